This is an optimization exercise on Yosys and OpenROAD, whose aim is a short achievable clock period and few clock cycles, not a production implementation.
RTL that was checked went through simulation tests only; none was proved equivalent to the original.
Runs are listed by start time; runs that overlapped did not see each other's results, and the first one shown may already differ from the original design.
The series may have gaps, and a smaller design here may also do less where the tests do not look.
The RTL of runs 1 to 5, 9 to 22, 24 to 29, 31, 34, 36 to 38 and 40 was laid out without a check of its function.
Power figures rest on the tool's default switching activity, not on a simulated workload.

==> run.sh <==
#!/bin/bash
# synth_recipe.tcl (not shown) runs the flow's synth.tcl, then flattens the netlist and writes it again
# the make line also repeats each setting of config.mk as NAME=value (left out here)
make -C /OpenROAD-flow-scripts/flow DESIGN_CONFIG=/design/flow/config.mk WORK_HOME=/design/flow/orfs CLKGATE_MAP_FILE= SYNTH_SCRIPT=/design/flow/synth_recipe.tcl finish
==> design.v <==
module jcpu8 (
    input  wire        clk,
    input  wire        rst,         
    input  wire        stall,       
    output wire [15:0] mem_addr,
    output wire        mem_we,
    output wire [7:0]  mem_wdata,
    input  wire [7:0]  mem_rdata,
    input  wire [7:0]  io0,
    output wire        io_event,
    output wire [7:0]  io_value,
    output wire        fault
);
    localparam [3:0] ID_MOV = 4'h1, ID_LW  = 4'h2, ID_SW  = 4'h3, ID_LDA = 4'h4,
                     ID_PUSH = 4'h5, ID_POP = 4'h6, ID_JNZ = 4'h7, ID_ADD = 4'h8,
                     ID_ADC = 4'h9, ID_AND = 4'hA, ID_NOR = 4'hB, ID_CMP = 4'hC;
    localparam [7:0] CARRY = 8'h01, GREATER = 8'h02, EQUAL = 8'h04, LESS = 8'h08;
    reg [7:0]  ra, rb, rc, rd, rl, rh, rf;
    reg [15:0] pc;
    reg [15:0] sp;
    reg [7:0]  ir, arg1, arg2;
    reg [2:0]  phase;
    reg [7:0]  io_prev;
    reg        faulted;
    wire       imm = ir[7];
    wire [2:0] rfield = ir[6:4];
    wire [3:0] id = ir[3:0];
    function automatic is_defined(input [7:0] b);
        begin
            if (b[3:0] == ID_LW || b[3:0] == ID_SW)
                is_defined = 1'b1;
            else if (b[6:4] != 3'd0)
                is_defined = 1'b0;
            else case (b[3:0])
                ID_MOV, ID_ADD, ID_ADC, ID_AND, ID_NOR, ID_CMP,
                ID_PUSH, ID_JNZ: is_defined = 1'b1;
                ID_LDA:          is_defined = b[7];
                ID_POP:          is_defined = ~b[7];
                default:         is_defined = 1'b0;
            endcase
        end
    endfunction
    wire needs2 = !(id == ID_PUSH || id == ID_POP || id == ID_JNZ);
    function automatic [7:0] rdreg(input [7:0] c,
                                   input [7:0] a, input [7:0] b, input [7:0] cc,
                                   input [7:0] d, input [7:0] l, input [7:0] h,
                                   input [7:0] f);
        begin
            case (c)
                8'd0: rdreg = a;
                8'd1: rdreg = b;
                8'd2: rdreg = cc;
                8'd3: rdreg = d;
                8'd4: rdreg = l;
                8'd5: rdreg = h;
                8'd6: rdreg = f;
                default: rdreg = 8'hFF;
            endcase
        end
    endfunction
    function automatic [7:0] cmpbits(input [7:0] x, input [7:0] y);
        begin
            if (x > y)       cmpbits = GREATER;
            else if (x == y) cmpbits = EQUAL;
            else             cmpbits = LESS;
        end
    endfunction
    wire [7:0] x_arg1 = rdreg(arg1, ra, rb, rc, rd, rl, rh, rf);
    wire [7:0] x_arg2 = rdreg(arg2, ra, rb, rc, rd, rl, rh, rf);
    wire [7:0] x_rf   = rdreg({5'd0, rfield}, ra, rb, rc, rd, rl, rh, rf);
    wire [7:0] op1    = imm ? arg1 : x_arg1;
    wire [7:0] op2    = imm ? arg2 : x_arg2;
    wire [15:0] ls_addr = imm ? {arg1, arg2} : {x_arg1, x_arg2};
    wire [15:0] sp_dec  = sp - 16'd1;
    wire [8:0] sum = {1'b0, x_arg1} + {1'b0, op2} + {8'd0, (id == ID_ADC) & rf[0]};
    wire active = !faulted && !stall;
    reg [15:0] addr_c;
    reg        we_c;
    reg [7:0]  wdata_c;
    always @* begin
        addr_c  = pc;
        we_c    = 1'b0;
        wdata_c = 8'h00;
        if (phase == 3'd2 && !needs2) begin
            if (id == ID_PUSH) begin
                addr_c  = sp_dec;
                we_c    = sp_dec[15];
                wdata_c = op1;
            end else if (id == ID_POP) begin
                addr_c  = sp;
            end
        end else if (phase == 3'd3) begin
            if (id == ID_LW) begin
                addr_c = ls_addr;
            end else if (id == ID_SW) begin
                addr_c  = ls_addr;
                we_c    = ls_addr[15];
                wdata_c = x_rf;
            end
        end
    end
    assign mem_addr  = addr_c;
    assign mem_we    = we_c && active;
    assign mem_wdata = wdata_c;
    assign io_event = active && phase == 3'd0 && io0 != io_prev;
    assign io_value = io0;
    assign fault    = faulted;
    task automatic wrreg(input [7:0] c, input [7:0] v);
        begin
            case (c)
                8'd0: ra <= v;
                8'd1: rb <= v;
                8'd2: rc <= v;
                8'd3: rd <= v;
                8'd4: rl <= v;
                8'd5: rh <= v;
                8'd6: rf <= v;
                default: ;
            endcase
        end
    endtask
    always @(posedge clk) begin
        if (rst) begin
            ra <= 8'd0; rb <= 8'd0; rc <= 8'd0; rd <= 8'd0;
            rl <= 8'd0; rh <= 8'd0; rf <= 8'd0;
            pc <= 16'd0; sp <= 16'd0;
            ir <= 8'd0; arg1 <= 8'd0; arg2 <= 8'd0;
            phase <= 3'd0; io_prev <= 8'd0; faulted <= 1'b0;
        end else if (active) begin
            case (phase)
                3'd0: begin
                    if (io0 != io_prev) io_prev <= io0;
                    ir <= mem_rdata;
                    pc <= pc + 16'd1;
                    if (is_defined(mem_rdata)) phase <= 3'd1;
                    else faulted <= 1'b1;
                end
                3'd1: begin
                    arg1  <= mem_rdata;
                    pc    <= pc + 16'd1;
                    phase <= 3'd2;
                end
                3'd2: begin
                    if (needs2) begin
                        arg2  <= mem_rdata;
                        pc    <= pc + 16'd1;
                        phase <= 3'd3;
                    end else begin
                        phase <= 3'd0;
                        case (id)
                            ID_PUSH: begin
                                if (!sp_dec[15]) begin
                                    faulted <= 1'b1;       
                                end else begin
                                    sp <= sp_dec;
                                    if (sp_dec == 16'hFFFE) sp <= {sp_dec[15:8], op1};
                                    if (sp_dec == 16'hFFFF) sp <= {op1, sp_dec[7:0]};
                                end
                            end
                            ID_POP: begin
                                sp <= sp + 16'd1;
                                wrreg(arg1, mem_rdata);
                            end
                            ID_JNZ: begin
                                if (op1 != 8'd0) pc <= {rh, rl};
                            end
                            default: ;
                        endcase
                    end
                end
                3'd3: begin
                    phase <= 3'd0;
                    case (id)
                        ID_MOV: wrreg(arg1, op2);
                        ID_LDA: begin
                            rh <= arg1;
                            rl <= arg2;
                        end
                        ID_LW:  wrreg({5'd0, rfield}, mem_rdata);
                        ID_SW: begin
                            if (!ls_addr[15]) begin
                                faulted <= 1'b1;           
                            end else begin
                                if (ls_addr == 16'hFFFE) sp[7:0]  <= x_rf;
                                if (ls_addr == 16'hFFFF) sp[15:8] <= x_rf;
                            end
                        end
                        ID_ADD, ID_ADC: begin
                            wrreg(arg1, sum[7:0]);
                            if (sum[8]) begin
                                if (arg1 == 8'd6) rf <= sum[7:0] | CARRY;
                                else              rf <= rf | CARRY;
                            end
                            phase <= 3'd4;
                        end
                        ID_AND: wrreg(arg1, x_arg1 & op2);
                        ID_NOR: wrreg(arg1, ~(x_arg1 | op2));
                        ID_CMP: rf <= cmpbits(x_arg1, op2);
                        default: ;
                    endcase
                end
                default: begin
                    rf    <= rf | cmpbits(x_arg1, op2);
                    phase <= 3'd0;
                end
            endcase
        end
    end
endmodule
==> config.mk <==
export PLATFORM = sky130hd
export DESIGN_NAME = jcpu8
export DESIGN_NICKNAME = jcpu8
export VERILOG_FILES = /design/flow/design.v
export SDC_FILE = /design/flow/constraint.sdc
export NUM_CORES = 4
export LEC_CHECK = 0
export CAP_MARGIN = 20
export CORE_MARGIN = 2
export CORE_UTILIZATION = 25
export GPL_ROUTABILITY_DRIVEN = 1
export PLACE_DENSITY = 0.45
export SLEW_MARGIN = 20
==> constraint.sdc <==
create_clock -name core_clock -period 6.0 [get_ports {clk}]
set_input_delay 1.2000 -clock core_clock [delete_from_list [all_inputs] [get_ports {clk}]]
set_output_delay 1.2000 -clock core_clock [all_outputs]
set_load 0.01 [all_outputs]
==> results of run 1 <==
layout make-up:
cell class	count	area [sq um]	share of cell area
multi-input combinational	1163	7670	0.608
sequential	124	2480	0.197
timing repair buffer	102	893	0.0708
tap	585	732	0.0580
clock buffer	19	453	0.0359
clock inverter	13	199	0.0158
inverter	47	176	0.0140
antenna	2	5.00	0.000397
cells in the mapped netlist (all sizes together), types with 8 or more instances:
master,instances,share of area
a221o,15,0.014
mux2i,87,0.080
a21o,8,0.0055
nand2,156,0.054
and3,16,0.0092
o211ai,23,0.016
a21oi,130,0.060
ha,29,0.033
o31ai,13,0.0094
a22oi,12,0.0096
clkbuf,86,0.030
and2,8,0.0046
a221oi,14,0.014
mux2,18,0.019
a211oi,25,0.018
or2,9,0.0052
nor3b,8,0.0055
dfxtp,124,0.23
a31oi,17,0.0098
nor2b,21,0.012
a211o,9,0.0073
or3,12,0.0074
nor2,146,0.051
mux4,11,0.023
xnor2,13,0.010
nand3b,11,0.0076
buf,38,0.022
nor3,36,0.017
o32ai,9,0.0073
inv,45,0.016
nand3,54,0.025
o21ai,74,0.035
o22ai,16,0.0092
nand2b,31,0.018
xor2,21,0.017
nor4,16,0.0098
worst max-delay path, stage by stage (launching register included):
cell	delay (ns)
dfxtp_1	0.90
buf_4	0.33
mux4_2	0.56
a211o_1	0.34
o31ai_2	0.21
buf_4	0.21
nor2_1	0.06
a211oi_1	0.19
a21oi_1	0.06
clkdlybuf4s50_1	0.50
cells by family after synthesis:
kind of cell    after synthesis
buf+inv                     171
fa+ha+maj                    31
simple gates                545
compound gates              437
xor+xnor                     34
flops                       124
mux                         116
worst paths after layout:
check,to,slack (ns),cells after the start
worst min register to register,ir[6],0.46,2
worst max-delay path,mem_addr[15],0.96,9
worst min-delay path,ir[6],0.46,2
worst max register to register,rd[7],1.14,14
where the power goes:
group | switching [W] | leakage, nW | internal, W
clock | 0.000458 | 0.314 | 0.000728
combinational | 0.000641 | 3.01 | 0.000329
sequential | 0.0000619 | 1.00 | 0.000855
per-layer routing:
metal	vias to the layer above	wire, um	track usage
li1	5378	-	-
met2	504	22300	0.346
met1	5749	22800	0.308
met3	87	3680	0.0452
met5	-	0	0
met4	0	1900	0.0912
per-stage QoR:
stage	cell area [sq um]	hold WS [ns]	setup slack, ns
after floorplan	10900	0.448	1.91
after global placement	11900	0.452	1.24
after detailed placement	11900	0.458	1.24
after CTS	12600	0.468	0.909
after global routing	12600	0.489	0.711
final	12600	0.464	0.963
==> impl_metrics.yaml, run 1 <==
yosys:
  syn_area_per_cell_sq_um: 7.45
  synth_fa_ha_area_frac: 0.0371
  seq_area_frac_synth: 0.228
  synth_flop_cell: "dfxtp_1"
  synth_compound_area_frac: 0.273
  ys_types: 87
  synthMuxAreaShare: 0.122
  synth_warnings: 1
  async_flop_share: 0
  syn_nets: 1508
  netlist_area_sq_um: 10900
  synth_xor_area_frac: 0.0274
  synth_comb_area_leader: "compound AO/OA/AOI/OAI gates"
  synth-simple-area-share: 0.245
  ys_ff_latch: 124
  synth_edf_count: 0
  syn_inst: 1458
timing:
  grt_setup_unrepaired: "false"
  finalMaxSlewViolations: 0
  clock_skew_ns: 0.0150
  fin_setup_tns_ns: 0
  post-route-period-util: 0.840
  slew_headroom: 0.247
  timing.final.hold_violations: 0
  tightest_slew_ns: 1.10
  finalCriticalPeriod_ns: 5.04
  timing.fmax_mhz: 199
  setup_viol: 0
global_route:
  grt-ovfl-total: 0
  grt_pass1_wl_mm: 74.8
  antenna_found_initial: 0
  track_usage: 0.226
  grt_max_degree: 63
  grt_pass1_vias: 11015
power_and_ir_drop:
  p_total_w: 0.00307
  leakagePower_nw: 4.32
  vdd_drop_max_v: 0.000212
  p_per_area_nw_per_um2: 244
route:
  dr.first_iter.drc_count: 1266
  postRouteWirelength_mm: 50.7
  firstDrtPassIters: 6
  vias_per_cell: 5.70
  drc: 0
  ant_nets: 0
  wl_per_cell_um: 24.7
  vias: 11718
clock_network:
  cts_setup_buffers: 0
  clk_pin_slew_worst_paths_ns: 0.07
  cts-root-buf: "clkbuf_16"
  numCtsBuffers: 17
  holdBufCountCts: 0
  clock_latency_ns: 0.46
  cts_tree: "built"
  cts.sink_count: 124
  post_cts_resize_count: 0
  htree_levels: 4
  clockBufferDepth: 2
place:
  place.port_buffers: 53
  gp_routability_congestion: 0.928
  dp_hpwl_mm: 37.3
  dp.cells: 2019
die:
  die-area_sq_um: 45100
  io_pins: 54
  die_w_um: 212
  die_h_um: 212
  rows: 76
  start_util: 0.253
  fp.coreArea_sq_um: 43000
finish:
  fin_util: 0.293
  largestRegisters: "pc: 16 flops, sp: 16 flops"
  area_growth_pct: 16.1
  fillers: 4687
  layout_commonest_cell: "nand2_1"
  mostFrequentLayoutCells: "nand2_1, nor2_1, a21oi_1, dfxtp_1, mux2i_1"
  layout-drive-gt1-share: 0.100
  finalNonFillerCells: 2055
  nets: 1505
critical_path:
  path_class: "reg -> out"
  reg2reg_from: "arg1[0]"
  startpoint_type: "flip-flop"
  critical_path_required_ns: 4.80
  cp-startpoint: "arg1[1]"
  cp_max_fo: 25
  arrival_ns: 3.84
  end_kind: "output pin"
hold_path:
  hp-start: "ir[6]"
  hp-class: "reg -> reg"
flow_run:
  drv_cap: 0
run_status:
  status: "no timing/DRC/antenna violations"
==> run 2, diff against run 1 <==
==> design.v (replaced) <==
module jcpu8 (
    input  wire        clk,
    input  wire        rst,         
    input  wire        stall,       
    output wire [15:0] mem_addr,
    output wire        mem_we,
    output wire [7:0]  mem_wdata,
    input  wire [7:0]  mem_rdata,
    input  wire [7:0]  io0,
    output wire        io_event,
    output wire [7:0]  io_value,
    output wire        fault
);
    localparam [3:0] ID_MOV = 4'h1, ID_LW  = 4'h2, ID_SW  = 4'h3, ID_LDA = 4'h4,
                     ID_PUSH = 4'h5, ID_POP = 4'h6, ID_JNZ = 4'h7, ID_ADD = 4'h8,
                     ID_ADC = 4'h9, ID_AND = 4'hA, ID_NOR = 4'hB, ID_CMP = 4'hC;
    localparam [2:0] EX_MOV = 3'd0, EX_AND = 3'd1, EX_NOR = 3'd2, EX_ADD = 3'd3,
                     EX_ADC = 3'd4, EX_CMP = 3'd5, EX_LDA = 3'd6;
    reg [7:0]  ra, rb, rc, rd, rl, rh, rf;
    reg [15:0] pc;          
    reg [15:0] sp;
    reg [7:0]  io_prev;
    reg        faulted;
    reg        pF, pA1, pA2, pM;    
    reg [15:0] addr_q;
    reg        we_q;
    reg        imm;
    reg        c_lw, c_sw, c_push, c_pop, c_jnz, c_three;
    reg [2:0]  c_eop;
    reg [7:0]  rf_sel;      
    reg [7:0]  arg1;
    reg [7:0]  a1_sel;      
    reg [8:0]  w_sel;       
    reg        ex_v;        
    reg        fl_v;        
    reg [2:0]  ex_op;
    reg [7:0]  ex_d;        
    reg [8:0]  ex_s;        
    reg [7:0]  ex_imm;
    reg [7:0]  ex_hi;       
    reg        ev_q;
    reg [7:0]  ev_val;
    wire active = !stall && !faulted;
    function automatic [7:0] onehot(input [7:0] c);
        begin
            onehot = 8'd0;
            case (c)
                8'd0: onehot[0] = 1'b1;
                8'd1: onehot[1] = 1'b1;
                8'd2: onehot[2] = 1'b1;
                8'd3: onehot[3] = 1'b1;
                8'd4: onehot[4] = 1'b1;
                8'd5: onehot[5] = 1'b1;
                8'd6: onehot[6] = 1'b1;
                default: onehot[7] = 1'b1;
            endcase
        end
    endfunction
    function automatic [7:0] rsel(input [7:0] s,
                                  input [7:0] a, input [7:0] b, input [7:0] c,
                                  input [7:0] d, input [7:0] l, input [7:0] h,
                                  input [7:0] f);
        begin
            rsel = ({8{s[0]}} & a) | ({8{s[1]}} & b) | ({8{s[2]}} & c) |
                   ({8{s[3]}} & d) | ({8{s[4]}} & l) | ({8{s[5]}} & h) |
                   ({8{s[6]}} & f) | {8{s[7]}};
        end
    endfunction
    function automatic [7:0] cmpbits(input [7:0] x, input [7:0] y);
        begin
            if (x > y)       cmpbits = 8'h02;
            else if (x == y) cmpbits = 8'h04;
            else             cmpbits = 8'h08;
        end
    endfunction
    function automatic is_defined(input [7:0] b);
        begin
            if (b[3:0] == ID_LW || b[3:0] == ID_SW)
                is_defined = 1'b1;
            else if (b[6:4] != 3'd0)
                is_defined = 1'b0;
            else case (b[3:0])
                ID_MOV, ID_ADD, ID_ADC, ID_AND, ID_NOR, ID_CMP,
                ID_PUSH, ID_JNZ: is_defined = 1'b1;
                ID_LDA:          is_defined = b[7];
                ID_POP:          is_defined = ~b[7];
                default:         is_defined = 1'b0;
            endcase
        end
    endfunction
    wire [7:0] wdata = rsel(w_sel[7:0], ra, rb, rc, rd, rl, rh, rf) | ({8{w_sel[8]}} & arg1);
    assign mem_addr  = addr_q;
    assign mem_we    = we_q;
    assign mem_wdata = wdata;
    assign io_event  = ev_q;
    assign io_value  = ev_val;
    assign fault     = faulted && !ev_q;
    wire [7:0]  rd_sel  = onehot(mem_rdata);
    wire [7:0]  x_rd    = rsel(rd_sel, ra, rb, rc, rd, rl, rh, rf);
    wire [7:0]  x_a1    = rsel(a1_sel, ra, rb, rc, rd, rl, rh, rf);
    wire [15:0] pc_inc  = pc + 16'd1;
    wire [15:0] sp_dec  = sp - 16'd1;
    wire [15:0] sp_inc  = sp + 16'd1;
    wire [15:0] ls_addr = imm ? {arg1, mem_rdata} : {x_a1, x_rd};
    wire [6:0]  nz = {(|rf) | fl_v, |rh, |rl, |rd, |rc, |rb, |ra};
    wire        nz_rd = |(rd_sel[6:0] & nz) | rd_sel[7];
    wire        taken = imm ? (|mem_rdata) : nz_rd;
    wire [3:0]  nid = mem_rdata[3:0];
    always @(posedge clk) begin
        if (rst) begin
            pF <= 1'b1; pA1 <= 1'b0; pA2 <= 1'b0; pM <= 1'b0;
            addr_q <= 16'd0; we_q <= 1'b0;
            pc <= 16'd0; sp <= 16'd0;
            io_prev <= 8'd0; faulted <= 1'b0;
        end else if (active) begin
            we_q <= 1'b0;
            if (pF) begin
                if (io0 != io_prev) io_prev <= io0;
                imm     <= mem_rdata[7];
                c_lw    <= nid == ID_LW;
                c_sw    <= nid == ID_SW;
                c_push  <= nid == ID_PUSH;
                c_pop   <= nid == ID_POP;
                c_jnz   <= nid == ID_JNZ;
                c_three <= !(nid == ID_PUSH || nid == ID_POP || nid == ID_JNZ);
                case (nid)
                    ID_AND:  c_eop <= EX_AND;
                    ID_NOR:  c_eop <= EX_NOR;
                    ID_ADD:  c_eop <= EX_ADD;
                    ID_ADC:  c_eop <= EX_ADC;
                    ID_CMP:  c_eop <= EX_CMP;
                    ID_LDA:  c_eop <= EX_LDA;
                    default: c_eop <= EX_MOV;
                endcase
                rf_sel  <= onehot({5'd0, mem_rdata[6:4]});
                if (!is_defined(mem_rdata)) faulted <= 1'b1;
                pc      <= pc_inc;
                addr_q  <= pc_inc;
                pF <= 1'b0; pA1 <= 1'b1;
            end
            if (pA1) begin
                arg1   <= mem_rdata;
                a1_sel <= rd_sel;
                pA1    <= 1'b0;
                if (c_three) begin
                    pc     <= pc_inc;
                    addr_q <= pc_inc;
                    pA2    <= 1'b1;
                end else if (c_push) begin
                    pc     <= pc_inc;
                    addr_q <= sp_dec;
                    we_q   <= sp_dec[15];
                    w_sel  <= imm ? 9'h100 : {1'b0, rd_sel};
                    pM     <= 1'b1;
                end else if (c_pop) begin
                    pc     <= pc_inc;
                    addr_q <= sp;
                    pM     <= 1'b1;
                end else begin
                    pc     <= taken ? {rh, rl} : pc_inc;
                    addr_q <= taken ? {rh, rl} : pc_inc;
                    pF     <= 1'b1;
                end
            end
            if (pA2) begin
                pc     <= pc_inc;
                pA2    <= 1'b0;
                if (c_lw || c_sw) begin
                    addr_q <= ls_addr;
                    we_q   <= c_sw && ls_addr[15];
                    w_sel  <= {1'b0, rf_sel};
                    pM     <= 1'b1;
                end else begin
                    addr_q <= pc_inc;
                    pF     <= 1'b1;
                end
            end
            if (pM) begin
                addr_q <= pc;
                pM     <= 1'b0;
                pF     <= 1'b1;
                if (c_push) begin
                    if (!sp_dec[15]) begin
                        faulted <= 1'b1;
                    end else begin
                        sp <= sp_dec;
                        if (sp_dec == 16'hFFFE) sp[7:0]  <= wdata;
                        if (sp_dec == 16'hFFFF) sp[15:8] <= wdata;
                    end
                end
                if (c_pop) sp <= sp_inc;
                if (c_sw) begin
                    if (!addr_q[15]) begin
                        faulted <= 1'b1;
                    end else begin
                        if (addr_q == 16'hFFFE) sp[7:0]  <= wdata;
                        if (addr_q == 16'hFFFF) sp[15:8] <= wdata;
                    end
                end
            end
        end
    end
    always @(posedge clk) begin
        if (rst) begin
            ev_q <= 1'b0;
        end else if (!stall) begin
            ev_q <= active && pF && io0 != io_prev;
        end
        if (!stall && pF) ev_val <= io0;
    end
    wire [7:0] x1  = rsel(ex_d, ra, rb, rc, rd, rl, rh, rf);
    wire [7:0] op2 = rsel(ex_s[7:0], ra, rb, rc, rd, rl, rh, rf) | ({8{ex_s[8]}} & ex_imm);
    wire       cin = (ex_op == EX_ADC) & rf[0];
    wire [8:0] sum = {1'b0, x1} + {1'b0, op2} + {8'd0, cin};
    wire [7:0] cmp = cmpbits(x1, op2);
    reg [7:0] res;
    always @* begin
        case (ex_op)
            EX_AND:  res = x1 & op2;
            EX_NOR:  res = ~(x1 | op2);
            EX_ADD, EX_ADC: res = sum[7:0];
            default: res = op2;
        endcase
    end
    wire ex_w   = ex_v && ex_op != EX_CMP && ex_op != EX_LDA;
    wire ex_add = ex_v && (ex_op == EX_ADD || ex_op == EX_ADC);
    always @(posedge clk) begin
        if (rst) begin
            ra <= 8'd0; rb <= 8'd0; rc <= 8'd0; rd <= 8'd0;
            rl <= 8'd0; rh <= 8'd0; rf <= 8'd0;
            ex_v <= 1'b0; fl_v <= 1'b0;
        end else if (active) begin
            if (ex_w && ex_d[0]) ra <= res;
            if (ex_w && ex_d[1]) rb <= res;
            if (ex_w && ex_d[2]) rc <= res;
            if (ex_w && ex_d[3]) rd <= res;
            if (ex_w && ex_d[4]) rl <= res;
            if (ex_w && ex_d[5]) rh <= res;
            if (ex_v && ex_op == EX_LDA) begin
                rh <= ex_hi;
                rl <= ex_imm;
            end
            if (ex_add) begin
                if (ex_d[6]) rf <= res | {7'd0, sum[8]};
                else         rf <= rf | {7'd0, sum[8]};
            end else if (ex_w && ex_d[6]) begin
                rf <= res;
            end else if (ex_v && ex_op == EX_CMP) begin
                rf <= cmp;
            end else if (fl_v) begin
                rf <= rf | cmp;
            end
            fl_v <= ex_add;
            ex_v <= 1'b0;
            if (pA2 && !(c_lw || c_sw)) begin
                ex_v   <= 1'b1;
                ex_op  <= c_eop;
                ex_d   <= a1_sel;
                ex_s   <= imm ? 9'h100 : {1'b0, rd_sel};
                ex_imm <= mem_rdata;
                ex_hi  <= arg1;
            end
            if (pM && (c_lw || c_pop)) begin
                ex_v   <= 1'b1;
                ex_op  <= EX_MOV;
                ex_d   <= c_lw ? rf_sel : a1_sel;
                ex_s   <= 9'h100;
                ex_imm <= mem_rdata;
            end
        end
    end
endmodule
--- a/config.mk
+++ b/config.mk
@@ -5,9 +5,11 @@
 export SDC_FILE = /design/flow/constraint.sdc
 export NUM_CORES = 4
 export LEC_CHECK = 0
+export ABC_CLOCK_PERIOD_IN_PS = 2000
 export CAP_MARGIN = 20
 export CORE_MARGIN = 2
 export CORE_UTILIZATION = 25
 export GPL_ROUTABILITY_DRIVEN = 1
 export PLACE_DENSITY = 0.45
+export SETUP_SLACK_MARGIN = 4.0
 export SLEW_MARGIN = 20
==> impl_metrics.yaml, run 2 <==
finish:
  layout_commonest_cell: "nor2_1"
  finalInstanceArea_sq_um: 20500
  antennaDiodeCount: 0
  fin_util: 0.358
  fillers: 5895
  nets: 1974
  largestRegisters: "addr_q: 16 flops, pc: 16 flops, sp: 16 flops"
  area_growth_pct: 41.9
  layout-drive-gt1-share: 0.353
  mostFrequentLayoutCells: "nor2_1, buf_4, nand2_1, buf_6, a21oi_1"
power_and_ir_drop:
  combPwrFrac: 0.190
  p_total_w: 0.00406
  power.sequential.fraction: 0.384
  swShare: 0.289
  p_int_w: 0.00289
  vdd_drop_max_v: 0.000201
  p_per_area_nw_per_um2: 198
  leakagePower_nw: 7.27
  p_sw_w: 0.00117
  pwr-share-clk: 0.426
timing:
  timing.fmax_mhz: 294
  timing.final.hold_violations: 0
  setup_viol: 0
  worst_slack_ns: 2.59
  fin_setup_tns_ns: 0
  clock_skew_ns: 0.0202
  grt_setup_unrepaired: "true"
  finalMaxSlewViolations: 0
  finalCriticalPeriod_ns: 3.41
  tightest_slew_ns: 1.09
  post-route-period-util: 0.568
  slew_headroom: 0.265
yosys:
  netlist_top_cells_area: "edfxtp_1, dfxtp_1, a21oi_1"
  syn_area_per_cell_sq_um: 8.31
  synth_commonest_cells: "nor2_1, nand2_1, a21oi_1"
  seq_area_frac_synth: 0.346
  async_flop_share: 0
  ys_types: 90
  netlist_area_sq_um: 14500
  syn_nets: 1792
  ys_ff_latch: 207
  synth-simple-area-share: 0.214
  synth_warnings: 1
  yosys.area.top_type: "edfxtp_1"
  synth_compound_area_frac: 0.281
  synth_comb_area_leader: "compound AO/OA/AOI/OAI gates"
  synth_top_area_share: 0.178
  synth_fa_ha_area_frac: 0.0278
  synth_xor_area_frac: 0.0236
  syn_inst: 1742
  synth_edf_count: 86
  yosysMostFrequentCell: "nor2_1"
  synthMuxAreaShare: 0.0491
  synth_flop_cell: "dfxtp_1"
place:
  place.port_buffers: 53
  dpl-instance-area_sq_um: 16100
  preCtsSetupSlack_ns: 1.23
  gp_routability_congestion: 0.955
  dp_hpwl_mm: 49.7
die:
  fp.coreArea_sq_um: 57500
  rows: 88
  die-area_sq_um: 59900
  die_h_um: 245
  start_util: 0.252
  io_pins: 54
  die_w_um: 245
run_status:
  status: "no timing/DRC/antenna violations"
clock_network:
  clk_pin_slew_worst_paths_ns: 0.07
  cts.sink_count: 207
  holdBufCountCts: 0
  clock_latency_ns: 0.57
  cts-root-buf: "clkbuf_16"
  numCtsBuffers: 26
  clockBufferDepth: 3
  htree_levels: 1
  cts_tree: "built"
critical_path:
  cp_max_fo: 5
  critical_path_required_ns: 6.50
  startpoint_type: "flip-flop"
  arrival_ns: 3.90
  slowest_stage: "edfxtp_1"
  path_cells: "a22o_1, a221oi_2, nand4_1, fa_2, nor2b_4, o2111a_2, or4_4, a31oi_4, o211a_4, buf_12, nand2_4, a21oi_2"
  path_class: "reg -> reg"
  end_kind: "flip-flop"
  max_stage_delay_ns: 0.54
global_route:
  grt_pass1_vias: 15140
  track_usage: 0.234
  grt_pass1_wl_mm: 105
  grt_max_degree: 54
  antenna_found_initial: 1
  grt-ovfl-total: 0
route:
  wl_per_cell_um: 26.8
  drc: 0
  dr.first_iter.drc_count: 1796
  vias: 16125
  firstDrtPassIters: 9
  postRouteWirelength_mm: 72.6
  ant_nets: 0
  vias_per_cell: 5.95
flow_run:
  drv_cap: 0
hold_path:
  hp-class: "reg -> reg"
==> run 2: cell count changes in the layout (fill, tap and decap cells not counted), moves of 36 or more <==
cell / before / now
buf_4: 49 / 145
nand4_1: 4 / 40
clkdlybuf4s50_1: 52 / 0
dfxtp_1: 124 / 81
edfxtp_1: 0 / 86
buf_6: 0 / 107
mux2i_1: 87 / 42
==> run 2: worst max-delay path: cells and delay by family, from the launching register on <==
family                   cells  cell delay, ns
flip-flops                   1            0.54
adder cells (fa/ha/maj)      1            0.44
AND/OR/NAND/NOR              4            0.95
AO/OA/AOI/OAI                6            1.30
buffers and inverters        1            0.12
==> run 2: cell type report <==
class                   count  area [sq um]  area share
multi-input cells        1325         10200       0.497
repair buffers            308          3110       0.151
inverters                  55           230      0.0112
flip-flops and latches    207          5100       0.248
well taps                 765           957      0.0466
clock buffers              32           704      0.0343
clock inverters            16           216      0.0105
repair inverters            1          7.51    0.000365
==> run 2: per-stage QoR <==
stage / instances / hold WS (ns)
finish: 2709 / 0.501
floorplan: 1742 / 0.442
detailed placement: 2427 / 0.470
global placement: 2426 / 0.464
global route: 2709 / 0.529
CTS: 2661 / 0.503
==> run 2: final timing paths <==
kind                end  slack (ns)    start  depth (start not counted)
setup reg to reg  rl[5]        2.59  ex_d[0]                         12
hold reg to reg    ev_q        0.50     ev_q                          2
hold / removal     ev_q        0.50     ev_q                          2
setup / recovery  rl[5]        2.59  ex_d[0]                         12
==> run 2: cells by family after synthesis <==
group,after synthesis
adders and majority gates,31
buffers and inverters,211
and+or+nand+nor,613
AOI/OAI and AO/OA,578
DFF,207
muxes,63
xor gates and xnor gates,39
==> run 2: power groups by stage <==
| stage | sequential [W] | combinational [W] | clock (W) |
|---|---|---|---|
| after global routing | 0.00156 | 0.000812 | 0.00181 |
| after global placement | 0.00160 | 0.000517 | 0 |
| after detailed placement | 0.00160 | 0.000518 | 0 |
| final | 0.00156 | 0.000773 | 0.00173 |
| after CTS | 0.00156 | 0.000683 | 0.00176 |
| after floorplan | 0.00156 | 0.000351 | 0 |
==> run 2: timing repair <==
item | CTS | global route
setup buffers | 179 | 48
pin swaps | 131 | 116
gates cloned | 7 | 0
resized for setup | 510 | 129
endpoints found under the setup margin | 277 | 214
==> run 2: layer usage <==
metal  vias up  global-route usage  routed length [um]
li1       7035                   -                   -
met1      7984               0.323               30700
met2       909               0.362               31900
met3       195              0.0319                6230
met4         2               0.104                3820
met5         -                   0                  13
==> run 3, diff against run 2 <==
--- a/config.mk
+++ b/config.mk
@@ -5,11 +5,9 @@
 export SDC_FILE = /design/flow/constraint.sdc
 export NUM_CORES = 4
 export LEC_CHECK = 0
-export ABC_CLOCK_PERIOD_IN_PS = 2000
 export CAP_MARGIN = 20
 export CORE_MARGIN = 2
 export CORE_UTILIZATION = 25
 export GPL_ROUTABILITY_DRIVEN = 1
 export PLACE_DENSITY = 0.45
-export SETUP_SLACK_MARGIN = 4.0
 export SLEW_MARGIN = 20
==> impl_metrics.yaml, run 3 <==
timing:
  finalCriticalPeriod_ns: 4.26
  tightest_slew_ns: 1.12
  slew_headroom: 0.254
  post-route-period-util: 0.711
  timing.final.hold_violations: 0
  clock_skew_ns: 0.0242
  setup_viol: 0
  timing.fmax_mhz: 234
  finalMaxSlewViolations: 0
  grt_setup_unrepaired: "false"
  fin_setup_tns_ns: 0
critical_path:
  cp_max_fo: 17
  end_kind: "flip-flop"
  arrival_ns: 4.74
  startpoint_type: "primary input"
  critical_path_required_ns: 6.47
  path_class: "in -> reg"
clock_network:
  cts_setup_buffers: 0
  cts.sink_count: 207
  post_cts_resize_count: 0
  htree_levels: 1
  clock_latency_ns: 0.59
  holdBufCountCts: 0
  clk_pin_slew_worst_paths_ns: 0.06
  cts_tree: "built"
  cts-root-buf: "clkbuf_16"
  numCtsBuffers: 26
  clockBufferDepth: 3
power_and_ir_drop:
  combPwrFrac: 0.140
  p_int_w: 0.00262
  power.sequential.fraction: 0.423
  p_per_area_nw_per_um2: 225
  swShare: 0.291
  p_sw_w: 0.00108
  leakagePower_nw: 5.49
  pwr-share-clk: 0.437
  vdd_drop_max_v: 0.000181
die:
  io_pins: 54
  die-area_sq_um: 59900
  die_w_um: 245
  fp.coreArea_sq_um: 57500
  start_util: 0.252
  rows: 88
  die_h_um: 245
finish:
  largestRegisters: "addr_q: 16 flops, pc: 16 flops, sp: 16 flops"
  finalInstanceArea_sq_um: 16500
  area_growth_pct: 13.6
  mostFrequentLayoutCells: "nor2_1, nand2_1, a21oi_1, dfxtp_1, o21ai_0"
  nets: 1753
  fin_util: 0.286
  antennaDiodeCount: 0
  layout_commonest_cell: "nor2_1"
  layout-drive-gt1-share: 0.0813
yosys:
  yosys.area.top_type: "edfxtp_1"
  async_flop_share: 0
  syn_area_per_cell_sq_um: 8.31
  ys_types: 90
  synth_edf_count: 86
  seq_area_frac_synth: 0.346
  synth_top_area_share: 0.178
  syn_inst: 1742
  synth_commonest_cells: "nor2_1, nand2_1, a21oi_1"
  ys_ff_latch: 207
  netlist_top_cells_area: "edfxtp_1, dfxtp_1, a21oi_1"
  syn_nets: 1792
  synth_warnings: 1
  yosysMostFrequentCell: "nor2_1"
  synth_flop_cell: "dfxtp_1"
  netlist_area_sq_um: 14500
global_route:
  grt-ovfl-total: 0
  grt_pass1_vias: 13912
  track_usage: 0.221
  grt.busiest_layer: "met2"
  use_met3: 0.0335
  grt_max_degree: 54
  gr-usage-met1: 0.318
  antenna_found_initial: 0
  met2_usage: 0.335
  grt_pass1_wl_mm: 99.6
place:
  dpl-instance-area_sq_um: 15600
  place.port_buffers: 53
  gp_routability_congestion: 0.955
  dp_hpwl_mm: 49.6
flow_run:
  drv_cap: 0
route:
  drc: 0
  wl_per_cell_um: 27.5
  firstDrtPassIters: 6
  ant_nets: 0
  vias_per_cell: 6.03
  postRouteWirelength_mm: 68.4
  vias: 14991
  dr.first_iter.drc_count: 1897
hold_path:
  hp-class: "reg -> reg"
run_status:
  status: "no timing/DRC/antenna violations"
[run 3: cell counts after synthesis]
No cell type changed its count.
[run 3: metrics by stage]
stage	setup slack, ns	hold slack (ns)	power (W)	cells
2_1_floorplan	1.22	0.442	0.00188	1742
5_1_grt	1.49	0.509	0.00381	2488
3_5_place_dp	1.20	0.473	0.00210	2440
4_1_cts	1.78	0.482	0.00370	2488
3_3_place_gp	1.26	0.464	0.00210	2440
6_report	1.74	0.478	0.00370	2488
[run 3: final timing paths]
path | startpoint | end | slack, ns | depth (start not counted)
setup reg to reg | ex_d[0] | rl[6] | 1.79 | 13
hold / removal | ev_q | ev_q | 0.48 | 2
setup / recovery | mem_rdata[5] | pc[2] | 1.74 | 9
hold reg to reg | ev_q | ev_q | 0.48 | 2
[run 3: logic make-up after synthesis]
kind of cell             Yosys count  synth area share
AO/OA/AOI/OAI                    578             0.281
XOR/XNOR                          39            0.0236
adder cells (fa/ha/maj)           31            0.0278
buffers and inverters            211            0.0587
flip-flops                       207             0.346
multiplexers                      63            0.0491
AND/OR/NAND/NOR                  613             0.214
[run 3: metal layers]
layer	routed length [um]	share of wire	vias to the layer above
li1	-	-	6550
met1	30000	0.44	7407
met2	29500	0.43	892
met3	6420	0.094	142
met4	2500	0.037	0
met5	0	0	-
[run 3: cell type report]
class | count | area [sq um]
fill | 6177 | 41000
tap | 765 | 957
clock inverter | 11 | 116
multi-input combinational | 1324 | 8630
clock buffer | 37 | 733
timing repair buffer | 89 | 798
sequential | 207 | 5000
inverter | 55 | 208
[run 3: power by group through the flow]
stage / registers, W / logic [W] / clock network [W]
5_1_grt: 0.00157 / 0.000552 / 0.00169
6_report: 0.00157 / 0.000519 / 0.00161
2_1_floorplan: 0.00156 / 0.000320 / 0
3_3_place_gp: 0.00159 / 0.000506 / 0
3_5_place_dp: 0.00159 / 0.000505 / 0
4_1_cts: 0.00156 / 0.000507 / 0.00163
[run 3: critical path, stage by stage]
cell             delay, ns
clkdlybuf4s50_1       0.66
or4_4                 0.75
nor2_2                0.42
nand3_1               0.16
and4_1                0.24
buf_4                 0.19
a211oi_4              0.70
o21ai_1               0.12
a32o_1                0.28
==> run 4, diff against run 3 <==
--- a/design.v
+++ b/design.v
@@ -24,22 +24,31 @@
     reg        pF, pA1, pA2, pM;    
     reg [15:0] addr_q;
     reg        we_q;
+    reg [7:0]  wd_q;
     reg        imm;
-    reg        c_lw, c_sw, c_push, c_pop, c_jnz, c_three;
+    reg        c_lw, c_sw, c_push, c_pop, c_three;
     reg [2:0]  c_eop;
     reg [7:0]  rf_sel;      
     reg [7:0]  arg1;
     reg [7:0]  a1_sel;      
-    reg [8:0]  w_sel;       
     reg        ex_v;        
     reg        fl_v;        
     reg [2:0]  ex_op;
     reg [7:0]  ex_d;        
-    reg [8:0]  ex_s;        
-    reg [7:0]  ex_imm;
+    reg [7:0]  x1_q;        
+    reg [7:0]  op2_q;       
     reg [7:0]  ex_hi;       
+    reg        ex_s_reg;    
+    reg        ex_s_same;   
+    reg        ex_s_f;      
+    reg [7:0]  res_q;       
+    reg        fl_d_f;      
+    reg        fl_d_inv;    
+    reg        fl_s_reg, fl_s_same, fl_s_f;
+    reg [7:0]  fl_op2;
     reg        ev_q;
     reg [7:0]  ev_val;
+    reg        fault_q;
     wire active = !stall && !faulted;
     function automatic [7:0] onehot(input [7:0] c);
         begin
@@ -88,23 +97,27 @@
             endcase
         end
     endfunction
-    wire [7:0] wdata = rsel(w_sel[7:0], ra, rb, rc, rd, rl, rh, rf) | ({8{w_sel[8]}} & arg1);
     assign mem_addr  = addr_q;
     assign mem_we    = we_q;
-    assign mem_wdata = wdata;
+    assign mem_wdata = wd_q;
     assign io_event  = ev_q;
     assign io_value  = ev_val;
-    assign fault     = faulted && !ev_q;
+    assign fault     = fault_q;
     wire [7:0]  rd_sel  = onehot(mem_rdata);
     wire [7:0]  x_rd    = rsel(rd_sel, ra, rb, rc, rd, rl, rh, rf);
     wire [7:0]  x_a1    = rsel(a1_sel, ra, rb, rc, rd, rl, rh, rf);
+    wire [7:0]  x_rf    = rsel(rf_sel, ra, rb, rc, rd, rl, rh, rf);
+    wire [7:0]  opv     = imm ? mem_rdata : x_rd;
     wire [15:0] pc_inc  = pc + 16'd1;
     wire [15:0] sp_dec  = sp - 16'd1;
     wire [15:0] sp_inc  = sp + 16'd1;
+    wire        sp_ffff = &sp;             
+    wire        sp_zero = ~|sp;            
     wire [15:0] ls_addr = imm ? {arg1, mem_rdata} : {x_a1, x_rd};
-    wire [6:0]  nz = {(|rf) | fl_v, |rh, |rl, |rd, |rc, |rb, |ra};
-    wire        nz_rd = |(rd_sel[6:0] & nz) | rd_sel[7];
+    wire [7:0]  nz = {1'b1, (|rf) | fl_v, |rh, |rl, |rd, |rc, |rb, |ra};
+    wire        nz_rd = nz[mem_rdata[2:0]] | (|mem_rdata[7:3]);
     wire        taken = imm ? (|mem_rdata) : nz_rd;
+    wire        push_wait = fl_v && !imm && rd_sel[6];
     wire [3:0]  nid = mem_rdata[3:0];
     always @(posedge clk) begin
         if (rst) begin
@@ -121,7 +134,6 @@
                 c_sw    <= nid == ID_SW;
                 c_push  <= nid == ID_PUSH;
                 c_pop   <= nid == ID_POP;
-                c_jnz   <= nid == ID_JNZ;
                 c_three <= !(nid == ID_PUSH || nid == ID_POP || nid == ID_JNZ);
                 case (nid)
                     ID_AND:  c_eop <= EX_AND;
@@ -141,24 +153,29 @@
             if (pA1) begin
                 arg1   <= mem_rdata;
                 a1_sel <= rd_sel;
-                pA1    <= 1'b0;
                 if (c_three) begin
                     pc     <= pc_inc;
                     addr_q <= pc_inc;
+                    pA1    <= 1'b0;
                     pA2    <= 1'b1;
                 end else if (c_push) begin
-                    pc     <= pc_inc;
-                    addr_q <= sp_dec;
-                    we_q   <= sp_dec[15];
-                    w_sel  <= imm ? 9'h100 : {1'b0, rd_sel};
-                    pM     <= 1'b1;
+                    if (!push_wait) begin
+                        pc     <= pc_inc;
+                        addr_q <= sp_dec;
+                        we_q   <= sp_dec[15];
+                        wd_q   <= opv;
+                        pA1    <= 1'b0;
+                        pM     <= 1'b1;
+                    end
                 end else if (c_pop) begin
                     pc     <= pc_inc;
                     addr_q <= sp;
+                    pA1    <= 1'b0;
                     pM     <= 1'b1;
                 end else begin
                     pc     <= taken ? {rh, rl} : pc_inc;
                     addr_q <= taken ? {rh, rl} : pc_inc;
+                    pA1    <= 1'b0;
                     pF     <= 1'b1;
                 end
             end
@@ -168,7 +185,7 @@
                 if (c_lw || c_sw) begin
                     addr_q <= ls_addr;
                     we_q   <= c_sw && ls_addr[15];
-                    w_sel  <= {1'b0, rf_sel};
+                    wd_q   <= x_rf;
                     pM     <= 1'b1;
                 end else begin
                     addr_q <= pc_inc;
@@ -184,8 +201,8 @@
                         faulted <= 1'b1;
                     end else begin
                         sp <= sp_dec;
-                        if (sp_dec == 16'hFFFE) sp[7:0]  <= wdata;
-                        if (sp_dec == 16'hFFFF) sp[15:8] <= wdata;
+                        if (sp_ffff) sp[7:0]  <= wd_q;
+                        if (sp_zero) sp[15:8] <= wd_q;
                     end
                 end
                 if (c_pop) sp <= sp_inc;
@@ -193,35 +210,42 @@
                     if (!addr_q[15]) begin
                         faulted <= 1'b1;
                     end else begin
-                        if (addr_q == 16'hFFFE) sp[7:0]  <= wdata;
-                        if (addr_q == 16'hFFFF) sp[15:8] <= wdata;
+                        if (addr_q == 16'hFFFE) sp[7:0]  <= wd_q;
+                        if (addr_q == 16'hFFFF) sp[15:8] <= wd_q;
                     end
                 end
             end
         end
     end
+    wire fault_set = active && ((pF && !is_defined(mem_rdata)) ||
+                                (pM && c_push && !sp_dec[15]) ||
+                                (pM && c_sw && !addr_q[15]));
+    wire ev_next   = active && pF && io0 != io_prev;
     always @(posedge clk) begin
         if (rst) begin
-            ev_q <= 1'b0;
+            ev_q    <= 1'b0;
+            fault_q <= 1'b0;
         end else if (!stall) begin
-            ev_q <= active && pF && io0 != io_prev;
+            ev_q    <= ev_next;
+            fault_q <= (faulted || fault_set) && !ev_next;
         end
         if (!stall && pF) ev_val <= io0;
     end
-    wire [7:0] x1  = rsel(ex_d, ra, rb, rc, rd, rl, rh, rf);
-    wire [7:0] op2 = rsel(ex_s[7:0], ra, rb, rc, rd, rl, rh, rf) | ({8{ex_s[8]}} & ex_imm);
     wire       cin = (ex_op == EX_ADC) & rf[0];
-    wire [8:0] sum = {1'b0, x1} + {1'b0, op2} + {8'd0, cin};
-    wire [7:0] cmp = cmpbits(x1, op2);
+    wire [8:0] sum = {1'b0, x1_q} + {1'b0, op2_q} + {8'd0, cin};
     reg [7:0] res;
     always @* begin
         case (ex_op)
-            EX_AND:  res = x1 & op2;
-            EX_NOR:  res = ~(x1 | op2);
+            EX_AND:  res = x1_q & op2_q;
+            EX_NOR:  res = ~(x1_q | op2_q);
             EX_ADD, EX_ADC: res = sum[7:0];
-            default: res = op2;
+            default: res = op2_q;
         endcase
     end
+    wire [7:0] fl_x1  = fl_d_inv ? 8'hFF : fl_d_f ? rf : res_q;
+    wire [7:0] fl_y   = !fl_s_reg ? fl_op2 : fl_s_same ? fl_x1 : fl_s_f ? rf : fl_op2;
+    wire [7:0] fl_cmp = cmpbits(fl_x1, fl_y);
+    wire [7:0] ex_cmp = cmpbits(x1_q, op2_q);
     wire ex_w   = ex_v && ex_op != EX_CMP && ex_op != EX_LDA;
     wire ex_add = ex_v && (ex_op == EX_ADD || ex_op == EX_ADC);
     always @(posedge clk) begin
@@ -238,7 +262,7 @@
             if (ex_w && ex_d[5]) rh <= res;
             if (ex_v && ex_op == EX_LDA) begin
                 rh <= ex_hi;
-                rl <= ex_imm;
+                rl <= op2_q;
             end
             if (ex_add) begin
                 if (ex_d[6]) rf <= res | {7'd0, sum[8]};
@@ -246,26 +270,35 @@
             end else if (ex_w && ex_d[6]) begin
                 rf <= res;
             end else if (ex_v && ex_op == EX_CMP) begin
-                rf <= cmp;
+                rf <= ex_cmp;
             end else if (fl_v) begin
-                rf <= rf | cmp;
-            end
-            fl_v <= ex_add;
+                rf <= rf | fl_cmp;
+            end
+            fl_v      <= ex_add;
+            res_q     <= res;
+            fl_d_f    <= ex_d[6];
+            fl_d_inv  <= ex_d[7];
+            fl_s_reg  <= ex_s_reg;
+            fl_s_same <= ex_s_same;
+            fl_s_f    <= ex_s_f;
+            fl_op2    <= op2_q;
             ex_v <= 1'b0;
             if (pA2 && !(c_lw || c_sw)) begin
-                ex_v   <= 1'b1;
-                ex_op  <= c_eop;
-                ex_d   <= a1_sel;
-                ex_s   <= imm ? 9'h100 : {1'b0, rd_sel};
-                ex_imm <= mem_rdata;
-                ex_hi  <= arg1;
+                ex_v      <= 1'b1;
+                ex_op     <= c_eop;
+                ex_d      <= a1_sel;
+                x1_q      <= x_a1;
+                op2_q     <= opv;
+                ex_hi     <= arg1;
+                ex_s_reg  <= !imm;
+                ex_s_same <= !imm && rd_sel[6:0] == a1_sel[6:0] && !a1_sel[7];
+                ex_s_f    <= !imm && rd_sel[6];
             end
             if (pM && (c_lw || c_pop)) begin
                 ex_v   <= 1'b1;
                 ex_op  <= EX_MOV;
                 ex_d   <= c_lw ? rf_sel : a1_sel;
-                ex_s   <= 9'h100;
-                ex_imm <= mem_rdata;
+                op2_q  <= mem_rdata;
             end
         end
     end
--- a/config.mk
+++ b/config.mk
@@ -5,9 +5,11 @@
 export SDC_FILE = /design/flow/constraint.sdc
 export NUM_CORES = 4
 export LEC_CHECK = 0
+export ABC_CLOCK_PERIOD_IN_PS = 2000
 export CAP_MARGIN = 20
 export CORE_MARGIN = 2
 export CORE_UTILIZATION = 25
 export GPL_ROUTABILITY_DRIVEN = 1
 export PLACE_DENSITY = 0.45
+export SETUP_SLACK_MARGIN = 4.0
 export SLEW_MARGIN = 20
==> impl_metrics.yaml, run 4 <==
power_and_ir_drop:
  combPwrFrac: 0.210
  p_sw_w: 0.00141
  power.sequential.fraction: 0.384
  p_int_w: 0.00321
  swShare: 0.306
  vdd_drop_max_v: 0.000279
  p_per_area_nw_per_um2: 210
  leakagePower_nw: 7.91
  pwr-share-clk: 0.406
place:
  place.port_buffers: 53
  dp.cells: 2567
  dpl-instance-area_sq_um: 16800
  dp_hpwl_mm: 49.6
  gp_routability_congestion: 0.930
critical_path:
  critical_path_required_ns: 6.47
  cp_max_fo: 5
  slowest_stage: "or4_4"
  max_stage_delay_ns: 0.58
  startpoint_type: "primary input"
  r2r_end: "rl[6]"
  r2r_cells: 12
  path_cells: "buf_12, or4_4, buf_6, buf_12, nor3_4, buf_6, nand2_8, mux2i_1, a221oi_2, a221o_1, o2111ai_2, a32o_1"
  end_kind: "flip-flop"
  reg2reg_from: "ex_op[1]"
  arrival_ns: 3.60
  r2r_slack_ns: 3.02
  path_class: "in -> reg"
timing:
  setup_viol: 0
  tightest_slew_ns: 1.07
  whs_ns: 0.447
  timing.final.hold_violations: 0
  clock_skew_ns: 0.0304
  post-route-period-util: 0.522
  slew_headroom: 0.288
  fin_setup_tns_ns: 0
  grt_setup_unrepaired: "true"
  finalMaxSlewViolations: 0
  finalCriticalPeriod_ns: 3.13
  timing.fmax_mhz: 319
route:
  vias: 17090
  wl_per_cell_um: 26.9
  vias_per_cell: 5.95
  ant_nets: 0
  firstDrtPassIters: 6
  postRouteWirelength_mm: 77.4
  dr.first_iter.drc_count: 2012
  drc: 0
die:
  fp.coreArea_sq_um: 60500
  rows: 90
  die_h_um: 252
  io_pins: 54
  die-area_sq_um: 63300
  die_w_um: 252
  start_util: 0.254
global_route:
  grt_pass1_vias: 16301
  antenna_found_initial: 3
  grt_max_degree: 51
  track_usage: 0.236
  grt_pass1_wl_mm: 112
  grt-ovfl-total: 0
clock_network:
  cts_tree: "built"
  numCtsBuffers: 29
  cts.sink_count: 230
  holdBufCountCts: 0
  clockBufferDepth: 3
  clock_latency_ns: 0.60
  clk_pin_slew_worst_paths_ns: 0.06
  cts-root-buf: "clkbuf_16"
  htree_levels: 1
finish:
  layout_commonest_cell: "buf_4"
  largestRegisters: "addr_q: 16 flops, pc: 16 flops, sp: 16 flops"
  finalNonFillerCells: 2874
  mostFrequentLayoutCells: "buf_4, nor2_1, nand2_1, a21oi_1, edfxtp_1"
  area_growth_pct: 43.5
  fillers: 6055
  nets: 2122
  fin_util: 0.364
  layout-drive-gt1-share: 0.359
  finalInstanceArea_sq_um: 22000
hold_path:
  hold_depth: 0
  hp-start: "ex_d[7]"
  whs_endpoint: "fl_d_inv"
  hp-class: "reg -> reg"
yosys:
  synth_flop_cell: "dfxtp_1"
  ys_ff_latch: 230
  yosys.area.top_type: "edfxtp_1"
  seq_area_frac_synth: 0.371
  synth_top_area_share: 0.211
  synth_edf_count: 108
  synth_warnings: 1
  ys_types: 85
  syn_nets: 1912
  syn_inst: 1855
  netlist_area_sq_um: 15300
  syn_area_per_cell_sq_um: 8.27
  synth_commonest_cells: "nor2_1, nand2_1, a21oi_1"
  yosysMostFrequentCell: "nor2_1"
  async_flop_share: 0
  netlist_top_cells_area: "edfxtp_1, dfxtp_1, a21oi_1"
run_status:
  status: "no timing/DRC/antenna violations"
flow_run:
  drv_cap: 0
==> run 4: changes by cell type in the layout (fill, tap and decap cells not counted), moves of 29 or more <==
cell,previous run,this run
a211oi_2,0,29
dfxtp_1,121,87
o21ai_1,10,43
buf_4,37,175
buf_6,0,80
clkdlybuf4s50_1,52,0
==> run 4: worst max-delay path, delay by kind of cell <==
| family | cells | cell delay [ns] |
|---|---|---|
| compound gates | 4 | 0.91 |
| buf+inv | 4 | 0.55 |
| mux | 1 | 0.18 |
| simple gates | 3 | 0.76 |
==> run 4: repair_timing <==
| item | CTS | global route |
|---|---|---|
| setup buffers | 169 | 65 |
| endpoints found under the setup margin | 305 | 211 |
| pin swaps | 143 | 96 |
| resized for setup | 586 | 141 |
| cloned | 15 | 0 |
==> run 4: area by class of cell <==
| type | instances | area [sq um] | area share |
|---|---|---|---|
| multi-input cells | 1425 | 10800 | 0.491 |
| flip-flops and latches | 230 | 5780 | 0.263 |
| repair buffers | 318 | 3160 | 0.144 |
| well taps | 782 | 978 | 0.0445 |
| clock buffers | 33 | 751 | 0.0341 |
| inverters | 61 | 272 | 0.0123 |
| clock inverters | 21 | 245 | 0.0111 |
| diodes | 4 | 10.0 | 0.000455 |
==> run 4: worst max-delay path by stage <==
stage | from | to | slack, ns | depth (start not counted)
floorplan | mem_rdata[4] | pc[6] | 2.61 | 10
global route | mem_rdata[5] | addr_q[0] | 2.82 | 12
finish | mem_rdata[5] | addr_q[0] | 2.87 | 12
detailed placement | mem_rdata[5] | pc[8] | 1.09 | 11
global placement | mem_rdata[5] | pc[8] | 1.11 | 11
CTS | mem_rdata[7] | pc[8] | 2.95 | 9
==> run 4: logic make-up after synthesis <==
group,Yosys count,synth area share
buf+inv,210,0.0525
compound gates,655,0.284
xor+xnor,41,0.0234
flops,230,0.371
simple gates,621,0.192
mux,60,0.0459
fa+ha+maj,38,0.0320
==> run 4: metrics by stage <==
stage          setup WS, ns  total power (W)
6_report               2.87          0.00462
5_1_grt                2.82          0.00477
4_1_cts                2.95          0.00455
3_5_place_dp           1.09          0.00249
3_3_place_gp           1.11          0.00249
2_1_floorplan          2.61          0.00224
==> run 4: power by group through the flow <==
stage               clock network (W)  registers (W)  logic [W]
floorplan                           0        0.00177   0.000472
global placement                    0        0.00182   0.000667
detailed placement                  0        0.00182   0.000667
CTS                           0.00191        0.00177   0.000872
global route                  0.00197        0.00178    0.00102
finish                        0.00188        0.00177   0.000971
==> run 4: layer usage <==
layer,track usage,up-vias,routed length [um]
li1,-,7433,-
met1,0.306,8427,30500
met2,0.376,1000,35500
met3,0.0381,228,7020
met4,0.126,2,4420
met5,0,-,13
==> run 5, diff against run 4 <==
==> config.mk (replaced) <==
export PLATFORM = sky130hd
export DESIGN_NAME = jcpu8
export DESIGN_NICKNAME = jcpu8
export VERILOG_FILES = /design/flow/design.v
export SDC_FILE = /design/flow/constraint.sdc
export NUM_CORES = 4
export LEC_CHECK = 0
export ABC_CLOCK_PERIOD_IN_PS = 1500
export CAP_MARGIN = 20
export CORE_MARGIN = 2
export CORE_UTILIZATION = 25
export GPL_ROUTABILITY_DRIVEN = 1
export PLACE_DENSITY = 0.45
export SETUP_SLACK_MARGIN = 4.5
export SLEW_MARGIN = 20
export TNS_END_PERCENT = 100
==> impl_metrics.yaml, run 5 <==
critical_path:
  max_stage_delay_ns: 0.56
  critical_path_required_ns: 6.48
  startpoint_type: "primary input"
  slowest_stage: "or4_4"
  critical_path_buf_inv_count: 3
  path_class: "in -> reg"
  path_cells: "buf_6, buf_6, or4_4, nor3_1, a31o_4, bufbuf_16, nor2_1, a21oi_4, a21oi_1, a2111oi_1"
  arrival_ns: 3.63
  end_kind: "flip-flop"
  cp_max_fo: 4
  cp_common_cell: "buf_6"
  crit_family: "simple AND/OR/NAND/NOR gates"
finish:
  nets: 2188
  largestRegisters: "addr_q: 16 flops, pc: 16 flops, sp: 16 flops"
  finalInstanceArea_sq_um: 23100
  layout_commonest_cell: "buf_4"
  area_growth_pct: 50.8
  layout-drive-gt1-share: 0.385
  mostFrequentLayoutCells: "buf_4, nor2_1, nand2_1, a21oi_1, buf_6"
timing:
  fin_setup_tns_ns: 0
  slew_headroom: 0.389
  setup_viol: 0
  finalMaxSlewViolations: 0
  whs_ns: 0.428
  tightest_slew_ns: 0.914
  finalCriticalPeriod_ns: 3.15
  timing.final.hold_violations: 0
  timing.fmax_mhz: 318
  clock_skew_ns: 0.0124
  grt_setup_unrepaired: "true"
  post-route-period-util: 0.525
global_route:
  track_usage: 0.241
  grt_pass1_vias: 16628
  grt_max_degree: 63
  grt-ovfl-total: 0
  antenna_found_initial: 2
  grt_pass1_wl_mm: 114
route:
  firstDrtPassIters: 9
  postRouteWirelength_mm: 81.5
  dr.first_iter.drc_count: 1852
  drc: 0
  vias: 17754
  ant_nets: 0
  vias_per_cell: 6.04
  wl_per_cell_um: 27.7
power_and_ir_drop:
  combPwrFrac: 0.219
  p_per_area_nw_per_um2: 203
  power.sequential.fraction: 0.378
  leakagePower_nw: 8.44
  p_int_w: 0.00321
  swShare: 0.318
  pwr-share-clk: 0.403
  vdd_drop_max_v: 0.000190
  p_sw_w: 0.00150
clock_network:
  cts.sink_count: 230
  clockBufferDepth: 3
  cts_tree: "built"
  clk_pin_slew_worst_paths_ns: 0.07
  htree_levels: 1
  numCtsBuffers: 31
  clock_latency_ns: 0.60
  cts-root-buf: "clkbuf_16"
die:
  fp.coreArea_sq_um: 60500
  rows: 90
  start_util: 0.254
  die_w_um: 252
  die-area_sq_um: 63300
  die_h_um: 252
  io_pins: 54
place:
  dpl-instance-area_sq_um: 16900
  place.port_buffers: 53
  gp_routability_congestion: 0.953
  dp_hpwl_mm: 50.3
yosys:
  synth_commonest_cells: "nor2_1, nand2_1, a21oi_1"
  synth_top_area_share: 0.211
  synth_flop_cell: "dfxtp_1"
  syn_area_per_cell_sq_um: 8.27
  seq_area_frac_synth: 0.371
  yosysMostFrequentCell: "nor2_1"
  async_flop_share: 0
  syn_inst: 1855
  yosys.area.top_type: "edfxtp_1"
  synth_warnings: 1
  ys_ff_latch: 230
  synth_edf_count: 108
  syn_nets: 1912
  netlist_top_cells_area: "edfxtp_1, dfxtp_1, a21oi_1"
  ys_types: 85
  netlist_area_sq_um: 15300
run_status:
  status: "no timing/DRC/antenna violations"
flow_run:
  drv_cap: 0
hold_path:
  hp-class: "reg -> reg"
run 5: cell types whose count changed in the layout (fill, tap and decap cells not counted), moves of 9 or more:
cell,delta
nand3_2,+9
buf_6,+30
a211oi_2,-13
buf_4,+11
a211oi_1,+14
run 5: power by group through the flow:
stage,clock network [W],logic [W],registers (W)
finish,0.00190,0.00103,0.00178
CTS,0.00193,0.000886,0.00177
global route,0.00198,0.00108,0.00178
global placement,0,0.000671,0.00182
detailed placement,0,0.000672,0.00182
floorplan,0,0.000481,0.00177
run 5: metrics by stage:
| step | setup slack [ns] | utilization | power [W] | std cells |
|---|---|---|---|---|
| floorplan | 2.61 | - | 0.00225 | 1855 |
| CTS | 2.88 | 0.354 | 0.00459 | 2856 |
| detailed placement | 1.30 | 0.280 | 0.00249 | 2567 |
| finish | 2.85 | 0.382 | 0.00471 | 2940 |
| global placement | 1.39 | 0.280 | 0.00249 | 2567 |
| global route | 2.81 | 0.382 | 0.00484 | 2938 |
run 5: logic make-up (layout without fill, tap and decap cells):
group	Yosys count	in the layout	share of synthesized area
AOI/OAI and AO/OA	655	657	0.284
xor gates and xnor gates	41	41	0.0234
adders and majority gates	38	38	0.0320
buffers and inverters	210	499	0.0525
DFF	230	230	0.371
muxes	60	60	0.0459
other	0	2	0
and+or+nand+nor	621	631	0.192
run 5: timing repair:
item                                    in CTS  in global routing
pin swaps                                  133                126
hold buffers                                 0                  0
gates resized for setup                    550                218
endpoints found under the setup margin     341                327
hold endpoints to repair                     0                  0
setup buffers                              217                 70
gates cloned                                14                 12
run 5: worst paths after layout:
path | slack [ns] | start | cells after the start | to
max | 2.85 | mem_rdata[6] | 10 | pc[6]
min reg2reg | 0.43 | ex_d[7] | 0 | fl_d_inv
max reg2reg | 2.93 | pc[0] | 9 | addr_q[14]
min | 0.43 | ex_d[7] | 0 | fl_d_inv
run 5: worst register-to-register path, stage by stage (launching register included):
cell and delay [ns]:
dfxtp_2 0.52, ha_2 0.33, nand2_1 0.25, nor3_4 0.26, nand2_1 0.11, xor2_2 0.34
o221ai_1 0.23, a2111oi_0 0.53, o311a_1 0.28, a211oi_1 0.06
run 5: final cells by class:
class / count / area, sq um
diodes: 2 / 5.00
clock buffers: 33 / 783
clock inverters: 25 / 236
fillers: 5923 / 37300
inverters: 61 / 300
multi-input cells: 1427 / 11000
flip-flops and latches: 230 / 5790
well taps: 782 / 978
repair buffers: 377 / 3940
repair inverters: 3 / 76.3
run 5: per-layer routing:
| metal | up-vias | global-route usage | wire length, um |
|---|---|---|---|
| li1 | 7594 | - | - |
| met1 | 8746 | 0.305 | 32600 |
| met2 | 1097 | 0.379 | 35800 |
| met3 | 315 | 0.0608 | 7950 |
| met4 | 2 | 0.126 | 5100 |
| met5 | - | 0 | 13 |
==> run 6, diff against run 5 <==
==> design.v (replaced) <==
module jcpu8 (
    input  wire        clk,
    input  wire        rst,         
    input  wire        stall,       
    output wire [15:0] mem_addr,
    output wire        mem_we,
    output wire [7:0]  mem_wdata,
    input  wire [7:0]  mem_rdata,
    input  wire [7:0]  io0,
    output wire        io_event,
    output wire [7:0]  io_value,
    output wire        fault
);
    localparam [3:0] ID_MOV = 4'h1, ID_LW  = 4'h2, ID_SW  = 4'h3, ID_LDA = 4'h4,
                     ID_PUSH = 4'h5, ID_POP = 4'h6, ID_JNZ = 4'h7, ID_ADD = 4'h8,
                     ID_ADC = 4'h9, ID_AND = 4'hA, ID_NOR = 4'hB, ID_CMP = 4'hC;
    reg [7:0]  ra, rb, rc, rd, rl, rh, rf;
    reg [15:0] sp;
    reg [7:0]  io_prev;
    reg        faulted;
    reg        pF, pA1, pA2, pM;    
    reg [15:0] addr_q;      
    reg [15:0] ret_q;       
    reg        we_q;
    reg [7:0]  wd_q;
    reg        imm;
    reg        c_lw, c_sw, c_push, c_pop, c_jnz, c_three, c_ls;
    reg        c_mov, c_and, c_nor, c_add, c_adc, c_cmp, c_lda;
    reg [7:0]  rf_sel;      
    reg [7:0]  arg1;
    reg [7:0]  a1_sel;      
    reg [6:0]  ex_we;       
    reg        ex_lda, ex_add, ex_cmp, ex_and, ex_nor, ex_sum;
    reg        cin_q;
    reg        fl_v;        
    reg [7:0]  x1_q;        
    reg [7:0]  op2_q;       
    reg [7:0]  ex_hi;       
    reg        ex_d_f, ex_d_inv;
    reg        ex_s_reg, ex_s_same, ex_s_f;
    reg [7:0]  res_q;       
    reg        fl_d_f, fl_d_inv, fl_s_reg, fl_s_same, fl_s_f;
    reg [7:0]  fl_op2;
    reg        ev_q;
    reg [7:0]  ev_val;
    reg        fault_q;
    wire active = !stall && !faulted;
    function automatic [7:0] onehot(input [7:0] c);
        begin
            onehot = 8'd0;
            case (c)
                8'd0: onehot[0] = 1'b1;
                8'd1: onehot[1] = 1'b1;
                8'd2: onehot[2] = 1'b1;
                8'd3: onehot[3] = 1'b1;
                8'd4: onehot[4] = 1'b1;
                8'd5: onehot[5] = 1'b1;
                8'd6: onehot[6] = 1'b1;
                default: onehot[7] = 1'b1;
            endcase
        end
    endfunction
    function automatic [7:0] rsel(input [7:0] s,
                                  input [7:0] a, input [7:0] b, input [7:0] c,
                                  input [7:0] d, input [7:0] l, input [7:0] h,
                                  input [7:0] f);
        begin
            rsel = ({8{s[0]}} & a) | ({8{s[1]}} & b) | ({8{s[2]}} & c) |
                   ({8{s[3]}} & d) | ({8{s[4]}} & l) | ({8{s[5]}} & h) |
                   ({8{s[6]}} & f) | {8{s[7]}};
        end
    endfunction
    function automatic [7:0] cmpbits(input [7:0] x, input [7:0] y);
        begin
            if (x > y)       cmpbits = 8'h02;
            else if (x == y) cmpbits = 8'h04;
            else             cmpbits = 8'h08;
        end
    endfunction
    function automatic is_defined(input [7:0] b);
        begin
            if (b[3:0] == ID_LW || b[3:0] == ID_SW)
                is_defined = 1'b1;
            else if (b[6:4] != 3'd0)
                is_defined = 1'b0;
            else case (b[3:0])
                ID_MOV, ID_ADD, ID_ADC, ID_AND, ID_NOR, ID_CMP,
                ID_PUSH, ID_JNZ: is_defined = 1'b1;
                ID_LDA:          is_defined = b[7];
                ID_POP:          is_defined = ~b[7];
                default:         is_defined = 1'b0;
            endcase
        end
    endfunction
    assign mem_addr  = addr_q;
    assign mem_we    = we_q;
    assign mem_wdata = wd_q;
    assign io_event  = ev_q;
    assign io_value  = ev_val;
    assign fault     = fault_q;
    wire        hi_nz = |mem_rdata[7:3];
    reg  [7:0]  x_lo;
    always @* begin
        case (mem_rdata[2:0])
            3'd0: x_lo = ra;
            3'd1: x_lo = rb;
            3'd2: x_lo = rc;
            3'd3: x_lo = rd;
            3'd4: x_lo = rl;
            3'd5: x_lo = rh;
            3'd6: x_lo = rf;
            default: x_lo = 8'hFF;
        endcase
    end
    wire [7:0]  x_rd    = x_lo | {8{hi_nz}};
    wire [7:0]  rd_sel  = onehot(mem_rdata);
    wire [7:0]  x_a1    = rsel(a1_sel, ra, rb, rc, rd, rl, rh, rf);
    wire [7:0]  x_rf    = rsel(rf_sel, ra, rb, rc, rd, rl, rh, rf);
    wire [7:0]  opv     = imm ? mem_rdata : x_rd;
    wire [15:0] pc_inc  = addr_q + 16'd1;
    wire [15:0] sp_dec  = sp - 16'd1;
    wire [15:0] sp_inc  = sp + 16'd1;
    wire        sp_ffff = &sp;             
    wire        sp_zero = ~|sp;            
    wire [15:0] ls_addr = imm ? {arg1, mem_rdata} : {x_a1, x_rd};
    wire [7:0]  nz = {1'b1, (|rf) | fl_v, |rh, |rl, |rd, |rc, |rb, |ra};
    wire        taken = imm ? (|mem_rdata) : (nz[mem_rdata[2:0]] | hi_nz);
    wire        push_wait = fl_v && !imm;
    wire        go_ls  = pA2 && c_ls;
    wire        go_jnz = pA1 && c_jnz;
    wire [15:0] addr_early = pM ? ret_q :
                             (pA1 && c_push) ? sp_dec :
                             (pA1 && c_pop)  ? sp : pc_inc;
    wire [15:0] addr_next = go_ls ? ls_addr :
                            (go_jnz && taken) ? {rh, rl} : addr_early;
    wire        adv = !(pA1 && c_push && push_wait);
    wire [3:0]  nid = mem_rdata[3:0];
    always @(posedge clk) begin
        if (rst) begin
            pF <= 1'b1; pA1 <= 1'b0; pA2 <= 1'b0; pM <= 1'b0;
            addr_q <= 16'd0; we_q <= 1'b0;
            sp <= 16'd0;
            io_prev <= 8'd0; faulted <= 1'b0;
        end else if (active) begin
            if (adv) addr_q <= addr_next;
            we_q <= (pA1 && c_push && !push_wait && sp_dec[15]) ||
                    (pA2 && c_sw && ls_addr[15]);
            if (pF) begin
                if (io0 != io_prev) io_prev <= io0;
                if (!is_defined(mem_rdata)) faulted <= 1'b1;
                pF <= 1'b0; pA1 <= 1'b1;
            end
            if (pA1 && adv) begin
                pA1 <= 1'b0;
                if (c_three)         pA2 <= 1'b1;
                else if (c_jnz)      pF  <= 1'b1;
                else                 pM  <= 1'b1;
            end
            if (pA2) begin
                pA2 <= 1'b0;
                if (c_ls) pM <= 1'b1;
                else      pF <= 1'b1;
            end
            if (pM) begin
                pM <= 1'b0;
                pF <= 1'b1;
                if (c_push) begin
                    if (!sp_dec[15]) begin
                        faulted <= 1'b1;
                    end else begin
                        sp <= sp_dec;
                        if (sp_ffff) sp[7:0]  <= wd_q;
                        if (sp_zero) sp[15:8] <= wd_q;
                    end
                end
                if (c_pop) sp <= sp_inc;
                if (c_sw) begin
                    if (!addr_q[15]) begin
                        faulted <= 1'b1;
                    end else begin
                        if (addr_q == 16'hFFFE) sp[7:0]  <= wd_q;
                        if (addr_q == 16'hFFFF) sp[15:8] <= wd_q;
                    end
                end
            end
        end
    end
    always @(posedge clk) begin
        if (pF) begin
            imm     <= mem_rdata[7];
            c_lw    <= nid == ID_LW;
            c_sw    <= nid == ID_SW;
            c_ls    <= nid == ID_LW || nid == ID_SW;
            c_push  <= nid == ID_PUSH;
            c_pop   <= nid == ID_POP;
            c_jnz   <= nid == ID_JNZ;
            c_three <= !(nid == ID_PUSH || nid == ID_POP || nid == ID_JNZ);
            c_mov   <= nid == ID_MOV;
            c_and   <= nid == ID_AND;
            c_nor   <= nid == ID_NOR;
            c_add   <= nid == ID_ADD || nid == ID_ADC;
            c_adc   <= nid == ID_ADC;
            c_cmp   <= nid == ID_CMP;
            c_lda   <= nid == ID_LDA;
            rf_sel  <= onehot({5'd0, mem_rdata[6:4]});
        end
        if (pA1) begin
            arg1   <= mem_rdata;
            a1_sel <= rd_sel;
            wd_q   <= opv;
        end
        if (pA2) begin
            wd_q   <= x_rf;
        end
        if (pA1 || pA2) ret_q <= pc_inc;
    end
    wire fault_set = active && ((pF && !is_defined(mem_rdata)) ||
                                (pM && c_push && !sp_dec[15]) ||
                                (pM && c_sw && !addr_q[15]));
    wire ev_next   = active && pF && io0 != io_prev;
    always @(posedge clk) begin
        if (rst) begin
            ev_q    <= 1'b0;
            fault_q <= 1'b0;
        end else if (!stall) begin
            ev_q    <= ev_next;
            fault_q <= (faulted || fault_set) && !ev_next;
        end
        if (pF) ev_val <= io0;
    end
    wire [8:0] sum = {1'b0, x1_q} + {1'b0, op2_q} + {8'd0, cin_q};
    wire [7:0] res = ({8{ex_sum}} & sum[7:0]) |
                     ({8{ex_and}} & (x1_q & op2_q)) |
                     ({8{ex_nor}} & ~(x1_q | op2_q)) |
                     ({8{!(ex_sum || ex_and || ex_nor)}} & op2_q);
    wire       carry = ex_add & sum[8];
    wire [7:0] fl_x1  = fl_d_inv ? 8'hFF : fl_d_f ? rf : res_q;
    wire [7:0] fl_y   = !fl_s_reg ? fl_op2 : fl_s_same ? fl_x1 : fl_s_f ? rf : fl_op2;
    wire [7:0] fl_cmp = cmpbits(fl_x1, fl_y);
    wire [7:0] ex_cmpv = cmpbits(x1_q, op2_q);
    wire setup_alu = pA2 && !c_ls;
    wire setup_ld  = pM && (c_lw || c_pop);
    wire [7:0] ld_sel = c_lw ? rf_sel : a1_sel;
    always @(posedge clk) begin
        if (rst) begin
            ra <= 8'd0; rb <= 8'd0; rc <= 8'd0; rd <= 8'd0;
            rl <= 8'd0; rh <= 8'd0; rf <= 8'd0;
            ex_we <= 7'd0; ex_lda <= 1'b0; ex_add <= 1'b0; ex_cmp <= 1'b0;
            fl_v <= 1'b0;
        end else if (active) begin
            if (ex_we[0]) ra <= res;
            if (ex_we[1]) rb <= res;
            if (ex_we[2]) rc <= res;
            if (ex_we[3]) rd <= res;
            if (ex_we[4]) rl <= res;
            else if (ex_lda) rl <= op2_q;
            if (ex_we[5]) rh <= res;
            else if (ex_lda) rh <= ex_hi;
            if (ex_we[6])    rf <= res | {7'd0, carry};
            else if (ex_add) rf <= rf | {7'd0, carry};
            else if (ex_cmp) rf <= ex_cmpv;
            else if (fl_v)   rf <= rf | fl_cmp;
            fl_v   <= ex_add;
            ex_we  <= 7'd0;
            ex_lda <= 1'b0;
            ex_add <= 1'b0;
            ex_cmp <= 1'b0;
            if (setup_alu) begin
                ex_we  <= (c_cmp || c_lda) ? 7'd0 : a1_sel[6:0];
                ex_lda <= c_lda;
                ex_add <= c_add;
                ex_cmp <= c_cmp;
            end
            if (setup_ld) begin
                ex_we  <= ld_sel[6:0];
            end
        end
    end
    always @(posedge clk) begin
        if (setup_alu) begin
            ex_sum    <= c_add;
            ex_and    <= c_and;
            ex_nor    <= c_nor;
            cin_q     <= c_adc & rf[0];
            x1_q      <= x_a1;
            op2_q     <= opv;
            ex_hi     <= arg1;
            ex_d_f    <= a1_sel[6];
            ex_d_inv  <= a1_sel[7];
            ex_s_reg  <= !imm;
            ex_s_same <= !imm && rd_sel[6:0] == a1_sel[6:0] && !a1_sel[7];
            ex_s_f    <= !imm && rd_sel[6];
        end
        if (setup_ld) begin
            ex_sum <= 1'b0;
            ex_and <= 1'b0;
            ex_nor <= 1'b0;
            op2_q  <= mem_rdata;
        end
        if (!stall) begin
            res_q     <= res;
            fl_d_f    <= ex_d_f;
            fl_d_inv  <= ex_d_inv;
            fl_s_reg  <= ex_s_reg;
            fl_s_same <= ex_s_same;
            fl_s_f    <= ex_s_f;
            fl_op2    <= op2_q;
        end
    end
endmodule
==> config.mk (replaced) <==
export PLATFORM = sky130hd
export DESIGN_NAME = jcpu8
export DESIGN_NICKNAME = jcpu8
export VERILOG_FILES = /design/flow/design.v
export SDC_FILE = /design/flow/constraint.sdc
export NUM_CORES = 4
export LEC_CHECK = 0
export ABC_CLOCK_PERIOD_IN_PS = 2000
export CAP_MARGIN = 20
export CORE_MARGIN = 2
export CORE_UTILIZATION = 25
export GPL_ROUTABILITY_DRIVEN = 1
export PLACE_DENSITY = 0.45
export SETUP_SLACK_MARGIN = 4.0
export SLEW_MARGIN = 20
==> impl_metrics.yaml, run 6 <==
run_status:
  status: "no timing/DRC/antenna violations"
clock_network:
  cts_tree: "built"
  numCtsBuffers: 28
  clockBufferDepth: 3
  clk_pin_slew_worst_paths_ns: 0.06
  htree_levels: 1
  clock_latency_ns: 0.57
  holdBufCountCts: 0
  cts.sink_count: 239
  cts-root-buf: "clkbuf_16"
route:
  drc: 0
  ant_nets: 0
  postRouteWirelength_mm: 65.6
  firstDrtPassIters: 6
  wl_per_cell_um: 26.2
  vias: 14090
  dr.first_iter.drc_count: 1413
  vias_per_cell: 5.62
yosys:
  syn_nets: 1630
  ys_types: 77
  synth_compound_area_frac: 0.227
  synth_flop_cell: "edfxtp_1"
  synth-simple-area-share: 0.195
  syn_inst: 1572
  async_flop_share: 0
  yosys.area.top_type: "edfxtp_1"
  synth_commonest_cells: "nor2_1, nand2_1, edfxtp_1"
  synthMuxAreaShare: 0.0389
  netlist_top_cells_area: "edfxtp_1, dfxtp_1, nor2_1"
  ys_ff_latch: 239
  synth_edf_count: 121
  synth_xor_area_frac: 0.0238
  synth_warnings: 1
  yosysMostFrequentCell: "nor2_1"
  syn_area_per_cell_sq_um: 8.89
  synth_fa_ha_area_frac: 0.0360
  netlist_area_sq_um: 14000
  synth_top_area_share: 0.260
  seq_area_frac_synth: 0.429
  synth_comb_area_leader: "compound AO/OA/AOI/OAI gates"
global_route:
  grt_pass1_vias: 13596
  grt-ovfl-total: 0
  antenna_found_initial: 4
  grt_pass1_wl_mm: 94.7
  track_usage: 0.222
  grt_max_degree: 67
critical_path:
  arrival_ns: 3.13
  cp_max_fo: 8
  path_class: "in -> reg"
  critical_path_required_ns: 6.44
  startpoint_type: "primary input"
  end_kind: "flip-flop"
finish:
  largestRegisters: "addr_q: 16 flops, ret_q: 16 flops, sp: 16 flops"
  fillers: 5572
  antennaDiodeCount: 0
  layout-drive-gt1-share: 0.352
  finalNonFillerCells: 2509
  fin_util: 0.354
  mostFrequentLayoutCells: "nor2_1, buf_4, nand2_1, edfxtp_1, dfxtp_1"
  area_growth_pct: 39.6
  nets: 1797
  layout_commonest_cell: "nor2_1"
timing:
  clock_skew_ns: 0.0256
  setup_viol: 0
  slew_headroom: 0.446
  tightest_slew_ns: 0.829
  timing.fmax_mhz: 371
  post-route-period-util: 0.449
  timing.final.hold_violations: 0
  fin_setup_tns_ns: 0
  whs_ns: 0.423
  finalMaxSlewViolations: 0
  grt_setup_unrepaired: "true"
  finalCriticalPeriod_ns: 2.69
flow_run:
  drv_cap: 0
die:
  rows: 86
  die-area_sq_um: 57800
  start_util: 0.253
  fp.coreArea_sq_um: 55200
  io_pins: 54
  die_h_um: 240
  die_w_um: 240
place:
  place.port_buffers: 53
  gp_routability_congestion: 0.918
  dp.cells: 2275
  dp_hpwl_mm: 44.5
power_and_ir_drop:
  vdd_drop_max_v: 0.000222
  leakagePower_nw: 7.03
  p_total_w: 0.00471
  p_per_area_nw_per_um2: 241
hold_path:
  hp-class: "reg -> reg"
## run 6: cell count changes in the layout (fill, tap and decap cells not counted), sizes merged, moves of 16 or more
cell	change
a21oi	-76
buf	-120
mux2i	-16
nand2	-24
nor2	-22
o21ai	-66
## run 6: kinds of logic (layout without fill, tap and decap cells)
logic type               after synthesis  in the layout
adder cells (fa/ha/maj)               39             39
multiplexers                          45             45
AND/OR/NAND/NOR                      570            573
flip-flops                           239            239
AO/OA/AOI/OAI                        460            460
XOR/XNOR                              38             38
buffers and inverters                181            367
## run 6: worst max-delay path, stage by stage
cell     delay (ns)
buf_2          0.19
or4_4          0.44
or3_4          0.36
a41oi_2        0.20
o31a_4         0.21
or2_4          0.21
mux2i_1        0.20
o22ai_1        0.09
## run 6: through the flow
step	setup slack, ns	instance area [sq um]
2_1_floorplan	2.84	14600
3_3_place_gp	1.67	15500
3_5_place_dp	1.67	15500
4_1_cts	3.30	18300
5_1_grt	3.28	19500
6_report	3.31	19500
## run 6: report_power, final
part	total (W)	switching [W]	internal, W
Combinational	0.00106	0.000598	0.000460
Clock	0.00171	0.000729	0.000978
Sequential	0.00195	0.000130	0.00182
## run 6: worst paths after layout
kind                 from        end  slack, ns  cells past startpoint
min              ex_d_inv   fl_d_inv       0.42                      0
min reg2reg      ex_d_inv   fl_d_inv       0.42                      0
max reg2reg         rf[1]      rf[3]       3.36                     11
max          mem_rdata[7]  addr_q[6]       3.31                      8
## run 6: timing repair
| item | CTS | global route |
|---|---|---|
| resized for setup | 474 | 185 |
| endpoints found under the setup margin | 230 | 182 |
| setup buffers | 122 | 54 |
| pin swaps | 56 | 76 |
| cloned | 5 | 1 |
## run 6: cell type report
cell class | instances | area [sq um] | area share
well taps | 748 | 936 | 0.0480
repair buffers | 253 | 2390 | 0.123
inverters | 61 | 244 | 0.0125
flip-flops and latches | 239 | 6110 | 0.313
clock inverters | 13 | 98.8 | 0.00507
repair inverters | 1 | 5.00 | 0.000256
multi-input cells | 1155 | 8920 | 0.457
clock buffers | 39 | 805 | 0.0412
## run 6: routing by layer
layer,vias to the layer above,GRT usage,share of wire
met5,-,0,0.00049
met2,645,0.359,0.46
li1,6253,-,-
met4,4,0.0775,0.037
met1,7044,0.297,0.42
met3,144,0.0400,0.081
Testbench counts for the RTL of run 6, summed over its fixed seeds: cycles 171,981.
==> run 7, diff against run 6 <==
--- a/config.mk
+++ b/config.mk
@@ -5,7 +5,7 @@
 export SDC_FILE = /design/flow/constraint.sdc
 export NUM_CORES = 4
 export LEC_CHECK = 0
-export ABC_CLOCK_PERIOD_IN_PS = 2000
+export ABC_CLOCK_PERIOD_IN_PS = 100
 export CAP_MARGIN = 20
 export CORE_MARGIN = 2
 export CORE_UTILIZATION = 25
==> impl_metrics.yaml, run 7 <==
yosys:
  seq_area_frac_synth: 0.429
  synth_warnings: 1
  yosysMostFrequentCell: "nor2_1"
  yosys.area.top_type: "edfxtp_1"
  ys_types: 77
  netlist_top_cells_area: "edfxtp_1, dfxtp_1, nor2_1"
  synth_flop_cell: "edfxtp_1"
  synth_top_area_share: 0.260
  syn_area_per_cell_sq_um: 8.89
  ys_ff_latch: 239
  syn_nets: 1630
  synth_commonest_cells: "nor2_1, nand2_1, edfxtp_1"
  netlist_area_sq_um: 14000
  synth_edf_count: 121
  syn_inst: 1572
  async_flop_share: 0
run_status:
  status: "no timing/DRC/antenna violations"
route:
  drc: 0
  vias: 14090
  wl_per_cell_um: 26.2
  ant_nets: 0
  firstDrtPassIters: 6
  dr.first_iter.drc_count: 1413
  vias_per_cell: 5.62
  postRouteWirelength_mm: 65.6
power_and_ir_drop:
  leakagePower_nw: 7.03
  vdd_drop_max_v: 0.000222
  p_per_area_nw_per_um2: 241
critical_path:
  path_class: "in -> reg"
  r2r_slack_ns: 3.36
  arrival_ns: 3.13
  path_cells: "buf_2, or4_4, or3_4, a41oi_2, o31a_4, or2_4, mux2i_1, o22ai_1"
  max_stage_delay_ns: 0.44
  critical_path_required_ns: 6.44
  startpoint_type: "primary input"
  end_kind: "flip-flop"
  slowest_stage: "or4_4"
  cp_max_fo: 8
global_route:
  grt_max_degree: 67
  grt_pass1_vias: 13596
  track_usage: 0.222
  antenna_found_initial: 4
  grt_pass1_wl_mm: 94.7
  grt-ovfl-total: 0
clock_network:
  clock_latency_ns: 0.57
  cts.sink_count: 239
  numCtsBuffers: 28
  cts_tree: "built"
  htree_levels: 1
  clk_pin_slew_worst_paths_ns: 0.06
  clockBufferDepth: 3
  cts-root-buf: "clkbuf_16"
die:
  fp.coreArea_sq_um: 55200
  start_util: 0.253
  rows: 86
  die_h_um: 240
  io_pins: 54
  die-area_sq_um: 57800
  die_w_um: 240
finish:
  area_growth_pct: 39.6
  antennaDiodeCount: 0
  layout-drive-gt1-share: 0.352
  finalNonFillerCells: 2509
  largestRegisters: "addr_q: 16 flops, ret_q: 16 flops, sp: 16 flops"
  layout_commonest_cell: "nor2_1"
  mostFrequentLayoutCells: "nor2_1, buf_4, nand2_1, edfxtp_1, dfxtp_1"
  finalInstanceArea_sq_um: 19500
  nets: 1797
timing:
  post-route-period-util: 0.449
  whs_ns: 0.423
  timing.fmax_mhz: 371
  clock_skew_ns: 0.0256
  slew_headroom: 0.446
  fin_setup_tns_ns: 0
  timing.final.hold_violations: 0
  grt_setup_unrepaired: "true"
  finalCriticalPeriod_ns: 2.69
  tightest_slew_ns: 0.829
  setup_viol: 0
  finalMaxSlewViolations: 0
place:
  place.port_buffers: 53
  dpl-instance-area_sq_um: 15500
  dp_hpwl_mm: 44.5
  gp_routability_congestion: 0.918
  dp.cells: 2275
flow_run:
  drv_cap: 0
hold_path:
  hp-class: "reg -> reg"
==> run 7: where the power goes <==
part | leakage [nW] | switching [W] | internal, W | total (W)
logic | 4.44 | 0.000598 | 0.000460 | 0.00106
clock network | 0.438 | 0.000729 | 0.000978 | 0.00171
registers | 2.14 | 0.000130 | 0.00182 | 0.00195
total | 7.03 | 0.00146 | 0.00325 | 0.00471
==> run 7: final timing paths <==
path | cells after the start | endpoint | from
max | 8 | addr_q[6] | mem_rdata[7]
min | 0 | fl_d_inv | ex_d_inv
max reg2reg | 11 | rf[3] | rf[1]
min reg2reg | 0 | fl_d_inv | ex_d_inv
==> run 7: per-stage QoR <==
| stage | setup WS, ns | util | power (W) |
|---|---|---|---|
| floorplan | 2.84 | - | 0.00237 |
| global placement | 1.67 | 0.281 | 0.00270 |
| detailed placement | 1.67 | 0.282 | 0.00270 |
| CTS | 3.30 | 0.332 | 0.00464 |
| global route | 3.28 | 0.354 | 0.00487 |
| finish | 3.31 | 0.354 | 0.00471 |
==> run 7: per-layer routing <==
| layer | part of all wire | GRT usage | up-vias |
|---|---|---|---|
| li1 | - | - | 6253 |
| met2 | 0.46 | 0.359 | 645 |
| met3 | 0.081 | 0.0400 | 144 |
| met4 | 0.037 | 0.0775 | 4 |
| met5 | 0.00049 | 0 | - |
| met1 | 0.42 | 0.297 | 7044 |
==> run 7: worst max-delay path: cells and delay by family <==
family / cells / cell delay (ns)
AO/OA/AOI/OAI: 3 / 0.50
AND/OR/NAND/NOR: 3 / 1.01
buffers and inverters: 1 / 0.19
multiplexers: 1 / 0.20
==> run 7: cells by family (layout without fill, tap and decap cells) <==
kind of cell	count (synthesis)	in the layout	synth area share
flip-flops	239	239	0.429
XOR/XNOR	38	38	0.0238
adder cells (fa/ha/maj)	39	39	0.0360
buffers and inverters	181	367	0.0506
AO/OA/AOI/OAI	460	460	0.227
multiplexers	45	45	0.0389
AND/OR/NAND/NOR	570	573	0.195
==> run 7: layout make-up <==
class	count	area, sq um
Clock inverter	13	98.8
Fill cell	5572	35700
Inverter	61	244
Sequential cell	239	6110
Timing Repair inverter	1	5.00
Clock buffer	39	805
Tap cell	748	936
Multi-Input combinational cell	1155	8920
Timing Repair Buffer	253	2390
==> run 7: repair_timing <==
action / in CTS / in global routing
setup endpoints to repair: 230 / 182
pin swaps: 56 / 76
cloned: 5 / 1
setup buffers: 122 / 54
hold buffers: 0 / 0
gates resized for setup: 474 / 185
==> run 8, diff against run 7 <==
--- a/config.mk
+++ b/config.mk
@@ -5,7 +5,6 @@
 export SDC_FILE = /design/flow/constraint.sdc
 export NUM_CORES = 4
 export LEC_CHECK = 0
-export ABC_CLOCK_PERIOD_IN_PS = 100
 export CAP_MARGIN = 20
 export CORE_MARGIN = 2
 export CORE_UTILIZATION = 25
==> impl_metrics.yaml, run 8 <==
yosys:
  ys_types: 77
  seq_area_frac_synth: 0.429
  synth_edf_count: 121
  yosysMostFrequentCell: "nor2_1"
  synth_commonest_cells: "nor2_1, nand2_1, edfxtp_1"
  synth_warnings: 1
  syn_inst: 1572
  synth_flop_cell: "edfxtp_1"
  ys_ff_latch: 239
  syn_area_per_cell_sq_um: 8.89
  netlist_area_sq_um: 14000
  synth_top_area_share: 0.260
  netlist_top_cells_area: "edfxtp_1, dfxtp_1, nor2_1"
  async_flop_share: 0
  yosys.area.top_type: "edfxtp_1"
  syn_nets: 1630
clock_network:
  htree_levels: 1
  holdBufCountCts: 0
  clk_pin_slew_worst_paths_ns: 0.06
  cts_tree: "built"
  clock_latency_ns: 0.57
  clockBufferDepth: 3
  numCtsBuffers: 28
  cts-root-buf: "clkbuf_16"
  cts.sink_count: 239
timing:
  post-route-period-util: 0.449
  fin_setup_tns_ns: 0
  clock_skew_ns: 0.0256
  finalCriticalPeriod_ns: 2.69
  grt_setup_unrepaired: "true"
  timing.fmax_mhz: 371
  worst_slack_ns: 3.31
  tightest_slew_ns: 0.829
  slew_headroom: 0.446
  timing.final.hold_violations: 0
  setup_viol: 0
  finalMaxSlewViolations: 0
critical_path:
  path_cells: "buf_2, or4_4, or3_4, a41oi_2, o31a_4, or2_4, mux2i_1, o22ai_1"
  end_kind: "flip-flop"
  startpoint_type: "primary input"
  cp_max_fo: 8
  r2r_cells: 11
  r2r_end: "rf[3]"
  r2r_slack_ns: 3.36
  arrival_ns: 3.13
  critical_path_required_ns: 6.44
  path_class: "in -> reg"
  slowest_stage: "or4_4"
  max_stage_delay_ns: 0.44
  reg2reg_from: "rf[1]"
die:
  die-area_sq_um: 57800
  die_w_um: 240
  start_util: 0.253
  fp.coreArea_sq_um: 55200
  io_pins: 54
  rows: 86
  die_h_um: 240
hold_path:
  hp-start: "ex_d_inv"
  whs_endpoint: "fl_d_inv"
  hold_depth: 0
  hp-class: "reg -> reg"
route:
  vias: 14090
  postRouteWirelength_mm: 65.6
  ant_nets: 0
  vias_per_cell: 5.62
  firstDrtPassIters: 6
  dr.first_iter.drc_count: 1413
  wl_per_cell_um: 26.2
  drc: 0
finish:
  mostFrequentLayoutCells: "nor2_1, buf_4, nand2_1, edfxtp_1, dfxtp_1"
  antennaDiodeCount: 0
  seqCellArea_sq_um: 6110
  multi_input_area_sq_um: 8920
  fillers: 5572
  layout-drive-gt1-share: 0.352
  area_growth_pct: 39.6
  nets: 1797
  layout_commonest_cell: "nor2_1"
  largestRegisters: "addr_q: 16 flops, ret_q: 16 flops, sp: 16 flops"
place:
  preCtsSetupSlack_ns: 1.67
  place.port_buffers: 53
  gp_routability_congestion: 0.918
  dp_hpwl_mm: 44.5
global_route:
  grt-ovfl-total: 0
  antenna_found_initial: 4
  grt_pass1_wl_mm: 94.7
  track_usage: 0.222
  grt_pass1_vias: 13596
  grt_max_degree: 67
power_and_ir_drop:
  leakagePower_nw: 7.03
  p_per_area_nw_per_um2: 241
  vdd_drop_max_v: 0.000222
run_status:
  status: "no timing/DRC/antenna violations"
flow_run:
  drv_cap: 0
## run 8: cell families after synthesis
family          count (synthesis)  synth area share
compound gates                460             0.227
xor+xnor                       38            0.0238
buf+inv                       181            0.0506
flops                         239             0.429
fa+ha+maj                      39            0.0360
simple gates                  570             0.195
mux                            45            0.0389
## run 8: routing by layer
metal | vias up | part of all wire | GRT usage
li1 | 6253 | - | -
met2 | 645 | 0.46 | 0.359
met4 | 4 | 0.037 | 0.0775
met3 | 144 | 0.081 | 0.0400
met1 | 7044 | 0.42 | 0.297
met5 | - | 0.00049 | 0
## run 8: layout make-up
cell class,instances,share of cell area
Inverter,61,0.0125
Timing Repair inverter,1,0.000256
Tap cell,748,0.0480
Clock buffer,39,0.0412
Sequential cell,239,0.313
Timing Repair Buffer,253,0.123
Clock inverter,13,0.00507
Multi-Input combinational cell,1155,0.457
## run 8: critical path: cells and delay by family
family,cells,cell delay [ns]
buf+inv,1,0.19
simple gates,3,1.01
compound gates,3,0.50
mux,1,0.20
## run 8: worst max-delay path by stage
stage,start,to,slack [ns]
6_report,mem_rdata[7],addr_q[6],3.31
5_1_grt,mem_rdata[4],wd_q[0],3.28
3_5_place_dp,mem_rdata[0],addr_q[2],1.67
2_1_floorplan,mem_rdata[4],addr_q[6],2.84
3_3_place_gp,mem_rdata[0],addr_q[3],1.67
4_1_cts,mem_rdata[4],addr_q[6],3.30
## run 8: report_power, final
group / total, W / switching (W) / internal, W
logic: 0.00106 / 0.000598 / 0.000460
registers: 0.00195 / 0.000130 / 0.00182
clock network: 0.00171 / 0.000729 / 0.000978
## run 8: stage by stage
step	hold WS, ns	total power [W]	instances	instance area (sq um)	utilization
6_report	0.423	0.00471	2509	19500	0.354
3_5_place_dp	0.405	0.00270	2275	15500	0.282
2_1_floorplan	0.400	0.00237	1572	14600	-
4_1_cts	0.424	0.00464	2454	18300	0.332
3_3_place_gp	0.404	0.00270	2273	15500	0.281
5_1_grt	0.427	0.00487	2509	19500	0.354
## run 8: what timing repair did
item	CTS	global route
pin swaps	56	76
setup endpoints to repair	230	182
cloned	5	1
gates resized for setup	474	185
setup buffers	122	54
==> run 9, diff against run 8 <==
--- a/design.v
+++ b/design.v
@@ -37,9 +37,13 @@
     reg [7:0]  op2_q;       
     reg [7:0]  ex_hi;       
     reg        ex_d_f, ex_d_inv;
-    reg        ex_s_reg, ex_s_same, ex_s_f;
+    reg        ex_s_reg;    
+    reg [2:0]  ex_s_lo;     
+    reg        ex_s_hi;     
+    reg [2:0]  ex_d_lo;     
     reg [7:0]  res_q;       
-    reg        fl_d_f, fl_d_inv, fl_s_reg, fl_s_same, fl_s_f;
+    reg        fl_c;        
+    reg        fl_d_f, fl_d_inv, fl_s_same, fl_s_f;
     reg [7:0]  fl_op2;
     reg        ev_q;
     reg [7:0]  ev_val;
@@ -123,8 +127,8 @@
     wire        sp_ffff = &sp;             
     wire        sp_zero = ~|sp;            
     wire [15:0] ls_addr = imm ? {arg1, mem_rdata} : {x_a1, x_rd};
-    wire [7:0]  nz = {1'b1, (|rf) | fl_v, |rh, |rl, |rd, |rc, |rb, |ra};
-    wire        taken = imm ? (|mem_rdata) : (nz[mem_rdata[2:0]] | hi_nz);
+    wire [7:0]  zr = {1'b0, ~((|rf) | fl_v), ~|rh, ~|rl, ~|rd, ~|rc, ~|rb, ~|ra};
+    wire        taken = imm ? (|mem_rdata) : !(zr[mem_rdata[2:0]] && !hi_nz);
     wire        push_wait = fl_v && !imm;
     wire        go_ls  = pA2 && c_ls;
     wire        go_jnz = pA1 && c_jnz;
@@ -234,8 +238,8 @@
                      ({8{ex_nor}} & ~(x1_q | op2_q)) |
                      ({8{!(ex_sum || ex_and || ex_nor)}} & op2_q);
     wire       carry = ex_add & sum[8];
-    wire [7:0] fl_x1  = fl_d_inv ? 8'hFF : fl_d_f ? rf : res_q;
-    wire [7:0] fl_y   = !fl_s_reg ? fl_op2 : fl_s_same ? fl_x1 : fl_s_f ? rf : fl_op2;
+    wire [7:0] fl_x1  = res_q | {7'd0, fl_d_f & fl_c} | {8{fl_d_inv}};
+    wire [7:0] fl_y   = fl_s_same ? fl_x1 : fl_s_f ? rf : fl_op2;
     wire [7:0] fl_cmp = cmpbits(fl_x1, fl_y);
     wire [7:0] ex_cmpv = cmpbits(x1_q, op2_q);
     wire setup_alu = pA2 && !c_ls;
@@ -288,8 +292,9 @@
             ex_d_f    <= a1_sel[6];
             ex_d_inv  <= a1_sel[7];
             ex_s_reg  <= !imm;
-            ex_s_same <= !imm && rd_sel[6:0] == a1_sel[6:0] && !a1_sel[7];
-            ex_s_f    <= !imm && rd_sel[6];
+            ex_s_lo   <= mem_rdata[2:0];
+            ex_s_hi   <= hi_nz;
+            ex_d_lo   <= arg1[2:0];
         end
         if (setup_ld) begin
             ex_sum <= 1'b0;
@@ -299,11 +304,11 @@
         end
         if (!stall) begin
             res_q     <= res;
+            fl_c      <= carry;
             fl_d_f    <= ex_d_f;
             fl_d_inv  <= ex_d_inv;
-            fl_s_reg  <= ex_s_reg;
-            fl_s_same <= ex_s_same;
-            fl_s_f    <= ex_s_f;
+            fl_s_same <= ex_s_reg && !ex_s_hi && !ex_d_inv && ex_s_lo == ex_d_lo;
+            fl_s_f    <= ex_s_reg && !ex_s_hi && ex_s_lo == 3'd6;
             fl_op2    <= op2_q;
         end
     end
--- a/config.mk
+++ b/config.mk
@@ -5,6 +5,7 @@
 export SDC_FILE = /design/flow/constraint.sdc
 export NUM_CORES = 4
 export LEC_CHECK = 0
+export ABC_CLOCK_PERIOD_IN_PS = 2000
 export CAP_MARGIN = 20
 export CORE_MARGIN = 2
 export CORE_UTILIZATION = 25
==> impl_metrics.yaml, run 9 <==
timing:
  grt_setup_unrepaired: "true"
  tightest_slew_ns: 1.12
  finalCriticalPeriod_ns: 2.67
  post-route-period-util: 0.445
  finalMaxSlewViolations: 0
  setup_viol: 0
  fin_setup_tns_ns: 0
  slew_headroom: 0.255
  timing.fmax_mhz: 375
  clock_skew_ns: 0.0145
  timing.final.hold_violations: 0
finish:
  largestRegisters: "addr_q: 16 flops, ret_q: 16 flops, sp: 16 flops"
  mostFrequentLayoutCells: "nor2_1, buf_4, edfxtp_1, nand2_1, dfxtp_1"
  finalInstanceArea_sq_um: 20000
  layout_commonest_cell: "nor2_1"
  layout-drive-gt1-share: 0.374
  nets: 1794
  antennaDiodeCount: 0
  area_growth_pct: 43.7
  fillers: 5489
yosys:
  netlist_area_sq_um: 13900
  seq_area_frac_synth: 0.436
  async_flop_share: 0
  synth_warnings: 1
  ys_types: 86
  syn_area_per_cell_sq_um: 9.02
  ys_ff_latch: 241
  yosys.area.top_type: "edfxtp_1"
  syn_inst: 1540
  synth_commonest_cells: "nor2_1, nand2_1, edfxtp_1"
  yosysMostFrequentCell: "nor2_1"
  synth_edf_count: 123
  synth_flop_cell: "edfxtp_1"
  syn_nets: 1598
  netlist_top_cells_area: "edfxtp_1, dfxtp_1, nor2_1"
  synth_top_area_share: 0.266
clock_network:
  htree_levels: 1
  clock_latency_ns: 0.58
  clockBufferDepth: 3
  numCtsBuffers: 30
  cts-root-buf: "clkbuf_16"
  clk_pin_slew_worst_paths_ns: 0.06
  cts_tree: "built"
  cts.sink_count: 241
global_route:
  grt-ovfl-total: 0
  use_met3: 0.0316
  met2_usage: 0.340
  grt.busiest_layer: "met2"
  grt_max_degree: 71
  grt_pass1_wl_mm: 91.8
  antenna_found_initial: 1
  gr-usage-met1: 0.289
  grt_pass1_vias: 13366
  track_usage: 0.216
route:
  ant_nets: 0
  firstDrtPassIters: 6
  vias: 13906
  wl_per_cell_um: 25.2
  vias_per_cell: 5.54
  drc: 0
  dr.first_iter.drc_count: 1360
  postRouteWirelength_mm: 63.3
die:
  die-area_sq_um: 57500
  rows: 86
  die_w_um: 240
  start_util: 0.253
  io_pins: 54
  die_h_um: 240
  fp.coreArea_sq_um: 55000
critical_path:
  cp_max_fo: 5
  r2r_slack_ns: 3.46
  startpoint_type: "primary input"
  end_kind: "flip-flop"
  arrival_ns: 3.14
  path_class: "in -> reg"
  critical_path_required_ns: 6.48
place:
  dp_hpwl_mm: 41.8
  place.port_buffers: 53
  gp_routability_congestion: 0.958
  dpl-instance-area_sq_um: 15500
power_and_ir_drop:
  vdd_drop_max_v: 0.000196
  leakagePower_nw: 7.26
  p_per_area_nw_per_um2: 246
flow_run:
  drv_cap: 0
run_status:
  status: "no timing/DRC/antenna violations"
hold_path:
  hp-class: "reg -> reg"
[run 9: cell count changes after synthesis, moves of 8 or more]
cell,previous run,this run
o221ai_1,15,5
mux2i_1,25,51
a21oi_1,90,101
nand3_1,60,38
buf_2,3,12
a211o_1,13,5
clkbuf_1,97,82
and3_1,17,7
nor2b_1,19,7
nand2_1,142,130
nor2_1,172,188
[run 9: per-layer routing]
layer  up-vias  routed length (um)
li1       6160                   -
met1      6892               26600
met2       672               28800
met3       182                4660
met4         0                3230
met5         -                   0
[run 9: final timing paths]
check	cells past startpoint	from	end
hold / removal	0	ex_d_f	fl_d_f
setup / recovery	9	mem_rdata[4]	addr_q[1]
setup reg to reg	7	rb[7]	addr_q[10]
hold reg to reg	0	ex_d_f	fl_d_f
[run 9: cell type report]
cell class                      instances  area, sq um  area share
Clock buffer                           40          798      0.0400
Inverter                               65          273      0.0137
Tap cell                              748          936      0.0469
Sequential cell                       241         6170       0.309
Clock inverter                         16          170     0.00852
Timing Repair Buffer                  271         2690       0.135
Multi-Input combinational cell       1127         8930       0.447
[run 9: kinds of logic after synthesis]
logic type,after synthesis,share of synthesized area
fa+ha+maj,39,0.0362
mux,65,0.0497
buf+inv,175,0.0504
flops,241,0.436
simple gates,534,0.183
compound gates,448,0.219
xor+xnor,38,0.0253
[run 9: power breakdown]
group          switching [W]  leakage [nW]  internal [W]
Clock               0.000766         0.467       0.00106
Sequential          0.000120          2.16       0.00183
Combinational       0.000614          4.63      0.000515
Total                0.00150          7.26       0.00341
[run 9: per-stage QoR]
stage / worst slack [ns] / cells / power [W] / hold WS (ns) / utilization
after floorplan: 2.96 / 1540 / 0.00241 / 0.400 / -
after global placement: 1.86 / 2249 / 0.00269 / 0.407 / 0.282
after detailed placement: 1.76 / 2249 / 0.00269 / 0.416 / 0.282
after CTS: 3.32 / 2466 / 0.00481 / 0.431 / 0.345
after global routing: 3.32 / 2508 / 0.00508 / 0.437 / 0.363
final: 3.33 / 2508 / 0.00491 / 0.425 / 0.363
[run 9: worst max-delay path, stage by stage]
cell and delay (ns):
buf_12 0.10, or3_4 0.40, clkinv_4 0.09, o211ai_1 0.20
buf_4 0.21, or4_4 0.49, o21ai_4 0.10, nand2_1 0.08
a32o_1 0.28
[run 9: repair_timing]
item,in CTS,in global routing
cloned,7,0
setup buffers,154,42
hold buffers,0,0
endpoints found under the setup margin,251,176
pin swaps,93,83
resized for setup,537,157
==> run 10, diff against run 9 <==
==> config.mk (replaced) <==
export PLATFORM = sky130hd
export DESIGN_NAME = jcpu8
export DESIGN_NICKNAME = jcpu8
export VERILOG_FILES = /design/flow/design.v
export SDC_FILE = /design/flow/constraint.sdc
export NUM_CORES = 4
export LEC_CHECK = 0
export CAP_MARGIN = 20
export CORE_MARGIN = 2
export CORE_UTILIZATION = 45
export GPL_ROUTABILITY_DRIVEN = 1
export GPL_TIMING_DRIVEN = 1
export PLACE_DENSITY = 0.6
export SETUP_SLACK_MARGIN = 4.0
export SLEW_MARGIN = 20
==> impl_metrics.yaml, run 10 <==
run_status:
  status: "no timing/DRC/antenna violations"
critical_path:
  arrival_ns: 3.10
  path_class: "in -> reg"
  cp_max_fo: 7
  startpoint_type: "primary input"
  end_kind: "flip-flop"
  critical_path_required_ns: 6.46
finish:
  nets: 1766
  layout-drive-gt1-share: 0.349
  multi_input_area_sq_um: 8600
  largestRegisters: "addr_q: 16 flops, ret_q: 16 flops, sp: 16 flops"
  area_growth_pct: 34.9
  mostFrequentLayoutCells: "nor2_1, buf_4, edfxtp_1, nand2_1, dfxtp_1"
  layout_commonest_cell: "nor2_1"
  fillers: 2574
  fin_util: 0.614
  seqCellArea_sq_um: 6160
  antennaDiodeCount: 0
yosys:
  ys_ff_latch: 241
  netlist_area_sq_um: 13900
  yosys.area.top_type: "edfxtp_1"
  synth_top_area_share: 0.266
  async_flop_share: 0
  netlist_top_cells_area: "edfxtp_1, dfxtp_1, nor2_1"
  ys_types: 86
  syn_area_per_cell_sq_um: 9.02
  synth_edf_count: 123
  syn_nets: 1598
  synth_commonest_cells: "nor2_1, nand2_1, edfxtp_1"
  syn_inst: 1540
  yosysMostFrequentCell: "nor2_1"
  synth_warnings: 1
  seq_area_frac_synth: 0.436
  synth_flop_cell: "edfxtp_1"
route:
  dr.first_iter.drc_count: 1878
  vias_per_cell: 6.56
  wl_met1_mm: 23.5
  top_layer_used: "met4"
  wl_met3_mm: 5.80
  routed-wl-met2_mm: 25.3
  vias: 13943
  ant_nets: 0
  drc: 0
  postRouteWirelength_mm: 57.0
  firstDrtPassIters: 7
  wl_per_cell_um: 26.8
power_and_ir_drop:
  p_per_area_nw_per_um2: 251
  leakagePower_nw: 6.98
  vdd_drop_max_v: 0.000210
clock_network:
  htree_levels: 1
  cts.sink_count: 241
  clk_pin_slew_worst_paths_ns: 0.07
  numCtsBuffers: 28
  cts_tree: "built"
  clockBufferDepth: 3
  cts-root-buf: "clkbuf_16"
  clock_latency_ns: 0.58
timing:
  timing.fmax_mhz: 379
  tightest_slew_ns: 1.05
  post-route-period-util: 0.440
  timing.final.hold_violations: 0
  setup_viol: 0
  grt_setup_unrepaired: "true"
  finalCriticalPeriod_ns: 2.64
  slew_headroom: 0.302
  finalMaxSlewViolations: 0
  clock_skew_ns: 0.0242
  fin_setup_tns_ns: 0
flow_run:
  drv_cap: 0
global_route:
  antenna_found_initial: 0
  track_usage: 0.335
  grt-ovfl-total: 0
  grt_pass1_wl_mm: 83.2
  grt_pass1_vias: 12856
  grt_max_degree: 77
die:
  die_h_um: 180
  rows: 64
  die-area_sq_um: 32300
  fp.coreArea_sq_um: 30500
  start_util: 0.455
  io_pins: 54
  die_w_um: 180
place:
  dp_hpwl_mm: 38.1
  place.port_buffers: 53
  gp_routability_congestion: 1.01
hold_path:
  hp-class: "reg -> reg"
==> run 10: cell counts after synthesis <==
Identical to the previous run, type by type.
==> run 10: through the flow <==
stage               total power (W)  instances  hold WS [ns]  cell area [sq um]  worst slack, ns
global route                0.00485       2126         0.457              18700             3.34
floorplan                   0.00241       1540         0.400              14700             2.96
CTS                         0.00459       2084         0.446              17900             3.38
detailed placement          0.00266       1892         0.428              15000             1.63
global placement            0.00266       1892         0.423              15000             1.73
finish                      0.00471       2126         0.446              18700             3.36
==> run 10: timing repair <==
item	CTS	global route
pin swaps	88	69
cloned	4	3
hold buffers	0	0
setup endpoints to repair	253	178
resized for setup	461	128
setup buffers	136	39
==> run 10: kinds of logic after synthesis <==
| group | after synthesis | synth area share |
|---|---|---|
| AO/OA/AOI/OAI | 448 | 0.219 |
| XOR/XNOR | 38 | 0.0253 |
| adder cells (fa/ha/maj) | 39 | 0.0362 |
| buffers and inverters | 175 | 0.0504 |
| flip-flops | 241 | 0.436 |
| multiplexers | 65 | 0.0497 |
| AND/OR/NAND/NOR | 534 | 0.183 |
==> run 10: report_power, final <==
part | total (W) | internal [W] | switching [W] | leakage, nW
registers | 0.00195 | 0.00183 | 0.000121 | 2.16
clock network | 0.00170 | 0.000947 | 0.000750 | 0.444
logic | 0.00106 | 0.000477 | 0.000583 | 4.37
total | 0.00471 | 0.00326 | 0.00145 | 6.98
==> run 10: critical path, cell delays in order <==
cell,delay [ns]
buf_12,0.10
or3_4,0.40
clkinv_4,0.09
nand3_4,0.09
o32ai_4,0.23
nor2_2,0.08
and4_4,0.24
or3_1,0.38
a311oi_2,0.29
==> run 10: cell type report <==
| class | instances | area share |
|---|---|---|
| multi-input cells | 1128 | 0.459 |
| inverters | 65 | 0.0143 |
| repair inverters | 1 | 0.000267 |
| clock buffers | 34 | 0.0402 |
| repair buffers | 243 | 0.122 |
| flip-flops and latches | 241 | 0.329 |
| clock inverters | 18 | 0.00862 |
| well taps | 396 | 0.0264 |
==> run 10: worst paths after layout <==
path,from,to,slack (ns),cells after the start
hold / removal,ex_d_f,fl_d_f,0.45,0
hold reg to reg,ex_d_f,fl_d_f,0.45,0
setup / recovery,mem_rdata[4],addr_q[6],3.36,9
setup reg to reg,rf[4],addr_q[6],3.41,7
==> run 10: per-layer routing <==
metal / up-vias / GRT usage
met4: 0 / 0.125
met1: 6794 / 0.477
met2: 876 / 0.510
met3: 175 / 0.0598
met5: - / 0
li1: 6098 / -
==> run 11, diff against run 10 <==
==> design.v (replaced) <==
module jcpu8 (
    input  wire        clk,
    input  wire        rst,         
    input  wire        stall,       
    output wire [15:0] mem_addr,
    output wire        mem_we,
    output wire [7:0]  mem_wdata,
    input  wire [7:0]  mem_rdata,
    input  wire [7:0]  io0,
    output wire        io_event,
    output wire [7:0]  io_value,
    output wire        fault
);
    localparam [3:0] ID_MOV = 4'h1, ID_LW  = 4'h2, ID_SW  = 4'h3, ID_LDA = 4'h4,
                     ID_PUSH = 4'h5, ID_POP = 4'h6, ID_JNZ = 4'h7, ID_ADD = 4'h8,
                     ID_ADC = 4'h9, ID_AND = 4'hA, ID_NOR = 4'hB, ID_CMP = 4'hC;
    reg [7:0]  ra, rb, rc, rd, rl, rh, rf;
    reg [15:0] sp;
    reg [7:0]  io_prev;
    reg        faulted;
    reg        pF, pA1, pA2, pX, pM;    
    reg        spec;        
    reg [15:0] addr_q;      
    reg [15:0] ret_q;       
    reg        we_q;
    reg [7:0]  wd_q;
    reg        imm;
    reg        c_lw, c_sw, c_ls, c_push, c_pop, c_jnz, c_three;
    reg        c_and, c_nor, c_add, c_adc, c_cmp, c_lda;
    reg [7:0]  rf_sel;      
    reg [7:0]  arg1;
    reg [7:0]  a1_sel;      
    reg [7:0]  a2_sel;      
    reg        e1;          
    reg        e1_and, e1_nor, e1_add, e1_adc, e1_cmp, e1_lda, e1_w;
    reg        e1_imm;      
    reg [7:0]  e1_d;        
    reg [7:0]  e1_s;        
    reg [7:0]  e1_val;      
    reg [7:0]  e1_hi;       
    reg [5:0]  e2_we;       
    reg        e2_fw;       
    reg        e2_add, e2_cmp, e2_lda;
    reg [7:0]  res_q;
    reg        c_q;         
    reg [7:0]  cmp_q;       
    reg [7:0]  op2_q;       
    reg [7:0]  hi_q;        
    reg        d_f, d_inv, s_same, s_f;
    reg        ev_q;
    reg [7:0]  ev_val;
    reg        fault_q;
    wire active = !stall && !faulted;
    function automatic [7:0] onehot(input [7:0] c);
        begin
            onehot = 8'd0;
            case (c)
                8'd0: onehot[0] = 1'b1;
                8'd1: onehot[1] = 1'b1;
                8'd2: onehot[2] = 1'b1;
                8'd3: onehot[3] = 1'b1;
                8'd4: onehot[4] = 1'b1;
                8'd5: onehot[5] = 1'b1;
                8'd6: onehot[6] = 1'b1;
                default: onehot[7] = 1'b1;
            endcase
        end
    endfunction
    function automatic [7:0] rsel(input [7:0] s,
                                  input [7:0] a, input [7:0] b, input [7:0] c,
                                  input [7:0] d, input [7:0] l, input [7:0] h,
                                  input [7:0] f);
        begin
            rsel = ({8{s[0]}} & a) | ({8{s[1]}} & b) | ({8{s[2]}} & c) |
                   ({8{s[3]}} & d) | ({8{s[4]}} & l) | ({8{s[5]}} & h) |
                   ({8{s[6]}} & f) | {8{s[7]}};
        end
    endfunction
    function automatic [7:0] cmpbits(input [7:0] x, input [7:0] y);
        begin
            if (x > y)       cmpbits = 8'h02;
            else if (x == y) cmpbits = 8'h04;
            else             cmpbits = 8'h08;
        end
    endfunction
    function automatic is_defined(input [7:0] b);
        begin
            if (b[3:0] == ID_LW || b[3:0] == ID_SW)
                is_defined = 1'b1;
            else if (b[6:4] != 3'd0)
                is_defined = 1'b0;
            else case (b[3:0])
                ID_MOV, ID_ADD, ID_ADC, ID_AND, ID_NOR, ID_CMP,
                ID_PUSH, ID_JNZ: is_defined = 1'b1;
                ID_LDA:          is_defined = b[7];
                ID_POP:          is_defined = ~b[7];
                default:         is_defined = 1'b0;
            endcase
        end
    endfunction
    assign mem_addr  = addr_q;
    assign mem_we    = we_q;
    assign mem_wdata = wd_q;
    assign io_event  = ev_q;
    assign io_value  = ev_val;
    assign fault     = fault_q;
    wire [7:0]  x_a1    = rsel(a1_sel, ra, rb, rc, rd, rl, rh, rf);
    wire [7:0]  x_a2    = rsel(a2_sel, ra, rb, rc, rd, rl, rh, rf);
    wire [7:0]  x_rf    = rsel(rf_sel, ra, rb, rc, rd, rl, rh, rf);
    wire [15:0] pc_inc  = addr_q + 16'd1;
    wire [15:0] sp_dec  = sp - 16'd1;
    wire [15:0] sp_inc  = sp + 16'd1;
    wire        sp_ffff = &sp;             
    wire        sp_zero = ~|sp;            
    wire [7:0]  hl_h = e2_lda ? hi_q : e2_we[5] ? res_q : rh;
    wire [7:0]  hl_l = (e2_lda || e2_we[4]) ? res_q : rl;
    wire        squash  = spec && !(|x_a1);
    wire        go_ls_imm = pA2 && c_ls && imm;
    wire        go_jnz_i  = pA1 && c_jnz && imm;
    wire        jnz_taken = |mem_rdata;
    reg  [15:0] addr_early;
    always @* begin
        addr_early = pc_inc;
        if (pF && squash)                   addr_early = ret_q;
        if (pA1 && c_push && imm)           addr_early = sp_dec;
        if (pA1 && c_pop)                   addr_early = sp;
        if (pA1 && c_jnz && !imm)           addr_early = {hl_h, hl_l};
        if (pX && c_ls)                     addr_early = {x_a1, x_a2};
        if (pX && c_push)                   addr_early = sp_dec;
        if (pM)                             addr_early = ret_q;
    end
    wire [15:0] addr_next = go_ls_imm ? {arg1, mem_rdata} :
                            (go_jnz_i && jnz_taken) ? {hl_h, hl_l} : addr_early;
    wire [3:0]  nid = mem_rdata[3:0];
    always @(posedge clk) begin
        if (rst) begin
            pF <= 1'b1; pA1 <= 1'b0; pA2 <= 1'b0; pX <= 1'b0; pM <= 1'b0;
            spec <= 1'b0;
            addr_q <= 16'd0; we_q <= 1'b0;
            sp <= 16'd0;
            io_prev <= 8'd0; faulted <= 1'b0;
        end else if (active) begin
            addr_q <= addr_next;
            we_q   <= (pA1 && c_push && imm && sp_dec[15]) ||
                      (pX && c_push && sp_dec[15]) ||
                      (pA2 && c_sw && imm && arg1[7]) ||
                      (pX && c_sw && x_a1[7]);
            spec   <= pA1 && c_jnz && !imm;
            if (pF && !squash) begin
                if (io0 != io_prev) io_prev <= io0;
                if (!is_defined(mem_rdata)) faulted <= 1'b1;
                pF <= 1'b0; pA1 <= 1'b1;
            end
            if (pA1) begin
                pA1 <= 1'b0;
                if (c_three)                   pA2 <= 1'b1;
                else if (c_jnz)                pF  <= 1'b1;
                else if (c_push && !imm)       pX  <= 1'b1;
                else                           pM  <= 1'b1;
            end
            if (pA2) begin
                pA2 <= 1'b0;
                if (c_ls && !imm)  pX <= 1'b1;
                else if (c_ls)     pM <= 1'b1;
                else               pF <= 1'b1;
            end
            if (pX) begin
                pX <= 1'b0;
                pM <= 1'b1;
            end
            if (pM) begin
                pM <= 1'b0;
                pF <= 1'b1;
                if (c_push) begin
                    if (!sp_dec[15]) begin
                        faulted <= 1'b1;
                    end else begin
                        sp <= sp_dec;
                        if (sp_ffff) sp[7:0]  <= wd_q;
                        if (sp_zero) sp[15:8] <= wd_q;
                    end
                end
                if (c_pop) sp <= sp_inc;
                if (c_sw) begin
                    if (!addr_q[15]) begin
                        faulted <= 1'b1;
                    end else begin
                        if (addr_q == 16'hFFFE) sp[7:0]  <= wd_q;
                        if (addr_q == 16'hFFFF) sp[15:8] <= wd_q;
                    end
                end
            end
        end
    end
    always @(posedge clk) begin
        if (pF) begin
            imm     <= mem_rdata[7];
            c_lw    <= nid == ID_LW;
            c_sw    <= nid == ID_SW;
            c_ls    <= nid == ID_LW || nid == ID_SW;
            c_push  <= nid == ID_PUSH;
            c_pop   <= nid == ID_POP;
            c_jnz   <= nid == ID_JNZ;
            c_three <= !(nid == ID_PUSH || nid == ID_POP || nid == ID_JNZ);
            c_and   <= nid == ID_AND;
            c_nor   <= nid == ID_NOR;
            c_add   <= nid == ID_ADD || nid == ID_ADC;
            c_adc   <= nid == ID_ADC;
            c_cmp   <= nid == ID_CMP;
            c_lda   <= nid == ID_LDA;
            rf_sel  <= onehot({5'd0, mem_rdata[6:4]});
        end
        if (pA1) begin
            arg1   <= mem_rdata;
            a1_sel <= onehot(mem_rdata);
            if (c_push) wd_q <= mem_rdata;
            ret_q  <= pc_inc;
        end
        if (pA2) begin
            a2_sel <= onehot(mem_rdata);
            wd_q   <= x_rf;
            ret_q  <= pc_inc;
        end
        if (pX && c_push) wd_q <= x_a1;
    end
    wire fault_set = active && ((pF && !squash && !is_defined(mem_rdata)) ||
                                (pM && c_push && !sp_dec[15]) ||
                                (pM && c_sw && !addr_q[15]));
    wire ev_next   = active && pF && !squash && io0 != io_prev;
    always @(posedge clk) begin
        if (rst) begin
            ev_q    <= 1'b0;
            fault_q <= 1'b0;
        end else if (!stall) begin
            ev_q    <= ev_next;
            fault_q <= (faulted || fault_set) && !ev_next;
        end
        if (pF) ev_val <= io0;
    end
    wire [7:0] x1   = rsel(e1_d, ra, rb, rc, rd, rl, rh, rf);
    wire [7:0] op2  = e1_imm ? e1_val : rsel(e1_s, ra, rb, rc, rd, rl, rh, rf);
    wire       cin  = e1_adc & rf[0];
    wire [8:0] sum  = {1'b0, x1} + {1'b0, op2} + {8'd0, cin};
    wire [7:0] res  = e1_add ? sum[7:0] :
                      e1_and ? (x1 & op2) :
                      e1_nor ? ~(x1 | op2) : op2;
    wire [7:0] f_c   = (d_f ? res_q : rf) | {7'd0, c_q};
    wire [7:0] x1_n  = res_q | {7'd0, d_f & c_q} | {8{d_inv}};
    wire [7:0] y_n   = s_same ? x1_n : s_f ? f_c : op2_q;
    wire [7:0] f_add = f_c | cmpbits(x1_n, y_n);
    wire set_alu = pA2 && !c_ls;
    wire set_ld  = pM && (c_lw || c_pop);
    always @(posedge clk) begin
        if (rst) begin
            ra <= 8'd0; rb <= 8'd0; rc <= 8'd0; rd <= 8'd0;
            rl <= 8'd0; rh <= 8'd0; rf <= 8'd0;
            e1 <= 1'b0;
            e2_we <= 6'd0; e2_fw <= 1'b0;
            e2_add <= 1'b0; e2_cmp <= 1'b0; e2_lda <= 1'b0;
        end else if (active) begin
            if (e2_we[0]) ra <= res_q;
            if (e2_we[1]) rb <= res_q;
            if (e2_we[2]) rc <= res_q;
            if (e2_we[3]) rd <= res_q;
            if (e2_we[4] || e2_lda) rl <= res_q;
            if (e2_we[5]) rh <= res_q;
            else if (e2_lda) rh <= hi_q;
            if (e2_add)      rf <= f_add;
            else if (e2_fw)  rf <= res_q;
            else if (e2_cmp) rf <= cmp_q;
            e2_we  <= e1 && e1_w ? e1_d[5:0] : 6'd0;
            e2_fw  <= e1 && e1_w && e1_d[6];
            e2_add <= e1 && e1_add;
            e2_cmp <= e1 && e1_cmp;
            e2_lda <= e1 && e1_lda;
            e1     <= set_alu || set_ld;
        end
    end
    always @(posedge clk) begin
        if (set_alu) begin
            e1_and <= c_and;
            e1_nor <= c_nor;
            e1_add <= c_add;
            e1_adc <= c_adc;
            e1_cmp <= c_cmp;
            e1_lda <= c_lda;
            e1_w   <= !(c_cmp || c_lda);
            e1_imm <= imm;
            e1_d   <= a1_sel;
            e1_s   <= onehot(mem_rdata);
            e1_val <= mem_rdata;
            e1_hi  <= arg1;
        end
        if (set_ld) begin
            e1_and <= 1'b0;
            e1_nor <= 1'b0;
            e1_add <= 1'b0;
            e1_adc <= 1'b0;
            e1_cmp <= 1'b0;
            e1_lda <= 1'b0;
            e1_w   <= 1'b1;
            e1_imm <= 1'b1;
            e1_d   <= c_lw ? rf_sel : a1_sel;
            e1_val <= mem_rdata;
        end
        if (e1) begin
            res_q  <= res;
            c_q    <= e1_add & sum[8];
            cmp_q  <= cmpbits(x1, op2);
            op2_q  <= op2;
            hi_q   <= e1_hi;
            d_f    <= e1_d[6];
            d_inv  <= e1_d[7];
            s_same <= !e1_imm && e1_s[6:0] == e1_d[6:0] && !e1_d[7];
            s_f    <= !e1_imm && e1_s[6];
        end
    end
endmodule
==> config.mk (replaced) <==
export PLATFORM = sky130hd
export DESIGN_NAME = jcpu8
export DESIGN_NICKNAME = jcpu8
export VERILOG_FILES = /design/flow/design.v
export SDC_FILE = /design/flow/constraint.sdc
export NUM_CORES = 4
export LEC_CHECK = 0
export ABC_CLOCK_PERIOD_IN_PS = 2000
export CAP_MARGIN = 20
export CORE_MARGIN = 2
export CORE_UTILIZATION = 25
export GPL_ROUTABILITY_DRIVEN = 1
export PLACE_DENSITY = 0.45
export SETUP_SLACK_MARGIN = 4.0
export SLEW_MARGIN = 20
==> impl_metrics.yaml, run 11 <==
finish:
  multi_input_area_sq_um: 9860
  mostFrequentLayoutCells: "nand2_1, buf_4, edfxtp_1, nor2_1, a21oi_1"
  largestRegisters: "addr_q: 16 flops, ret_q: 16 flops, sp: 16 flops"
  nets: 2064
  fillers: 6517
  fin_util: 0.344
  area_growth_pct: 35.8
  layout_commonest_cell: "nand2_1"
  layout-drive-gt1-share: 0.317
  seqCellArea_sq_um: 6870
  antennaDiodeCount: 0
power_and_ir_drop:
  p_total_w: 0.00572
  leakagePower_nw: 7.74
  vdd_drop_max_v: 0.000187
  p_per_area_nw_per_um2: 264
global_route:
  grt.busiest_layer: "met2"
  met2_usage: 0.353
  track_usage: 0.219
  grt_pass1_wl_mm: 109
  antenna_found_initial: 1
  grt-ovfl-total: 0
  grt_max_degree: 67
  use_met3: 0.0429
  grt_pass1_vias: 15813
  gr-usage-met1: 0.280
timing:
  slew_headroom: 0.426
  clock_skew_ns: 0.0332
  finalCriticalPeriod_ns: 3.08
  whs_ns: 0.420
  post-route-period-util: 0.513
  timing.fmax_mhz: 325
  finalMaxSlewViolations: 0
  tightest_slew_ns: 0.859
  grt_setup_unrepaired: "true"
  timing.final.hold_violations: 0
  worst_slack_ns: 2.92
  fin_setup_tns_ns: 0
  setup_viol: 0
die:
  die_w_um: 257
  io_pins: 54
  die_h_um: 257
  fp.coreArea_sq_um: 63100
  rows: 92
  start_util: 0.253
  die-area_sq_um: 65900
route:
  wl_per_cell_um: 25.8
  postRouteWirelength_mm: 74.1
  ant_nets: 0
  drc: 0
  vias: 16239
  vias_per_cell: 5.64
  firstDrtPassIters: 9
  dr.first_iter.drc_count: 1848
yosys:
  yosys.area.top_type: "edfxtp_1"
  ys_types: 78
  netlist_top_cells_area: "edfxtp_1, dfxtp_1, nand2_1"
  synth_top_area_share: 0.267
  synth_commonest_cells: "nand2_1, nor2_1, a21oi_1"
  netlist_area_sq_um: 16000
  syn_inst: 1836
  syn_area_per_cell_sq_um: 8.70
  seq_area_frac_synth: 0.424
  syn_nets: 1894
  yosysMostFrequentCell: "nand2_1"
  synth_warnings: 1
  synth_flop_cell: "edfxtp_1"
  synth_edf_count: 142
  ys_ff_latch: 267
  async_flop_share: 0
clock_network:
  cts-root-buf: "clkbuf_16"
  holdBufCountCts: 0
  cts.sink_count: 267
  clk_pin_slew_worst_paths_ns: 0.06
  cts_tree: "built"
  numCtsBuffers: 35
  htree_levels: 2
  clock_latency_ns: 0.57
  clockBufferDepth: 3
hold_path:
  hp-class: "reg -> reg"
  hold_depth: 0
critical_path:
  r2r_cells: 15
  startpoint_type: "flip-flop"
  path_class: "reg -> reg"
  critical_path_required_ns: 6.28
  cp_max_fo: 3
  end_kind: "flip-flop"
  r2r_slack_ns: 2.92
  arrival_ns: 3.35
place:
  gp_routability_congestion: 0.970
  dp_hpwl_mm: 49.3
  preCtsSetupSlack_ns: 2.06
  place.port_buffers: 53
run_status:
  status: "no timing/DRC/antenna violations"
flow_run:
  drv_cap: 0
[run 11: cell count changes after synthesis, sizes merged, moves of 9 or more]
cell	before	now
edfxtp	123	142
nand4	17	33
nor2	188	175
a22o	7	20
inv	62	38
nand3	39	59
a22oi	39	81
nand2	130	241
clkbuf	82	130
a21oi	102	164
a222oi	6	15
a211oi	56	38
[run 11: per-layer routing]
layer | up-vias | share of wire
met1 | 7966 | 0.41
met5 | - | 0.00019
met2 | 850 | 0.46
met4 | 2 | 0.059
li1 | 7183 | -
met3 | 238 | 0.078
[run 11: cell type report]
cell class | instances | share of cell area
Clock buffer | 49 | 0.0485
Inverter | 41 | 0.00791
Multi-Input combinational cell | 1375 | 0.455
Sequential cell | 267 | 0.317
Tap cell | 846 | 0.0488
Clock inverter | 13 | 0.00693
Timing Repair Buffer | 286 | 0.116
[run 11: repair_timing]
action / in CTS / in global routing
resized for setup: 470 / 107
endpoints found under the setup margin: 233 / 159
cloned: 3 / 0
setup buffers: 172 / 34
pin swaps: 107 / 68
[run 11: where the power goes]
| part | total [W] | leakage, nW | internal [W] | switching [W] |
|---|---|---|---|---|
| combinational | 0.00126 | 4.78 | 0.000531 | 0.000728 |
| sequential | 0.00223 | 2.38 | 0.00206 | 0.000173 |
| clock | 0.00223 | 0.585 | 0.00135 | 0.000872 |
| total | 0.00572 | 7.74 | 0.00395 | 0.00177 |
[run 11: critical path, stage by stage, from the launching register on]
cell,delay [ns]
edfxtp_1,0.47
buf_6,0.16
buf_6,0.11
a22o_1,0.20
a221oi_2,0.19
nand4_1,0.14
buf_6,0.16
buf_6,0.12
fa_2,0.41
a21oi_2,0.17
o21bai_2,0.09
a21oi_2,0.16
o21bai_2,0.10
xor2_1,0.15
nand2_1,0.07
o21ai_1,0.08
[run 11: kinds of logic after synthesis]
logic type,Yosys count,share of synthesized area
and+or+nand+nor,676,0.198
adders and majority gates,39,0.0315
muxes,67,0.0430
AOI/OAI and AO/OA,540,0.228
xor gates and xnor gates,50,0.0274
buffers and inverters,197,0.0477
DFF,267,0.424
[run 11: through the flow]
| stage | cells | area (sq um) |
|---|---|---|
| after floorplan | 1836 | 16700 |
| after global placement | 2606 | 17500 |
| after detailed placement | 2606 | 17500 |
| after CTS | 2843 | 21000 |
| after global routing | 2877 | 21700 |
| final | 2877 | 21700 |
[run 11: final timing paths]
check / startpoint / to
setup / recovery: e1_d[3] / res_q[6]
hold / removal: e1_hi[4] / hi_q[4]
setup reg to reg: e1_d[3] / res_q[6]
hold reg to reg: e1_hi[4] / hi_q[4]
==> run 12, diff against run 11 <==
--- a/design.v
+++ b/design.v
@@ -147,7 +147,7 @@
                       (pX && c_sw && x_a1[7]);
             spec   <= pA1 && c_jnz && !imm;
             if (pF && !squash) begin
-                if (io0 != io_prev) io_prev <= io0;
+                io_prev <= io0;
                 if (!is_defined(mem_rdata)) faulted <= 1'b1;
                 pF <= 1'b0; pA1 <= 1'b1;
             end
@@ -193,6 +193,15 @@
         end
     end
     always @(posedge clk) begin
+        if (rst) begin
+            imm <= 1'b0;
+            c_lw <= 1'b0; c_sw <= 1'b0; c_ls <= 1'b0; c_push <= 1'b0;
+            c_pop <= 1'b0; c_jnz <= 1'b0; c_three <= 1'b0;
+            c_and <= 1'b0; c_nor <= 1'b0; c_add <= 1'b0; c_adc <= 1'b0;
+            c_cmp <= 1'b0; c_lda <= 1'b0;
+            rf_sel <= 8'd0; arg1 <= 8'd0; a1_sel <= 8'd0; a2_sel <= 8'd0;
+            wd_q <= 8'd0; ret_q <= 16'd0;
+        end else begin
         if (pF) begin
             imm     <= mem_rdata[7];
             c_lw    <= nid == ID_LW;
@@ -222,6 +231,7 @@
             ret_q  <= pc_inc;
         end
         if (pX && c_push) wd_q <= x_a1;
+        end
     end
     wire fault_set = active && ((pF && !squash && !is_defined(mem_rdata)) ||
                                 (pM && c_push && !sp_dec[15]) ||
@@ -277,6 +287,11 @@
         end
     end
     always @(posedge clk) begin
+        if (rst) begin
+            e1_and <= 1'b0; e1_nor <= 1'b0; e1_add <= 1'b0; e1_adc <= 1'b0;
+            e1_cmp <= 1'b0; e1_lda <= 1'b0; e1_w <= 1'b0; e1_imm <= 1'b0;
+            e1_d <= 8'd0; e1_s <= 8'd0; e1_val <= 8'd0; e1_hi <= 8'd0;
+        end else begin
         if (set_alu) begin
             e1_and <= c_and;
             e1_nor <= c_nor;
@@ -303,7 +318,10 @@
             e1_d   <= c_lw ? rf_sel : a1_sel;
             e1_val <= mem_rdata;
         end
-        if (e1) begin
+        end
+    end
+    always @(posedge clk) begin
+        begin
             res_q  <= res;
             c_q    <= e1_add & sum[8];
             cmp_q  <= cmpbits(x1, op2);
==> config.mk (replaced) <==
export PLATFORM = sky130hd
export DESIGN_NAME = jcpu8
export DESIGN_NICKNAME = jcpu8
export VERILOG_FILES = /design/flow/design.v
export SDC_FILE = /design/flow/constraint.sdc
export NUM_CORES = 4
export LEC_CHECK = 0
export CAP_MARGIN = 20
export CORE_MARGIN = 2
export CORE_UTILIZATION = 45
export GPL_ROUTABILITY_DRIVEN = 1
export GPL_TIMING_DRIVEN = 1
export PLACE_DENSITY = 0.6
export SETUP_SLACK_MARGIN = 4.0
export SLEW_MARGIN = 20
==> impl_metrics.yaml, run 12 <==
run_status:
  status: "no timing/DRC/antenna violations"
clock_network:
  clk_pin_slew_worst_paths_ns: 0.06
  numCtsBuffers: 31
  clock_latency_ns: 0.61
  cts.sink_count: 267
  cts_tree: "built"
  cts-root-buf: "clkbuf_16"
  clockBufferDepth: 3
  htree_levels: 1
  holdBufCountCts: 0
finish:
  layout-drive-gt1-share: 0.294
  nets: 2240
  finalNonFillerCells: 2668
  fillers: 3190
  layout_commonest_cell: "nand2_1"
  area_growth_pct: 28.5
  finalInstanceArea_sq_um: 20900
  mostFrequentLayoutCells: "nand2_1, a21oi_1, nor2_1, dfxtp_1, buf_4"
  antennaDiodeCount: 0
  largestRegisters: "addr_q: 16 flops, ret_q: 16 flops, sp: 16 flops"
route:
  vias: 17770
  firstDrtPassIters: 6
  drc: 0
  wl_per_cell_um: 27.6
  vias_per_cell: 6.66
  ant_nets: 0
  dr.first_iter.drc_count: 2525
  postRouteWirelength_mm: 73.7
timing:
  timing.final.hold_violations: 0
  worst_slack_ns: 3.23
  slew_headroom: 0.476
  finalMaxSlewViolations: 0
  grt_setup_unrepaired: "true"
  timing.fmax_mhz: 362
  finalCriticalPeriod_ns: 2.77
  tightest_slew_ns: 0.785
  post-route-period-util: 0.461
  setup_viol: 0
  clock_skew_ns: 0.0304
  fin_setup_tns_ns: 0
critical_path:
  max_stage_delay_ns: 0.38
  end_kind: "flip-flop"
  arrival_ns: 3.23
  critical_path_buf_inv_count: 10
  path_cells: "a22o_1, a221oi_2, nand4_1, inv_2, buf_4, buf_6, buf_4, buf_4, buf_4, buf_6, buf_6, buf_6, ha_4, inv_2, a21oi_2, o21bai_1, a21oi_2, o21ai_2, nor2b_1"
  cp_max_fo: 3
  startpoint_type: "flip-flop"
  path_class: "reg -> reg"
  critical_path_required_ns: 6.46
  crit_family: "compound AO/OA/AOI/OAI gates"
  slowest_stage: "dfxtp_4"
place:
  dp.cells: 2455
  dp_hpwl_mm: 46.6
  place.port_buffers: 53
  dpl-instance-area_sq_um: 17200
  preCtsSetupSlack_ns: 1.70
  gp_routability_congestion: 1.00
yosys:
  ys_types: 91
  seq_area_frac_synth: 0.333
  synth_edf_count: 8
  synth_flop_cell: "dfxtp_1"
  ys_ff_latch: 267
  syn_area_per_cell_sq_um: 7.71
  syn_nets: 2168
  yosys.area.top_type: "dfxtp_1"
  netlist_top_cells_area: "dfxtp_1, a21oi_1, nand2_1"
  async_flop_share: 0
  synth_top_area_share: 0.319
  yosysMostFrequentCell: "nand2_1"
  synth_warnings: 1
  synth_commonest_cells: "nand2_1, dfxtp_1, a21oi_1"
  syn_inst: 2110
  netlist_area_sq_um: 16300
global_route:
  grt.busiest_layer: "met2"
  antenna_found_initial: 2
  met2_usage: 0.544
  grt_pass1_wl_mm: 109
  grt_pass1_vias: 16671
  track_usage: 0.374
  grt-ovfl-total: 0
  grt_max_degree: 90
  gr-usage-met1: 0.529
  use_met3: 0.0910
power_and_ir_drop:
  leakagePower_nw: 7.48
  p_per_area_nw_per_um2: 220
  vdd_drop_max_v: 0.000237
hold_path:
  hp-class: "reg -> reg"
die:
  die_w_um: 194
  start_util: 0.457
  die-area_sq_um: 37700
  fp.coreArea_sq_um: 35600
  die_h_um: 194
  rows: 69
  io_pins: 54
flow_run:
  drv_cap: 0
## run 12: changes by cell type after synthesis, sizes merged, moves of 17 or more
cell	change
dfxtp	+134
edfxtp	-134
a21oi	+78
nor2	+58
nand2	+39
buf	+26
a211oi	+25
mux2i	+19
a221oi	+17
o211ai	+17
## run 12: path summary, 6_finish.rpt
kind / start / end / slack, ns / cells past startpoint
worst max-delay path: rd[0] / cmp_q[1] / 3.23 / 19
worst min-delay path: e1_hi[5] / hi_q[5] / 0.35 / 0
worst max register to register: rd[0] / cmp_q[1] / 3.23 / 19
worst min register to register: e1_hi[5] / hi_q[5] / 0.35 / 0
## run 12: layout make-up
class	instances	area (sq um)	share of cell area
Clock buffer	44	925	0.0442
Tap cell	461	577	0.0276
Timing Repair Buffer	229	2240	0.107
Multi-Input combinational cell	1615	11200	0.534
Clock inverter	14	168	0.00802
Inverter	38	143	0.00682
Sequential cell	267	5680	0.272
## run 12: report_power, final
part | switching (W) | total, W | internal, W
sequential | 0.0000914 | 0.00192 | 0.00183
clock | 0.000828 | 0.00203 | 0.00120
combinational | 0.000374 | 0.000643 | 0.000269
total | 0.00129 | 0.00459 | 0.00330
## run 12: stage by stage
step	hold slack [ns]	power [W]	util
global route	0.354	0.00472	0.588
CTS	0.353	0.00455	0.568
detailed placement	0.339	0.00245	0.483
floorplan	0.329	0.00229	-
finish	0.351	0.00459	0.588
global placement	0.338	0.00244	0.483
## run 12: cell families after synthesis
group	count (synthesis)	synth area share
flops	267	0.333
compound gates	658	0.268
buf+inv	234	0.0636
mux	82	0.0514
xor+xnor	61	0.0333
fa+ha+maj	39	0.0309
simple gates	769	0.219
## run 12: routing by layer
metal  share of wire  wire [um]  up-vias
met5               0          0        -
met4           0.049       3590        0
met3            0.12       8770      244
met2            0.41      30300     1192
met1            0.42      31000     8495
li1                -          -     7839
## run 12: timing repair
item,in CTS,in global routing
resized for setup,502,106
gates cloned,11,0
pin swaps,75,67
setup buffers,113,31
endpoints found under the setup margin,247,179
## run 12: worst register-to-register path, cell delays in order (launching register included)
cell and delay, ns:
dfxtp_4 0.38, a22o_1 0.24, a221oi_2 0.17, nand4_1 0.19, inv_2 0.11, buf_4 0.11, buf_6 0.08, buf_4 0.10
buf_4 0.09, buf_4 0.10, buf_6 0.08, buf_6 0.08, buf_6 0.09, ha_4 0.12, inv_2 0.03, a21oi_2 0.15
o21bai_1 0.12, a21oi_2 0.19, o21ai_2 0.09, nor2b_1 0.14
==> run 13, diff against run 12 <==
==> config.mk (replaced) <==
export PLATFORM = sky130hd
export DESIGN_NAME = jcpu8
export DESIGN_NICKNAME = jcpu8
export VERILOG_FILES = /design/flow/design.v
export SDC_FILE = /design/flow/constraint.sdc
export NUM_CORES = 4
export LEC_CHECK = 0
export ABC_CLOCK_PERIOD_IN_PS = 2000
export CAP_MARGIN = 20
export CORE_MARGIN = 2
export CORE_UTILIZATION = 25
export GPL_ROUTABILITY_DRIVEN = 1
export PLACE_DENSITY = 0.45
export SETUP_SLACK_MARGIN = 4.0
export SLEW_MARGIN = 20
==> impl_metrics.yaml, run 13 <==
power_and_ir_drop:
  combPwrFrac: 0.137
  power.sequential.fraction: 0.397
  p_int_w: 0.00346
  leakagePower_nw: 7.68
  p_per_area_nw_per_um2: 222
  swShare: 0.285
  pwr-share-clk: 0.467
  p_sw_w: 0.00138
  vdd_drop_max_v: 0.000150
clock_network:
  cts.sink_count: 267
  cts_tree: "built"
  clk_pin_slew_worst_paths_ns: 0.06
  htree_levels: 2
  clock_latency_ns: 0.58
  numCtsBuffers: 36
  clockBufferDepth: 3
  cts-root-buf: "clkbuf_16"
route:
  ant_nets: 0
  dr.first_iter.drc_count: 1918
  vias_per_cell: 5.68
  vias: 17601
  wl_per_cell_um: 25.5
  firstDrtPassIters: 9
  top_layer_used: "met4"
  routed-wl-met2_mm: 34.2
  drc: 0
  postRouteWirelength_mm: 78.9
  wl_met1_mm: 34.3
  wl_met3_mm: 6.85
yosys:
  synth_compound_area_frac: 0.268
  syn_nets: 2168
  yosysMostFrequentCell: "nand2_1"
  syn_inst: 2110
  synth_top_area_share: 0.319
  synth_commonest_cells: "nand2_1, dfxtp_1, a21oi_1"
  synth_flop_cell: "dfxtp_1"
  synth_xor_area_frac: 0.0333
  ys_types: 91
  syn_area_per_cell_sq_um: 7.71
  synth-simple-area-share: 0.219
  synth_warnings: 1
  netlist_area_sq_um: 16300
  synth_comb_area_leader: "compound AO/OA/AOI/OAI gates"
  netlist_top_cells_area: "dfxtp_1, a21oi_1, nand2_1"
  seq_area_frac_synth: 0.333
  synth_fa_ha_area_frac: 0.0309
  async_flop_share: 0
  synth_edf_count: 8
  synthMuxAreaShare: 0.0514
  ys_ff_latch: 267
  yosys.area.top_type: "dfxtp_1"
timing:
  timing.final.hold_violations: 0
  timing.fmax_mhz: 370
  post-route-period-util: 0.451
  finalCriticalPeriod_ns: 2.71
  clock_skew_ns: 0.0376
  grt_setup_unrepaired: "true"
  finalMaxSlewViolations: 0
  slew_headroom: 0.472
  tightest_slew_ns: 0.793
  fin_setup_tns_ns: 0
  setup_viol: 0
global_route:
  antenna_found_initial: 0
  grt_pass1_vias: 16549
  grt-ovfl-total: 0
  grt_max_degree: 97
  grt_pass1_wl_mm: 115
  track_usage: 0.228
finish:
  layout_commonest_cell: "nand2_1"
  finalNonFillerCells: 3100
  layout-drive-gt1-share: 0.307
  mostFrequentLayoutCells: "nand2_1, a21oi_1, nor2_1, dfxtp_1, buf_4"
  area_growth_pct: 34.1
  antennaDiodeCount: 0
  largestRegisters: "addr_q: 16 flops, ret_q: 16 flops, sp: 16 flops"
  nets: 2277
die:
  rows: 93
  fp.coreArea_sq_um: 64300
  io_pins: 54
  die_w_um: 259
  die_h_um: 259
  die-area_sq_um: 67100
  start_util: 0.253
critical_path:
  reg2reg_from: "rd[0]"
  end_kind: "flip-flop"
  cp-startpoint: "rd[0]"
  critical_path_required_ns: 6.44
  cp_max_fo: 3
  path_class: "reg -> reg"
  startpoint_type: "flip-flop"
  arrival_ns: 3.15
place:
  gp_routability_congestion: 0.925
  dp_hpwl_mm: 51.5
  place.port_buffers: 53
  dp.cells: 2857
hold_path:
  hp-start: "e1_hi[1]"
  hp-class: "reg -> reg"
run_status:
  status: "no timing/DRC/antenna violations"
flow_run:
  drv_cap: 0
## run 13: cell counts after synthesis
No cell type changed its count.
## run 13: layer usage
metal  up-vias  GRT usage
li1       7911          -
met1      8614      0.315
met2       883      0.344
met3       193     0.0442
met4         0     0.0939
met5         -          0
## run 13: what timing repair did
action | CTS | global route
gates cloned | 3 | 3
setup buffers | 141 | 32
setup endpoints to repair | 234 | 187
gates resized for setup | 549 | 75
pin swaps | 92 | 56
hold buffers | 0 | 0
## run 13: cells by family (layout without fill, tap and decap cells)
family | after synthesis | after routing
buffers and inverters | 234 | 367
and+or+nand+nor | 769 | 769
DFF | 267 | 267
xor gates and xnor gates | 61 | 61
adders and majority gates | 39 | 39
AOI/OAI and AO/OA | 658 | 658
muxes | 82 | 84
## run 13: final cells by class
class	count	area, sq um
flip-flops and latches	267	5670
repair buffers	265	2530
fillers	6664	42500
multi-input cells	1611	11200
clock inverters	16	200
inverters	38	143
well taps	855	1070
clock buffers	48	1030
## run 13: stage by stage
step / power [W] / area (sq um) / worst slack [ns] / hold WS, ns / util
after CTS: 0.00482 / 21200 / 3.33 / 0.351 / 0.329
final: 0.00483 / 21800 / 3.29 / 0.350 / 0.339
after floorplan: 0.00229 / 17000 / 2.99 / 0.329 / -
after detailed placement: 0.00247 / 17700 / 1.77 / 0.337 / 0.276
after global placement: 0.00246 / 17700 / 1.79 / 0.336 / 0.276
after global routing: 0.00499 / 21800 / 3.13 / 0.353 / 0.339
## run 13: final timing paths
check	to	slack [ns]	cells after the start
hold reg to reg	hi_q[1]	0.35	0
setup / recovery	c_q	3.29	14
hold / removal	hi_q[1]	0.35	0
setup reg to reg	c_q	3.29	14
## run 13: critical path: stages (launching register included)
cell,delay (ns)
dfxtp_4,0.37
a22o_1,0.24
a221oi_2,0.19
nand4_1,0.21
inv_2,0.13
fa_2,0.22
inv_2,0.04
fa_2,0.35
a21oi_2,0.13
o21bai_1,0.09
a21oi_1,0.16
o21bai_1,0.11
a21oi_1,0.14
nor2_1,0.05
o21a_1,0.15
## run 13: power by group through the flow
stage / registers (W) / logic [W] / clock network [W]
final: 0.00192 / 0.000661 / 0.00226
after global routing: 0.00192 / 0.000705 / 0.00236
after CTS: 0.00191 / 0.000616 / 0.00229
after detailed placement: 0.00197 / 0.000493 / 0
after global placement: 0.00197 / 0.000488 / 0
after floorplan: 0.00192 / 0.000364 / 0
==> run 14, diff against run 13 <==
--- a/design.v
+++ b/design.v
@@ -77,10 +77,50 @@
         end
     endfunction
     function automatic [7:0] cmpbits(input [7:0] x, input [7:0] y);
+        reg [7:0] g1, e1;
+        reg [3:0] g2, e2;
+        reg [1:0] g3, e3;
+        reg       g4, e4;
+        integer i;
         begin
-            if (x > y)       cmpbits = 8'h02;
-            else if (x == y) cmpbits = 8'h04;
-            else             cmpbits = 8'h08;
+            g1 = x & ~y;
+            e1 = ~(x ^ y);
+            for (i = 0; i < 4; i = i + 1) begin
+                g2[i] = g1[2*i+1] | (e1[2*i+1] & g1[2*i]);
+                e2[i] = e1[2*i+1] & e1[2*i];
+            end
+            for (i = 0; i < 2; i = i + 1) begin
+                g3[i] = g2[2*i+1] | (e2[2*i+1] & g2[2*i]);
+                e3[i] = e2[2*i+1] & e2[2*i];
+            end
+            g4 = g3[1] | (e3[1] & g3[0]);
+            e4 = e3[1] & e3[0];
+            cmpbits = {4'd0, !g4 && !e4, e4, g4, 1'b0};
+        end
+    endfunction
+    function automatic [8:0] add8(input [7:0] a, input [7:0] b, input cin);
+        reg [7:0] g, p, gg, pp, gn, pn;
+        reg [8:0] c;
+        integer i, k;
+        begin
+            g = a & b;
+            p = a ^ b;
+            gg = g;
+            pp = p;
+            for (k = 1; k < 8; k = k * 2) begin
+                gn = gg;
+                pn = pp;
+                for (i = k; i < 8; i = i + 1) begin
+                    gn[i] = gg[i] | (pp[i] & gg[i-k]);
+                    pn[i] = pp[i] & pp[i-k];
+                end
+                gg = gn;
+                pp = pn;
+            end
+            c[0] = cin;
+            for (i = 0; i < 8; i = i + 1)
+                c[i+1] = gg[i] | (pp[i] & cin);
+            add8 = {c[8], p ^ c[7:0]};
         end
     endfunction
     function automatic is_defined(input [7:0] b);
@@ -114,7 +154,8 @@
     wire        sp_zero = ~|sp;            
     wire [7:0]  hl_h = e2_lda ? hi_q : e2_we[5] ? res_q : rh;
     wire [7:0]  hl_l = (e2_lda || e2_we[4]) ? res_q : rl;
-    wire        squash  = spec && !(|x_a1);
+    reg  [6:0]  zr_q;
+    wire        squash  = spec && |(a1_sel[6:0] & zr_q);
     wire        go_ls_imm = pA2 && c_ls && imm;
     wire        go_jnz_i  = pA1 && c_jnz && imm;
     wire        jnz_taken = |mem_rdata;
@@ -250,7 +291,7 @@
     wire [7:0] x1   = rsel(e1_d, ra, rb, rc, rd, rl, rh, rf);
     wire [7:0] op2  = e1_imm ? e1_val : rsel(e1_s, ra, rb, rc, rd, rl, rh, rf);
     wire       cin  = e1_adc & rf[0];
-    wire [8:0] sum  = {1'b0, x1} + {1'b0, op2} + {8'd0, cin};
+    wire [8:0] sum  = add8(x1, op2, cin);
     wire [7:0] res  = e1_add ? sum[7:0] :
                       e1_and ? (x1 & op2) :
                       e1_nor ? ~(x1 | op2) : op2;
@@ -320,6 +361,20 @@
         end
         end
     end
+    wire       res_z = ~|res_q;
+    always @(posedge clk) begin
+        if (active && e2_we[0]) zr_q[0] <= res_z; else zr_q[0] <= ~|ra;
+        if (active && e2_we[1]) zr_q[1] <= res_z; else zr_q[1] <= ~|rb;
+        if (active && e2_we[2]) zr_q[2] <= res_z; else zr_q[2] <= ~|rc;
+        if (active && e2_we[3]) zr_q[3] <= res_z; else zr_q[3] <= ~|rd;
+        if (active && (e2_we[4] || e2_lda)) zr_q[4] <= res_z; else zr_q[4] <= ~|rl;
+        if (active && e2_we[5]) zr_q[5] <= res_z;
+        else if (active && e2_lda) zr_q[5] <= ~|hi_q;
+        else zr_q[5] <= ~|rh;
+        if (active && (e2_add || e2_cmp)) zr_q[6] <= 1'b0;
+        else if (active && e2_fw) zr_q[6] <= res_z;
+        else zr_q[6] <= ~|rf;
+    end
     always @(posedge clk) begin
         begin
             res_q  <= res;
==> config.mk (replaced) <==
export PLATFORM = sky130hd
export DESIGN_NAME = jcpu8
export DESIGN_NICKNAME = jcpu8
export VERILOG_FILES = /design/flow/design.v
export SDC_FILE = /design/flow/constraint.sdc
export NUM_CORES = 4
export LEC_CHECK = 0
export CAP_MARGIN = 20
export CORE_MARGIN = 2
export CORE_UTILIZATION = 45
export GPL_ROUTABILITY_DRIVEN = 1
export GPL_TIMING_DRIVEN = 1
export PLACE_DENSITY = 0.6
export SETUP_SLACK_MARGIN = 4.0
export SLEW_MARGIN = 20
==> impl_metrics.yaml, run 14 <==
route:
  dr.first_iter.drc_count: 2460
  firstDrtPassIters: 24
  wl_per_cell_um: 28.6
  vias_per_cell: 6.78
  drc: 0
  vias: 18181
  postRouteWirelength_mm: 76.7
  ant_nets: 0
power_and_ir_drop:
  vdd_drop_max_v: 0.000223
  pwr-share-clk: 0.449
  leakagePower_nw: 7.73
  p_int_w: 0.00335
  p_sw_w: 0.00125
  power.sequential.fraction: 0.424
  p_per_area_nw_per_um2: 216
  combPwrFrac: 0.127
  swShare: 0.272
critical_path:
  critical_path_buf_inv_count: 0
  slowest_stage: "dfxtp_4"
  end_kind: "flip-flop"
  critical_path_required_ns: 6.42
  r2r_slack_ns: 3.29
  path_cells: "a22o_1, a221oi_2, nand4_1, o21ai_2, ha_1, nand3b_1, a21oi_2, o21ai_2, a32oi_2, a21oi_2, xnor2_1, mux2_4"
  crit_family: "compound AO/OA/AOI/OAI gates"
  max_stage_delay_ns: 0.38
  cp_max_fo: 5
  r2r_cells: 12
  r2r_end: "res_q[7]"
  arrival_ns: 3.13
  reg2reg_from: "e1_s[2]"
  path_class: "reg -> reg"
  cp-startpoint: "e1_s[2]"
  startpoint_type: "flip-flop"
finish:
  mostFrequentLayoutCells: "nand2_1, a21oi_1, dfxtp_1, nor2_1, buf_4"
  finalNonFillerCells: 2681
  layout-drive-gt1-share: 0.291
  layout_commonest_cell: "nand2_1"
  multi_input_area_sq_um: 11300
  antennaDiodeCount: 0
  area_growth_pct: 30.8
  fillers: 3195
  finalInstanceArea_sq_um: 21300
  nets: 2258
  seqCellArea_sq_um: 5800
  largestRegisters: "addr_q: 16 flops, ret_q: 16 flops, sp: 16 flops"
yosys:
  synth-simple-area-share: 0.217
  netlist_top_cells_area: "dfxtp_1, nand2_1, a21oi_1"
  netlist_area_sq_um: 16300
  async_flop_share: 0
  synth_edf_count: 8
  synth_commonest_cells: "nand2_1, dfxtp_1, a21oi_1"
  synth_comb_area_leader: "compound AO/OA/AOI/OAI gates"
  synthMuxAreaShare: 0.0541
  yosysMostFrequentCell: "nand2_1"
  syn_inst: 2127
  syn_nets: 2184
  synth_warnings: 1
  synth_compound_area_frac: 0.266
  synth_fa_ha_area_frac: 0.0296
  ys_ff_latch: 274
  yosys.area.top_type: "dfxtp_1"
  synth_flop_cell: "dfxtp_1"
  ys_types: 75
  seq_area_frac_synth: 0.341
  synth_top_area_share: 0.327
  syn_area_per_cell_sq_um: 7.67
  synth_xor_area_frac: 0.0333
global_route:
  grt_pass1_wl_mm: 112
  antenna_found_initial: 2
  grt_max_degree: 85
  grt-ovfl-total: 0
  grt_pass1_vias: 17093
  track_usage: 0.393
hold_path:
  whs_endpoint: "hi_q[7]"
  hp-start: "e1_hi[7]"
  hp-class: "reg -> reg"
  hold_depth: 0
timing:
  finalMaxSlewViolations: 0
  clock_skew_ns: 0.0314
  slew_headroom: 0.360
  timing.final.hold_violations: 0
  timing.fmax_mhz: 369
  grt_setup_unrepaired: "true"
  setup_viol: 0
  worst_slack_ns: 3.29
  tightest_slew_ns: 0.958
  finalCriticalPeriod_ns: 2.71
  post-route-period-util: 0.451
  fin_setup_tns_ns: 0
  whs_ns: 0.346
die:
  fp.coreArea_sq_um: 35700
  io_pins: 54
  rows: 69
  die-area_sq_um: 37800
  start_util: 0.457
  die_w_um: 194
  die_h_um: 194
clock_network:
  cts_tree: "built"
  clock_latency_ns: 0.56
  cts.sink_count: 274
  holdBufCountCts: 0
  cts-root-buf: "clkbuf_16"
  numCtsBuffers: 34
  clk_pin_slew_worst_paths_ns: 0.06
  htree_levels: 2
  clockBufferDepth: 3
flow_run:
  drv_cap: 0
place:
  dp_hpwl_mm: 49.0
  dpl-instance-area_sq_um: 17200
  gp_routability_congestion: 0.986
  preCtsSetupSlack_ns: 1.93
  dp.cells: 2455
  place.port_buffers: 53
run_status:
  status: "no timing/DRC/antenna violations"
[run 14: cell count changes after synthesis, sizes merged, moves of 17 or more]
cell | previous run | this run
clkbuf | 142 | 180
nor2 | 233 | 194
o21ai | 67 | 86
nor4 | 13 | 32
a21oi | 242 | 205
buf | 52 | 35
[run 14: worst max path at each step]
stage	endpoint	cells past startpoint
4_1_cts	res_q[7]	11
5_1_grt	res_q[7]	12
6_report	res_q[7]	12
3_3_place_gp	addr_q[11]	9
3_5_place_dp	addr_q[11]	9
2_1_floorplan	addr_q[0]	7
[run 14: repair_timing]
item	CTS	global route
cloned	9	2
endpoints found under the setup margin	253	187
resized for setup	543	124
setup buffers	133	27
pin swaps	82	79
[run 14: layer usage]
layer  vias up  share of wire  track usage
met4         4          0.068        0.215
met2      1180           0.44        0.613
met3       325           0.11       0.0987
met5         -        0.00033            0
li1       7914              -            -
met1      8758           0.38        0.499
[run 14: final cells by class]
| type | instances | area share |
|---|---|---|
| multi-input cells | 1607 | 0.529 |
| flip-flops and latches | 274 | 0.272 |
| repair buffers | 249 | 0.114 |
| clock buffers | 51 | 0.0490 |
| well taps | 461 | 0.0270 |
| inverters | 35 | 0.00657 |
| clock inverters | 4 | 0.00241 |
[run 14: kinds of logic after synthesis]
group | after synthesis
flip-flops | 274
buffers and inverters | 250
AO/OA/AOI/OAI | 649
multiplexers | 87
adder cells (fa/ha/maj) | 38
XOR/XNOR | 62
AND/OR/NAND/NOR | 767
[run 14: stage by stage]
stage,total power [W],util
global placement,0.00242,0.484
finish,0.00461,0.598
CTS,0.00456,0.576
floorplan,0.00228,-
global route,0.00473,0.598
detailed placement,0.00243,0.484
[run 14: power groups by stage]
stage	logic (W)	registers, W	clock network [W]
after floorplan	0.000319	0.00196	0
after global placement	0.000416	0.00201	0
after detailed placement	0.000423	0.00201	0
after CTS	0.000538	0.00195	0.00208
after global routing	0.000622	0.00196	0.00215
final	0.000587	0.00195	0.00207
==> run 15, diff against run 14 <==
==> config.mk (replaced) <==
export PLATFORM = sky130hd
export DESIGN_NAME = jcpu8
export DESIGN_NICKNAME = jcpu8
export VERILOG_FILES = /design/flow/design.v
export SDC_FILE = /design/flow/constraint.sdc
export NUM_CORES = 4
export LEC_CHECK = 0
export ABC_CLOCK_PERIOD_IN_PS = 2000
export CAP_MARGIN = 20
export CORE_MARGIN = 2
export CORE_UTILIZATION = 25
export GPL_ROUTABILITY_DRIVEN = 1
export PLACE_DENSITY = 0.45
export SETUP_SLACK_MARGIN = 4.0
export SLEW_MARGIN = 20
==> impl_metrics.yaml, run 15 <==
run_status:
  status: "no timing/DRC/antenna violations"
power_and_ir_drop:
  combPwrFrac: 0.119
  power.sequential.fraction: 0.411
  p_int_w: 0.00348
  pwr-share-clk: 0.470
  leakagePower_nw: 7.65
  vdd_drop_max_v: 0.000141
  p_sw_w: 0.00129
  swShare: 0.271
  p_per_area_nw_per_um2: 219
die:
  fp.coreArea_sq_um: 64500
  die_h_um: 259
  die_w_um: 259
  rows: 93
  start_util: 0.253
  die-area_sq_um: 67300
  io_pins: 54
timing:
  timing.final.hold_violations: 0
  finalMaxSlewViolations: 0
  fin_setup_tns_ns: 0
  post-route-period-util: 0.448
  grt_setup_unrepaired: "true"
  clock_skew_ns: 0.0237
  timing.fmax_mhz: 372
  tightest_slew_ns: 0.856
  finalCriticalPeriod_ns: 2.69
  setup_viol: 0
  slew_headroom: 0.429
  whs_ns: 0.349
critical_path:
  arrival_ns: 3.13
  crit_end: "res_q[7]"
  critical_path_required_ns: 6.44
  cp_common_cell: "a21oi_2"
  end_kind: "flip-flop"
  cp-startpoint: "ra[0]"
  critical_path_buf_inv_count: 0
  r2r_end: "res_q[7]"
  cp.depth: 11
  max_stage_delay_ns: 0.37
  r2r_cells: 11
  path_cells: "a22o_1, a221oi_2, nand4_1, ha_1, nand3b_1, a21oi_2, o21ai_2, a32oi_2, a21oi_2, xnor2_1, mux2_4"
  r2r_slack_ns: 3.31
  startpoint_type: "flip-flop"
  reg2reg_from: "ra[0]"
  slowest_stage: "dfxtp_4"
  path_class: "reg -> reg"
  crit_family: "compound AO/OA/AOI/OAI gates"
  cp_max_fo: 2
yosys:
  seq_area_frac_synth: 0.341
  netlist_area_sq_um: 16300
  yosys.area.top_type: "dfxtp_1"
  synth_top_area_share: 0.327
  synth_edf_count: 8
  syn_nets: 2184
  syn_area_per_cell_sq_um: 7.67
  ys_ff_latch: 274
  synth_flop_cell: "dfxtp_1"
  syn_inst: 2127
  netlist_top_cells_area: "dfxtp_1, nand2_1, a21oi_1"
  ys_types: 75
  synth_commonest_cells: "nand2_1, dfxtp_1, a21oi_1"
  async_flop_share: 0
  synth_warnings: 1
  yosysMostFrequentCell: "nand2_1"
clock_network:
  numCtsBuffers: 34
  cts.sink_count: 274
  htree_levels: 2
  clockBufferDepth: 3
  clk_pin_slew_worst_paths_ns: 0.06
  cts-root-buf: "clkbuf_16"
  cts_tree: "built"
  clock_latency_ns: 0.56
  holdBufCountCts: 0
route:
  vias: 17606
  firstDrtPassIters: 8
  ant_nets: 0
  postRouteWirelength_mm: 79.2
  drc: 0
  vias_per_cell: 5.75
  wl_per_cell_um: 25.8
  dr.first_iter.drc_count: 2059
finish:
  mostFrequentLayoutCells: "nand2_1, a21oi_1, dfxtp_1, nor2_1, buf_4"
  finalInstanceArea_sq_um: 21800
  area_growth_pct: 33.8
  layout-drive-gt1-share: 0.285
  largestRegisters: "addr_q: 16 flops, ret_q: 16 flops, sp: 16 flops"
  layout_commonest_cell: "nand2_1"
  nets: 2241
  fin_util: 0.339
flow_run:
  drv_cap: 0
place:
  dp_hpwl_mm: 52.0
  place.port_buffers: 53
  gp_routability_congestion: 0.897
  dpl-instance-area_sq_um: 17700
hold_path:
  hp-class: "reg -> reg"
global_route:
  antenna_found_initial: 0
  grt-ovfl-total: 0
  track_usage: 0.228
  grt_max_degree: 85
  grt_pass1_wl_mm: 116
  grt_pass1_vias: 16564
run 15: cell count changes in the layout (fill, tap and decap cells not counted), moves of 4 or more:
cell	change
and2_1	+5
and2_2	-4
a21oi_2	-8
clkbuf_8	-8
a21oi_1	+5
dlygate4sd2_1	+4
bufinv_16	+4
clkbuf_1	+5
buf_8	-4
buf_4	-12
run 15: logic make-up after synthesis:
| family | after synthesis | synth area share |
|---|---|---|
| AO/OA/AOI/OAI | 649 | 0.266 |
| XOR/XNOR | 62 | 0.0333 |
| adder cells (fa/ha/maj) | 38 | 0.0296 |
| buffers and inverters | 250 | 0.0590 |
| flip-flops | 274 | 0.341 |
| multiplexers | 87 | 0.0541 |
| AND/OR/NAND/NOR | 767 | 0.217 |
run 15: cell type report:
cell class	count	area, sq um
antenna	1	2.50
sequential	274	5810
timing repair buffer	232	2270
timing repair inverter	1	5.00
fill	6716	42600
tap	855	1070
multi-input combinational	1606	11300
inverter	35	145
clock buffer	50	1000
clock inverter	10	179
run 15: worst min-delay path by stage:
stage / startpoint / slack (ns) / cells past startpoint / endpoint
finish: e1_hi[4] / 0.35 / 0 / hi_q[4]
global route: e1_hi[4] / 0.36 / 0 / hi_q[4]
CTS: e1_hi[4] / 0.35 / 0 / hi_q[4]
detailed placement: e1_hi[2] / 0.34 / 0 / hi_q[2]
global placement: e1_hi[0] / 0.34 / 0 / hi_q[0]
floorplan: e1_d[7] / 0.33 / 0 / d_inv
run 15: power groups by stage:
stage	Clock, W	Combinational [W]	Sequential [W]
after global placement	0	0.000415	0.00202
after detailed placement	0	0.000419	0.00202
final	0.00224	0.000570	0.00196
after CTS	0.00228	0.000528	0.00196
after global routing	0.00235	0.000606	0.00196
after floorplan	0	0.000319	0.00196
run 15: metal layers:
layer	wire length [um]	global-route usage	vias to the layer above
met2	35500	0.364	857
met3	6520	0.0489	245
li1	-	-	7894
met1	33200	0.298	8610
met5	0	0.00214	-
met4	3990	0.0934	0
run 15: what timing repair did:
item | 4_1_cts | 5_1_grt
gates resized for setup | 542 | 111
gates cloned | 10 | 0
pin swaps | 87 | 77
setup buffers | 113 | 36
setup endpoints to repair | 264 | 171
hold endpoints to repair | 0 | 0
run 15: metrics by stage:
| stage | total power, W | instances | worst slack [ns] |
|---|---|---|---|
| 2_1_floorplan | 0.00228 | 2127 | 2.98 |
| 3_3_place_gp | 0.00243 | 2844 | 1.92 |
| 3_5_place_dp | 0.00244 | 2844 | 1.81 |
| 4_1_cts | 0.00476 | 3027 | 3.35 |
| 5_1_grt | 0.00492 | 3063 | 3.20 |
| 6_report | 0.00477 | 3064 | 3.31 |
==> run 16: too many edits to list; what changed since run 15 <==
design.v: 391 -> 375 lines; modules unchanged: 0
  jcpu8: edited, 391 -> 375 lines, shown in part
==> module jcpu8, changes in run 16, first 54 of 396 lines <==
@@ -18,35 +18,33 @@
     reg [15:0] sp;
     reg [7:0]  io_prev;
     reg        faulted;
-    reg        pF, pA1, pA2, pX, pM;    
-    reg        spec;        
+    reg        pF, pA1, pA2, pM;    
     reg [15:0] addr_q;      
     reg [15:0] ret_q;       
     reg        we_q;
     reg [7:0]  wd_q;
     reg        imm;
-    reg        c_lw, c_sw, c_ls, c_push, c_pop, c_jnz, c_three;
-    reg        c_and, c_nor, c_add, c_adc, c_cmp, c_lda;
+    reg        c_lw, c_sw, c_push, c_pop, c_jnz, c_three, c_ls;
+    reg        c_mov, c_and, c_nor, c_add, c_adc, c_cmp, c_lda;
     reg [7:0]  rf_sel;      
     reg [7:0]  arg1;
     reg [7:0]  a1_sel;      
-    reg [7:0]  a2_sel;      
-    reg        e1;          
-    reg        e1_and, e1_nor, e1_add, e1_adc, e1_cmp, e1_lda, e1_w;
-    reg        e1_imm;      
-    reg [7:0]  e1_d;        
-    reg [7:0]  e1_s;        
-    reg [7:0]  e1_val;      
-    reg [7:0]  e1_hi;       
-    reg [5:0]  e2_we;       
-    reg        e2_fw;       
-    reg        e2_add, e2_cmp, e2_lda;
-    reg [7:0]  res_q;
-    reg        c_q;         
-    reg [7:0]  cmp_q;       
+    reg [6:0]  ex_we;       
+    reg        ex_lda, ex_add, ex_cmp, ex_and, ex_nor, ex_sum;
+    reg        cin_q;
+    reg        fl_v;        
+    reg [7:0]  x1_q;        
     reg [7:0]  op2_q;       
-    reg [7:0]  hi_q;        
-    reg        d_f, d_inv, s_same, s_f;
+    reg [7:0]  ex_hi;       
+    reg        ex_d_f, ex_d_inv;
+    reg        ex_s_reg;    
+    reg [2:0]  ex_s_lo;     
+    reg        ex_s_hi;     
+    reg [2:0]  ex_d_lo;     
+    reg [7:0]  res_q;       
+    reg        fl_c;        
+    reg        fl_d_f, fl_d_inv, fl_s_same, fl_s_f;
+    reg [7:0]  fl_op2;
     reg        ev_q;
     reg [7:0]  ev_val;
     reg        fault_q;
==> config.mk (replaced) <==
export PLATFORM = sky130hd
export DESIGN_NAME = jcpu8
export DESIGN_NICKNAME = jcpu8
export VERILOG_FILES = /design/flow/design.v
export SDC_FILE = /design/flow/constraint.sdc
export NUM_CORES = 4
export LEC_CHECK = 0
export CAP_MARGIN = 20
export CORE_MARGIN = 2
export CORE_UTILIZATION = 45
export GPL_ROUTABILITY_DRIVEN = 1
export GPL_TIMING_DRIVEN = 1
export PLACE_DENSITY = 0.6
export SETUP_SLACK_MARGIN = 4.0
export SLEW_MARGIN = 20
==> impl_metrics.yaml, run 16 <==
die:
  die_w_um: 180
  die_h_um: 180
  start_util: 0.458
  fp.coreArea_sq_um: 30600
  die-area_sq_um: 32500
  io_pins: 54
  rows: 64
yosys:
  synth_xor_area_frac: 0.0207
  ys_ff_latch: 241
  syn_area_per_cell_sq_um: 7.74
  synthMuxAreaShare: 0.0483
  yosysMostFrequentCell: "dfxtp_1"
  async_flop_share: 0
  syn_inst: 1809
  synth_flop_cell: "dfxtp_1"
  netlist_top_cells_area: "dfxtp_1, a21oi_1, nor2_1"
  synth_edf_count: 0
  synth-simple-area-share: 0.217
  synth_comb_area_leader: "compound AO/OA/AOI/OAI gates"
  synth_warnings: 1
  netlist_area_sq_um: 14000
  ys_types: 79
  yosys.area.top_type: "dfxtp_1"
  synth_fa_ha_area_frac: 0.0345
  synth_top_area_share: 0.345
  synth_compound_area_frac: 0.277
  syn_nets: 1866
  synth_commonest_cells: "dfxtp_1, nor2_1, a21oi_1"
  seq_area_frac_synth: 0.345
route:
  ant_nets: 0
  wl_per_cell_um: 27.0
  firstDrtPassIters: 6
  postRouteWirelength_mm: 63.2
  vias: 15528
  dr.first_iter.drc_count: 1843
  drc: 0
  vias_per_cell: 6.63
finish:
  nets: 1983
  seqCellArea_sq_um: 5010
  multi_input_area_sq_um: 9980
  area_growth_pct: 36.5
  layout-drive-gt1-share: 0.338
  layout_commonest_cell: "nor2_1"
  mostFrequentLayoutCells: "nor2_1, dfxtp_1, nand2_1, a21oi_1, buf_4"
  fillers: 2654
  largestRegisters: "addr_q: 16 flops, ret_q: 16 flops, sp: 16 flops"
  antennaDiodeCount: 0
  finalNonFillerCells: 2343
timing:
  setup_viol: 0
  post-route-period-util: 0.466
  finalCriticalPeriod_ns: 2.80
  finalMaxSlewViolations: 0
  timing.final.hold_violations: 0
  clock_skew_ns: 0.0243
  slew_headroom: 0.452
  tightest_slew_ns: 0.815
  fin_setup_tns_ns: 0
  whs_ns: 0.350
  worst_slack_ns: 3.20
  grt_setup_unrepaired: "true"
  timing.fmax_mhz: 358
global_route:
  grt.busiest_layer: "met2"
  met2_usage: 0.538
  track_usage: 0.366
  antenna_found_initial: 2
  grt_pass1_vias: 14099
  gr-usage-met1: 0.529
  use_met3: 0.0772
  grt_max_degree: 83
  grt_pass1_wl_mm: 91.5
  grt-ovfl-total: 0
place:
  place.port_buffers: 53
  dp_hpwl_mm: 41.7
  dp.cells: 2122
  preCtsSetupSlack_ns: 1.65
  gp_routability_congestion: 0.960
clock_network:
  cts_tree: "built"
  cts.sink_count: 241
  clock_latency_ns: 0.57
  clk_pin_slew_worst_paths_ns: 0.06
  numCtsBuffers: 28
  cts-root-buf: "clkbuf_16"
  htree_levels: 1
  clockBufferDepth: 3
critical_path:
  path_class: "reg -> reg"
  crit_end: "sp[3]"
  r2r_end: "sp[3]"
  r2r_cells: 7
  startpoint_type: "flip-flop"
  critical_path_required_ns: 6.42
  r2r_slack_ns: 3.20
  cp-startpoint: "sp[7]"
  cp_max_fo: 4
  arrival_ns: 3.21
  reg2reg_from: "sp[7]"
  end_kind: "flip-flop"
power_and_ir_drop:
  pwr-share-clk: 0.399
  p_per_area_nw_per_um2: 220
  swShare: 0.299
  combPwrFrac: 0.179
  p_int_w: 0.00294
  vdd_drop_max_v: 0.000235
  p_sw_w: 0.00126
  leakagePower_nw: 7.11
  p_total_w: 0.00420
  power.sequential.fraction: 0.422
run_status:
  status: "no timing/DRC/antenna violations"
hold_path:
  hp-class: "reg -> reg"
flow_run:
  drv_cap: 0
[run 16: cell count changes after synthesis, moves of 20 or more]
| cell | before | now |
|---|---|---|
| a211oi_1 | 63 | 85 |
| dfxtp_1 | 266 | 241 |
| clkbuf_1 | 178 | 131 |
| nor3_1 | 28 | 58 |
| mux2i_1 | 80 | 45 |
| a21oi_1 | 205 | 175 |
| a221oi_1 | 52 | 32 |
| nand2_1 | 292 | 165 |
| a22oi_1 | 63 | 29 |
[run 16: cell families after synthesis]
kind of cell / count (synthesis)
compound gates: 575
xor+xnor: 33
fa+ha+maj: 38
buf+inv: 215
flops: 241
mux: 59
simple gates: 648
[run 16: worst min-delay path by stage]
stage	from	slack, ns	cells past startpoint	to
after detailed placement	ex_d_f	0.34	0	fl_d_f
after CTS	ex_d_f	0.35	0	fl_d_f
after floorplan	ex_d_f	0.33	0	fl_d_f
after global placement	ex_d_f	0.34	0	fl_d_f
after global routing	ex_d_f	0.36	0	fl_d_f
final	ex_d_f	0.35	0	fl_d_f
[run 16: power groups by stage]
stage                     sequential [W]  clock, W  combinational, W
after floorplan                  0.00176         0          0.000399
after global placement           0.00181         0          0.000536
after detailed placement         0.00181         0          0.000538
after CTS                        0.00176   0.00169          0.000674
after global routing             0.00177   0.00175          0.000797
final                            0.00177   0.00168          0.000752
[run 16: worst max-delay path, cell delays in order, from the launching register on]
cell and delay, ns:
dfxtp_4 0.35, or4_4 0.54, or4_4 0.57, or3_4 0.40, a21oi_4 0.24, o21ai_2 0.09, a221oi_2 0.35, o22ai_1 0.11
[run 16: metrics by stage]
step                      area (sq um)  utilization
after detailed placement         15000        0.492
after global placement           15000        0.492
after CTS                        18100        0.590
after floorplan                  14800            -
after global routing             19100        0.625
final                            19100        0.625
[run 16: layer usage]
layer	vias up	share of wire	wire, um
li1	6867	-	-
met1	7526	0.43	27000
met2	948	0.42	26500
met3	185	0.11	6850
met4	2	0.045	2840
met5	-	0.00019	12
[run 16: repair_timing]
action                                 CTS  global route
hold buffers                             0             0
pin swaps                               86            90
cloned                                   3             5
setup buffers                          118            44
resized for setup                      558           155
endpoints found under the hold margin    0             0
setup endpoints to repair              250           242
[run 16: cell type report]
cell class                      instances  area share
Timing Repair Buffer                  240       0.129
Inverter                               58      0.0140
Tap cell                              396      0.0259
Clock inverter                         10     0.00504
Multi-Input combinational cell       1357       0.522
Sequential cell                       241       0.262
Clock buffer                           41      0.0413
==> run 17, diff against run 16 <==
==> config.mk (replaced) <==
export PLATFORM = sky130hd
export DESIGN_NAME = jcpu8
export DESIGN_NICKNAME = jcpu8
export VERILOG_FILES = /design/flow/design.v
export SDC_FILE = /design/flow/constraint.sdc
export NUM_CORES = 4
export LEC_CHECK = 0
export ABC_CLOCK_PERIOD_IN_PS = 2000
export CAP_MARGIN = 20
export CORE_MARGIN = 2
export CORE_UTILIZATION = 25
export GPL_ROUTABILITY_DRIVEN = 1
export PLACE_DENSITY = 0.45
export SETUP_SLACK_MARGIN = 4.0
export SLEW_MARGIN = 20
==> impl_metrics.yaml, run 17 <==
run_status:
  status: "no timing/DRC/antenna violations"
yosys:
  synth_edf_count: 0
  synth_warnings: 1
  netlist_area_sq_um: 14000
  yosys.area.top_type: "dfxtp_1"
  syn_nets: 1866
  synth_flop_cell: "dfxtp_1"
  yosysMostFrequentCell: "dfxtp_1"
  async_flop_share: 0
  seq_area_frac_synth: 0.345
  ys_types: 79
  netlist_top_cells_area: "dfxtp_1, a21oi_1, nor2_1"
  syn_inst: 1809
  ys_ff_latch: 241
  syn_area_per_cell_sq_um: 7.74
  synth_top_area_share: 0.345
  synth_commonest_cells: "dfxtp_1, nor2_1, a21oi_1"
power_and_ir_drop:
  combPwrFrac: 0.169
  pwr-share-clk: 0.431
  swShare: 0.299
  leakagePower_nw: 7.01
  p_sw_w: 0.00134
  p_int_w: 0.00313
  vdd_drop_max_v: 0.000209
  power.sequential.fraction: 0.400
  p_per_area_nw_per_um2: 231
timing:
  post-route-period-util: 0.453
  grt_setup_unrepaired: "true"
  worst_slack_ns: 3.28
  finalMaxSlewViolations: 0
  fin_setup_tns_ns: 0
  clock_skew_ns: 0.0212
  timing.fmax_mhz: 368
  tightest_slew_ns: 0.894
  timing.final.hold_violations: 0
  setup_viol: 0
  finalCriticalPeriod_ns: 2.72
  slew_headroom: 0.399
critical_path:
  arrival_ns: 3.17
  slowest_stage: "or4_4"
  path_cells: "or3_4, or4_4, or3_4, a21bo_4, o311ai_2, o21a_1, o22ai_1"
  reg2reg_from: "sp[11]"
  r2r_end: "sp[12]"
  path_class: "reg -> reg"
  r2r_cells: 7
  r2r_slack_ns: 3.28
  cp_common_cell: "or3_4"
  max_stage_delay_ns: 0.53
  critical_path_required_ns: 6.45
  startpoint_type: "flip-flop"
  end_kind: "flip-flop"
  cp_max_fo: 10
finish:
  largestRegisters: "addr_q: 16 flops, ret_q: 16 flops, sp: 16 flops"
  multi_input_area_sq_um: 9860
  area_growth_pct: 38.1
  nets: 1968
  fin_util: 0.350
  layout-drive-gt1-share: 0.328
  mostFrequentLayoutCells: "nor2_1, dfxtp_1, nand2_1, a21oi_1, buf_4"
  fillers: 5757
  layout_commonest_cell: "nor2_1"
  seqCellArea_sq_um: 5010
die:
  io_pins: 54
  rows: 86
  die_w_um: 241
  start_util: 0.254
  die_h_um: 241
  die-area_sq_um: 57900
  fp.coreArea_sq_um: 55200
clock_network:
  clockBufferDepth: 3
  cts_tree: "built"
  clk_pin_slew_worst_paths_ns: 0.06
  cts.sink_count: 241
  numCtsBuffers: 31
  clock_latency_ns: 0.59
  htree_levels: 1
  cts-root-buf: "clkbuf_16"
global_route:
  grt_max_degree: 71
  grt-ovfl-total: 0
  antenna_found_initial: 1
  grt_pass1_wl_mm: 101
  track_usage: 0.235
  grt_pass1_vias: 14453
route:
  dr.first_iter.drc_count: 1587
  vias_per_cell: 5.68
  vias: 15229
  drc: 0
  ant_nets: 0
  firstDrtPassIters: 5
  postRouteWirelength_mm: 69.7
  wl_per_cell_um: 26.0
hold_path:
  hp-class: "reg -> reg"
  whs_endpoint: "fl_d_f"
  hp-start: "ex_d_f"
  hold_depth: 0
flow_run:
  drv_cap: 0
place:
  place.port_buffers: 53
  gp_routability_congestion: 0.915
  preCtsSetupSlack_ns: 1.29
  dp_hpwl_mm: 46.2
-- run 17: cell counts after synthesis --
No cell type changed its count.
-- run 17: cell type report --
cell class                      instances  area share
Multi-Input combinational cell       1356       0.510
Sequential cell                       241       0.259
Timing Repair Buffer                  223       0.116
Tap cell                              748      0.0484
Clock buffer                           44      0.0458
Inverter                               58      0.0135
Clock inverter                         12     0.00757
Antenna cell                            1    0.000129
-- run 17: stage by stage --
| step | power (W) | hold WS, ns | std cells | area [sq um] |
|---|---|---|---|---|
| 2_1_floorplan | 0.00215 | 0.331 | 1809 | 14800 |
| 3_3_place_gp | 0.00238 | 0.343 | 2479 | 15500 |
| 3_5_place_dp | 0.00238 | 0.339 | 2480 | 15500 |
| 4_1_cts | 0.00442 | 0.351 | 2648 | 18600 |
| 5_1_grt | 0.00461 | 0.355 | 2683 | 19300 |
| 6_report | 0.00446 | 0.348 | 2683 | 19300 |
-- run 17: kinds of logic (layout without fill, tap and decap cells) --
logic type / Yosys count / in the layout / share of synthesized area
AND/OR/NAND/NOR: 648 / 650 / 0.217
AO/OA/AOI/OAI: 575 / 576 / 0.277
flip-flops: 241 / 241 / 0.345
buffers and inverters: 215 / 337 / 0.0586
multiplexers: 59 / 59 / 0.0483
adder cells (fa/ha/maj): 38 / 38 / 0.0345
XOR/XNOR: 33 / 33 / 0.0207
other: 0 / 1 / 0
-- run 17: worst max-delay path, delay by kind of cell (launching register included) --
family             cells  cell delay [ns]
and+or+nand+nor        3             1.39
AOI/OAI and AO/OA      4             0.79
DFF                    1             0.38
-- run 17: per-layer routing --
layer | track usage | part of all wire | vias up
li1 | - | - | 6841
met1 | 0.325 | 0.44 | 7548
met2 | 0.373 | 0.45 | 694
met3 | 0.0347 | 0.072 | 146
met4 | 0.0791 | 0.035 | 0
met5 | 0 | 0 | -
-- run 17: worst max-delay path by stage --
stage	to	startpoint	cells after the start	slack (ns)
5_1_grt	wd_q[0]	mem_rdata[4]	7	3.26
6_report	sp[12]	sp[11]	7	3.28
3_3_place_gp	addr_q[2]	mem_rdata[0]	8	1.46
3_5_place_dp	addr_q[12]	mem_rdata[0]	8	1.29
4_1_cts	addr_q[9]	mem_rdata[7]	10	3.31
2_1_floorplan	addr_q[10]	mem_rdata[5]	9	3.03
-- run 17: repair_timing --
| item | CTS | global route |
|---|---|---|
| cloned | 6 | 1 |
| setup buffers | 106 | 33 |
| setup endpoints to repair | 261 | 172 |
| resized for setup | 553 | 112 |
| hold buffers | 0 | 0 |
| pin swaps | 97 | 85 |
-- run 17: power groups by stage --
stage	registers, W	clock network, W	logic [W]
after floorplan	0.00176	0	0.000399
after global placement	0.00182	0	0.000557
after detailed placement	0.00182	0	0.000555
after CTS	0.00178	0.00195	0.000692
after global routing	0.00179	0.00202	0.000802
final	0.00178	0.00192	0.000754
==> run 18, diff against run 17 <==
--- a/design.v
+++ b/design.v
@@ -142,7 +142,8 @@
     assign io_event  = ev_q;
     assign io_value  = ev_val;
     assign fault     = fault_q;
-    wire        hi_nz = |mem_rdata[7:3];
+    wire        hi_nz, any_nz;
+    jcpu8_bdec u_bdec (.b(mem_rdata), .hi(hi_nz), .any(any_nz));
     reg  [7:0]  x_lo;
     always @* begin
         case (mem_rdata[2:0])
@@ -164,11 +165,10 @@
     wire [15:0] pc_inc  = addr_q + 16'd1;
     wire [15:0] sp_dec  = sp - 16'd1;
     wire [15:0] sp_inc  = sp + 16'd1;
-    wire        sp_ffff = &sp;             
-    wire        sp_zero = ~|sp;            
+    reg         sp_ok, sp_ffff, sp_zero;   
     wire [15:0] ls_addr = imm ? {arg1, mem_rdata} : {x_a1, x_rd};
     wire [7:0]  zr = {1'b0, ~((|rf) | fl_v), ~|rh, ~|rl, ~|rd, ~|rc, ~|rb, ~|ra};
-    wire        taken = imm ? (|mem_rdata) : !(zr[mem_rdata[2:0]] && !hi_nz);
+    wire        taken = imm ? any_nz : !(zr[mem_rdata[2:0]] && !hi_nz);
     wire        push_wait = fl_v && !imm;
     wire        go_ls  = pA2 && c_ls;
     wire        go_jnz = pA1 && c_jnz;
@@ -187,7 +187,7 @@
             io_prev <= 8'd0; faulted <= 1'b0;
         end else if (active) begin
             if (adv) addr_q <= addr_next;
-            we_q <= (pA1 && c_push && !push_wait && sp_dec[15]) ||
+            we_q <= (pA1 && c_push && !push_wait && sp_ok) ||
                     (pA2 && c_sw && ls_addr[15]);
             if (pF) begin
                 if (io0 != io_prev) io_prev <= io0;
@@ -209,7 +209,7 @@
                 pM <= 1'b0;
                 pF <= 1'b1;
                 if (c_push) begin
-                    if (!sp_dec[15]) begin
+                    if (!sp_ok) begin
                         faulted <= 1'b1;
                     end else begin
                         sp <= sp_dec;
@@ -237,6 +237,7 @@
             c_and <= 1'b0; c_nor <= 1'b0; c_add <= 1'b0; c_adc <= 1'b0;
             c_cmp <= 1'b0; c_lda <= 1'b0;
             rf_sel <= 8'd0; arg1 <= 8'd0; a1_sel <= 8'd0;
+            sp_ok <= 1'b0; sp_ffff <= 1'b0; sp_zero <= 1'b0;
             wd_q <= 8'd0; ret_q <= 16'd0;
         end else begin
         if (pF) begin
@@ -256,6 +257,9 @@
             c_cmp   <= nid == ID_CMP;
             c_lda   <= nid == ID_LDA;
             rf_sel  <= onehot({5'd0, mem_rdata[6:4]});
+            sp_ok   <= sp_dec[15];
+            sp_ffff <= &sp;
+            sp_zero <= ~|sp;
         end
         if (pA1) begin
             arg1   <= mem_rdata;
@@ -269,7 +273,7 @@
         end
     end
     wire fault_set = active && ((pF && !is_defined(mem_rdata)) ||
-                                (pM && c_push && !sp_dec[15]) ||
+                                (pM && c_push && !sp_ok) ||
                                 (pM && c_sw && !addr_q[15]));
     wire ev_next   = active && pF && io0 != io_prev;
     always @(posedge clk) begin
@@ -373,3 +377,11 @@
         end
     end
 endmodule
+module jcpu8_bdec (
+    input  wire [7:0] b,
+    output wire       hi,      
+    output wire       any      
+);
+    assign hi  = |b[7:3];
+    assign any = |b;
+endmodule
--- a/config.mk
+++ b/config.mk
@@ -5,7 +5,6 @@
 export SDC_FILE = /design/flow/constraint.sdc
 export NUM_CORES = 4
 export LEC_CHECK = 0
-export ABC_CLOCK_PERIOD_IN_PS = 2000
 export CAP_MARGIN = 20
 export CORE_MARGIN = 2
 export CORE_UTILIZATION = 25
@@ -13,3 +12,5 @@
 export PLACE_DENSITY = 0.45
 export SETUP_SLACK_MARGIN = 4.0
 export SLEW_MARGIN = 20
+export SYNTH_HIERARCHICAL = 1
+export SYNTH_MINIMUM_KEEP_SIZE = 0
==> impl_metrics.yaml, run 18 <==
run_status:
  status: "no timing/DRC/antenna violations"
power_and_ir_drop:
  pwr-share-clk: 0.413
  power.sequential.fraction: 0.399
  leakagePower_nw: 7.53
  swShare: 0.299
  p_int_w: 0.00320
  p_sw_w: 0.00137
  p_per_area_nw_per_um2: 224
  combPwrFrac: 0.188
  vdd_drop_max_v: 0.000186
clock_network:
  cts.sink_count: 244
  cts-root-buf: "clkbuf_16"
  holdBufCountCts: 0
  htree_levels: 1
  clk_pin_slew_worst_paths_ns: 0.06
  clockBufferDepth: 3
  cts_tree: "built"
  clock_latency_ns: 0.60
  numCtsBuffers: 30
yosys:
  synth_warnings: 7
  ys_ff_latch: 244
  ys_types: 88
  syn_nets: 1868
  netlist_area_sq_um: 14200
  netlist_top_cells_area: "dfxtp_1, a21oi_1, nor2_1"
  syn_area_per_cell_sq_um: 7.82
  seq_area_frac_synth: 0.345
  synth_flop_cell: "dfxtp_1"
  yosysMostFrequentCell: "dfxtp_1"
  synth_top_area_share: 0.345
  synth_commonest_cells: "dfxtp_1, nor2_1, a21oi_1"
  synth_edf_count: 0
  yosys.area.top_type: "dfxtp_1"
  async_flop_share: 0
  syn_inst: 1811
timing:
  fin_setup_tns_ns: 0
  timing.final.hold_violations: 0
  slew_headroom: 0.247
  clock_skew_ns: 0.0332
  timing.fmax_mhz: 386
  tightest_slew_ns: 1.12
  setup_viol: 0
  finalMaxSlewViolations: 0
  finalCriticalPeriod_ns: 2.59
  grt_setup_unrepaired: "true"
  post-route-period-util: 0.432
place:
  place.port_buffers: 53
  dp.cells: 2475
  dp_hpwl_mm: 43.3
  gp_routability_congestion: 0.908
global_route:
  antenna_found_initial: 0
  grt_pass1_vias: 14543
  grt_max_degree: 98
  met2_usage: 0.347
  track_usage: 0.216
  gr-usage-met1: 0.302
  grt_pass1_wl_mm: 97.6
  grt.busiest_layer: "met2"
  grt-ovfl-total: 0
  use_met3: 0.0251
route:
  wl_per_cell_um: 24.4
  vias: 15526
  dr.first_iter.drc_count: 1529
  firstDrtPassIters: 5
  vias_per_cell: 5.65
  ant_nets: 0
  drc: 0
  postRouteWirelength_mm: 67.0
die:
  rows: 87
  fp.coreArea_sq_um: 56200
  die_w_um: 242
  start_util: 0.252
  die-area_sq_um: 58600
  io_pins: 54
  die_h_um: 242
flow_run:
  drv_cap: 0
critical_path:
  end_kind: "flip-flop"
  startpoint_type: "primary input"
  arrival_ns: 3.06
  path_class: "in -> reg"
  cp_max_fo: 5
  critical_path_required_ns: 6.47
  r2r_slack_ns: 3.49
finish:
  nets: 2030
  layout_commonest_cell: "nor2_1"
  mostFrequentLayoutCells: "nor2_1, dfxtp_1, buf_4, nand2_1, a21oi_1"
  largestRegisters: "addr_q: 16 flops, ret_q: 16 flops, sp: 16 flops"
  area_growth_pct: 43.5
  finalNonFillerCells: 2748
  layout-drive-gt1-share: 0.367
  antennaDiodeCount: 0
hold_path:
  hp-class: "reg -> reg"
run 18: power groups by stage:
stage | combinational [W] | clock (W) | sequential [W]
floorplan | 0.000446 | 0 | 0.00179
global placement | 0.000588 | 0 | 0.00187
detailed placement | 0.000590 | 0 | 0.00187
CTS | 0.000784 | 0.00193 | 0.00181
global route | 0.000912 | 0.00199 | 0.00182
finish | 0.000859 | 0.00189 | 0.00182
run 18: final timing paths:
path / startpoint / endpoint / depth (start not counted)
max: mem_rdata[0] / addr_q[0] / 12
max reg2reg: op2_q[0] / rh[7] / 10
min: ex_d_f / fl_d_f / 0
min reg2reg: ex_d_f / fl_d_f / 0
run 18: what timing repair did:
action                     in CTS  in global routing
setup buffers                 149                 65
cloned                          6                  2
pin swaps                     128                 96
resized for setup             613                138
setup endpoints to repair     246                184
run 18: through the flow:
stage | hold WS (ns) | worst slack (ns) | total power, W | utilization | area (sq um)
after floorplan | 0.331 | 3.19 | 0.00223 | - | 15000
after global placement | 0.337 | 1.67 | 0.00245 | 0.279 | 15600
after detailed placement | 0.344 | 1.65 | 0.00246 | 0.279 | 15700
after CTS | 0.360 | 3.52 | 0.00452 | 0.342 | 19200
after global routing | 0.378 | 3.39 | 0.00473 | 0.362 | 20300
final | 0.359 | 3.41 | 0.00456 | 0.362 | 20300
run 18: logic make-up after synthesis:
group / after synthesis / share of synthesized area
AOI/OAI and AO/OA: 599 / 0.287
xor gates and xnor gates: 38 / 0.0235
adders and majority gates: 38 / 0.0341
buffers and inverters: 228 / 0.0644
DFF: 244 / 0.345
muxes: 49 / 0.0366
and+or+nand+nor: 615 / 0.210
run 18: final cells by class:
| class | instances | area, sq um |
|---|---|---|
| Clock buffer | 40 | 858 |
| Clock inverter | 11 | 148 |
| Fill cell | 5854 | 35800 |
| Inverter | 62 | 262 |
| Multi-Input combinational cell | 1342 | 10100 |
| Sequential cell | 244 | 5090 |
| Tap cell | 756 | 946 |
| Timing Repair Buffer | 292 | 2920 |
| Timing Repair inverter | 1 | 7.51 |
run 18: per-module statistics from Yosys (local to each module, per instance):
module	copies in the design	cell area, sq um	cells inside	flops+latches
jcpu8_bdec	1	27.5	5	0
jcpu8	1	14100	1806	244
run 18: critical path: stages:
cell and delay (ns):
buf_12 0.09, buf_12 0.12, nor2b_4 0.04, buf_6 0.11, a31oi_1 0.15, nand4_1 0.22, a31oi_4 0.26, buf_6 0.12
buf_6 0.10, nor2_1 0.04, or3_1 0.36, a221oi_2 0.22
run 18: routing by layer:
layer / part of all wire / vias to the layer above
met2: 0.46 / 676
met1: 0.44 / 7748
met5: 0 / -
met3: 0.071 / 127
li1: - / 6975
met4: 0.031 / 0
==> run 19, diff against run 18 <==
--- a/config.mk
+++ b/config.mk
@@ -5,6 +5,7 @@
 export SDC_FILE = /design/flow/constraint.sdc
 export NUM_CORES = 4
 export LEC_CHECK = 0
+export ABC_CLOCK_PERIOD_IN_PS = 2000
 export CAP_MARGIN = 20
 export CORE_MARGIN = 2
 export CORE_UTILIZATION = 25
@@ -12,5 +13,3 @@
 export PLACE_DENSITY = 0.45
 export SETUP_SLACK_MARGIN = 4.0
 export SLEW_MARGIN = 20
-export SYNTH_HIERARCHICAL = 1
-export SYNTH_MINIMUM_KEEP_SIZE = 0
==> impl_metrics.yaml, run 19 <==
run_status:
  status: "no timing/DRC/antenna violations"
route:
  drc: 0
  postRouteWirelength_mm: 67.9
  ant_nets: 0
  firstDrtPassIters: 7
  vias_per_cell: 5.52
  wl_per_cell_um: 24.9
  vias: 15056
  dr.first_iter.drc_count: 1618
critical_path:
  critical_path_required_ns: 6.42
  slowest_stage: "or4_4"
  cp_max_fo: 5
  end_kind: "flip-flop"
  critical_path_buf_inv_count: 3
  startpoint_type: "primary input"
  path_cells: "buf_12, or4_4, nand2b_4, nor3_4, buf_6, buf_6, nand3_4, a41oi_4, o21a_1, o21ai_1"
  cp.depth: 10
  path_class: "in -> reg"
  r2r_cells: 7
  cp_common_cell: "buf_6"
  arrival_ns: 3.10
  crit_family: "simple AND/OR/NAND/NOR gates"
  max_stage_delay_ns: 0.58
yosys:
  syn_nets: 1866
  yosysMostFrequentCell: "dfxtp_1"
  synth_top_area_share: 0.346
  netlist_area_sq_um: 14100
  seq_area_frac_synth: 0.346
  syn_inst: 1809
  synth_flop_cell: "dfxtp_1"
  yosys.area.top_type: "dfxtp_1"
  ys_types: 91
  netlist_top_cells_area: "dfxtp_1, nor2_1, a21oi_1"
  synth_commonest_cells: "dfxtp_1, nor2_1, nand2_1"
  ys_ff_latch: 244
  async_flop_share: 0
  synth_edf_count: 0
  synth_warnings: 1
  syn_area_per_cell_sq_um: 7.79
timing:
  timing.final.hold_violations: 0
  clock_skew_ns: 0.0198
  slew_headroom: 0.359
  finalMaxSlewViolations: 0
  grt_setup_unrepaired: "true"
  setup_viol: 0
  finalCriticalPeriod_ns: 2.68
  post-route-period-util: 0.447
  timing.fmax_mhz: 373
  fin_setup_tns_ns: 0
  tightest_slew_ns: 0.960
power_and_ir_drop:
  leakagePower_nw: 7.26
  p_total_w: 0.00475
  p_per_area_nw_per_um2: 234
  vdd_drop_max_v: 0.000184
die:
  die_w_um: 241
  io_pins: 54
  start_util: 0.252
  die-area_sq_um: 58300
  die_h_um: 241
  fp.coreArea_sq_um: 56100
  rows: 87
place:
  place.port_buffers: 53
  dp_hpwl_mm: 43.5
  gp_routability_congestion: 0.953
finish:
  largestRegisters: "addr_q: 16 flops, ret_q: 16 flops, sp: 16 flops"
  mostFrequentLayoutCells: "nor2_1, dfxtp_1, nand2_1, a21oi_1, buf_4"
  layout-drive-gt1-share: 0.347
  area_growth_pct: 43.8
  multi_input_area_sq_um: 10200
  layout_commonest_cell: "nor2_1"
  seqCellArea_sq_um: 5070
  nets: 2009
  fillers: 5723
  antennaDiodeCount: 0
global_route:
  grt_max_degree: 83
  track_usage: 0.226
  grt_pass1_wl_mm: 97.7
  grt-ovfl-total: 0
  antenna_found_initial: 0
  grt_pass1_vias: 14036
hold_path:
  hold_depth: 0
  hp-class: "reg -> reg"
clock_network:
  clockBufferDepth: 3
  cts-root-buf: "clkbuf_16"
  clock_latency_ns: 0.55
  htree_levels: 2
  holdBufCountCts: 0
  clk_pin_slew_worst_paths_ns: 0.05
  cts.sink_count: 244
  numCtsBuffers: 34
  cts_tree: "built"
flow_run:
  drv_cap: 0
## run 19: changes by cell type after synthesis, sizes merged, moves of 6 or more
cell	before	now
nor2	203	217
nor4	31	22
nand3	45	57
o211ai	15	9
nand2	156	172
nand2b	30	42
a311oi	24	16
a21oi	168	157
a211oi	86	98
inv	60	46
o31ai	12	4
## run 19: cells by family after synthesis
group | after synthesis | synth area share
XOR/XNOR | 37 | 0.0230
adder cells (fa/ha/maj) | 38 | 0.0342
AO/OA/AOI/OAI | 561 | 0.269
buffers and inverters | 205 | 0.0559
multiplexers | 56 | 0.0437
AND/OR/NAND/NOR | 668 | 0.228
flip-flops | 244 | 0.346
## run 19: final timing paths
| kind | from | slack [ns] | end |
|---|---|---|---|
| hold reg to reg | ex_d_f | 0.35 | fl_d_f |
| setup / recovery | mem_rdata[7] | 3.32 | addr_q[14] |
| hold / removal | ex_d_f | 0.35 | fl_d_f |
| setup reg to reg | pA1 | 3.49 | addr_q[6] |
## run 19: layout make-up
type                       count  share of cell area
clock buffer                  45              0.0455
clock inverter                13              0.0104
sequential                   244               0.250
timing repair buffer         260               0.134
tap                          756              0.0466
inverter                      47              0.0106
multi-input combinational   1365               0.503
## run 19: repair_timing
| action | 4_1_cts | 5_1_grt |
|---|---|---|
| cloned | 6 | 1 |
| gates resized for setup | 618 | 130 |
| pin swaps | 119 | 100 |
| setup buffers | 123 | 59 |
| endpoints found under the setup margin | 249 | 227 |
## run 19: worst reg2reg max path: stages, from the launching register on
cell and delay (ns):
dfxtp_2 0.40, buf_4 0.57, nand2_1 0.23, a31o_2 0.30, a31o_4 0.25, nor2_4 0.23, mux2_4 0.34, a21oi_2 0.13
## run 19: stage by stage
| step | instance area (sq um) | setup WS, ns | hold slack, ns | utilization | instances |
|---|---|---|---|---|---|
| detailed placement | 15600 | 1.65 | 0.344 | 0.278 | 2483 |
| floorplan | 14900 | 3.01 | 0.331 | - | 1809 |
| CTS | 19200 | 3.35 | 0.355 | 0.343 | 2670 |
| finish | 20300 | 3.32 | 0.352 | 0.362 | 2730 |
| global route | 20300 | 3.28 | 0.364 | 0.362 | 2730 |
| global placement | 15600 | 1.71 | 0.338 | 0.278 | 2483 |
## run 19: metal layers
layer / vias up / share of wire / GRT usage
met1: 7369 / 0.44 / 0.302
met4: 0 / 0.052 / 0.105
met5: - / 0 / 0
met2: 605 / 0.44 / 0.352
met3: 174 / 0.069 / 0.0420
li1: 6908 / - / -
## run 19: report_power, final
part	internal (W)	total (W)	switching, W
Sequential	0.00169	0.00181	0.000124
Clock	0.00130	0.00210	0.000803
Combinational	0.000363	0.000840	0.000477
==> run 20, diff against run 19 <==
--- a/design.v
+++ b/design.v
@@ -142,33 +142,20 @@
     assign io_event  = ev_q;
     assign io_value  = ev_val;
     assign fault     = fault_q;
-    wire        hi_nz, any_nz;
-    jcpu8_bdec u_bdec (.b(mem_rdata), .hi(hi_nz), .any(any_nz));
-    reg  [7:0]  x_lo;
-    always @* begin
-        case (mem_rdata[2:0])
-            3'd0: x_lo = ra;
-            3'd1: x_lo = rb;
-            3'd2: x_lo = rc;
-            3'd3: x_lo = rd;
-            3'd4: x_lo = rl;
-            3'd5: x_lo = rh;
-            3'd6: x_lo = rf;
-            default: x_lo = 8'hFF;
-        endcase
-    end
-    wire [7:0]  x_rd    = x_lo | {8{hi_nz}};
+    wire        hi_nz, taken;
+    wire [7:0]  x_rd, opv;
+    wire [6:0]  zr = {~((|rf) | fl_v), ~|rh, ~|rl, ~|rd, ~|rc, ~|rb, ~|ra};
+    jcpu8_bsel u_bsel (.b(mem_rdata), .imm(imm),
+                       .ra(ra), .rb(rb), .rc(rc), .rd(rd), .rl(rl), .rh(rh), .rf(rf),
+                       .zr(zr), .hi(hi_nz), .x(x_rd), .opv(opv), .taken(taken));
     wire [7:0]  rd_sel  = onehot(mem_rdata);
     wire [7:0]  x_a1    = rsel(a1_sel, ra, rb, rc, rd, rl, rh, rf);
     wire [7:0]  x_rf    = rsel(rf_sel, ra, rb, rc, rd, rl, rh, rf);
-    wire [7:0]  opv     = imm ? mem_rdata : x_rd;
     wire [15:0] pc_inc  = addr_q + 16'd1;
     wire [15:0] sp_dec  = sp - 16'd1;
     wire [15:0] sp_inc  = sp + 16'd1;
     reg         sp_ok, sp_ffff, sp_zero;   
     wire [15:0] ls_addr = imm ? {arg1, mem_rdata} : {x_a1, x_rd};
-    wire [7:0]  zr = {1'b0, ~((|rf) | fl_v), ~|rh, ~|rl, ~|rd, ~|rc, ~|rb, ~|ra};
-    wire        taken = imm ? any_nz : !(zr[mem_rdata[2:0]] && !hi_nz);
     wire        push_wait = fl_v && !imm;
     wire        go_ls  = pA2 && c_ls;
     wire        go_jnz = pA1 && c_jnz;
@@ -377,11 +364,32 @@
         end
     end
 endmodule
-module jcpu8_bdec (
+module jcpu8_bsel (
     input  wire [7:0] b,
+    input  wire       imm,
+    input  wire [7:0] ra, rb, rc, rd, rl, rh, rf,
+    input  wire [6:0] zr,      
     output wire       hi,      
-    output wire       any      
+    output wire [7:0] x,       
+    output wire [7:0] opv,     
+    output wire       taken    
 );
-    assign hi  = |b[7:3];
-    assign any = |b;
+    reg [7:0] x_lo;
+    reg       z_lo;
+    always @* begin
+        case (b[2:0])
+            3'd0: begin x_lo = ra; z_lo = zr[0]; end
+            3'd1: begin x_lo = rb; z_lo = zr[1]; end
+            3'd2: begin x_lo = rc; z_lo = zr[2]; end
+            3'd3: begin x_lo = rd; z_lo = zr[3]; end
+            3'd4: begin x_lo = rl; z_lo = zr[4]; end
+            3'd5: begin x_lo = rh; z_lo = zr[5]; end
+            3'd6: begin x_lo = rf; z_lo = zr[6]; end
+            default: begin x_lo = 8'hFF; z_lo = 1'b0; end
+        endcase
+    end
+    assign hi    = |b[7:3];
+    assign x     = x_lo | {8{hi}};
+    assign opv   = imm ? b : x;
+    assign taken = imm ? |b : !(z_lo && !hi);
 endmodule
--- a/config.mk
+++ b/config.mk
@@ -5,7 +5,6 @@
 export SDC_FILE = /design/flow/constraint.sdc
 export NUM_CORES = 4
 export LEC_CHECK = 0
-export ABC_CLOCK_PERIOD_IN_PS = 2000
 export CAP_MARGIN = 20
 export CORE_MARGIN = 2
 export CORE_UTILIZATION = 25
@@ -13,3 +12,5 @@
 export PLACE_DENSITY = 0.45
 export SETUP_SLACK_MARGIN = 4.0
 export SLEW_MARGIN = 20
+export SYNTH_HIERARCHICAL = 1
+export SYNTH_MINIMUM_KEEP_SIZE = 0
==> impl_metrics.yaml, run 20 <==
run_status:
  status: "no timing/DRC/antenna violations"
yosys:
  syn_area_per_cell_sq_um: 7.82
  yosysMostFrequentCell: "dfxtp_1"
  syn_inst: 1818
  async_flop_share: 0
  synth_edf_count: 0
  netlist_area_sq_um: 14200
  syn_nets: 1875
  ys_types: 88
  synth_commonest_cells: "dfxtp_1, nor2_1, nand2_1"
  netlist_top_cells_area: "dfxtp_1, a21oi_1, nor2_1"
  ys_ff_latch: 244
  synth_top_area_share: 0.344
  synth_flop_cell: "dfxtp_1"
  yosys.area.top_type: "dfxtp_1"
  synth_warnings: 8
  seq_area_frac_synth: 0.344
power_and_ir_drop:
  p_total_w: 0.00445
  pwr-share-clk: 0.413
  combPwrFrac: 0.181
  vdd_drop_max_v: 0.000196
  p_per_area_nw_per_um2: 222
  p_int_w: 0.00310
  power.sequential.fraction: 0.405
  leakagePower_nw: 7.35
  p_sw_w: 0.00134
  swShare: 0.302
timing:
  post-route-period-util: 0.483
  finalMaxSlewViolations: 0
  grt_setup_unrepaired: "true"
  clock_skew_ns: 0.0303
  timing.fmax_mhz: 345
  setup_viol: 0
  tightest_slew_ns: 0.901
  worst_slack_ns: 3.10
  fin_setup_tns_ns: 0
  finalCriticalPeriod_ns: 2.90
  slew_headroom: 0.398
  timing.final.hold_violations: 0
finish:
  layout_commonest_cell: "nor2_1"
  seqCellArea_sq_um: 5090
  multi_input_area_sq_um: 10200
  fillers: 5802
  nets: 2022
  fin_util: 0.356
  largestRegisters: "addr_q: 16 flops, ret_q: 16 flops, sp: 16 flops"
  finalNonFillerCells: 2745
  mostFrequentLayoutCells: "nor2_1, nand2_1, dfxtp_1, a21oi_1, buf_4"
  antennaDiodeCount: 0
  layout-drive-gt1-share: 0.352
  area_growth_pct: 41.0
critical_path:
  r2r_slack_ns: 3.16
  path_class: "in -> reg"
  end_kind: "flip-flop"
  critical_path_buf_inv_count: 5
  r2r_cells: 13
  startpoint_type: "primary input"
  path_cells: "buf_6, buf_6, or4_4, a311oi_4, buf_6, buf_4, buf_6, a41oi_4, a21oi_1, a41oi_1, a21oi_1, nor2_1"
  cp-startpoint: "mem_rdata[4]"
  max_stage_delay_ns: 0.55
  reg2reg_from: "rc[2]"
  cp_common_cell: "buf_6"
  r2r_end: "addr_q[8]"
  critical_path_required_ns: 6.45
  arrival_ns: 3.35
  crit_family: "compound AO/OA/AOI/OAI gates"
  slowest_stage: "or4_4"
  cp_max_fo: 5
die:
  io_pins: 54
  rows: 87
  die-area_sq_um: 58800
  fp.coreArea_sq_um: 56300
  die_w_um: 242
  die_h_um: 242
  start_util: 0.253
route:
  wl_met3_mm: 4.97
  dr.first_iter.drc_count: 1522
  wl_per_cell_um: 24.3
  vias: 15301
  firstDrtPassIters: 6
  top_layer_used: "met5"
  ant_nets: 0
  postRouteWirelength_mm: 66.6
  wl_met1_mm: 28.9
  drc: 0
  routed-wl-met2_mm: 30.0
  vias_per_cell: 5.57
clock_network:
  cts.sink_count: 244
  htree_levels: 1
  clk_pin_slew_worst_paths_ns: 0.06
  cts_tree: "built"
  numCtsBuffers: 30
  cts-root-buf: "clkbuf_16"
  clockBufferDepth: 3
  holdBufCountCts: 0
  clock_latency_ns: 0.59
hold_path:
  hp-start: "ex_d_f"
  hold_depth: 0
  hp-class: "reg -> reg"
  whs_endpoint: "fl_d_f"
global_route:
  track_usage: 0.215
  grt_pass1_vias: 14240
  grt_max_degree: 80
  grt-ovfl-total: 0
  grt_pass1_wl_mm: 97.0
  antenna_found_initial: 1
place:
  dp.cells: 2497
  dp_hpwl_mm: 42.1
  place.port_buffers: 53
  preCtsSetupSlack_ns: 1.55
  gp_routability_congestion: 0.913
flow_run:
  drv_cap: 0
## run 20: changes by cell type after synthesis, moves of 9 or more
cell / previous run / this run
a21oi_1: 157 / 184
nand2_1: 171 / 192
a211oi_1: 97 / 79
mux2_2: 4 / 19
nor3_1: 46 / 32
and3_1: 10 / 20
nor4_1: 22 / 13
nand2b_1: 41 / 17
## run 20: how the worst max path moves through the flow
stage                       endpoint  slack [ns]  cells past startpoint
after floorplan           addr_q[14]        2.94                     11
final                        wd_q[1]        3.10                     12
after global placement    addr_q[14]        1.53                      9
after global routing         wd_q[2]        3.04                     11
after detailed placement  addr_q[14]        1.55                      9
after CTS                    wd_q[7]        3.12                     11
## run 20: kinds of logic after synthesis
kind of cell	Yosys count	synth area share
compound gates	575	0.273
flops	244	0.344
buf+inv	207	0.0564
fa+ha+maj	38	0.0340
simple gates	643	0.215
xor+xnor	44	0.0271
mux	67	0.0507
## run 20: worst register-to-register path: stages, from the launching register on
cell and delay [ns]:
dfxtp_1 0.53, or4_1 0.18, nor2_1 0.04, mux2_4 0.28
a221oi_4 0.27, a21oi_2 0.08, o311ai_4 0.29, buf_4 0.17
nand3_2 0.08, buf_6 0.17, buf_4 0.14, and3_4 0.15
a2111oi_4 0.26, nor3_1 0.08
## run 20: Yosys stat by module, one instance, submodules excluded
| module | flops+latches | cells | times used | cell area (sq um) |
|---|---|---|---|---|
| jcpu8 | 244 | 1733 | 1 | 13500 |
| jcpu8_bsel | 0 | 85 | 1 | 693 |
## run 20: metal layers
metal / up-vias / track usage
li1: 6965 / -
met1: 7482 / 0.292
met2: 684 / 0.342
met3: 168 / 0.0318
met4: 2 / 0.0795
met5: - / 0
## run 20: final cells by class
class	count	share of cell area
Sequential cell	244	0.254
Clock buffer	41	0.0421
Tap cell	756	0.0472
Timing Repair Buffer	265	0.131
Multi-Input combinational cell	1374	0.508
Clock inverter	15	0.00668
Inverter	50	0.0102
## run 20: per-stage QoR
step / hold WS, ns / instance area, sq um
5_1_grt: 0.395 / 20000
6_report: 0.388 / 20000
3_3_place_gp: 0.384 / 15800
3_5_place_dp: 0.380 / 15800
2_1_floorplan: 0.331 / 15100
4_1_cts: 0.387 / 19000
## run 20: power groups by stage
stage	Combinational (W)	Sequential [W]	Clock [W]
finish	0.000806	0.00180	0.00184
floorplan	0.000428	0.00179	0
detailed placement	0.000587	0.00185	0
CTS	0.000736	0.00180	0.00187
global placement	0.000583	0.00185	0
global route	0.000859	0.00181	0.00193
## run 20: what timing repair did
action	CTS	global route
pin swaps	80	90
resized for setup	520	154
gates cloned	9	2
endpoints found under the setup margin	237	210
setup buffers	124	57
==> run 21, diff against run 20 <==
--- a/config.mk
+++ b/config.mk
@@ -7,9 +7,10 @@
 export LEC_CHECK = 0
 export CAP_MARGIN = 20
 export CORE_MARGIN = 2
-export CORE_UTILIZATION = 25
+export CORE_UTILIZATION = 45
 export GPL_ROUTABILITY_DRIVEN = 1
-export PLACE_DENSITY = 0.45
+export GPL_TIMING_DRIVEN = 1
+export PLACE_DENSITY = 0.6
 export SETUP_SLACK_MARGIN = 4.0
 export SLEW_MARGIN = 20
 export SYNTH_HIERARCHICAL = 1
==> impl_metrics.yaml, run 21 <==
timing:
  grt_setup_unrepaired: "true"
  fin_setup_tns_ns: 0
  worst_slack_ns: 3.14
  timing.final.hold_violations: 0
  finalCriticalPeriod_ns: 2.86
  slew_headroom: 0.223
  finalMaxSlewViolations: 0
  whs_ns: 0.361
  timing.fmax_mhz: 349
  clock_skew_ns: 0.0146
  tightest_slew_ns: 1.16
  post-route-period-util: 0.477
  setup_viol: 0
route:
  vias_per_cell: 6.58
  drc: 0
  firstDrtPassIters: 8
  postRouteWirelength_mm: 61.7
  ant_nets: 0
  wl_per_cell_um: 25.8
  vias: 15728
  dr.first_iter.drc_count: 2288
critical_path:
  max_stage_delay_ns: 0.53
  slowest_stage: "or4_1"
  path_cells: "or4_1, nor2_1, mux2i_1, nor3_1, o311ai_2, buf_4, and3_4, buf_6, nor3_4, buf_4, o2111ai_2, a31oi_1"
  cp_max_fo: 6
  crit_family: "simple AND/OR/NAND/NOR gates"
  critical_path_required_ns: 6.50
  arrival_ns: 3.36
  startpoint_type: "flip-flop"
  cp_common_cell: "buf_4"
  critical_path_buf_inv_count: 3
  end_kind: "flip-flop"
  path_class: "reg -> reg"
yosys:
  ys_types: 88
  synth_xor_area_frac: 0.0271
  synthMuxAreaShare: 0.0507
  synth_compound_area_frac: 0.273
  syn_area_per_cell_sq_um: 7.82
  synth_commonest_cells: "dfxtp_1, nor2_1, nand2_1"
  yosys.area.top_type: "dfxtp_1"
  synth_comb_area_leader: "compound AO/OA/AOI/OAI gates"
  yosysMostFrequentCell: "dfxtp_1"
  synth_edf_count: 0
  syn_nets: 1875
  synth_top_area_share: 0.344
  netlist_top_cells_area: "dfxtp_1, a21oi_1, nor2_1"
  netlist_area_sq_um: 14200
  ys_ff_latch: 244
  async_flop_share: 0
  synth_warnings: 8
  synth_flop_cell: "dfxtp_1"
  synth_fa_ha_area_frac: 0.0340
  syn_inst: 1818
  seq_area_frac_synth: 0.344
  synth-simple-area-share: 0.215
global_route:
  track_usage: 0.354
  grt_pass1_vias: 14335
  antenna_found_initial: 0
  grt_max_degree: 112
  grt_pass1_wl_mm: 90.7
  grt-ovfl-total: 0
die:
  start_util: 0.454
  die_h_um: 182
  fp.coreArea_sq_um: 31300
  io_pins: 54
  die-area_sq_um: 33000
  die_w_um: 182
  rows: 65
finish:
  multi_input_area_sq_um: 10200
  seqCellArea_sq_um: 5130
  mostFrequentLayoutCells: "nor2_1, nand2_1, buf_4, dfxtp_1, a21oi_1"
  fillers: 2605
  antennaDiodeCount: 0
  area_growth_pct: 39.2
  largestRegisters: "addr_q: 16 flops, ret_q: 16 flops, sp: 16 flops"
  layout_commonest_cell: "nor2_1"
  finalNonFillerCells: 2390
  nets: 2026
  layout-drive-gt1-share: 0.360
place:
  preCtsSetupSlack_ns: 1.70
  place.port_buffers: 53
  dp_hpwl_mm: 37.9
  gp_routability_congestion: 0.990
  dp.cells: 2133
clock_network:
  htree_levels: 1
  cts-root-buf: "clkbuf_16"
  holdBufCountCts: 0
  cts.sink_count: 244
  clk_pin_slew_worst_paths_ns: 0.06
  clockBufferDepth: 3
  cts_tree: "built"
  numCtsBuffers: 29
  clock_latency_ns: 0.57
hold_path:
  hp-class: "reg -> reg"
power_and_ir_drop:
  vdd_drop_max_v: 0.000253
  p_per_area_nw_per_um2: 229
  leakagePower_nw: 7.47
run_status:
  status: "no timing/DRC/antenna violations"
flow_run:
  drv_cap: 0
run 21: cell types whose count changed in the layout (fill, tap and decap cells not counted), sizes merged, moves of 3 or more:
cell    previous run  this run
buf              256       259
clkbuf            44        41
clkinv            12         6
inv               49        52
run 21: power breakdown:
group          leakage (nW)  switching (W)  internal, W
combinational          4.93       0.000468     0.000379
sequential             2.04       0.000108      0.00168
clock                 0.494       0.000752      0.00113
run 21: per-module statistics from Yosys (local to each module, per instance):
| module | times used | flops+latches | cells inside |
|---|---|---|---|
| jcpu8 | 1 | 244 | 1733 |
| jcpu8_bsel | 1 | 0 | 85 |
run 21: final timing paths:
path,depth (start not counted),slack (ns),to,startpoint
setup / recovery,12,3.14,addr_q[13],rl[0]
hold / removal,0,0.36,fl_d_f,ex_d_f
hold reg to reg,0,0.36,fl_d_f,ex_d_f
setup reg to reg,12,3.14,addr_q[13],rl[0]
run 21: final cells by class:
cell class / count / area share
tap: 402 / 0.0254
clock buffer: 38 / 0.0414
timing repair buffer: 272 / 0.140
multi-input combinational: 1372 / 0.514
inverter: 50 / 0.0107
sequential: 244 / 0.260
clock inverter: 12 / 0.00905
run 21: timing repair:
action | CTS | global route
setup endpoints to repair | 247 | 169
resized for setup | 553 | 156
gates cloned | 6 | 4
pin swaps | 96 | 100
setup buffers | 133 | 64
run 21: logic make-up (layout without fill, tap and decap cells):
| kind of cell | Yosys count | count (layout) |
|---|---|---|
| simple gates | 643 | 646 |
| compound gates | 575 | 577 |
| flops | 244 | 244 |
| buf+inv | 207 | 372 |
| mux | 67 | 67 |
| xor+xnor | 44 | 44 |
| fa+ha+maj | 38 | 38 |
run 21: per-stage QoR:
step	instance area (sq um)	total power, W	utilization
2_1_floorplan	15100	0.00222	-
3_3_place_gp	15300	0.00242	0.489
3_5_place_dp	15300	0.00242	0.489
4_1_cts	18600	0.00443	0.594
5_1_grt	19800	0.00465	0.632
6_report	19800	0.00452	0.632
run 21: metal layers:
metal  vias to the layer above  global-route usage  part of all wire
li1                       6977                   -                 -
met1                      7568               0.503              0.42
met2                       960               0.520              0.43
met3                       223              0.0650              0.11
met4                         0               0.164             0.051
met5                         -                   0                 0
==> run 22, diff against run 21 <==
--- a/design.v
+++ b/design.v
@@ -142,20 +142,24 @@
     assign io_event  = ev_q;
     assign io_value  = ev_val;
     assign fault     = fault_q;
-    wire        hi_nz, taken;
-    wire [7:0]  x_rd, opv;
-    wire [6:0]  zr = {~((|rf) | fl_v), ~|rh, ~|rl, ~|rd, ~|rc, ~|rb, ~|ra};
-    jcpu8_bsel u_bsel (.b(mem_rdata), .imm(imm),
+    wire        hi_nz, any_nz;
+    jcpu8_bdec u_bdec (.b(mem_rdata), .hi(hi_nz), .any(any_nz));
+    wire [7:0]  x_rd;
+    jcpu8_xsel u_xsel (.s(mem_rdata[2:0]), .hi(hi_nz),
                        .ra(ra), .rb(rb), .rc(rc), .rd(rd), .rl(rl), .rh(rh), .rf(rf),
-                       .zr(zr), .hi(hi_nz), .x(x_rd), .opv(opv), .taken(taken));
+                       .x(x_rd));
     wire [7:0]  rd_sel  = onehot(mem_rdata);
     wire [7:0]  x_a1    = rsel(a1_sel, ra, rb, rc, rd, rl, rh, rf);
     wire [7:0]  x_rf    = rsel(rf_sel, ra, rb, rc, rd, rl, rh, rf);
+    wire [7:0]  opv     = imm ? mem_rdata : x_rd;
     wire [15:0] pc_inc  = addr_q + 16'd1;
     wire [15:0] sp_dec  = sp - 16'd1;
     wire [15:0] sp_inc  = sp + 16'd1;
     reg         sp_ok, sp_ffff, sp_zero;   
     wire [15:0] ls_addr = imm ? {arg1, mem_rdata} : {x_a1, x_rd};
+    wire [6:0]  zr = {~((|rf) | fl_v), ~|rh, ~|rl, ~|rd, ~|rc, ~|rb, ~|ra};
+    wire        taken;
+    jcpu8_jnz u_jnz (.b(mem_rdata), .imm(imm), .zr(zr), .taken(taken));
     wire        push_wait = fl_v && !imm;
     wire        go_ls  = pA2 && c_ls;
     wire        go_jnz = pA1 && c_jnz;
@@ -364,32 +368,42 @@
         end
     end
 endmodule
-module jcpu8_bsel (
+module jcpu8_bdec (
     input  wire [7:0] b,
-    input  wire       imm,
-    input  wire [7:0] ra, rb, rc, rd, rl, rh, rf,
-    input  wire [6:0] zr,      
     output wire       hi,      
-    output wire [7:0] x,       
-    output wire [7:0] opv,     
-    output wire       taken    
+    output wire       any      
+);
+    assign hi  = |b[7:3];
+    assign any = |b;
+endmodule
+module jcpu8_xsel (
+    input  wire [2:0] s,
+    input  wire       hi,
+    input  wire [7:0] ra, rb, rc, rd, rl, rh, rf,
+    output wire [7:0] x
 );
     reg [7:0] x_lo;
-    reg       z_lo;
     always @* begin
-        case (b[2:0])
-            3'd0: begin x_lo = ra; z_lo = zr[0]; end
-            3'd1: begin x_lo = rb; z_lo = zr[1]; end
-            3'd2: begin x_lo = rc; z_lo = zr[2]; end
-            3'd3: begin x_lo = rd; z_lo = zr[3]; end
-            3'd4: begin x_lo = rl; z_lo = zr[4]; end
-            3'd5: begin x_lo = rh; z_lo = zr[5]; end
-            3'd6: begin x_lo = rf; z_lo = zr[6]; end
-            default: begin x_lo = 8'hFF; z_lo = 1'b0; end
+        case (s)
+            3'd0: x_lo = ra;
+            3'd1: x_lo = rb;
+            3'd2: x_lo = rc;
+            3'd3: x_lo = rd;
+            3'd4: x_lo = rl;
+            3'd5: x_lo = rh;
+            3'd6: x_lo = rf;
+            default: x_lo = 8'hFF;
         endcase
     end
-    assign hi    = |b[7:3];
-    assign x     = x_lo | {8{hi}};
-    assign opv   = imm ? b : x;
-    assign taken = imm ? |b : !(z_lo && !hi);
+    assign x = x_lo | {8{hi}};
+endmodule
+module jcpu8_jnz (
+    input  wire [7:0] b,
+    input  wire       imm,
+    input  wire [6:0] zr,
+    output wire       taken
+);
+    wire [7:0] zr8 = {1'b0, zr};
+    wire       z   = (b[7:3] == 5'd0) && zr8[b[2:0]];
+    assign taken = imm ? |b : !z;
 endmodule
--- a/config.mk
+++ b/config.mk
@@ -7,10 +7,9 @@
 export LEC_CHECK = 0
 export CAP_MARGIN = 20
 export CORE_MARGIN = 2
-export CORE_UTILIZATION = 45
+export CORE_UTILIZATION = 25
 export GPL_ROUTABILITY_DRIVEN = 1
-export GPL_TIMING_DRIVEN = 1
-export PLACE_DENSITY = 0.6
+export PLACE_DENSITY = 0.45
 export SETUP_SLACK_MARGIN = 4.0
 export SLEW_MARGIN = 20
 export SYNTH_HIERARCHICAL = 1
==> impl_metrics.yaml, run 22 <==
timing:
  slew_headroom: 0.172
  tightest_slew_ns: 1.23
  setup_viol: 0
  timing.final.hold_violations: 0
  fin_setup_tns_ns: 0
  worst_slack_ns: 3.20
  grt_setup_unrepaired: "true"
  post-route-period-util: 0.467
  clock_skew_ns: 0.0261
  whs_ns: 0.405
  timing.fmax_mhz: 357
  finalCriticalPeriod_ns: 2.80
  finalMaxSlewViolations: 0
global_route:
  track_usage: 0.228
  grt_pass1_wl_mm: 102
  met2_usage: 0.359
  grt-ovfl-total: 0
  use_met3: 0.0504
  grt_max_degree: 77
  grt.busiest_layer: "met2"
  antenna_found_initial: 1
  gr-usage-met1: 0.302
  grt_pass1_vias: 14848
power_and_ir_drop:
  leakagePower_nw: 7.66
  p_int_w: 0.00309
  vdd_drop_max_v: 0.000233
  power.sequential.fraction: 0.401
  p_sw_w: 0.00138
  p_per_area_nw_per_um2: 214
  pwr-share-clk: 0.394
  combPwrFrac: 0.205
  swShare: 0.308
yosys:
  syn_nets: 1884
  syn_inst: 1827
  synth_warnings: 8
  netlist_area_sq_um: 14200
  syn_area_per_cell_sq_um: 7.76
run_status:
  status: "no timing/DRC/antenna violations"
finish:
  antennaDiodeCount: 0
  layout_commonest_cell: "nor2_1"
  largestRegisters: "addr_q: 16 flops, ret_q: 16 flops, sp: 16 flops"
  area_growth_pct: 47.0
  mostFrequentLayoutCells: "nor2_1, buf_4, dfxtp_1, a21oi_1, nand2_1"
  finalNonFillerCells: 2787
  layout-drive-gt1-share: 0.382
  nets: 2068
clock_network:
  cts.sink_count: 244
  cts-root-buf: "clkbuf_16"
  htree_levels: 1
  numCtsBuffers: 29
  clock_latency_ns: 0.59
  cts_tree: "built"
  holdBufCountCts: 0
  clockBufferDepth: 3
  clk_pin_slew_worst_paths_ns: 0.06
critical_path:
  r2r_slack_ns: 3.20
  path_cells: "nor4_4, nand2_1, nor4_4, mux2_4, a31oi_4, o311ai_1, nand4_1, and3_4, or3_1, o21ai_2, a311oi_2, o2bb2ai_1"
  reg2reg_from: "rf[5]"
  cp-startpoint: "rf[5]"
  cp.depth: 12
  r2r_cells: 12
  crit_end: "addr_q[7]"
  max_stage_delay_ns: 0.38
  crit_family: "simple AND/OR/NAND/NOR gates"
  critical_path_required_ns: 6.46
  slowest_stage: "nor4_4"
  r2r_end: "addr_q[7]"
  cp_common_cell: "nor4_4"
  startpoint_type: "flip-flop"
  cp_max_fo: 5
  path_class: "reg -> reg"
  critical_path_buf_inv_count: 0
  arrival_ns: 3.26
  end_kind: "flip-flop"
die:
  start_util: 0.252
  die-area_sq_um: 58600
  fp.coreArea_sq_um: 56200
  die_h_um: 242
  rows: 87
  io_pins: 54
  die_w_um: 242
place:
  dp.cells: 2494
  gp_routability_congestion: 0.922
  preCtsSetupSlack_ns: 2.01
  dp_hpwl_mm: 44.1
  place.port_buffers: 53
route:
  postRouteWirelength_mm: 71.5
  firstDrtPassIters: 6
  dr.first_iter.drc_count: 1607
  vias: 16021
  vias_per_cell: 5.75
  ant_nets: 0
  wl_per_cell_um: 25.6
  drc: 0
hold_path:
  hp-class: "reg -> reg"
  hold_depth: 0
flow_run:
  drv_cap: 0
[run 22: layout make-up]
cell class	count	area, sq um
clock buffer	38	790
fill	5815	35300
multi-input combinational	1368	10300
inverter	57	254
timing repair buffer	311	3270
sequential	244	5120
tap	756	946
clock inverter	13	124
[run 22: how the worst min path moves through the flow]
stage | start | end | slack (ns)
CTS | ex_d_f | fl_d_f | 0.41
detailed placement | ex_d_f | fl_d_f | 0.40
floorplan | ex_d_f | fl_d_f | 0.33
global route | ex_d_f | fl_d_f | 0.40
finish | ex_d_inv | fl_d_inv | 0.41
global placement | ex_d_f | fl_d_f | 0.40
[run 22: layer usage]
layer / vias to the layer above / wire, um
met5: - / 13
met3: 186 / 6630
met2: 824 / 31600
met4: 2 / 3450
met1: 7863 / 29700
li1: 7146 / -
[run 22: repair_timing]
action	4_1_cts	5_1_grt
gates resized for setup	635	171
setup buffers	154	71
gates cloned	11	6
setup endpoints to repair	208	168
pin swaps	126	107
hold endpoints to repair	0	0
[run 22: power by group through the flow]
stage	clock (W)	sequential, W	combinational, W
5_1_grt	0.00185	0.00180	0.000962
4_1_cts	0.00178	0.00179	0.000814
3_3_place_gp	0	0.00184	0.000603
2_1_floorplan	0	0.00178	0.000435
3_5_place_dp	0	0.00184	0.000605
6_report	0.00176	0.00179	0.000915
[run 22: metrics by stage]
step	power [W]	utilization	area, sq um
6_report	0.00447	0.371	20800
5_1_grt	0.00461	0.371	20800
4_1_cts	0.00438	0.347	19500
3_5_place_dp	0.00244	0.279	15700
3_3_place_gp	0.00244	0.279	15700
2_1_floorplan	0.00222	-	15000
==> run 23, diff against run 22 <==
--- a/design.v
+++ b/design.v
@@ -144,10 +144,20 @@
     assign fault     = fault_q;
     wire        hi_nz, any_nz;
     jcpu8_bdec u_bdec (.b(mem_rdata), .hi(hi_nz), .any(any_nz));
-    wire [7:0]  x_rd;
-    jcpu8_xsel u_xsel (.s(mem_rdata[2:0]), .hi(hi_nz),
-                       .ra(ra), .rb(rb), .rc(rc), .rd(rd), .rl(rl), .rh(rh), .rf(rf),
-                       .x(x_rd));
+    reg  [7:0]  x_lo;
+    always @* begin
+        case (mem_rdata[2:0])
+            3'd0: x_lo = ra;
+            3'd1: x_lo = rb;
+            3'd2: x_lo = rc;
+            3'd3: x_lo = rd;
+            3'd4: x_lo = rl;
+            3'd5: x_lo = rh;
+            3'd6: x_lo = rf;
+            default: x_lo = 8'hFF;
+        endcase
+    end
+    wire [7:0]  x_rd    = x_lo | {8{hi_nz}};
     wire [7:0]  rd_sel  = onehot(mem_rdata);
     wire [7:0]  x_a1    = rsel(a1_sel, ra, rb, rc, rd, rl, rh, rf);
     wire [7:0]  x_rf    = rsel(rf_sel, ra, rb, rc, rd, rl, rh, rf);
@@ -157,9 +167,8 @@
     wire [15:0] sp_inc  = sp + 16'd1;
     reg         sp_ok, sp_ffff, sp_zero;   
     wire [15:0] ls_addr = imm ? {arg1, mem_rdata} : {x_a1, x_rd};
-    wire [6:0]  zr = {~((|rf) | fl_v), ~|rh, ~|rl, ~|rd, ~|rc, ~|rb, ~|ra};
-    wire        taken;
-    jcpu8_jnz u_jnz (.b(mem_rdata), .imm(imm), .zr(zr), .taken(taken));
+    wire [7:0]  zr = {1'b0, ~((|rf) | fl_v), ~|rh, ~|rl, ~|rd, ~|rc, ~|rb, ~|ra};
+    wire        taken = imm ? any_nz : !(zr[mem_rdata[2:0]] && !hi_nz);
     wire        push_wait = fl_v && !imm;
     wire        go_ls  = pA2 && c_ls;
     wire        go_jnz = pA1 && c_jnz;
@@ -359,7 +368,7 @@
     always @(posedge clk) begin
         begin
             res_q     <= res;
-            fl_c      <= carry;
+            fl_c      <= ex_sum & sum[8];    
             fl_d_f    <= ex_d_f;
             fl_d_inv  <= ex_d_inv;
             fl_s_same <= ex_s_reg && !ex_s_hi && !ex_d_inv && ex_s_lo == ex_d_lo;
@@ -376,34 +385,3 @@
     assign hi  = |b[7:3];
     assign any = |b;
 endmodule
-module jcpu8_xsel (
-    input  wire [2:0] s,
-    input  wire       hi,
-    input  wire [7:0] ra, rb, rc, rd, rl, rh, rf,
-    output wire [7:0] x
-);
-    reg [7:0] x_lo;
-    always @* begin
-        case (s)
-            3'd0: x_lo = ra;
-            3'd1: x_lo = rb;
-            3'd2: x_lo = rc;
-            3'd3: x_lo = rd;
-            3'd4: x_lo = rl;
-            3'd5: x_lo = rh;
-            3'd6: x_lo = rf;
-            default: x_lo = 8'hFF;
-        endcase
-    end
-    assign x = x_lo | {8{hi}};
-endmodule
-module jcpu8_jnz (
-    input  wire [7:0] b,
-    input  wire       imm,
-    input  wire [6:0] zr,
-    output wire       taken
-);
-    wire [7:0] zr8 = {1'b0, zr};
-    wire       z   = (b[7:3] == 5'd0) && zr8[b[2:0]];
-    assign taken = imm ? |b : !z;
-endmodule
==> impl_metrics.yaml, run 23 <==
critical_path:
  path_class: "reg -> reg"
  path_cells: "inv_4, ha_4, a21o_1, a211o_2, a2111o_1, a2111oi_4, nor3_4, buf_12, a211o_1, a21oi_1"
  cp.depth: 10
  cp_max_fo: 5
  critical_path_buf_inv_count: 2
  r2r_slack_ns: 3.27
  critical_path_required_ns: 6.49
  arrival_ns: 3.22
  max_stage_delay_ns: 0.52
  crit_family: "compound AO/OA/AOI/OAI gates"
  r2r_cells: 10
  end_kind: "flip-flop"
  slowest_stage: "a2111o_1"
  startpoint_type: "flip-flop"
die:
  start_util: 0.252
  die_w_um: 241
  die_h_um: 241
  io_pins: 54
  die-area_sq_um: 58300
  rows: 87
  fp.coreArea_sq_um: 56100
finish:
  antennaDiodeCount: 0
  nets: 2000
  layout_commonest_cell: "nor2_1"
  mostFrequentLayoutCells: "nor2_1, dfxtp_1, buf_4, a21oi_1, nand2_1"
  layout-drive-gt1-share: 0.353
  area_growth_pct: 44.0
  largestRegisters: "addr_q: 16 flops, ret_q: 16 flops, sp: 16 flops"
flow_run:
  drv_cap: 0
power_and_ir_drop:
  p_per_area_nw_per_um2: 224
  leakagePower_nw: 7.68
  vdd_drop_max_v: 0.000244
clock_network:
  cts_tree: "built"
  clock_latency_ns: 0.59
  clockBufferDepth: 3
  htree_levels: 1
  clk_pin_slew_worst_paths_ns: 0.06
  holdBufCountCts: 0
  numCtsBuffers: 29
  cts.sink_count: 244
  cts-root-buf: "clkbuf_16"
timing:
  setup_viol: 0
  slew_headroom: 0.343
  grt_setup_unrepaired: "true"
  tightest_slew_ns: 0.981
  finalCriticalPeriod_ns: 2.73
  fin_setup_tns_ns: 0
  finalMaxSlewViolations: 0
  worst_slack_ns: 3.27
  clock_skew_ns: 0.0318
  timing.final.hold_violations: 0
  post-route-period-util: 0.454
  timing.fmax_mhz: 367
route:
  postRouteWirelength_mm: 69.7
  wl_per_cell_um: 25.6
  firstDrtPassIters: 7
  ant_nets: 0
  drc: 0
  dr.first_iter.drc_count: 1478
  vias: 15313
  vias_per_cell: 5.63
yosys:
  yosys.area.top_type: "dfxtp_1"
  netlist_area_sq_um: 14100
  seq_area_frac_synth: 0.346
  ys_types: 77
  syn_area_per_cell_sq_um: 7.88
  syn_inst: 1790
  synth_commonest_cells: "dfxtp_1, nor2_1, a21oi_1"
  ys_ff_latch: 244
  synth_warnings: 7
  syn_nets: 1847
  async_flop_share: 0
  netlist_top_cells_area: "dfxtp_1, a21oi_1, nor2_1"
  synth_flop_cell: "dfxtp_1"
  yosysMostFrequentCell: "dfxtp_1"
  synth_top_area_share: 0.346
  synth_edf_count: 0
place:
  place.port_buffers: 53
  preCtsSetupSlack_ns: 1.82
  gp_routability_congestion: 0.933
  dp_hpwl_mm: 44.5
global_route:
  grt-ovfl-total: 0
  track_usage: 0.231
  use_met3: 0.0405
  grt_pass1_wl_mm: 100
  grt_pass1_vias: 14539
  met2_usage: 0.365
  antenna_found_initial: 0
  grt.busiest_layer: "met2"
  gr-usage-met1: 0.309
  grt_max_degree: 75
hold_path:
  hp-class: "reg -> reg"
  hold_depth: 0
run_status:
  status: "no timing/DRC/antenna violations"
==> run 23: final cells by class <==
| cell class | instances | area [sq um] |
|---|---|---|
| Clock buffer | 40 | 837 |
| Clock inverter | 10 | 139 |
| Fill cell | 5772 | 35700 |
| Inverter | 52 | 220 |
| Multi-Input combinational cell | 1338 | 10100 |
| Sequential cell | 244 | 5100 |
| Tap cell | 756 | 946 |
| Timing Repair Buffer | 278 | 2980 |
==> run 23: layer usage <==
layer,up-vias,wire length (um)
li1,6909,-
met3,165,4900
met2,688,31400
met4,0,3270
met5,-,0
met1,7551,30100
==> run 23: metrics by stage <==
step                       util  hold slack, ns  power [W]  cells  area [sq um]
after global routing      0.362           0.357    0.00473   2718         20300
after detailed placement  0.279           0.340    0.00245   2458         15600
after CTS                 0.339           0.353    0.00449   2652         19000
final                     0.362           0.352    0.00455   2718         20300
after floorplan               -           0.331    0.00222   1790         14900
after global placement    0.279           0.340    0.00245   2457         15600
==> run 23: repair_timing <==
item,in CTS,in global routing
gates resized for setup,557,188
setup buffers,137,63
setup endpoints to repair,233,167
pin swaps,94,117
cloned,7,3
==> run 23: modules after synthesis (local to each module, per instance) <==
module	area, sq um	copies in the design	cells inside
jcpu8_bdec	27.5	1	5
jcpu8	14100	1	1785
==> run 23: path summary, 6_finish.rpt <==
kind / from / to
min reg2reg: ex_d_f / fl_d_f
min: ex_d_f / fl_d_f
max: x1_q[0] / rl[7]
max reg2reg: x1_q[0] / rl[7]
==> run 23: logic make-up after synthesis <==
| logic type | Yosys count | synth area share |
|---|---|---|
| fa+ha+maj | 38 | 0.0343 |
| xor+xnor | 40 | 0.0248 |
| flops | 244 | 0.346 |
| buf+inv | 213 | 0.0575 |
| mux | 77 | 0.0560 |
| compound gates | 558 | 0.270 |
| simple gates | 620 | 0.211 |
==> run 23: worst reg2reg max path, cell delays in order (launching register included) <==
cell       delay (ns)
dfxtp_4          0.36
inv_4            0.04
ha_4             0.23
a21o_1           0.19
a211o_2          0.32
a2111o_1         0.52
a2111oi_4        0.41
nor3_4           0.08
buf_12           0.15
a211o_1          0.26
a21oi_1          0.11
==> run 23: power by group <==
part / switching [W] / total [W] / internal [W] / leakage, nW
Combinational: 0.000476 / 0.000890 / 0.000415 / 5.18
Clock: 0.000751 / 0.00185 / 0.00110 / 0.468
Sequential: 0.000131 / 0.00181 / 0.00168 / 2.03
Testbench counts for the RTL of run 23, summed over its fixed seeds: cycles 171,981.
==> run 24, diff against run 23 <==
--- a/design.v
+++ b/design.v
@@ -144,20 +144,10 @@
     assign fault     = fault_q;
     wire        hi_nz, any_nz;
     jcpu8_bdec u_bdec (.b(mem_rdata), .hi(hi_nz), .any(any_nz));
-    reg  [7:0]  x_lo;
-    always @* begin
-        case (mem_rdata[2:0])
-            3'd0: x_lo = ra;
-            3'd1: x_lo = rb;
-            3'd2: x_lo = rc;
-            3'd3: x_lo = rd;
-            3'd4: x_lo = rl;
-            3'd5: x_lo = rh;
-            3'd6: x_lo = rf;
-            default: x_lo = 8'hFF;
-        endcase
-    end
-    wire [7:0]  x_rd    = x_lo | {8{hi_nz}};
+    wire [7:0]  x_rd;
+    jcpu8_xsel u_xsel (.s(mem_rdata[2:0]), .hi(hi_nz),
+                       .ra(ra), .rb(rb), .rc(rc), .rd(rd), .rl(rl), .rh(rh), .rf(rf),
+                       .x(x_rd));
     wire [7:0]  rd_sel  = onehot(mem_rdata);
     wire [7:0]  x_a1    = rsel(a1_sel, ra, rb, rc, rd, rl, rh, rf);
     wire [7:0]  x_rf    = rsel(rf_sel, ra, rb, rc, rd, rl, rh, rf);
@@ -167,8 +157,9 @@
     wire [15:0] sp_inc  = sp + 16'd1;
     reg         sp_ok, sp_ffff, sp_zero;   
     wire [15:0] ls_addr = imm ? {arg1, mem_rdata} : {x_a1, x_rd};
-    wire [7:0]  zr = {1'b0, ~((|rf) | fl_v), ~|rh, ~|rl, ~|rd, ~|rc, ~|rb, ~|ra};
-    wire        taken = imm ? any_nz : !(zr[mem_rdata[2:0]] && !hi_nz);
+    wire [6:0]  zr = {~((|rf) | fl_v), ~|rh, ~|rl, ~|rd, ~|rc, ~|rb, ~|ra};
+    wire        taken;
+    jcpu8_jnz u_jnz (.b(mem_rdata), .imm(imm), .zr(zr), .taken(taken));
     wire        push_wait = fl_v && !imm;
     wire        go_ls  = pA2 && c_ls;
     wire        go_jnz = pA1 && c_jnz;
@@ -385,3 +376,34 @@
     assign hi  = |b[7:3];
     assign any = |b;
 endmodule
+module jcpu8_xsel (
+    input  wire [2:0] s,
+    input  wire       hi,
+    input  wire [7:0] ra, rb, rc, rd, rl, rh, rf,
+    output wire [7:0] x
+);
+    reg [7:0] x_lo;
+    always @* begin
+        case (s)
+            3'd0: x_lo = ra;
+            3'd1: x_lo = rb;
+            3'd2: x_lo = rc;
+            3'd3: x_lo = rd;
+            3'd4: x_lo = rl;
+            3'd5: x_lo = rh;
+            3'd6: x_lo = rf;
+            default: x_lo = 8'hFF;
+        endcase
+    end
+    assign x = x_lo | {8{hi}};
+endmodule
+module jcpu8_jnz (
+    input  wire [7:0] b,
+    input  wire       imm,
+    input  wire [6:0] zr,
+    output wire       taken
+);
+    wire [7:0] zr8 = {1'b0, zr};
+    wire       z   = (b[7:3] == 5'd0) && zr8[b[2:0]];
+    assign taken = imm ? |b : !z;
+endmodule
==> impl_metrics.yaml, run 24 <==
run_status:
  status: "no timing/DRC/antenna violations"
finish:
  layout-drive-gt1-share: 0.381
  nets: 2062
  largestRegisters: "addr_q: 16 flops, ret_q: 16 flops, sp: 16 flops"
  mostFrequentLayoutCells: "nor2_1, buf_4, dfxtp_1, a21oi_1, nand2_1"
  area_growth_pct: 45.7
  layout_commonest_cell: "nor2_1"
route:
  vias: 16213
  postRouteWirelength_mm: 71.6
  firstDrtPassIters: 6
  wl_met1_mm: 30.3
  wl_met3_mm: 6.48
  ant_nets: 0
  routed-wl-met2_mm: 31.2
  dr.first_iter.drc_count: 1960
  top_layer_used: "met4"
  wl_per_cell_um: 25.7
  drc: 0
  vias_per_cell: 5.82
clock_network:
  cts-root-buf: "clkbuf_16"
  clk_pin_slew_worst_paths_ns: 0.06
  holdBufCountCts: 0
  cts.sink_count: 244
  clock_latency_ns: 0.55
  htree_levels: 2
  numCtsBuffers: 35
  clockBufferDepth: 3
  cts_tree: "built"
critical_path:
  slowest_stage: "or4_1"
  startpoint_type: "flip-flop"
  cp_max_fo: 6
  cp.depth: 11
  path_class: "reg -> reg"
  crit_family: "simple AND/OR/NAND/NOR gates"
  path_cells: "or4_1, nor2_1, mux2i_1, nand2_1, nand4_1, buf_6, nand3_4, buf_6, nor2_4, a221o_1, o221a_1"
  r2r_cells: 11
  end_kind: "flip-flop"
  critical_path_required_ns: 6.44
  cp_common_cell: "buf_6"
  arrival_ns: 3.22
  critical_path_buf_inv_count: 2
  max_stage_delay_ns: 0.58
die:
  die_w_um: 243
  fp.coreArea_sq_um: 56500
  start_util: 0.254
  io_pins: 54
  die_h_um: 243
  die-area_sq_um: 59200
  rows: 87
place:
  preCtsSetupSlack_ns: 1.41
  gp_routability_congestion: 0.931
  place.port_buffers: 53
  dp_hpwl_mm: 44.1
power_and_ir_drop:
  vdd_drop_max_v: 0.000148
  leakagePower_nw: 7.65
  p_total_w: 0.00472
  p_per_area_nw_per_um2: 226
timing:
  fin_setup_tns_ns: 0
  post-route-period-util: 0.464
  finalMaxSlewViolations: 0
  worst_slack_ns: 3.22
  timing.fmax_mhz: 360
  tightest_slew_ns: 0.938
  setup_viol: 0
  finalCriticalPeriod_ns: 2.78
  clock_skew_ns: 0.0315
  grt_setup_unrepaired: "true"
  timing.final.hold_violations: 0
  slew_headroom: 0.375
yosys:
  syn_area_per_cell_sq_um: 7.84
  syn_inst: 1828
  syn_nets: 1885
  netlist_area_sq_um: 14300
  synth_warnings: 8
global_route:
  grt_max_degree: 57
  grt_pass1_wl_mm: 103
  grt-ovfl-total: 0
  antenna_found_initial: 3
  grt_pass1_vias: 15105
  track_usage: 0.230
hold_path:
  hold_depth: 0
  hp-class: "reg -> reg"
flow_run:
  drv_cap: 0
run 24: through the flow:
| stage | instance area [sq um] | util | hold slack (ns) | std cells |
|---|---|---|---|---|
| 2_1_floorplan | 15200 | - | 0.331 | 1828 |
| 3_3_place_gp | 15900 | 0.281 | 0.397 | 2497 |
| 3_5_place_dp | 15900 | 0.281 | 0.400 | 2497 |
| 4_1_cts | 19900 | 0.352 | 0.421 | 2733 |
| 5_1_grt | 20900 | 0.369 | 0.425 | 2785 |
| 6_report | 20900 | 0.369 | 0.408 | 2786 |
run 24: worst paths after layout:
check | startpoint | end | slack [ns]
setup / recovery | rh[7] | addr_q[9] | 3.22
hold / removal | ex_d_inv | fl_d_inv | 0.41
setup reg to reg | rh[7] | addr_q[9] | 3.22
hold reg to reg | ex_d_inv | fl_d_inv | 0.41
run 24: timing repair:
action / in CTS / in global routing
gates resized for setup: 636 / 136
pin swaps: 142 / 92
cloned: 16 / 1
setup endpoints to repair: 205 / 161
setup buffers: 159 / 51
run 24: layout make-up:
cell class | count | area (sq um)
Timing Repair Buffer | 294 | 3060
Antenna cell | 1 | 2.50
Tap cell | 756 | 946
Multi-Input combinational cell | 1376 | 10400
Clock buffer | 50 | 1030
Sequential cell | 244 | 5130
Inverter | 54 | 235
Fill cell | 5734 | 35600
Clock inverter | 11 | 66.3
run 24: metal layers:
metal  track usage  vias up
li1              -     7144
met1         0.314     8005
met2         0.347      856
met3        0.0471      208
met4         0.106        0
met5             0        -
run 24: where the power goes:
part / switching (W) / internal [W]
clock: 0.000821 / 0.00120
combinational: 0.000496 / 0.000406
sequential: 0.000118 / 0.00168
==> run 25, diff against run 24 <==
--- a/design.v
+++ b/design.v
@@ -157,9 +157,8 @@
     wire [15:0] sp_inc  = sp + 16'd1;
     reg         sp_ok, sp_ffff, sp_zero;   
     wire [15:0] ls_addr = imm ? {arg1, mem_rdata} : {x_a1, x_rd};
-    wire [6:0]  zr = {~((|rf) | fl_v), ~|rh, ~|rl, ~|rd, ~|rc, ~|rb, ~|ra};
     wire        taken;
-    jcpu8_jnz u_jnz (.b(mem_rdata), .imm(imm), .zr(zr), .taken(taken));
+    jcpu8_jnz u_jnz (.b(mem_rdata), .imm(imm), .x(x_rd), .fl(fl_v), .taken(taken));
     wire        push_wait = fl_v && !imm;
     wire        go_ls  = pA2 && c_ls;
     wire        go_jnz = pA1 && c_jnz;
@@ -400,10 +399,9 @@
 module jcpu8_jnz (
     input  wire [7:0] b,
     input  wire       imm,
-    input  wire [6:0] zr,
+    input  wire [7:0] x,
+    input  wire       fl,
     output wire       taken
 );
-    wire [7:0] zr8 = {1'b0, zr};
-    wire       z   = (b[7:3] == 5'd0) && zr8[b[2:0]];
-    assign taken = imm ? |b : !z;
+    assign taken = imm ? |b : ((|x) || (fl && b == 8'd6));
 endmodule
==> impl_metrics.yaml, run 25 <==
hold_path:
  hp-class: "reg -> reg"
  hp-start: "ex_d_f"
critical_path:
  cp-startpoint: "mem_rdata[5]"
  path_class: "in -> reg"
  startpoint_type: "primary input"
  arrival_ns: 4.13
  reg2reg_from: "rl[1]"
  critical_path_required_ns: 6.49
  end_kind: "flip-flop"
  cp_max_fo: 7
timing:
  setup_viol: 0
  post-route-period-util: 0.607
  finalCriticalPeriod_ns: 3.64
  clock_skew_ns: 0.0389
  slew_headroom: 0.363
  fin_setup_tns_ns: 0
  timing.fmax_mhz: 274
  timing.final.hold_violations: 0
  finalMaxSlewViolations: 0
  grt_setup_unrepaired: "true"
  tightest_slew_ns: 0.949
place:
  place.port_buffers: 53
  gp_routability_congestion: 0.919
  dp.cells: 2479
  dp_hpwl_mm: 43.6
clock_network:
  clockBufferDepth: 3
  cts_tree: "built"
  clk_pin_slew_worst_paths_ns: 0.06
  cts-root-buf: "clkbuf_16"
  cts.sink_count: 244
  clock_latency_ns: 0.60
  numCtsBuffers: 30
  holdBufCountCts: 0
  htree_levels: 1
global_route:
  grt-ovfl-total: 0
  grt_pass1_wl_mm: 98.3
  grt_max_degree: 83
  grt_pass1_vias: 14426
  track_usage: 0.220
  antenna_found_initial: 0
route:
  dr.first_iter.drc_count: 1491
  wl_per_cell_um: 25.1
  drc: 0
  vias_per_cell: 5.60
  vias: 15307
  postRouteWirelength_mm: 68.6
  firstDrtPassIters: 6
  ant_nets: 0
die:
  die_w_um: 242
  rows: 87
  fp.coreArea_sq_um: 56300
  die_h_um: 242
  die-area_sq_um: 58600
  start_util: 0.252
  io_pins: 54
finish:
  nets: 2010
  finalNonFillerCells: 2731
  layout-drive-gt1-share: 0.332
  layout_commonest_cell: "nor2_1"
  area_growth_pct: 41.2
  largestRegisters: "addr_q: 16 flops, ret_q: 16 flops, sp: 16 flops"
  mostFrequentLayoutCells: "nor2_1, dfxtp_1, buf_4, a21oi_1, nand2_1"
  antennaDiodeCount: 0
run_status:
  status: "no timing/DRC/antenna violations"
yosys:
  netlist_area_sq_um: 14200
  synth_warnings: 8
  syn_area_per_cell_sq_um: 7.87
  syn_inst: 1801
  syn_nets: 1858
flow_run:
  drv_cap: 0
power_and_ir_drop:
  leakagePower_nw: 7.39
  vdd_drop_max_v: 0.000220
  p_per_area_nw_per_um2: 224
==> run 25: area by class of cell <==
type / count / area, sq um
multi-input combinational: 1348 / 9970
sequential: 244 / 5090
clock buffer: 42 / 856
inverter: 55 / 221
tap: 756 / 946
clock inverter: 12 / 184
fill: 5827 / 36300
timing repair buffer: 274 / 2750
==> run 25: final timing paths <==
| path | end | slack, ns | cells after the start |
|---|---|---|---|
| setup reg to reg | addr_q[6] | 2.79 | 12 |
| hold / removal | fl_d_f | 0.35 | 0 |
| setup / recovery | addr_q[6] | 2.36 | 14 |
| hold reg to reg | fl_d_f | 0.35 | 0 |
==> run 25: what timing repair did <==
action                                  4_1_cts  5_1_grt
setup buffers                               141       48
resized for setup                           503      134
hold endpoints to repair                      0        0
endpoints found under the setup margin      213      163
pin swaps                                    86       62
cloned                                        3        6
==> run 25: layer usage <==
metal,wire length (um),vias up,GRT usage
met5,0,-,0
met4,3340,0,0.0969
met3,5110,165,0.0387
met2,30700,676,0.350
met1,29500,7524,0.290
li1,-,6942,-
==> run 25: through the flow <==
step / setup slack (ns) / instance area [sq um] / power (W) / hold WS, ns / util
final: 2.36 / 20000 / 0.00449 / 0.352 / 0.356
after global routing: 2.26 / 20000 / 0.00463 / 0.370 / 0.356
after CTS: 2.41 / 19000 / 0.00444 / 0.357 / 0.338
after detailed placement: 0.810 / 15600 / 0.00237 / 0.343 / 0.278
after global placement: 0.811 / 15600 / 0.00237 / 0.339 / 0.278
after floorplan: 2.15 / 14900 / 0.00215 / 0.331 / -
==> run 25: where the power goes <==
group | total [W] | internal, W | switching, W
Combinational | 0.000746 | 0.000327 | 0.000419
Sequential | 0.00179 | 0.00168 | 0.000112
Clock | 0.00195 | 0.00116 | 0.000784
==> run 25: worst max-delay path, cell delays in order <==
cell and delay [ns]:
dlygate4sd2_1 0.26, nor2_2 0.13, nand2_4 0.14, buf_6 0.16, a2111o_1 0.41, or3_4 0.41, nor4_4 0.32, a211oi_4 0.09
and3_4 0.24, or3_1 0.37, o211ai_1 0.09, o21ai_1 0.09, o311ai_1 0.12, nand2_1 0.08
==> run 26, diff against run 25 <==
--- a/design.v
+++ b/design.v
@@ -29,10 +29,12 @@
     reg [7:0]  rf_sel;      
     reg [7:0]  arg1;
     reg [7:0]  a1_sel;      
+    reg        e1_v;        
     reg [6:0]  ex_we;       
     reg        ex_lda, ex_add, ex_cmp, ex_and, ex_nor, ex_sum;
     reg        cin_q;
-    reg        fl_v;        
+    reg [6:0]  e2_we;       
+    reg        e2_lda, e2_add, e2_cmp;
     reg [7:0]  x1_q;        
     reg [7:0]  op2_q;       
     reg [7:0]  ex_hi;       
@@ -42,6 +44,8 @@
     reg        ex_s_hi;     
     reg [2:0]  ex_d_lo;     
     reg [7:0]  res_q;       
+    reg [7:0]  cmp_q;       
+    reg [7:0]  hi_q;        
     reg        fl_c;        
     reg        fl_d_f, fl_d_inv, fl_s_same, fl_s_f;
     reg [7:0]  fl_op2;
@@ -145,8 +149,16 @@
     wire        hi_nz, any_nz;
     jcpu8_bdec u_bdec (.b(mem_rdata), .hi(hi_nz), .any(any_nz));
     wire [7:0]  x_rd;
+    wire [7:0]  ra_e = e2_we[0] ? res_q : ra;
+    wire [7:0]  rb_e = e2_we[1] ? res_q : rb;
+    wire [7:0]  rc_e = e2_we[2] ? res_q : rc;
+    wire [7:0]  rd_e = e2_we[3] ? res_q : rd;
+    wire [7:0]  rl_e = (e2_we[4] || e2_lda) ? res_q : rl;
+    wire [7:0]  rh_e = e2_we[5] ? res_q : e2_lda ? hi_q : rh;
+    wire [7:0]  rf_e = e2_we[6] ? res_q : rf;
+    wire        f_nz = e2_add || e2_cmp;
     jcpu8_xsel u_xsel (.s(mem_rdata[2:0]), .hi(hi_nz),
-                       .ra(ra), .rb(rb), .rc(rc), .rd(rd), .rl(rl), .rh(rh), .rf(rf),
+                       .ra(ra_e), .rb(rb_e), .rc(rc_e), .rd(rd_e), .rl(rl_e), .rh(rh_e), .rf(rf_e),
                        .x(x_rd));
     wire [7:0]  rd_sel  = onehot(mem_rdata);
     wire [7:0]  x_a1    = rsel(a1_sel, ra, rb, rc, rd, rl, rh, rf);
@@ -158,15 +170,15 @@
     reg         sp_ok, sp_ffff, sp_zero;   
     wire [15:0] ls_addr = imm ? {arg1, mem_rdata} : {x_a1, x_rd};
     wire        taken;
-    jcpu8_jnz u_jnz (.b(mem_rdata), .imm(imm), .x(x_rd), .fl(fl_v), .taken(taken));
-    wire        push_wait = fl_v && !imm;
+    jcpu8_jnz u_jnz (.b(mem_rdata), .imm(imm), .x(x_rd), .fl(f_nz), .taken(taken));
+    wire        push_wait = f_nz && !imm;
     wire        go_ls  = pA2 && c_ls;
     wire        go_jnz = pA1 && c_jnz;
     wire [15:0] addr_early = pM ? ret_q :
                              (pA1 && c_push) ? sp_dec :
                              (pA1 && c_pop)  ? sp : pc_inc;
     wire [15:0] addr_next = go_ls ? ls_addr :
-                            (go_jnz && taken) ? {rh, rl} : addr_early;
+                            (go_jnz && taken) ? {rh_e, rl_e} : addr_early;
     wire        adv = !(pA1 && c_push && push_wait);
     wire [3:0]  nid = mem_rdata[3:0];
     always @(posedge clk) begin
@@ -282,11 +294,10 @@
                      ({8{ex_and}} & (x1_q & op2_q)) |
                      ({8{ex_nor}} & ~(x1_q | op2_q)) |
                      ({8{!(ex_sum || ex_and || ex_nor)}} & op2_q);
-    wire       carry = ex_add & sum[8];
+    wire [7:0] f_c    = (fl_d_f ? res_q : rf) | {7'd0, fl_c};
     wire [7:0] fl_x1  = res_q | {7'd0, fl_d_f & fl_c} | {8{fl_d_inv}};
-    wire [7:0] fl_y   = fl_s_same ? fl_x1 : fl_s_f ? rf : fl_op2;
-    wire [7:0] fl_cmp = cmpbits(fl_x1, fl_y);
-    wire [7:0] ex_cmpv = cmpbits(x1_q, op2_q);
+    wire [7:0] fl_y   = fl_s_same ? fl_x1 : fl_s_f ? f_c : fl_op2;
+    wire [7:0] f_add  = f_c | cmpbits(fl_x1, fl_y);
     wire setup_alu = pA2 && !c_ls;
     wire setup_ld  = pM && (c_lw || c_pop);
     wire [7:0] ld_sel = c_lw ? rf_sel : a1_sel;
@@ -294,26 +305,25 @@
         if (rst) begin
             ra <= 8'd0; rb <= 8'd0; rc <= 8'd0; rd <= 8'd0;
             rl <= 8'd0; rh <= 8'd0; rf <= 8'd0;
+            e1_v <= 1'b0;
             ex_we <= 7'd0; ex_lda <= 1'b0; ex_add <= 1'b0; ex_cmp <= 1'b0;
-            fl_v <= 1'b0;
+            e2_we <= 7'd0; e2_lda <= 1'b0; e2_add <= 1'b0; e2_cmp <= 1'b0;
         end else if (active) begin
-            if (ex_we[0]) ra <= res;
-            if (ex_we[1]) rb <= res;
-            if (ex_we[2]) rc <= res;
-            if (ex_we[3]) rd <= res;
-            if (ex_we[4]) rl <= res;
-            else if (ex_lda) rl <= op2_q;
-            if (ex_we[5]) rh <= res;
-            else if (ex_lda) rh <= ex_hi;
-            if (ex_we[6])    rf <= res | {7'd0, carry};
-            else if (ex_add) rf <= rf | {7'd0, carry};
-            else if (ex_cmp) rf <= ex_cmpv;
-            else if (fl_v)   rf <= rf | fl_cmp;
-            fl_v   <= ex_add;
-            ex_we  <= 7'd0;
-            ex_lda <= 1'b0;
-            ex_add <= 1'b0;
-            ex_cmp <= 1'b0;
+            if (e2_we[0]) ra <= res_q;
+            if (e2_we[1]) rb <= res_q;
+            if (e2_we[2]) rc <= res_q;
+            if (e2_we[3]) rd <= res_q;
+            if (e2_we[4] || e2_lda) rl <= res_q;
+            if (e2_we[5]) rh <= res_q;
+            else if (e2_lda) rh <= hi_q;
+            if (e2_add)        rf <= f_add;
+            else if (e2_we[6]) rf <= res_q;
+            else if (e2_cmp)   rf <= cmp_q;
+            e2_we  <= e1_v ? ex_we : 7'd0;
+            e2_lda <= e1_v && ex_lda;
+            e2_add <= e1_v && ex_add;
+            e2_cmp <= e1_v && ex_cmp;
+            e1_v <= setup_alu || setup_ld;
             if (setup_alu) begin
                 ex_we  <= (c_cmp || c_lda) ? 7'd0 : a1_sel[6:0];
                 ex_lda <= c_lda;
@@ -322,6 +332,9 @@
             end
             if (setup_ld) begin
                 ex_we  <= ld_sel[6:0];
+                ex_lda <= 1'b0;
+                ex_add <= 1'b0;
+                ex_cmp <= 1'b0;
             end
         end
     end
@@ -358,7 +371,9 @@
     always @(posedge clk) begin
         begin
             res_q     <= res;
-            fl_c      <= ex_sum & sum[8];    
+            cmp_q     <= cmpbits(x1_q, op2_q);
+            hi_q      <= ex_hi;
+            fl_c      <= ex_sum & sum[8];
             fl_d_f    <= ex_d_f;
             fl_d_inv  <= ex_d_inv;
             fl_s_same <= ex_s_reg && !ex_s_hi && !ex_d_inv && ex_s_lo == ex_d_lo;
==> impl_metrics.yaml, run 26 <==
critical_path:
  critical_path_required_ns: 6.48
  r2r_slack_ns: 2.24
  r2r_cells: 14
  cp_max_fo: 8
  path_class: "reg -> reg"
  r2r_end: "addr_q[15]"
  crit_end: "addr_q[15]"
  arrival_ns: 4.24
  end_kind: "flip-flop"
  reg2reg_from: "e2_we[4]"
  cp-startpoint: "e2_we[4]"
  startpoint_type: "flip-flop"
timing:
  fin_setup_tns_ns: 0
  timing.final.hold_violations: 0
  clock_skew_ns: 0.0183
  timing.fmax_mhz: 266
  finalMaxSlewViolations: 0
  setup_viol: 0
  slew_headroom: 0.134
  finalCriticalPeriod_ns: 3.76
  tightest_slew_ns: 1.28
  grt_setup_unrepaired: "true"
  post-route-period-util: 0.626
die:
  die-area_sq_um: 62800
  die_w_um: 251
  die_h_um: 251
  fp.coreArea_sq_um: 60200
  rows: 90
  start_util: 0.253
  io_pins: 54
finish:
  antennaDiodeCount: 0
  fillers: 6237
  largestRegisters: "addr_q: 16 flops, ret_q: 16 flops, sp: 16 flops"
  area_growth_pct: 32.7
  mostFrequentLayoutCells: "nor2_1, dfxtp_1, nand2_1, a21oi_1, buf_4"
  layout-drive-gt1-share: 0.292
  nets: 2106
  layout_commonest_cell: "nor2_1"
route:
  postRouteWirelength_mm: 68.0
  dr.first_iter.drc_count: 1525
  ant_nets: 0
  firstDrtPassIters: 6
  drc: 0
  vias_per_cell: 5.54
  wl_per_cell_um: 23.8
  vias: 15821
clock_network:
  clockBufferDepth: 3
  cts.sink_count: 265
  cts-root-buf: "clkbuf_16"
  numCtsBuffers: 31
  holdBufCountCts: 0
  htree_levels: 1
  clock_latency_ns: 0.61
  cts_tree: "built"
  clk_pin_slew_worst_paths_ns: 0.06
flow_run:
  drv_cap: 0
run_status:
  status: "no timing/DRC/antenna violations"
global_route:
  grt_pass1_vias: 14639
  grt_max_degree: 170
  track_usage: 0.205
  grt_pass1_wl_mm: 98.2
  antenna_found_initial: 0
  grt-ovfl-total: 0
yosys:
  netlist_area_sq_um: 15200
  syn_area_per_cell_sq_um: 7.77
  syn_nets: 2015
  syn_inst: 1958
  synth_warnings: 8
place:
  place.port_buffers: 53
  gp_routability_congestion: 0.944
  dp_hpwl_mm: 43.9
power_and_ir_drop:
  leakagePower_nw: 7.59
  vdd_drop_max_v: 0.000210
  p_per_area_nw_per_um2: 229
  p_total_w: 0.00463
hold_path:
  hp-class: "reg -> reg"
  hp-start: "ex_d_f"
## run 26: cell type report
cell class | count | area (sq um) | share of cell area
Multi-Input combinational cell | 1464 | 10100 | 0.500
Sequential cell | 265 | 5510 | 0.273
Timing Repair Buffer | 240 | 2380 | 0.118
Tap cell | 782 | 978 | 0.0485
Clock buffer | 47 | 906 | 0.0449
Inverter | 46 | 186 | 0.00923
Clock inverter | 11 | 125 | 0.00620
Timing Repair inverter | 1 | 7.51 | 0.000372
## run 26: what timing repair did
| item | 4_1_cts | 5_1_grt |
|---|---|---|
| setup endpoints to repair | 207 | 176 |
| setup buffers | 112 | 40 |
| gates resized for setup | 461 | 103 |
| pin swaps | 78 | 66 |
| cloned | 5 | 2 |
## run 26: power by group
part | switching, W | internal (W) | leakage [nW] | total (W)
clock | 0.000834 | 0.00113 | 0.505 | 0.00196
sequential | 0.000110 | 0.00183 | 2.20 | 0.00194
combinational | 0.000422 | 0.000306 | 4.88 | 0.000728
## run 26: critical path, cell delays in order, from the launching register on
cell	delay (ns)
dfxtp_4	0.38
nor2_4	0.12
buf_8	0.14
mux2_4	0.34
a221oi_2	0.25
a31oi_1	0.07
a2111o_1	0.42
or3_4	0.42
nor4_4	0.29
a211oi_2	0.11
and3_4	0.20
a211o_1	0.26
or4_1	0.40
o311ai_1	0.11
o31ai_1	0.12
## run 26: worst min-delay path by stage
stage | end | slack [ns] | cells past startpoint
2_1_floorplan | fl_d_f | 0.33 | 0
3_3_place_gp | fl_d_f | 0.33 | 0
3_5_place_dp | fl_d_f | 0.34 | 0
4_1_cts | fl_d_f | 0.35 | 0
5_1_grt | hi_q[7] | 0.36 | 0
6_report | fl_d_f | 0.35 | 0
## run 26: layer usage
layer  wire length, um  part of all wire  global-route usage
met1             29800              0.44               0.280
met4              2690             0.040              0.0739
met5                 0                 0                   0
met3              4610             0.068              0.0317
met2             30900              0.45               0.325
## run 26: metrics by stage
step           std cells  setup WS [ns]  cell area, sq um   util  hold slack [ns]
6_report            2856           2.24             20200  0.335            0.346
5_1_grt             2856           2.17             20200  0.335            0.359
4_1_cts             2814           2.27             19500  0.324            0.346
3_5_place_dp        2639          0.837             16600  0.276            0.339
3_3_place_gp        2638          0.917             16600  0.276            0.335
2_1_floorplan       1958           1.92             15900      -            0.331
==> run 27, diff against run 26 <==
--- a/design.v
+++ b/design.v
@@ -169,8 +169,18 @@
     wire [15:0] sp_inc  = sp + 16'd1;
     reg         sp_ok, sp_ffff, sp_zero;   
     wire [15:0] ls_addr = imm ? {arg1, mem_rdata} : {x_a1, x_rd};
+    reg  [6:0]  rz_q;
+    wire        res_z = ~|res_q;
+    wire [6:0]  zr_e;
+    assign zr_e[0] = e2_we[0] ? res_z : rz_q[0];
+    assign zr_e[1] = e2_we[1] ? res_z : rz_q[1];
+    assign zr_e[2] = e2_we[2] ? res_z : rz_q[2];
+    assign zr_e[3] = e2_we[3] ? res_z : rz_q[3];
+    assign zr_e[4] = (e2_we[4] || e2_lda) ? res_z : rz_q[4];
+    assign zr_e[5] = e2_we[5] ? res_z : e2_lda ? ~|hi_q : rz_q[5];
+    assign zr_e[6] = f_nz ? 1'b0 : e2_we[6] ? res_z : rz_q[6];
     wire        taken;
-    jcpu8_jnz u_jnz (.b(mem_rdata), .imm(imm), .x(x_rd), .fl(f_nz), .taken(taken));
+    jcpu8_jnz u_jnz (.b(mem_rdata), .imm(imm), .zr(zr_e), .taken(taken));
     wire        push_wait = f_nz && !imm;
     wire        go_ls  = pA2 && c_ls;
     wire        go_jnz = pA1 && c_jnz;
@@ -308,7 +318,9 @@
             e1_v <= 1'b0;
             ex_we <= 7'd0; ex_lda <= 1'b0; ex_add <= 1'b0; ex_cmp <= 1'b0;
             e2_we <= 7'd0; e2_lda <= 1'b0; e2_add <= 1'b0; e2_cmp <= 1'b0;
+            rz_q <= 7'h7F;
         end else if (active) begin
+            rz_q <= zr_e;
             if (e2_we[0]) ra <= res_q;
             if (e2_we[1]) rb <= res_q;
             if (e2_we[2]) rc <= res_q;
@@ -414,9 +426,10 @@
 module jcpu8_jnz (
     input  wire [7:0] b,
     input  wire       imm,
-    input  wire [7:0] x,
-    input  wire       fl,
+    input  wire [6:0] zr,
     output wire       taken
 );
-    assign taken = imm ? |b : ((|x) || (fl && b == 8'd6));
+    wire [7:0] zr8 = {1'b0, zr};
+    wire       z   = (b[7:3] == 5'd0) && zr8[b[2:0]];
+    assign taken = imm ? |b : !z;
 endmodule
==> impl_metrics.yaml, run 27 <==
yosys:
  syn_inst: 2010
  netlist_area_sq_um: 15600
  syn_area_per_cell_sq_um: 7.77
  synth_warnings: 8
  syn_nets: 2067
route:
  wl_per_cell_um: 24.0
  drc: 0
  vias_per_cell: 5.52
  postRouteWirelength_mm: 71.7
  dr.first_iter.drc_count: 1654
  firstDrtPassIters: 7
  ant_nets: 0
  vias: 16485
timing:
  clock_skew_ns: 0.0280
  tightest_slew_ns: 0.945
  finalMaxSlewViolations: 0
  finalCriticalPeriod_ns: 2.97
  post-route-period-util: 0.494
  timing.final.hold_violations: 0
  fin_setup_tns_ns: 0
  timing.fmax_mhz: 337
  setup_viol: 0
  grt_setup_unrepaired: "true"
  slew_headroom: 0.365
finish:
  largestRegisters: "addr_q: 16 flops, ret_q: 16 flops, sp: 16 flops"
  layout-drive-gt1-share: 0.311
  area_growth_pct: 36.7
  multi_input_area_sq_um: 10500
  nets: 2185
  finalInstanceArea_sq_um: 21400
  fillers: 6427
  layout_commonest_cell: "nor2_1"
  mostFrequentLayoutCells: "nor2_1, nand2_1, dfxtp_1, a21oi_1, buf_4"
  seqCellArea_sq_um: 5660
critical_path:
  arrival_ns: 3.38
  cp_max_fo: 4
  end_kind: "flip-flop"
  critical_path_required_ns: 6.41
  path_class: "reg -> reg"
  critical_path_buf_inv_count: 2
  max_stage_delay_ns: 0.54
  path_cells: "or4_4, nor2_4, mux2i_1, nor3_2, mux2_4, a31oi_4, o21ai_2, nand4_1, and3_4, buf_6, buf_6, or3_4, o21ai_2, o41ai_2"
  slowest_stage: "or4_4"
  crit_family: "simple AND/OR/NAND/NOR gates"
  startpoint_type: "flip-flop"
die:
  start_util: 0.253
  die-area_sq_um: 64500
  io_pins: 54
  rows: 91
  die_h_um: 254
  die_w_um: 254
  fp.coreArea_sq_um: 61700
clock_network:
  holdBufCountCts: 0
  clk_pin_slew_worst_paths_ns: 0.06
  clock_latency_ns: 0.56
  clockBufferDepth: 3
  cts-root-buf: "clkbuf_16"
  htree_levels: 2
  cts.sink_count: 272
  numCtsBuffers: 35
  cts_tree: "built"
place:
  gp_routability_congestion: 0.873
  dpl-instance-area_sq_um: 17000
  dp_hpwl_mm: 46.5
  place.port_buffers: 53
global_route:
  grt-ovfl-total: 0
  antenna_found_initial: 1
  track_usage: 0.220
  grt_max_degree: 89
  grt_pass1_vias: 15681
  grt_pass1_wl_mm: 106
power_and_ir_drop:
  leakagePower_nw: 7.84
  p_per_area_nw_per_um2: 230
  p_total_w: 0.00491
  vdd_drop_max_v: 0.000167
hold_path:
  hp-class: "reg -> reg"
flow_run:
  drv_cap: 0
run_status:
  status: "no timing/DRC/antenna violations"
==> run 27: changes by cell type in the layout (fill, tap and decap cells not counted), moves of 10 or more <==
cell,change
o21ai_0,-19
o21ai_1,+19
nand2_1,+16
a21oi_1,-14
nor2_1,-14
buf_12,+13
o21ai_2,+13
nand2_2,+11
buf_6,+10
==> run 27: cell type report <==
| class | instances | area share |
|---|---|---|
| Tap cell | 837 | 0.0490 |
| Sequential cell | 272 | 0.265 |
| Inverter | 45 | 0.00885 |
| Multi-Input combinational cell | 1517 | 0.494 |
| Antenna cell | 1 | 0.000117 |
| Timing Repair Buffer | 257 | 0.129 |
| Clock buffer | 48 | 0.0481 |
| Clock inverter | 12 | 0.00574 |
==> run 27: routing by layer <==
layer	wire length [um]	vias to the layer above	track usage
li1	-	7532	-
met1	29600	7978	0.284
met2	32700	760	0.348
met3	5260	215	0.0374
met4	4140	0	0.118
met5	0	-	0
==> run 27: path summary, 6_finish.rpt <==
check           start         end  slack, ns  cells past startpoint
max          res_q[6]  addr_q[10]       3.03                     14
min            ex_d_f      fl_d_f       0.35                      0
max reg2reg  res_q[6]  addr_q[10]       3.03                     14
min reg2reg    ex_d_f      fl_d_f       0.35                      0
==> run 27: metrics by stage <==
stage | utilization | setup slack (ns) | cells | hold slack (ns)
floorplan | - | 3.17 | 2010 | 0.331
global placement | 0.275 | 1.89 | 2744 | 0.336
detailed placement | 0.275 | 1.94 | 2744 | 0.340
CTS | 0.332 | 2.95 | 2942 | 0.347
global route | 0.346 | 2.91 | 2989 | 0.357
finish | 0.346 | 3.03 | 2989 | 0.348
==> run 27: timing repair <==
action,in CTS,in global routing
setup buffers,127,45
gates resized for setup,510,170
gates cloned,11,1
pin swaps,82,77
endpoints found under the setup margin,272,164
==> run 27: power breakdown <==
| part | internal (W) | switching (W) |
|---|---|---|
| sequential | 0.00188 | 0.000118 |
| clock | 0.00128 | 0.000858 |
| combinational | 0.000340 | 0.000428 |
| total | 0.00350 | 0.00140 |
==> run 28, diff against run 27 <==
--- a/design.v
+++ b/design.v
@@ -170,7 +170,8 @@
     reg         sp_ok, sp_ffff, sp_zero;   
     wire [15:0] ls_addr = imm ? {arg1, mem_rdata} : {x_a1, x_rd};
     reg  [6:0]  rz_q;
-    wire        res_z = ~|res_q;
+    wire        res_z;
+    jcpu8_z8 u_resz (.x(res_q), .z(res_z));
     wire [6:0]  zr_e;
     assign zr_e[0] = e2_we[0] ? res_z : rz_q[0];
     assign zr_e[1] = e2_we[1] ? res_z : rz_q[1];
@@ -187,18 +188,23 @@
     wire [15:0] addr_early = pM ? ret_q :
                              (pA1 && c_push) ? sp_dec :
                              (pA1 && c_pop)  ? sp : pc_inc;
-    wire [15:0] addr_next = go_ls ? ls_addr :
-                            (go_jnz && taken) ? {rh_e, rl_e} : addr_early;
+    wire        a_go   = !rst && active && adv;
+    wire [15:0] addr_e = rst ? 16'd0 : a_go ? addr_early : addr_q;
+    wire [15:0] addr_d;
+    jcpu8_amux u_amux (.s_bus(a_go && go_ls && imm), .s_x(a_go && go_ls && !imm),
+                       .s_j(a_go && go_jnz), .taken(taken),
+                       .b(mem_rdata), .x(x_rd), .arg1(arg1), .x_a1(x_a1),
+                       .hl({rh_e, rl_e}), .e(addr_e), .o(addr_d));
+    always @(posedge clk) addr_q <= addr_d;
     wire        adv = !(pA1 && c_push && push_wait);
     wire [3:0]  nid = mem_rdata[3:0];
     always @(posedge clk) begin
         if (rst) begin
             pF <= 1'b1; pA1 <= 1'b0; pA2 <= 1'b0; pM <= 1'b0;
-            addr_q <= 16'd0; we_q <= 1'b0;
+            we_q <= 1'b0;
             sp <= 16'd0;
             io_prev <= 8'd0; faulted <= 1'b0;
         end else if (active) begin
-            if (adv) addr_q <= addr_next;
             we_q <= (pA1 && c_push && !push_wait && sp_ok) ||
                     (pA2 && c_sw && ls_addr[15]);
             if (pF) begin
@@ -250,7 +256,7 @@
             c_cmp <= 1'b0; c_lda <= 1'b0;
             rf_sel <= 8'd0; arg1 <= 8'd0; a1_sel <= 8'd0;
             sp_ok <= 1'b0; sp_ffff <= 1'b0; sp_zero <= 1'b0;
-            wd_q <= 8'd0; ret_q <= 16'd0;
+            ret_q <= 16'd0;
         end else begin
         if (pF) begin
             imm     <= mem_rdata[7];
@@ -276,10 +282,6 @@
         if (pA1) begin
             arg1   <= mem_rdata;
             a1_sel <= rd_sel;
-            wd_q   <= opv;
-        end
-        if (pA2) begin
-            wd_q   <= x_rf;
         end
         if (pA1 || pA2) ret_q <= pc_inc;
         end
@@ -350,10 +352,21 @@
             end
         end
     end
+    wire [7:0] op2_d, wd_d;
+    jcpu8_lmux u_op2 (.s_bus(!rst && ((setup_alu && imm) || setup_ld)),
+                      .s_x(!rst && setup_alu && !imm),
+                      .b(mem_rdata), .x(x_rd), .e(rst ? 8'd0 : op2_q), .o(op2_d));
+    jcpu8_lmux u_wd  (.s_bus(!rst && pA1 && imm), .s_x(!rst && pA1 && !imm),
+                      .b(mem_rdata), .x(x_rd),
+                      .e(rst ? 8'd0 : pA2 ? x_rf : wd_q), .o(wd_d));
+    always @(posedge clk) begin
+        op2_q <= op2_d;
+        wd_q  <= wd_d;
+    end
     always @(posedge clk) begin
         if (rst) begin
             ex_sum <= 1'b0; ex_and <= 1'b0; ex_nor <= 1'b0; cin_q <= 1'b0;
-            x1_q <= 8'd0; op2_q <= 8'd0; ex_hi <= 8'd0;
+            x1_q <= 8'd0; ex_hi <= 8'd0;
             ex_d_f <= 1'b0; ex_d_inv <= 1'b0; ex_s_reg <= 1'b0;
             ex_s_lo <= 3'd0; ex_s_hi <= 1'b0; ex_d_lo <= 3'd0;
         end else begin
@@ -363,7 +376,6 @@
             ex_nor    <= c_nor;
             cin_q     <= c_adc & rf[0];
             x1_q      <= x_a1;
-            op2_q     <= opv;
             ex_hi     <= arg1;
             ex_d_f    <= a1_sel[6];
             ex_d_inv  <= a1_sel[7];
@@ -376,7 +388,6 @@
             ex_sum <= 1'b0;
             ex_and <= 1'b0;
             ex_nor <= 1'b0;
-            op2_q  <= mem_rdata;
         end
         end
     end
@@ -433,3 +444,36 @@
     wire       z   = (b[7:3] == 5'd0) && zr8[b[2:0]];
     assign taken = imm ? |b : !z;
 endmodule
+module jcpu8_z8 (
+    input  wire [7:0] x,
+    output wire       z
+);
+    assign z = ~|x;
+endmodule
+module jcpu8_lmux (
+    input  wire       s_bus,
+    input  wire       s_x,
+    input  wire [7:0] b,
+    input  wire [7:0] x,
+    input  wire [7:0] e,
+    output wire [7:0] o
+);
+    assign o = s_bus ? b : s_x ? x : e;
+endmodule
+module jcpu8_amux (
+    input  wire        s_bus,
+    input  wire        s_x,
+    input  wire        s_j,
+    input  wire        taken,
+    input  wire [7:0]  b,
+    input  wire [7:0]  x,
+    input  wire [7:0]  arg1,
+    input  wire [7:0]  x_a1,
+    input  wire [15:0] hl,
+    input  wire [15:0] e,
+    output wire [15:0] o
+);
+    assign o = s_bus ? {arg1, b} :
+               s_x   ? {x_a1, x} :
+               (s_j && taken) ? hl : e;
+endmodule
--- a/config.mk
+++ b/config.mk
@@ -7,9 +7,10 @@
 export LEC_CHECK = 0
 export CAP_MARGIN = 20
 export CORE_MARGIN = 2
-export CORE_UTILIZATION = 25
+export CORE_UTILIZATION = 45
 export GPL_ROUTABILITY_DRIVEN = 1
-export PLACE_DENSITY = 0.45
+export GPL_TIMING_DRIVEN = 1
+export PLACE_DENSITY = 0.6
 export SETUP_SLACK_MARGIN = 4.0
 export SLEW_MARGIN = 20
 export SYNTH_HIERARCHICAL = 1
==> impl_metrics.yaml, run 28 <==
yosys:
  syn_nets: 2067
  syn_inst: 2010
  syn_area_per_cell_sq_um: 7.81
  netlist_area_sq_um: 15700
  synth_warnings: 8
critical_path:
  cp.depth: 12
  cp_max_fo: 5
  slowest_stage: "or4_4"
  critical_path_buf_inv_count: 2
  end_kind: "flip-flop"
  critical_path_required_ns: 6.44
  crit_family: "simple AND/OR/NAND/NOR gates"
  max_stage_delay_ns: 0.54
  r2r_cells: 12
  startpoint_type: "flip-flop"
  path_cells: "or4_4, nor2_4, buf_4, mux2_2, nand2_1, o21a_1, o21ai_1, nand4_1, nand2_4, clkbuf_16, mux2i_1, a21oi_1"
  arrival_ns: 3.12
  path_class: "reg -> reg"
finish:
  mostFrequentLayoutCells: "nand2_1, nor2_1, dfxtp_1, a21oi_1, buf_4"
  largestRegisters: "addr_q: 16 flops, ret_q: 16 flops, sp: 16 flops"
  finalNonFillerCells: 2590
  nets: 2168
  layout-drive-gt1-share: 0.269
  antennaDiodeCount: 0
  area_growth_pct: 28.6
  layout_commonest_cell: "nand2_1"
place:
  dp.cells: 2382
  gp_routability_congestion: 0.982
  preCtsSetupSlack_ns: 2.23
  dp_hpwl_mm: 40.6
  place.port_buffers: 53
global_route:
  antenna_found_initial: 0
  grt_pass1_vias: 15387
  grt_pass1_wl_mm: 96.0
  grt-ovfl-total: 0
  track_usage: 0.346
  grt_max_degree: 60
power_and_ir_drop:
  p_per_area_nw_per_um2: 235
  leakagePower_nw: 7.77
  vdd_drop_max_v: 0.000239
  p_total_w: 0.00475
timing:
  worst_slack_ns: 3.32
  grt_setup_unrepaired: "true"
  slew_headroom: 0.247
  finalCriticalPeriod_ns: 2.68
  timing.fmax_mhz: 374
  timing.final.hold_violations: 0
  clock_skew_ns: 0.0174
  finalMaxSlewViolations: 0
  setup_viol: 0
  tightest_slew_ns: 1.12
  fin_setup_tns_ns: 0
  post-route-period-util: 0.446
route:
  vias: 16756
  drc: 0
  dr.first_iter.drc_count: 2354
  postRouteWirelength_mm: 65.6
  ant_nets: 0
  wl_per_cell_um: 25.3
  vias_per_cell: 6.47
  firstDrtPassIters: 8
flow_run:
  drv_cap: 0
die:
  die-area_sq_um: 36400
  rows: 68
  fp.coreArea_sq_um: 34500
  io_pins: 54
  die_h_um: 191
  start_util: 0.456
  die_w_um: 191
clock_network:
  cts_tree: "built"
  clock_latency_ns: 0.60
  clk_pin_slew_worst_paths_ns: 0.06
  holdBufCountCts: 0
  clockBufferDepth: 3
  htree_levels: 1
  numCtsBuffers: 31
  cts.sink_count: 272
  cts-root-buf: "clkbuf_16"
run_status:
  status: "no timing/DRC/antenna violations"
hold_path:
  hold_depth: 0
  hp-class: "reg -> reg"
[run 28: final timing paths]
kind         slack [ns]     start         to
max                3.32  res_q[3]  addr_q[5]
min                0.35  ex_hi[7]    hi_q[7]
max reg2reg        3.32  res_q[3]  addr_q[5]
min reg2reg        0.35  ex_hi[7]    hi_q[7]
[run 28: timing repair]
item | 4_1_cts | 5_1_grt
setup buffers | 110 | 30
gates resized for setup | 504 | 78
gates cloned | 8 | 3
endpoints found under the setup margin | 262 | 111
pin swaps | 64 | 61
[run 28: worst register-to-register path, delay by kind of cell (launching register included)]
kind | cells | cell delay [ns]
mux | 2 | 0.35
buf+inv | 2 | 0.34
flops | 1 | 0.36
compound gates | 3 | 0.39
simple gates | 5 | 1.09
[run 28: metal layers]
metal,GRT usage,part of all wire
met5,0,0
met2,0.528,0.43
met4,0.130,0.046
met3,0.0716,0.11
met1,0.478,0.41
[run 28: final cells by class]
type | instances | area (sq um)
Clock inverter | 12 | 155
Fill cell | 3053 | 14300
Timing Repair Buffer | 231 | 2460
Sequential cell | 272 | 5640
Clock buffer | 45 | 928
Tap cell | 455 | 569
Inverter | 47 | 195
Multi-Input combinational cell | 1528 | 10200
[run 28: per-stage QoR]
step | utilization | area [sq um] | hold WS [ns]
2_1_floorplan | - | 16200 | 0.331
3_5_place_dp | 0.482 | 16600 | 0.344
5_1_grt | 0.586 | 20200 | 0.362
6_report | 0.586 | 20200 | 0.355
4_1_cts | 0.567 | 19600 | 0.355
3_3_place_gp | 0.482 | 16600 | 0.338
[run 28: report_power, final]
group | internal (W) | total, W | switching (W)
clock network | 0.00120 | 0.00202 | 0.000823
registers | 0.00188 | 0.00199 | 0.000106
logic | 0.000320 | 0.000738 | 0.000418
==> run 29, diff against run 28 <==
--- a/config.mk
+++ b/config.mk
@@ -7,10 +7,9 @@
 export LEC_CHECK = 0
 export CAP_MARGIN = 20
 export CORE_MARGIN = 2
-export CORE_UTILIZATION = 45
+export CORE_UTILIZATION = 25
 export GPL_ROUTABILITY_DRIVEN = 1
-export GPL_TIMING_DRIVEN = 1
-export PLACE_DENSITY = 0.6
+export PLACE_DENSITY = 0.45
 export SETUP_SLACK_MARGIN = 4.0
 export SLEW_MARGIN = 20
 export SYNTH_HIERARCHICAL = 1
==> impl_metrics.yaml, run 29 <==
route:
  vias: 16861
  firstDrtPassIters: 6
  postRouteWirelength_mm: 72.9
  dr.first_iter.drc_count: 1603
  wl_met3_mm: 6.08
  vias_per_cell: 5.55
  top_layer_used: "met5"
  wl_met1_mm: 30.4
  ant_nets: 0
  routed-wl-met2_mm: 32.5
  drc: 0
  wl_per_cell_um: 24.0
finish:
  layout-drive-gt1-share: 0.318
  largestRegisters: "addr_q: 16 flops, ret_q: 16 flops, sp: 16 flops"
  fillers: 6363
  fin_util: 0.356
  nets: 2231
  mostFrequentLayoutCells: "nand2_1, dfxtp_1, nor2_1, a21oi_1, buf_4"
  layout_commonest_cell: "nand2_1"
  area_growth_pct: 40.5
  antennaDiodeCount: 0
clock_network:
  clk_pin_slew_worst_paths_ns: 0.06
  numCtsBuffers: 35
  clockBufferDepth: 3
  htree_levels: 2
  cts-root-buf: "clkbuf_16"
  clock_latency_ns: 0.56
  cts_tree: "built"
  cts.sink_count: 272
global_route:
  grt-ovfl-total: 0
  grt_max_degree: 77
  track_usage: 0.214
  grt_pass1_wl_mm: 104
  grt_pass1_vias: 15456
  antenna_found_initial: 1
hold_path:
  hp-class: "reg -> reg"
critical_path:
  cp_max_fo: 6
  path_cells: "or4_4, nor2_4, mux2i_2, nor3_2, mux2_4, a31oi_4, o21ai_1, nand4_1, nand2_4, buf_12, buf_16, mux2i_1, a21oi_1"
  arrival_ns: 3.31
  startpoint_type: "flip-flop"
  max_stage_delay_ns: 0.55
  path_class: "reg -> reg"
  end_kind: "flip-flop"
  critical_path_required_ns: 6.41
  slowest_stage: "or4_4"
timing:
  setup_viol: 0
  slew_headroom: 0.320
  finalCriticalPeriod_ns: 2.90
  whs_ns: 0.343
  finalMaxSlewViolations: 0
  timing.fmax_mhz: 345
  fin_setup_tns_ns: 0
  tightest_slew_ns: 1.02
  post-route-period-util: 0.484
  timing.final.hold_violations: 0
  clock_skew_ns: 0.0183
  grt_setup_unrepaired: "true"
die:
  io_pins: 54
  fp.coreArea_sq_um: 61900
  die_w_um: 255
  die-area_sq_um: 64800
  die_h_um: 255
  start_util: 0.254
  rows: 91
power_and_ir_drop:
  p_total_w: 0.00505
  leakagePower_nw: 8.43
  vdd_drop_max_v: 0.000184
  p_per_area_nw_per_um2: 229
yosys:
  synth_warnings: 8
  syn_area_per_cell_sq_um: 7.81
  syn_nets: 2067
  syn_inst: 2010
  netlist_area_sq_um: 15700
flow_run:
  drv_cap: 0
place:
  place.port_buffers: 53
  dp_hpwl_mm: 45.2
  gp_routability_congestion: 0.926
run_status:
  status: "no timing/DRC/antenna violations"
==> run 29: timing repair <==
item,4_1_cts,5_1_grt
cloned,10,9
hold buffers,0,0
gates resized for setup,547,191
pin swaps,88,91
setup buffers,132,62
endpoints found under the setup margin,222,157
==> run 29: per-layer routing <==
metal,GRT usage,vias up
met4,0.0974,2
met3,0.0393,252
li1,-,7605
met5,0,-
met2,0.340,885
met1,0.282,8117
==> run 29: power by group <==
group          switching, W  internal, W  leakage (nW)
Sequential         0.000112      0.00188          2.26
Combinational      0.000473     0.000389          5.60
Clock              0.000886      0.00131         0.571
==> run 29: worst paths after layout <==
check / start / to / slack [ns] / cells after the start
worst max-delay path: res_q[7] / addr_q[13] / 3.10 / 13
worst min-delay path: ex_d_f / fl_d_f / 0.34 / 0
worst max register to register: res_q[7] / addr_q[13] / 3.10 / 13
worst min register to register: ex_d_f / fl_d_f / 0.34 / 0
==> run 29: area by class of cell <==
| cell class | instances | area (sq um) | area share |
|---|---|---|---|
| multi-input cells | 1526 | 10700 | 0.484 |
| flip-flops and latches | 272 | 5640 | 0.256 |
| repair buffers | 292 | 3340 | 0.151 |
| well taps | 837 | 1050 | 0.0475 |
| clock buffers | 50 | 1010 | 0.0459 |
| inverters | 47 | 191 | 0.00868 |
| clock inverters | 12 | 159 | 0.00720 |
==> run 29: per-stage QoR <==
step | area, sq um | cells | setup WS [ns]
4_1_cts | 20600 | 2965 | 3.10
6_report | 22100 | 3036 | 3.10
2_1_floorplan | 16200 | 2010 | 3.39
3_3_place_gp | 17100 | 2760 | 2.13
5_1_grt | 22100 | 3036 | 3.08
3_5_place_dp | 17100 | 2761 | 2.02
==> run 29: worst max-delay path, delay by kind of cell (launching register included) <==
kind | cells | cell delay [ns]
AO/OA/AOI/OAI | 3 | 0.30
AND/OR/NAND/NOR | 5 | 1.39
flip-flops | 1 | 0.35
multiplexers | 3 | 0.48
buffers and inverters | 2 | 0.23
==> run 30, diff against run 29 <==
--- a/design.v
+++ b/design.v
@@ -170,18 +170,15 @@
     reg         sp_ok, sp_ffff, sp_zero;   
     wire [15:0] ls_addr = imm ? {arg1, mem_rdata} : {x_a1, x_rd};
     reg  [6:0]  rz_q;
-    wire        res_z;
-    jcpu8_z8 u_resz (.x(res_q), .z(res_z));
+    reg         res_z, hi_z;
     wire [6:0]  zr_e;
     assign zr_e[0] = e2_we[0] ? res_z : rz_q[0];
     assign zr_e[1] = e2_we[1] ? res_z : rz_q[1];
     assign zr_e[2] = e2_we[2] ? res_z : rz_q[2];
     assign zr_e[3] = e2_we[3] ? res_z : rz_q[3];
     assign zr_e[4] = (e2_we[4] || e2_lda) ? res_z : rz_q[4];
-    assign zr_e[5] = e2_we[5] ? res_z : e2_lda ? ~|hi_q : rz_q[5];
+    assign zr_e[5] = e2_we[5] ? res_z : e2_lda ? hi_z : rz_q[5];
     assign zr_e[6] = f_nz ? 1'b0 : e2_we[6] ? res_z : rz_q[6];
-    wire        taken;
-    jcpu8_jnz u_jnz (.b(mem_rdata), .imm(imm), .zr(zr_e), .taken(taken));
     wire        push_wait = f_nz && !imm;
     wire        go_ls  = pA2 && c_ls;
     wire        go_jnz = pA1 && c_jnz;
@@ -192,7 +189,7 @@
     wire [15:0] addr_e = rst ? 16'd0 : a_go ? addr_early : addr_q;
     wire [15:0] addr_d;
     jcpu8_amux u_amux (.s_bus(a_go && go_ls && imm), .s_x(a_go && go_ls && !imm),
-                       .s_j(a_go && go_jnz), .taken(taken),
+                       .s_j(a_go && go_jnz), .imm(imm), .zr(zr_e),
                        .b(mem_rdata), .x(x_rd), .arg1(arg1), .x_a1(x_a1),
                        .hl({rh_e, rl_e}), .e(addr_e), .o(addr_d));
     always @(posedge clk) addr_q <= addr_d;
@@ -306,6 +303,12 @@
                      ({8{ex_and}} & (x1_q & op2_q)) |
                      ({8{ex_nor}} & ~(x1_q | op2_q)) |
                      ({8{!(ex_sum || ex_and || ex_nor)}} & op2_q);
+    wire [7:0] e_p = x1_q ^ op2_q;
+    wire [7:0] e_o = x1_q | op2_q;
+    wire       sum_zero = (e_p == {e_o[6:0], cin_q});
+    wire       res_zero = ex_sum ? sum_zero :
+                          ex_and ? ((x1_q & op2_q) == 8'd0) :
+                          ex_nor ? (e_o == 8'hFF) : (op2_q == 8'd0);
     wire [7:0] f_c    = (fl_d_f ? res_q : rf) | {7'd0, fl_c};
     wire [7:0] fl_x1  = res_q | {7'd0, fl_d_f & fl_c} | {8{fl_d_inv}};
     wire [7:0] fl_y   = fl_s_same ? fl_x1 : fl_s_f ? f_c : fl_op2;
@@ -396,6 +399,8 @@
             res_q     <= res;
             cmp_q     <= cmpbits(x1_q, op2_q);
             hi_q      <= ex_hi;
+            hi_z      <= ex_hi == 8'd0;
+            res_z     <= res_zero;
             fl_c      <= ex_sum & sum[8];
             fl_d_f    <= ex_d_f;
             fl_d_inv  <= ex_d_inv;
@@ -434,22 +439,6 @@
     end
     assign x = x_lo | {8{hi}};
 endmodule
-module jcpu8_jnz (
-    input  wire [7:0] b,
-    input  wire       imm,
-    input  wire [6:0] zr,
-    output wire       taken
-);
-    wire [7:0] zr8 = {1'b0, zr};
-    wire       z   = (b[7:3] == 5'd0) && zr8[b[2:0]];
-    assign taken = imm ? |b : !z;
-endmodule
-module jcpu8_z8 (
-    input  wire [7:0] x,
-    output wire       z
-);
-    assign z = ~|x;
-endmodule
 module jcpu8_lmux (
     input  wire       s_bus,
     input  wire       s_x,
@@ -464,7 +453,8 @@
     input  wire        s_bus,
     input  wire        s_x,
     input  wire        s_j,
-    input  wire        taken,
+    input  wire        imm,
+    input  wire [6:0]  zr,       
     input  wire [7:0]  b,
     input  wire [7:0]  x,
     input  wire [7:0]  arg1,
@@ -473,7 +463,10 @@
     input  wire [15:0] e,
     output wire [15:0] o
 );
-    assign o = s_bus ? {arg1, b} :
-               s_x   ? {x_a1, x} :
-               (s_j && taken) ? hl : e;
+    wire [7:0] zr8   = {1'b0, zr};
+    wire       z     = (b[7:3] == 5'd0) && zr8[b[2:0]];
+    wire       taken = imm ? |b : !z;
+    assign o = (s_j && taken) ? hl :
+               s_bus ? {arg1, b} :
+               s_x   ? {x_a1, x} : e;
 endmodule
--- a/config.mk
+++ b/config.mk
@@ -7,9 +7,10 @@
 export LEC_CHECK = 0
 export CAP_MARGIN = 20
 export CORE_MARGIN = 2
-export CORE_UTILIZATION = 25
+export CORE_UTILIZATION = 45
 export GPL_ROUTABILITY_DRIVEN = 1
-export PLACE_DENSITY = 0.45
+export GPL_TIMING_DRIVEN = 1
+export PLACE_DENSITY = 0.6
 export SETUP_SLACK_MARGIN = 4.0
 export SLEW_MARGIN = 20
 export SYNTH_HIERARCHICAL = 1
==> impl_metrics.yaml, run 30 <==
finish:
  nets: 2228
  layout-drive-gt1-share: 0.296
  mostFrequentLayoutCells: "nand2_1, nor2_1, dfxtp_1, a21oi_1, buf_4"
  finalInstanceArea_sq_um: 21200
  largestRegisters: "addr_q: 16 flops, ret_q: 16 flops, sp: 16 flops"
  layout_commonest_cell: "nand2_1"
  area_growth_pct: 33.1
power_and_ir_drop:
  p_per_area_nw_per_um2: 232
  leakagePower_nw: 8.23
  vdd_drop_max_v: 0.000239
flow_run:
  drv_cap: 0
critical_path:
  arrival_ns: 3.02
  end_kind: "flip-flop"
  critical_path_required_ns: 6.47
  path_class: "reg -> reg"
  path_cells: "inv_4, ha_4, or3b_4, nor3_4, and3_1, a2111oi_2, a211oi_2, nor3_2, mux2i_1, o21ai_1, mux2_4"
  startpoint_type: "flip-flop"
  slowest_stage: "or3b_4"
  critical_path_buf_inv_count: 1
  max_stage_delay_ns: 0.42
  crit_family: "simple AND/OR/NAND/NOR gates"
  cp_max_fo: 4
yosys:
  netlist_area_sq_um: 15900
  synth_warnings: 8
  syn_area_per_cell_sq_um: 7.81
  syn_nets: 2100
  syn_inst: 2043
timing:
  setup_viol: 0
  timing.fmax_mhz: 393
  whs_ns: 0.342
  finalCriticalPeriod_ns: 2.55
  post-route-period-util: 0.424
  fin_setup_tns_ns: 0
  clock_skew_ns: 0.0146
  finalMaxSlewViolations: 0
  timing.final.hold_violations: 0
  slew_headroom: 0.478
  grt_setup_unrepaired: "true"
  tightest_slew_ns: 0.777
place:
  dp_hpwl_mm: 41.2
  place.port_buffers: 53
  gp_routability_congestion: 1.06
  dpl-instance-area_sq_um: 16900
die:
  fp.coreArea_sq_um: 34700
  io_pins: 54
  die_w_um: 192
  rows: 68
  die_h_um: 192
  start_util: 0.459
  die-area_sq_um: 37000
route:
  postRouteWirelength_mm: 68.1
  drc: 0
  dr.first_iter.drc_count: 2107
  ant_nets: 0
  firstDrtPassIters: 10
  vias_per_cell: 6.52
  wl_per_cell_um: 25.7
  vias: 17288
run_status:
  status: "no timing/DRC/antenna violations"
global_route:
  antenna_found_initial: 2
  grt-ovfl-total: 0
  grt_pass1_wl_mm: 101
  grt_max_degree: 48
  track_usage: 0.360
  grt_pass1_vias: 16104
clock_network:
  clock_latency_ns: 0.59
  cts-root-buf: "clkbuf_16"
  cts.sink_count: 274
  htree_levels: 1
  numCtsBuffers: 31
  clk_pin_slew_worst_paths_ns: 0.06
  cts_tree: "built"
  holdBufCountCts: 0
  clockBufferDepth: 3
hold_path:
  hp-class: "reg -> reg"
==> run 30: per-stage QoR <==
stage,worst slack (ns),utilization,cells,total power [W]
after detailed placement,2.18,0.487,2415,0.00262
after global placement,2.22,0.486,2414,0.00261
after floorplan,3.08,-,2043,0.00241
after CTS,3.53,0.596,2616,0.00488
final,3.45,0.611,2652,0.00493
after global routing,3.42,0.611,2651,0.00505
==> run 30: what timing repair did <==
item	in CTS	in global routing
endpoints found under the setup margin	267	122
resized for setup	567	83
setup buffers	122	35
gates cloned	21	0
pin swaps	71	68
==> run 30: cell type report <==
cell class,count,area [sq um]
Antenna cell,1,2.50
Clock buffer,44,935
Clock inverter,14,208
Fill cell,2925,13500
Inverter,47,201
Multi-Input combinational cell,1554,10700
Sequential cell,274,5690
Tap cell,455,569
Timing Repair Buffer,262,2950
Timing Repair inverter,1,5.00
==> run 30: worst paths after layout <==
kind / start / to / slack (ns) / cells past startpoint
worst min register to register: ex_d_f / fl_d_f / 0.34 / 0
worst max register to register: sp[1] / addr_q[6] / 3.45 / 11
worst min-delay path: ex_d_f / fl_d_f / 0.34 / 0
worst max-delay path: sp[1] / addr_q[6] / 3.45 / 11
==> run 30: routing by layer <==
layer	vias up	track usage	share of wire
met3	329	0.106	0.12
met2	1231	0.529	0.42
met1	8111	0.466	0.39
met4	2	0.212	0.071
li1	7615	-	-
met5	-	0	0.00013
==> run 30: where the power goes <==
group	total, W	internal (W)	switching, W
clock	0.00212	0.00129	0.000825
combinational	0.000806	0.000349	0.000457
sequential	0.00200	0.00189	0.000110
total	0.00493	0.00354	0.00139
Testbench counts for the RTL of run 30, summed over its fixed seeds: cycles 172,034.
==> run 31, diff against run 30 <==
--- a/design.v
+++ b/design.v
@@ -190,6 +190,7 @@
     wire [15:0] addr_d;
     jcpu8_amux u_amux (.s_bus(a_go && go_ls && imm), .s_x(a_go && go_ls && !imm),
                        .s_j(a_go && go_jnz), .imm(imm), .zr(zr_e),
+                       .hi(hi_nz), .any(any_nz),
                        .b(mem_rdata), .x(x_rd), .arg1(arg1), .x_a1(x_a1),
                        .hl({rh_e, rl_e}), .e(addr_e), .o(addr_d));
     always @(posedge clk) addr_q <= addr_d;
@@ -455,6 +456,8 @@
     input  wire        s_j,
     input  wire        imm,
     input  wire [6:0]  zr,       
+    input  wire        hi,       
+    input  wire        any,      
     input  wire [7:0]  b,
     input  wire [7:0]  x,
     input  wire [7:0]  arg1,
@@ -464,8 +467,8 @@
     output wire [15:0] o
 );
     wire [7:0] zr8   = {1'b0, zr};
-    wire       z     = (b[7:3] == 5'd0) && zr8[b[2:0]];
-    wire       taken = imm ? |b : !z;
+    wire       z     = !hi && zr8[b[2:0]];
+    wire       taken = imm ? any : !z;
     assign o = (s_j && taken) ? hl :
                s_bus ? {arg1, b} :
                s_x   ? {x_a1, x} : e;
--- a/config.mk
+++ b/config.mk
@@ -7,10 +7,9 @@
 export LEC_CHECK = 0
 export CAP_MARGIN = 20
 export CORE_MARGIN = 2
-export CORE_UTILIZATION = 45
+export CORE_UTILIZATION = 25
 export GPL_ROUTABILITY_DRIVEN = 1
-export GPL_TIMING_DRIVEN = 1
-export PLACE_DENSITY = 0.6
+export PLACE_DENSITY = 0.45
 export SETUP_SLACK_MARGIN = 4.0
 export SLEW_MARGIN = 20
 export SYNTH_HIERARCHICAL = 1
==> impl_metrics.yaml, run 31 <==
yosys:
  synth-simple-area-share: 0.222
  ys_types: 74
  yosys.area.top_type: "dfxtp_1"
  async_flop_share: 0
  synth_comb_area_leader: "simple AND/OR/NAND/NOR gates"
  syn_nets: 2102
  netlist_top_cells_area: "dfxtp_1, nand2_1, mux2i_1"
  synth_compound_area_frac: 0.212
  yosysMostFrequentCell: "nand2_1"
  syn_area_per_cell_sq_um: 7.79
  synth_fa_ha_area_frac: 0.0303
  synth_xor_area_frac: 0.0291
  synth_warnings: 8
  seq_area_frac_synth: 0.344
  synth_flop_cell: "dfxtp_1"
  synth_commonest_cells: "nand2_1, dfxtp_1, nor2_1"
  synthMuxAreaShare: 0.107
  synth_edf_count: 0
  netlist_area_sq_um: 15900
  synth_top_area_share: 0.344
  ys_ff_latch: 274
  syn_inst: 2045
timing:
  finalCriticalPeriod_ns: 2.54
  timing.final.hold_violations: 0
  post-route-period-util: 0.424
  worst_slack_ns: 3.46
  clock_skew_ns: 0.0261
  timing.fmax_mhz: 393
  tightest_slew_ns: 1.08
  grt_setup_unrepaired: "true"
  fin_setup_tns_ns: 0
  whs_ns: 0.353
  slew_headroom: 0.274
  finalMaxSlewViolations: 0
  setup_viol: 0
critical_path:
  critical_path_buf_inv_count: 1
  path_cells: "inv_4, ha_4, or3b_4, or4_4, xnor2_2, a21oi_2, a2111oi_4, mux2i_1, o21ai_1, mux2_4"
  startpoint_type: "flip-flop"
  r2r_end: "addr_q[10]"
  slowest_stage: "or4_4"
  max_stage_delay_ns: 0.46
  critical_path_required_ns: 6.45
  r2r_slack_ns: 3.46
  cp-startpoint: "sp[0]"
  arrival_ns: 2.99
  path_class: "reg -> reg"
  crit_family: "simple AND/OR/NAND/NOR gates"
  cp_max_fo: 4
  r2r_cells: 10
  reg2reg_from: "sp[0]"
  end_kind: "flip-flop"
clock_network:
  cts.sink_count: 274
  clock_latency_ns: 0.56
  numCtsBuffers: 35
  clockBufferDepth: 3
  clk_pin_slew_worst_paths_ns: 0.06
  holdBufCountCts: 0
  htree_levels: 2
  cts-root-buf: "clkbuf_16"
  cts_tree: "built"
global_route:
  grt-ovfl-total: 0
  track_usage: 0.217
  grt_max_degree: 89
  grt_pass1_vias: 15941
  grt_pass1_wl_mm: 108
  antenna_found_initial: 0
route:
  vias: 16933
  wl_per_cell_um: 24.4
  vias_per_cell: 5.54
  postRouteWirelength_mm: 74.5
  ant_nets: 0
  drc: 0
  firstDrtPassIters: 6
  dr.first_iter.drc_count: 1819
die:
  rows: 92
  start_util: 0.253
  die_h_um: 256
  fp.coreArea_sq_um: 63100
  die_w_um: 256
  io_pins: 54
  die-area_sq_um: 65800
finish:
  layout-drive-gt1-share: 0.303
  finalNonFillerCells: 3054
  nets: 2239
  largestRegisters: "addr_q: 16 flops, ret_q: 16 flops, sp: 16 flops"
  area_growth_pct: 37.9
  layout_commonest_cell: "nand2_1"
  mostFrequentLayoutCells: "nand2_1, nor2_1, dfxtp_1, a21oi_1, buf_4"
  fillers: 6546
flow_run:
  drv_cap: 0
place:
  dp.cells: 2805
  preCtsSetupSlack_ns: 2.03
  gp_routability_congestion: 0.925
  dp_hpwl_mm: 46.1
  place.port_buffers: 53
hold_path:
  hold_depth: 0
  hp-start: "ex_d_f"
  hp-class: "reg -> reg"
  whs_endpoint: "fl_d_f"
run_status:
  status: "no timing/DRC/antenna violations"
power_and_ir_drop:
  leakagePower_nw: 8.23
  p_per_area_nw_per_um2: 233
  p_total_w: 0.00513
  vdd_drop_max_v: 0.000165
==> run 31: cell families (layout without fill, tap and decap cells) <==
group | Yosys count | count (layout)
flops | 274 | 274
buf+inv | 218 | 379
mux | 156 | 156
simple gates | 791 | 792
xor+xnor | 53 | 53
compound gates | 515 | 515
fa+ha+maj | 38 | 38
other cells | 0 | 1
==> run 31: how the worst max path moves through the flow <==
| stage | end | slack [ns] | depth (start not counted) |
|---|---|---|---|
| global placement | addr_q[2] | 2.12 | 6 |
| global route | addr_q[10] | 3.41 | 10 |
| floorplan | addr_q[10] | 3.26 | 5 |
| detailed placement | rf[3] | 2.03 | 7 |
| finish | addr_q[10] | 3.46 | 10 |
| CTS | addr_q[10] | 3.48 | 10 |
==> run 31: modules after synthesis, one instance, submodules excluded <==
module,times used,cell area (sq um)
jcpu8_xsel,1,526
jcpu8,1,14400
jcpu8_bdec,1,27.5
jcpu8_lmux,2,173
jcpu8_amux,1,648
==> run 31: power breakdown <==
group,switching (W),internal (W)
registers,0.000116,0.00190
clock network,0.000894,0.00140
logic,0.000458,0.000364
total,0.00147,0.00366
==> run 31: stage by stage <==
| stage | area [sq um] | util |
|---|---|---|
| global placement | 17300 | 0.274 |
| finish | 22000 | 0.348 |
| detailed placement | 17300 | 0.274 |
| floorplan | 16500 | - |
| global route | 22000 | 0.348 |
| CTS | 21400 | 0.339 |
==> run 31: layout make-up <==
class / count / area, sq um / area share
Tap cell: 846 / 1060 / 0.0482
Timing Repair inverter: 1 / 7.51 / 0.000342
Clock buffer: 50 / 1010 / 0.0462
Inverter: 48 / 213 / 0.00968
Clock inverter: 12 / 201 / 0.00916
Timing Repair Buffer: 268 / 3120 / 0.142
Sequential cell: 274 / 5690 / 0.259
Antenna cell: 1 / 2.50 / 0.000114
Multi-Input combinational cell: 1554 / 10700 / 0.485
==> run 31: timing repair <==
item / 4_1_cts / 5_1_grt
gates cloned: 17 / 3
pin swaps: 86 / 62
endpoints found under the setup margin: 261 / 207
gates resized for setup: 585 / 102
setup buffers: 145 / 21
==> run 31: per-layer routing <==
| layer | share of wire | GRT usage | up-vias | wire length (um) |
|---|---|---|---|---|
| met3 | 0.076 | 0.0348 | 197 | 5660 |
| met2 | 0.44 | 0.341 | 817 | 32900 |
| met5 | 0 | 0 | - | 0 |
| met4 | 0.049 | 0.0935 | 0 | 3680 |
| li1 | - | - | 7642 | - |
| met1 | 0.43 | 0.293 | 8277 | 32300 |
==> run 32, diff against run 31 <==
--- a/design.v
+++ b/design.v
@@ -190,7 +190,6 @@
     wire [15:0] addr_d;
     jcpu8_amux u_amux (.s_bus(a_go && go_ls && imm), .s_x(a_go && go_ls && !imm),
                        .s_j(a_go && go_jnz), .imm(imm), .zr(zr_e),
-                       .hi(hi_nz), .any(any_nz),
                        .b(mem_rdata), .x(x_rd), .arg1(arg1), .x_a1(x_a1),
                        .hl({rh_e, rl_e}), .e(addr_e), .o(addr_d));
     always @(posedge clk) addr_q <= addr_d;
@@ -456,8 +455,6 @@
     input  wire        s_j,
     input  wire        imm,
     input  wire [6:0]  zr,       
-    input  wire        hi,       
-    input  wire        any,      
     input  wire [7:0]  b,
     input  wire [7:0]  x,
     input  wire [7:0]  arg1,
@@ -467,8 +464,8 @@
     output wire [15:0] o
 );
     wire [7:0] zr8   = {1'b0, zr};
-    wire       z     = !hi && zr8[b[2:0]];
-    wire       taken = imm ? any : !z;
+    wire       z     = (b[7:3] == 5'd0) && zr8[b[2:0]];
+    wire       taken = imm ? |b : !z;
     assign o = (s_j && taken) ? hl :
                s_bus ? {arg1, b} :
                s_x   ? {x_a1, x} : e;
==> impl_metrics.yaml, run 32 <==
finish:
  finalNonFillerCells: 3040
  area_growth_pct: 35.6
  fillers: 6571
  layout-drive-gt1-share: 0.298
  nets: 2228
  layout_commonest_cell: "nand2_1"
  seqCellArea_sq_um: 5690
  largestRegisters: "addr_q: 16 flops, ret_q: 16 flops, sp: 16 flops"
  antennaDiodeCount: 0
  multi_input_area_sq_um: 10700
  mostFrequentLayoutCells: "nand2_1, nor2_1, dfxtp_1, buf_4, a21oi_1"
critical_path:
  arrival_ns: 3.03
  r2r_end: "addr_q[9]"
  end_kind: "flip-flop"
  slowest_stage: "or4_4"
  critical_path_buf_inv_count: 2
  path_cells: "buf_2, or4_4, o41ai_4, buf_6, mux2_2"
  startpoint_type: "primary input"
  cp_max_fo: 12
  cp.depth: 5
  reg2reg_from: "e2_lda"
  crit_end: "addr_q[15]"
  r2r_slack_ns: 3.42
  r2r_cells: 9
  cp-startpoint: "mem_rdata[6]"
  critical_path_required_ns: 6.45
  crit_family: "simple AND/OR/NAND/NOR gates"
  path_class: "in -> reg"
  max_stage_delay_ns: 0.57
timing:
  slew_headroom: 0.433
  whs_ns: 0.351
  finalCriticalPeriod_ns: 2.59
  tightest_slew_ns: 0.845
  timing.final.hold_violations: 0
  grt_setup_unrepaired: "true"
  fin_setup_tns_ns: 0
  clock_skew_ns: 0.0283
  worst_slack_ns: 3.41
  post-route-period-util: 0.432
  setup_viol: 0
  timing.fmax_mhz: 386
  finalMaxSlewViolations: 0
clock_network:
  holdBufCountCts: 0
  cts_tree: "built"
  cts.sink_count: 274
  numCtsBuffers: 35
  htree_levels: 2
  cts-root-buf: "clkbuf_16"
  clk_pin_slew_worst_paths_ns: 0.06
  clock_latency_ns: 0.56
  clockBufferDepth: 3
route:
  vias: 16608
  postRouteWirelength_mm: 71.9
  vias_per_cell: 5.46
  dr.first_iter.drc_count: 1843
  firstDrtPassIters: 6
  wl_per_cell_um: 23.7
  drc: 0
  ant_nets: 0
place:
  preCtsSetupSlack_ns: 1.81
  dp.cells: 2800
  place.port_buffers: 53
  dp_hpwl_mm: 45.3
  gp_routability_congestion: 0.918
die:
  die-area_sq_um: 65800
  die_h_um: 257
  start_util: 0.253
  fp.coreArea_sq_um: 63100
  rows: 92
  io_pins: 54
  die_w_um: 257
yosys:
  syn_inst: 2043
  syn_area_per_cell_sq_um: 7.81
  synth_warnings: 8
  netlist_area_sq_um: 15900
  syn_nets: 2100
flow_run:
  drv_cap: 0
global_route:
  grt_pass1_wl_mm: 106
  antenna_found_initial: 0
  grt-ovfl-total: 0
  track_usage: 0.211
  grt_max_degree: 59
  grt_pass1_vias: 15757
power_and_ir_drop:
  leakagePower_nw: 8.17
  p_per_area_nw_per_um2: 229
  p_total_w: 0.00496
  vdd_drop_max_v: 0.000169
hold_path:
  hold_depth: 0
  hp-class: "reg -> reg"
run_status:
  status: "no timing/DRC/antenna violations"
[run 32: report_power, final]
| part | internal (W) | switching [W] | total [W] |
|---|---|---|---|
| logic | 0.000354 | 0.000461 | 0.000816 |
| clock network | 0.00126 | 0.000868 | 0.00213 |
| registers | 0.00190 | 0.000119 | 0.00202 |
[run 32: area by class of cell]
class | instances | share of cell area
clock buffer | 48 | 0.0465
clock inverter | 12 | 0.00596
inverter | 47 | 0.00937
multi-input combinational | 1553 | 0.497
sequential | 274 | 0.263
tap | 846 | 0.0489
timing repair buffer | 259 | 0.129
timing repair inverter | 1 | 0.000347
[run 32: per-layer routing]
layer	track usage	vias to the layer above	share of wire
li1	-	7603	-
met3	0.0364	122	0.084
met4	0.0704	0	0.036
met1	0.294	8085	0.44
met2	0.327	798	0.44
met5	0	-	0
[run 32: metrics by stage]
step	instance area, sq um	utilization
after floorplan	16600	-
after global placement	17300	0.275
after detailed placement	17300	0.275
after CTS	20900	0.331
after global routing	21600	0.343
final	21600	0.343
[run 32: what timing repair did]
item	CTS	global route
resized for setup	526	128
setup buffers	123	42
gates cloned	14	1
pin swaps	74	64
endpoints found under the setup margin	237	157
[run 32: worst min-delay path by stage]
stage	from	end	slack, ns
floorplan	ex_d_f	fl_d_f	0.33
global placement	ex_d_f	fl_d_f	0.34
detailed placement	ex_d_f	fl_d_f	0.34
CTS	ex_d_f	fl_d_f	0.35
global route	ex_d_f	fl_d_f	0.37
finish	ex_d_f	fl_d_f	0.35
Testbench counts for the RTL of run 32, summed over its fixed seeds: cycles 172,034.
==> run 33, diff against run 32 <==
--- a/design.v
+++ b/design.v
@@ -146,8 +146,8 @@
     assign io_event  = ev_q;
     assign io_value  = ev_val;
     assign fault     = fault_q;
-    wire        hi_nz, any_nz;
-    jcpu8_bdec u_bdec (.b(mem_rdata), .hi(hi_nz), .any(any_nz));
+    wire        hi_nz, any_nz, op_def;
+    jcpu8_bdec u_bdec (.b(mem_rdata), .hi(hi_nz), .any(any_nz), .def(op_def));
     wire [7:0]  x_rd;
     wire [7:0]  ra_e = e2_we[0] ? res_q : ra;
     wire [7:0]  rb_e = e2_we[1] ? res_q : rb;
@@ -190,6 +190,7 @@
     wire [15:0] addr_d;
     jcpu8_amux u_amux (.s_bus(a_go && go_ls && imm), .s_x(a_go && go_ls && !imm),
                        .s_j(a_go && go_jnz), .imm(imm), .zr(zr_e),
+                       .hi(hi_nz), .any(any_nz),
                        .b(mem_rdata), .x(x_rd), .arg1(arg1), .x_a1(x_a1),
                        .hl({rh_e, rl_e}), .e(addr_e), .o(addr_d));
     always @(posedge clk) addr_q <= addr_d;
@@ -206,7 +207,7 @@
                     (pA2 && c_sw && ls_addr[15]);
             if (pF) begin
                 if (io0 != io_prev) io_prev <= io0;
-                if (!is_defined(mem_rdata)) faulted <= 1'b1;
+                if (!op_def) faulted <= 1'b1;
                 pF <= 1'b0; pA1 <= 1'b1;
             end
             if (pA1 && adv) begin
@@ -283,7 +284,7 @@
         if (pA1 || pA2) ret_q <= pc_inc;
         end
     end
-    wire fault_set = active && ((pF && !is_defined(mem_rdata)) ||
+    wire fault_set = active && ((pF && !op_def) ||
                                 (pM && c_push && !sp_ok) ||
                                 (pM && c_sw && !addr_q[15]));
     wire ev_next   = active && pF && io0 != io_prev;
@@ -413,10 +414,16 @@
 module jcpu8_bdec (
     input  wire [7:0] b,
     output wire       hi,      
-    output wire       any      
+    output wire       any,     
+    output wire       def      
 );
     assign hi  = |b[7:3];
     assign any = |b;
+    assign def = (b[3:0] == 4'h2 || b[3:0] == 4'h3) ||
+                 (b[6:4] == 3'd0 &&
+                  (b[3:0] == 4'h1 || b[3:0] == 4'h5 || b[3:0] == 4'h7 ||
+                   (b[3:0] >= 4'h8 && b[3:0] <= 4'hC) ||
+                   (b[3:0] == 4'h4 && b[7]) || (b[3:0] == 4'h6 && !b[7])));
 endmodule
 module jcpu8_xsel (
     input  wire [2:0] s,
@@ -455,6 +462,8 @@
     input  wire        s_j,
     input  wire        imm,
     input  wire [6:0]  zr,       
+    input  wire        hi,       
+    input  wire        any,      
     input  wire [7:0]  b,
     input  wire [7:0]  x,
     input  wire [7:0]  arg1,
@@ -464,8 +473,8 @@
     output wire [15:0] o
 );
     wire [7:0] zr8   = {1'b0, zr};
-    wire       z     = (b[7:3] == 5'd0) && zr8[b[2:0]];
-    wire       taken = imm ? |b : !z;
+    wire       z     = !hi && zr8[b[2:0]];
+    wire       taken = imm ? any : !z;
     assign o = (s_j && taken) ? hl :
                s_bus ? {arg1, b} :
                s_x   ? {x_a1, x} : e;
--- a/config.mk
+++ b/config.mk
@@ -7,9 +7,10 @@
 export LEC_CHECK = 0
 export CAP_MARGIN = 20
 export CORE_MARGIN = 2
-export CORE_UTILIZATION = 25
+export CORE_UTILIZATION = 45
 export GPL_ROUTABILITY_DRIVEN = 1
-export PLACE_DENSITY = 0.45
+export GPL_TIMING_DRIVEN = 1
+export PLACE_DENSITY = 0.6
 export SETUP_SLACK_MARGIN = 4.0
 export SLEW_MARGIN = 20
 export SYNTH_HIERARCHICAL = 1
==> impl_metrics.yaml, run 33 <==
global_route:
  antenna_found_initial: 0
  grt_max_degree: 68
  grt-ovfl-total: 0
  track_usage: 0.328
  grt_pass1_wl_mm: 96.0
  grt_pass1_vias: 15400
clock_network:
  clockBufferDepth: 3
  clk_pin_slew_worst_paths_ns: 0.05
  htree_levels: 2
  cts.sink_count: 274
  cts-root-buf: "clkbuf_16"
  clock_latency_ns: 0.53
  numCtsBuffers: 34
  cts_tree: "built"
route:
  drc: 0
  firstDrtPassIters: 9
  vias: 16999
  ant_nets: 0
  vias_per_cell: 6.54
  dr.first_iter.drc_count: 2216
  postRouteWirelength_mm: 64.7
  wl_per_cell_um: 24.9
critical_path:
  arrival_ns: 2.90
  reg2reg_from: "e2_we[1]"
  critical_path_required_ns: 6.40
  path_cells: "buf_16, buf_12, buf_8, or4_4, o21ai_4, a31oi_4, buf_12, mux2_4"
  slowest_stage: "or4_4"
  cp_common_cell: "buf_12"
  critical_path_buf_inv_count: 4
  path_class: "in -> reg"
  crit_end: "addr_q[6]"
  cp-startpoint: "mem_rdata[2]"
  crit_family: "buffers and inverters"
  max_stage_delay_ns: 0.49
  r2r_slack_ns: 3.55
  end_kind: "flip-flop"
  startpoint_type: "primary input"
  r2r_end: "addr_q[3]"
  cp.depth: 8
  r2r_cells: 6
  cp_max_fo: 8
yosys:
  seq_area_frac_synth: 0.339
  ys_types: 84
  synth_warnings: 8
  syn_inst: 2020
  synth_commonest_cells: "dfxtp_1, nand2_1, nor2_1"
  syn_nets: 2077
  synth_flop_cell: "dfxtp_1"
  async_flop_share: 0
  synth_top_area_share: 0.339
  netlist_top_cells_area: "dfxtp_1, mux2i_1, nand2_1"
  yosys.area.top_type: "dfxtp_1"
  yosysMostFrequentCell: "dfxtp_1"
  syn_area_per_cell_sq_um: 8.00
  ys_ff_latch: 274
  synth_edf_count: 0
  netlist_area_sq_um: 16200
finish:
  mostFrequentLayoutCells: "nand2_1, nor2_1, dfxtp_1, a21oi_1, buf_4"
  fillers: 3180
  layout_commonest_cell: "nand2_1"
  finalInstanceArea_sq_um: 20700
  finalNonFillerCells: 2599
  fin_util: 0.583
  area_growth_pct: 28.0
  nets: 2169
  largestRegisters: "addr_q: 16 flops, ret_q: 16 flops, sp: 16 flops"
  layout-drive-gt1-share: 0.272
place:
  gp_routability_congestion: 0.970
  dpl-instance-area_sq_um: 16900
  dp.cells: 2386
  dp_hpwl_mm: 41.3
  place.port_buffers: 53
die:
  rows: 69
  fp.coreArea_sq_um: 35500
  start_util: 0.456
  io_pins: 54
  die_h_um: 194
  die_w_um: 194
  die-area_sq_um: 37500
power_and_ir_drop:
  p_per_area_nw_per_um2: 232
  leakagePower_nw: 7.81
  vdd_drop_max_v: 0.000301
timing:
  finalCriticalPeriod_ns: 2.50
  tightest_slew_ns: 0.889
  timing.fmax_mhz: 401
  fin_setup_tns_ns: 0
  setup_viol: 0
  clock_skew_ns: 0.0234
  grt_setup_unrepaired: "true"
  slew_headroom: 0.402
  finalMaxSlewViolations: 0
  post-route-period-util: 0.416
  timing.final.hold_violations: 0
hold_path:
  hp-class: "reg -> reg"
flow_run:
  drv_cap: 0
run_status:
  status: "no timing/DRC/antenna violations"
## run 33: worst min-delay path by stage
stage | start | endpoint | slack (ns) | cells past startpoint
after global placement | ex_d_f | fl_d_f | 0.34 | 0
after floorplan | ex_d_f | fl_d_f | 0.33 | 0
after global routing | ex_d_f | fl_d_f | 0.36 | 0
after CTS | ex_d_f | fl_d_f | 0.35 | 0
after detailed placement | ex_d_f | fl_d_f | 0.34 | 0
final | ex_d_f | fl_d_f | 0.35 | 0
## run 33: cell families (layout without fill, tap and decap cells)
kind of cell | count (synthesis) | count (layout) | share of synthesized area
fa+ha+maj | 38 | 38 | 0.0299
simple gates | 773 | 775 | 0.225
mux | 170 | 170 | 0.114
flops | 274 | 274 | 0.339
other cells | 0 | 2 | 0
xor+xnor | 50 | 50 | 0.0271
compound gates | 495 | 498 | 0.208
buf+inv | 220 | 331 | 0.0568
## run 33: Yosys stat by module, one instance, submodules excluded
module,flops+latches,area [sq um],cells,copies in the design
jcpu8_lmux,0,173,26,2
jcpu8_bdec,0,70.1,10,1
jcpu8_amux,0,648,79,1
jcpu8,274,14600,1799,1
jcpu8_xsel,0,526,80,1
## run 33: metrics by stage
stage                     setup WS [ns]  hold slack, ns  power, W
after floorplan                    3.11           0.331   0.00238
after global routing               3.50           0.355   0.00493
final                              3.50           0.348   0.00479
after global placement             1.96           0.337   0.00257
after CTS                          3.48           0.346   0.00474
after detailed placement           1.85           0.340   0.00257
## run 33: report_power, final
group	internal [W]	switching, W
logic	0.000319	0.000407
clock network	0.00121	0.000855
registers	0.00189	0.000107
## run 33: layout make-up
class	instances	area, sq um	area share
inverters	45	199	0.00961
clock inverters	14	145	0.00701
diodes	2	5.00	0.000242
repair buffers	226	2500	0.121
multi-input cells	1531	10600	0.514
clock buffers	46	957	0.0463
flip-flops and latches	274	5680	0.275
well taps	461	577	0.0279
## run 33: repair_timing
action,4_1_cts,5_1_grt
setup buffers,92,43
resized for setup,456,132
pin swaps,46,56
hold buffers,0,0
endpoints found under the setup margin,250,126
gates cloned,11,5
## run 33: worst reg2reg max path, delay by kind of cell (launching register included)
family,cells,cell delay [ns]
AO/OA/AOI/OAI,1,0.22
buffers and inverters,1,0.16
flip-flops,1,0.46
multiplexers,3,1.21
AND/OR/NAND/NOR,1,0.30
## run 33: per-layer routing
| metal | up-vias | share of wire | wire length, um | track usage |
|---|---|---|---|---|
| li1 | 7542 | - | - | - |
| met1 | 8216 | 0.43 | 27500 | 0.467 |
| met2 | 1057 | 0.41 | 26800 | 0.470 |
| met3 | 184 | 0.12 | 7650 | 0.0781 |
| met4 | 0 | 0.042 | 2690 | 0.140 |
| met5 | - | 0 | 0 | 0 |
Testbench counts for the RTL of run 33, summed over its fixed seeds: cycles 172,034.
==> run 34, diff against run 33 <==
--- a/design.v
+++ b/design.v
@@ -165,8 +165,8 @@
     wire [7:0]  x_rf    = rsel(rf_sel, ra, rb, rc, rd, rl, rh, rf);
     wire [7:0]  opv     = imm ? mem_rdata : x_rd;
     wire [15:0] pc_inc  = addr_q + 16'd1;
-    wire [15:0] sp_dec  = sp - 16'd1;
-    wire [15:0] sp_inc  = sp + 16'd1;
+    wire [15:0] sp_dec_w = sp - 16'd1;
+    reg  [15:0] sp_dec, sp_inc;
     reg         sp_ok, sp_ffff, sp_zero;   
     wire [15:0] ls_addr = imm ? {arg1, mem_rdata} : {x_a1, x_rd};
     reg  [6:0]  rz_q;
@@ -254,6 +254,7 @@
             c_cmp <= 1'b0; c_lda <= 1'b0;
             rf_sel <= 8'd0; arg1 <= 8'd0; a1_sel <= 8'd0;
             sp_ok <= 1'b0; sp_ffff <= 1'b0; sp_zero <= 1'b0;
+            sp_dec <= 16'd0; sp_inc <= 16'd0;
             ret_q <= 16'd0;
         end else begin
         if (pF) begin
@@ -273,7 +274,9 @@
             c_cmp   <= nid == ID_CMP;
             c_lda   <= nid == ID_LDA;
             rf_sel  <= onehot({5'd0, mem_rdata[6:4]});
-            sp_ok   <= sp_dec[15];
+            sp_dec  <= sp - 16'd1;
+            sp_inc  <= sp + 16'd1;
+            sp_ok   <= sp_dec_w[15];
             sp_ffff <= &sp;
             sp_zero <= ~|sp;
         end
--- a/config.mk
+++ b/config.mk
@@ -7,10 +7,9 @@
 export LEC_CHECK = 0
 export CAP_MARGIN = 20
 export CORE_MARGIN = 2
-export CORE_UTILIZATION = 45
+export CORE_UTILIZATION = 25
 export GPL_ROUTABILITY_DRIVEN = 1
-export GPL_TIMING_DRIVEN = 1
-export PLACE_DENSITY = 0.6
+export PLACE_DENSITY = 0.45
 export SETUP_SLACK_MARGIN = 4.0
 export SLEW_MARGIN = 20
 export SYNTH_HIERARCHICAL = 1
==> impl_metrics.yaml, run 34 <==
run_status:
  status: "no timing/DRC/antenna violations"
clock_network:
  clk_pin_slew_worst_paths_ns: 0.06
  numCtsBuffers: 38
  cts.sink_count: 304
  htree_levels: 2
  clock_latency_ns: 0.57
  cts_tree: "built"
  holdBufCountCts: 0
  clockBufferDepth: 3
  cts-root-buf: "clkbuf_16"
finish:
  layout_commonest_cell: "nand2_1"
  mostFrequentLayoutCells: "nand2_1, nor2_1, dfxtp_1, a21oi_1, buf_4"
  area_growth_pct: 32.5
  fillers: 7015
  fin_util: 0.334
  nets: 2271
  layout-drive-gt1-share: 0.262
yosys:
  synth_edf_count: 0
  yosysMostFrequentCell: "dfxtp_1"
  netlist_area_sq_um: 16900
  ys_ff_latch: 304
  ys_types: 73
  syn_area_per_cell_sq_um: 8.01
  synth_flop_cell: "dfxtp_1"
  yosys.area.top_type: "dfxtp_1"
  synth_top_area_share: 0.360
  netlist_top_cells_area: "dfxtp_1, mux2i_1, nand2_1"
  syn_nets: 2164
  seq_area_frac_synth: 0.360
  synth_commonest_cells: "dfxtp_1, nand2_1, nor2_1"
  syn_inst: 2107
  synth_warnings: 8
  async_flop_share: 0
power_and_ir_drop:
  p_total_w: 0.00544
  vdd_drop_max_v: 0.000140
  p_per_area_nw_per_um2: 243
  leakagePower_nw: 8.40
timing:
  grt_setup_unrepaired: "true"
  finalCriticalPeriod_ns: 2.52
  timing.fmax_mhz: 397
  clock_skew_ns: 0.0217
  timing.final.hold_violations: 0
  fin_setup_tns_ns: 0
  whs_ns: 0.342
  post-route-period-util: 0.420
  tightest_slew_ns: 0.897
  finalMaxSlewViolations: 0
  slew_headroom: 0.397
  setup_viol: 0
die:
  die-area_sq_um: 69600
  die_h_um: 264
  io_pins: 54
  die_w_um: 264
  rows: 95
  fp.coreArea_sq_um: 67000
  start_util: 0.252
route:
  drc: 0
  postRouteWirelength_mm: 78.5
  dr.first_iter.drc_count: 1678
  vias: 17189
  wl_per_cell_um: 25.2
  ant_nets: 0
  firstDrtPassIters: 5
  vias_per_cell: 5.52
global_route:
  grt_pass1_wl_mm: 114
  antenna_found_initial: 1
  track_usage: 0.217
  grt_max_degree: 72
  grt_pass1_vias: 16310
  grt-ovfl-total: 0
place:
  gp_routability_congestion: 0.934
  place.port_buffers: 53
  dp_hpwl_mm: 49.1
hold_path:
  hp-class: "reg -> reg"
critical_path:
  end_kind: "flip-flop"
  path_class: "in -> reg"
  startpoint_type: "primary input"
  arrival_ns: 2.97
  cp_max_fo: 19
  critical_path_required_ns: 6.45
flow_run:
  drv_cap: 0
run 34: cell count changes in the layout (fill, tap and decap cells not counted), moves of 9 or more:
cell,change
nand2_1,+22
o21a_1,+11
a211oi_1,+44
inv_1,+12
a221oi_1,-12
mux2_2,-12
nand2b_1,-21
o21ai_1,+16
nor2_1,+29
mux2_4,+11
a32oi_1,-9
a21oi_1,+11
and3_1,-11
dfxtp_1,+30
run 34: cell families after synthesis:
| family | share of synthesized area |
|---|---|
| AO/OA/AOI/OAI | 0.211 |
| XOR/XNOR | 0.0316 |
| adder cells (fa/ha/maj) | 0.0286 |
| buffers and inverters | 0.0551 |
| flip-flops | 0.360 |
| multiplexers | 0.110 |
| AND/OR/NAND/NOR | 0.203 |
run 34: through the flow:
step                      setup slack [ns]  std cells  area (sq um)
after global routing                  3.49       3114         22400
final                                 3.48       3115         22400
after floorplan                       3.19       2107         17200
after detailed placement              1.93       2885         18100
after global placement                1.98       2885         18100
after CTS                             3.54       3079         21700
run 34: layout make-up:
class                   instances  area, sq um  share of cell area
diodes                          1         2.50            0.000112
clock inverters                11          111             0.00498
clock buffers                  56         1130              0.0506
flip-flops and latches        304         6270               0.280
repair buffers                243         2830               0.127
well taps                     873         1090              0.0488
inverters                      51          200             0.00895
multi-input cells            1576        10700               0.480
run 34: worst paths after layout:
kind                                   start        end  cells past startpoint  slack (ns)
worst max-delay path            mem_rdata[2]  addr_q[4]                      8        3.48
worst min-delay path                  ex_d_f     fl_d_f                      0        0.34
worst max register to register        e2_lda  addr_q[4]                     10        3.53
worst min register to register        ex_d_f     fl_d_f                      0        0.34
run 34: what timing repair did:
item / CTS / global route
endpoints found under the setup margin: 233 / 129
gates cloned: 16 / 2
gates resized for setup: 511 / 116
pin swaps: 58 / 68
setup buffers: 111 / 33
run 34: per-layer routing:
metal | GRT usage | up-vias | share of wire
met2 | 0.334 | 869 | 0.44
li1 | - | 7752 | -
met4 | 0.110 | 2 | 0.053
met5 | 0 | - | 0.00017
met3 | 0.0391 | 208 | 0.084
met1 | 0.291 | 8358 | 0.42
run 34: worst max-delay path, stage by stage:
cell and delay, ns:
buf_16 0.13, bufbuf_16 0.31, o21ai_2 0.12, nand3_2 0.15, a221o_2 0.48, mux2i_1 0.19
o21ai_1 0.10, mux2_4 0.27
run 34: where the power goes:
| group | internal [W] | switching [W] | leakage, nW |
|---|---|---|---|
| Combinational | 0.000363 | 0.000479 | 5.27 |
| Clock | 0.00139 | 0.000950 | 0.613 |
| Sequential | 0.00211 | 0.000137 | 2.52 |
run 34: per-module statistics from Yosys (local to each module, per instance):
module | cell area [sq um] | flops+latches | cells inside
jcpu8 | 15300 | 304 | 1886
jcpu8_amux | 648 | 0 | 79
jcpu8_bdec | 70.1 | 0 | 10
jcpu8_lmux | 173 | 0 | 26
jcpu8_xsel | 526 | 0 | 80
==> run 35, diff against run 34 <==
--- a/design.v
+++ b/design.v
@@ -165,8 +165,8 @@
     wire [7:0]  x_rf    = rsel(rf_sel, ra, rb, rc, rd, rl, rh, rf);
     wire [7:0]  opv     = imm ? mem_rdata : x_rd;
     wire [15:0] pc_inc  = addr_q + 16'd1;
-    wire [15:0] sp_dec_w = sp - 16'd1;
-    reg  [15:0] sp_dec, sp_inc;
+    wire [15:0] sp_dec  = sp - 16'd1;
+    wire [15:0] sp_inc  = sp + 16'd1;
     reg         sp_ok, sp_ffff, sp_zero;   
     wire [15:0] ls_addr = imm ? {arg1, mem_rdata} : {x_a1, x_rd};
     reg  [6:0]  rz_q;
@@ -254,7 +254,6 @@
             c_cmp <= 1'b0; c_lda <= 1'b0;
             rf_sel <= 8'd0; arg1 <= 8'd0; a1_sel <= 8'd0;
             sp_ok <= 1'b0; sp_ffff <= 1'b0; sp_zero <= 1'b0;
-            sp_dec <= 16'd0; sp_inc <= 16'd0;
             ret_q <= 16'd0;
         end else begin
         if (pF) begin
@@ -274,9 +273,7 @@
             c_cmp   <= nid == ID_CMP;
             c_lda   <= nid == ID_LDA;
             rf_sel  <= onehot({5'd0, mem_rdata[6:4]});
-            sp_dec  <= sp - 16'd1;
-            sp_inc  <= sp + 16'd1;
-            sp_ok   <= sp_dec_w[15];
+            sp_ok   <= sp_dec[15];
             sp_ffff <= &sp;
             sp_zero <= ~|sp;
         end
==> impl_metrics.yaml, run 35 <==
run_status:
  status: "no timing/DRC/antenna violations"
route:
  wl_per_cell_um: 25.8
  wl_met1_mm: 34.3
  routed-wl-met2_mm: 33.4
  postRouteWirelength_mm: 78.5
  ant_nets: 0
  drc: 0
  dr.first_iter.drc_count: 1997
  wl_met3_mm: 7.65
  vias: 17121
  vias_per_cell: 5.64
  top_layer_used: "met4"
  firstDrtPassIters: 5
hold_path:
  hp-class: "reg -> reg"
  hold_depth: 0
  hp-start: "ex_d_f"
  whs_endpoint: "fl_d_f"
clock_network:
  cts.sink_count: 274
  cts_tree: "built"
  clock_latency_ns: 0.61
  htree_levels: 1
  holdBufCountCts: 0
  numCtsBuffers: 31
  clockBufferDepth: 3
  cts-root-buf: "clkbuf_16"
  clk_pin_slew_worst_paths_ns: 0.06
finish:
  fillers: 6705
  nets: 2215
  largestRegisters: "addr_q: 16 flops, ret_q: 16 flops, sp: 16 flops"
  area_growth_pct: 34.7
  mostFrequentLayoutCells: "nand2_1, nor2_1, dfxtp_1, buf_4, a21oi_1"
  finalInstanceArea_sq_um: 21800
  layout-drive-gt1-share: 0.295
  layout_commonest_cell: "nand2_1"
critical_path:
  r2r_slack_ns: 3.54
  startpoint_type: "primary input"
  critical_path_required_ns: 6.47
  reg2reg_from: "e2_we[0]"
  r2r_end: "addr_q[1]"
  max_stage_delay_ns: 0.52
  slowest_stage: "mux4_2"
  arrival_ns: 2.96
  path_class: "in -> reg"
  path_cells: "buf_16, mux4_2, or2_4, a31oi_4, clkbuf_16, mux2_4"
  r2r_cells: 7
  end_kind: "flip-flop"
  cp_max_fo: 10
  cp-startpoint: "mem_rdata[0]"
yosys:
  netlist_top_cells_area: "dfxtp_1, mux2i_1, nand2_1"
  ys_ff_latch: 274
  netlist_area_sq_um: 16200
  syn_inst: 2020
  synth_top_area_share: 0.339
  yosys.area.top_type: "dfxtp_1"
  synth_warnings: 8
  syn_nets: 2077
  syn_area_per_cell_sq_um: 8.00
  yosysMostFrequentCell: "dfxtp_1"
  async_flop_share: 0
  ys_types: 84
  synth_edf_count: 0
  synth_flop_cell: "dfxtp_1"
  seq_area_frac_synth: 0.339
  synth_commonest_cells: "dfxtp_1, nand2_1, nor2_1"
power_and_ir_drop:
  power.sequential.fraction: 0.413
  swShare: 0.289
  combPwrFrac: 0.162
  p_sw_w: 0.00140
  vdd_drop_max_v: 0.000198
  pwr-share-clk: 0.425
  p_per_area_nw_per_um2: 223
  p_int_w: 0.00345
  leakagePower_nw: 8.11
place:
  dpl-instance-area_sq_um: 17500
  dp_hpwl_mm: 49.1
  place.port_buffers: 53
  gp_routability_congestion: 0.914
die:
  die_h_um: 258
  start_util: 0.252
  io_pins: 54
  die-area_sq_um: 66700
  die_w_um: 258
  fp.coreArea_sq_um: 64200
  rows: 93
timing:
  tightest_slew_ns: 1.08
  setup_viol: 0
  finalMaxSlewViolations: 0
  fin_setup_tns_ns: 0
  finalCriticalPeriod_ns: 2.49
  slew_headroom: 0.271
  post-route-period-util: 0.415
  clock_skew_ns: 0.0278
  grt_setup_unrepaired: "true"
  timing.final.hold_violations: 0
  timing.fmax_mhz: 401
global_route:
  grt_max_degree: 77
  track_usage: 0.224
  antenna_found_initial: 1
  grt_pass1_wl_mm: 112
  grt_pass1_vias: 15887
  grt-ovfl-total: 0
flow_run:
  drv_cap: 0
run 35: changes by cell type after synthesis, moves of 8 or more:
cell / previous run / this run
nor4_1: 16 / 24
nor2_1: 244 / 213
and3_1: 10 / 22
o21a_1: 13 / 2
buf_2: 11 / 19
a221oi_1: 32 / 42
dfxtp_1: 304 / 274
o21ai_0: 97 / 79
nand2_1: 258 / 238
a32oi_1: 2 / 13
xnor2_1: 37 / 28
nand2b_1: 9 / 32
a211oi_1: 89 / 41
run 35: cell type report:
type                    count  area [sq um]  area share
flip-flops and latches    274          5700       0.262
diodes                      1          2.50    0.000115
inverters                  45           194     0.00890
repair buffers            277          3040       0.140
clock inverters            12           195     0.00896
multi-input cells        1529         10700       0.492
clock buffers              44           875      0.0402
well taps                 855          1070      0.0491
run 35: worst max path at each step:
stage                 endpoint  slack [ns]  cells after the start
floorplan           addr_q[10]        3.11                     10
global placement    addr_q[15]        1.99                      8
detailed placement       rf[3]        1.86                      7
CTS                 addr_q[13]        3.54                      7
global route         addr_q[1]        3.52                      9
finish               addr_q[1]        3.51                      6
run 35: critical path, delay by kind of cell:
family / cells / cell delay [ns]
buf+inv: 2 / 0.37
simple gates: 1 / 0.30
compound gates: 1 / 0.26
mux: 2 / 0.82
run 35: modules after synthesis (local to each module, per instance):
module,times used,area [sq um],flops+latches
jcpu8_bdec,1,70.1,0
jcpu8_lmux,2,173,0
jcpu8_xsel,1,526,0
jcpu8,1,14600,274
jcpu8_amux,1,648,0
run 35: stage by stage:
| stage | hold WS (ns) | util | worst slack, ns | total power (W) | std cells |
|---|---|---|---|---|---|
| floorplan | 0.331 | - | 3.11 | 0.00238 | 2020 |
| global placement | 0.335 | 0.272 | 1.99 | 0.00261 | 2789 |
| detailed placement | 0.339 | 0.272 | 1.86 | 0.00261 | 2789 |
| CTS | 0.347 | 0.326 | 3.54 | 0.00482 | 2989 |
| global route | 0.348 | 0.339 | 3.52 | 0.00501 | 3037 |
| finish | 0.346 | 0.339 | 3.51 | 0.00485 | 3037 |
run 35: what timing repair did:
item,CTS,global route
endpoints found under the hold margin,0,0
pin swaps,51,37
gates cloned,11,3
setup buffers,133,44
endpoints found under the setup margin,260,125
gates resized for setup,537,114
run 35: per-layer routing:
metal / vias up / track usage
met5: - / 0
met3: 183 / 0.0512
met4: 0 / 0.0750
li1: 7618 / -
met1: 8418 / 0.315
met2: 902 / 0.337
run 35: kinds of logic after synthesis:
| logic type | count (synthesis) | share of synthesized area |
|---|---|---|
| simple gates | 773 | 0.225 |
| compound gates | 495 | 0.208 |
| flops | 274 | 0.339 |
| buf+inv | 220 | 0.0568 |
| mux | 170 | 0.114 |
| xor+xnor | 50 | 0.0271 |
| fa+ha+maj | 38 | 0.0299 |
run 35: power groups by stage:
stage | clock network, W | logic (W) | registers, W
global route | 0.00217 | 0.000830 | 0.00201
global placement | 0 | 0.000562 | 0.00205
floorplan | 0 | 0.000382 | 0.00199
finish | 0.00206 | 0.000786 | 0.00200
detailed placement | 0 | 0.000564 | 0.00205
CTS | 0.00210 | 0.000723 | 0.00200
Testbench counts for the RTL of run 35, summed over its fixed seeds: cycles 172,034.
==> run 36, diff against run 35 <==
--- a/design.v
+++ b/design.v
@@ -165,8 +165,8 @@
     wire [7:0]  x_rf    = rsel(rf_sel, ra, rb, rc, rd, rl, rh, rf);
     wire [7:0]  opv     = imm ? mem_rdata : x_rd;
     wire [15:0] pc_inc  = addr_q + 16'd1;
-    wire [15:0] sp_dec  = sp - 16'd1;
-    wire [15:0] sp_inc  = sp + 16'd1;
+    wire [15:0] sp_dec_w = sp - 16'd1;
+    reg  [15:0] sp_dec, sp_inc;
     reg         sp_ok, sp_ffff, sp_zero;   
     wire [15:0] ls_addr = imm ? {arg1, mem_rdata} : {x_a1, x_rd};
     reg  [6:0]  rz_q;
@@ -254,6 +254,7 @@
             c_cmp <= 1'b0; c_lda <= 1'b0;
             rf_sel <= 8'd0; arg1 <= 8'd0; a1_sel <= 8'd0;
             sp_ok <= 1'b0; sp_ffff <= 1'b0; sp_zero <= 1'b0;
+            sp_dec <= 16'd0; sp_inc <= 16'd0;
             ret_q <= 16'd0;
         end else begin
         if (pF) begin
@@ -273,7 +274,9 @@
             c_cmp   <= nid == ID_CMP;
             c_lda   <= nid == ID_LDA;
             rf_sel  <= onehot({5'd0, mem_rdata[6:4]});
-            sp_ok   <= sp_dec[15];
+            sp_dec  <= sp - 16'd1;
+            sp_inc  <= sp + 16'd1;
+            sp_ok   <= sp_dec_w[15];
             sp_ffff <= &sp;
             sp_zero <= ~|sp;
         end
@@ -357,12 +360,15 @@
         end
     end
     wire [7:0] op2_d, wd_d;
-    jcpu8_lmux u_op2 (.s_bus(!rst && ((setup_alu && imm) || setup_ld)),
-                      .s_x(!rst && setup_alu && !imm),
-                      .b(mem_rdata), .x(x_rd), .e(rst ? 8'd0 : op2_q), .o(op2_d));
-    jcpu8_lmux u_wd  (.s_bus(!rst && pA1 && imm), .s_x(!rst && pA1 && !imm),
-                      .b(mem_rdata), .x(x_rd),
-                      .e(rst ? 8'd0 : pA2 ? x_rf : wd_q), .o(wd_d));
+    jcpu8_xlmux u_op2 (.s_bus(!rst && ((setup_alu && imm) || setup_ld)),
+                       .s_x(!rst && setup_alu && !imm),
+                       .b(mem_rdata), .hi(hi_nz),
+                       .ra(ra_e), .rb(rb_e), .rc(rc_e), .rd(rd_e), .rl(rl_e), .rh(rh_e), .rf(rf_e),
+                       .e(rst ? 8'd0 : op2_q), .o(op2_d));
+    jcpu8_xlmux u_wd  (.s_bus(!rst && pA1 && imm), .s_x(!rst && pA1 && !imm),
+                       .b(mem_rdata), .hi(hi_nz),
+                       .ra(ra_e), .rb(rb_e), .rc(rc_e), .rd(rd_e), .rl(rl_e), .rh(rh_e), .rf(rf_e),
+                       .e(rst ? 8'd0 : pA2 ? x_rf : wd_q), .o(wd_d));
     always @(posedge clk) begin
         op2_q <= op2_d;
         wd_q  <= wd_d;
@@ -446,15 +452,29 @@
     end
     assign x = x_lo | {8{hi}};
 endmodule
-module jcpu8_lmux (
+module jcpu8_xlmux (
     input  wire       s_bus,
     input  wire       s_x,
     input  wire [7:0] b,
-    input  wire [7:0] x,
+    input  wire       hi,
+    input  wire [7:0] ra, rb, rc, rd, rl, rh, rf,
     input  wire [7:0] e,
     output wire [7:0] o
 );
-    assign o = s_bus ? b : s_x ? x : e;
+    reg [7:0] x_lo;
+    always @* begin
+        case (b[2:0])
+            3'd0: x_lo = ra;
+            3'd1: x_lo = rb;
+            3'd2: x_lo = rc;
+            3'd3: x_lo = rd;
+            3'd4: x_lo = rl;
+            3'd5: x_lo = rh;
+            3'd6: x_lo = rf;
+            default: x_lo = 8'hFF;
+        endcase
+    end
+    assign o = s_bus ? b : s_x ? (x_lo | {8{hi}}) : e;
 endmodule
 module jcpu8_amux (
     input  wire        s_bus,
==> impl_metrics.yaml, run 36 <==
route:
  vias: 18202
  ant_nets: 0
  vias_per_cell: 5.57
  wl_per_cell_um: 25.7
  firstDrtPassIters: 8
  drc: 0
  dr.first_iter.drc_count: 2172
  postRouteWirelength_mm: 84.0
critical_path:
  startpoint_type: "primary input"
  slowest_stage: "or4_4"
  end_kind: "flip-flop"
  crit_family: "simple AND/OR/NAND/NOR gates"
  max_stage_delay_ns: 0.50
  cp_max_fo: 8
  r2r_slack_ns: 3.55
  critical_path_required_ns: 6.45
  arrival_ns: 2.95
  path_class: "in -> reg"
  path_cells: "buf_6, buf_8, nor3_4, nand2_4, or4_4, o21ai_4, a31oi_4, clkbuf_16, mux2_4"
  critical_path_buf_inv_count: 3
yosys:
  synth_flop_cell: "dfxtp_1"
  syn_area_per_cell_sq_um: 8.09
  netlist_area_sq_um: 17900
  synth_edf_count: 0
  yosys.area.top_type: "dfxtp_1"
  syn_inst: 2213
  netlist_top_cells_area: "dfxtp_1, mux2i_1, nor2_1"
  ys_types: 89
  syn_nets: 2270
  synth_commonest_cells: "dfxtp_1, nor2_1, nand2_1"
  async_flop_share: 0
  yosysMostFrequentCell: "dfxtp_1"
  synth_top_area_share: 0.340
  synth_warnings: 9
  seq_area_frac_synth: 0.340
  ys_ff_latch: 304
clock_network:
  holdBufCountCts: 0
  cts.sink_count: 304
  htree_levels: 2
  clockBufferDepth: 3
  cts-root-buf: "clkbuf_16"
  numCtsBuffers: 37
  cts_tree: "built"
  clk_pin_slew_worst_paths_ns: 0.06
  clock_latency_ns: 0.57
timing:
  finalMaxSlewViolations: 0
  grt_setup_unrepaired: "true"
  clock_skew_ns: 0.0169
  tightest_slew_ns: 1.08
  setup_viol: 0
  fin_setup_tns_ns: 0
  finalCriticalPeriod_ns: 2.51
  whs_ns: 0.345
  timing.fmax_mhz: 399
  timing.final.hold_violations: 0
  slew_headroom: 0.275
  post-route-period-util: 0.418
die:
  die_w_um: 272
  die-area_sq_um: 73800
  die_h_um: 272
  fp.coreArea_sq_um: 71200
  rows: 98
  start_util: 0.251
  io_pins: 54
global_route:
  antenna_found_initial: 1
  grt-ovfl-total: 0
  track_usage: 0.219
  grt_max_degree: 88
  grt_pass1_vias: 17001
  grt_pass1_wl_mm: 121
finish:
  fillers: 7413
  layout_commonest_cell: "nor2_1"
  finalInstanceArea_sq_um: 23400
  fin_util: 0.328
  layout-drive-gt1-share: 0.269
  mostFrequentLayoutCells: "nor2_1, dfxtp_1, nand2_1, a21oi_1, buf_4"
  nets: 2347
  area_growth_pct: 30.6
place:
  dp_hpwl_mm: 53.7
  dpl-instance-area_sq_um: 19300
  gp_routability_congestion: 0.935
  place.port_buffers: 53
hold_path:
  hp-class: "reg -> reg"
power_and_ir_drop:
  p_per_area_nw_per_um2: 240
  leakagePower_nw: 8.64
  vdd_drop_max_v: 0.000156
run_status:
  status: "no timing/DRC/antenna violations"
flow_run:
  drv_cap: 0
run 36: changes by cell type after synthesis, sizes merged, moves of 9 or more:
cell	change
and3	-11
nor2	+45
inv	+11
a32oi	-12
o21ai	+15
a211oi	+51
o221ai	+9
buf	+11
dfxtp	+30
run 36: path summary, 6_finish.rpt:
check,start,end,cells after the start
max,mem_rdata[5],addr_q[15],9
min,ex_d_f,fl_d_f,0
max reg2reg,e2_lda,addr_q[1],8
min reg2reg,ex_d_f,fl_d_f,0
run 36: per-stage QoR:
step | power [W] | instances | setup slack [ns]
floorplan | 0.00271 | 2213 | 3.17
global placement | 0.00301 | 3062 | 1.95
detailed placement | 0.00301 | 3062 | 1.91
CTS | 0.00560 | 3245 | 3.52
global route | 0.00579 | 3266 | 3.48
finish | 0.00561 | 3268 | 3.49
run 36: per-module statistics from Yosys, one instance, submodules excluded:
| module | cell area (sq um) | copies in the design |
|---|---|---|
| jcpu8 | 15400 | 1 |
| jcpu8_amux | 648 | 1 |
| jcpu8_bdec | 70.1 | 1 |
| jcpu8_xlmux | 647 | 2 |
| jcpu8_xsel | 526 | 1 |
run 36: repair_timing:
action,CTS,global route
endpoints found under the setup margin,231,171
pin swaps,60,53
gates resized for setup,508,113
setup buffers,100,19
endpoints found under the hold margin,0,0
gates cloned,18,2
run 36: power breakdown:
group | leakage [nW] | switching (W) | internal, W | total, W
clock | 0.633 | 0.000968 | 0.00144 | 0.00241
sequential | 2.52 | 0.000135 | 0.00211 | 0.00225
combinational | 5.48 | 0.000557 | 0.000395 | 0.000953
total | 8.64 | 0.00166 | 0.00395 | 0.00561
run 36: metal layers:
layer / track usage / vias up / share of wire
met5: 0 / - / 0.0015
met4: 0.0797 / 2 / 0.042
met3: 0.0549 / 171 / 0.091
met2: 0.332 / 872 / 0.43
met1: 0.300 / 8963 / 0.43
li1: - / 8194 / -
run 36: layout make-up:
type	count	area, sq um	area share
multi-input combinational	1667	11800	0.505
sequential	304	6290	0.269
timing repair buffer	223	2600	0.111
tap	950	1190	0.0508
clock buffer	51	1090	0.0466
inverter	57	223	0.00952
clock inverter	14	178	0.00760
antenna	2	5.00	0.000214
run 36: kinds of logic after synthesis:
kind of cell | after synthesis | share of synthesized area
DFF | 304 | 0.340
muxes | 187 | 0.118
and+or+nand+nor | 794 | 0.209
buffers and inverters | 245 | 0.0561
adders and majority gates | 38 | 0.0270
xor gates and xnor gates | 57 | 0.0279
AOI/OAI and AO/OA | 588 | 0.222
==> run 37, diff against run 36 <==
--- a/config.mk
+++ b/config.mk
@@ -7,9 +7,10 @@
 export LEC_CHECK = 0
 export CAP_MARGIN = 20
 export CORE_MARGIN = 2
-export CORE_UTILIZATION = 25
+export CORE_UTILIZATION = 45
 export GPL_ROUTABILITY_DRIVEN = 1
-export PLACE_DENSITY = 0.45
+export GPL_TIMING_DRIVEN = 1
+export PLACE_DENSITY = 0.6
 export SETUP_SLACK_MARGIN = 4.0
 export SLEW_MARGIN = 20
 export SYNTH_HIERARCHICAL = 1
==> impl_metrics.yaml, run 37 <==
run_status:
  status: "no timing/DRC/antenna violations"
timing:
  post-route-period-util: 0.413
  tightest_slew_ns: 0.979
  slew_headroom: 0.340
  whs_ns: 0.345
  setup_viol: 0
  timing.final.hold_violations: 0
  finalCriticalPeriod_ns: 2.48
  clock_skew_ns: 0.0252
  timing.fmax_mhz: 404
  finalMaxSlewViolations: 0
  grt_setup_unrepaired: "true"
  fin_setup_tns_ns: 0
finish:
  finalNonFillerCells: 2829
  area_growth_pct: 26.7
  mostFrequentLayoutCells: "nor2_1, dfxtp_1, nand2_1, a21oi_1, mux2i_1"
  finalInstanceArea_sq_um: 22700
  fillers: 3561
  fin_util: 0.574
  layout-drive-gt1-share: 0.254
  seqCellArea_sq_um: 6270
  layout_commonest_cell: "nor2_1"
  nets: 2334
  multi_input_area_sq_um: 11700
die:
  rows: 73
  start_util: 0.453
  fp.coreArea_sq_um: 39500
  io_pins: 54
  die_h_um: 203
  die_w_um: 203
  die-area_sq_um: 41400
power_and_ir_drop:
  power.sequential.fraction: 0.414
  combPwrFrac: 0.170
  leakagePower_nw: 8.50
  swShare: 0.295
  p_int_w: 0.00383
  p_sw_w: 0.00160
  p_per_area_nw_per_um2: 239
  vdd_drop_max_v: 0.000145
  pwr-share-clk: 0.415
critical_path:
  critical_path_required_ns: 6.45
  critical_path_buf_inv_count: 6
  reg2reg_from: "addr_q[0]"
  arrival_ns: 2.92
  path_class: "in -> reg"
  r2r_end: "addr_q[12]"
  end_kind: "flip-flop"
  cp-startpoint: "mem_rdata[4]"
  slowest_stage: "nor3_4"
  cp_max_fo: 9
  startpoint_type: "primary input"
  r2r_cells: 10
  path_cells: "buf_6, buf_8, nor3_4, nand2_4, buf_4, buf_8, buf_4, nor3b_4, buf_12, o311ai_1, a211oi_1, nor2_1"
  crit_family: "buffers and inverters"
  max_stage_delay_ns: 0.23
  r2r_slack_ns: 3.59
route:
  postRouteWirelength_mm: 74.5
  drc: 0
  vias: 18239
  dr.first_iter.drc_count: 2658
  wl_per_cell_um: 26.3
  firstDrtPassIters: 8
  vias_per_cell: 6.45
  ant_nets: 0
yosys:
  netlist_top_cells_area: "dfxtp_1, mux2i_1, nor2_1"
  syn_nets: 2270
  syn_area_per_cell_sq_um: 8.09
  seq_area_frac_synth: 0.340
  netlist_area_sq_um: 17900
  synth_flop_cell: "dfxtp_1"
  yosysMostFrequentCell: "dfxtp_1"
  yosys.area.top_type: "dfxtp_1"
  synth_warnings: 9
  ys_ff_latch: 304
  ys_types: 89
  syn_inst: 2213
  synth_edf_count: 0
  synth_top_area_share: 0.340
  synth_commonest_cells: "dfxtp_1, nor2_1, nand2_1"
  async_flop_share: 0
global_route:
  grt_max_degree: 77
  grt_pass1_wl_mm: 110
  met2_usage: 0.520
  grt_pass1_vias: 16799
  grt-ovfl-total: 0
  antenna_found_initial: 2
  use_met3: 0.104
  gr-usage-met1: 0.468
  track_usage: 0.350
  grt.busiest_layer: "met2"
clock_network:
  clockBufferDepth: 3
  clk_pin_slew_worst_paths_ns: 0.07
  clock_latency_ns: 0.57
  cts.sink_count: 304
  holdBufCountCts: 0
  cts_tree: "built"
  htree_levels: 2
  cts-root-buf: "clkbuf_16"
  numCtsBuffers: 37
flow_run:
  drv_cap: 0
place:
  place.port_buffers: 53
  dp.cells: 2629
  dpl-instance-area_sq_um: 18700
  gp_routability_congestion: 0.958
  dp_hpwl_mm: 48.2
hold_path:
  hp-class: "reg -> reg"
  whs_endpoint: "fl_d_f"
  hold_depth: 0
  hp-start: "ex_d_f"
-- run 37: worst max path at each step --
stage,endpoint,cells after the start
2_1_floorplan,addr_q[10],10
3_5_place_dp,addr_q[1],7
5_1_grt,addr_q[14],9
6_report,op2_q[2],12
4_1_cts,addr_q[14],9
3_3_place_gp,addr_q[4],7
-- run 37: stage by stage --
step                      power [W]  setup WS, ns
after global placement      0.00297          2.06
final                       0.00543          3.52
after detailed placement    0.00298          2.07
after CTS                   0.00538          3.52
after global routing        0.00558          3.52
after floorplan             0.00271          3.17
-- run 37: power groups by stage --
stage	registers [W]	logic (W)	clock network, W
global route	0.00225	0.000969	0.00235
floorplan	0.00223	0.000481	0
detailed placement	0.00231	0.000663	0
finish	0.00225	0.000925	0.00225
CTS	0.00224	0.000862	0.00227
global placement	0.00231	0.000657	0
-- run 37: logic make-up after synthesis --
family | after synthesis | synth area share
buffers and inverters | 245 | 0.0561
AO/OA/AOI/OAI | 588 | 0.222
multiplexers | 187 | 0.118
adder cells (fa/ha/maj) | 38 | 0.0270
flip-flops | 304 | 0.340
AND/OR/NAND/NOR | 794 | 0.209
XOR/XNOR | 57 | 0.0279
-- run 37: final cells by class --
class	instances	area share
Antenna cell	1	0.000110
Clock buffer	52	0.0464
Clock inverter	13	0.00574
Inverter	57	0.0102
Multi-Input combinational cell	1667	0.518
Sequential cell	304	0.276
Tap cell	525	0.0290
Timing Repair Buffer	210	0.114
-- run 37: per-layer routing --
metal / part of all wire / vias to the layer above / wire length [um]
li1: - / 8185 / -
met4: 0.049 / 4 / 3670
met1: 0.41 / 8767 / 30600
met5: 0.00042 / - / 31
met3: 0.12 / 212 / 8580
met2: 0.42 / 1071 / 31600
-- run 37: worst register-to-register path, stage by stage, from the launching register on --
cell and delay (ns):
dfxtp_4 0.40, ha_1 0.23, nand4_1 0.11, buf_4 0.18, nor4_4 0.24, xnor2_1 0.21
nand2_1 0.11, a31o_2 0.30, mux2i_1 0.15, o21ai_1 0.09, mux2_4 0.27
-- run 37: Yosys stat by module (local to each module, per instance) --
module / flip-flops and latches / cells inside / cell area, sq um / copies in the design
jcpu8_amux: 0 / 79 / 648 / 1
jcpu8: 304 / 1874 / 15400 / 1
jcpu8_bdec: 0 / 10 / 70.1 / 1
jcpu8_xlmux: 0 / 85 / 647 / 2
jcpu8_xsel: 0 / 80 / 526 / 1
-- run 37: what timing repair did --
item / in CTS / in global routing
gates cloned: 17 / 2
endpoints found under the setup margin: 279 / 145
pin swaps: 57 / 53
setup buffers: 93 / 22
gates resized for setup: 476 / 109
==> run 38, diff against run 37 <==
--- a/design.v
+++ b/design.v
@@ -165,8 +165,8 @@
     wire [7:0]  x_rf    = rsel(rf_sel, ra, rb, rc, rd, rl, rh, rf);
     wire [7:0]  opv     = imm ? mem_rdata : x_rd;
     wire [15:0] pc_inc  = addr_q + 16'd1;
-    wire [15:0] sp_dec_w = sp - 16'd1;
-    reg  [15:0] sp_dec, sp_inc;
+    wire [15:0] sp_dec  = sp - 16'd1;
+    wire [15:0] sp_inc  = sp + 16'd1;
     reg         sp_ok, sp_ffff, sp_zero;   
     wire [15:0] ls_addr = imm ? {arg1, mem_rdata} : {x_a1, x_rd};
     reg  [6:0]  rz_q;
@@ -180,11 +180,55 @@
     assign zr_e[5] = e2_we[5] ? res_z : e2_lda ? hi_z : rz_q[5];
     assign zr_e[6] = f_nz ? 1'b0 : e2_we[6] ? res_z : rz_q[6];
     wire        push_wait = f_nz && !imm;
+    localparam SCN = 8;
+    reg  [SCN-1:0]    sc_v;
+    reg  [16*SCN-1:0] sc_a;
+    reg  [8*SCN-1:0]  sc_d;
+    reg  [2:0]        sc_ptr;
+    reg               pop_hit;     
+    reg  [7:0]        pop_dat;
+    wire              sc_wr = active && pM && we_q;    
+    wire [SCN-1:0]    sc_mw, sc_mr;
+    wire [7:0]        sc_rd [0:SCN];
+    assign sc_rd[0] = 8'd0;
+    genvar gi;
+    generate
+        for (gi = 0; gi < SCN; gi = gi + 1) begin : g_sc
+            assign sc_mw[gi] = sc_v[gi] && sc_a[16*gi +: 16] == addr_q;
+            assign sc_mr[gi] = sc_v[gi] && sc_a[16*gi +: 16] == sp;
+            assign sc_rd[gi+1] = sc_rd[gi] | ({8{sc_mr[gi]}} & sc_d[8*gi +: 8]);
+            always @(posedge clk) begin
+                if (rst) begin
+                    sc_v[gi] <= 1'b0;
+                end else if (sc_wr) begin
+                    if (sc_mw[gi] || (!(|sc_mw) && sc_ptr == gi)) begin
+                        sc_v[gi]           <= 1'b1;
+                        sc_a[16*gi +: 16]  <= addr_q;
+                        sc_d[8*gi +: 8]    <= wd_q;
+                    end
+                end
+            end
+        end
+    endgenerate
+    always @(posedge clk) begin
+        if (rst) begin
+            sc_ptr  <= 3'd0;
+            pop_hit <= 1'b0;
+            pop_dat <= 8'd0;
+        end else begin
+            if (sc_wr && !(|sc_mw)) sc_ptr <= sc_ptr + 3'd1;
+            if (pF) begin
+                pop_hit <= |sc_mr;
+                pop_dat <= sc_rd[SCN];
+            end
+        end
+    end
+    wire        pop_fast = pA1 && c_pop && pop_hit;
     wire        go_ls  = pA2 && c_ls;
     wire        go_jnz = pA1 && c_jnz;
     wire [15:0] addr_early = pM ? ret_q :
                              (pA1 && c_push) ? sp_dec :
-                             (pA1 && c_pop)  ? sp : pc_inc;
+                             (pA1 && c_pop && !pop_hit) ? sp : pc_inc;
     wire        a_go   = !rst && active && adv;
     wire [15:0] addr_e = rst ? 16'd0 : a_go ? addr_early : addr_q;
     wire [15:0] addr_d;
@@ -212,9 +256,10 @@
             end
             if (pA1 && adv) begin
                 pA1 <= 1'b0;
-                if (c_three)         pA2 <= 1'b1;
-                else if (c_jnz)      pF  <= 1'b1;
-                else                 pM  <= 1'b1;
+                if (c_three)               pA2 <= 1'b1;
+                else if (c_jnz || pop_fast) pF <= 1'b1;
+                else                       pM  <= 1'b1;
+                if (pop_fast) sp <= sp_inc;
             end
             if (pA2) begin
                 pA2 <= 1'b0;
@@ -254,7 +299,6 @@
             c_cmp <= 1'b0; c_lda <= 1'b0;
             rf_sel <= 8'd0; arg1 <= 8'd0; a1_sel <= 8'd0;
             sp_ok <= 1'b0; sp_ffff <= 1'b0; sp_zero <= 1'b0;
-            sp_dec <= 16'd0; sp_inc <= 16'd0;
             ret_q <= 16'd0;
         end else begin
         if (pF) begin
@@ -274,9 +318,7 @@
             c_cmp   <= nid == ID_CMP;
             c_lda   <= nid == ID_LDA;
             rf_sel  <= onehot({5'd0, mem_rdata[6:4]});
-            sp_dec  <= sp - 16'd1;
-            sp_inc  <= sp + 16'd1;
-            sp_ok   <= sp_dec_w[15];
+            sp_ok   <= sp_dec[15];
             sp_ffff <= &sp;
             sp_zero <= ~|sp;
         end
@@ -344,15 +386,15 @@
             e2_lda <= e1_v && ex_lda;
             e2_add <= e1_v && ex_add;
             e2_cmp <= e1_v && ex_cmp;
-            e1_v <= setup_alu || setup_ld;
+            e1_v <= setup_alu || setup_ld || pop_fast;
             if (setup_alu) begin
                 ex_we  <= (c_cmp || c_lda) ? 7'd0 : a1_sel[6:0];
                 ex_lda <= c_lda;
                 ex_add <= c_add;
                 ex_cmp <= c_cmp;
             end
-            if (setup_ld) begin
-                ex_we  <= ld_sel[6:0];
+            if (setup_ld || pop_fast) begin
+                ex_we  <= pop_fast ? rd_sel[6:0] : ld_sel[6:0];
                 ex_lda <= 1'b0;
                 ex_add <= 1'b0;
                 ex_cmp <= 1'b0;
@@ -360,15 +402,13 @@
         end
     end
     wire [7:0] op2_d, wd_d;
-    jcpu8_xlmux u_op2 (.s_bus(!rst && ((setup_alu && imm) || setup_ld)),
-                       .s_x(!rst && setup_alu && !imm),
-                       .b(mem_rdata), .hi(hi_nz),
-                       .ra(ra_e), .rb(rb_e), .rc(rc_e), .rd(rd_e), .rl(rl_e), .rh(rh_e), .rf(rf_e),
-                       .e(rst ? 8'd0 : op2_q), .o(op2_d));
-    jcpu8_xlmux u_wd  (.s_bus(!rst && pA1 && imm), .s_x(!rst && pA1 && !imm),
-                       .b(mem_rdata), .hi(hi_nz),
-                       .ra(ra_e), .rb(rb_e), .rc(rc_e), .rd(rd_e), .rl(rl_e), .rh(rh_e), .rf(rf_e),
-                       .e(rst ? 8'd0 : pA2 ? x_rf : wd_q), .o(wd_d));
+    jcpu8_lmux u_op2 (.s_bus(!rst && ((setup_alu && imm) || setup_ld)),
+                      .s_x(!rst && setup_alu && !imm),
+                      .b(mem_rdata), .x(x_rd),
+                      .e(rst ? 8'd0 : (active && pop_fast) ? pop_dat : op2_q), .o(op2_d));
+    jcpu8_lmux u_wd  (.s_bus(!rst && pA1 && imm), .s_x(!rst && pA1 && !imm),
+                      .b(mem_rdata), .x(x_rd),
+                      .e(rst ? 8'd0 : pA2 ? x_rf : wd_q), .o(wd_d));
     always @(posedge clk) begin
         op2_q <= op2_d;
         wd_q  <= wd_d;
@@ -394,7 +434,7 @@
             ex_s_hi   <= hi_nz;
             ex_d_lo   <= arg1[2:0];
         end
-        if (setup_ld) begin
+        if (setup_ld || (active && pop_fast)) begin
             ex_sum <= 1'b0;
             ex_and <= 1'b0;
             ex_nor <= 1'b0;
@@ -452,29 +492,15 @@
     end
     assign x = x_lo | {8{hi}};
 endmodule
-module jcpu8_xlmux (
+module jcpu8_lmux (
     input  wire       s_bus,
     input  wire       s_x,
     input  wire [7:0] b,
-    input  wire       hi,
-    input  wire [7:0] ra, rb, rc, rd, rl, rh, rf,
+    input  wire [7:0] x,
     input  wire [7:0] e,
     output wire [7:0] o
 );
-    reg [7:0] x_lo;
-    always @* begin
-        case (b[2:0])
-            3'd0: x_lo = ra;
-            3'd1: x_lo = rb;
-            3'd2: x_lo = rc;
-            3'd3: x_lo = rd;
-            3'd4: x_lo = rl;
-            3'd5: x_lo = rh;
-            3'd6: x_lo = rf;
-            default: x_lo = 8'hFF;
-        endcase
-    end
-    assign o = s_bus ? b : s_x ? (x_lo | {8{hi}}) : e;
+    assign o = s_bus ? b : s_x ? x : e;
 endmodule
 module jcpu8_amux (
     input  wire        s_bus,
--- a/config.mk
+++ b/config.mk
@@ -7,10 +7,9 @@
 export LEC_CHECK = 0
 export CAP_MARGIN = 20
 export CORE_MARGIN = 2
-export CORE_UTILIZATION = 45
+export CORE_UTILIZATION = 25
 export GPL_ROUTABILITY_DRIVEN = 1
-export GPL_TIMING_DRIVEN = 1
-export PLACE_DENSITY = 0.6
+export PLACE_DENSITY = 0.45
 export SETUP_SLACK_MARGIN = 4.0
 export SLEW_MARGIN = 20
 export SYNTH_HIERARCHICAL = 1
==> impl_metrics.yaml, run 38 <==
power_and_ir_drop:
  p_per_area_nw_per_um2: 226
  vdd_drop_max_v: 0.000196
  leakagePower_nw: 14.2
place:
  gp_routability_congestion: 0.884
  dpl-instance-area_sq_um: 29000
  dp_hpwl_mm: 71.7
  place.port_buffers: 53
route:
  wl_met3_mm: 11.1
  wl_per_cell_um: 26.9
  ant_nets: 0
  drc: 0
  vias_per_cell: 5.45
  routed-wl-met2_mm: 55.9
  wl_met1_mm: 52.7
  postRouteWirelength_mm: 127
  top_layer_used: "met5"
  vias: 25654
  dr.first_iter.drc_count: 2996
  firstDrtPassIters: 6
critical_path:
  cp_common_cell: "buf_6"
  startpoint_type: "flip-flop"
  cp_max_fo: 6
  end_kind: "flip-flop"
  max_stage_delay_ns: 0.41
  crit_family: "simple AND/OR/NAND/NOR gates"
  path_class: "reg -> reg"
  slowest_stage: "dfxtp_4"
  arrival_ns: 3.19
  critical_path_required_ns: 6.42
  critical_path_buf_inv_count: 4
  path_cells: "buf_12, xor2_2, nor4_2, nand4_1, o22ai_2, nor4_4, buf_6, buf_6, a31oi_4, nor2_4, clkbuf_16"
clock_network:
  clk_pin_slew_worst_paths_ns: 0.06
  numCtsBuffers: 59
  clock_latency_ns: 0.66
  cts-root-buf: "clkbuf_16"
  holdBufCountCts: 0
  cts.sink_count: 486
  cts_tree: "built"
  htree_levels: 2
  clockBufferDepth: 3
yosys:
  netlist_area_sq_um: 26600
  synth_top_area_share: 0.221
  netlist_top_cells_area: "dfxtp_1, edfxtp_1, xor2_1"
  syn_nets: 2964
  seq_area_frac_synth: 0.437
  yosys.area.top_type: "dfxtp_1"
  async_flop_share: 0
  synth_warnings: 8
  synth_flop_cell: "dfxtp_1"
  synth_edf_count: 192
  ys_types: 85
  yosysMostFrequentCell: "nand2_1"
  synth_commonest_cells: "nand2_1, dfxtp_1, nor2_1"
  syn_area_per_cell_sq_um: 9.18
  ys_ff_latch: 486
  syn_inst: 2901
timing:
  setup_viol: 0
  timing.final.hold_violations: 0
  grt_setup_unrepaired: "true"
  fin_setup_tns_ns: 0
  slew_headroom: 0.340
  post-route-period-util: 0.463
  finalMaxSlewViolations: 0
  finalCriticalPeriod_ns: 2.78
  timing.fmax_mhz: 360
  tightest_slew_ns: 0.982
  clock_skew_ns: 0.0424
global_route:
  grt-ovfl-total: 0
  grt_pass1_wl_mm: 176
  antenna_found_initial: 7
  grt_max_degree: 80
  track_usage: 0.222
  grt_pass1_vias: 24103
die:
  start_util: 0.253
  die_w_um: 330
  die-area_sq_um: 109000
  rows: 119
  die_h_um: 330
  io_pins: 54
  fp.coreArea_sq_um: 105000
finish:
  nets: 3327
  mostFrequentLayoutCells: "nand2_1, buf_4, nor2_1, dfxtp_1, edfxtp_1"
  largestRegisters: "sc_a: 128 flops, sc_d: 64 flops"
  largest_register: "sc_a"
  layout-drive-gt1-share: 0.337
  largest_reg_flops: 128
  area_growth_pct: 44.8
  finalInstanceArea_sq_um: 38600
  layout_commonest_cell: "nand2_1"
hold_path:
  hp-class: "reg -> reg"
flow_run:
  drv_cap: 0
run_status:
  status: "no timing/DRC/antenna violations"
==> run 38: cell types whose count changed in the layout (fill, tap and decap cells not counted), moves of 28 or more <==
cell	change
edfxtp_1	+192
xor2_1	+155
buf_4	+140
nand2_1	+87
buf_6	+80
xnor2_1	+70
buf_12	+64
a211oi_1	-45
a21oi_1	+37
clkbuf_16	+29
nor2_1	-28
==> run 38: where the power goes <==
part | internal, W | switching, W
Clock | 0.00216 | 0.00154
Combinational | 0.000606 | 0.000775
Sequential | 0.00352 | 0.000135
Total | 0.00629 | 0.00245
==> run 38: timing repair <==
action / in CTS / in global routing
gates cloned: 39 / 8
setup buffers: 285 / 75
resized for setup: 818 / 204
setup endpoints to repair: 458 / 350
pin swaps: 201 / 147
==> run 38: cell families after synthesis <==
logic type      count (synthesis)  synth area share
compound gates                647             0.161
mux                           159            0.0650
xor+xnor                      308             0.101
buf+inv                       291            0.0451
simple gates                  966             0.170
flops                         486             0.437
fa+ha+maj                      44            0.0209
==> run 38: per-layer routing <==
metal	vias to the layer above	GRT usage
li1	11256	-
met1	12631	0.298
met2	1372	0.345
met3	387	0.0430
met4	8	0.102
met5	-	0
==> run 38: modules after synthesis (local to each module, per instance) <==
| module | flops+latches | cells inside |
|---|---|---|
| jcpu8_bdec | 0 | 10 |
| jcpu8_xsel | 0 | 80 |
| jcpu8 | 486 | 2680 |
| jcpu8_lmux | 0 | 26 |
| jcpu8_amux | 0 | 79 |
==> run 38: final timing paths <==
check | endpoint | cells past startpoint | start | slack (ns)
setup / recovery | sc_a[32] | 11 | addr_q[11] | 3.22
hold reg to reg | fl_d_f | 0 | ex_d_f | 0.34
setup reg to reg | sc_a[32] | 11 | addr_q[11] | 3.22
hold / removal | fl_d_f | 0 | ex_d_f | 0.34
==> run 38: cell type report <==
class                           instances  area [sq um]
Tap cell                             1391          1740
Clock buffer                           84          1670
Timing Repair Buffer                  517          6460
Multi-Input combinational cell       2136         16300
Inverter                               64           268
Sequential cell                       486         11900
Antenna cell                            2          5.00
Clock inverter                         23           292
Fill cell                           10540         66800
==> run 38: per-stage QoR <==
stage	instances	total power [W]	util	setup slack, ns	hold WS [ns]
after CTS	4618	0.00867	0.350	3.32	0.349
after floorplan	2901	0.00424	-	3.16	0.331
after detailed placement	4187	0.00461	0.275	1.85	0.341
after global placement	4187	0.00461	0.275	1.88	0.343
after global routing	4701	0.00898	0.366	3.18	0.356
final	4703	0.00874	0.366	3.22	0.345
==> run 39, diff against run 38 <==
==> design.v: back to that of run 33 <==
--- a/config.mk
+++ b/config.mk
@@ -7,10 +7,12 @@
 export LEC_CHECK = 0
 export CAP_MARGIN = 20
 export CORE_MARGIN = 2
-export CORE_UTILIZATION = 25
+export CORE_UTILIZATION = 35
 export GPL_ROUTABILITY_DRIVEN = 1
-export PLACE_DENSITY = 0.45
+export GPL_TIMING_DRIVEN = 1
+export PLACE_DENSITY = 0.55
 export SETUP_SLACK_MARGIN = 4.0
 export SLEW_MARGIN = 20
 export SYNTH_HIERARCHICAL = 1
 export SYNTH_MINIMUM_KEEP_SIZE = 0
+export TNS_END_PERCENT = 100
==> impl_metrics.yaml, run 39 <==
route:
  routed-wl-met2_mm: 31.5
  wl_met1_mm: 29.9
  dr.first_iter.drc_count: 2132
  firstDrtPassIters: 8
  postRouteWirelength_mm: 74.0
  ant_nets: 0
  drc: 0
  vias: 17479
  wl_per_cell_um: 26.5
  vias_per_cell: 6.26
  top_layer_used: "met4"
  wl_met3_mm: 8.05
global_route:
  grt_pass1_wl_mm: 106
  grt_pass1_vias: 16176
  antenna_found_initial: 0
  grt_max_degree: 69
  track_usage: 0.294
  grt-ovfl-total: 0
die:
  die_h_um: 219
  fp.coreArea_sq_um: 45500
  start_util: 0.355
  rows: 78
  io_pins: 54
  die-area_sq_um: 47900
  die_w_um: 219
yosys:
  synth_fa_ha_area_frac: 0.0299
  synth_warnings: 8
  synth_commonest_cells: "dfxtp_1, nand2_1, nor2_1"
  seq_area_frac_synth: 0.339
  netlist_area_sq_um: 16200
  yosys.area.top_type: "dfxtp_1"
  netlist_top_cells_area: "dfxtp_1, mux2i_1, nand2_1"
  synthMuxAreaShare: 0.114
  synth_flop_cell: "dfxtp_1"
  yosysMostFrequentCell: "dfxtp_1"
  ys_ff_latch: 274
  synth_top_area_share: 0.339
  synth_comb_area_leader: "simple AND/OR/NAND/NOR gates"
  ys_types: 84
  synth_xor_area_frac: 0.0271
  synth-simple-area-share: 0.225
  synth_compound_area_frac: 0.208
  synth_edf_count: 0
  syn_nets: 2077
  async_flop_share: 0
  syn_area_per_cell_sq_um: 8.00
  syn_inst: 2020
finish:
  largestRegisters: "addr_q: 16 flops, ret_q: 16 flops, sp: 16 flops"
  nets: 2228
  antennaDiodeCount: 0
  finalNonFillerCells: 2793
  layout-drive-gt1-share: 0.316
  layout_commonest_cell: "nand2_1"
  area_growth_pct: 35.7
  mostFrequentLayoutCells: "nand2_1, nor2_1, dfxtp_1, buf_4, a21oi_1"
power_and_ir_drop:
  p_sw_w: 0.00139
  power.sequential.fraction: 0.411
  p_per_area_nw_per_um2: 222
  vdd_drop_max_v: 0.000211
  swShare: 0.286
  leakagePower_nw: 8.30
  combPwrFrac: 0.168
  p_int_w: 0.00348
  pwr-share-clk: 0.422
timing:
  clock_skew_ns: 0.0129
  finalMaxSlewViolations: 0
  fin_setup_tns_ns: 0
  tightest_slew_ns: 0.980
  timing.final.hold_violations: 0
  timing.fmax_mhz: 410
  setup_viol: 0
  grt_setup_unrepaired: "true"
  slew_headroom: 0.341
  finalCriticalPeriod_ns: 2.44
  post-route-period-util: 0.407
  worst_slack_ns: 3.56
critical_path:
  path_cells: "buf_16, mux4_2, or2_4, a31oi_4, clkbuf_16, mux2_4"
  path_class: "in -> reg"
  startpoint_type: "primary input"
  critical_path_required_ns: 6.47
  max_stage_delay_ns: 0.53
  cp_max_fo: 8
  end_kind: "flip-flop"
  arrival_ns: 2.91
  slowest_stage: "mux4_2"
clock_network:
  cts_tree: "built"
  numCtsBuffers: 31
  cts.sink_count: 274
  htree_levels: 1
  holdBufCountCts: 0
  cts-root-buf: "clkbuf_16"
  clk_pin_slew_worst_paths_ns: 0.06
  clock_latency_ns: 0.59
  clockBufferDepth: 3
place:
  preCtsSetupSlack_ns: 1.81
  dp_hpwl_mm: 44.8
  dp.cells: 2519
  gp_routability_congestion: 0.969
  place.port_buffers: 53
run_status:
  status: "no timing/DRC/antenna violations"
hold_path:
  hp-class: "reg -> reg"
flow_run:
  drv_cap: 0
==> run 39: routing by layer <==
| layer | GRT usage | up-vias |
|---|---|---|
| li1 | - | 7644 |
| met3 | 0.0599 | 246 |
| met4 | 0.149 | 0 |
| met1 | 0.397 | 8455 |
| met2 | 0.444 | 1134 |
| met5 | 0 | - |
==> run 39: layout make-up <==
| class | count | area (sq um) |
|---|---|---|
| Tap cell | 600 | 751 |
| Timing Repair Buffer | 289 | 3200 |
| Sequential cell | 274 | 5710 |
| Clock buffer | 46 | 922 |
| Multi-Input combinational cell | 1529 | 11000 |
| Timing Repair inverter | 1 | 7.51 |
| Inverter | 45 | 201 |
| Fill cell | 4332 | 23500 |
| Clock inverter | 9 | 160 |
==> run 39: timing repair <==
item	CTS	global route
gates resized for setup	588	142
setup endpoints to repair	254	111
hold endpoints to repair	0	0
setup buffers	144	55
cloned	15	5
pin swaps	71	63
==> run 39: path summary, 6_finish.rpt <==
path,startpoint,endpoint,slack (ns),cells past startpoint
max,mem_rdata[0],addr_q[5],3.56,6
min,ex_d_f,fl_d_f,0.34,0
max reg2reg,e2_lda,addr_q[5],3.57,8
min reg2reg,ex_d_f,fl_d_f,0.34,0
==> run 39: worst max-delay path: cells and delay by family <==
family | cells | cell delay [ns]
compound gates | 1 | 0.25
buf+inv | 2 | 0.35
simple gates | 1 | 0.28
mux | 2 | 0.82
==> run 39: cell families after synthesis <==
logic type               count (synthesis)
AND/OR/NAND/NOR                        773
adder cells (fa/ha/maj)                 38
XOR/XNOR                                50
flip-flops                             274
multiplexers                           170
AO/OA/AOI/OAI                          495
buffers and inverters                  220
==> run 39: power by group through the flow <==
stage / logic, W / clock network (W) / registers, W
after detailed placement: 0.000544 / 0 / 0.00205
final: 0.000815 / 0.00205 / 0.00200
after global routing: 0.000854 / 0.00215 / 0.00200
after floorplan: 0.000382 / 0 / 0.00199
after CTS: 0.000732 / 0.00207 / 0.00199
after global placement: 0.000541 / 0 / 0.00204
==> run 39: modules after synthesis, one instance, submodules excluded <==
module      copies in the design  flops+latches  cells  area [sq um]
jcpu8                          1            274   1799         14600
jcpu8_amux                     1              0     79           648
jcpu8_bdec                     1              0     10          70.1
jcpu8_lmux                     2              0     26           173
jcpu8_xsel                     1              0     80           526
==> run 39: stage by stage <==
step | hold WS (ns) | cell area (sq um) | utilization | power [W]
6_report | 0.343 | 21900 | 0.482 | 0.00487
5_1_grt | 0.356 | 21900 | 0.482 | 0.00500
4_1_cts | 0.344 | 20800 | 0.458 | 0.00479
3_5_place_dp | 0.337 | 17100 | 0.375 | 0.00259
3_3_place_gp | 0.335 | 17100 | 0.375 | 0.00259
2_1_floorplan | 0.331 | 16600 | - | 0.00238
Testbench counts for the RTL of run 39, summed over its fixed seeds: cycles 172,034.
==> run 40, diff against run 39 <==
--- a/design.v
+++ b/design.v
@@ -180,11 +180,64 @@
     assign zr_e[5] = e2_we[5] ? res_z : e2_lda ? hi_z : rz_q[5];
     assign zr_e[6] = f_nz ? 1'b0 : e2_we[6] ? res_z : rz_q[6];
     wire        push_wait = f_nz && !imm;
+    localparam SCN = 4;
+    reg  [SCN-1:0]    sc_v;
+    reg  [16*SCN-1:0] sc_a;
+    reg  [8*SCN-1:0]  sc_d;
+    reg  [1:0]        sc_ptr;
+    reg               pw_v;        
+    reg  [15:0]       pw_a;
+    reg  [7:0]        pw_d;
+    reg               pop_hit;     
+    reg  [7:0]        pop_dat;
+    wire [SCN-1:0]    sc_mw, sc_mr;
+    wire [7:0]        sc_rd [0:SCN];
+    assign sc_rd[0] = 8'd0;
+    genvar gi;
+    generate
+        for (gi = 0; gi < SCN; gi = gi + 1) begin : g_sc
+            assign sc_mw[gi] = sc_v[gi] && sc_a[16*gi +: 16] == pw_a;
+            assign sc_mr[gi] = sc_v[gi] && sc_a[16*gi +: 16] == sp;
+            assign sc_rd[gi+1] = sc_rd[gi] | ({8{sc_mr[gi]}} & sc_d[8*gi +: 8]);
+            always @(posedge clk) begin
+                if (rst) begin
+                    sc_v[gi] <= 1'b0;
+                end else if (pw_v) begin
+                    if (sc_mw[gi] || (!(|sc_mw) && sc_ptr == gi)) begin
+                        sc_v[gi]           <= 1'b1;
+                        sc_a[16*gi +: 16]  <= pw_a;
+                        sc_d[8*gi +: 8]    <= pw_d;
+                    end
+                end
+            end
+        end
+    endgenerate
+    wire pw_hit = pw_v && pw_a == sp;
+    always @(posedge clk) begin
+        if (rst) begin
+            sc_ptr  <= 2'd0;
+            pw_v    <= 1'b0;
+            pw_a    <= 16'd0;
+            pw_d    <= 8'd0;
+            pop_hit <= 1'b0;
+            pop_dat <= 8'd0;
+        end else begin
+            if (pw_v && !(|sc_mw)) sc_ptr <= sc_ptr + 2'd1;
+            pw_v <= active && pM && we_q;
+            pw_a <= addr_q;
+            pw_d <= wd_q;
+            if (pF) begin
+                pop_hit <= pw_hit || (|sc_mr);
+                pop_dat <= pw_hit ? pw_d : sc_rd[SCN];
+            end
+        end
+    end
+    wire        pop_fast = pA1 && c_pop && pop_hit;
     wire        go_ls  = pA2 && c_ls;
     wire        go_jnz = pA1 && c_jnz;
     wire [15:0] addr_early = pM ? ret_q :
                              (pA1 && c_push) ? sp_dec :
-                             (pA1 && c_pop)  ? sp : pc_inc;
+                             (pA1 && c_pop && !pop_hit) ? sp : pc_inc;
     wire        a_go   = !rst && active && adv;
     wire [15:0] addr_e = rst ? 16'd0 : a_go ? addr_early : addr_q;
     wire [15:0] addr_d;
@@ -212,9 +265,10 @@
             end
             if (pA1 && adv) begin
                 pA1 <= 1'b0;
-                if (c_three)         pA2 <= 1'b1;
-                else if (c_jnz)      pF  <= 1'b1;
-                else                 pM  <= 1'b1;
+                if (c_three)               pA2 <= 1'b1;
+                else if (c_jnz || pop_fast) pF <= 1'b1;
+                else                       pM  <= 1'b1;
+                if (pop_fast) sp <= sp_inc;
             end
             if (pA2) begin
                 pA2 <= 1'b0;
@@ -341,15 +395,15 @@
             e2_lda <= e1_v && ex_lda;
             e2_add <= e1_v && ex_add;
             e2_cmp <= e1_v && ex_cmp;
-            e1_v <= setup_alu || setup_ld;
+            e1_v <= setup_alu || setup_ld || pop_fast;
             if (setup_alu) begin
                 ex_we  <= (c_cmp || c_lda) ? 7'd0 : a1_sel[6:0];
                 ex_lda <= c_lda;
                 ex_add <= c_add;
                 ex_cmp <= c_cmp;
             end
-            if (setup_ld) begin
-                ex_we  <= ld_sel[6:0];
+            if (setup_ld || pop_fast) begin
+                ex_we  <= pop_fast ? rd_sel[6:0] : ld_sel[6:0];
                 ex_lda <= 1'b0;
                 ex_add <= 1'b0;
                 ex_cmp <= 1'b0;
@@ -359,7 +413,8 @@
     wire [7:0] op2_d, wd_d;
     jcpu8_lmux u_op2 (.s_bus(!rst && ((setup_alu && imm) || setup_ld)),
                       .s_x(!rst && setup_alu && !imm),
-                      .b(mem_rdata), .x(x_rd), .e(rst ? 8'd0 : op2_q), .o(op2_d));
+                      .b(mem_rdata), .x(x_rd),
+                      .e(rst ? 8'd0 : (active && pop_fast) ? pop_dat : op2_q), .o(op2_d));
     jcpu8_lmux u_wd  (.s_bus(!rst && pA1 && imm), .s_x(!rst && pA1 && !imm),
                       .b(mem_rdata), .x(x_rd),
                       .e(rst ? 8'd0 : pA2 ? x_rf : wd_q), .o(wd_d));
@@ -388,7 +443,7 @@
             ex_s_hi   <= hi_nz;
             ex_d_lo   <= arg1[2:0];
         end
-        if (setup_ld) begin
+        if (setup_ld || (active && pop_fast)) begin
             ex_sum <= 1'b0;
             ex_and <= 1'b0;
             ex_nor <= 1'b0;
==> impl_metrics.yaml, run 40 <==
run_status:
  status: "no timing/DRC/antenna violations"
die:
  fp.coreArea_sq_um: 64300
  start_util: 0.353
  io_pins: 54
  die_h_um: 259
  die-area_sq_um: 67000
  die_w_um: 259
  rows: 93
yosys:
  synth_flop_cell: "dfxtp_1"
  syn_inst: 2633
  syn_nets: 2694
  netlist_area_sq_um: 22700
  yosysMostFrequentCell: "dfxtp_1"
  netlist_top_cells_area: "dfxtp_1, edfxtp_1, xnor2_1"
  synth_warnings: 8
  syn_area_per_cell_sq_um: 8.63
  async_flop_share: 0
  yosys.area.top_type: "dfxtp_1"
  synth_commonest_cells: "dfxtp_1, nand2_1, nor2_1"
  seq_area_frac_synth: 0.403
  ys_types: 86
  synth_top_area_share: 0.277
  ys_ff_latch: 410
  synth_edf_count: 96
global_route:
  grt_max_degree: 94
  grt_pass1_vias: 21169
  antenna_found_initial: 3
  grt-ovfl-total: 0
  track_usage: 0.278
  grt_pass1_wl_mm: 140
timing:
  finalMaxSlewViolations: 0
  slew_headroom: 0.402
  setup_viol: 0
  whs_ns: 0.344
  tightest_slew_ns: 0.890
  grt_setup_unrepaired: "true"
  fin_setup_tns_ns: 0
  finalCriticalPeriod_ns: 2.74
  clock_skew_ns: 0.0358
  post-route-period-util: 0.457
  timing.fmax_mhz: 364
  timing.final.hold_violations: 0
finish:
  seqCellArea_sq_um: 9500
  largestRegisters: "sc_a: 64 flops, sc_d: 32 flops"
  largest_reg_flops: 64
  mostFrequentLayoutCells: "nand2_1, nor2_1, dfxtp_1, buf_4, a21oi_1"
  largest_register: "sc_a"
  layout-drive-gt1-share: 0.324
  layout_commonest_cell: "nand2_1"
  area_growth_pct: 37.2
  nets: 2919
  fillers: 5868
  multi_input_area_sq_um: 14300
  antennaDiodeCount: 0
critical_path:
  critical_path_required_ns: 6.49
  arrival_ns: 3.23
  r2r_end: "sp[12]"
  reg2reg_from: "sp[5]"
  cp_max_fo: 4
  r2r_cells: 9
  crit_end: "sp[12]"
  startpoint_type: "flip-flop"
  path_class: "reg -> reg"
  end_kind: "flip-flop"
  cp-startpoint: "sp[5]"
  r2r_slack_ns: 3.26
clock_network:
  clk_pin_slew_worst_paths_ns: 0.06
  htree_levels: 2
  clock_latency_ns: 0.61
  clockBufferDepth: 3
  cts.sink_count: 410
  numCtsBuffers: 48
  cts_tree: "built"
  cts-root-buf: "clkbuf_16"
place:
  gp_routability_congestion: 0.933
  place.port_buffers: 53
  dp_hpwl_mm: 59.0
route:
  postRouteWirelength_mm: 97.8
  wl_per_cell_um: 26.1
  vias: 22423
  firstDrtPassIters: 8
  ant_nets: 0
  dr.first_iter.drc_count: 2332
  drc: 0
  vias_per_cell: 5.98
hold_path:
  hp-class: "reg -> reg"
power_and_ir_drop:
  swShare: 0.276
  power.sequential.fraction: 0.438
  leakagePower_nw: 11.6
  p_int_w: 0.00498
  p_per_area_nw_per_um2: 221
  vdd_drop_max_v: 0.000195
  p_sw_w: 0.00190
  combPwrFrac: 0.139
  pwr-share-clk: 0.423
flow_run:
  drv_cap: 0
run 40: cell count changes after synthesis, sizes merged, moves of 14 or more:
cell / delta
nand4: +21
nor2b: +29
xor2: +51
a31oi: +14
o21ai: +41
edfxtp: +96
dfxtp: +40
clkbuf: +52
xnor2: +97
nand2: +37
a21oi: +59
nor2: +52
run 40: cells by family (layout without fill, tap and decap cells):
kind of cell,count (synthesis),in the layout,share of synthesized area
and+or+nand+nor,921,923,0.191
AOI/OAI and AO/OA,621,626,0.178
DFF,410,410,0.403
buffers and inverters,277,530,0.0496
xor gates and xnor gates,198,198,0.0763
muxes,164,164,0.0784
adders and majority gates,42,42,0.0235
run 40: per-layer routing:
| layer | GRT usage | vias up | part of all wire |
|---|---|---|---|
| met5 | 0 | - | 0.00012 |
| met4 | 0.156 | 2 | 0.070 |
| met3 | 0.0560 | 380 | 0.088 |
| met2 | 0.445 | 1259 | 0.45 |
| met1 | 0.349 | 10861 | 0.39 |
| li1 | - | 9921 | - |
run 40: power groups by stage:
stage	clock, W	combinational (W)	sequential, W
3_3_place_gp	0	0.000618	0.00311
5_1_grt	0.00308	0.00100	0.00302
4_1_cts	0.00295	0.000865	0.00301
3_5_place_dp	0	0.000625	0.00311
2_1_floorplan	0	0.000459	0.00303
6_report	0.00291	0.000959	0.00301
run 40: critical path, cell delays in order (launching register included):
cell,delay [ns]
dfxtp_4,0.36
or4_4,0.55
buf_6,0.15
or4_4,0.54
buf_6,0.15
and3_4,0.15
a31oi_1,0.13
a221oi_1,0.09
a311o_1,0.29
a32o_1,0.22
run 40: final cells by class:
cell class,instances,area share
clock buffer,71,0.0452
clock inverter,14,0.00421
inverter,47,0.00722
multi-input combinational,1953,0.458
sequential,410,0.305
tap,855,0.0343
timing repair buffer,398,0.147
run 40: worst min path at each step:
stage               cells after the start  slack [ns]   start     end
floorplan                               0        0.33  ex_d_f  fl_d_f
global placement                        0        0.34  ex_d_f  fl_d_f
global route                            0        0.36  ex_d_f  fl_d_f
CTS                                     0        0.35  ex_d_f  fl_d_f
finish                                  0        0.34  ex_d_f  fl_d_f
detailed placement                      0        0.35  ex_d_f  fl_d_f
run 40: stage by stage:
stage,utilization,std cells,setup WS [ns],area [sq um],power (W)
floorplan,-,2633,3.11,23500,0.00348
global placement,0.375,3347,1.67,24100,0.00372
detailed placement,0.375,3348,1.61,24100,0.00373
CTS,0.462,3667,3.28,29700,0.00682
global route,0.485,3748,3.19,31200,0.00710
finish,0.485,3748,3.26,31200,0.00689
run 40: repair_timing:
action	4_1_cts	5_1_grt
gates resized for setup	756	206
cloned	25	4
hold buffers	0	0
setup endpoints to repair	376	236
hold endpoints to repair	0	0
pin swaps	128	155
setup buffers	209	77
run 40: modules after synthesis, one instance, submodules excluded:
module	area, sq um	flops+latches	times used	cells
jcpu8_lmux	173	0	2	26
jcpu8_amux	648	0	1	79
jcpu8	21100	410	1	2412
jcpu8_bdec	70.1	0	1	10
jcpu8_xsel	526	0	1	80
==> run 41, diff against run 40 <==
==> design.v: back to that of run 33 <==
--- a/config.mk
+++ b/config.mk
@@ -7,10 +7,10 @@
 export LEC_CHECK = 0
 export CAP_MARGIN = 20
 export CORE_MARGIN = 2
-export CORE_UTILIZATION = 35
+export CORE_UTILIZATION = 30
 export GPL_ROUTABILITY_DRIVEN = 1
 export GPL_TIMING_DRIVEN = 1
-export PLACE_DENSITY = 0.55
+export PLACE_DENSITY = 0.5
 export SETUP_SLACK_MARGIN = 4.0
 export SLEW_MARGIN = 20
 export SYNTH_HIERARCHICAL = 1
==> impl_metrics.yaml, run 41 <==
route:
  ant_nets: 0
  wl_per_cell_um: 25.7
  dr.first_iter.drc_count: 1911
  drc: 0
  vias_per_cell: 6.01
  firstDrtPassIters: 8
  postRouteWirelength_mm: 73.8
  vias: 17232
die:
  die_h_um: 236
  io_pins: 54
  die_w_um: 236
  die-area_sq_um: 55800
  start_util: 0.302
  rows: 85
  fp.coreArea_sq_um: 53500
place:
  place.port_buffers: 53
  dpl-instance-area_sq_um: 17200
  preCtsSetupSlack_ns: 1.94
  dp_hpwl_mm: 44.6
  gp_routability_congestion: 0.927
yosys:
  yosys.area.top_type: "dfxtp_1"
  netlist_top_cells_area: "dfxtp_1, mux2i_1, nand2_1"
  synth-simple-area-share: 0.225
  syn_area_per_cell_sq_um: 8.00
  synth_commonest_cells: "dfxtp_1, nand2_1, nor2_1"
  syn_inst: 2020
  ys_ff_latch: 274
  yosysMostFrequentCell: "dfxtp_1"
  netlist_area_sq_um: 16200
  async_flop_share: 0
  syn_nets: 2077
  synth_flop_cell: "dfxtp_1"
  synth_comb_area_leader: "simple AND/OR/NAND/NOR gates"
  ys_types: 84
  seq_area_frac_synth: 0.339
  synthMuxAreaShare: 0.114
  synth_xor_area_frac: 0.0271
  synth_compound_area_frac: 0.208
  synth_warnings: 8
  synth_fa_ha_area_frac: 0.0299
  synth_edf_count: 0
  synth_top_area_share: 0.339
critical_path:
  end_kind: "flip-flop"
  slowest_stage: "or4_4"
  cp-startpoint: "mem_rdata[0]"
  startpoint_type: "primary input"
  r2r_slack_ns: 3.53
  cp_common_cell: "buf_16"
  arrival_ns: 2.98
  critical_path_required_ns: 6.45
  max_stage_delay_ns: 0.55
  path_cells: "buf_16, buf_16, buf_8, or4_4, o21ai_4, a31oi_4, buf_12, mux2_4"
  path_class: "in -> reg"
  cp_max_fo: 7
  r2r_cells: 6
  reg2reg_from: "e2_we[3]"
  r2r_end: "addr_q[4]"
  crit_end: "addr_q[14]"
timing:
  post-route-period-util: 0.420
  clock_skew_ns: 0.0264
  tightest_slew_ns: 0.950
  fin_setup_tns_ns: 0
  whs_ns: 0.337
  finalMaxSlewViolations: 0
  timing.final.hold_violations: 0
  slew_headroom: 0.361
  setup_viol: 0
  timing.fmax_mhz: 397
  worst_slack_ns: 3.48
  grt_setup_unrepaired: "true"
  finalCriticalPeriod_ns: 2.52
global_route:
  grt_pass1_vias: 16210
  grt_max_degree: 60
  met2_usage: 0.377
  antenna_found_initial: 4
  grt-ovfl-total: 0
  use_met3: 0.0564
  gr-usage-met1: 0.337
  grt_pass1_wl_mm: 106
  track_usage: 0.252
  grt.busiest_layer: "met2"
finish:
  finalInstanceArea_sq_um: 21700
  area_growth_pct: 33.9
  layout_commonest_cell: "nand2_1"
  fin_util: 0.405
  largestRegisters: "addr_q: 16 flops, ret_q: 16 flops, sp: 16 flops"
  mostFrequentLayoutCells: "nand2_1, nor2_1, dfxtp_1, buf_4, a21oi_1"
  nets: 2204
  layout-drive-gt1-share: 0.297
power_and_ir_drop:
  vdd_drop_max_v: 0.000149
  leakagePower_nw: 8.08
  p_per_area_nw_per_um2: 227
clock_network:
  clk_pin_slew_worst_paths_ns: 0.06
  cts.sink_count: 274
  numCtsBuffers: 35
  clockBufferDepth: 3
  clock_latency_ns: 0.57
  htree_levels: 2
  holdBufCountCts: 0
  cts-root-buf: "clkbuf_16"
  cts_tree: "built"
hold_path:
  hp-class: "reg -> reg"
run_status:
  status: "no timing/DRC/antenna violations"
flow_run:
  drv_cap: 0
run 41: changes by cell type in the layout (fill, tap and decap cells not counted), moves of 26 or more:
cell,previous run,this run
dfxtp_4,76,48
buf_6,111,70
nor2_1,237,203
nor2b_1,35,9
xor2_1,69,22
xnor2_1,115,26
nand2_1,261,230
a21oi_1,163,117
o21ai_1,73,34
edfxtp_1,96,0
buf_4,203,133
run 41: critical path: cells and delay by family:
kind	cells	cell delay, ns
AO/OA/AOI/OAI	2	0.34
buffers and inverters	4	0.59
multiplexers	1	0.29
AND/OR/NAND/NOR	1	0.55
run 41: per-module statistics from Yosys (local to each module, per instance):
module | copies in the design | area, sq um
jcpu8 | 1 | 14600
jcpu8_amux | 1 | 648
jcpu8_bdec | 1 | 70.1
jcpu8_lmux | 2 | 173
jcpu8_xsel | 1 | 526
run 41: layout make-up:
class                           instances  area, sq um
Multi-Input combinational cell       1531        10800
Antenna cell                            1         2.50
Timing Repair Buffer                  260         2980
Tap cell                              696          871
Sequential cell                       274         5700
Inverter                               45          196
Fill cell                            5256        31800
Clock buffer                           42          933
Clock inverter                         17          164
run 41: cells by family after synthesis:
group	Yosys count
AND/OR/NAND/NOR	773
flip-flops	274
buffers and inverters	220
AO/OA/AOI/OAI	495
XOR/XNOR	50
adder cells (fa/ha/maj)	38
multiplexers	170
run 41: worst min path at each step:
stage / cells past startpoint / start / to
CTS: 0 / ex_d_f / fl_d_f
finish: 0 / ex_d_f / fl_d_f
global placement: 0 / ex_d_f / fl_d_f
detailed placement: 0 / ex_d_f / fl_d_f
floorplan: 0 / ex_d_f / fl_d_f
global route: 0 / ex_d_f / fl_d_f
run 41: repair_timing:
item	4_1_cts	5_1_grt
resized for setup	501	140
setup buffers	115	48
setup endpoints to repair	232	177
pin swaps	59	51
gates cloned	19	4
run 41: power breakdown:
part	total (W)	internal [W]	leakage [nW]	switching (W)
registers	0.00199	0.00189	2.28	0.000104
clock network	0.00209	0.00120	0.544	0.000894
logic	0.000826	0.000367	5.26	0.000459
run 41: per-layer routing:
| metal | wire [um] | share of wire |
|---|---|---|
| met5 | 11 | 0.00015 |
| met4 | 4290 | 0.058 |
| met2 | 31500 | 0.43 |
| met1 | 30600 | 0.41 |
| met3 | 7360 | 0.10 |
run 41: through the flow:
step / std cells / total power (W)
after floorplan: 2020 / 0.00238
after global placement: 2619 / 0.00259
after detailed placement: 2620 / 0.00260
after CTS: 2813 / 0.00486
after global routing: 2866 / 0.00506
final: 2866 / 0.00491
Testbench counts for the RTL of run 41, summed over its fixed seeds: cycles 172,034.
==> run 42, diff against run 41 <==
--- a/config.mk
+++ b/config.mk
@@ -7,10 +7,10 @@
 export LEC_CHECK = 0
 export CAP_MARGIN = 20
 export CORE_MARGIN = 2
-export CORE_UTILIZATION = 30
+export CORE_UTILIZATION = 40
 export GPL_ROUTABILITY_DRIVEN = 1
 export GPL_TIMING_DRIVEN = 1
-export PLACE_DENSITY = 0.5
+export PLACE_DENSITY = 0.6
 export SETUP_SLACK_MARGIN = 4.0
 export SLEW_MARGIN = 20
 export SYNTH_HIERARCHICAL = 1
==> impl_metrics.yaml, run 42 <==
clock_network:
  clock_latency_ns: 0.58
  numCtsBuffers: 31
  holdBufCountCts: 0
  cts.sink_count: 274
  clockBufferDepth: 3
  clk_pin_slew_worst_paths_ns: 0.06
  cts-root-buf: "clkbuf_16"
  htree_levels: 1
  cts_tree: "built"
yosys:
  synth_flop_cell: "dfxtp_1"
  ys_types: 84
  yosys.area.top_type: "dfxtp_1"
  async_flop_share: 0
  yosysMostFrequentCell: "dfxtp_1"
  syn_area_per_cell_sq_um: 8.00
  netlist_area_sq_um: 16200
  synth_top_area_share: 0.339
  ys_ff_latch: 274
  netlist_top_cells_area: "dfxtp_1, mux2i_1, nand2_1"
  synth_warnings: 8
  syn_nets: 2077
  seq_area_frac_synth: 0.339
  syn_inst: 2020
  synth_edf_count: 0
  synth_commonest_cells: "dfxtp_1, nand2_1, nor2_1"
global_route:
  antenna_found_initial: 2
  track_usage: 0.300
  grt_pass1_vias: 15169
  grt_pass1_wl_mm: 96.1
  grt_max_degree: 104
  grt-ovfl-total: 0
die:
  start_util: 0.406
  io_pins: 54
  fp.coreArea_sq_um: 39800
  rows: 73
  die-area_sq_um: 42000
  die_w_um: 205
  die_h_um: 205
power_and_ir_drop:
  p_sw_w: 0.00133
  combPwrFrac: 0.148
  vdd_drop_max_v: 0.000155
  power.sequential.fraction: 0.408
  p_int_w: 0.00357
  swShare: 0.271
  leakagePower_nw: 7.93
  p_per_area_nw_per_um2: 234
  pwr-share-clk: 0.444
place:
  dp_hpwl_mm: 41.8
  dpl-instance-area_sq_um: 17000
  gp_routability_congestion: 0.994
  place.port_buffers: 53
finish:
  mostFrequentLayoutCells: "nand2_1, nor2_1, dfxtp_1, buf_4, a21oi_1"
  layout_commonest_cell: "nand2_1"
  nets: 2178
  fillers: 3632
  area_growth_pct: 29.4
  finalInstanceArea_sq_um: 20900
  layout-drive-gt1-share: 0.286
  largestRegisters: "addr_q: 16 flops, ret_q: 16 flops, sp: 16 flops"
timing:
  slew_headroom: 0.409
  timing.fmax_mhz: 404
  finalCriticalPeriod_ns: 2.47
  tightest_slew_ns: 0.886
  setup_viol: 0
  fin_setup_tns_ns: 0
  finalMaxSlewViolations: 0
  timing.final.hold_violations: 0
  clock_skew_ns: 0.00938
  grt_setup_unrepaired: "true"
  post-route-period-util: 0.412
critical_path:
  path_class: "in -> reg"
  end_kind: "flip-flop"
  arrival_ns: 2.93
  critical_path_required_ns: 6.46
  cp_max_fo: 8
  startpoint_type: "primary input"
route:
  ant_nets: 0
  firstDrtPassIters: 8
  wl_per_cell_um: 24.9
  drc: 0
  vias: 16959
  vias_per_cell: 6.35
  postRouteWirelength_mm: 66.5
  dr.first_iter.drc_count: 2173
hold_path:
  hp-class: "reg -> reg"
flow_run:
  drv_cap: 0
run_status:
  status: "no timing/DRC/antenna violations"
[run 42: cell counts after synthesis]
No cell type changed its count.
[run 42: final cells by class]
cell class                      instances  area [sq um]  share of cell area
Sequential cell                       274          5710               0.273
Multi-Input combinational cell       1528         10700               0.510
Tap cell                              525           657              0.0314
Clock inverter                         17           317              0.0151
Timing Repair Buffer                  241          2520               0.120
Inverter                               45           193             0.00921
Antenna cell                            1          2.50            0.000120
Clock buffer                           38           842              0.0403
[run 42: worst max-delay path: stages]
cell and delay, ns:
buf_16 0.11, mux4_2 0.57, or2_4 0.27, a31oi_4 0.29, buf_12 0.19, mux2_4 0.30
[run 42: through the flow]
stage	hold slack, ns	setup slack (ns)	power (W)	cells	utilization
final	0.343	3.53	0.00490	2669	0.525
after global routing	0.358	3.47	0.00503	2668	0.525
after global placement	0.335	1.88	0.00258	2449	0.427
after CTS	0.344	3.55	0.00483	2614	0.499
after detailed placement	0.336	1.88	0.00259	2450	0.427
after floorplan	0.331	3.11	0.00238	2020	-
[run 42: repair_timing]
action                                 4_1_cts  5_1_grt
resized for setup                          471      142
setup endpoints to repair                  250      133
setup buffers                              103       48
endpoints found under the hold margin        0        0
cloned                                       6        6
pin swaps                                   50       47
[run 42: power groups by stage]
stage,registers [W],clock network [W],logic [W]
2_1_floorplan,0.00199,0,0.000382
3_3_place_gp,0.00206,0,0.000524
3_5_place_dp,0.00206,0,0.000529
4_1_cts,0.00199,0.00220,0.000649
5_1_grt,0.00200,0.00227,0.000765
6_report,0.00200,0.00218,0.000727
[run 42: final timing paths]
kind	startpoint	endpoint	slack, ns	cells after the start
worst max-delay path	mem_rdata[0]	addr_q[4]	3.53	6
worst min-delay path	ex_d_f	fl_d_f	0.34	0
worst max register to register	e2_we[6]	addr_q[4]	3.55	8
worst min register to register	ex_d_f	fl_d_f	0.34	0
[run 42: metal layers]
layer,routed length [um],up-vias,global-route usage
met1,27500,8118,0.419
met3,7580,240,0.0646
met5,0,-,0
met2,27600,1050,0.435
li1,-,7551,-
met4,3740,0,0.145
[run 42: logic make-up (layout without fill, tap and decap cells)]
logic type | count (synthesis) | in the layout | share of synthesized area
flops | 274 | 274 | 0.339
buf+inv | 220 | 341 | 0.0568
simple gates | 773 | 773 | 0.225
other cells | 0 | 1 | 0
compound gates | 495 | 497 | 0.208
xor+xnor | 50 | 50 | 0.0271
mux | 170 | 170 | 0.114
fa+ha+maj | 38 | 38 | 0.0299
[run 42: modules after synthesis, one instance, submodules excluded]
module      flip-flops and latches  cell area [sq um]
jcpu8                          274              14600
jcpu8_lmux                       0                173
jcpu8_amux                       0                648
jcpu8_bdec                       0               70.1
jcpu8_xsel                       0                526

static timing again, ports no longer ideal:
The flow's constraints put no driver on any port. The routed layouts listed below were extracted and timed again, unchanged, in two steps. Step 1 assumes that a clkbuf_16 drives the clock port and a buf_2 every other input. Step 2 also shifts input and output timing later by t, the mid clock arrival at the registers, as if the neighbouring blocks saw the same clock. Three values: ideal ports, drivers, drivers and shift; two values: the first two.
run | shift t [ns] | setup slack, ns | hold slack, ns | worst setup path after step 2 | cell pins on the clock port's net
run 1 | 0.506 | 0.963 / 0.906 / 1.140 | 0.464 / 0.464 / 0.464 | register to register | 1
run 2 | 0.619 | 2.593 / 2.593 / 2.340 | 0.501 / 0.501 / 0.501 | input to register | 1
run 3 | 0.629 | 1.735 / 1.739 / 1.110 | 0.478 / 0.478 / 0.478 | input to register | 1
run 4 | 0.646 | 2.869 / 2.884 / 2.238 | 0.447 / 0.447 / 0.447 | input to register | 1
run 5 | 0.653 | 2.852 / 2.881 / 2.228 | 0.428 / 0.428 / 0.428 | input to register | 1
run 6 | 0.619 | 3.308 / 3.321 / 2.702 | 0.423 / 0.423 / 0.423 | input to register | 1
run 7 | 0.619 | 3.308 / 3.321 / 2.702 | 0.423 / 0.423 / 0.423 | input to register | 1
run 8 | 0.619 | 3.308 / 3.321 / 2.702 | 0.423 / 0.423 / 0.423 | input to register | 1
run 9 | 0.629 | 3.333 / 3.340 / 2.711 | 0.425 / 0.425 / 0.425 | input to register | 1
run 10 | 0.621 | 3.360 / 3.342 / 2.721 | 0.446 / 0.446 / 0.446 | input to register | 1
run 11 | 0.607 | 2.924 / 2.924 / 2.878 | 0.420 / 0.420 / 0.420 | input to register | 1
run 12 | 0.649 | 3.235 / 3.235 / 2.741 | 0.351 / 0.351 / 0.351 | input to register | 1
run 13 | 0.616 | 3.294 / 3.294 / 2.724 | 0.350 / 0.350 / 0.350 | input to register | 1
run 14 | 0.597 | 3.292 / 3.292 / 2.792 | 0.346 / 0.346 / 0.346 | input to register | 1
run 15 | 0.606 | 3.309 / 3.309 / 2.815 | 0.349 / 0.349 / 0.349 | input to register | 1
run 16 | 0.611 | 3.203 / 3.203 / 2.641 | 0.350 / 0.350 / 0.350 | input to register | 1
run 17 | 0.629 | 3.282 / 3.282 / 2.695 | 0.348 / 0.348 / 0.348 | input to register | 1
run 18 | 0.635 | 3.411 / 3.404 / 2.768 | 0.359 / 0.359 / 0.359 | input to register | 1
run 19 | 0.596 | 3.320 / 3.333 / 2.737 | 0.352 / 0.352 / 0.352 | input to register | 1
run 20 | 0.631 | 3.102 / 3.116 / 2.486 | 0.388 / 0.388 / 0.388 | input to register | 1
run 21 | 0.620 | 3.137 / 3.137 / 2.579 | 0.361 / 0.361 / 0.361 | input to register | 1
run 22 | 0.634 | 3.198 / 3.182 / 2.548 | 0.405 / 0.405 / 0.405 | input to register | 1
run 23 | 0.627 | 3.274 / 3.274 / 2.848 | 0.352 / 0.352 / 0.352 | input to register | 1
run 24 | 0.583 | 3.218 / 3.218 / 2.687 | 0.408 / 0.408 / 0.408 | input to register | 1
run 25 | 0.640 | 2.357 / 2.376 / 1.736 | 0.352 / 0.352 / 0.352 | input to register | 1
run 26 | 0.665 | 2.244 / 2.244 / 1.584 | 0.346 / 0.346 / 0.346 | input to register | 1
run 27 | 0.607 | 3.033 / 3.033 / 2.635 | 0.348 / 0.348 / 0.348 | input to register | 1
run 28 | 0.641 | 3.325 / 3.325 / 2.994 | 0.355 / 0.355 / 0.355 | input to register | 1
run 29 | 0.615 | 3.098 / 3.098 / 2.748 | 0.343 / 0.343 / 0.343 | input to register | 1
run 30 | 0.641 | 3.454 / 3.454 / 2.868 | 0.342 / 0.342 / 0.342 | input to register | 1
run 31 | 0.603 | 3.455 / 3.455 / 2.884 | 0.353 / 0.353 / 0.353 | input to register | 1
run 32 | 0.607 | 3.411 / 3.417 / 2.833 | 0.351 / 0.351 / 0.351 | input to register | 1
run 33 | 0.575 | 3.504 / 3.483 / 2.909 | 0.348 / 0.348 / 0.348 | input to register | 1
run 34 | 0.610 | 3.481 / 3.325 / 2.715 | 0.342 / 0.342 / 0.342 | input to register | 1
run 35 | 0.654 | 3.509 / 3.404 / 2.750 | 0.346 / 0.346 / 0.346 | input to register | 1
run 36 | 0.630 | 3.493 / 3.479 / 2.849 | 0.345 / 0.345 / 0.345 | input to register | 1
run 37 | 0.617 | 3.523 / 3.432 / 2.815 | 0.345 / 0.345 / 0.345 | input to register | 1
run 38 | 0.710 | 3.224 / 3.220 / 2.832 | 0.345 / 0.345 / 0.345 | input to register | 1
run 39 | 0.647 | 3.559 / 3.502 / 2.855 | 0.343 / 0.343 / 0.343 | input to register | 1
run 40 | 0.651 | 3.255 / 3.255 / 2.851 | 0.344 / 0.344 / 0.344 | input to register | 1
run 41 | 0.615 | 3.478 / 3.431 / 2.815 | 0.337 / 0.337 / 0.337 | input to register | 1
run 42 | 0.631 | 3.526 / 3.493 / 2.862 | 0.343 / 0.343 / 0.343 | input to register | 1
After both steps every run listed still meets setup and hold. For run 34, which loses most, drivers alone change the setup slack by -0.156 ns; drivers and shift together by -0.766 ns.
